Background: an optimization exercise with open tools, aiming at small area and a short achievable clock period. Do not read the settings as production practice. RTL that was checked went through simulation tests only; none was proved equivalent to the original. Runs are listed by start time; runs that overlapped did not see each other's results, and the first one shown may already differ from the original design. Not every run is shown, and edits may drop behaviour that the tests do not exercise. The RTL of runs 7 and 8 was laid out without a check of its function. No activity file was given, so power comes from the tool's default toggle rates.

==> flow/design.v <==
module mf_normalize #(
    parameter EW = 8,    
    parameter MW = 24    
) (
    input  wire [EW-1:0] e_in,
    input  wire [MW-1:0] m_in,
    output reg  [2:0]    e_out,
    output reg  [3:0]    m_out
);
    reg [EW-1:0] e;
    reg [MW-1:0] m;
    reg          sat;
    integer      i;
    always @* begin
        e   = e_in;
        m   = m_in;
        sat = (e_in >= 7);
        for (i = 0; i < 7; i = i + 1) begin
            if (!sat && (m > 15)) begin
                if (e == 0) begin
                    sat = 1'b1;
                end else begin
                    e = e - 1'b1;
                    m = m >> 1;
                end
            end
        end
        if (sat) begin
            e_out = 3'd7;
            m_out = 4'd0;
        end else begin
            e_out = e[2:0];
            m_out = m[3:0];
        end
    end
endmodule
module mf_adder (
    input  wire [7:0] a,
    input  wire [7:0] b,
    output reg  [7:0] y
);
    wire       sa = a[7];
    wire       sb = b[7];
    wire [2:0] ea = a[6:4];
    wire [2:0] eb = b[6:4];
    wire [3:0] ma = a[3:0];
    wire [3:0] mb = b[3:0];
    wire [2:0]  ex = (ea > eb) ? ea : eb;
    wire [10:0] xa = (ea < eb) ? ({7'd0, ma} << (eb - ea)) : {7'd0, ma};
    wire [10:0] xb = (eb < ea) ? ({7'd0, mb} << (ea - eb)) : {7'd0, mb};
    wire        same_sign = (sa == sb);
    wire        a_larger  = (xa > xb);
    wire        tie       = (xa == xb);
    wire [10:0] msum  = xa + xb;
    wire [10:0] mdiff = a_larger ? (xa - xb) : (xb - xa);
    wire [10:0] mraw  = same_sign ? msum : mdiff;
    wire        sres  = same_sign ? sa : (a_larger ? sa : sb);
    wire [2:0] en;
    wire [3:0] mn;
    mf_normalize #(.EW(3), .MW(11)) u_norm (
        .e_in (ex),
        .m_in (mraw),
        .e_out(en),
        .m_out(mn)
    );
    always @* begin
        if (!same_sign && tie)
            y = 8'h00;
        else
            y = {sres, en, mn};
    end
endmodule
module mf_multiplier (
    input  wire [7:0] a,
    input  wire [7:0] b,
    output reg  [7:0] y
);
    wire       s    = a[7] ^ b[7];
    wire [3:0] esum = {1'b0, a[6:4]} + {1'b0, b[6:4]};    
    wire [7:0] p    = a[3:0] * b[3:0];                    
    wire       under = (esum < 4'd2);
    wire [3:0] ebias = esum - 4'd2;                       
    wire [2:0] en;
    wire [3:0] mn;
    mf_normalize #(.EW(4), .MW(8)) u_norm (
        .e_in (ebias),
        .m_in (p),
        .e_out(en),
        .m_out(mn)
    );
    always @* begin
        if (under)
            y = {s, 7'd0};
        else
            y = {s, en, mn};
    end
endmodule
module mf_converter (
    input  wire [7:0]  v,           
    input  wire [31:0] f,           
    output reg  [31:0] to_f32,
    output reg  [7:0]  exact_y,
    output wire        exact_absent,
    output reg  [7:0]  approx_y
);
    wire       vs = v[7];
    wire [2:0] ve = v[6:4];
    wire [3:0] vm = v[3:0];
    reg  [1:0] p;            
    reg  [7:0] xexp;
    reg  [22:0] frac;
    always @* begin
        if (vm[3])      p = 2'd3;
        else if (vm[2]) p = 2'd2;
        else if (vm[1]) p = 2'd1;
        else            p = 2'd0;
        xexp = 8'd125 + {5'd0, ve} + {6'd0, p};
        frac = {19'd0, vm & ~(4'd1 << p)} << (5'd23 - {3'd0, p});
        if (vm == 4'd0)
            to_f32 = {vs, 31'd0};
        else
            to_f32 = {vs, xexp, frac};
    end
    wire        fs = f[31];
    wire [7:0]  fx = f[30:23];
    wire [22:0] ff = f[22:0];
    wire [23:0] dm = (fx == 8'd0) ? {1'b0, ff} : {1'b1, ff};
    wire signed [10:0] de = (fx == 8'd0) ? -11'sd147 : ($signed({3'b000, fx}) - 11'sd148);
    wire        is_zero = (dm == 24'd0);
    reg [4:0]  tz;           
    integer    i;
    always @* begin
        tz = 5'd0;
        for (i = 23; i >= 0; i = i - 1)
            if (dm[i]) tz = i[4:0];
    end
    wire [23:0]        mo  = dm >> tz;                           
    wire signed [10:0] ebo = de + $signed({6'd0, tz});           
    wire               neg = ebo[10];
    wire [2:0] xe;
    wire [3:0] xm;
    mf_normalize #(.EW(8), .MW(24)) u_norm_exact (
        .e_in (ebo[7:0]),
        .m_in (mo),
        .e_out(xe),
        .m_out(xm)
    );
    assign exact_absent = !is_zero && neg;
    always @* begin
        if (is_zero)
            exact_y = {fs, 7'd0};
        else
            exact_y = {fs, xe, xm};
    end
    wire [10:0] rsh = -ebo;                                      
    wire [23:0] ma  = neg ? ((rsh > 11'd23) ? 24'd0 : (mo >> rsh[4:0])) : mo;
    wire [7:0]  ea  = neg ? 8'd0 : ebo[7:0];
    wire [2:0] ae;
    wire [3:0] am;
    mf_normalize #(.EW(8), .MW(24)) u_norm_approx (
        .e_in (ea),
        .m_in (ma),
        .e_out(ae),
        .m_out(am)
    );
    always @* begin
        if (is_zero)
            approx_y = {fs, 7'd0};
        else
            approx_y = {fs, ae, am};
    end
endmodule
module minifloat_pipe (
    input  wire        clk,
    input  wire        rst,
    input  wire        in_valid,
    input  wire [4:0]  op,
    input  wire [31:0] a,
    input  wire [31:0] b,
    output reg  [31:0] y,
    output reg  [1:0]  st,
    output reg         out_valid
);
    localparam OP_ZERO     = 5'd0;
    localparam OP_ONE      = 5'd1;
    localparam OP_PACK     = 5'd2;
    localparam OP_SBIT     = 5'd3;
    localparam OP_EXPF     = 5'd4;
    localparam OP_SIGF     = 5'd5;
    localparam OP_ISNEG    = 5'd6;
    localparam OP_ISNNEG   = 5'd7;
    localparam OP_SGN      = 5'd8;
    localparam OP_EQ       = 5'd9;
    localparam OP_NORM     = 5'd10;
    localparam OP_NEG      = 5'd11;
    localparam OP_ADD      = 5'd12;
    localparam OP_SUB      = 5'd13;
    localparam OP_MUL      = 5'd14;
    localparam OP_TOF32    = 5'd15;
    localparam OP_XFROMF32 = 5'd16;
    localparam OP_AFROMF32 = 5'd17;
    localparam ST_OK      = 2'd0;
    localparam ST_ABSENT  = 2'd1;
    localparam ST_ILLEGAL = 2'd2;
    reg [4:0]  op_q;
    reg [31:0] a_q;
    reg [31:0] b_q;
    reg        valid_q;
    always @(posedge clk) begin
        if (rst)
            valid_q <= 1'b0;
        else
            valid_q <= in_valid;
    end
    always @(posedge clk) begin
        op_q <= op;
        a_q  <= a;
        b_q  <= b;
    end
    wire [7:0] va = a_q[7:0];
    wire [7:0] vb = b_q[7:0];
    wire [2:0] norm_e;
    wire [3:0] norm_m;
    mf_normalize #(.EW(8), .MW(24)) u_norm (
        .e_in (a_q[31:24]),
        .m_in (a_q[23:0]),
        .e_out(norm_e),
        .m_out(norm_m)
    );
    wire [7:0] add_b = (op_q == OP_SUB) ? (vb ^ 8'h80) : vb;
    wire [7:0] add_y;
    mf_adder u_add (
        .a(va),
        .b(add_b),
        .y(add_y)
    );
    wire [7:0] mul_y;
    mf_multiplier u_mul (
        .a(va),
        .b(vb),
        .y(mul_y)
    );
    wire [31:0] tof32_y;
    wire [7:0]  xfrom_y;
    wire        xfrom_absent;
    wire [7:0]  afrom_y;
    mf_converter u_conv (
        .v           (va),
        .f           (a_q),
        .to_f32      (tof32_y),
        .exact_y     (xfrom_y),
        .exact_absent(xfrom_absent),
        .approx_y    (afrom_y)
    );
    reg [31:0] y_d;
    reg [1:0]  st_d;
    always @* begin
        y_d  = 32'd0;
        st_d = ST_OK;
        case (op_q)
            OP_ZERO:     y_d = 32'd0;
            OP_ONE:      y_d = 32'h21;
            OP_PACK:     y_d = {24'd0, a_q[16], a_q[10:8], a_q[3:0]};
            OP_SBIT:     y_d = {31'd0, va[7]};
            OP_EXPF:     y_d = {29'd0, va[6:4]};
            OP_SIGF:     y_d = {28'd0, va[3:0]};
            OP_ISNEG:    y_d = {31'd0, va[7]};
            OP_ISNNEG:   y_d = {31'd0, ~va[7]};
            OP_SGN:      y_d = (va[6:0] == 7'd0) ? 32'd0 : (va[7] ? 32'hFF : 32'h01);
            OP_EQ:       y_d = {31'd0, (va == vb)};
            OP_NORM:     y_d = {24'd0, 1'b0, norm_e, norm_m};
            OP_NEG:      y_d = {24'd0, va ^ 8'h80};
            OP_ADD:      y_d = {24'd0, add_y};
            OP_SUB:      y_d = {24'd0, add_y};
            OP_MUL:      y_d = {24'd0, mul_y};
            OP_TOF32:    y_d = tof32_y;
            OP_XFROMF32: begin
                if (xfrom_absent) begin
                    y_d  = 32'd0;
                    st_d = ST_ABSENT;
                end else begin
                    y_d = {24'd0, xfrom_y};
                end
            end
            OP_AFROMF32: y_d = {24'd0, afrom_y};
            default: begin
                y_d  = 32'd0;
                st_d = ST_ILLEGAL;
            end
        endcase
    end
    always @(posedge clk) begin
        if (rst)
            out_valid <= 1'b0;
        else
            out_valid <= valid_q;
    end
    always @(posedge clk) begin
        y  <= y_d;
        st <= st_d;
    end
endmodule
==> flow/run.sh <==
#!/bin/bash
# synth_recipe.tcl (not shown) runs the flow's synth.tcl, then flattens the netlist and writes it again
# the make line also repeats each setting of config.mk as NAME=value (left out here)
make -C /OpenROAD-flow-scripts/flow DESIGN_CONFIG=/design/flow/config.mk WORK_HOME=/design/flow/orfs CLKGATE_MAP_FILE= SYNTH_SCRIPT=/design/flow/synth_recipe.tcl finish
==> flow/config.mk <==
export PLATFORM = sky130hd
export DESIGN_NAME = minifloat_pipe
export DESIGN_NICKNAME = minifloat_pipe
export VERILOG_FILES = /design/flow/design.v
export SDC_FILE = /design/flow/constraint.sdc
export NUM_CORES = 4
export LEC_CHECK = 0
export CAP_MARGIN = 20
export CORE_MARGIN = 2
export CORE_UTILIZATION = 40
export SLEW_MARGIN = 20
==> flow/constraint.sdc <==
create_clock -name core_clock -period 15.0 [get_ports {clk}]
set_input_delay 3.0000 -clock core_clock [delete_from_list [all_inputs] [get_ports {clk}]]
set_output_delay 3.0000 -clock core_clock [all_outputs]
set_load 0.01 [all_outputs]
==> qor_table.md, run 1 <==
| Stage | Metric | This run |
|---|---|---|
| drt | Remaining routing DRC violations | 0 |
| setup path | Crit path buffers/inverters | 7 |
| yosys | Dominant register cell in the synthesized netlist | sky130_fd_sc_hd__dfxtp_1 |
| clocking | Hold buffer count at cts | 0 |
| clocking | Worst skew pair latency | 0.37 ns |
| clocking | Clock tree from TritonCTS | built |
| setup path | Slowest library cell on the worst path | sky130_fd_sc_hd__o31ai_2 |
| layout | Ant diodes | 0 |
| floorplan | Initial standard-cell utilization of the core | 40.28% |
| setup path | Termination of the worst setup path | y[1] |
| clocking | CTS root buf | sky130_fd_sc_hd__clkbuf_16 |
| layout | Total number of nets in the final design | 3130 |
| setup path | Logic depth of the worst setup path including buffers | 57 |
| flow run | Max Cap Viol | 0 |
| pwr | Sw Ratio | 53.70% |
| yosys | Number of register bits inferred by synthesis | 67 |
| placement | Count of input and output buffers | 70 |
| timing | Slew margin rel. | 26.38% |
| drt | Number of iterations in the first detailed-routing pass | 9 |
| setup path | Cell family with the largest share of critical-path delay | simple AND/OR/NAND/NOR gates |
| pwr | Worst-case vdd ir drop | 0.0002113 V |
| placement | Final HPWL from detailed placement | 63930 um |
| timing | Highest achievable clock rate | 70.73 MHz |
| setup path | Worst Path Required | 15.26 ns |
| timing | Worst hold-check slack | 0.4638 ns |
| yosys | Cells after synthesis | 2891 |
| timing | Tmin final | 14.14 ns |
| layout | Summed area of non-filler cells in the final layout | 22040 um^2 |
| timing | Final-report max-slew violation count | 0 |
| timing | Final period util | 94.25% |
| floorplan | Std-Cell Rows | 82 |
| drt | Number of DRC violations after detailed-routing iteration 0 | 2681 |
| drt | Via total after detailed routing | 23960 |
| clocking | Number of H-tree levels | 3 |
| pwr | Proportion of power drawn by the clock network | 7.9% |
| pwr | Internal power contribution | 1520 uW |
| placement | Post-place instance area | 21470 um^2 |
| placement | GPL Wtd Cong | 1.003 |
| layout | Share of cells above drive strength 1 | 12.01% |
| floorplan | Number of top-level pins | 107 |
| setup path | Startpoint of the worst setup timing path | a_q[25] |
| timing | Worst-Margin Slew | 1.076 ns |
| pwr | Power density over the cells | 148.9 nW/um^2 |
| yosys | Most area-hungry cell type in the Yosys netlist | sky130_fd_sc_hd__ha_1 |
| setup path | Largest stage delay on the critical path | 0.53 ns |
| grt | Global-route wire length before repair | 127500 um |
| grt | Pin count of the biggest net entering global routing | 43 |
| timing | Hold violation total from the final report | 0 |
| drt | Total routed wirelength | 82390 um |
| pwr | Power spent charging and discharging nets | 1763 uW |
| yosys | Synthesized cell area | 20040 um^2 |
| drt | Remaining number of nets flagged by the antenna check after routing | 0 |
| setup path | Element type at the critical path end | flip-flop |
| floorplan | Die X-Extent | 227.9 um |
| timing | Aggregate negative setup slack | 0 ns |
| clocking | Cts bufs inserted | 9 |
| yosys | Proportion of synthesized flip-flops having asynchronous set or reset | 0% |
| pwr | Sequential share of power | 6.6% |
| setup path | Critical path's most frequent cell | sky130_fd_sc_hd__ha_1 |
| clocking | Register clock-pin slew on the reported worst setup and hold paths | 0.07 ns |
| timing | Count of final setup violators | 0 |
| setup path | Path type of the worst setup path | reg2reg |
| setup path | CP max FO | 38 |
| drt | Average wire length per cell after detail routing | 22.87 um |
| pwr | Leakage | 0.008573 uW |
| layout | Signed area change from the synthesized netlist to the final layout | 9.944% |
| worst hold path | Tightest Hold Check Type | reg2reg |
| yosys | Number of warnings issued by yosys | 7 |
| drt | Average vias per placed instance | 6.650 |
| floorplan | Area of the core | 49760 um^2 |
| grt | Number of global-route vias before repair | 22180 |
| setup path | Critical register-to-register path startpoint | a_q[25] |
| yosys | Yosys top cell area share | 7.491% |
| floorplan | Y dimension of the die | 227.9 um |
| setup path | Startpoint kind of the worst setup timing path | flip-flop |
| floorplan | Total die area | 51920 um^2 |
| timing | Final worst clock skew | 0.008905 ns |
| yosys | Average footprint of a synthesized cell | 6.933 um^2 |
| setup path | Capturing point of the worst reg2reg path | y[1] |
| grt | Overall routing resource usage | 30.02% |
| yosys | Cell variety after synth | 127 |
| clocking | Clock buffer depth | 2 |
| yosys | Cell types occupying the most area after synthesis | sky130_fd_sc_hd__ha_1 7.5%, sky130_fd_sc_hd__dfxtp_1 6.7%, sky130_fd_sc_hd__nor2_1 5.6%, sky130_fd_sc_hd__nand2_1 5.1%, sky130_fd_sc_hd__a21oi_1 4.9% |
| grt | Remaining global-route overflow | 0 |
| layout | Final design utilization | 44.29% |
| pwr | Proportion of power drawn by combinational gates | 85.5% |
| setup path | Worst reg2reg setup slack | 0.86 ns |
| setup path | Worst EP arrival | 14.39 ns |
| yosys | Post-synth EDFFs | 0 |
| setup path | Number of cell instances on the worst register-to-register path | 57 |
| clocking | Total clock sinks | 67 |
| yosys | Sequential cell area fraction in the yosys report | 6.692% |
| status | Status | no timing/DRC/antenna violations |
| grt | Number of antenna violations at the first check in global routing | 1 |
-- state kept, by name, indices dropped and copies added, names as in the netlist --
name	flops
a_q	32
out_valid	1
valid_q	1
op_q	5
b_q	8
y	18
st	2
-- cell type report --
| cell class | instances | area (um^2) |
|---|---|---|
| fillers | 5196 | 27720 |
| well taps | 672 | 840.8 |
| inverters | 152 | 570.5 |
| repair buffers | 189 | 1623 |
| clock buffers | 10 | 239.0 |
| clock inverters | 6 | 112.6 |
| flip-flops and latches | 67 | 1343 |
| multi-input cells | 2507 | 17310 |
-- worst min path at each step --
| stage | slack, ns | to | start | cells past startpoint |
|---|---|---|---|---|
| final | 0.46 | out_valid | valid_q | 1 |
| after global routing | 0.48 | out_valid | valid_q | 1 |
| after CTS | 0.47 | out_valid | valid_q | 1 |
| after detailed placement | 0.45 | out_valid | valid_q | 1 |
| after global placement | 0.43 | out_valid | valid_q | 1 |
| after floorplan | 0.41 | out_valid | valid_q | 1 |
-- cells in the mapped netlist (all sizes together) (41+ instances only) --
master,instances
nor2,302
nor4,49
o211ai,41
dfxtp,67
a21oi,201
o21ai,178
nor3,95
buf,91
nand2,275
clkbuf,81
inv,148
mux2i,97
xnor2,54
mux2,62
a211oi,62
ha,120
nand3,86
-- power by group through the flow --
stage	combinational (uW)	clock (uW)	sequential (uW)
6_report	2810	259	217
5_1_grt	3090	271	218
4_1_cts	2700	261	216
3_5_place_dp	2680	0	219
3_3_place_gp	2630	0	219
2_1_floorplan	2020	0	209
-- what timing repair did --
item,4_1_cts,5_1_grt
hold endpoints to repair,0,0
endpoints found under the setup margin,0,7
setup buffers,0,10
gates resized for setup,0,31
-- layer usage --
layer / vias to the layer above / GRT usage [%] / routed length, um
met3: 248 / 4.438 / 6669
met2: 1276 / 47.91 / 36360
met1: 11370 / 40.91 / 36170
met4: 0 / 10.97 / 3186
met5: - / 0 / 0
li1: 11070 / - / -
-- logic make-up (layout without fill, tap and decap cells) --
logic type,count (synthesis),in the layout,synth area share [%]
muxes,161,161,8.695
DFF,67,67,6.692
and+or+nand+nor,1125,1125,28.63
adders and majority gates,132,132,8.689
other,1,12,0.01871
xor gates and xnor gates,77,77,3.433
buffers and inverters,328,357,8.046
AOI/OAI and AO/OA,1000,1000,35.80
-- stage by stage --
step	cells	power, uW	setup WS (ns)
global placement	3576	2849	0.4702
floorplan	2902	2233	0.05424
CTS	3592	3173	0.1040
global route	3603	3583	-0.02604
finish	3603	3282	0.8620
detailed placement	3576	2898	0.2056
-- layout by cell type, fill, tap and decap left out, types with 32 or more instances in the layout --
cell type	Yosys	routed
sky130_fd_sc_hd__ha_1	120	118
sky130_fd_sc_hd__clkdlybuf4s50_1	0	70
sky130_fd_sc_hd__a31oi_1	37	37
sky130_fd_sc_hd__nand4_1	32	32
sky130_fd_sc_hd__nor2_1	297	296
sky130_fd_sc_hd__a21oi_1	198	194
sky130_fd_sc_hd__dfxtp_1	67	66
sky130_fd_sc_hd__nand2_1	270	269
sky130_fd_sc_hd__o211ai_1	38	38
sky130_fd_sc_hd__nand2b_1	38	38
sky130_fd_sc_hd__a211oi_1	51	48
sky130_fd_sc_hd__inv_1	146	146
sky130_fd_sc_hd__and3_1	39	39
sky130_fd_sc_hd__nor4_1	40	40
sky130_fd_sc_hd__a21o_1	34	33
sky130_fd_sc_hd__o22ai_1	40	39
sky130_fd_sc_hd__or2_2	32	33
sky130_fd_sc_hd__and2_1	38	37
sky130_fd_sc_hd__xnor2_1	54	52
sky130_fd_sc_hd__mux2i_1	95	95
sky130_fd_sc_hd__mux2_2	61	61
sky130_fd_sc_hd__buf_4	26	116
sky130_fd_sc_hd__nor3_1	95	94
sky130_fd_sc_hd__o21ai_0	152	149
sky130_fd_sc_hd__nand3_1	85	85
==> run 2: changes to the inputs <==
==> flow/design.v (replaced) <==
module mf_normalize #(
    parameter MW = 10
) (
    input  wire [2:0]    e_in,
    input  wire          sat_in,
    input  wire [MW-1:0] m_in,
    output reg  [6:0]    y
);
    reg [3:0]    n;
    reg [MW-1:0] ms;
    integer      i;
    always @* begin
        n = 4'd0;
        for (i = 4; i < MW; i = i + 1)
            if (m_in[i]) n = i - 3;
        ms = m_in >> n;
        if (sat_in || (n > {1'b0, e_in}))
            y = 7'h70;
        else
            y = {e_in - n[2:0], ms[3:0]};
    end
endmodule
module mf_adder (
    input  wire [7:0] a,
    input  wire [7:0] b,
    output wire [7:0] y
);
    wire       sa = a[7];
    wire       sb = b[7];
    wire [2:0] ea = a[6:4];
    wire [2:0] eb = b[6:4];
    wire [3:0] ma = a[3:0];
    wire [3:0] mb = b[3:0];
    wire        a_ge = (ea >= eb);
    wire [2:0]  ex   = a_ge ? ea : eb;
    wire [2:0]  d    = a_ge ? (ea - eb) : (eb - ea);
    wire [10:0] xa   = a_ge ? {7'd0, ma} : ({7'd0, ma} << d);
    wire [10:0] xb   = a_ge ? ({7'd0, mb} << d) : {7'd0, mb};
    wire        same_sign = (sa == sb);
    wire [11:0] dab  = {1'b0, xa} - {1'b0, xb};
    wire [11:0] dba  = {1'b0, xb} - {1'b0, xa};
    wire        b_gt = dab[11];
    wire        tie  = (xa == xb);
    wire [10:0] msum = xa + xb;
    wire [10:0] mraw = same_sign ? msum : (b_gt ? dba[10:0] : dab[10:0]);
    wire        sres = (same_sign || !b_gt) ? sa : sb;
    wire [6:0] n;
    mf_normalize #(.MW(10)) u_norm (
        .e_in  (ex),
        .sat_in((ex == 3'd7) || mraw[10]),
        .m_in  (mraw[9:0]),
        .y     (n)
    );
    assign y = (!same_sign && tie) ? 8'h00 : {sres, n};
endmodule
module mf_multiplier (
    input  wire [7:0] a,
    input  wire [7:0] b,
    output wire [7:0] y
);
    wire       s     = a[7] ^ b[7];
    wire [3:0] esum  = {1'b0, a[6:4]} + {1'b0, b[6:4]};
    wire [7:0] p     = a[3:0] * b[3:0];
    wire       under = (esum < 4'd2);
    wire [3:0] eb    = esum - 4'd2;
    wire [6:0] n;
    mf_normalize #(.MW(8)) u_norm (
        .e_in  (eb[2:0]),
        .sat_in(eb >= 4'd7),
        .m_in  (p),
        .y     (n)
    );
    assign y = under ? {s, 7'd0} : {s, n};
endmodule
module mf_converter (
    input  wire [7:0]  v,
    input  wire [31:0] f,
    output reg  [11:0] to_f32_hi,      
    output reg  [7:0]  exact_y,
    output reg         exact_absent,
    output reg  [7:0]  approx_y
);
    wire       vs = v[7];
    wire [2:0] ve = v[6:4];
    wire [3:0] vm = v[3:0];
    reg  [1:0] p;
    reg  [7:0] xexp;
    reg  [2:0] frac;
    always @* begin
        if (vm[3])      p = 2'd3;
        else if (vm[2]) p = 2'd2;
        else if (vm[1]) p = 2'd1;
        else            p = 2'd0;
        xexp = 8'd125 + {5'd0, ve} + {6'd0, p};
        case (p)
            2'd3:    frac = vm[2:0];
            2'd2:    frac = {vm[1:0], 1'b0};
            2'd1:    frac = {vm[0], 2'b0};
            default: frac = 3'd0;
        endcase
        if (vm == 4'd0)
            to_f32_hi = {vs, 11'd0};
        else
            to_f32_hi = {vs, xexp, frac};
    end
    wire        fs = f[31];
    wire [7:0]  fx = f[30:23];
    wire [22:0] ff = f[22:0];
    wire        xz = (fx == 8'd0);
    wire        is_zero = xz && (ff == 23'd0);
    reg neg;
    integer i;
    always @* begin
        neg = xz || (fx <= 8'd124);
        for (i = 0; i < 23; i = i + 1)
            if (ff[i] && (fx <= 8'd147 - i)) neg = 1'b1;
    end
    wire       z14 = (ff[13:0] == 14'd0);
    reg  [3:0] u;
    always @* begin
        u = 4'd0;
        for (i = 14; i < 23; i = i + 1)
            if (ff[i] && u == 4'd0) u = 23 - i;
    end
    wire       xin  = (fx >= 8'd125) && (fx <= 8'd140);
    wire [3:0] xo   = fx[3:0] - 4'd13;                  
    wire [4:0] eo1  = {1'b0, xo} - {1'b0, u};           
    wire [5:0] eo2  = {2'b0, xo} - {1'b0, u, 1'b0} + 6'd3;   
    wire [3:0] top  = {1'b1, ff[22:20]};
    reg        psat;
    reg  [6:0] pos;
    always @* begin
        psat = eo1[4] || (eo1[3:0] > 4'd6);
        if (u <= 4'd3) begin
            pos  = {eo1[2:0], top >> (2'd3 - u[1:0])};
        end else begin
            if (eo2[5]) psat = 1'b1;
            pos  = {eo2[2:0], top};
        end
        if (!xin || !z14) psat = 1'b1;
    end
    wire [6:0] pres = psat ? 7'h70 : pos;
    reg [6:0] nres;
    always @* begin
        if (xz || fx <= 8'd124) nres = 7'h00;
        else if (fx >= 8'd129)  nres = 7'h70;
        else                    nres = {3'd0, top >> (2'd3 - fx[1:0] + 2'd1)};
    end
    always @* begin
        exact_absent = !is_zero && neg;
        if (is_zero)
            exact_y = {fs, 7'd0};
        else
            exact_y = {fs, pres};
        if (is_zero)
            approx_y = {fs, 7'd0};
        else
            approx_y = {fs, neg ? nres : pres};
    end
endmodule
module minifloat_pipe (
    input  wire        clk,
    input  wire        rst,
    input  wire        in_valid,
    input  wire [4:0]  op,
    input  wire [31:0] a,
    input  wire [31:0] b,
    output wire [31:0] y,
    output reg  [1:0]  st,
    output reg         out_valid
);
    localparam ST_OK      = 2'd0;
    localparam ST_ABSENT  = 2'd1;
    localparam ST_ILLEGAL = 2'd2;
    reg [4:0]  op_q;
    reg [31:0] a_q;
    reg [7:0]  b_q;
    reg        valid_q;
    always @(posedge clk) begin
        if (rst)
            valid_q <= 1'b0;
        else
            valid_q <= in_valid;
    end
    always @(posedge clk) begin
        op_q <= op;
        a_q  <= a;
        b_q  <= b[7:0];
    end
    wire [7:0] va = a_q[7:0];
    wire [7:0] vb = b_q;
    wire [6:0] norm_y;
    mf_normalize #(.MW(10)) u_norm (
        .e_in  (a_q[26:24]),
        .sat_in((a_q[31:24] >= 8'd7) || (a_q[23:10] != 14'd0)),
        .m_in  (a_q[9:0]),
        .y     (norm_y)
    );
    wire [7:0] add_y;
    mf_adder u_add (
        .a(va),
        .b({vb[7] ^ op_q[0], vb[6:0]}),
        .y(add_y)
    );
    wire [7:0] mul_y;
    mf_multiplier u_mul (
        .a(va),
        .b(vb),
        .y(mul_y)
    );
    wire [11:0] tof32_hi;
    wire [7:0]  xfrom_y;
    wire        xfrom_absent;
    wire [7:0]  afrom_y;
    mf_converter u_conv (
        .v           (va),
        .f           (a_q),
        .to_f32_hi   (tof32_hi),
        .exact_y     (xfrom_y),
        .exact_absent(xfrom_absent),
        .approx_y    (afrom_y)
    );
    reg [7:0]  r_d;
    reg [11:0] h_d;
    reg [1:0]  st_d;
    always @* begin
        r_d  = 8'd0;
        h_d  = 12'd0;
        st_d = ST_OK;
        case (op_q)
            5'd0:  r_d = 8'd0;
            5'd1:  r_d = 8'h21;
            5'd2:  r_d = {a_q[16], a_q[10:8], a_q[3:0]};
            5'd3:  r_d = {7'd0, va[7]};
            5'd4:  r_d = {5'd0, va[6:4]};
            5'd5:  r_d = {4'd0, va[3:0]};
            5'd6:  r_d = {7'd0, va[7]};
            5'd7:  r_d = {7'd0, ~va[7]};
            5'd8:  r_d = (va[6:0] == 7'd0) ? 8'd0 : (va[7] ? 8'hFF : 8'h01);
            5'd9:  r_d = {7'd0, (va == vb)};
            5'd10: r_d = {1'b0, norm_y};
            5'd11: r_d = va ^ 8'h80;
            5'd12: r_d = add_y;
            5'd13: r_d = add_y;
            5'd14: r_d = mul_y;
            5'd15: h_d = tof32_hi;
            5'd16: begin
                if (xfrom_absent) st_d = ST_ABSENT;
                else              r_d  = xfrom_y;
            end
            5'd17: r_d = afrom_y;
            default: st_d = ST_ILLEGAL;
        endcase
    end
    reg [7:0]  r_q;
    reg [11:0] h_q;
    always @(posedge clk) begin
        if (rst)
            out_valid <= 1'b0;
        else
            out_valid <= valid_q;
    end
    always @(posedge clk) begin
        r_q <= r_d;
        h_q <= h_d;
        st  <= st_d;
    end
    assign y = {h_q, 12'd0, r_q};
endmodule
==> run 2 against run 1 <==
Against the previous run: first-iteration DRC count decreased by 77%; sequential power decreased by 6%; critical path type unchanged; wire length decreased by 75%; design area decreased by 63%; critical endpoint is now r_q[2]; still clean; highest routed layer unchanged; total power decreased by 73%; register-to-register slack improved by 5.7 ns.
==> qor_table.md, run 2 <==
| Stage | Metric | This run | Change |
|---|---|---|---|
| timing | Hold violation total from the final report | 0 | unchanged |
| timing | Post-layout worst setup margin | 6.545 ns | was 0.8620 ns |
| yosys | Post-synthesis mux area share | 4.444% | was 8.695% |
| flow run | Max Cap Viol | 0 | unchanged |
| placement | GPL Wtd Cong | 0.8712 | was 1.003 |
| floorplan | Area of the core | 17240 um^2 | was 49760 um^2 |
| layout | Most frequent cells in the layout | 85 x sky130_fd_sc_hd__nand2_1, 81 x sky130_fd_sc_hd__nor2_1, 74 x sky130_fd_sc_hd__a21oi_1, 74 x sky130_fd_sc_hd__inv_1, 70 x sky130_fd_sc_hd__clkdlybuf4s50_1 | was 296 x sky130_fd_sc_hd__nor2_1, 269 x sky130_fd_sc_hd__nand2_1, 194 x sky130_fd_sc_hd__a21oi_1 |
| timing | Unrepaired setup endpoints after global routing | false |  |
| yosys | Number of warnings issued by yosys | 4 | was 7 |
| timing | Aggregate negative setup slack | 0 ns | unchanged |
| drt | Number of iterations in the first detailed-routing pass | 5 | was 9 |
| yosys | Cell variety after synth | 86 | was 127 |
| drt | Via total after detailed routing | 6882 | was 23960 |
| grt | Global-route wire length before repair | 33310 um | was 127500 um |
| layout | Count of fill cells added during filler insertion | 1724 | was 5196 |
| worst hold path | Tightest Hold Check Type | reg2reg | unchanged |
| timing | Final worst clock skew | 0.003226 ns | was 0.008905 ns |
| yosys | Most area-hungry cell type in the Yosys netlist | sky130_fd_sc_hd__dfxtp_1 | was sky130_fd_sc_hd__ha_1 |
| drt | Average vias per placed instance | 5.730 | was 6.650 |
| yosys | Area fraction in and, or, nand and nor cells after synthesis | 22.61% | was 28.63% |
| clocking | Post_cts resized | 0 | unchanged |
| yosys | Post-synth EDFFs | 0 | unchanged |
| layout | Total number of nets in the final design | 1127 | was 3130 |
| drt | Average wire length per cell after detail routing | 17.42 um | was 22.87 um |
| timing | Count of final setup violators | 0 | unchanged |
| clocking | Number of H-tree levels | 3 | unchanged |
| placement | Count of input and output buffers | 70 | unchanged |
| layout | Signed area change from the synthesized netlist to the final layout | 15.54% | was 9.944% |
| grt | Overall routing resource usage | 22.67% | was 30.02% |
| yosys | Cell types occupying the most area after synthesis | sky130_fd_sc_hd__dfxtp_1 19%, sky130_fd_sc_hd__ha_1 12%, sky130_fd_sc_hd__a21oi_1 5.3%, sky130_fd_sc_hd__fa_1 4.6%, sky130_fd_sc_hd__nand2_1 4.5% | was sky130_fd_sc_hd__ha_1 7.5%, sky130_fd_sc_hd__dfxtp_1 6.7%, sky130_fd_sc_hd__nor2_1 5.6%, sky130_fd_sc_hd__nand2_1 5.1%, sky130_fd_sc_hd__a21oi_1 4.9% |
| grt | Number of antenna violations at the first check in global routing | 0 | was 1 |
| floorplan | Y dimension of the die | 136.7 um | was 227.9 um |
| layout | Final design utilization | 47.18% | was 44.29% |
| floorplan | Number of top-level pins | 107 | unchanged |
| yosys | Most instantiated library cell after synthesis | sky130_fd_sc_hd__nand2_1 | was sky130_fd_sc_hd__nor2_1 |
| grt | Pin count of the biggest net entering global routing | 26 | was 43 |
| setup path | Path type of the worst setup path | reg2reg | unchanged |
| floorplan | Die X-Extent | 136.7 um | was 227.9 um |
| setup path | CP max FO | 25 | was 38 |
| layout | Most common library cell in the layout ignoring fill and taps | sky130_fd_sc_hd__nand2_1 | was sky130_fd_sc_hd__nor2_1 |
| grt | Global-route track usage on met2 | 34.67% | was 47.91% |
| timing | Worst-Margin Slew | 0.9672 ns | was 1.076 ns |
| pwr | Worst-case vdd ir drop | 0.00005883 V | was 0.0002113 V |
| yosys | XOR/XNOR Fraction of Synth Area | 4.053% | was 3.433% |
| drt | Remaining routing DRC violations | 0 | unchanged |
| floorplan | Std-Cell Rows | 48 | was 82 |
| yosys | Average footprint of a synthesized cell | 7.626 um^2 | was 6.933 um^2 |
| yosys | Yosys top cell area share | 19.05% | was 7.491% |
| setup path | Critical path's most frequent cell | sky130_fd_sc_hd__o21ai_0 | was sky130_fd_sc_hd__ha_1 |
| setup path | Worst Path Required | 15.27 ns | was 15.26 ns |
| yosys | Dominant register cell in the synthesized netlist | sky130_fd_sc_hd__dfxtp_1 | unchanged |
| yosys | Area fraction in compound gates after synthesis | 25.44% | was 35.80% |
| timing | Final period util | 56.37% | was 94.25% |
| yosys | Cells after synthesis | 923 | was 2891 |
| setup path | Worst EP arrival | 8.72 ns | was 14.39 ns |
| layout | Share of cells above drive strength 1 | 5.738% | was 12.01% |
| pwr | Power density over the cells | 108.3 nW/um^2 | was 148.9 nW/um^2 |
| grt | Remaining global-route overflow | 0 | unchanged |
| setup path | Slowest library cell on the worst path | sky130_fd_sc_hd__ha_1 | was sky130_fd_sc_hd__o31ai_2 |
| layout | Ant diodes | 0 | unchanged |
| timing | Slew margin rel. | 35.06% | was 26.38% |
| yosys | Post-synth top cells | 85 x sky130_fd_sc_hd__nand2_1, 81 x sky130_fd_sc_hd__nor2_1, 74 x sky130_fd_sc_hd__a21oi_1, 74 x sky130_fd_sc_hd__inv_1, 68 x sky130_fd_sc_hd__ha_1 | was 297 x sky130_fd_sc_hd__nor2_1, 270 x sky130_fd_sc_hd__nand2_1, 198 x sky130_fd_sc_hd__a21oi_1 |
| placement | Post-place instance area | 7861 um^2 | was 21470 um^2 |
| yosys | Number of register bits inferred by synthesis | 67 | unchanged |
| pwr | Total power after layout | 881.0 uW | was 3282 uW |
| clocking | Register clock-pin slew on the reported worst setup and hold paths | 0.06 ns | was 0.07 ns |
| clocking | CTS root buf | sky130_fd_sc_hd__clkbuf_16 | unchanged |
| grt | Most heavily used metal layer in global routing | met2 | unchanged |
| pwr | Leakage | 0.003521 uW | was 0.008573 uW |
| timing | Tmin final | 8.455 ns | was 14.14 ns |
| clocking | Clock buffer depth | 2 | unchanged |
| setup path | Element type at the critical path end | flip-flop | unchanged |
| yosys | Synthesized cell area | 7039 um^2 | was 20040 um^2 |
| clocking | Total clock sinks | 67 | unchanged |
| yosys | Dominant combinational cell family by area after synthesis | compound AO/OA/AOI/OAI gates | unchanged |
| floorplan | Total die area | 18670 um^2 | was 51920 um^2 |
| layout | Reg with most FFs | a_q | unchanged |
| clocking | Cts bufs inserted | 9 | unchanged |
| grt | Met1 capacity usage during global routing | 33.19% | was 40.91% |
| placement | Final HPWL from detailed placement | 16100 um | was 63930 um |
| layout | Number of flip-flops in the largest register | 32 | unchanged |
| timing | Final-report max-slew violation count | 0 | unchanged |
| floorplan | Initial standard-cell utilization of the core | 40.84% | was 40.28% |
| yosys | Sequential cell area fraction in the yosys report | 19.05% | was 6.692% |
| drt | Total routed wirelength | 20920 um | was 82390 um |
| placement | Place WS | 6.678 ns | was 0.2056 ns |
| yosys | Synthesized-area fraction occupied by adder cells | 16.64% | was 8.689% |
| grt | Number of global-route vias before repair | 6284 | was 22180 |
| setup path | Startpoint kind of the worst setup timing path | flip-flop | unchanged |
| drt | Remaining number of nets flagged by the antenna check after routing | 0 | unchanged |
| clocking | Number of post-CTS setup repair buffers | 0 | unchanged |
| layout | Summed area of non-filler cells in the final layout | 8133 um^2 | was 22040 um^2 |
| grt | Met3 global-route usage | 3.815% | was 4.438% |
| timing | Highest achievable clock rate | 118.3 MHz | was 70.73 MHz |
| clocking | Hold buffer count at cts | 0 | unchanged |
| setup path | Largest stage delay on the critical path | 0.96 ns | was 0.53 ns |
| layout | Largest registers in the final layout | a_q (32), h_q (10) | was a_q (32), y (18), b_q (8) |
| clocking | Worst skew pair latency | 0.34 ns | was 0.37 ns |
| status | Status | no timing/DRC/antenna violations | unchanged |
| yosys | Proportion of synthesized flip-flops having asynchronous set or reset | 0% | unchanged |
| clocking | Clock tree from TritonCTS | built | unchanged |
| drt | Number of DRC violations after detailed-routing iteration 0 | 622 | was 2681 |
[run 2: changes by cell type after synthesis, moves of 39 or more]
| cell | previous run | this run |
|---|---|---|
| sky130_fd_sc_hd__nand3_1 | 85 | 34 |
| sky130_fd_sc_hd__mux2i_1 | 95 | 20 |
| sky130_fd_sc_hd__a21oi_1 | 198 | 74 |
| sky130_fd_sc_hd__clkbuf_1 | 79 | 32 |
| sky130_fd_sc_hd__nand2_1 | 270 | 85 |
| sky130_fd_sc_hd__o22ai_1 | 40 | 1 |
| sky130_fd_sc_hd__nor3_1 | 95 | 30 |
| sky130_fd_sc_hd__mux2_2 | 61 | 4 |
| sky130_fd_sc_hd__ha_1 | 120 | 68 |
| sky130_fd_sc_hd__inv_1 | 146 | 74 |
| sky130_fd_sc_hd__nor2_1 | 297 | 81 |
| sky130_fd_sc_hd__o21ai_0 | 152 | 42 |
[run 2: metrics by stage]
stage	cells	hold slack, ns
after global routing	1201	0.4804
after detailed placement	1185	0.4339
final	1201	0.4534
after floorplan	934	0.4138
after global placement	1185	0.4187
after CTS	1201	0.4537
[run 2: kinds of logic (layout without fill, tap and decap cells)]
| logic type | after synthesis | in the layout |
|---|---|---|
| and+or+nand+nor | 326 | 326 |
| AOI/OAI and AO/OA | 261 | 261 |
| buffers and inverters | 127 | 169 |
| adders and majority gates | 84 | 84 |
| DFF | 67 | 67 |
| xor gates and xnor gates | 30 | 30 |
| muxes | 27 | 27 |
| other | 1 | 12 |
[run 2: worst paths after layout]
check               start   endpoint  slack (ns)  depth (start not counted)
setup / recovery   a_q[4]     r_q[2]        6.54                         27
hold / removal    valid_q  out_valid        0.45                          1
setup reg to reg   a_q[4]     r_q[2]        6.54                         27
hold reg to reg   valid_q  out_valid        0.45                          1
[run 2: critical path: cells and delay by family (launching register included)]
kind	cells	cell delay, ns
compound gates	14	3.35
buf+inv	3	0.50
fa+ha+maj	3	1.71
flops	1	0.65
simple gates	5	1.42
mux	2	0.74
[run 2: per-layer routing]
layer  vias up  part of all wire (%)
met3        27                   7.8
met5         -                     0
met4         0                   1.7
met2       290                    43
li1       3378                     -
met1      3187                    47
[run 2: report_power, final]
group / internal [uW] / switching [uW] / total [uW]
sequential: 189 / 16.3 / 205
clock: 112 / 81.2 / 193
combinational: 196 / 287 / 483
total: 496 / 385 / 881
[run 2: layout make-up]
type,count,area [um^2],share of cell area (%)
multi-input cells,740,5196,63.89
flip-flops and latches,67,1341,16.49
repair buffers,78,760.7,9.354
inverters,75,281.5,3.462
well taps,225,281.5,3.462
clock buffers,10,229.0,2.815
clock inverters,6,42.54,0.5231
==> run 3: changes to the inputs <==
--- a/flow/design.v
+++ b/flow/design.v
@@ -1,75 +1,68 @@
-module mf_normalize #(
-    parameter MW = 10
-) (
-    input  wire [2:0]    e_in,
-    input  wire          sat_in,
-    input  wire [MW-1:0] m_in,
-    output reg  [6:0]    y
-);
-    reg [3:0]    n;
-    reg [MW-1:0] ms;
-    integer      i;
-    always @* begin
-        n = 4'd0;
-        for (i = 4; i < MW; i = i + 1)
+module mf_normalize (
+    input  wire [2:0]  e_in,
+    input  wire        sat_in,
+    input  wire [10:0] m_in,
+    output reg  [6:0]  y
+);
+    reg [2:0]  n;
+    reg        big;
+    reg [3:0]  w;
+    integer    i;
+    always @* begin
+        n   = 3'd0;
+        big = m_in[10];                  
+        for (i = 4; i < 10; i = i + 1)
             if (m_in[i]) n = i - 3;
-        ms = m_in >> n;
-        if (sat_in || (n > {1'b0, e_in}))
+        w = 4'd0;
+        for (i = 0; i < 7; i = i + 1)
+            if (n == i) w = m_in[i +: 4];
+        if (sat_in || big || (n > e_in))
             y = 7'h70;
         else
-            y = {e_in - n[2:0], ms[3:0]};
+            y = {e_in - n, w};
     end
 endmodule
 module mf_adder (
-    input  wire [7:0] a,
-    input  wire [7:0] b,
-    output wire [7:0] y
-);
-    wire       sa = a[7];
-    wire       sb = b[7];
-    wire [2:0] ea = a[6:4];
-    wire [2:0] eb = b[6:4];
-    wire [3:0] ma = a[3:0];
-    wire [3:0] mb = b[3:0];
-    wire        a_ge = (ea >= eb);
-    wire [2:0]  ex   = a_ge ? ea : eb;
-    wire [2:0]  d    = a_ge ? (ea - eb) : (eb - ea);
-    wire [10:0] xa   = a_ge ? {7'd0, ma} : ({7'd0, ma} << d);
-    wire [10:0] xb   = a_ge ? ({7'd0, mb} << d) : {7'd0, mb};
-    wire        same_sign = (sa == sb);
-    wire [11:0] dab  = {1'b0, xa} - {1'b0, xb};
-    wire [11:0] dba  = {1'b0, xb} - {1'b0, xa};
-    wire        b_gt = dab[11];
-    wire        tie  = (xa == xb);
-    wire [10:0] msum = xa + xb;
-    wire [10:0] mraw = same_sign ? msum : (b_gt ? dba[10:0] : dab[10:0]);
-    wire        sres = (same_sign || !b_gt) ? sa : sb;
-    wire [6:0] n;
-    mf_normalize #(.MW(10)) u_norm (
-        .e_in  (ex),
-        .sat_in((ex == 3'd7) || mraw[10]),
-        .m_in  (mraw[9:0]),
-        .y     (n)
-    );
-    assign y = (!same_sign && tie) ? 8'h00 : {sres, n};
+    input  wire [7:0]  a,
+    input  wire [7:0]  b,
+    output wire [10:0] x,
+    output wire [2:0]  e,
+    output wire        s,
+    output wire        tie
+);
+    wire       a_ge = (a[6:4] >= b[6:4]);
+    wire       sB = a_ge ? a[7] : b[7];
+    wire       sS = a_ge ? b[7] : a[7];
+    wire [2:0] eB = a_ge ? a[6:4] : b[6:4];
+    wire [3:0] mB = a_ge ? a[3:0] : b[3:0];
+    wire [3:0] mS = a_ge ? b[3:0] : a[3:0];
+    wire [2:0] d  = a_ge ? (a[6:4] - b[6:4]) : (b[6:4] - a[6:4]);
+    wire [10:0] xS = {7'd0, mS} << d;
+    wire        same = (a[7] == b[7]);
+    wire [10:0] sum  = xS + {7'd0, mB};
+    wire [11:0] t1   = {1'b0, xS} - {8'd0, mB};
+    wire [3:0]  t2   = mB - xS[3:0];
+    wire        bor  = t1[11];
+    assign tie = !same && (t1 == 12'd0);
+    assign x   = same ? sum : (bor ? {7'd0, t2} : t1[10:0]);
+    assign s   = (same || bor) ? sB : sS;
+    assign e   = eB;
 endmodule
 module mf_multiplier (
     input  wire [7:0] a,
     input  wire [7:0] b,
-    output wire [7:0] y
-);
-    wire       s     = a[7] ^ b[7];
-    wire [3:0] esum  = {1'b0, a[6:4]} + {1'b0, b[6:4]};
-    wire [7:0] p     = a[3:0] * b[3:0];
-    wire       under = (esum < 4'd2);
-    wire [3:0] eb    = esum - 4'd2;
-    wire [6:0] n;
-    mf_normalize #(.MW(8)) u_norm (
-        .e_in  (eb[2:0]),
-        .sat_in(eb >= 4'd7),
-        .m_in  (p),
-        .y     (n)
-    );
-    assign y = under ? {s, 7'd0} : {s, n};
+    output wire [7:0] p,
+    output wire [2:0] e,
+    output wire       sat,
+    output wire       under,
+    output wire       s
+);
+    wire [3:0] esum = {1'b0, a[6:4]} + {1'b0, b[6:4]};
+    wire [3:0] eb   = esum - 4'd2;
+    assign s     = a[7] ^ b[7];
+    assign p     = a[3:0] * b[3:0];
+    assign under = (esum < 4'd2);
+    assign sat   = (esum >= 4'd9);
+    assign e     = eb[2:0];
 endmodule
 module mf_converter (
@@ -190,22 +183,48 @@
     wire [7:0] va = a_q[7:0];
     wire [7:0] vb = b_q;
+    wire [10:0] add_x;
+    wire [2:0]  add_e;
+    wire        add_s, add_tie;
+    mf_adder u_add (
+        .a  (va),
+        .b  ({vb[7] ^ op_q[0], vb[6:0]}),
+        .x  (add_x),
+        .e  (add_e),
+        .s  (add_s),
+        .tie(add_tie)
+    );
+    wire [7:0] mul_p;
+    wire [2:0] mul_e;
+    wire       mul_sat, mul_under, mul_s;
+    mf_multiplier u_mul (
+        .a    (va),
+        .b    (vb),
+        .p    (mul_p),
+        .e    (mul_e),
+        .sat  (mul_sat),
+        .under(mul_under),
+        .s    (mul_s)
+    );
+    wire is_add  = (op_q[4:1] == 4'b0110);
+    wire is_mul  = (op_q == 5'd14);
+    reg  [10:0] nm;
+    reg  [2:0]  ne;
+    reg         nsat;
+    always @* begin
+        if (is_add) begin
+            nm = add_x;  ne = add_e;  nsat = (add_e == 3'd7);
+        end else if (is_mul) begin
+            nm = {3'd0, mul_p};  ne = mul_e;  nsat = mul_sat;
+        end else begin
+            nm = {1'b0, a_q[9:0]};  ne = a_q[26:24];
+            nsat = (a_q[31:24] >= 8'd7) || (a_q[23:10] != 14'd0);
+        end
+    end
     wire [6:0] norm_y;
-    mf_normalize #(.MW(10)) u_norm (
-        .e_in  (a_q[26:24]),
-        .sat_in((a_q[31:24] >= 8'd7) || (a_q[23:10] != 14'd0)),
-        .m_in  (a_q[9:0]),
+    mf_normalize u_norm (
+        .e_in  (ne),
+        .sat_in(nsat),
+        .m_in  (nm),
         .y     (norm_y)
-    );
-    wire [7:0] add_y;
-    mf_adder u_add (
-        .a(va),
-        .b({vb[7] ^ op_q[0], vb[6:0]}),
-        .y(add_y)
-    );
-    wire [7:0] mul_y;
-    mf_multiplier u_mul (
-        .a(va),
-        .b(vb),
-        .y(mul_y)
     );
     wire [11:0] tof32_hi;
@@ -241,7 +260,6 @@
             5'd10: r_d = {1'b0, norm_y};
             5'd11: r_d = va ^ 8'h80;
-            5'd12: r_d = add_y;
-            5'd13: r_d = add_y;
-            5'd14: r_d = mul_y;
+            5'd12, 5'd13: r_d = add_tie ? 8'h00 : {add_s, norm_y};
+            5'd14: r_d = mul_under ? {mul_s, 7'd0} : {mul_s, norm_y};
             5'd15: h_d = tof32_hi;
             5'd16: begin
==> run 3 against run 2 <==
Against the previous run: flip-flop and latch count is the same; largest power group unchanged; count of clock-buffer cells in the layout shrank 1; final cell count shrank 16%; sequential share of layout area grew 2.5 points; critical endpoint unchanged; utilization grew 1.1 points.
==> qor_table.md, run 3 <==
| Stage | Metric | This run | Change |
|---|---|---|---|
| grt | Pin count of the biggest net entering global routing | 17 | was 26 |
| pwr | Power density over the cells | 93.58 nW/um^2 | was 108.3 nW/um^2 |
| layout | Most common library cell in the layout ignoring fill and taps | sky130_fd_sc_hd__nand2_1 | unchanged |
| grt | Number of antenna violations at the first check in global routing | 0 | unchanged |
| floorplan | Total die area | 16100 um^2 | was 18670 um^2 |
| layout | Ant diodes | 0 | unchanged |
| pwr | Worst-case vdd ir drop | 0.00006074 V | was 0.00005883 V |
| pwr | Total power after layout | 661.6 uW | was 881.0 uW |
| timing | Unrepaired setup endpoints after global routing | false | unchanged |
| timing | Final-report max-slew violation count | 0 | unchanged |
| setup path | Number of cell instances on the worst register-to-register path | 28 | was 27 |
| timing | Aggregate negative setup slack | 0 ns | unchanged |
| drt | Number of iterations in the first detailed-routing pass | 5 | unchanged |
| setup path | Capturing point of the worst reg2reg path | r_q[2] | unchanged |
| layout | Total area of multi-input combinational cells | 4279 um^2 | was 5196 um^2 |
| layout | Share of cells above drive strength 1 | 5.109% | was 5.738% |
| status | Status | no timing/DRC/antenna violations | unchanged |
| placement | Count of input and output buffers | 70 | unchanged |
| yosys | Yosys top cell area share | 22.20% | was 19.05% |
| clocking | CTS root buf | sky130_fd_sc_hd__clkbuf_16 | unchanged |
| timing | Post-layout worst setup margin | 7.098 ns | was 6.545 ns |
| setup path | Logic depth of the worst setup path including buffers | 28 | was 27 |
| placement | Place WS | 7.145 ns | was 6.678 ns |
| yosys | Proportion of synthesized flip-flops having asynchronous set or reset | 0% | unchanged |
| yosys | Cell variety after synth | 78 | was 86 |
| layout | Total number of nets in the final design | 958 | was 1127 |
| drt | Number of DRC violations after detailed-routing iteration 0 | 515 | was 622 |
| layout | Count of fill cells added during filler insertion | 1447 | was 1724 |
| timing | Worst hold-check slack | 0.4519 ns | was 0.4534 ns |
| floorplan | Std-Cell Rows | 44 | was 48 |
| clocking | Number of post-CTS setup repair buffers | 0 | unchanged |
| yosys | Most area-hungry cell type in the Yosys netlist | sky130_fd_sc_hd__dfxtp_1 | unchanged |
| flow run | Max Cap Viol | 0 | unchanged |
| clocking | Register clock-pin slew on the reported worst setup and hold paths | 0.06 ns | about the same |
| clocking | Clock tree from TritonCTS | built | unchanged |
| setup path | Path type of the worst setup path | reg2reg | unchanged |
| layout | Most frequent cells in the layout | 77 x sky130_fd_sc_hd__nand2_1, 76 x sky130_fd_sc_hd__nor2_1, 70 x sky130_fd_sc_hd__clkdlybuf4s50_1 | was 85 x sky130_fd_sc_hd__nand2_1, 81 x sky130_fd_sc_hd__nor2_1, 74 x sky130_fd_sc_hd__a21oi_1, 74 x sky130_fd_sc_hd__inv_1, 70 x sky130_fd_sc_hd__clkdlybuf4s50_1 |
| setup path | Largest stage delay on the critical path | 0.71 ns | was 0.96 ns |
| timing | Final period util | 52.68% | was 56.37% |
| worst hold path | Hold EP | out_valid | unchanged |
| yosys | Dominant register cell in the synthesized netlist | sky130_fd_sc_hd__dfxtp_1 | unchanged |
| grt | Global-route track usage on met2 | 40.80% | was 34.67% |
| yosys | Synthesized cell area | 6041 um^2 | was 7039 um^2 |
| floorplan | Number of top-level pins | 107 | unchanged |
| timing | Slew margin rel. | 39.80% | was 35.06% |
| grt | Met3 global-route usage | 3.543% | was 3.815% |
| setup path | Element type at the critical path end | flip-flop | unchanged |
| timing | Hold violation total from the final report | 0 | unchanged |
| yosys | Cells after synthesis | 774 | was 923 |
| setup path | Worst Path Required | 15.26 ns | was 15.27 ns |
| placement | Final HPWL from detailed placement | 14650 um | was 16100 um |
| setup path | Worst reg2reg setup slack | 7.10 ns | was 6.54 ns |
| floorplan | Die X-Extent | 126.9 um | was 136.7 um |
| pwr | Leakage | 0.003057 uW | was 0.003521 uW |
| timing | Final worst clock skew | 0.007746 ns | was 0.003226 ns |
| yosys | Cell types occupying the most area after synthesis | sky130_fd_sc_hd__dfxtp_1 22%, sky130_fd_sc_hd__ha_1 11%, sky130_fd_sc_hd__nand2_1 4.8%, sky130_fd_sc_hd__nor2_1 4.7%, sky130_fd_sc_hd__fa_1 4.6% | was sky130_fd_sc_hd__dfxtp_1 19%, sky130_fd_sc_hd__ha_1 12%, sky130_fd_sc_hd__a21oi_1 5.3%, sky130_fd_sc_hd__fa_1 4.6%, sky130_fd_sc_hd__nand2_1 4.5% |
| grt | Global-route wire length before repair | 30570 um | was 33310 um |
| setup path | Critical register-to-register path startpoint | a_q[4] | unchanged |
| worst hold path | Hold path start | valid_q | unchanged |
| layout | Largest registers in the final layout | a_q (32), h_q (10) | unchanged |
| worst hold path | WHS Path Cells | 1 | unchanged |
| setup path | Crit path buffers/inverters | 3 | unchanged |
| clocking | Hold buffer count at cts | 0 | unchanged |
| drt | Average wire length per cell after detail routing | 18.50 um | was 17.42 um |
| clocking | Total clock sinks | 67 | unchanged |
| grt | Number of global-route vias before repair | 6029 | was 6284 |
| timing | Tmin final | 7.902 ns | was 8.455 ns |
| floorplan | Y dimension of the die | 126.9 um | was 136.7 um |
| layout | Signed area change from the synthesized netlist to the final layout | 17.05% | was 15.54% |
| timing | Worst-Margin Slew | 0.8803 ns | was 0.9672 ns |
| yosys | Most instantiated library cell after synthesis | sky130_fd_sc_hd__nand2_1 | unchanged |
| floorplan | Initial standard-cell utilization of the core | 41.25% | was 40.84% |
| setup path | Worst EP arrival | 8.16 ns | was 8.72 ns |
| grt | Remaining global-route overflow | 0 | unchanged |
| clocking | Number of H-tree levels | 3 | unchanged |
| setup path | Slowest library cell on the worst path | sky130_fd_sc_hd__a311o_1 | was sky130_fd_sc_hd__ha_1 |
| drt | Total routed wirelength | 18610 um | was 20920 um |
| yosys | Post-synth top cells | 77 x sky130_fd_sc_hd__nand2_1, 76 x sky130_fd_sc_hd__nor2_1, 67 x sky130_fd_sc_hd__dfxtp_1 | was 85 x sky130_fd_sc_hd__nand2_1, 81 x sky130_fd_sc_hd__nor2_1, 74 x sky130_fd_sc_hd__a21oi_1, 74 x sky130_fd_sc_hd__inv_1, 68 x sky130_fd_sc_hd__ha_1 |
| yosys | Average footprint of a synthesized cell | 7.805 um^2 | was 7.626 um^2 |
| worst hold path | Tightest Hold Check Type | reg2reg | unchanged |
| setup path | CP max FO | 16 | was 25 |
| placement | GPL Wtd Cong | 1.011 | was 0.8712 |
| drt | Via total after detailed routing | 5909 | was 6882 |
| floorplan | Area of the core | 14640 um^2 | was 17240 um^2 |
| drt | Remaining routing DRC violations | 0 | unchanged |
| clocking | Cts bufs inserted | 9 | unchanged |
| layout | Footprint of the flip-flops and latches | 1341 um^2 | unchanged |
| clocking | Clock buffer depth | 2 | unchanged |
| timing | Count of final setup violators | 0 | unchanged |
| setup path | Cell family with the largest share of critical-path delay | compound AO/OA/AOI/OAI gates | unchanged |
| yosys | Number of register bits inferred by synthesis | 67 | unchanged |
| layout | Reg with most FFs | a_q | unchanged |
| drt | Remaining number of nets flagged by the antenna check after routing | 0 | unchanged |
| grt | Met1 capacity usage during global routing | 28.61% | was 33.19% |
| clocking | Worst skew pair latency | 0.34 ns | about the same |
| drt | Average vias per placed instance | 5.874 | was 5.730 |
| grt | Most heavily used metal layer in global routing | met2 | unchanged |
| yosys | Number of warnings issued by yosys | 3 | was 4 |
| layout | Number of flip-flops in the largest register | 32 | unchanged |
| yosys | Sequential cell area fraction in the yosys report | 22.20% | was 19.05% |
| clocking | Post_cts resized | 0 | unchanged |
| setup path | Startpoint kind of the worst setup timing path | flip-flop | unchanged |
| grt | Overall routing resource usage | 23.72% | was 22.67% |
| yosys | Post-synth EDFFs | 0 | unchanged |
| timing | Highest achievable clock rate | 126.5 MHz | was 118.3 MHz |
==> run 3: changes by cell type in the layout (fill, tap and decap cells not counted), moves of 8 or more <==
cell / previous run / this run
sky130_fd_sc_hd__o21ai_0: 42 / 28
sky130_fd_sc_hd__ha_1: 68 / 55
sky130_fd_sc_hd__inv_1: 74 / 51
sky130_fd_sc_hd__nand2_1: 85 / 77
sky130_fd_sc_hd__nor3_1: 30 / 15
sky130_fd_sc_hd__a21oi_1: 74 / 54
==> run 3: cell families (layout without fill, tap and decap cells) <==
kind of cell | after synthesis | in the layout | synth area share (%)
flip-flops | 67 | 67 | 22.20
AO/OA/AOI/OAI | 208 | 208 | 24.15
buffers and inverters | 105 | 142 | 7.664
AND/OR/NAND/NOR | 286 | 286 | 23.30
multiplexers | 20 | 20 | 3.977
other | 1 | 12 | 0.06208
adder cells (fa/ha/maj) | 69 | 69 | 16.03
XOR/XNOR | 18 | 18 | 2.610
==> run 3: per-layer routing <==
layer | vias up | wire length (um)
li1 | 2857 | -
met1 | 2775 | 7795
met2 | 222 | 9027
met3 | 55 | 941
met4 | 0 | 846
met5 | - | 0
==> run 3: report_power, final <==
group | switching (uW) | internal [uW]
logic | 152 | 103
clock network | 87.4 | 116
registers | 15.8 | 187
total | 255 | 406
==> run 3: how the worst max path moves through the flow <==
| stage | from | to | slack, ns |
|---|---|---|---|
| after floorplan | a_q[4] | r_q[1] | 8.83 |
| after global placement | a_q[4] | r_q[1] | 7.31 |
| after detailed placement | a_q[4] | r_q[2] | 7.15 |
| after CTS | a_q[4] | r_q[2] | 7.13 |
| after global routing | a_q[4] | r_q[2] | 6.50 |
| final | a_q[4] | r_q[2] | 7.10 |
==> run 3: final cells by class <==
class	instances	area share, %
multi-input combinational	613	60.52
tap	184	3.256
inverter	51	2.707
clock buffer	9	3.185
clock inverter	7	0.9202
timing repair buffer	75	10.44
sequential	67	18.97
==> run 3: through the flow <==
stage               utilization (%)  instance area (um^2)  instances
finish                        48.28                  7071       1006
global route                  48.28                  7071       1006
CTS                           48.27                  7069       1006
detailed placement            46.29                  6779        990
global placement              46.29                  6779        990
floorplan                         -                  6082        785
==> run 4: changes to the inputs <==
==> flow/design.v (replaced) <==
module mf_normalize (
    input  wire [2:0]  e_in,
    input  wire        sat_in,
    input  wire [10:0] m_in,
    output reg  [6:0]  y
);
    reg [2:0]  n;
    reg        big;
    reg [3:0]  w;
    integer    i;
    always @* begin
        n   = 3'd0;
        big = m_in[10];                  
        for (i = 4; i < 10; i = i + 1)
            if (m_in[i]) n = i - 3;
        w = 4'd0;
        for (i = 0; i < 7; i = i + 1)
            if (n == i) w = m_in[i +: 4];
        if (sat_in || big || (n > e_in))
            y = 7'h70;
        else
            y = {e_in - n, w};
    end
endmodule
module mf_adder (
    input  wire [7:0]  big,
    input  wire [7:0]  sml,
    output wire [10:0] x,
    output wire        s,
    output wire        tie
);
    wire       sB = big[7];
    wire       sS = sml[7];
    wire [3:0] mB = big[3:0];
    wire [3:0] mS = sml[3:0];
    wire [2:0] d  = big[6:4] - sml[6:4];
    wire [10:0] xS = {7'd0, mS} << d;
    wire        same = (sB == sS);
    wire [10:0] sum  = xS + {7'd0, mB};
    wire [11:0] t1   = {1'b0, xS} - {8'd0, mB};
    wire [3:0]  t2   = mB - xS[3:0];
    wire        bor  = t1[11];
    assign tie = !same && (t1 == 12'd0);
    assign x   = same ? sum : (bor ? {7'd0, t2} : t1[10:0]);
    assign s   = (same || bor) ? sB : sS;
endmodule
module mf_order (
    input  wire [4:0] op,
    input  wire [7:0] a,
    input  wire [7:0] b,
    output wire [7:0] p,
    output wire [7:0] q
);
    wire is_add = (op[4:1] == 4'b0110);
    wire [7:0] bn = {b[7] ^ (op == 5'd13), b[6:0]};
    wire swap = is_add && (b[6:4] > a[6:4]);
    assign p = swap ? bn : a;
    assign q = swap ? a : bn;
endmodule
module mf_multiplier (
    input  wire [7:0] a,
    input  wire [7:0] b,
    output wire [7:0] p,
    output wire [2:0] e,
    output wire       sat,
    output wire       under,
    output wire       s
);
    wire [3:0] esum = {1'b0, a[6:4]} + {1'b0, b[6:4]};
    wire [3:0] eb   = esum - 4'd2;
    assign s     = a[7] ^ b[7];
    assign p     = a[3:0] * b[3:0];
    assign under = (esum < 4'd2);
    assign sat   = (esum >= 4'd9);
    assign e     = eb[2:0];
endmodule
module mf_converter (
    input  wire [31:0] f,
    output reg  [7:0]  exact_y,
    output reg         exact_absent,
    output reg  [7:0]  approx_y
);
    wire        fs = f[31];
    wire [7:0]  fx = f[30:23];
    wire [22:0] ff = f[22:0];
    wire        xz = (fx == 8'd0);
    wire        is_zero = xz && (ff == 23'd0);
    reg [4:0] tz;                        
    integer i;
    always @* begin
        tz = 5'd23;
        for (i = 22; i >= 0; i = i - 1)
            if (ff[i]) tz = i;
    end
    wire [8:0] sx  = {1'b0, fx} + {4'd0, tz};        
    wire       neg = xz || (sx < 9'd148);
    wire [2:0] ebo = sx[2:0] - 3'd4;                 
    wire [3:0] top = {1'b1, ff[22:20]};
    reg        psat;
    reg  [6:0] pos;
    reg  [2:0] n;
    always @* begin
        psat = (sx > 9'd154);
        if (tz >= 5'd20) begin
            pos = {ebo, top >> (tz[1:0] - 2'd0)};
        end else begin
            n = 3'd4 - tz[2:0];                      
            if (tz < 5'd14 || n > ebo) psat = 1'b1;
            pos = {ebo - n, top};
        end
    end
    wire [6:0] pres = psat ? 7'h70 : pos;
    reg [6:0] nres;
    always @* begin
        if (xz || fx <= 8'd124) nres = 7'h00;
        else if (fx >= 8'd129)  nres = 7'h70;
        else                    nres = {3'd0, top >> (2'd0 - fx[1:0])};
    end
    always @* begin
        exact_absent = !is_zero && neg;
        exact_y  = is_zero ? {fs, 7'd0} : {fs, pres};
        approx_y = is_zero ? {fs, 7'd0} : {fs, neg ? nres : pres};
    end
endmodule
module mf_tof32 (
    input  wire [7:0]  v,
    output reg  [11:0] y
);
    wire       vs = v[7];
    wire [2:0] ve = v[6:4];
    wire [3:0] vm = v[3:0];
    reg  [1:0] p;
    reg  [2:0] frac;
    always @* begin
        if (vm[3])      p = 2'd3;
        else if (vm[2]) p = 2'd2;
        else if (vm[1]) p = 2'd1;
        else            p = 2'd0;
        case (p)
            2'd3:    frac = vm[2:0];
            2'd2:    frac = {vm[1:0], 1'b0};
            2'd1:    frac = {vm[0], 2'b0};
            default: frac = 3'd0;
        endcase
        if (vm == 4'd0)
            y = {vs, 11'd0};
        else
            y = {vs, 8'd125 + {5'd0, ve} + {6'd0, p}, frac};
    end
endmodule
module minifloat_pipe (
    input  wire        clk,
    input  wire        rst,
    input  wire        in_valid,
    input  wire [4:0]  op,
    input  wire [31:0] a,
    input  wire [31:0] b,
    output wire [31:0] y,
    output reg  [1:0]  st,
    output reg         out_valid
);
    localparam ST_OK      = 2'd0;
    localparam ST_ABSENT  = 2'd1;
    localparam ST_ILLEGAL = 2'd2;
    wire [7:0] p_d, q_d;
    mf_order u_ord (.op(op), .a(a[7:0]), .b(b[7:0]), .p(p_d), .q(q_d));
    reg [4:0]  op_q;
    reg [31:8] a_q;
    reg [7:0]  p_q, q_q;             
    reg        v1;
    always @(posedge clk) begin
        if (rst) v1 <= 1'b0;
        else     v1 <= in_valid;
        op_q <= op;
        a_q  <= a[31:8];
        p_q  <= p_d;
        q_q  <= q_d;
    end
    wire [31:0] f  = {a_q, p_q};     
    wire [7:0]  va = p_q;
    wire [7:0]  vb = q_q;
    wire [10:0] add_x;
    wire        add_s, add_tie;
    mf_adder u_add (.big(p_q), .sml(q_q), .x(add_x), .s(add_s), .tie(add_tie));
    wire [7:0] mul_p;
    wire [2:0] mul_e;
    wire       mul_sat, mul_under, mul_s;
    mf_multiplier u_mul (.a(va), .b(vb), .p(mul_p), .e(mul_e), .sat(mul_sat),
                         .under(mul_under), .s(mul_s));
    wire [7:0] xfrom_y, afrom_y;
    wire       xfrom_absent;
    mf_converter u_conv (.f(f), .exact_y(xfrom_y), .exact_absent(xfrom_absent),
                         .approx_y(afrom_y));
    reg [10:0] x_d;
    reg [2:0]  ne_d;
    reg        nsat_d, rs_d, rz_d;
    reg [1:0]  cls_d, st_d;
    always @* begin
        x_d    = 11'd0;
        ne_d   = 3'd0;
        nsat_d = 1'b0;
        rs_d   = 1'b0;
        rz_d   = 1'b0;
        cls_d  = 2'd1;
        st_d   = ST_OK;
        case (op_q)
            5'd0:  x_d = 11'd0;
            5'd1:  x_d = 11'h21;
            5'd2:  x_d = {3'd0, a_q[16], a_q[10:8], va[3:0]};
            5'd3:  x_d = {10'd0, va[7]};
            5'd4:  x_d = {8'd0, va[6:4]};
            5'd5:  x_d = {7'd0, va[3:0]};
            5'd6:  x_d = {10'd0, va[7]};
            5'd7:  x_d = {10'd0, ~va[7]};
            5'd8:  x_d = (va[6:0] == 7'd0) ? 11'd0 : (va[7] ? 11'hFF : 11'h01);
            5'd9:  x_d = {10'd0, (va == vb)};
            5'd10: begin
                cls_d  = 2'd0;
                x_d    = {1'b0, a_q[9:8], va};
                ne_d   = a_q[26:24];
                nsat_d = (a_q[31:24] >= 8'd7) || (a_q[23:10] != 14'd0);
            end
            5'd11: x_d = {3'd0, va ^ 8'h80};
            5'd12, 5'd13: begin
                cls_d  = 2'd0;
                x_d    = add_x;
                ne_d   = va[6:4];
                nsat_d = (va[6:4] == 3'd7);
                rs_d   = add_s && !add_tie;
                rz_d   = add_tie;
            end
            5'd14: begin
                cls_d  = 2'd0;
                x_d    = {3'd0, mul_p};
                ne_d   = mul_e;
                nsat_d = mul_sat;
                rs_d   = mul_s;
                rz_d   = mul_under;
            end
            5'd15: begin
                cls_d  = 2'd2;
                x_d    = {3'd0, va};
            end
            5'd16: begin
                if (xfrom_absent) st_d = ST_ABSENT;
                else              x_d  = {3'd0, xfrom_y};
            end
            5'd17: x_d = {3'd0, afrom_y};
            default: st_d = ST_ILLEGAL;
        endcase
    end
    reg [10:0] x_q;
    reg [2:0]  ne_q;
    reg        nsat_q, rs_q, rz_q;
    reg [1:0]  cls_q, st2_q;
    reg        v2;
    always @(posedge clk) begin
        if (rst) v2 <= 1'b0;
        else     v2 <= v1;
        x_q    <= x_d;
        ne_q   <= ne_d;
        nsat_q <= nsat_d;
        rs_q   <= rs_d;
        rz_q   <= rz_d;
        cls_q  <= cls_d;
        st2_q  <= st_d;
    end
    wire [6:0] norm_y;
    mf_normalize u_norm (.e_in(ne_q), .sat_in(nsat_q), .m_in(x_q), .y(norm_y));
    wire [11:0] tof_y;
    mf_tof32 u_tof (.v(x_q[7:0]), .y(tof_y));
    reg [7:0]  r_d;
    reg [11:0] h_d;
    always @* begin
        r_d = 8'd0;
        h_d = 12'd0;
        case (cls_q)
            2'd0:    r_d = rz_q ? {rs_q, 7'd0} : {rs_q, norm_y};
            2'd1:    r_d = x_q[7:0];
            default: h_d = tof_y;
        endcase
    end
    reg [7:0]  r_q;
    reg [11:0] h_q;
    always @(posedge clk) begin
        if (rst) out_valid <= 1'b0;
        else     out_valid <= v2;
        r_q <= r_d;
        h_q <= h_d;
        st  <= st2_q;
    end
    assign y = {h_q, 12'd0, r_q};
endmodule
==> run 4 against run 3 <==
Against the previous run: still clean; critical path depth is 8 lower; area after synthesis is 5.6% higher; clock skew is 0.0022 ns higher; first-iteration DRC count is 20% lower; worst hold slack worse by 0.11 ns; setup slack better by 3.0 ns; final cell count is 3.4% higher; utilization is 0.70 points lower; design area is 5.7% higher; total power is 10% higher; sequential power is 35% higher; clock power is 7% higher.
==> qor_table.md, run 4 <==
| Stage | Metric | This run | Change |
|---|---|---|---|
| status | Status | no timing/DRC/antenna violations | unchanged |
| floorplan | Initial standard-cell utilization of the core | 40.61% | was 41.25% |
| timing | Highest achievable clock rate | 203.1 MHz | was 126.5 MHz |
| timing | Count of final setup violators | 0 | unchanged |
| yosys | Proportion of synthesized flip-flops having asynchronous set or reset | 0% | unchanged |
| setup path | Cells traversed along the worst timing path | nor2b_1 -> o21bai_1 -> a21oi_1 -> o211ai_1 -> a22oi_1 -> inv_1 -> ha_1 -> ha_1 -> a31oi_1 -> nand2_1 -> xnor2_1 -> ha_1 -> o21a_1 -> o22ai_1 -> nor4_1 -> a21o_1 -> o31ai_1 -> nand4b_1 -> a221oi_1 -> o211ai_1 |  |
| layout | Reg with most FFs | a_q | unchanged |
| grt | Pin count of the biggest net entering global routing | 21 | was 17 |
| layout | Largest registers in the final layout | a_q (24), x_q (11), h_q (10) | was a_q (32), h_q (10) |
| layout | Share of cells above drive strength 1 | 5.947% | was 5.109% |
| setup path | Worst EP arrival | 5.14 ns | was 8.16 ns |
| grt | Remaining global-route overflow | 0 | unchanged |
| layout | Ant diodes | 0 | unchanged |
| yosys | Sequential cell area fraction in the yosys report | 27.92% | was 22.20% |
| worst hold path | Tightest Hold Check Type | reg2reg | unchanged |
| clocking | Number of post-CTS setup repair buffers | 0 | unchanged |
| yosys | Synthesized-area fraction occupied by adder cells | 13.96% | was 16.03% |
| timing | Final period util | 32.82% | was 52.68% |
| layout | Total number of nets in the final design | 955 | was 958 |
| grt | Overall routing resource usage | 20.48% | was 23.72% |
| yosys | Cell types occupying the most area after synthesis | sky130_fd_sc_hd__dfxtp_1 28%, sky130_fd_sc_hd__ha_1 10%, sky130_fd_sc_hd__a21oi_1 4.2%, sky130_fd_sc_hd__inv_1 3.8%, sky130_fd_sc_hd__fa_1 3.8% | was sky130_fd_sc_hd__dfxtp_1 22%, sky130_fd_sc_hd__ha_1 11%, sky130_fd_sc_hd__nand2_1 4.8%, sky130_fd_sc_hd__nor2_1 4.7%, sky130_fd_sc_hd__fa_1 4.6% |
| yosys | Post-synthesis mux area share | 4.137% | was 3.977% |
| yosys | Area fraction in compound gates after synthesis | 21.86% | was 24.15% |
| drt | Via total after detailed routing | 5825 | was 5909 |
| drt | Number of iterations in the first detailed-routing pass | 5 | unchanged |
| placement | Final HPWL from detailed placement | 13260 um | was 14650 um |
| yosys | Area fraction in and, or, nand and nor cells after synthesis | 20.82% | was 23.30% |
| yosys | Number of register bits inferred by synthesis | 89 | was 67 |
| floorplan | Y dimension of the die | 130.3 um | was 126.9 um |
| floorplan | Number of top-level pins | 107 | unchanged |
| setup path | Slowest library cell on the worst path | sky130_fd_sc_hd__a22oi_1 | was sky130_fd_sc_hd__a311o_1 |
| timing | Hold violation total from the final report | 0 | unchanged |
| yosys | Average footprint of a synthesized cell | 8.266 um^2 | was 7.805 um^2 |
| clocking | Post_cts resized | 0 | unchanged |
| grt | Global-route wire length before repair | 27210 um | was 30570 um |
| drt | Remaining number of nets flagged by the antenna check after routing | 0 | unchanged |
| setup path | Critical register-to-register path startpoint | a_q[22] | was a_q[4] |
| drt | Total routed wirelength | 17020 um | was 18610 um |
| timing | Unrepaired setup endpoints after global routing | false | unchanged |
| yosys | Yosys top cell area share | 27.92% | was 22.20% |
| pwr | Power density over the cells | 97.65 nW/um^2 | was 93.58 nW/um^2 |
| timing | Aggregate negative setup slack | 0 ns | unchanged |
| clocking | Number of H-tree levels | 3 | unchanged |
| timing | Slew margin rel. | 47.49% | was 39.80% |
| setup path | CP max FO | 9 | was 16 |
| setup path | Startpoint kind of the worst setup timing path | flip-flop | unchanged |
| yosys | Synthesized cell area | 6381 um^2 | was 6041 um^2 |
| placement | Count of input and output buffers | 70 | unchanged |
| floorplan | Total die area | 16980 um^2 | was 16100 um^2 |
| setup path | Critical path's most frequent cell | sky130_fd_sc_hd__ha_1 |  |
| setup path | Worst Path Required | 15.22 ns | was 15.26 ns |
| clocking | Hold buffer count at cts | 0 | unchanged |
| pwr | Leakage | 0.003122 uW | was 0.003057 uW |
| clocking | Cts bufs inserted | 9 | unchanged |
| yosys | Most area-hungry cell type in the Yosys netlist | sky130_fd_sc_hd__dfxtp_1 | unchanged |
| yosys | Most instantiated library cell after synthesis | sky130_fd_sc_hd__dfxtp_1 | was sky130_fd_sc_hd__nand2_1 |
| placement | Place WS | 9.976 ns | was 7.145 ns |
| setup path | Path type of the worst setup path | reg2reg | unchanged |
| grt | Number of global-route vias before repair | 5405 | was 6029 |
| drt | Number of DRC violations after detailed-routing iteration 0 | 411 | was 515 |
| clocking | Clock buffer depth | 2 | unchanged |
| yosys | Number of warnings issued by yosys | 4 | was 3 |
| yosys | Dominant combinational cell family by area after synthesis | compound AO/OA/AOI/OAI gates | unchanged |
| floorplan | Std-Cell Rows | 46 | was 44 |
| worst hold path | WHS Path Cells | 0 | was 1 |
| drt | Average wire length per cell after detail routing | 16.37 um | was 18.50 um |
| flow run | Max Cap Viol | 0 | unchanged |
| layout | Number of flip-flops in the largest register | 24 | was 32 |
| layout | Summed area of non-filler cells in the final layout | 7476 um^2 | was 7071 um^2 |
| timing | Worst-Margin Slew | 0.7816 ns | was 0.8803 ns |
| clocking | CTS root buf | sky130_fd_sc_hd__clkbuf_16 | unchanged |
| clocking | Total clock sinks | 89 | was 67 |
| layout | Signed area change from the synthesized netlist to the final layout | 17.16% | was 17.05% |
| layout | Count of fill cells added during filler insertion | 1543 | was 1447 |
| setup path | Number of cell instances on the worst register-to-register path | 20 | was 28 |
| yosys | XOR/XNOR Fraction of Synth Area | 3.706% | was 2.610% |
| clocking | Clock tree from TritonCTS | built | unchanged |
| pwr | Worst-case vdd ir drop | 0.00006022 V | was 0.00006074 V |
| setup path | Startpoint of the worst setup timing path | a_q[22] | was a_q[4] |
| placement | Post-place instance area | 7186 um^2 | was 6779 um^2 |
| worst hold path | Hold path start | st2_q[0] | was valid_q |
| yosys | Cell variety after synth | 76 | was 78 |
| clocking | Register clock-pin slew on the reported worst setup and hold paths | 0.07 ns | was 0.06 ns |
| setup path | Element type at the critical path end | flip-flop | unchanged |
| placement | GPL Wtd Cong | 0.9451 | was 1.011 |
| clocking | Worst skew pair latency | 0.35 ns | was 0.34 ns |
| yosys | Post-synth top cells | 89 x sky130_fd_sc_hd__dfxtp_1, 65 x sky130_fd_sc_hd__inv_1, 60 x sky130_fd_sc_hd__nor2_1 | was 77 x sky130_fd_sc_hd__nand2_1, 76 x sky130_fd_sc_hd__nor2_1, 67 x sky130_fd_sc_hd__dfxtp_1 |
| floorplan | Area of the core | 15710 um^2 | was 14640 um^2 |
| timing | Final-report max-slew violation count | 0 | unchanged |
| layout | Most frequent cells in the layout | 89 x sky130_fd_sc_hd__dfxtp_1, 70 x sky130_fd_sc_hd__clkdlybuf4s50_1, 65 x sky130_fd_sc_hd__inv_1 | was 77 x sky130_fd_sc_hd__nand2_1, 76 x sky130_fd_sc_hd__nor2_1, 70 x sky130_fd_sc_hd__clkdlybuf4s50_1 |
| layout | Most common library cell in the layout ignoring fill and taps | sky130_fd_sc_hd__dfxtp_1 | was sky130_fd_sc_hd__nand2_1 |
| yosys | Dominant register cell in the synthesized netlist | sky130_fd_sc_hd__dfxtp_1 | unchanged |
| yosys | Cells after synthesis | 772 | was 774 |
| floorplan | Die X-Extent | 130.3 um | was 126.9 um |
| setup path | Largest stage delay on the critical path | 0.53 ns | was 0.71 ns |
| drt | Average vias per placed instance | 5.601 | was 5.874 |
| yosys | Post-synth EDFFs | 0 | unchanged |
| drt | Remaining routing DRC violations | 0 | unchanged |
| timing | Final worst clock skew | 0.009929 ns | was 0.007746 ns |
| timing | Tmin final | 4.923 ns | was 7.902 ns |
| grt | Number of antenna violations at the first check in global routing | 0 | unchanged |
| timing | Post-layout worst setup margin | 10.08 ns | was 7.098 ns |
## run 4: cell types whose count changed in the layout (fill, tap and decap cells not counted), moves of 13 or more
cell                      before  now
sky130_fd_sc_hd__dfxtp_1      67   89
sky130_fd_sc_hd__nand2_1      77   41
sky130_fd_sc_hd__mux2_2        2   15
sky130_fd_sc_hd__nor2b_1       9   23
sky130_fd_sc_hd__nor2_1       76   60
sky130_fd_sc_hd__inv_1        51   65
## run 4: critical path, delay by kind of cell (launching register included)
kind | cells | cell delay [ns]
buf+inv | 1 | 0.10
xor+xnor | 1 | 0.37
fa+ha+maj | 3 | 0.87
simple gates | 4 | 0.86
flops | 1 | 0.49
compound gates | 11 | 2.08
## run 4: worst paths after layout
kind | end | slack, ns
setup / recovery | x_q[5] | 10.08
hold / removal | st[0] | 0.34
setup reg to reg | x_q[5] | 10.08
hold reg to reg | st[0] | 0.34
## run 4: metal layers
metal / routed length [um] / global-route usage [%] / part of all wire, % / vias to the layer above
li1: - / - / - / 2851
met1: 7848 / 28.46 / 46 / 2712
met2: 7640 / 32.03 / 45 / 229
met3: 1075 / 3.198 / 6.3 / 33
met4: 456 / 7.843 / 2.7 / 0
met5: 0 / 0 / 0 / -
## run 4: cells by family after synthesis
logic type | Yosys count
multiplexers | 24
adder cells (fa/ha/maj) | 64
buffers and inverters | 113
AO/OA/AOI/OAI | 206
other | 1
XOR/XNOR | 27
flip-flops | 89
AND/OR/NAND/NOR | 248
## run 4: layout make-up
cell class	instances	area [um^2]	share of cell area (%)
Tap cell	216	270.3	3.615
Sequential cell	89	1782	23.83
Multi-Input combinational cell	581	4167	55.73
Clock inverter	7	65.06	0.8703
Clock buffer	9	225.2	3.013
Inverter	65	244.0	3.264
Timing Repair Buffer	73	723.2	9.674
## run 4: power by group
| group | leakage [uW] | switching, uW | internal (uW) |
|---|---|---|---|
| clock | 0.000137 | 102 | 115 |
| combinational | 0.00225 | 130 | 107 |
| sequential | 0.000739 | 24.4 | 251 |
## run 4: metrics by stage
step                      std cells  utilization (%)  total power [uW]  hold WS (ns)
after floorplan                 783                -             444.8        0.3096
after global placement         1024            45.73             508.1        0.3150
after detailed placement       1024            45.73             514.1        0.3205
after CTS                      1040            47.58             734.9        0.3445
after global routing           1040            47.58             773.9        0.3599
final                          1040            47.58             730.1        0.3404
==> run 5: changes to the inputs <==
--- a/flow/design.v
+++ b/flow/design.v
@@ -24,37 +24,30 @@
 endmodule
 module mf_adder (
-    input  wire [7:0]  big,
-    input  wire [7:0]  sml,
+    input  wire [7:0]  a,
+    input  wire [7:0]  b,           
+    input  wire        swp,
+    input  wire [2:0]  d,
     output wire [10:0] x,
     output wire        s,
     output wire        tie
 );
-    wire       sB = big[7];
-    wire       sS = sml[7];
-    wire [3:0] mB = big[3:0];
-    wire [3:0] mS = sml[3:0];
-    wire [2:0] d  = big[6:4] - sml[6:4];
+    wire       sB = swp ? b[7] : a[7];
+    wire       sS = swp ? a[7] : b[7];
+    wire [3:0] mB = swp ? b[3:0] : a[3:0];
+    wire [3:0] mS = swp ? a[3:0] : b[3:0];
     wire [10:0] xS = {7'd0, mS} << d;
-    wire        same = (sB == sS);
-    wire [10:0] sum  = xS + {7'd0, mB};
-    wire [11:0] t1   = {1'b0, xS} - {8'd0, mB};
-    wire [3:0]  t2   = mB - xS[3:0];
-    wire        bor  = t1[11];
-    assign tie = !same && (t1 == 12'd0);
-    assign x   = same ? sum : (bor ? {7'd0, t2} : t1[10:0]);
+    wire [6:0]  hi = xS[10:4];
+    wire [3:0]  lo = xS[3:0];
+    wire        hiz = (hi == 7'd0);
+    wire        same = (a[7] == b[7]);
+    wire [4:0]  ls   = {1'b0, lo} + {1'b0, mB};
+    wire [4:0]  ld   = {1'b0, lo} - {1'b0, mB};
+    wire [3:0]  t2   = mB - lo;
+    wire        bor  = hiz && ld[4];
+    wire [10:0] sum  = {hi + {6'd0, ls[4]}, ls[3:0]};
+    wire [10:0] dif  = {hi - {6'd0, ld[4]}, ld[3:0]};
+    assign tie = !same && hiz && (lo == mB);
+    assign x   = same ? sum : (bor ? {7'd0, t2} : dif);
     assign s   = (same || bor) ? sB : sS;
-endmodule
-module mf_order (
-    input  wire [4:0] op,
-    input  wire [7:0] a,
-    input  wire [7:0] b,
-    output wire [7:0] p,
-    output wire [7:0] q
-);
-    wire is_add = (op[4:1] == 4'b0110);
-    wire [7:0] bn = {b[7] ^ (op == 5'd13), b[6:0]};
-    wire swap = is_add && (b[6:4] > a[6:4]);
-    assign p = swap ? bn : a;
-    assign q = swap ? a : bn;
 endmodule
 module mf_multiplier (
@@ -86,27 +79,34 @@
     wire        xz = (fx == 8'd0);
     wire        is_zero = xz && (ff == 23'd0);
-    reg [4:0] tz;                        
+    reg neg;
     integer i;
     always @* begin
-        tz = 5'd23;
-        for (i = 22; i >= 0; i = i - 1)
-            if (ff[i]) tz = i;
-    end
-    wire [8:0] sx  = {1'b0, fx} + {4'd0, tz};        
-    wire       neg = xz || (sx < 9'd148);
-    wire [2:0] ebo = sx[2:0] - 3'd4;                 
-    wire [3:0] top = {1'b1, ff[22:20]};
+        neg = xz || (fx <= 8'd124);
+        for (i = 0; i < 23; i = i + 1)
+            if (ff[i] && (fx <= 8'd147 - i)) neg = 1'b1;
+    end
+    wire       z14 = (ff[13:0] == 14'd0);
+    reg  [3:0] u;
+    always @* begin
+        u = 4'd0;
+        for (i = 14; i < 23; i = i + 1)
+            if (ff[i] && u == 4'd0) u = 23 - i;
+    end
+    wire       xin  = (fx >= 8'd125) && (fx <= 8'd140);
+    wire [3:0] xo   = fx[3:0] - 4'd13;                  
+    wire [4:0] eo1  = {1'b0, xo} - {1'b0, u};           
+    wire [5:0] eo2  = {2'b0, xo} - {1'b0, u, 1'b0} + 6'd3;   
+    wire [3:0] top  = {1'b1, ff[22:20]};
     reg        psat;
     reg  [6:0] pos;
-    reg  [2:0] n;
-    always @* begin
-        psat = (sx > 9'd154);
-        if (tz >= 5'd20) begin
-            pos = {ebo, top >> (tz[1:0] - 2'd0)};
+    always @* begin
+        psat = eo1[4] || (eo1[3:0] > 4'd6);
+        if (u <= 4'd3) begin
+            pos  = {eo1[2:0], top >> (2'd3 - u[1:0])};
         end else begin
-            n = 3'd4 - tz[2:0];                      
-            if (tz < 5'd14 || n > ebo) psat = 1'b1;
-            pos = {ebo - n, top};
+            if (eo2[5]) psat = 1'b1;
+            pos  = {eo2[2:0], top};
         end
+        if (!xin || !z14) psat = 1'b1;
     end
     wire [6:0] pres = psat ? 7'h70 : pos;
@@ -115,10 +115,16 @@
         if (xz || fx <= 8'd124) nres = 7'h00;
         else if (fx >= 8'd129)  nres = 7'h70;
-        else                    nres = {3'd0, top >> (2'd0 - fx[1:0])};
+        else                    nres = {3'd0, top >> (2'd3 - fx[1:0] + 2'd1)};
     end
     always @* begin
         exact_absent = !is_zero && neg;
-        exact_y  = is_zero ? {fs, 7'd0} : {fs, pres};
-        approx_y = is_zero ? {fs, 7'd0} : {fs, neg ? nres : pres};
+        if (is_zero)
+            exact_y = {fs, 7'd0};
+        else
+            exact_y = {fs, pres};
+        if (is_zero)
+            approx_y = {fs, 7'd0};
+        else
+            approx_y = {fs, neg ? nres : pres};
     end
 endmodule
@@ -163,24 +169,30 @@
     localparam ST_ABSENT  = 2'd1;
     localparam ST_ILLEGAL = 2'd2;
-    wire [7:0] p_d, q_d;
-    mf_order u_ord (.op(op), .a(a[7:0]), .b(b[7:0]), .p(p_d), .q(q_d));
+    wire [2:0] dab = a[6:4] - b[6:4];
+    wire [2:0] dba = b[6:4] - a[6:4];
+    wire       bgt = (b[6:4] > a[6:4]);
     reg [4:0]  op_q;
-    reg [31:8] a_q;
-    reg [7:0]  p_q, q_q;             
+    reg [31:0] a_q;
+    reg [7:0]  b_q;
+    reg        swp_q;
+    reg [2:0]  d_q;
     reg        v1;
     always @(posedge clk) begin
         if (rst) v1 <= 1'b0;
         else     v1 <= in_valid;
-        op_q <= op;
-        a_q  <= a[31:8];
-        p_q  <= p_d;
-        q_q  <= q_d;
-    end
-    wire [31:0] f  = {a_q, p_q};     
-    wire [7:0]  va = p_q;
-    wire [7:0]  vb = q_q;
+        op_q  <= op;
+        a_q   <= a;
+        b_q   <= b[7:0];
+        swp_q <= bgt;
+        d_q   <= bgt ? dba : dab;
+    end
+    wire [7:0] va = a_q[7:0];
+    wire [7:0] vb = b_q;
+    wire        is_add = (op_q[4:1] == 4'b0110);
     wire [10:0] add_x;
     wire        add_s, add_tie;
-    mf_adder u_add (.big(p_q), .sml(q_q), .x(add_x), .s(add_s), .tie(add_tie));
+    mf_adder u_add (.a(va), .b({vb[7] ^ op_q[0], vb[6:0]}), .swp(swp_q), .d(d_q),
+                    .x(add_x), .s(add_s), .tie(add_tie));
+    wire [2:0]  add_e = swp_q ? vb[6:4] : va[6:4];
     wire [7:0] mul_p;
     wire [2:0] mul_e;
@@ -190,12 +202,12 @@
     wire [7:0] xfrom_y, afrom_y;
     wire       xfrom_absent;
-    mf_converter u_conv (.f(f), .exact_y(xfrom_y), .exact_absent(xfrom_absent),
+    mf_converter u_conv (.f(a_q), .exact_y(xfrom_y), .exact_absent(xfrom_absent),
                          .approx_y(afrom_y));
-    reg [10:0] x_d;
+    reg [10:0] o_d;
     reg [2:0]  ne_d;
     reg        nsat_d, rs_d, rz_d;
     reg [1:0]  cls_d, st_d;
     always @* begin
-        x_d    = 11'd0;
+        o_d    = 11'd0;
         ne_d   = 3'd0;
         nsat_d = 1'b0;
@@ -205,26 +217,25 @@
         st_d   = ST_OK;
         case (op_q)
-            5'd0:  x_d = 11'd0;
-            5'd1:  x_d = 11'h21;
-            5'd2:  x_d = {3'd0, a_q[16], a_q[10:8], va[3:0]};
-            5'd3:  x_d = {10'd0, va[7]};
-            5'd4:  x_d = {8'd0, va[6:4]};
-            5'd5:  x_d = {7'd0, va[3:0]};
-            5'd6:  x_d = {10'd0, va[7]};
-            5'd7:  x_d = {10'd0, ~va[7]};
-            5'd8:  x_d = (va[6:0] == 7'd0) ? 11'd0 : (va[7] ? 11'hFF : 11'h01);
-            5'd9:  x_d = {10'd0, (va == vb)};
+            5'd0:  o_d = 11'd0;
+            5'd1:  o_d = 11'h21;
+            5'd2:  o_d = {3'd0, a_q[16], a_q[10:8], va[3:0]};
+            5'd3:  o_d = {10'd0, va[7]};
+            5'd4:  o_d = {8'd0, va[6:4]};
+            5'd5:  o_d = {7'd0, va[3:0]};
+            5'd6:  o_d = {10'd0, va[7]};
+            5'd7:  o_d = {10'd0, ~va[7]};
+            5'd8:  o_d = (va[6:0] == 7'd0) ? 11'd0 : (va[7] ? 11'hFF : 11'h01);
+            5'd9:  o_d = {10'd0, (va == vb)};
             5'd10: begin
                 cls_d  = 2'd0;
-                x_d    = {1'b0, a_q[9:8], va};
+                o_d    = {1'b0, a_q[9:0]};
                 ne_d   = a_q[26:24];
                 nsat_d = (a_q[31:24] >= 8'd7) || (a_q[23:10] != 14'd0);
             end
-            5'd11: x_d = {3'd0, va ^ 8'h80};
+            5'd11: o_d = {3'd0, va ^ 8'h80};
             5'd12, 5'd13: begin
                 cls_d  = 2'd0;
-                x_d    = add_x;
-                ne_d   = va[6:4];
-                nsat_d = (va[6:4] == 3'd7);
+                ne_d   = add_e;
+                nsat_d = (add_e == 3'd7);
                 rs_d   = add_s && !add_tie;
                 rz_d   = add_tie;
@@ -232,5 +243,5 @@
             5'd14: begin
                 cls_d  = 2'd0;
-                x_d    = {3'd0, mul_p};
+                o_d    = {3'd0, mul_p};
                 ne_d   = mul_e;
                 nsat_d = mul_sat;
@@ -240,14 +251,15 @@
             5'd15: begin
                 cls_d  = 2'd2;
-                x_d    = {3'd0, va};
+                o_d    = {3'd0, va};
             end
             5'd16: begin
                 if (xfrom_absent) st_d = ST_ABSENT;
-                else              x_d  = {3'd0, xfrom_y};
-            end
-            5'd17: x_d = {3'd0, afrom_y};
+                else              o_d  = {3'd0, xfrom_y};
+            end
+            5'd17: o_d = {3'd0, afrom_y};
             default: st_d = ST_ILLEGAL;
         endcase
     end
+    wire [10:0] x_d = is_add ? add_x : o_d;
     reg [10:0] x_q;
     reg [2:0]  ne_q;
==> run 5 against run 4 <==
Against the previous run: wire length rose by 1.9%; die area fell by 0.76%; non-clock buffer count is 3 lower; combinational power is essentially flat; critical endpoint is now d_q[2]; first-iteration DRC count up 0.97%; critical path depth shrank 12; still clean on timing, DRC and antenna; design area decreased by 1.5%; final cell count shrank 3.3%; area after synthesis is 0.78% lower; largest cell class unchanged; flip-flop and latch count rose by 4.
==> qor_table.md, run 5 <==
| Stage | Metric | This run | Change |
|---|---|---|---|
| setup path | Worst Path Required | 15.28 ns | was 15.22 ns |
| timing | Unrepaired setup endpoints after global routing | false | unchanged |
| timing | Slew margin rel. | 37.15% | was 47.49% |
| layout | Total number of nets in the final design | 932 | was 955 |
| grt | Number of global-route vias before repair | 5233 | was 5405 |
| timing | Aggregate negative setup slack | 0 ns | unchanged |
| floorplan | Initial standard-cell utilization of the core | 41.34% | was 40.61% |
| placement | Post-place instance area | 7069 um^2 | was 7186 um^2 |
| yosys | Cell variety after synth | 80 | was 76 |
| yosys | Proportion of synthesized flip-flops having asynchronous set or reset | 0% | unchanged |
| pwr | Power density over the cells | 103.2 nW/um^2 | was 97.65 nW/um^2 |
| clocking | Clock tree from TritonCTS | built | unchanged |
| grt | Pin count of the biggest net entering global routing | 21 | unchanged |
| clocking | Number of post-CTS setup repair buffers | 0 | unchanged |
| yosys | Yosys top cell area share | 29.41% | was 27.92% |
| yosys | Number of warnings issued by yosys | 4 | unchanged |
| flow run | Max Cap Viol | 0 | unchanged |
| timing | Final-report max-slew violation count | 0 | unchanged |
| setup path | Number of cell instances on the worst register-to-register path | 13 | was 20 |
| placement | Count of input and output buffers | 70 | unchanged |
| floorplan | Area of the core | 15310 um^2 | was 15710 um^2 |
| setup path | Path type of the worst setup path | in2reg | was reg2reg |
| pwr | Worst-case vdd ir drop | 0.00005884 V | was 0.00006022 V |
| worst hold path | Hold EP | st[1] | was st[0] |
| yosys | Most instantiated library cell after synthesis | sky130_fd_sc_hd__dfxtp_1 | unchanged |
| timing | Post-layout worst setup margin | 10.38 ns | was 10.08 ns |
| drt | Average vias per placed instance | 5.553 | was 5.601 |
| layout | Ant diodes | 0 | unchanged |
| clocking | Total clock sinks | 93 | was 89 |
| clocking | Clock buffer depth | 2 | unchanged |
| placement | Place WS | 10.02 ns | was 9.976 ns |
| clocking | Worst skew pair latency | 0.35 ns | about the same |
| setup path | CP max FO | 3 | was 9 |
| worst hold path | Tightest Hold Check Type | reg2reg | unchanged |
| yosys | Sequential cell area fraction in the yosys report | 29.41% | was 27.92% |
| layout | Share of cells above drive strength 1 | 4.277% | was 5.947% |
| yosys | Post-synth EDFFs | 0 | unchanged |
| clocking | Post_cts resized | 0 | unchanged |
| drt | Average wire length per cell after detail routing | 17.24 um | was 16.37 um |
| clocking | Cts bufs inserted | 9 | unchanged |
| floorplan | Y dimension of the die | 129.8 um | was 130.3 um |
| floorplan | Total die area | 16850 um^2 | was 16980 um^2 |
| floorplan | Std-Cell Rows | 45 | was 46 |
| timing | Final worst clock skew | 0.01140 ns | was 0.009929 ns |
| clocking | Number of H-tree levels | 3 | unchanged |
| yosys | Average footprint of a synthesized cell | 8.441 um^2 | was 8.266 um^2 |
| pwr | Leakage | 0.003120 uW | was 0.003122 uW |
| yosys | Number of register bits inferred by synthesis | 93 | was 89 |
| timing | Hold violation total from the final report | 0 | unchanged |
| yosys | Cell types occupying the most area after synthesis | sky130_fd_sc_hd__dfxtp_1 29%, sky130_fd_sc_hd__ha_1 11%, sky130_fd_sc_hd__fa_1 4.4%, sky130_fd_sc_hd__inv_1 4.0%, sky130_fd_sc_hd__nor2_1 3.7% | was sky130_fd_sc_hd__dfxtp_1 28%, sky130_fd_sc_hd__ha_1 10%, sky130_fd_sc_hd__a21oi_1 4.2%, sky130_fd_sc_hd__inv_1 3.8%, sky130_fd_sc_hd__fa_1 3.8% |
| yosys | Cells after synthesis | 750 | was 772 |
| timing | Final period util | 30.77% | was 32.82% |
| drt | Number of iterations in the first detailed-routing pass | 5 | unchanged |
| layout | Reg with most FFs | a_q | unchanged |
| timing | Worst-Margin Slew | 0.9361 ns | was 0.7816 ns |
| timing | Tmin final | 4.616 ns | was 4.923 ns |
| layout | Most common library cell in the layout ignoring fill and taps | sky130_fd_sc_hd__dfxtp_1 | unchanged |
| layout | Signed area change from the synthesized netlist to the final layout | 16.32% | was 17.16% |
| layout | Final design utilization | 48.09% | was 47.58% |
| layout | Summed area of non-filler cells in the final layout | 7365 um^2 | was 7476 um^2 |
| status | Status | no timing/DRC/antenna violations | unchanged |
| grt | Overall routing resource usage | 20.97% | was 20.48% |
| timing | Highest achievable clock rate | 216.6 MHz | was 203.1 MHz |
| drt | Remaining routing DRC violations | 0 | unchanged |
| worst hold path | Hold path start | st2_q[1] | was st2_q[0] |
| placement | GPL Wtd Cong | 0.8937 | was 0.9451 |
| placement | Final HPWL from detailed placement | 13490 um | was 13260 um |
| setup path | Critical register-to-register path startpoint | a_q[16] | was a_q[22] |
| drt | Via total after detailed routing | 5586 | was 5825 |
| clocking | Register clock-pin slew on the reported worst setup and hold paths | 0.07 ns | about the same |
| setup path | Worst reg2reg setup slack | 10.76 ns | was 10.08 ns |
| timing | Count of final setup violators | 0 | unchanged |
| drt | Total routed wirelength | 17350 um | was 17020 um |
| setup path | Startpoint of the worst setup timing path | a[5] | was a_q[22] |
| yosys | Post-synth top cells | 93 x sky130_fd_sc_hd__dfxtp_1, 68 x sky130_fd_sc_hd__inv_1, 62 x sky130_fd_sc_hd__nor2_1 | was 89 x sky130_fd_sc_hd__dfxtp_1, 65 x sky130_fd_sc_hd__inv_1, 60 x sky130_fd_sc_hd__nor2_1 |
| clocking | CTS root buf | sky130_fd_sc_hd__clkbuf_16 | unchanged |
| layout | Number of flip-flops in the largest register | 32 | was 24 |
| yosys | Dominant register cell in the synthesized netlist | sky130_fd_sc_hd__dfxtp_1 | unchanged |
| yosys | Most area-hungry cell type in the Yosys netlist | sky130_fd_sc_hd__dfxtp_1 | unchanged |
| setup path | Element type at the critical path end | flip-flop | unchanged |
| drt | Remaining number of nets flagged by the antenna check after routing | 0 | unchanged |
| setup path | Capturing point of the worst reg2reg path | x_q[6] | was x_q[5] |
| floorplan | Die X-Extent | 129.8 um | was 130.3 um |
| floorplan | Number of top-level pins | 107 | unchanged |
| grt | Global-route wire length before repair | 27540 um | was 27210 um |
| worst hold path | WHS Path Cells | 0 | unchanged |
| layout | Largest registers in the final layout | a_q (32), x_q (11), h_q (10) | was a_q (24), x_q (11), h_q (10) |
| yosys | Synthesized cell area | 6331 um^2 | was 6381 um^2 |
| layout | Most frequent cells in the layout | 93 x sky130_fd_sc_hd__dfxtp_1, 70 x sky130_fd_sc_hd__clkdlybuf4s50_1, 68 x sky130_fd_sc_hd__inv_1 | was 89 x sky130_fd_sc_hd__dfxtp_1, 70 x sky130_fd_sc_hd__clkdlybuf4s50_1, 65 x sky130_fd_sc_hd__inv_1 |
| clocking | Hold buffer count at cts | 0 | unchanged |
| setup path | Startpoint kind of the worst setup timing path | primary input | was flip-flop |
| grt | Number of antenna violations at the first check in global routing | 0 | unchanged |
| grt | Remaining global-route overflow | 0 | unchanged |
| setup path | Worst EP arrival | 4.90 ns | was 5.14 ns |
| drt | Number of DRC violations after detailed-routing iteration 0 | 415 | was 411 |
run 5: area by class of cell:
class | count | area, um^2
inverters | 69 | 259.0
well taps | 211 | 264.0
clock inverters | 7 | 70.07
repair buffers | 70 | 700.7
flip-flops and latches | 93 | 1862
multi-input cells | 547 | 3984
clock buffers | 9 | 225.2
fillers | 1511 | 7950
run 5: where the power goes:
group | switching (uW) | internal (uW)
combinational | 128 | 110
sequential | 33.4 | 264
clock | 107 | 117
run 5: how the worst max path moves through the flow:
stage               depth (start not counted)     end  slack, ns
global placement                            8  d_q[2]      10.14
finish                                      8  d_q[2]      10.38
CTS                                         8  d_q[2]      10.39
floorplan                                   7  d_q[2]      10.81
detailed placement                          8  d_q[2]      10.02
global route                                8  d_q[2]      10.26
run 5: kinds of logic (layout without fill, tap and decap cells):
kind of cell | after synthesis | in the layout | share of synthesized area [%]
multiplexers | 27 | 27 | 5.059
AND/OR/NAND/NOR | 241 | 241 | 19.51
AO/OA/AOI/OAI | 171 | 171 | 18.54
buffers and inverters | 121 | 155 | 8.320
XOR/XNOR | 25 | 25 | 3.458
flip-flops | 93 | 93 | 29.41
adder cells (fa/ha/maj) | 71 | 71 | 15.65
other | 1 | 12 | 0.05923
run 5: critical path: stages:
cell	delay (ns)
sky130_fd_sc_hd__clkdlybuf4s50_1	0.53
sky130_fd_sc_hd__inv_1	0.10
sky130_fd_sc_hd__ha_1	0.32
sky130_fd_sc_hd__a21o_1	0.12
sky130_fd_sc_hd__a21oi_1	0.07
sky130_fd_sc_hd__a31oi_1	0.33
sky130_fd_sc_hd__mux2i_1	0.28
sky130_fd_sc_hd__xor2_1	0.15
run 5: per-layer routing:
layer / GRT usage (%) / vias up / part of all wire [%] / wire length [um]
met2: 33.51 / 232 / 45 / 7770
li1: - / 2714 / - / -
met3: 3.444 / 29 / 6.7 / 1160
met1: 28.78 / 2611 / 46 / 7960
met5: 0 / - / 0 / 0
met4: 7.337 / 0 / 2.6 / 456
run 5: metrics by stage:
step,hold WS (ns),power [uW],cells
after floorplan,0.3096,468.7,761
after global placement,0.3164,535.4,990
after detailed placement,0.3143,538.9,990
after CTS,0.3298,767.6,1006
after global routing,0.3312,805.4,1006
final,0.3296,759.8,1006
==> run 6: changes to the inputs <==
==> flow/flow/run.sh (new file) <==
#!/bin/bash
set -euo pipefail
export BUFFER_PORTS_ARGS="-buffer_cell sky130_fd_sc_hd__buf_2"
bash standard.sh SETUP_SLACK_MARGIN=11 finish > standard.log 2>&1
==> flow/standard.sh (new file) <==
#!/bin/bash
# synth_recipe.tcl (not shown) runs the flow's synth.tcl, then flattens the netlist and writes it again
# the make line also repeats each setting of config.mk as NAME=value (left out here)
make -C /OpenROAD-flow-scripts/flow DESIGN_CONFIG=/design/flow/config.mk WORK_HOME=/design/flow/orfs CLKGATE_MAP_FILE= SYNTH_SCRIPT=/design/flow/synth_recipe.tcl "${@:-finish}"
removed: flow/run.sh
==> run 6 against run 5 <==
Against the previous run: sequential power is essentially flat; via count shrank 0.20%; still clean on timing, DRC and antenna; count of clock-buffer cells in the layout grew 1; largest power group unchanged; clock skew grew 0.0017 ns; largest cell class unchanged; sequential share of layout area grew 0.98 points; wire length shrank 2.2%; clock power grew 4%; critical path depth shrank 1; global-route usage shrank 0.39 points; non-clock buffer count grew 1; die area is the same.
==> qor_table.md, run 6 <==
| Stage | Metric | This run | Change |
|---|---|---|---|
| yosys | Sequential cell area fraction in the yosys report | 29.41% | unchanged |
| placement | Final HPWL from detailed placement | 13070 um | was 13490 um |
| flow run | Max Cap Viol | 0 | unchanged |
| timing | Final worst clock skew | 0.01313 ns | was 0.01140 ns |
| floorplan | Initial standard-cell utilization of the core | 41.34% | unchanged |
| pwr | Worst-case vdd ir drop | 0.00005306 V | was 0.00005884 V |
| clocking | Number of H-tree levels | 3 | unchanged |
| grt | Overall routing resource usage | 20.58% | was 20.97% |
| placement | GPL Wtd Cong | 0.9038 | was 0.8937 |
| drt | Total routed wirelength | 16960 um | was 17350 um |
| yosys | Dominant register cell in the synthesized netlist | sky130_fd_sc_hd__dfxtp_1 | unchanged |
| yosys | Post-synth EDFFs | 0 | unchanged |
| worst hold path | Tightest Hold Check Type | reg2reg | unchanged |
| pwr | Proportion of power drawn by the clock network | 30.6% | was 29.5% |
| layout | Total number of nets in the final design | 933 | was 932 |
| yosys | Proportion of synthesized flip-flops having asynchronous set or reset | 0% | unchanged |
| yosys | Number of warnings issued by yosys | 4 | unchanged |
| yosys | Area fraction in compound gates after synthesis | 18.54% | unchanged |
| yosys | Cells after synthesis | 750 | unchanged |
| pwr | Power spent charging and discharging nets | 264.4 uW | was 268.8 uW |
| clocking | Register clock-pin slew on the reported worst setup and hold paths | 0.07 ns | about the same |
| drt | Number of iterations in the first detailed-routing pass | 5 | unchanged |
| setup path | Path type of the worst setup path | in2reg | unchanged |
| clocking | Clock tree from TritonCTS | built | unchanged |
| floorplan | Std-Cell Rows | 45 | unchanged |
| setup path | CP max FO | 3 | unchanged |
| setup path | Crit path buffers/inverters | 2 | unchanged |
| clocking | Hold buffer count at cts | 0 | unchanged |
| setup path | Element type at the critical path end | flip-flop | unchanged |
| layout | Final design utilization | 46.45% | was 48.09% |
| setup path | Worst EP arrival | 4.19 ns | was 4.90 ns |
| timing | Worst hold-check slack | 0.3225 ns | was 0.3296 ns |
| layout | Share of cells above drive strength 1 | 14.57% | was 4.277% |
| timing | Tmin final | 3.905 ns | was 4.616 ns |
| yosys | Cell types occupying the most area after synthesis | sky130_fd_sc_hd__dfxtp_1 29%, sky130_fd_sc_hd__ha_1 11%, sky130_fd_sc_hd__fa_1 4.4%, sky130_fd_sc_hd__inv_1 4.0%, sky130_fd_sc_hd__nor2_1 3.7% | unchanged |
| yosys | Post-synth top cells | 93 x sky130_fd_sc_hd__dfxtp_1, 68 x sky130_fd_sc_hd__inv_1, 62 x sky130_fd_sc_hd__nor2_1 | unchanged |
| yosys | Yosys top cell area share | 29.41% | unchanged |
| yosys | Post-synthesis mux area share | 5.059% | unchanged |
| layout | Signed area change from the synthesized netlist to the final layout | 12.37% | was 16.32% |
| clocking | Cts bufs inserted | 9 | unchanged |
| layout | Most common library cell in the layout ignoring fill and taps | sky130_fd_sc_hd__dfxtp_1 | unchanged |
| grt | Number of global-route vias before repair | 5279 | was 5233 |
| clocking | Worst skew pair latency | 0.36 ns | was 0.35 ns |
| setup path | Cell family with the largest share of critical-path delay | adder cells | was buffers and inverters |
| floorplan | Y dimension of the die | 129.8 um | unchanged |
| drt | Via total after detailed routing | 5575 | was 5586 |
| floorplan | Number of top-level pins | 107 | unchanged |
| grt | Pin count of the biggest net entering global routing | 21 | unchanged |
| yosys | Cell variety after synth | 80 | unchanged |
| layout | Reg with most FFs | a_q | unchanged |
| yosys | XOR/XNOR Fraction of Synth Area | 3.458% | unchanged |
| placement | Place WS | 10.59 ns | was 10.02 ns |
| yosys | Number of register bits inferred by synthesis | 93 | unchanged |
| grt | Remaining global-route overflow | 0 | unchanged |
| pwr | Internal power contribution | 498.2 uW | was 491.0 uW |
| timing | Aggregate negative setup slack | 0 ns | unchanged |
| timing | Final-report max-slew violation count | 0 | unchanged |
| timing | Slew margin rel. | 37.91% | was 37.15% |
| pwr | Proportion of power drawn by combinational gates | 30.4% | was 31.4% |
| floorplan | Total die area | 16850 um^2 | unchanged |
| pwr | Sequential share of power | 39.0% | was 39.1% |
| timing | Post-layout worst setup margin | 11.09 ns | was 10.38 ns |
| timing | Highest achievable clock rate | 256.1 MHz | was 216.6 MHz |
| drt | Average wire length per cell after detail routing | 16.85 um | was 17.24 um |
| drt | Average vias per placed instance | 5.536 | was 5.553 |
| layout | Largest registers in the final layout | a_q (32), x_q (11), h_q (10) | unchanged |
| timing | Worst-Margin Slew | 0.9242 ns | was 0.9361 ns |
| timing | Unrepaired setup endpoints after global routing | false | unchanged |
| layout | Number of flip-flops in the largest register | 32 | unchanged |
| clocking | Clock buffer depth | 2 | unchanged |
| setup path | Slowest library cell on the worst path | sky130_fd_sc_hd__ha_1 | was sky130_fd_sc_hd__clkdlybuf4s50_1 |
| timing | Count of final setup violators | 0 | unchanged |
| yosys | Dominant combinational cell family by area after synthesis | simple AND/OR/NAND/NOR gates | unchanged |
| timing | Final period util | 26.04% | was 30.77% |
| layout | Most frequent cells in the layout | 88 x sky130_fd_sc_hd__dfxtp_1, 69 x sky130_fd_sc_hd__buf_2, 67 x sky130_fd_sc_hd__inv_1 | was 93 x sky130_fd_sc_hd__dfxtp_1, 70 x sky130_fd_sc_hd__clkdlybuf4s50_1, 68 x sky130_fd_sc_hd__inv_1 |
| yosys | Synthesized cell area | 6331 um^2 | unchanged |
| drt | Remaining number of nets flagged by the antenna check after routing | 0 | unchanged |
| grt | Number of antenna violations at the first check in global routing | 0 | unchanged |
| yosys | Most instantiated library cell after synthesis | sky130_fd_sc_hd__dfxtp_1 | unchanged |
| clocking | Total clock sinks | 93 | unchanged |
| pwr | Sw Ratio | 34.67% | was 35.38% |
| pwr | Leakage | 0.003193 uW | was 0.003120 uW |
| setup path | Cells traversed along the worst timing path | buf_2 -> inv_1 -> ha_1 -> a21oi_2 -> a31oi_4 -> mux2i_1 -> xor2_1 | was clkdlybuf4s50_1 -> inv_1 -> ha_1 -> a21o_1 -> a21oi_1 -> a31oi_1 -> mux2i_1 -> xor2_1 |
| setup path | Worst Path Required | 15.28 ns | about the same |
| pwr | Power density over the cells | 107.2 nW/um^2 | was 103.2 nW/um^2 |
| drt | Number of DRC violations after detailed-routing iteration 0 | 410 | was 415 |
| yosys | Most area-hungry cell type in the Yosys netlist | sky130_fd_sc_hd__dfxtp_1 | unchanged |
| yosys | Average footprint of a synthesized cell | 8.441 um^2 | unchanged |
| drt | Remaining routing DRC violations | 0 | unchanged |
| placement | Count of input and output buffers | 70 | unchanged |
| timing | Hold violation total from the final report | 0 | unchanged |
| grt | Global-route wire length before repair | 27030 um | was 27540 um |
| layout | Ant diodes | 0 | unchanged |
| clocking | CTS root buf | sky130_fd_sc_hd__clkbuf_16 | unchanged |
| setup path | Largest stage delay on the critical path | 0.38 ns | was 0.53 ns |
| status | Status | no timing/DRC/antenna violations | unchanged |
| setup path | Startpoint kind of the worst setup timing path | primary input | unchanged |
| floorplan | Area of the core | 15310 um^2 | unchanged |
| floorplan | Die X-Extent | 129.8 um | unchanged |
| yosys | Area fraction in and, or, nand and nor cells after synthesis | 19.51% | unchanged |
| yosys | Synthesized-area fraction occupied by adder cells | 15.65% | unchanged |
[run 6: per-stage QoR]
| stage | std cells | total power (uW) | area, um^2 |
|---|---|---|---|
| after global placement | 990 | 523.9 | 6754 |
| after detailed placement | 990 | 529.2 | 6754 |
| after CTS | 1006 | 766.9 | 7082 |
| after global routing | 1007 | 812.9 | 7114 |
| after floorplan | 761 | 469.8 | 6407 |
| final | 1007 | 762.7 | 7114 |
[run 6: kinds of logic (layout without fill, tap and decap cells)]
group	Yosys count	after routing
buffers and inverters	121	156
adders and majority gates	71	71
xor gates and xnor gates	25	25
other	1	12
muxes	27	27
AOI/OAI and AO/OA	171	171
and+or+nand+nor	241	241
DFF	93	93
[run 6: worst paths after layout]
kind                                to      from  cells after the start  slack, ns
worst max-delay path            d_q[2]      a[6]                      7      11.09
worst min-delay path             st[1]  st2_q[1]                      0       0.32
worst max register to register  x_q[0]   a_q[23]                     13      11.21
worst min register to register   st[1]  st2_q[1]                      0       0.32
[run 6: repair_timing]
item	CTS	global route
setup buffers	0	1
endpoints found under the hold margin	0	0
setup endpoints to repair	6	10
pin swaps	0	1
gates resized for setup	5	8
cloned	0	0
[run 6: cell type report]
cell class / count / area (um^2)
well taps: 211 / 264.0
clock buffers: 10 / 229.0
flip-flops and latches: 93 / 1868
clock inverters: 6 / 76.32
fillers: 1513 / 8200
multi-input cells: 547 / 4041
repair buffers: 71 / 364.1
inverters: 69 / 271.5
[run 6: power by group through the flow]
stage	logic, uW	registers [uW]	clock network [uW]
after floorplan	189	281	0
after global placement	223	301	0
after detailed placement	228	301	0
after CTS	231	296	240
after global routing	261	301	251
final	232	297	233
[run 6: worst reg2reg max path, stage by stage, from the launching register on]
cell and delay [ns]:
sky130_fd_sc_hd__dfxtp_2 0.49, sky130_fd_sc_hd__inv_1 0.17, sky130_fd_sc_hd__ha_1 0.42, sky130_fd_sc_hd__xnor2_2 0.28, sky130_fd_sc_hd__inv_1 0.13, sky130_fd_sc_hd__ha_1 0.29
sky130_fd_sc_hd__inv_1 0.08, sky130_fd_sc_hd__fa_1 0.17, sky130_fd_sc_hd__a21o_1 0.10, sky130_fd_sc_hd__a21oi_1 0.06, sky130_fd_sc_hd__a2111oi_0 0.37, sky130_fd_sc_hd__or4b_1 0.62
sky130_fd_sc_hd__o41a_1 0.42, sky130_fd_sc_hd__o31ai_1 0.09
[run 6: per-layer routing]
metal	up-vias	track usage (%)	routed length (um)
met5	-	0	0
met4	0	8.096	424
met3	21	3.608	1061
met2	194	32.21	7598
met1	2643	28.30	7879
li1	2717	-	-
==> run 7: changes to the inputs <==
--- a/flow/design.v
+++ b/flow/design.v
@@ -87,27 +87,39 @@
     end
     wire       z14 = (ff[13:0] == 14'd0);
-    reg  [3:0] u;
+    wire [8:0] fl  = ff[22:14];
+    reg  [9:0] oh;
+    integer k;
     always @* begin
-        u = 4'd0;
-        for (i = 14; i < 23; i = i + 1)
-            if (ff[i] && u == 4'd0) u = 23 - i;
+        oh[0] = (fl == 9'd0);
+        for (k = 1; k < 10; k = k + 1)
+            oh[k] = fl[9 - k] && ((fl & ((9'd1 << (9 - k)) - 9'd1)) == 9'd0);
     end
-    wire       xin  = (fx >= 8'd125) && (fx <= 8'd140);
-    wire [3:0] xo   = fx[3:0] - 4'd13;                  
-    wire [4:0] eo1  = {1'b0, xo} - {1'b0, u};           
-    wire [5:0] eo2  = {2'b0, xo} - {1'b0, u, 1'b0} + 6'd3;   
-    wire [3:0] top  = {1'b1, ff[22:20]};
-    reg        psat;
+    wire       xin = (fx >= 8'd125) && (fx <= 8'd140);
+    wire [3:0] xo  = fx[3:0] - 4'd13;
+    wire [3:0] top = {1'b1, ff[22:20]};
+    reg        pok;
     reg  [6:0] pos;
+    integer    lo, hi;
+    reg  [2:0] c;
     always @* begin
-        psat = eo1[4] || (eo1[3:0] > 4'd6);
-        if (u <= 4'd3) begin
-            pos  = {eo1[2:0], top >> (2'd3 - u[1:0])};
-        end else begin
-            if (eo2[5]) psat = 1'b1;
-            pos  = {eo2[2:0], top};
+        pok = 1'b0;
+        pos = 7'd0;
+        for (k = 0; k < 10; k = k + 1) begin
+            lo = (k <= 3) ? k : 2 * k - 3;
+            hi = k + 6;
+            if (oh[k] && xo >= lo && xo <= hi) pok = 1'b1;
         end
-        if (!xin || !z14) psat = 1'b1;
+        for (k = 0; k < 10; k = k + 1)
+            if (oh[k]) begin
+                if (k <= 3) begin
+                    c   = k;
+                    pos = {xo[2:0] - c, top >> (3 - k)};
+                end else begin
+                    c   = 2 * k - 3;
+                    pos = {xo[2:0] - c, top};
+                end
+            end
     end
+    wire psat = !(pok && xin && z14);
     wire [6:0] pres = psat ? 7'h70 : pos;
     reg [6:0] nres;
==> flow/flow/run.sh (replaced) <==
#!/bin/bash
set -euo pipefail
export BUFFER_PORTS_ARGS="-buffer_cell sky130_fd_sc_hd__buf_2"
bash standard.sh SETUP_SLACK_MARGIN=11.3 finish > standard.log 2>&1
==> run 7 against run 6 <==
Against the previous run: utilization grew 0.50 points; design area grew 9.4%; sequential share of layout area shrank 2.0 points; clock power grew 5%; count of clock-buffer cells in the layout grew 2; via count grew 9.0%; worst hold slack gained 0.0071 ns; flip-flop and latch count is the same; global-route usage shrank 0.21 points; largest cell class unchanged.
==> qor_table.md, run 7 <==
| Stage | Metric | This run | Change |
|---|---|---|---|
| yosys | Number of register bits inferred by synthesis | 93 | unchanged |
| placement | Post-place instance area | 7189 um^2 | was 6754 um^2 |
| clocking | Clock buffer depth | 2 | unchanged |
| setup path | Element type at the critical path end | flip-flop | unchanged |
| setup path | Path type of the worst setup path | in2reg | unchanged |
| floorplan | Die X-Extent | 134.5 um | was 129.8 um |
| setup path | Number of cell instances on the worst register-to-register path | 13 | unchanged |
| clocking | Worst skew pair latency | 0.35 ns | was 0.36 ns |
| setup path | Worst Path Required | 15.27 ns | was 15.28 ns |
| timing | Aggregate negative setup slack | 0 ns | unchanged |
| timing | Unrepaired setup endpoints after global routing | true | was false |
| drt | Remaining number of nets flagged by the antenna check after routing | 0 | unchanged |
| yosys | Post-synth top cells | 93 x sky130_fd_sc_hd__dfxtp_1, 71 x sky130_fd_sc_hd__nor2_1, 59 x sky130_fd_sc_hd__inv_1 | was 93 x sky130_fd_sc_hd__dfxtp_1, 68 x sky130_fd_sc_hd__inv_1, 62 x sky130_fd_sc_hd__nor2_1 |
| setup path | Startpoint kind of the worst setup timing path | primary input | unchanged |
| drt | Via total after detailed routing | 6078 | was 5575 |
| yosys | Cell variety after synth | 89 | was 80 |
| layout | Number of non-filler instances in the completed layout | 1084 | was 1007 |
| floorplan | Initial standard-cell utilization of the core | 41.05% | was 41.34% |
| clocking | Cts bufs inserted | 9 | unchanged |
| layout | Ant diodes | 0 | unchanged |
| drt | Remaining routing DRC violations | 0 | unchanged |
| grt | Number of antenna violations at the first check in global routing | 0 | unchanged |
| grt | Pin count of the biggest net entering global routing | 24 | was 21 |
| floorplan | Area of the core | 16580 um^2 | was 15310 um^2 |
| layout | Count of fill cells added during filler insertion | 1634 | was 1513 |
| yosys | Cells after synthesis | 818 | was 750 |
| drt | Number of DRC violations after detailed-routing iteration 0 | 715 | was 410 |
| layout | Most frequent cells in the layout | 76 x sky130_fd_sc_hd__dfxtp_1, 70 x sky130_fd_sc_hd__nor2_1, 59 x sky130_fd_sc_hd__buf_2 | was 88 x sky130_fd_sc_hd__dfxtp_1, 69 x sky130_fd_sc_hd__buf_2, 67 x sky130_fd_sc_hd__inv_1 |
| placement | GPL Wtd Cong | 0.9354 | was 0.9038 |
| layout | Total number of nets in the final design | 996 | was 933 |
| grt | Remaining global-route overflow | 0 | unchanged |
| worst hold path | Tightest Hold Check Type | reg2reg | unchanged |
| yosys | Number of warnings issued by yosys | 4 | unchanged |
| pwr | Power density over the cells | 101.3 nW/um^2 | was 107.2 nW/um^2 |
| timing | Hold violation total from the final report | 0 | unchanged |
| floorplan | Std-Cell Rows | 47 | was 45 |
| drt | Average vias per placed instance | 5.607 | was 5.536 |
| layout | Summed area of non-filler cells in the final layout | 7786 um^2 | was 7114 um^2 |
| yosys | Dominant register cell in the synthesized netlist | sky130_fd_sc_hd__dfxtp_1 | unchanged |
| timing | Worst-Margin Slew | 0.9566 ns | was 0.9242 ns |
| timing | Tmin final | 3.805 ns | was 3.905 ns |
| clocking | Register clock-pin slew on the reported worst setup and hold paths | 0.06 ns | was 0.07 ns |
| pwr | Leakage | 0.003248 uW | was 0.003193 uW |
| clocking | Clock tree from TritonCTS | built | unchanged |
| flow run | Max Cap Viol | 0 | unchanged |
| timing | Count of final setup violators | 0 | unchanged |
| floorplan | Y dimension of the die | 134.5 um | was 129.8 um |
| layout | Signed area change from the synthesized netlist to the final layout | 14.37% | was 12.37% |
| yosys | Most instantiated library cell after synthesis | sky130_fd_sc_hd__dfxtp_1 | unchanged |
| pwr | Worst-case vdd ir drop | 0.00006806 V | was 0.00005306 V |
| layout | Share of cells above drive strength 1 | 19.79% | was 14.57% |
| yosys | Yosys top cell area share | 27.35% | was 29.41% |
| placement | Count of placed standard cells including taps | 1058 | was 990 |
| placement | Final HPWL from detailed placement | 13670 um | was 13070 um |
| pwr | Total power after layout | 788.6 uW | was 762.7 uW |
| layout | Number of flip-flops in the largest register | 32 | unchanged |
| setup path | Worst EP arrival | 4.08 ns | was 4.19 ns |
| drt | Total routed wirelength | 18080 um | was 16960 um |
| grt | Global-route wire length before repair | 29350 um | was 27030 um |
| timing | Final worst clock skew | 0.006999 ns | was 0.01313 ns |
| layout | Reg with most FFs | a_q | unchanged |
| status | Status | no timing/DRC/antenna violations | unchanged |
| timing | Final period util | 25.37% | was 26.04% |
| setup path | CP max FO | 2 | was 3 |
| clocking | Number of H-tree levels | 3 | unchanged |
| yosys | Average footprint of a synthesized cell | 8.322 um^2 | was 8.441 um^2 |
| drt | Number of iterations in the first detailed-routing pass | 5 | unchanged |
| timing | Worst hold-check slack | 0.3296 ns | was 0.3225 ns |
| floorplan | Number of top-level pins | 107 | unchanged |
| yosys | Post-synth EDFFs | 0 | unchanged |
| worst hold path | WHS Path Cells | 0 | unchanged |
| yosys | Most area-hungry cell type in the Yosys netlist | sky130_fd_sc_hd__dfxtp_1 | unchanged |
| yosys | Proportion of synthesized flip-flops having asynchronous set or reset | 0% | unchanged |
| drt | Average wire length per cell after detail routing | 16.68 um | was 16.85 um |
| clocking | Total clock sinks | 93 | unchanged |
| timing | Slew margin rel. | 35.74% | was 37.91% |
| yosys | Cell types occupying the most area after synthesis | sky130_fd_sc_hd__dfxtp_1 27%, sky130_fd_sc_hd__ha_1 9.7%, sky130_fd_sc_hd__nor2_1 3.9%, sky130_fd_sc_hd__fa_1 3.5%, sky130_fd_sc_hd__inv_1 3.3% | was sky130_fd_sc_hd__dfxtp_1 29%, sky130_fd_sc_hd__ha_1 11%, sky130_fd_sc_hd__fa_1 4.4%, sky130_fd_sc_hd__inv_1 4.0%, sky130_fd_sc_hd__nor2_1 3.7% |
| layout | Most common library cell in the layout ignoring fill and taps | sky130_fd_sc_hd__dfxtp_1 | unchanged |
| timing | Final-report max-slew violation count | 0 | unchanged |
| yosys | Synthesized cell area | 6808 um^2 | was 6331 um^2 |
| timing | Highest achievable clock rate | 262.8 MHz | was 256.1 MHz |
| yosys | Sequential cell area fraction in the yosys report | 27.35% | was 29.41% |
| floorplan | Total die area | 18080 um^2 | was 16850 um^2 |
| clocking | CTS root buf | sky130_fd_sc_hd__clkbuf_16 | unchanged |
| grt | Overall routing resource usage | 20.38% | was 20.58% |
| grt | Number of global-route vias before repair | 5647 | was 5279 |
| placement | Count of input and output buffers | 70 | unchanged |
| clocking | Hold buffer count at cts | 0 | unchanged |
| layout | Largest registers in the final layout | a_q (32), x_q (11), h_q (10) | unchanged |
[run 7: cell type report]
type | instances | area (um^2) | area share, %
Inverter | 60 | 240.2 | 3.085
Clock buffer | 12 | 256.5 | 3.294
Tap cell | 220 | 275.3 | 3.535
Clock inverter | 4 | 70.07 | 0.8999
Timing Repair Buffer | 81 | 518.0 | 6.653
Multi-Input combinational cell | 614 | 4536 | 58.25
Sequential cell | 93 | 1891 | 24.28
[run 7: metrics by stage]
step	setup WS [ns]	utilization, %
2_1_floorplan	10.93	-
3_3_place_gp	10.61	43.35
3_5_place_dp	10.61	43.35
4_1_cts	11.19	46.16
5_1_grt	11.10	46.95
6_report	11.20	46.95
[run 7: worst paths after layout]
path             from      end  slack (ns)
max              a[5]   d_q[2]       11.20
min          st2_q[1]    st[1]        0.33
max reg2reg    a_q[2]  x_q[10]       11.31
min reg2reg  st2_q[1]    st[1]        0.33
[run 7: repair_timing]
item                                    CTS  global route
gates cloned                              0             0
resized for setup                        29            25
endpoints found under the setup margin   36            36
pin swaps                                 3             2
endpoints found under the hold margin     0             0
setup buffers                             6             4
[run 7: kinds of logic after synthesis]
group / synth area share, %
AOI/OAI and AO/OA: 21.15
xor gates and xnor gates: 3.731
adders and majority gates: 13.27
buffers and inverters: 8.123
DFF: 27.35
muxes: 4.981
other: 0.05508
and+or+nand+nor: 21.34
[run 7: layer usage]
layer | share of wire (%) | GRT usage (%)
met5 | 0 | 0
met4 | 2.0 | 5.789
met3 | 7.1 | 3.003
met2 | 44 | 31.60
met1 | 47 | 29.50
[run 7: worst max-delay path, cell delays in order]
cell and delay, ns:
sky130_fd_sc_hd__buf_12 0.09, sky130_fd_sc_hd__inv_12 0.03, sky130_fd_sc_hd__ha_4 0.24, sky130_fd_sc_hd__a21o_1 0.11
sky130_fd_sc_hd__a21oi_2 0.05, sky130_fd_sc_hd__a31oi_2 0.17, sky130_fd_sc_hd__mux2i_1 0.23, sky130_fd_sc_hd__xor2_1 0.15
[run 7: power by group]
part / switching [uW] / total, uW / internal [uW]
Clock: 89.6 / 244 / 154
Combinational: 136 / 246 / 110
Sequential: 34.4 / 299 / 264
Total: 260 / 789 / 529
==> run 8: changes to the inputs <==
--- a/flow/design.v
+++ b/flow/design.v
@@ -29,4 +29,7 @@
     input  wire [2:0]  d,
     output wire [10:0] x,
+    output wire        inc,
+    output wire        dec,
+    output wire        p1,
     output wire        s,
     output wire        tie
@@ -41,12 +44,12 @@
     wire        hiz = (hi == 7'd0);
     wire        same = (a[7] == b[7]);
-    wire [4:0]  ls   = {1'b0, lo} + {1'b0, mB};
-    wire [4:0]  ld   = {1'b0, lo} - {1'b0, mB};
-    wire [3:0]  t2   = mB - lo;
-    wire        bor  = hiz && ld[4];
-    wire [10:0] sum  = {hi + {6'd0, ls[4]}, ls[3:0]};
-    wire [10:0] dif  = {hi - {6'd0, ld[4]}, ld[3:0]};
-    assign tie = !same && hiz && (lo == mB);
-    assign x   = same ? sum : (bor ? {7'd0, t2} : dif);
+    wire [4:0]  r   = {1'b0, lo} + {1'b0, mB ^ {4{!same}}} + {4'd0, !same};
+    wire        c   = r[4];
+    wire        bor = !same && !c && hiz;    
+    assign x   = {hi, bor ? ~r[3:0] : r[3:0]};
+    assign inc = same && c;
+    assign dec = !same && !c && !hiz;
+    assign p1  = bor;
+    assign tie = !same && hiz && c && (r[3:0] == 4'd0);
     assign s   = (same || bor) ? sB : sS;
 endmodule
@@ -87,39 +90,27 @@
     end
     wire       z14 = (ff[13:0] == 14'd0);
-    wire [8:0] fl  = ff[22:14];
-    reg  [9:0] oh;
-    integer k;
+    reg  [3:0] u;
     always @* begin
-        oh[0] = (fl == 9'd0);
-        for (k = 1; k < 10; k = k + 1)
-            oh[k] = fl[9 - k] && ((fl & ((9'd1 << (9 - k)) - 9'd1)) == 9'd0);
+        u = 4'd0;
+        for (i = 14; i < 23; i = i + 1)
+            if (ff[i] && u == 4'd0) u = 23 - i;
     end
-    wire       xin = (fx >= 8'd125) && (fx <= 8'd140);
-    wire [3:0] xo  = fx[3:0] - 4'd13;
-    wire [3:0] top = {1'b1, ff[22:20]};
-    reg        pok;
+    wire       xin  = (fx >= 8'd125) && (fx <= 8'd140);
+    wire [3:0] xo   = fx[3:0] - 4'd13;                  
+    wire [4:0] eo1  = {1'b0, xo} - {1'b0, u};           
+    wire [5:0] eo2  = {2'b0, xo} - {1'b0, u, 1'b0} + 6'd3;   
+    wire [3:0] top  = {1'b1, ff[22:20]};
+    reg        psat;
     reg  [6:0] pos;
-    integer    lo, hi;
-    reg  [2:0] c;
     always @* begin
-        pok = 1'b0;
-        pos = 7'd0;
-        for (k = 0; k < 10; k = k + 1) begin
-            lo = (k <= 3) ? k : 2 * k - 3;
-            hi = k + 6;
-            if (oh[k] && xo >= lo && xo <= hi) pok = 1'b1;
+        psat = eo1[4] || (eo1[3:0] > 4'd6);
+        if (u <= 4'd3) begin
+            pos  = {eo1[2:0], top >> (2'd3 - u[1:0])};
+        end else begin
+            if (eo2[5]) psat = 1'b1;
+            pos  = {eo2[2:0], top};
         end
-        for (k = 0; k < 10; k = k + 1)
-            if (oh[k]) begin
-                if (k <= 3) begin
-                    c   = k;
-                    pos = {xo[2:0] - c, top >> (3 - k)};
-                end else begin
-                    c   = 2 * k - 3;
-                    pos = {xo[2:0] - c, top};
-                end
-            end
+        if (!xin || !z14) psat = 1'b1;
     end
-    wire psat = !(pok && xin && z14);
     wire [6:0] pres = psat ? 7'h70 : pos;
     reg [6:0] nres;
@@ -203,7 +194,8 @@
     wire        is_add = (op_q[4:1] == 4'b0110);
     wire [10:0] add_x;
-    wire        add_s, add_tie;
+    wire        add_s, add_tie, add_inc, add_dec, add_p1;
     mf_adder u_add (.a(va), .b({vb[7] ^ op_q[0], vb[6:0]}), .swp(swp_q), .d(d_q),
-                    .x(add_x), .s(add_s), .tie(add_tie));
+                    .x(add_x), .inc(add_inc), .dec(add_dec), .p1(add_p1),
+                    .s(add_s), .tie(add_tie));
     wire [2:0]  add_e = swp_q ? vb[6:4] : va[6:4];
     wire [7:0] mul_p;
@@ -276,5 +268,5 @@
     reg [10:0] x_q;
     reg [2:0]  ne_q;
-    reg        nsat_q, rs_q, rz_q;
+    reg        nsat_q, rs_q, rz_q, inc_q, dec_q, p1_q;
     reg [1:0]  cls_q, st2_q;
     reg        v2;
@@ -283,4 +275,7 @@
         else     v2 <= v1;
         x_q    <= x_d;
+        inc_q  <= is_add && add_inc;
+        dec_q  <= is_add && add_dec;
+        p1_q   <= is_add && add_p1;
         ne_q   <= ne_d;
         nsat_q <= nsat_d;
@@ -291,5 +286,7 @@
     end
     wire [6:0] norm_y;
-    mf_normalize u_norm (.e_in(ne_q), .sat_in(nsat_q), .m_in(x_q), .y(norm_y));
+    wire [6:0] xh = x_q[10:4] + (dec_q ? 7'h7F : {6'd0, inc_q});
+    wire [3:0] xl = x_q[3:0] + {3'd0, p1_q};
+    mf_normalize u_norm (.e_in(ne_q), .sat_in(nsat_q), .m_in({xh, xl}), .y(norm_y));
     wire [11:0] tof_y;
     mf_tof32 u_tof (.v(x_q[7:0]), .y(tof_y));
==> run 8 against run 7 <==
Against the previous run: sequential power up 1%; wire length decreased by 7.4%; global-route usage rose by 0.24 points; clock skew increased by 0.0052 ns; register-to-register slack better by 0.15 ns; highest routed layer unchanged; combinational power shrank 15%; maximum frequency decreased by 1.4%.
==> qor_table.md, run 8 <==
| Stage | Metric | This run | Change |
|---|---|---|---|
| yosys | Cells after synthesis | 731 | was 818 |
| timing | Final-report max-slew violation count | 0 | unchanged |
| placement | Post-place instance area | 6787 um^2 | was 7189 um^2 |
| drt | Remaining number of nets flagged by the antenna check after routing | 0 | unchanged |
| yosys | Sequential cell area fraction in the yosys report | 30.49% | was 27.35% |
| timing | Worst-Margin Slew | 0.9259 ns | was 0.9566 ns |
| yosys | Most area-hungry cell type in the Yosys netlist | sky130_fd_sc_hd__dfxtp_1 | unchanged |
| pwr | Internal power contribution | 501.9 uW | was 528.6 uW |
| drt | Average vias per placed instance | 5.589 | was 5.607 |
| drt | Total routed wirelength | 16740 um | was 18080 um |
| drt | Average wire length per cell after detail routing | 16.73 um | was 16.68 um |
| layout | Number of flip-flops in the largest register | 32 | unchanged |
| setup path | Capturing point of the worst reg2reg path | rz_q | was x_q[10] |
| timing | Final period util | 25.73% | was 25.37% |
| drt | Number of DRC violations after detailed-routing iteration 0 | 376 | was 715 |
| placement | Count of placed standard cells including taps | 978 | was 1058 |
| setup path | Number of cell instances on the worst register-to-register path | 9 | was 13 |
| setup path | Element type at the critical path end | flip-flop | unchanged |
| setup path | Worst EP arrival | 4.14 ns | was 4.08 ns |
| layout | Number of non-filler instances in the completed layout | 1001 | was 1084 |
| layout | Reg with most FFs | a_q | unchanged |
| timing | Post-layout worst setup margin | 11.14 ns | was 11.20 ns |
| timing | Final worst clock skew | 0.01224 ns | was 0.006999 ns |
| yosys | Synthesized cell area | 6302 um^2 | was 6808 um^2 |
| yosys | Post-synthesis mux area share | 4.288% | was 4.981% |
| yosys | Area fraction in and, or, nand and nor cells after synthesis | 19.22% | was 21.34% |
| grt | Global-route wire length before repair | 27170 um | was 29350 um |
| pwr | Power spent charging and discharging nets | 255.1 uW | was 260.0 uW |
| yosys | Area fraction in compound gates after synthesis | 20.07% | was 21.15% |
| layout | Total number of nets in the final design | 922 | was 996 |
| timing | Unrepaired setup endpoints after global routing | true | unchanged |
| worst hold path | Hold EP | st[1] | unchanged |
| yosys | Dominant combinational cell family by area after synthesis | compound AO/OA/AOI/OAI gates | was simple AND/OR/NAND/NOR gates |
| drt | Remaining routing DRC violations | 0 | unchanged |
| layout | Count of fill cells added during filler insertion | 1515 | was 1634 |
| layout | Signed area change from the synthesized netlist to the final layout | 16.95% | was 14.37% |
| setup path | Worst Path Required | 15.28 ns | was 15.27 ns |
| floorplan | Total die area | 16780 um^2 | was 18080 um^2 |
| setup path | Path type of the worst setup path | in2reg | unchanged |
| pwr | Power density over the cells | 102.7 nW/um^2 | was 101.3 nW/um^2 |
| status | Status | no timing/DRC/antenna violations | unchanged |
| timing | Tmin final | 3.859 ns | was 3.805 ns |
| clocking | CTS root buf | sky130_fd_sc_hd__clkbuf_16 | unchanged |
| floorplan | Die X-Extent | 129.5 um | was 134.5 um |
| layout | Most frequent cells in the layout | 80 x sky130_fd_sc_hd__dfxtp_1, 58 x sky130_fd_sc_hd__buf_2, 52 x sky130_fd_sc_hd__nor2_1 | was 76 x sky130_fd_sc_hd__dfxtp_1, 70 x sky130_fd_sc_hd__nor2_1, 59 x sky130_fd_sc_hd__buf_2 |
| floorplan | Number of top-level pins | 107 | unchanged |
| floorplan | Y dimension of the die | 129.5 um | was 134.5 um |
| worst hold path | Tightest Hold Check Type | reg2reg | unchanged |
| flow run | Max Cap Viol | 0 | unchanged |
| timing | Hold violation total from the final report | 0 | unchanged |
| grt | Pin count of the biggest net entering global routing | 21 | was 24 |
| timing | Aggregate negative setup slack | 0 ns | unchanged |
| clocking | Clock buffer depth | 2 | unchanged |
| timing | Count of final setup violators | 0 | unchanged |
| clocking | Number of H-tree levels | 3 | unchanged |
| layout | Summed area of non-filler cells in the final layout | 7371 um^2 | was 7786 um^2 |
| timing | Highest achievable clock rate | 259.1 MHz | was 262.8 MHz |
| yosys | Yosys top cell area share | 30.49% | was 27.35% |
| setup path | Startpoint kind of the worst setup timing path | primary input | unchanged |
| placement | Place WS | 10.58 ns | was 10.61 ns |
| yosys | Proportion of synthesized flip-flops having asynchronous set or reset | 0% | unchanged |
| drt | Via total after detailed routing | 5595 | was 6078 |
| pwr | Worst-case vdd ir drop | 0.00005715 V | was 0.00006806 V |
| layout | Most common library cell in the layout ignoring fill and taps | sky130_fd_sc_hd__dfxtp_1 | unchanged |
| clocking | Register clock-pin slew on the reported worst setup and hold paths | 0.07 ns | was 0.06 ns |
| floorplan | Area of the core | 15310 um^2 | was 16580 um^2 |
| drt | Number of iterations in the first detailed-routing pass | 4 | was 5 |
| clocking | Clock tree from TritonCTS | built | unchanged |
| yosys | Most instantiated library cell after synthesis | sky130_fd_sc_hd__dfxtp_1 | unchanged |
| grt | Number of antenna violations at the first check in global routing | 0 | unchanged |
| grt | Overall routing resource usage | 20.62% | was 20.38% |
| floorplan | Std-Cell Rows | 45 | was 47 |
| yosys | XOR/XNOR Fraction of Synth Area | 4.705% | was 3.731% |
| clocking | Hold buffer count at cts | 0 | unchanged |
| worst hold path | WHS Path Cells | 0 | unchanged |
| placement | Final HPWL from detailed placement | 12770 um | was 13670 um |
| yosys | Cell variety after synth | 79 | was 89 |
| grt | Remaining global-route overflow | 0 | unchanged |
| placement | Count of input and output buffers | 70 | unchanged |
| worst hold path | Hold path start | st2_q[1] | unchanged |
| pwr | Sw Ratio | 33.70% | was 32.97% |
| clocking | Worst skew pair latency | 0.36 ns | was 0.35 ns |
| timing | Slew margin rel. | 37.80% | was 35.74% |
| yosys | Dominant register cell in the synthesized netlist | sky130_fd_sc_hd__dfxtp_1 | unchanged |
| clocking | Cts bufs inserted | 9 | unchanged |
| pwr | Leakage | 0.003187 uW | was 0.003248 uW |
| layout | Largest registers in the final layout | a_q (32), x_q (11), h_q (10) | unchanged |
| setup path | Worst reg2reg setup slack | 11.46 ns | was 11.31 ns |
| layout | Final design utilization | 48.13% | was 46.95% |
| pwr | Proportion of power drawn by the clock network | 32.3% | was 30.9% |
| yosys | Post-synth EDFFs | 0 | unchanged |
| layout | Ant diodes | 0 | unchanged |
| clocking | Total clock sinks | 96 | was 93 |
| setup path | CP max FO | 2 | unchanged |
| yosys | Average footprint of a synthesized cell | 8.621 um^2 | was 8.322 um^2 |
| yosys | Number of register bits inferred by synthesis | 96 | was 93 |
| yosys | Number of warnings issued by yosys | 4 | unchanged |
| pwr | Proportion of power drawn by combinational gates | 27.7% | was 31.2% |
| setup path | Critical register-to-register path startpoint | swp_q | was a_q[2] |
| yosys | Cell types occupying the most area after synthesis | sky130_fd_sc_hd__dfxtp_1 30%, sky130_fd_sc_hd__ha_1 10%, sky130_fd_sc_hd__fa_1 4.1%, sky130_fd_sc_hd__a21oi_1 3.3%, sky130_fd_sc_hd__nand2_1 3.1% | was sky130_fd_sc_hd__dfxtp_1 27%, sky130_fd_sc_hd__ha_1 9.7%, sky130_fd_sc_hd__nor2_1 3.9%, sky130_fd_sc_hd__fa_1 3.5%, sky130_fd_sc_hd__inv_1 3.3% |
| pwr | Sequential share of power | 40.0% | was 37.9% |
| placement | GPL Wtd Cong | 0.9986 | was 0.9354 |
| yosys | Synthesized-area fraction occupied by adder cells | 14.45% | was 13.27% |
| floorplan | Initial standard-cell utilization of the core | 41.15% | was 41.05% |
| yosys | Post-synth top cells | 96 x sky130_fd_sc_hd__dfxtp_1, 52 x sky130_fd_sc_hd__ha_1, 52 x sky130_fd_sc_hd__nand2_1, 52 x sky130_fd_sc_hd__nor2_1, 49 x sky130_fd_sc_hd__inv_1 | was 93 x sky130_fd_sc_hd__dfxtp_1, 71 x sky130_fd_sc_hd__nor2_1, 59 x sky130_fd_sc_hd__inv_1 |
| grt | Number of global-route vias before repair | 5422 | was 5647 |
| layout | Share of cells above drive strength 1 | 19.24% | was 19.79% |
## run 8: power by group through the flow
stage	clock (uW)	combinational, uW	sequential, uW
after floorplan	0	162	290
after global placement	0	193	307
after detailed placement	0	198	307
after CTS	252	203	302
after global routing	262	235	306
final	245	210	303
## run 8: what timing repair did
item | in CTS | in global routing
resized for setup | 29 | 28
cloned | 0 | 0
hold endpoints to repair | 0 | 0
pin swaps | 4 | 8
setup buffers | 5 | 2
endpoints found under the setup margin | 41 | 41
## run 8: how the worst max path moves through the flow
stage	cells after the start	slack, ns	to	from
after detailed placement	8	10.58	d_q[2]	a[5]
after CTS	8	11.15	d_q[2]	a[5]
after global placement	8	10.64	d_q[2]	a[5]
final	8	11.14	d_q[2]	a[5]
after floorplan	7	10.94	d_q[2]	a[5]
after global routing	8	11.08	d_q[2]	a[5]
## run 8: metrics by stage
stage,hold WS (ns),total power (uW)
floorplan,0.3096,452.0
global placement,0.3226,499.7
detailed placement,0.3147,505.0
CTS,0.3319,756.4
global route,0.3319,803.3
finish,0.3274,756.9
## run 8: cell families (layout without fill, tap and decap cells)
group / after synthesis / after routing
other cells: 1 / 12
xor+xnor: 32 / 32
mux: 25 / 25
compound gates: 182 / 182
fa+ha+maj: 65 / 65
flops: 96 / 96
buf+inv: 95 / 143
simple gates: 235 / 235
## run 8: routing by layer
metal | track usage [%] | vias up | wire length, um
li1 | - | 2719 | -
met1 | 26.49 | 2634 | 7462
met2 | 33.90 | 199 | 7830
met3 | 3.179 | 43 | 903
met4 | 10.06 | 0 | 546
met5 | 0 | - | 0
## run 8: final cells by class
cell class / count / area, um^2 / area share [%]
Clock buffer: 9 / 225.2 / 3.056
Sequential cell: 96 / 1947 / 26.41
Inverter: 49 / 196.4 / 2.665
Clock inverter: 7 / 96.34 / 1.307
Timing Repair Buffer: 78 / 494.2 / 6.705
Tap cell: 211 / 264.0 / 3.582
Multi-Input combinational cell: 551 / 4148 / 56.27
## run 8: worst max-delay path, cell delays in order
cell and delay (ns):
sky130_fd_sc_hd__buf_12 0.09, sky130_fd_sc_hd__inv_12 0.03, sky130_fd_sc_hd__ha_4 0.25, sky130_fd_sc_hd__a21o_1 0.11
sky130_fd_sc_hd__a21oi_2 0.05, sky130_fd_sc_hd__a31oi_2 0.18, sky130_fd_sc_hd__mux2i_1 0.25, sky130_fd_sc_hd__xor2_1 0.17
==> run 9: changes to the inputs <==
--- a/flow/design.v
+++ b/flow/design.v
@@ -29,7 +29,4 @@
     input  wire [2:0]  d,
     output wire [10:0] x,
-    output wire        inc,
-    output wire        dec,
-    output wire        p1,
     output wire        s,
     output wire        tie
@@ -47,8 +44,7 @@
     wire        c   = r[4];
     wire        bor = !same && !c && hiz;    
-    assign x   = {hi, bor ? ~r[3:0] : r[3:0]};
-    assign inc = same && c;
-    assign dec = !same && !c && !hiz;
-    assign p1  = bor;
+    wire [3:0]  l4  = bor ? (~r[3:0] + 4'd1) : r[3:0];
+    wire [6:0]  h7  = hi + (same ? {6'd0, c} : ((!c && !hiz) ? 7'h7F : 7'd0));
+    assign x   = {h7, l4};
     assign tie = !same && hiz && c && (r[3:0] == 4'd0);
     assign s   = (same || bor) ? sB : sS;
@@ -81,13 +77,15 @@
     wire [22:0] ff = f[22:0];
     wire        xz = (fx == 8'd0);
-    wire        is_zero = xz && (ff == 23'd0);
-    reg neg;
-    integer i;
-    always @* begin
-        neg = xz || (fx <= 8'd124);
-        for (i = 0; i < 23; i = i + 1)
-            if (ff[i] && (fx <= 8'd147 - i)) neg = 1'b1;
+    wire        is_zero = xz && !po[22];
+    wire [22:0] po;
+    genvar g;
+    assign po[0] = ff[0];
+    for (g = 1; g < 23; g = g + 1) begin : g_po
+        assign po[g] = po[g - 1] | ff[g];
     end
-    wire       z14 = (ff[13:0] == 14'd0);
+    wire [7:0] j   = 8'd147 - fx;
+    wire       neg = (fx <= 8'd124) || ((fx <= 8'd147) && po[j[4:0]]);
+    integer i;
+    wire       z14 = !po[13];
     reg  [3:0] u;
     always @* begin
@@ -134,27 +132,141 @@
 module mf_tof32 (
     input  wire [7:0]  v,
-    output reg  [11:0] y
+    output wire [11:0] y
 );
-    wire       vs = v[7];
-    wire [2:0] ve = v[6:4];
-    wire [3:0] vm = v[3:0];
-    reg  [1:0] p;
-    reg  [2:0] frac;
+    reg [10:0] t;
     always @* begin
-        if (vm[3])      p = 2'd3;
-        else if (vm[2]) p = 2'd2;
-        else if (vm[1]) p = 2'd1;
-        else            p = 2'd0;
-        case (p)
-            2'd3:    frac = vm[2:0];
-            2'd2:    frac = {vm[1:0], 1'b0};
-            2'd1:    frac = {vm[0], 2'b0};
-            default: frac = 3'd0;
+        case (v[6:0])
+            7'h00: t = 11'h000;
+            7'h01: t = 11'h3e8;
+            7'h02: t = 11'h3f0;
+            7'h03: t = 11'h3f4;
+            7'h04: t = 11'h3f8;
+            7'h05: t = 11'h3fa;
+            7'h06: t = 11'h3fc;
+            7'h07: t = 11'h3fe;
+            7'h08: t = 11'h400;
+            7'h09: t = 11'h401;
+            7'h0a: t = 11'h402;
+            7'h0b: t = 11'h403;
+            7'h0c: t = 11'h404;
+            7'h0d: t = 11'h405;
+            7'h0e: t = 11'h406;
+            7'h0f: t = 11'h407;
+            7'h10: t = 11'h000;
+            7'h11: t = 11'h3f0;
+            7'h12: t = 11'h3f8;
+            7'h13: t = 11'h3fc;
+            7'h14: t = 11'h400;
+            7'h15: t = 11'h402;
+            7'h16: t = 11'h404;
+            7'h17: t = 11'h406;
+            7'h18: t = 11'h408;
+            7'h19: t = 11'h409;
+            7'h1a: t = 11'h40a;
+            7'h1b: t = 11'h40b;
+            7'h1c: t = 11'h40c;
+            7'h1d: t = 11'h40d;
+            7'h1e: t = 11'h40e;
+            7'h1f: t = 11'h40f;
+            7'h20: t = 11'h000;
+            7'h21: t = 11'h3f8;
+            7'h22: t = 11'h400;
+            7'h23: t = 11'h404;
+            7'h24: t = 11'h408;
+            7'h25: t = 11'h40a;
+            7'h26: t = 11'h40c;
+            7'h27: t = 11'h40e;
+            7'h28: t = 11'h410;
+            7'h29: t = 11'h411;
+            7'h2a: t = 11'h412;
+            7'h2b: t = 11'h413;
+            7'h2c: t = 11'h414;
+            7'h2d: t = 11'h415;
+            7'h2e: t = 11'h416;
+            7'h2f: t = 11'h417;
+            7'h30: t = 11'h000;
+            7'h31: t = 11'h400;
+            7'h32: t = 11'h408;
+            7'h33: t = 11'h40c;
+            7'h34: t = 11'h410;
+            7'h35: t = 11'h412;
+            7'h36: t = 11'h414;
+            7'h37: t = 11'h416;
+            7'h38: t = 11'h418;
+            7'h39: t = 11'h419;
+            7'h3a: t = 11'h41a;
+            7'h3b: t = 11'h41b;
+            7'h3c: t = 11'h41c;
+            7'h3d: t = 11'h41d;
+            7'h3e: t = 11'h41e;
+            7'h3f: t = 11'h41f;
+            7'h40: t = 11'h000;
+            7'h41: t = 11'h408;
+            7'h42: t = 11'h410;
+            7'h43: t = 11'h414;
+            7'h44: t = 11'h418;
+            7'h45: t = 11'h41a;
+            7'h46: t = 11'h41c;
+            7'h47: t = 11'h41e;
+            7'h48: t = 11'h420;
+            7'h49: t = 11'h421;
+            7'h4a: t = 11'h422;
+            7'h4b: t = 11'h423;
+            7'h4c: t = 11'h424;
+            7'h4d: t = 11'h425;
+            7'h4e: t = 11'h426;
+            7'h4f: t = 11'h427;
+            7'h50: t = 11'h000;
+            7'h51: t = 11'h410;
+            7'h52: t = 11'h418;
+            7'h53: t = 11'h41c;
+            7'h54: t = 11'h420;
+            7'h55: t = 11'h422;
+            7'h56: t = 11'h424;
+            7'h57: t = 11'h426;
+            7'h58: t = 11'h428;
+            7'h59: t = 11'h429;
+            7'h5a: t = 11'h42a;
+            7'h5b: t = 11'h42b;
+            7'h5c: t = 11'h42c;
+            7'h5d: t = 11'h42d;
+            7'h5e: t = 11'h42e;
+            7'h5f: t = 11'h42f;
+            7'h60: t = 11'h000;
+            7'h61: t = 11'h418;
+            7'h62: t = 11'h420;
+            7'h63: t = 11'h424;
+            7'h64: t = 11'h428;
+            7'h65: t = 11'h42a;
+            7'h66: t = 11'h42c;
+            7'h67: t = 11'h42e;
+            7'h68: t = 11'h430;
+            7'h69: t = 11'h431;
+            7'h6a: t = 11'h432;
+            7'h6b: t = 11'h433;
+            7'h6c: t = 11'h434;
+            7'h6d: t = 11'h435;
+            7'h6e: t = 11'h436;
+            7'h6f: t = 11'h437;
+            7'h70: t = 11'h000;
+            7'h71: t = 11'h420;
+            7'h72: t = 11'h428;
+            7'h73: t = 11'h42c;
+            7'h74: t = 11'h430;
+            7'h75: t = 11'h432;
+            7'h76: t = 11'h434;
+            7'h77: t = 11'h436;
+            7'h78: t = 11'h438;
+            7'h79: t = 11'h439;
+            7'h7a: t = 11'h43a;
+            7'h7b: t = 11'h43b;
+            7'h7c: t = 11'h43c;
+            7'h7d: t = 11'h43d;
+            7'h7e: t = 11'h43e;
+            7'h7f: t = 11'h43f;
+            default: t = 11'h000;
         endcase
-        if (vm == 4'd0)
-            y = {vs, 11'd0};
-        else
-            y = {vs, 8'd125 + {5'd0, ve} + {6'd0, p}, frac};
     end
+    assign y = {v[7], t};
 endmodule
 module minifloat_pipe (
@@ -194,8 +306,7 @@
     wire        is_add = (op_q[4:1] == 4'b0110);
     wire [10:0] add_x;
-    wire        add_s, add_tie, add_inc, add_dec, add_p1;
+    wire        add_s, add_tie;
     mf_adder u_add (.a(va), .b({vb[7] ^ op_q[0], vb[6:0]}), .swp(swp_q), .d(d_q),
-                    .x(add_x), .inc(add_inc), .dec(add_dec), .p1(add_p1),
-                    .s(add_s), .tie(add_tie));
+                    .x(add_x), .s(add_s), .tie(add_tie));
     wire [2:0]  add_e = swp_q ? vb[6:4] : va[6:4];
     wire [7:0] mul_p;
@@ -268,5 +379,5 @@
     reg [10:0] x_q;
     reg [2:0]  ne_q;
-    reg        nsat_q, rs_q, rz_q, inc_q, dec_q, p1_q;
+    reg        nsat_q, rs_q, rz_q;
     reg [1:0]  cls_q, st2_q;
     reg        v2;
@@ -275,7 +386,4 @@
         else     v2 <= v1;
         x_q    <= x_d;
-        inc_q  <= is_add && add_inc;
-        dec_q  <= is_add && add_dec;
-        p1_q   <= is_add && add_p1;
         ne_q   <= ne_d;
         nsat_q <= nsat_d;
@@ -286,7 +394,5 @@
     end
     wire [6:0] norm_y;
-    wire [6:0] xh = x_q[10:4] + (dec_q ? 7'h7F : {6'd0, inc_q});
-    wire [3:0] xl = x_q[3:0] + {3'd0, p1_q};
-    mf_normalize u_norm (.e_in(ne_q), .sat_in(nsat_q), .m_in({xh, xl}), .y(norm_y));
+    mf_normalize u_norm (.e_in(ne_q), .sat_in(nsat_q), .m_in(x_q), .y(norm_y));
     wire [11:0] tof_y;
     mf_tof32 u_tof (.v(x_q[7:0]), .y(tof_y));
==> flow/flow/run.sh (replaced) <==
#!/bin/bash
set -euo pipefail
export BUFFER_PORTS_ARGS="-buffer_cell sky130_fd_sc_hd__buf_2"
bash standard.sh SETUP_SLACK_MARGIN=11 finish > standard.log 2>&1
==> run 9 against run 8 <==
Against the previous run: clock power increased by 2%; register-to-register slack got worse by 0.31 ns; largest power group unchanged; sequential share of layout area increased by 0.62 points; flip-flop and latch count decreased by 4; total power increased by 4.4%; highest routed layer unchanged; setup slack got worse by 0.051 ns; critical path type unchanged; global-route usage decreased by 1.5 points; still clean on timing, DRC and antenna.
==> qor_table.md, run 9 <==
| Stage | Metric | This run | Change |
|---|---|---|---|
| yosys | Cell types occupying the most area after synthesis | sky130_fd_sc_hd__dfxtp_1 30%, sky130_fd_sc_hd__ha_1 10%, sky130_fd_sc_hd__fa_1 4.0%, sky130_fd_sc_hd__a21oi_1 3.8%, sky130_fd_sc_hd__inv_1 3.5% | was sky130_fd_sc_hd__dfxtp_1 30%, sky130_fd_sc_hd__ha_1 10%, sky130_fd_sc_hd__fa_1 4.1%, sky130_fd_sc_hd__a21oi_1 3.3%, sky130_fd_sc_hd__nand2_1 3.1% |
| grt | Global-route wire length before repair | 25010 um | was 27170 um |
| layout | Reg with most FFs | a_q | unchanged |
| grt | Remaining global-route overflow | 0 | unchanged |
| layout | Share of cells above drive strength 1 | 18.92% | was 19.24% |
| timing | Final worst clock skew | 0.009981 ns | was 0.01224 ns |
| status | Status | no timing/DRC/antenna violations | unchanged |
| grt | Pin count of the biggest net entering global routing | 18 | was 21 |
| timing | Unrepaired setup endpoints after global routing | true | unchanged |
| yosys | Post-synthesis mux area share | 4.403% | was 4.288% |
| placement | GPL Wtd Cong | 0.9023 | was 0.9986 |
| yosys | Yosys top cell area share | 30.43% | was 30.49% |
| layout | Ant diodes | 0 | unchanged |
| drt | Average vias per placed instance | 5.552 | was 5.589 |
| layout | Most common library cell in the layout ignoring fill and taps | sky130_fd_sc_hd__dfxtp_1 | unchanged |
| timing | Count of final setup violators | 0 | unchanged |
| yosys | Most area-hungry cell type in the Yosys netlist | sky130_fd_sc_hd__dfxtp_1 | unchanged |
| floorplan | Number of top-level pins | 107 | unchanged |
| setup path | Worst EP arrival | 4.18 ns | was 4.14 ns |
| clocking | Worst skew pair latency | 0.35 ns | was 0.36 ns |
| timing | Slew margin rel. | 32.12% | was 37.80% |
| placement | Final HPWL from detailed placement | 11740 um | was 12770 um |
| drt | Remaining routing DRC violations | 0 | unchanged |
| drt | Remaining number of nets flagged by the antenna check after routing | 0 | unchanged |
| yosys | Post-synth top cells | 92 x sky130_fd_sc_hd__dfxtp_1, 56 x sky130_fd_sc_hd__inv_1, 54 x sky130_fd_sc_hd__nor2_1 | was 96 x sky130_fd_sc_hd__dfxtp_1, 52 x sky130_fd_sc_hd__ha_1, 52 x sky130_fd_sc_hd__nand2_1, 52 x sky130_fd_sc_hd__nor2_1, 49 x sky130_fd_sc_hd__inv_1 |
| placement | Count of input and output buffers | 70 | unchanged |
| timing | Hold violation total from the final report | 0 | unchanged |
| flow run | Max Cap Viol | 0 | unchanged |
| worst hold path | Hold path start | st2_q[1] | unchanged |
| timing | Aggregate negative setup slack | 0 ns | unchanged |
| clocking | Hold buffer count at cts | 0 | unchanged |
| pwr | Leakage | 0.003165 uW | was 0.003187 uW |
| clocking | Clock buffer depth | 2 | unchanged |
| layout | Most frequent cells in the layout | 80 x sky130_fd_sc_hd__dfxtp_1, 69 x sky130_fd_sc_hd__buf_2, 55 x sky130_fd_sc_hd__inv_1 | was 80 x sky130_fd_sc_hd__dfxtp_1, 58 x sky130_fd_sc_hd__buf_2, 52 x sky130_fd_sc_hd__nor2_1 |
| setup path | Path type of the worst setup path | in2reg | unchanged |
| setup path | Element type at the critical path end | flip-flop | unchanged |
| yosys | Most instantiated library cell after synthesis | sky130_fd_sc_hd__dfxtp_1 | unchanged |
| timing | Tmin final | 3.910 ns | was 3.859 ns |
| yosys | Synthesized-area fraction occupied by adder cells | 14.30% | was 14.45% |
| timing | Final period util | 26.07% | was 25.73% |
| yosys | Synthesized cell area | 6053 um^2 | was 6302 um^2 |
| yosys | Dominant combinational cell family by area after synthesis | compound AO/OA/AOI/OAI gates | unchanged |
| drt | Average wire length per cell after detail routing | 16.11 um | was 16.73 um |
| floorplan | Area of the core | 14640 um^2 | was 15310 um^2 |
| floorplan | Total die area | 16130 um^2 | was 16780 um^2 |
| pwr | Total power after layout | 790.1 uW | was 756.9 uW |
| layout | Number of flip-flops in the largest register | 32 | unchanged |
| floorplan | Initial standard-cell utilization of the core | 41.34% | was 41.15% |
| clocking | Cts bufs inserted | 9 | unchanged |
| yosys | Area fraction in and, or, nand and nor cells after synthesis | 18.19% | was 19.22% |
| layout | Signed area change from the synthesized netlist to the final layout | 14.55% | was 16.95% |
| yosys | Post-synth EDFFs | 0 | unchanged |
| layout | Largest registers in the final layout | a_q (32), x_q (11), h_q (9) | was a_q (32), x_q (11), h_q (10) |
| pwr | Worst-case vdd ir drop | 0.00005476 V | was 0.00005715 V |
| yosys | Cell variety after synth | 81 | was 79 |
| grt | Number of antenna violations at the first check in global routing | 0 | unchanged |
| setup path | Slowest library cell on the worst path | sky130_fd_sc_hd__ha_4 | unchanged |
| yosys | Sequential cell area fraction in the yosys report | 30.43% | was 30.49% |
| clocking | Register clock-pin slew on the reported worst setup and hold paths | 0.06 ns | was 0.07 ns |
| clocking | Number of H-tree levels | 3 | unchanged |
| floorplan | Die X-Extent | 127.0 um | was 129.5 um |
| clocking | Total clock sinks | 92 | was 96 |
| yosys | XOR/XNOR Fraction of Synth Area | 4.981% | was 4.705% |
| drt | Number of iterations in the first detailed-routing pass | 5 | was 4 |
| pwr | Power density over the cells | 113.9 nW/um^2 | was 102.7 nW/um^2 |
| yosys | Cells after synthesis | 703 | was 731 |
| yosys | Area fraction in compound gates after synthesis | 19.37% | was 20.07% |
| timing | Final-report max-slew violation count | 0 | unchanged |
| yosys | Number of warnings issued by yosys | 4 | unchanged |
| drt | Total routed wirelength | 15220 um | was 16740 um |
| layout | Count of fill cells added during filler insertion | 1429 | was 1515 |
| setup path | Cells traversed along the worst timing path | buf_2 -> ha_4 -> a21o_1 -> a21oi_2 -> a31oi_4 -> mux2i_1 -> xor2_1 | was buf_12 -> inv_12 -> ha_4 -> a21o_1 -> a21oi_2 -> a31oi_2 -> mux2i_1 -> xor2_1 |
| drt | Number of DRC violations after detailed-routing iteration 0 | 421 | was 376 |
| setup path | Worst Path Required | 15.27 ns | was 15.28 ns |
| timing | Highest achievable clock rate | 255.7 MHz | was 259.1 MHz |
| timing | Worst-Margin Slew | 1.016 ns | was 0.9259 ns |
| yosys | Dominant register cell in the synthesized netlist | sky130_fd_sc_hd__dfxtp_1 | unchanged |
| setup path | Startpoint kind of the worst setup timing path | primary input | unchanged |
| grt | Number of global-route vias before repair | 4926 | was 5422 |
| setup path | Crit path buffers/inverters | 1 | was 2 |
| yosys | Average footprint of a synthesized cell | 8.611 um^2 | was 8.621 um^2 |
| worst hold path | Tightest Hold Check Type | reg2reg | unchanged |
| yosys | Number of register bits inferred by synthesis | 92 | was 96 |
| timing | Worst hold-check slack | 0.3343 ns | was 0.3274 ns |
| setup path | Largest stage delay on the critical path | 0.28 ns | was 0.25 ns |
| setup path | CP max FO | 4 | was 2 |
| clocking | Clock tree from TritonCTS | built | unchanged |
| layout | Total number of nets in the final design | 890 | was 922 |
| setup path | Critical register-to-register path startpoint | d_q[0] | was swp_q |
| drt | Via total after detailed routing | 5247 | was 5595 |
| clocking | CTS root buf | sky130_fd_sc_hd__clkbuf_16 | unchanged |
| floorplan | Y dimension of the die | 127.0 um | was 129.5 um |
| floorplan | Std-Cell Rows | 44 | was 45 |
| layout | Total area of multi-input combinational cells | 3837 um^2 | was 4148 um^2 |
| layout | Final design utilization | 47.35% | was 48.13% |
| grt | Overall routing resource usage | 19.09% | was 20.62% |
| yosys | Proportion of synthesized flip-flops having asynchronous set or reset | 0% | unchanged |
| layout | Footprint of the flip-flops and latches | 1874 um^2 | was 1947 um^2 |
| setup path | Cell family with the largest share of critical-path delay | compound AO/OA/AOI/OAI gates | unchanged |
| setup path | Startpoint of the worst setup timing path | b[5] | was a[5] |
==> run 9: repair_timing <==
action / 4_1_cts / 5_1_grt
setup endpoints to repair: 12 / 12
hold endpoints to repair: 0 / 0
pin swaps: 1 / 5
gates resized for setup: 20 / 18
setup buffers: 1 / 9
==> run 9: cell type report <==
class / instances / share of cell area (%)
Clock buffer: 10 / 3.446
Tap cell: 184 / 3.320
Inverter: 57 / 3.266
Sequential cell: 92 / 27.03
Clock inverter: 6 / 1.371
Multi-Input combinational cell: 516 / 55.34
Timing Repair Buffer: 80 / 6.225
==> run 9: cell families after synthesis <==
group | Yosys count
AOI/OAI and AO/OA | 175
xor gates and xnor gates | 31
adders and majority gates | 62
buffers and inverters | 106
DFF | 92
muxes | 22
other | 1
and+or+nand+nor | 214
==> run 9: through the flow <==
step / instance area, um^2 / worst slack, ns / instances
2_1_floorplan: 6130 / 10.93 / 714
3_3_place_gp: 6424 / 10.55 / 919
3_5_place_dp: 6424 / 10.46 / 919
4_1_cts: 6813 / 11.01 / 936
5_1_grt: 6934 / 10.96 / 945
6_report: 6934 / 11.09 / 945
==> run 9: final timing paths <==
check / cells past startpoint / slack (ns) / end
setup / recovery: 7 / 11.09 / d_q[2]
hold / removal: 0 / 0.33 / st[1]
setup reg to reg: 16 / 11.15 / x_q[6]
hold reg to reg: 0 / 0.33 / st[1]
==> run 9: worst reg2reg max path: stages, from the launching register on <==
cell and delay, ns:
sky130_fd_sc_hd__dfxtp_4 0.39, sky130_fd_sc_hd__mux4_2 0.53, sky130_fd_sc_hd__mux2i_1 0.16, sky130_fd_sc_hd__nor2_1 0.06, sky130_fd_sc_hd__ha_1 0.35, sky130_fd_sc_hd__nor2b_1 0.15, sky130_fd_sc_hd__o21ai_1 0.14, sky130_fd_sc_hd__and3b_2 0.24
sky130_fd_sc_hd__nand2_2 0.10, sky130_fd_sc_hd__o21ai_0 0.10, sky130_fd_sc_hd__ha_2 0.21, sky130_fd_sc_hd__inv_1 0.05, sky130_fd_sc_hd__fa_1 0.39, sky130_fd_sc_hd__xor2_1 0.19, sky130_fd_sc_hd__o21ai_0 0.13, sky130_fd_sc_hd__a221o_1 0.28
sky130_fd_sc_hd__a211o_1 0.28
==> run 9: per-layer routing <==
| metal | up-vias | track usage (%) | share of wire [%] |
|---|---|---|---|
| met3 | 8 | 3.894 | 5.8 |
| met1 | 2465 | 26.73 | 48 |
| met5 | - | 0 | 0 |
| met2 | 194 | 30.58 | 46 |
| met4 | 0 | 4.202 | 0.78 |
| li1 | 2580 | - | - |
==> run 9: where the power goes <==
part | total (uW) | internal (uW) | leakage [uW] | switching (uW)
Combinational | 246 | 115 | 0.00223 | 131
Sequential | 295 | 262 | 0.000768 | 32.8
Clock | 250 | 152 | 0.000163 | 97.8
==> run 10: changes to the inputs <==
--- a/flow/config.mk
+++ b/flow/config.mk
@@ -8,4 +8,4 @@
 export CAP_MARGIN = 20
 export CORE_MARGIN = 2
-export CORE_UTILIZATION = 40
+export CORE_UTILIZATION = 65
 export SLEW_MARGIN = 20
==> run 10 against run 9 <==
Against the previous run: flip-flop and latch count did not move; sequential power barely moved; first-iteration DRC count rose by 5.9%; still clean; final cell count fell by 7.3%; utilization rose by 27 points; total power fell by 8.9%; design area fell by 2.4%.
==> qor_table.md, run 10 <==
| Stage | Metric | This run | Change |
|---|---|---|---|
| setup path | Largest stage delay on the critical path | 0.29 ns | was 0.28 ns |
| clocking | Hold buffer count at cts | 0 | unchanged |
| layout | Reg with most FFs | a_q | unchanged |
| timing | Highest achievable clock rate | 254.2 MHz | was 255.7 MHz |
| yosys | Yosys top cell area share | 30.43% | unchanged |
| setup path | Path type of the worst setup path | in2reg | unchanged |
| pwr | Power density over the cells | 106.4 nW/um^2 | was 113.9 nW/um^2 |
| flow run | Max Cap Viol | 0 | unchanged |
| setup path | Startpoint kind of the worst setup timing path | primary input | unchanged |
| floorplan | Die X-Extent | 100.5 um | was 127.0 um |
| setup path | Cells traversed along the worst timing path | buf_2 -> ha_4 -> a21o_1 -> a21oi_2 -> a31oi_4 -> mux2i_1 -> xor2_1 | unchanged |
| clocking | Cts bufs inserted | 9 | unchanged |
| timing | Aggregate negative setup slack | 0 ns | unchanged |
| layout | Number of flip-flops in the largest register | 32 | unchanged |
| placement | Final HPWL from detailed placement | 11360 um | was 11740 um |
| yosys | Number of register bits inferred by synthesis | 92 | unchanged |
| floorplan | Std-Cell Rows | 35 | was 44 |
| yosys | Post-synth EDFFs | 0 | unchanged |
| timing | Unrepaired setup endpoints after global routing | false | was true |
| timing | Tmin final | 3.934 ns | was 3.910 ns |
| yosys | Cells after synthesis | 703 | unchanged |
| drt | Average vias per placed instance | 6.148 | was 5.552 |
| setup path | Worst Path Required | 15.29 ns | was 15.27 ns |
| setup path | Slowest library cell on the worst path | sky130_fd_sc_hd__ha_4 | unchanged |
| grt | Global-route wire length before repair | 23630 um | was 25010 um |
| worst hold path | Tightest Hold Check Type | reg2reg | unchanged |
| timing | Hold violation total from the final report | 0 | unchanged |
| layout | Ant diodes | 0 | unchanged |
| clocking | Total clock sinks | 92 | unchanged |
| placement | GPL Wtd Cong | 0.9549 | was 0.9023 |
| drt | Total routed wirelength | 15110 um | was 15220 um |
| setup path | CP max FO | 4 | unchanged |
| setup path | Cell family with the largest share of critical-path delay | compound AO/OA/AOI/OAI gates | unchanged |
| yosys | Number of warnings issued by yosys | 4 | unchanged |
| floorplan | Initial standard-cell utilization of the core | 66.14% | was 41.34% |
| grt | Pin count of the biggest net entering global routing | 20 | was 18 |
| yosys | Average footprint of a synthesized cell | 8.611 um^2 | unchanged |
| clocking | Clock tree from TritonCTS | built | unchanged |
| timing | Slew margin rel. | 33.43% | was 32.12% |
| setup path | Element type at the critical path end | flip-flop | unchanged |
| floorplan | Area of the core | 9153 um^2 | was 14640 um^2 |
| drt | Remaining number of nets flagged by the antenna check after routing | 0 | unchanged |
| drt | Average wire length per cell after detail routing | 17.25 um | was 16.11 um |
| drt | Number of iterations in the first detailed-routing pass | 6 | was 5 |
| yosys | Most instantiated library cell after synthesis | sky130_fd_sc_hd__dfxtp_1 | unchanged |
| yosys | Cell types occupying the most area after synthesis | sky130_fd_sc_hd__dfxtp_1 30%, sky130_fd_sc_hd__ha_1 10%, sky130_fd_sc_hd__fa_1 4.0%, sky130_fd_sc_hd__a21oi_1 3.8%, sky130_fd_sc_hd__inv_1 3.5% | unchanged |
| drt | Via total after detailed routing | 5386 | was 5247 |
| yosys | Sequential cell area fraction in the yosys report | 30.43% | unchanged |
| clocking | CTS root buf | sky130_fd_sc_hd__clkbuf_8 | was sky130_fd_sc_hd__clkbuf_16 |
| layout | Signed area change from the synthesized netlist to the final layout | 11.76% | was 14.55% |
| floorplan | Total die area | 10100 um^2 | was 16130 um^2 |
| yosys | Proportion of synthesized flip-flops having asynchronous set or reset | 0% | unchanged |
| timing | Final-report max-slew violation count | 0 | unchanged |
| status | Status | no timing/DRC/antenna violations | unchanged |
| clocking | Register clock-pin slew on the reported worst setup and hold paths | 0.11 ns | was 0.06 ns |
| yosys | Most area-hungry cell type in the Yosys netlist | sky130_fd_sc_hd__dfxtp_1 | unchanged |
| drt | Remaining routing DRC violations | 0 | unchanged |
| layout | Total number of nets in the final design | 894 | was 890 |
| setup path | Worst EP arrival | 4.23 ns | was 4.18 ns |
| pwr | Leakage | 0.003123 uW | was 0.003165 uW |
| placement | Count of input and output buffers | 70 | unchanged |
| yosys | Cell variety after synth | 81 | unchanged |
| timing | Final period util | 26.23% | was 26.07% |
| grt | Number of global-route vias before repair | 4902 | was 4926 |
| layout | Largest registers in the final layout | a_q (32), x_q (11), h_q (9) | unchanged |
| grt | Overall routing resource usage | 29.82% | was 19.09% |
| clocking | Number of H-tree levels | 3 | unchanged |
| timing | Worst hold-check slack | 0.3378 ns | was 0.3343 ns |
| floorplan | Number of top-level pins | 107 | unchanged |
| grt | Remaining global-route overflow | 0 | unchanged |
| yosys | Dominant register cell in the synthesized netlist | sky130_fd_sc_hd__dfxtp_1 | unchanged |
| layout | Most common library cell in the layout ignoring fill and taps | sky130_fd_sc_hd__dfxtp_1 | unchanged |
| timing | Worst-Margin Slew | 0.9965 ns | was 1.016 ns |
| layout | Share of cells above drive strength 1 | 20.00% | was 18.92% |
| yosys | Synthesized cell area | 6053 um^2 | unchanged |
| clocking | Worst skew pair latency | 0.37 ns | was 0.35 ns |
| clocking | Clock buffer depth | 2 | unchanged |
| yosys | Post-synth top cells | 92 x sky130_fd_sc_hd__dfxtp_1, 56 x sky130_fd_sc_hd__inv_1, 54 x sky130_fd_sc_hd__nor2_1 | unchanged |
| pwr | Worst-case vdd ir drop | 0.00006085 V | was 0.00005476 V |
| layout | Most frequent cells in the layout | 81 x sky130_fd_sc_hd__dfxtp_1, 69 x sky130_fd_sc_hd__buf_2, 55 x sky130_fd_sc_hd__inv_1 | was 80 x sky130_fd_sc_hd__dfxtp_1, 69 x sky130_fd_sc_hd__buf_2, 55 x sky130_fd_sc_hd__inv_1 |
| timing | Final worst clock skew | 0.01308 ns | was 0.009981 ns |
| timing | Count of final setup violators | 0 | unchanged |
| setup path | Crit path buffers/inverters | 1 | unchanged |
| floorplan | Y dimension of the die | 100.5 um | was 127.0 um |
| grt | Number of antenna violations at the first check in global routing | 0 | unchanged |
| drt | Number of DRC violations after detailed-routing iteration 0 | 446 | was 421 |
| pwr | Total power after layout | 720.0 uW | was 790.1 uW |
-- run 10: final cells by class --
type / count / area [um^2]
repair buffers: 84 / 461.7
multi-input cells: 516 / 3864
fillers: 700 / 2387
flip-flops and latches: 92 / 1866
clock inverters: 7 / 85.08
clock buffers: 9 / 123.9
inverters: 57 / 226.5
well taps: 111 / 138.9
-- run 10: worst register-to-register path: cells and delay by family (launching register included) --
family / cells / cell delay (ns)
fa+ha+maj: 3 / 0.76
xor+xnor: 2 / 0.76
flops: 1 / 0.43
buf+inv: 3 / 0.30
simple gates: 3 / 0.40
compound gates: 6 / 1.14
-- run 10: logic make-up (layout without fill, tap and decap cells) --
logic type               Yosys count  count (layout)  share of synthesized area, %
AND/OR/NAND/NOR                  214             214                         18.19
AO/OA/AOI/OAI                    175             175                         19.37
buffers and inverters            106             157                         8.268
flip-flops                        92              92                         30.43
adder cells (fa/ha/maj)           62              62                         14.30
XOR/XNOR                          31              31                         4.981
multiplexers                      22              22                         4.403
other                              1              12                       0.06195
-- run 10: repair_timing --
item,in CTS,in global routing
endpoints found under the setup margin,12,10
resized for setup,21,20
pin swaps,2,6
endpoints found under the hold margin,0,0
setup buffers,3,11
-- run 10: final timing paths --
path                            startpoint      to  slack (ns)  cells past startpoint
worst max-delay path                  b[5]  d_q[2]       11.07                      7
worst min-delay path              st2_q[0]   st[0]        0.34                      0
worst max register to register     op_q[0]  x_q[6]       11.11                     17
worst min register to register    st2_q[0]   st[0]        0.34                      0
-- run 10: layer usage --
metal | part of all wire [%] | GRT usage, % | vias up
met4 | 1.9 | 10.75 | 0
li1 | - | - | 2578
met2 | 48 | 49.46 | 270
met3 | 8.2 | 5.409 | 27
met5 | 0 | 0 | -
met1 | 42 | 39.03 | 2511
-- run 10: metrics by stage --
step / setup slack (ns) / instance area, um^2 / instances / utilization (%)
finish: 11.07 / 6765 / 876 / 73.92
detailed placement: 10.47 / 6332 / 846 / 69.19
CTS: 11.00 / 6616 / 865 / 72.29
global route: 10.99 / 6765 / 876 / 73.92
global placement: 10.54 / 6332 / 846 / 69.19
floorplan: 10.93 / 6130 / 714 / -
-- run 10: power breakdown --
| part | internal, uW | switching [uW] | leakage (uW) | total [uW] |
|---|---|---|---|---|
| clock | 66.4 | 103 | 0.000100 | 170 |
| combinational | 120 | 134 | 0.00226 | 254 |
| sequential | 262 | 34.3 | 0.000767 | 296 |
| total | 448 | 272 | 0.00312 | 720 |
==> run 11: changes to the inputs <==
==> flow/flow/run.sh (replaced) <==
#!/bin/bash
set -euo pipefail
export BUFFER_PORTS_ARGS="-buffer_cell sky130_fd_sc_hd__buf_1"
bash standard.sh SETUP_SLACK_MARGIN=11 finish > standard.log 2>&1
--- a/flow/config.mk
+++ b/flow/config.mk
@@ -8,4 +8,4 @@
 export CAP_MARGIN = 20
 export CORE_MARGIN = 2
-export CORE_UTILIZATION = 65
+export CORE_UTILIZATION = 40
 export SLEW_MARGIN = 20
==> run 11 against run 10 <==
Against the previous run: sequential power is essentially flat; non-clock buffer count fell by 6; combinational power is 4% lower; worst hold slack better by 0.0018 ns; first-iteration DRC count decreased by 20%; register-to-register slack improved by 0.08 ns; design area up 0.96%; critical path type unchanged; largest cell class unchanged; highest routed layer unchanged.
==> qor_table.md, run 11 <==
| Stage | Metric | This run | Change |
|---|---|---|---|
| status | Status | no timing/DRC/antenna violations | unchanged |
| clocking | Total clock sinks | 92 | unchanged |
| yosys | Proportion of synthesized flip-flops having asynchronous set or reset | 0% | unchanged |
| floorplan | Total die area | 16130 um^2 | was 10100 um^2 |
| worst hold path | Hold EP | st[0] | unchanged |
| setup path | Number of cell instances on the worst register-to-register path | 16 | was 17 |
| yosys | Synthesized cell area | 6053 um^2 | unchanged |
| drt | Remaining routing DRC violations | 0 | unchanged |
| drt | Average vias per placed instance | 5.492 | was 6.148 |
| yosys | Area fraction in and, or, nand and nor cells after synthesis | 18.19% | unchanged |
| yosys | Number of register bits inferred by synthesis | 92 | unchanged |
| layout | Signed area change from the synthesized netlist to the final layout | 12.84% | was 11.76% |
| floorplan | Number of top-level pins | 107 | unchanged |
| clocking | Register clock-pin slew on the reported worst setup and hold paths | 0.07 ns | was 0.11 ns |
| layout | Ant diodes | 0 | unchanged |
| drt | Number of iterations in the first detailed-routing pass | 6 | unchanged |
| yosys | XOR/XNOR Fraction of Synth Area | 4.981% | unchanged |
| yosys | Sequential cell area fraction in the yosys report | 30.43% | unchanged |
| yosys | Post-synthesis mux area share | 4.403% | unchanged |
| yosys | Cells after synthesis | 703 | unchanged |
| pwr | Leakage | 0.002926 uW | was 0.003123 uW |
| layout | Share of cells above drive strength 1 | 10.01% | was 20.00% |
| yosys | Post-synth top cells | 92 x sky130_fd_sc_hd__dfxtp_1, 56 x sky130_fd_sc_hd__inv_1, 54 x sky130_fd_sc_hd__nor2_1 | unchanged |
| layout | Most common library cell in the layout ignoring fill and taps | sky130_fd_sc_hd__dfxtp_1 | unchanged |
| setup path | Capturing point of the worst reg2reg path | x_q[6] | unchanged |
| yosys | Cell types occupying the most area after synthesis | sky130_fd_sc_hd__dfxtp_1 30%, sky130_fd_sc_hd__ha_1 10%, sky130_fd_sc_hd__fa_1 4.0%, sky130_fd_sc_hd__a21oi_1 3.8%, sky130_fd_sc_hd__inv_1 3.5% | unchanged |
| clocking | Number of H-tree levels | 3 | unchanged |
| setup path | Critical register-to-register path startpoint | d_q[0] | was op_q[0] |
| timing | Final worst clock skew | 0.008855 ns | was 0.01308 ns |
| floorplan | Y dimension of the die | 127.0 um | was 100.5 um |
| layout | Largest registers in the final layout | a_q (32), x_q (11), h_q (9) | unchanged |
| yosys | Dominant register cell in the synthesized netlist | sky130_fd_sc_hd__dfxtp_1 | unchanged |
| setup path | Startpoint of the worst setup timing path | b[5] | unchanged |
| clocking | CTS root buf | sky130_fd_sc_hd__clkbuf_16 | was sky130_fd_sc_hd__clkbuf_8 |
| worst hold path | Tightest Hold Check Type | reg2reg | unchanged |
| worst hold path | WHS Path Cells | 0 | unchanged |
| setup path | Largest stage delay on the critical path | 0.28 ns | was 0.29 ns |
| yosys | Cell variety after synth | 81 | unchanged |
| layout | Total number of nets in the final design | 888 | was 894 |
| layout | Total area of multi-input combinational cells | 3855 um^2 | was 3864 um^2 |
| timing | Count of final setup violators | 0 | unchanged |
| timing | Final period util | 25.97% | was 26.23% |
| yosys | Yosys top cell area share | 30.43% | unchanged |
| placement | GPL Wtd Cong | 0.8914 | was 0.9549 |
| setup path | Worst Path Required | 15.27 ns | was 15.29 ns |
| setup path | Slowest library cell on the worst path | sky130_fd_sc_hd__ha_4 | unchanged |
| yosys | Most instantiated library cell after synthesis | sky130_fd_sc_hd__dfxtp_1 | unchanged |
| yosys | Dominant combinational cell family by area after synthesis | compound AO/OA/AOI/OAI gates | unchanged |
| drt | Remaining number of nets flagged by the antenna check after routing | 0 | unchanged |
| drt | Via total after detailed routing | 5179 | was 5386 |
| floorplan | Std-Cell Rows | 44 | was 35 |
| grt | Global-route wire length before repair | 24610 um | was 23630 um |
| timing | Final-report max-slew violation count | 0 | unchanged |
| layout | Count of fill cells added during filler insertion | 1405 | was 700 |
| pwr | Worst-case vdd ir drop | 0.00009359 V | was 0.00006085 V |
| setup path | Crit path buffers/inverters | 1 | unchanged |
| grt | Remaining global-route overflow | 0 | unchanged |
| setup path | Cells traversed along the worst timing path | buf_4 -> ha_4 -> a21o_1 -> a21oi_2 -> a31oi_4 -> mux2i_1 -> xor2_1 | was buf_2 -> ha_4 -> a21o_1 -> a21oi_2 -> a31oi_4 -> mux2i_1 -> xor2_1 |
| setup path | Element type at the critical path end | flip-flop | unchanged |
| layout | Footprint of the flip-flops and latches | 1868 um^2 | was 1866 um^2 |
| timing | Tmin final | 3.896 ns | was 3.934 ns |
| yosys | Number of warnings issued by yosys | 4 | unchanged |
| setup path | Worst EP arrival | 4.17 ns | was 4.23 ns |
| timing | Slew margin rel. | 33.52% | was 33.43% |
| setup path | Worst reg2reg setup slack | 11.19 ns | was 11.11 ns |
| layout | Most frequent cells in the layout | 81 x sky130_fd_sc_hd__dfxtp_1, 67 x sky130_fd_sc_hd__buf_1, 55 x sky130_fd_sc_hd__inv_1 | was 81 x sky130_fd_sc_hd__dfxtp_1, 69 x sky130_fd_sc_hd__buf_2, 55 x sky130_fd_sc_hd__inv_1 |
| yosys | Average footprint of a synthesized cell | 8.611 um^2 | unchanged |
| pwr | Power density over the cells | 113.0 nW/um^2 | was 106.4 nW/um^2 |
| clocking | Clock tree from TritonCTS | built | unchanged |
| timing | Unrepaired setup endpoints after global routing | false | unchanged |
| floorplan | Initial standard-cell utilization of the core | 41.34% | was 66.14% |
| yosys | Area fraction in compound gates after synthesis | 19.37% | unchanged |
| layout | Number of non-filler instances in the completed layout | 943 | was 876 |
| worst hold path | Hold path start | st2_q[0] | unchanged |
| layout | Number of flip-flops in the largest register | 32 | unchanged |
| setup path | Startpoint kind of the worst setup timing path | primary input | unchanged |
| drt | Average wire length per cell after detail routing | 16.08 um | was 17.25 um |
| timing | Highest achievable clock rate | 256.7 MHz | was 254.2 MHz |
| setup path | Cell family with the largest share of critical-path delay | compound AO/OA/AOI/OAI gates | unchanged |
| placement | Final HPWL from detailed placement | 11610 um | was 11360 um |
| floorplan | Area of the core | 14640 um^2 | was 9153 um^2 |
| clocking | Clock buffer depth | 2 | unchanged |
| grt | Overall routing resource usage | 19.01% | was 29.82% |
| clocking | Worst skew pair latency | 0.35 ns | was 0.37 ns |
| timing | Hold violation total from the final report | 0 | unchanged |
| grt | Number of global-route vias before repair | 4925 | was 4902 |
| drt | Number of DRC violations after detailed-routing iteration 0 | 356 | was 446 |
| timing | Worst-Margin Slew | 0.9951 ns | was 0.9965 ns |
| timing | Aggregate negative setup slack | 0 ns | unchanged |
| drt | Total routed wirelength | 15160 um | was 15110 um |
| grt | Number of antenna violations at the first check in global routing | 0 | unchanged |
| setup path | Path type of the worst setup path | in2reg | unchanged |
| clocking | Cts bufs inserted | 9 | unchanged |
| placement | Count of input and output buffers | 70 | unchanged |
| yosys | Synthesized-area fraction occupied by adder cells | 14.30% | unchanged |
| layout | Reg with most FFs | a_q | unchanged |
| floorplan | Die X-Extent | 127.0 um | was 100.5 um |
| placement | Count of placed standard cells including taps | 919 | was 846 |
| grt | Pin count of the biggest net entering global routing | 18 | was 20 |
| flow run | Max Cap Viol | 0 | unchanged |
| yosys | Most area-hungry cell type in the Yosys netlist | sky130_fd_sc_hd__dfxtp_1 | unchanged |
| setup path | CP max FO | 4 | unchanged |
| yosys | Post-synth EDFFs | 0 | unchanged |
==> run 11: area by class of cell <==
| class | instances | share of cell area [%] |
|---|---|---|
| tap | 184 | 3.371 |
| inverter | 57 | 3.316 |
| clock inverter | 5 | 0.8610 |
| sequential | 92 | 27.35 |
| clock buffer | 11 | 3.700 |
| timing repair buffer | 78 | 4.964 |
| multi-input combinational | 516 | 56.44 |
==> run 11: power breakdown <==
group,leakage [uW],total (uW),switching [uW],internal [uW]
registers,0.000767,297,34.6,262
clock network,0.000148,232,93.3,138
logic,0.00201,243,130,113
==> run 11: logic make-up after synthesis <==
family          after synthesis
buf+inv                     106
simple gates                214
flops                        92
xor+xnor                     31
compound gates              175
other cells                   1
mux                          22
fa+ha+maj                    62
==> run 11: worst max path at each step <==
stage / endpoint / slack (ns) / cells after the start
detailed placement: d_q[2] / 10.41 / 8
CTS: x_q[10] / 10.96 / 19
global placement: d_q[2] / 10.46 / 8
floorplan: d_q[2] / 10.93 / 7
global route: d_q[2] / 10.99 / 7
finish: d_q[2] / 11.10 / 7
==> run 11: stage by stage <==
stage	hold slack [ns]	setup slack [ns]	utilization, %	total power, uW	cell area, um^2
finish	0.3397	11.10	46.64	771.6	6830
global route	0.3517	10.99	46.64	821.7	6830
CTS	0.3473	10.96	45.70	768.6	6693
detailed placement	0.3282	10.41	43.27	530.5	6336
global placement	0.3144	10.46	43.27	523.0	6336
floorplan	0.3096	10.93	-	474.2	6130
==> run 11: what timing repair did <==
item	CTS	global route
resized for setup	18	29
pin swaps	1	9
setup buffers	2	6
endpoints found under the setup margin	13	12
hold buffers	0	0
==> run 11: routing by layer <==
layer / wire length, um / track usage, % / vias up
met2: 6724 / 28.97 / 179
met4: 334 / 7.628 / 0
met5: 0 / 0 / -
li1: - / - / 2558
met3: 851 / 4.229 / 24
met1: 7253 / 26.21 / 2418
==> run 12: changes to the inputs <==
==> flow/flow/run.sh (replaced) <==
#!/bin/bash
set -euo pipefail
export BUFFER_PORTS_ARGS="-buffer_cell sky130_fd_sc_hd__buf_2"
bash standard.sh SETUP_SLACK_MARGIN=11 finish > standard.log 2>&1
--- a/flow/config.mk
+++ b/flow/config.mk
@@ -9,3 +9,4 @@
 export CORE_MARGIN = 2
 export CORE_UTILIZATION = 40
+export CTS_BUF_LIST = sky130_fd_sc_hd__clkbuf_8
 export SLEW_MARGIN = 20
==> run 12 against run 11 <==
Against the previous run: global-route usage about the same; wire length down 0.32%; combinational power about the same; via count up 1.8%.
==> qor_table.md, run 12 <==
| Stage | Metric | This run | Change |
|---|---|---|---|
| layout | Ant diodes | 0 | unchanged |
| yosys | Synthesized cell area | 6053 um^2 | unchanged |
| status | Status | no timing/DRC/antenna violations | unchanged |
| pwr | Power spent charging and discharging nets | 253.1 uW | was 257.9 uW |
| drt | Remaining number of nets flagged by the antenna check after routing | 0 | unchanged |
| timing | Count of final setup violators | 0 | unchanged |
| setup path | Termination of the worst setup path | d_q[2] | unchanged |
| layout | Total number of nets in the final design | 890 | was 888 |
| pwr | Proportion of power drawn by the clock network | 25.9% | was 30.0% |
| yosys | Dominant register cell in the synthesized netlist | sky130_fd_sc_hd__dfxtp_1 | unchanged |
| worst hold path | WHS Path Cells | 0 | unchanged |
| layout | Share of cells above drive strength 1 | 18.79% | was 10.01% |
| timing | Final period util | 26.12% | was 25.97% |
| yosys | Proportion of synthesized flip-flops having asynchronous set or reset | 0% | unchanged |
| grt | Global-route wire length before repair | 24890 um | was 24610 um |
| grt | Remaining global-route overflow | 0 | unchanged |
| timing | Final worst clock skew | 0.01722 ns | was 0.008855 ns |
| timing | Final-report max-slew violation count | 0 | unchanged |
| setup path | Critical register-to-register path startpoint | d_q[0] | unchanged |
| drt | Number of DRC violations after detailed-routing iteration 0 | 428 | was 356 |
| clocking | Worst skew pair latency | 0.38 ns | was 0.35 ns |
| layout | Most frequent cells in the layout | 80 x sky130_fd_sc_hd__dfxtp_1, 69 x sky130_fd_sc_hd__buf_2, 55 x sky130_fd_sc_hd__inv_1 | was 81 x sky130_fd_sc_hd__dfxtp_1, 67 x sky130_fd_sc_hd__buf_1, 55 x sky130_fd_sc_hd__inv_1 |
| drt | Average wire length per cell after detail routing | 15.99 um | was 16.08 um |
| setup path | Startpoint kind of the worst setup timing path | primary input | unchanged |
| layout | Number of flip-flops in the largest register | 32 | unchanged |
| clocking | Total clock sinks | 92 | unchanged |
| placement | Final HPWL from detailed placement | 11740 um | was 11610 um |
| setup path | Number of cell instances on the worst register-to-register path | 16 | unchanged |
| clocking | Clock tree from TritonCTS | built | unchanged |
| timing | Slew margin rel. | 31.87% | was 33.52% |
| pwr | Total power after layout | 729.1 uW | was 771.6 uW |
| setup path | Worst Path Required | 15.29 ns | was 15.27 ns |
| setup path | Element type at the critical path end | flip-flop | unchanged |
| clocking | CTS root buf | sky130_fd_sc_hd__clkbuf_8 | was sky130_fd_sc_hd__clkbuf_16 |
| yosys | Cell variety after synth | 81 | unchanged |
| setup path | Capturing point of the worst reg2reg path | x_q[6] | unchanged |
| placement | Count of input and output buffers | 70 | unchanged |
| pwr | Leakage | 0.003117 uW | was 0.002926 uW |
| yosys | Number of warnings issued by yosys | 4 | unchanged |
| grt | Pin count of the biggest net entering global routing | 18 | unchanged |
| timing | Hold violation total from the final report | 0 | unchanged |
| clocking | Register clock-pin slew on the reported worst setup and hold paths | 0.09 ns | was 0.07 ns |
| layout | Most common library cell in the layout ignoring fill and taps | sky130_fd_sc_hd__dfxtp_1 | unchanged |
| clocking | Cts bufs inserted | 9 | unchanged |
| setup path | Worst EP arrival | 4.21 ns | was 4.17 ns |
| pwr | Sw Ratio | 34.71% | was 33.43% |
| layout | Reg with most FFs | a_q | unchanged |
| timing | Tmin final | 3.918 ns | was 3.896 ns |
| flow run | Max Cap Viol | 0 | unchanged |
| clocking | Clock buffer depth | 2 | unchanged |
| placement | GPL Wtd Cong | 0.9023 | was 0.8914 |
| timing | Worst-Margin Slew | 1.020 ns | was 0.9951 ns |
| drt | Via total after detailed routing | 5270 | was 5179 |
| worst hold path | Tightest Hold Check Type | reg2reg | unchanged |
| yosys | Cell types occupying the most area after synthesis | sky130_fd_sc_hd__dfxtp_1 30%, sky130_fd_sc_hd__ha_1 10%, sky130_fd_sc_hd__fa_1 4.0%, sky130_fd_sc_hd__a21oi_1 3.8%, sky130_fd_sc_hd__inv_1 3.5% | unchanged |
| yosys | Cells after synthesis | 703 | unchanged |
| floorplan | Std-Cell Rows | 44 | unchanged |
| yosys | Most instantiated library cell after synthesis | sky130_fd_sc_hd__dfxtp_1 | unchanged |
| clocking | Number of H-tree levels | 3 | unchanged |
| floorplan | Y dimension of the die | 127.0 um | unchanged |
| pwr | Worst-case vdd ir drop | 0.00005722 V | was 0.00009359 V |
| setup path | CP max FO | 3 | was 4 |
| layout | Signed area change from the synthesized netlist to the final layout | 12.73% | was 12.84% |
| drt | Remaining routing DRC violations | 0 | unchanged |
| grt | Number of antenna violations at the first check in global routing | 0 | unchanged |
| floorplan | Die X-Extent | 127.0 um | unchanged |
| drt | Total routed wirelength | 15120 um | was 15160 um |
| worst hold path | Hold path start | st2_q[1] | was st2_q[0] |
| floorplan | Number of top-level pins | 107 | unchanged |
| yosys | Yosys top cell area share | 30.43% | unchanged |
| grt | Overall routing resource usage | 19.01% | about the same |
| layout | Largest registers in the final layout | a_q (32), x_q (11), h_q (9) | unchanged |
| drt | Average vias per placed instance | 5.577 | was 5.492 |
| timing | Highest achievable clock rate | 255.2 MHz | was 256.7 MHz |
| timing | Unrepaired setup endpoints after global routing | true | was false |
| setup path | Path type of the worst setup path | in2reg | unchanged |
| pwr | Power density over the cells | 106.8 nW/um^2 | was 113.0 nW/um^2 |
| timing | Aggregate negative setup slack | 0 ns | unchanged |
| yosys | Post-synth top cells | 92 x sky130_fd_sc_hd__dfxtp_1, 56 x sky130_fd_sc_hd__inv_1, 54 x sky130_fd_sc_hd__nor2_1 | unchanged |
| yosys | Sequential cell area fraction in the yosys report | 30.43% | unchanged |
| floorplan | Initial standard-cell utilization of the core | 41.34% | unchanged |
| yosys | Post-synth EDFFs | 0 | unchanged |
| setup path | Worst reg2reg setup slack | 11.18 ns | was 11.19 ns |
| floorplan | Area of the core | 14640 um^2 | unchanged |
| yosys | Average footprint of a synthesized cell | 8.611 um^2 | unchanged |
| yosys | Most area-hungry cell type in the Yosys netlist | sky130_fd_sc_hd__dfxtp_1 | unchanged |
| pwr | Internal power contribution | 476.0 uW | was 513.7 uW |
| setup path | Startpoint of the worst setup timing path | a[5] | was b[5] |
| yosys | Number of register bits inferred by synthesis | 92 | unchanged |
| pwr | Sequential share of power | 40.3% | was 38.5% |
| floorplan | Total die area | 16130 um^2 | unchanged |
| drt | Number of iterations in the first detailed-routing pass | 5 | was 6 |
| grt | Number of global-route vias before repair | 4906 | was 4925 |
| pwr | Proportion of power drawn by combinational gates | 33.7% | was 31.5% |
## run 12: cell count changes in the layout (fill, tap and decap cells not counted), moves of 2 or more
cell and delta:
sky130_fd_sc_hd__clkbuf_16 -9, sky130_fd_sc_hd__buf_2 +69, sky130_fd_sc_hd__ha_1 +2, sky130_fd_sc_hd__dfxtp_4 +2, sky130_fd_sc_hd__buf_1 -67, sky130_fd_sc_hd__clkinvlp_4 -2
sky130_fd_sc_hd__buf_4 +2, sky130_fd_sc_hd__clkinv_4 +3, sky130_fd_sc_hd__clkbuf_8 +8
## run 12: power by group through the flow
stage | clock, uW | sequential, uW | combinational [uW]
6_report | 189 | 294 | 246
5_1_grt | 205 | 298 | 277
4_1_cts | 195 | 296 | 237
3_5_place_dp | 0 | 301 | 232
3_3_place_gp | 0 | 300 | 226
2_1_floorplan | 0 | 279 | 195
## run 12: kinds of logic after synthesis
family | synth area share, %
and+or+nand+nor | 18.19
other | 0.06195
xor gates and xnor gates | 4.981
DFF | 30.43
muxes | 4.403
buffers and inverters | 8.268
AOI/OAI and AO/OA | 19.37
adders and majority gates | 14.30
## run 12: worst min-delay path by stage
stage,to,slack [ns]
after floorplan,st[0],0.31
after global placement,st[1],0.32
after detailed placement,st[1],0.32
after CTS,st[1],0.34
after global routing,st[0],0.35
final,st[1],0.34
## run 12: worst max-delay path, cell delays in order
cell and delay (ns):
sky130_fd_sc_hd__buf_4 0.15, sky130_fd_sc_hd__inv_12 0.04, sky130_fd_sc_hd__ha_4 0.27, sky130_fd_sc_hd__a21o_1 0.12
sky130_fd_sc_hd__a21oi_2 0.06, sky130_fd_sc_hd__a31oi_4 0.18, sky130_fd_sc_hd__mux2i_1 0.23, sky130_fd_sc_hd__xor2_1 0.15
## run 12: final cells by class
type	instances	area, um^2
clock buffers	10	137.6
clock inverters	6	95.09
fillers	1448	7820
inverters	57	226.5
multi-input cells	516	3832
flip-flops and latches	92	1874
well taps	184	230.2
repair buffers	80	427.9
## run 12: through the flow
step                      std cells  hold WS [ns]  util (%)  area (um^2)  worst slack, ns
after global placement          919        0.3160     43.87         6424            10.55
after detailed placement        919        0.3218     43.87         6424            10.46
after floorplan                 714        0.3096         -         6130            10.93
final                           945        0.3419     46.60         6824            11.08
after global routing            945        0.3510     46.60         6824            10.97
after CTS                       936        0.3431     45.84         6713            11.00
## run 12: layer usage
layer / part of all wire (%) / global-route usage [%] / vias up
met4: 1.3 / 5.688 / 0
met2: 45 / 30.39 / 190
met5: 0 / 0 / -
met3: 5.3 / 2.973 / 16
li1: - / - / 2575
met1: 48 / 26.61 / 2489
## run 12: timing repair
item | in CTS | in global routing
setup buffers | 1 | 9
hold buffers | 0 | 0
gates resized for setup | 21 | 15
cloned | 0 | 0
pin swaps | 1 | 5
setup endpoints to repair | 12 | 11
==> run 13: changes to the inputs <==
==> flow/flow/run.sh (replaced) <==
#!/bin/bash
set -euo pipefail
export BUFFER_PORTS_ARGS="-buffer_cell sky130_fd_sc_hd__buf_1"
bash standard.sh SETUP_SLACK_MARGIN=11 finish > standard.log 2>&1
--- a/flow/config.mk
+++ b/flow/config.mk
@@ -8,5 +8,5 @@
 export CAP_MARGIN = 20
 export CORE_MARGIN = 2
-export CORE_UTILIZATION = 40
+export CORE_UTILIZATION = 65
 export CTS_BUF_LIST = sky130_fd_sc_hd__clkbuf_8
 export SLEW_MARGIN = 20
==> run 13 against run 12 <==
Against the previous run: global-route usage rose by 10 points; worst hold slack got worse by 0.0027 ns; wire length rose by 1.8%; count of clock-buffer cells in the layout fell by 1; sequential share of layout area rose by 0.34 points; largest cell class unchanged; non-clock buffer count rose by 6; flip-flop and latch count did not move; via count rose by 3.2%; critical endpoint is now x_q[6]; clock skew fell by 0.0026 ns; still clean; sequential power barely moved.
==> qor_table.md, run 13 <==
| Stage | Metric | This run | Change |
|---|---|---|---|
| setup path | Worst EP arrival | 4.25 ns | was 4.21 ns |
| clocking | Cts bufs inserted | 9 | unchanged |
| pwr | Proportion of power drawn by the clock network | 24.4% | was 25.9% |
| drt | Number of DRC violations after detailed-routing iteration 0 | 467 | was 428 |
| timing | Worst hold-check slack | 0.3392 ns | was 0.3419 ns |
| timing | Tmin final | 4.004 ns | was 3.918 ns |
| grt | Overall routing resource usage | 29.43% | was 19.01% |
| setup path | Critical register-to-register path startpoint | b_q[1] | was d_q[0] |
| clocking | Number of H-tree levels | 3 | unchanged |
| layout | Total number of nets in the final design | 896 | was 890 |
| timing | Count of final setup violators | 0 | unchanged |
| yosys | Most instantiated library cell after synthesis | sky130_fd_sc_hd__dfxtp_1 | unchanged |
| yosys | Sequential cell area fraction in the yosys report | 30.43% | unchanged |
| yosys | Cell variety after synth | 81 | unchanged |
| grt | Remaining global-route overflow | 0 | unchanged |
| timing | Unrepaired setup endpoints after global routing | false | was true |
| floorplan | Die X-Extent | 100.5 um | was 127.0 um |
| worst hold path | Hold path start | st2_q[1] | unchanged |
| floorplan | Y dimension of the die | 100.5 um | was 127.0 um |
| clocking | Total clock sinks | 92 | unchanged |
| drt | Remaining routing DRC violations | 0 | unchanged |
| placement | Count of input and output buffers | 70 | unchanged |
| timing | Final period util | 26.69% | was 26.12% |
| yosys | Cell types occupying the most area after synthesis | sky130_fd_sc_hd__dfxtp_1 30%, sky130_fd_sc_hd__ha_1 10%, sky130_fd_sc_hd__fa_1 4.0%, sky130_fd_sc_hd__a21oi_1 3.8%, sky130_fd_sc_hd__inv_1 3.5% | unchanged |
| layout | Most frequent cells in the layout | 82 x sky130_fd_sc_hd__dfxtp_1, 66 x sky130_fd_sc_hd__buf_1, 55 x sky130_fd_sc_hd__inv_1 | was 80 x sky130_fd_sc_hd__dfxtp_1, 69 x sky130_fd_sc_hd__buf_2, 55 x sky130_fd_sc_hd__inv_1 |
| layout | Signed area change from the synthesized netlist to the final layout | 10.89% | was 12.73% |
| floorplan | Area of the core | 9153 um^2 | was 14640 um^2 |
| layout | Largest registers in the final layout | a_q (32), x_q (11), h_q (9) | unchanged |
| timing | Aggregate negative setup slack | 0 ns | unchanged |
| drt | Average vias per placed instance | 6.192 | was 5.577 |
| drt | Total routed wirelength | 15390 um | was 15120 um |
| yosys | Dominant register cell in the synthesized netlist | sky130_fd_sc_hd__dfxtp_1 | unchanged |
| setup path | Slowest library cell on the worst path | sky130_fd_sc_hd__mux4_2 | was sky130_fd_sc_hd__ha_4 |
| yosys | Most area-hungry cell type in the Yosys netlist | sky130_fd_sc_hd__dfxtp_1 | unchanged |
| grt | Number of global-route vias before repair | 4946 | was 4906 |
| layout | Reg with most FFs | a_q | unchanged |
| setup path | Worst Path Required | 15.25 ns | was 15.29 ns |
| clocking | Hold buffer count at cts | 0 | unchanged |
| placement | GPL Wtd Cong | 0.9585 | was 0.9023 |
| placement | Final HPWL from detailed placement | 11090 um | was 11740 um |
| timing | Final worst clock skew | 0.01461 ns | was 0.01722 ns |
| yosys | Number of register bits inferred by synthesis | 92 | unchanged |
| setup path | Largest stage delay on the critical path | 0.52 ns | was 0.27 ns |
| grt | Number of antenna violations at the first check in global routing | 0 | unchanged |
| status | Status | no timing/DRC/antenna violations | unchanged |
| pwr | Power spent charging and discharging nets | 272.5 uW | was 253.1 uW |
| clocking | Worst skew pair latency | 0.37 ns | was 0.38 ns |
| yosys | Post-synth EDFFs | 0 | unchanged |
| pwr | Sequential share of power | 40.3% | about the same |
| timing | Worst-Margin Slew | 0.9744 ns | was 1.020 ns |
| layout | Share of cells above drive strength 1 | 10.95% | was 18.79% |
| setup path | Critical path's most frequent cell | sky130_fd_sc_hd__o21ai_1 |  |
| floorplan | Initial standard-cell utilization of the core | 66.14% | was 41.34% |
| timing | Slew margin rel. | 34.90% | was 31.87% |
| floorplan | Std-Cell Rows | 35 | was 44 |
| setup path | Startpoint kind of the worst setup timing path | flip-flop | was primary input |
| grt | Pin count of the biggest net entering global routing | 18 | unchanged |
| yosys | Cells after synthesis | 703 | unchanged |
| yosys | Post-synth top cells | 92 x sky130_fd_sc_hd__dfxtp_1, 56 x sky130_fd_sc_hd__inv_1, 54 x sky130_fd_sc_hd__nor2_1 | unchanged |
| layout | Number of flip-flops in the largest register | 32 | unchanged |
| setup path | Startpoint of the worst setup timing path | b_q[1] | was a[5] |
| setup path | Element type at the critical path end | flip-flop | unchanged |
| pwr | Worst-case vdd ir drop | 0.00007144 V | was 0.00005722 V |
| pwr | Proportion of power drawn by combinational gates | 35.4% | was 33.7% |
| pwr | Internal power contribution | 462.2 uW | was 476.0 uW |
| pwr | Power density over the cells | 109.5 nW/um^2 | was 106.8 nW/um^2 |
| grt | Global-route wire length before repair | 23530 um | was 24890 um |
| drt | Number of iterations in the first detailed-routing pass | 5 | unchanged |
| pwr | Leakage | 0.002924 uW | was 0.003117 uW |
| pwr | Sw Ratio | 37.09% | was 34.71% |
| timing | Highest achievable clock rate | 249.8 MHz | was 255.2 MHz |
| setup path | Cell family with the largest share of critical-path delay | adder cells | was compound AO/OA/AOI/OAI gates |
| drt | Via total after detailed routing | 5437 | was 5270 |
| drt | Average wire length per cell after detail routing | 17.53 um | was 15.99 um |
| floorplan | Number of top-level pins | 107 | unchanged |
| yosys | Synthesized cell area | 6053 um^2 | unchanged |
| yosys | Number of warnings issued by yosys | 4 | unchanged |
| timing | Final-report max-slew violation count | 0 | unchanged |
| clocking | CTS root buf | sky130_fd_sc_hd__clkbuf_8 | unchanged |
| setup path | Cells traversed along the worst timing path | mux4_2 -> mux2i_1 -> nor2_1 -> ha_1 -> nor2b_1 -> o21ai_1 -> and3b_2 -> nand2_4 -> o21ai_2 -> ha_2 -> inv_1 -> fa_2 -> xor2_2 -> o21ai_1 -> a221o_1 -> a211o_1 | was buf_4 -> inv_12 -> ha_4 -> a21o_1 -> a21oi_2 -> a31oi_4 -> mux2i_1 -> xor2_1 |
| clocking | Clock buffer depth | 2 | unchanged |
| clocking | Clock tree from TritonCTS | built | unchanged |
| yosys | Yosys top cell area share | 30.43% | unchanged |
| worst hold path | Tightest Hold Check Type | reg2reg | unchanged |
| drt | Remaining number of nets flagged by the antenna check after routing | 0 | unchanged |
| layout | Most common library cell in the layout ignoring fill and taps | sky130_fd_sc_hd__dfxtp_1 | unchanged |
| yosys | Average footprint of a synthesized cell | 8.611 um^2 | unchanged |
| yosys | Proportion of synthesized flip-flops having asynchronous set or reset | 0% | unchanged |
| setup path | CP max FO | 7 | was 3 |
| layout | Ant diodes | 0 | unchanged |
| floorplan | Total die area | 10100 um^2 | was 16130 um^2 |
| setup path | Path type of the worst setup path | reg2reg | was in2reg |
| flow run | Max Cap Viol | 0 | unchanged |
| timing | Hold violation total from the final report | 0 | unchanged |
| setup path | Crit path buffers/inverters | 1 | was 2 |
| clocking | Register clock-pin slew on the reported worst setup and hold paths | 0.09 ns | about the same |
[run 13: cell counts after synthesis]
No cell type changed its count.
[run 13: worst paths after layout]
kind	endpoint	slack, ns	depth (start not counted)
worst max register to register	x_q[6]	11.00	16
worst min register to register	st[1]	0.34	0
worst min-delay path	st[1]	0.34	0
worst max-delay path	x_q[6]	11.00	16
[run 13: logic make-up after synthesis]
family,synth area share [%]
xor+xnor,4.981
simple gates,18.19
mux,4.403
fa+ha+maj,14.30
other cells,0.06195
compound gates,19.37
flops,30.43
buf+inv,8.268
[run 13: through the flow]
step / instance area, um^2 / power, uW / util [%] / worst slack, ns / std cells
after detailed placement: 6245 / 531.2 / 68.23 / 10.38 / 846
after global placement: 6245 / 519.9 / 68.23 / 10.44 / 846
after global routing: 6713 / 775.4 / 73.34 / 10.90 / 878
after floorplan: 6130 / 474.2 / - / 10.93 / 714
after CTS: 6520 / 712.9 / 71.24 / 10.99 / 863
final: 6713 / 734.8 / 73.34 / 11.00 / 878
[run 13: area by class of cell]
class	instances	area [um^2]
clock inverters	7	83.83
well taps	111	138.9
clock buffers	9	123.9
inverters	57	226.5
flip-flops and latches	92	1867
multi-input cells	516	3864
repair buffers	86	409.1
fillers	704	2440
[run 13: power by group through the flow]
stage	combinational, uW	sequential [uW]	clock [uW]
floorplan	195	279	0
finish	260	296	179
global placement	221	299	0
detailed placement	231	300	0
global route	286	299	190
CTS	239	295	180
[run 13: what timing repair did]
| item | CTS | global route |
|---|---|---|
| setup buffers | 1 | 15 |
| gates resized for setup | 25 | 24 |
| setup endpoints to repair | 13 | 10 |
| pin swaps | 2 | 13 |
[run 13: per-layer routing]
| metal | vias up | global-route usage, % | routed length [um] |
|---|---|---|---|
| met5 | - | 0 | 0 |
| met4 | 0 | 9.905 | 327 |
| met3 | 33 | 4.022 | 1148 |
| met2 | 264 | 47.70 | 7338 |
| met1 | 2553 | 40.60 | 6578 |
| li1 | 2587 | - | - |
==> run 14: changes to the inputs <==
--- a/flow/design.v
+++ b/flow/design.v
@@ -62,5 +62,9 @@
     wire [3:0] eb   = esum - 4'd2;
     assign s     = a[7] ^ b[7];
-    assign p     = a[3:0] * b[3:0];
+    wire [7:0] p0 = b[0] ? {4'd0, a[3:0]} : 8'd0;
+    wire [7:0] p1 = b[1] ? {3'd0, a[3:0], 1'b0} : 8'd0;
+    wire [7:0] p2 = b[2] ? {2'd0, a[3:0], 2'b0} : 8'd0;
+    wire [7:0] p3 = b[3] ? {1'd0, a[3:0], 3'b0} : 8'd0;
+    assign p     = (p0 + p1) + (p2 + p3);
     assign under = (esum < 4'd2);
     assign sat   = (esum >= 4'd9);
==> run 14 against run 13 <==
Against the previous run: sequential power is 1% lower; maximum frequency increased by 0.94%; clock power is 13% lower; highest routed layer unchanged; critical path type is now in2reg; largest power group unchanged; first-iteration DRC count fell by 9.4%; register-to-register slack improved by 0.13 ns; die area is 1.2% lower; clock skew increased by 0.0018 ns.
==> qor_table.md, run 14 <==
| Stage | Metric | This run | Change |
|---|---|---|---|
| floorplan | Initial standard-cell utilization of the core | 67.85% | was 66.14% |
| layout | Total number of nets in the final design | 910 | was 896 |
| grt | Number of global-route vias before repair | 5348 | was 4946 |
| timing | Unrepaired setup endpoints after global routing | true | was false |
| grt | Overall routing resource usage | 31.68% | was 29.43% |
| pwr | Leakage | 0.002857 uW | was 0.002924 uW |
| pwr | Worst-case vdd ir drop | 0.00007045 V | was 0.00007144 V |
| timing | Worst hold-check slack | 0.3311 ns | was 0.3392 ns |
| layout | Ant diodes | 0 | unchanged |
| yosys | Cell types occupying the most area after synthesis | sky130_fd_sc_hd__dfxtp_1 31%, sky130_fd_sc_hd__ha_1 10%, sky130_fd_sc_hd__a21oi_1 4.4%, sky130_fd_sc_hd__fa_1 4.4%, sky130_fd_sc_hd__nor2_1 4.2% | was sky130_fd_sc_hd__dfxtp_1 30%, sky130_fd_sc_hd__ha_1 10%, sky130_fd_sc_hd__fa_1 4.0%, sky130_fd_sc_hd__a21oi_1 3.8%, sky130_fd_sc_hd__inv_1 3.5% |
| floorplan | Total die area | 9974 um^2 | was 10100 um^2 |
| placement | GPL Wtd Cong | 0.9135 | was 0.9585 |
| yosys | Dominant combinational cell family by area after synthesis | compound AO/OA/AOI/OAI gates | unchanged |
| setup path | Worst Path Required | 15.30 ns | was 15.25 ns |
| floorplan | Area of the core | 8806 um^2 | was 9153 um^2 |
| layout | Share of cells above drive strength 1 | 11.00% | was 10.95% |
| yosys | Synthesized-area fraction occupied by adder cells | 14.58% | was 14.30% |
| clocking | Hold buffer count at cts | 0 | unchanged |
| grt | Global-route wire length before repair | 25540 um | was 23530 um |
| clocking | Number of H-tree levels | 3 | unchanged |
| clocking | Worst skew pair latency | 0.37 ns | about the same |
| clocking | Clock tree from TritonCTS | built | unchanged |
| clocking | Clock buffer depth | 2 | unchanged |
| layout | Most frequent cells in the layout | 78 x sky130_fd_sc_hd__dfxtp_1, 68 x sky130_fd_sc_hd__buf_1, 66 x sky130_fd_sc_hd__nor2_1 | was 82 x sky130_fd_sc_hd__dfxtp_1, 66 x sky130_fd_sc_hd__buf_1, 55 x sky130_fd_sc_hd__inv_1 |
| setup path | Startpoint kind of the worst setup timing path | primary input | was flip-flop |
| drt | Remaining routing DRC violations | 0 | unchanged |
| timing | Aggregate negative setup slack | 0 ns | unchanged |
| setup path | Capturing point of the worst reg2reg path | x_q[10] | was x_q[6] |
| yosys | Synthesized cell area | 5974 um^2 | was 6053 um^2 |
| yosys | Cell variety after synth | 67 | was 81 |
| timing | Worst-Margin Slew | 0.8742 ns | was 0.9744 ns |
| pwr | Proportion of power drawn by the clock network | 21.8% | was 24.4% |
| clocking | Cts bufs inserted | 9 | unchanged |
| grt | Pin count of the biggest net entering global routing | 18 | unchanged |
| yosys | Cells after synthesis | 721 | was 703 |
| layout | Reg with most FFs | a_q | unchanged |
| timing | Final period util | 26.44% | was 26.69% |
| pwr | Power spent charging and discharging nets | 270.9 uW | was 272.5 uW |
| pwr | Internal power contribution | 438.3 uW | was 462.2 uW |
| setup path | Worst EP arrival | 4.27 ns | was 4.25 ns |
| setup path | Element type at the critical path end | flip-flop | unchanged |
| worst hold path | WHS Path Cells | 0 | unchanged |
| clocking | Register clock-pin slew on the reported worst setup and hold paths | 0.10 ns | was 0.09 ns |
| drt | Total routed wirelength | 15580 um | was 15390 um |
| timing | Tmin final | 3.967 ns | was 4.004 ns |
| pwr | Sequential share of power | 41.2% | was 40.3% |
| timing | Hold violation total from the final report | 0 | unchanged |
| timing | Slew margin rel. | 41.50% | was 34.90% |
| grt | Remaining global-route overflow | 0 | unchanged |
| yosys | Area fraction in and, or, nand and nor cells after synthesis | 18.97% | was 18.19% |
| yosys | Post-synthesis mux area share | 4.063% | was 4.403% |
| floorplan | Die X-Extent | 99.87 um | was 100.5 um |
| yosys | Proportion of synthesized flip-flops having asynchronous set or reset | 0% | unchanged |
| layout | Number of flip-flops in the largest register | 32 | unchanged |
| drt | Via total after detailed routing | 5516 | was 5437 |
| setup path | Path type of the worst setup path | in2reg | was reg2reg |
| yosys | Most instantiated library cell after synthesis | sky130_fd_sc_hd__dfxtp_1 | unchanged |
| yosys | Number of warnings issued by yosys | 4 | unchanged |
| drt | Average wire length per cell after detail routing | 17.50 um | was 17.53 um |
| yosys | Yosys top cell area share | 30.83% | was 30.43% |
| yosys | Sequential cell area fraction in the yosys report | 30.83% | was 30.43% |
| placement | Count of input and output buffers | 70 | unchanged |
| yosys | Most area-hungry cell type in the Yosys netlist | sky130_fd_sc_hd__dfxtp_1 | unchanged |
| pwr | Total power after layout | 709.1 uW | was 734.8 uW |
| pwr | Sw Ratio | 38.20% | was 37.09% |
| drt | Average vias per placed instance | 6.198 | was 6.192 |
| floorplan | Std-Cell Rows | 34 | was 35 |
| flow run | Max Cap Viol | 0 | unchanged |
| yosys | Area fraction in compound gates after synthesis | 19.29% | was 19.37% |
| layout | Most common library cell in the layout ignoring fill and taps | sky130_fd_sc_hd__dfxtp_1 | unchanged |
| setup path | Worst reg2reg setup slack | 11.13 ns | was 11.00 ns |
| drt | Remaining number of nets flagged by the antenna check after routing | 0 | unchanged |
| pwr | Power density over the cells | 107.0 nW/um^2 | was 109.5 nW/um^2 |
| drt | Number of iterations in the first detailed-routing pass | 5 | unchanged |
| floorplan | Y dimension of the die | 99.87 um | was 100.5 um |
| yosys | XOR/XNOR Fraction of Synth Area | 4.503% | was 4.981% |
| yosys | Post-synth EDFFs | 0 | unchanged |
| pwr | Proportion of power drawn by combinational gates | 37.0% | was 35.4% |
| timing | Final-report max-slew violation count | 0 | unchanged |
| worst hold path | Hold path start | st2_q[0] | was st2_q[1] |
| worst hold path | Hold EP | st[0] | was st[1] |
| timing | Final worst clock skew | 0.01640 ns | was 0.01461 ns |
| drt | Number of DRC violations after detailed-routing iteration 0 | 423 | was 467 |
| setup path | Critical register-to-register path startpoint | op_q[0] | was b_q[1] |
| timing | Count of final setup violators | 0 | unchanged |
| setup path | Number of cell instances on the worst register-to-register path | 20 | was 16 |
| grt | Number of antenna violations at the first check in global routing | 0 | unchanged |
| layout | Signed area change from the synthesized netlist to the final layout | 10.95% | was 10.89% |
| yosys | Post-synth top cells | 92 x sky130_fd_sc_hd__dfxtp_1, 67 x sky130_fd_sc_hd__nor2_1, 61 x sky130_fd_sc_hd__nand2_1 | was 92 x sky130_fd_sc_hd__dfxtp_1, 56 x sky130_fd_sc_hd__inv_1, 54 x sky130_fd_sc_hd__nor2_1 |
| clocking | Total clock sinks | 92 | unchanged |
| status | Status | no timing/DRC/antenna violations | unchanged |
| layout | Largest registers in the final layout | a_q (32), x_q (11), h_q (9) | unchanged |
| placement | Final HPWL from detailed placement | 11440 um | was 11090 um |
| clocking | CTS root buf | sky130_fd_sc_hd__clkbuf_8 | unchanged |
| worst hold path | Tightest Hold Check Type | reg2reg | unchanged |
| timing | Highest achievable clock rate | 252.1 MHz | was 249.8 MHz |
| yosys | Average footprint of a synthesized cell | 8.286 um^2 | was 8.611 um^2 |
| setup path | CP max FO | 3 | was 7 |
| yosys | Number of register bits inferred by synthesis | 92 | unchanged |
| floorplan | Number of top-level pins | 107 | unchanged |
| yosys | Dominant register cell in the synthesized netlist | sky130_fd_sc_hd__dfxtp_1 | unchanged |
==> run 14: worst max path at each step <==
stage                     slack [ns]  cells past startpoint    start       to
after floorplan                10.93                      7     a[5]   d_q[2]
after global placement         10.49                      8     a[5]   d_q[2]
after detailed placement       10.35                     20  op_q[0]  x_q[10]
after CTS                      10.98                     20   a_q[7]  x_q[10]
after global routing           10.92                     19   a_q[3]  x_q[10]
final                          11.03                      8     a[5]   d_q[2]
==> run 14: layout make-up <==
| type | instances | area, um^2 |
|---|---|---|
| multi-input combinational | 535 | 3854 |
| fill | 674 | 2177 |
| sequential | 92 | 1874 |
| timing repair buffer | 84 | 372.9 |
| inverter | 55 | 219.0 |
| tap | 108 | 135.1 |
| clock buffer | 9 | 123.9 |
| clock inverter | 7 | 50.05 |
==> run 14: cell families after synthesis <==
| family | after synthesis |
|---|---|
| and+or+nand+nor | 234 |
| AOI/OAI and AO/OA | 177 |
| buffers and inverters | 106 |
| DFF | 92 |
| adders and majority gates | 62 |
| xor gates and xnor gates | 29 |
| muxes | 20 |
| other | 1 |
==> run 14: stage by stage <==
stage | util, % | worst slack [ns] | std cells | instance area (um^2)
6_report | 75.28 | 11.03 | 890 | 6629
3_5_place_dp | 70.35 | 10.35 | 859 | 6195
5_1_grt | 75.28 | 10.92 | 890 | 6629
4_1_cts | 73.32 | 10.98 | 879 | 6456
2_1_floorplan | - | 10.93 | 732 | 6051
3_3_place_gp | 70.35 | 10.49 | 859 | 6195
==> run 14: timing repair <==
| item | 4_1_cts | 5_1_grt |
|---|---|---|
| setup buffers | 4 | 10 |
| endpoints found under the setup margin | 12 | 9 |
| endpoints found under the hold margin | 0 | 0 |
| resized for setup | 19 | 32 |
| gates cloned | 0 | 1 |
| pin swaps | 1 | 11 |
==> run 14: per-layer routing <==
metal / up-vias / routed length, um / track usage, %
li1: 2610 / - / -
met1: 2602 / 6254 / 39.41
met2: 267 / 7998 / 56.19
met3: 37 / 1063 / 5.641
met4: 0 / 263 / 9.378
met5: - / 0 / 0
==> run 14: worst max-delay path: stages <==
cell                       delay (ns)
sky130_fd_sc_hd__clkbuf_4        0.18
sky130_fd_sc_hd__inv_12          0.04
sky130_fd_sc_hd__ha_4            0.28
sky130_fd_sc_hd__a21o_1          0.14
sky130_fd_sc_hd__a21oi_2         0.07
sky130_fd_sc_hd__a31oi_4         0.18
sky130_fd_sc_hd__mux2i_1         0.23
sky130_fd_sc_hd__xor2_1          0.15
==> run 14: power by group through the flow <==
stage	Combinational (uW)	Clock (uW)	Sequential, uW
global route	293	167	295
global placement	220	0	298
floorplan	193	0	278
finish	262	155	292
CTS	239	156	291
detailed placement	230	0	299
==> run 15: changes to the inputs <==
--- a/flow/config.mk
+++ b/flow/config.mk
@@ -8,5 +8,4 @@
 export CAP_MARGIN = 20
 export CORE_MARGIN = 2
-export CORE_UTILIZATION = 65
-export CTS_BUF_LIST = sky130_fd_sc_hd__clkbuf_8
+export CORE_UTILIZATION = 40
 export SLEW_MARGIN = 20
==> run 15 against run 14 <==
Against the previous run: register-to-register slack improved by 0.04 ns; count of clock-buffer cells in the layout up 4; final cell count is 8.4% higher; worst hold slack better by 0.013 ns; wire length down 3.4%; still clean.
==> qor_table.md, run 15 <==
| Stage | Metric | This run | Change |
|---|---|---|---|
| yosys | Yosys top cell area share | 30.83% | unchanged |
| floorplan | Y dimension of the die | 126.2 um | was 99.87 um |
| floorplan | Area of the core | 14590 um^2 | was 8806 um^2 |
| placement | GPL Wtd Cong | 0.9014 | was 0.9135 |
| drt | Remaining number of nets flagged by the antenna check after routing | 0 | unchanged |
| grt | Global-route wire length before repair | 24670 um | was 25540 um |
| setup path | Largest stage delay on the critical path | 0.27 ns | was 0.28 ns |
| layout | Largest registers in the final layout | a_q (32), x_q (11), h_q (9) | unchanged |
| yosys | Number of warnings issued by yosys | 4 | unchanged |
| drt | Remaining routing DRC violations | 0 | unchanged |
| timing | Highest achievable clock rate | 254.4 MHz | was 252.1 MHz |
| clocking | Clock tree from TritonCTS | built | unchanged |
| pwr | Sequential share of power | 37.4% | was 41.2% |
| timing | Tmin final | 3.931 ns | was 3.967 ns |
| grt | Pin count of the biggest net entering global routing | 18 | unchanged |
| floorplan | Number of top-level pins | 107 | unchanged |
| grt | Number of antenna violations at the first check in global routing | 0 | unchanged |
| yosys | Dominant register cell in the synthesized netlist | sky130_fd_sc_hd__dfxtp_1 | unchanged |
| timing | Worst-Margin Slew | 0.8929 ns | was 0.8742 ns |
| layout | Count of fill cells added during filler insertion | 1402 | was 674 |
| worst hold path | Tightest Hold Check Type | reg2reg | unchanged |
| yosys | Number of register bits inferred by synthesis | 92 | unchanged |
| yosys | Average footprint of a synthesized cell | 8.286 um^2 | unchanged |
| grt | Remaining global-route overflow | 0 | unchanged |
| grt | Overall routing resource usage | 19.11% | was 31.68% |
| setup path | Worst EP arrival | 4.21 ns | was 4.27 ns |
| pwr | Worst-case vdd ir drop | 0.00007397 V | was 0.00007045 V |
| clocking | Total clock sinks | 92 | unchanged |
| drt | Total routed wirelength | 15050 um | was 15580 um |
| grt | Number of global-route vias before repair | 4992 | was 5348 |
| timing | Post-layout worst setup margin | 11.07 ns | was 11.03 ns |
| timing | Hold violation total from the final report | 0 | unchanged |
| timing | Unrepaired setup endpoints after global routing | true | unchanged |
| clocking | Clock buffer depth | 2 | unchanged |
| layout | Total number of nets in the final design | 909 | was 910 |
| layout | Share of cells above drive strength 1 | 10.12% | was 11.00% |
| drt | Average vias per placed instance | 5.541 | was 6.198 |
| setup path | Path type of the worst setup path | in2reg | unchanged |
| clocking | Worst skew pair latency | 0.35 ns | was 0.37 ns |
| drt | Number of DRC violations after detailed-routing iteration 0 | 440 | was 423 |
| floorplan | Die X-Extent | 126.2 um | was 99.87 um |
| yosys | Synthesized cell area | 5974 um^2 | unchanged |
| pwr | Total power after layout | 781.2 uW | was 709.1 uW |
| setup path | Element type at the critical path end | flip-flop | unchanged |
| layout | Most frequent cells in the layout | 80 x sky130_fd_sc_hd__dfxtp_1, 68 x sky130_fd_sc_hd__buf_1, 66 x sky130_fd_sc_hd__nor2_1 | was 78 x sky130_fd_sc_hd__dfxtp_1, 68 x sky130_fd_sc_hd__buf_1, 66 x sky130_fd_sc_hd__nor2_1 |
| timing | Final period util | 26.21% | was 26.44% |
| yosys | Post-synth top cells | 92 x sky130_fd_sc_hd__dfxtp_1, 67 x sky130_fd_sc_hd__nor2_1, 61 x sky130_fd_sc_hd__nand2_1 | unchanged |
| setup path | Worst Path Required | 15.28 ns | was 15.30 ns |
| floorplan | Initial standard-cell utilization of the core | 40.95% | was 67.85% |
| clocking | Number of H-tree levels | 3 | unchanged |
| drt | Average wire length per cell after detail routing | 15.59 um | was 17.50 um |
| setup path | CP max FO | 3 | unchanged |
| timing | Aggregate negative setup slack | 0 ns | unchanged |
| layout | Ant diodes | 0 | unchanged |
| yosys | Sequential cell area fraction in the yosys report | 30.83% | unchanged |
| pwr | Proportion of power drawn by the clock network | 29.8% | was 21.8% |
| pwr | Leakage | 0.002916 uW | was 0.002857 uW |
| yosys | Most instantiated library cell after synthesis | sky130_fd_sc_hd__dfxtp_1 | unchanged |
| pwr | Sw Ratio | 33.58% | was 38.20% |
| status | Status | no timing/DRC/antenna violations | unchanged |
| clocking | Register clock-pin slew on the reported worst setup and hold paths | 0.06 ns | was 0.10 ns |
| setup path | Slowest library cell on the worst path | sky130_fd_sc_hd__ha_4 | unchanged |
| flow run | Max Cap Viol | 0 | unchanged |
| layout | Reg with most FFs | a_q | unchanged |
| yosys | Cells after synthesis | 721 | unchanged |
| timing | Slew margin rel. | 40.25% | was 41.50% |
| placement | Place WS | 10.38 ns | was 10.35 ns |
| clocking | Cts bufs inserted | 9 | unchanged |
| pwr | Power spent charging and discharging nets | 262.3 uW | was 270.9 uW |
| layout | Signed area change from the synthesized netlist to the final layout | 14.35% | was 10.95% |
| setup path | Cells traversed along the worst timing path | clkbuf_4 -> inv_12 -> ha_4 -> a21o_1 -> a21oi_2 -> a31oi_4 -> mux2i_1 -> xor2_1 | unchanged |
| drt | Via total after detailed routing | 5347 | was 5516 |
| pwr | Internal power contribution | 518.9 uW | was 438.3 uW |
| pwr | Proportion of power drawn by combinational gates | 32.8% | was 37.0% |
| drt | Number of iterations in the first detailed-routing pass | 5 | unchanged |
| yosys | Cell types occupying the most area after synthesis | sky130_fd_sc_hd__dfxtp_1 31%, sky130_fd_sc_hd__ha_1 10%, sky130_fd_sc_hd__a21oi_1 4.4%, sky130_fd_sc_hd__fa_1 4.4%, sky130_fd_sc_hd__nor2_1 4.2% | unchanged |
| yosys | Proportion of synthesized flip-flops having asynchronous set or reset | 0% | unchanged |
| setup path | Startpoint kind of the worst setup timing path | primary input | unchanged |
| timing | Final-report max-slew violation count | 0 | unchanged |
| timing | Count of final setup violators | 0 | unchanged |
| clocking | CTS root buf | sky130_fd_sc_hd__clkbuf_16 | was sky130_fd_sc_hd__clkbuf_8 |
| layout | Number of flip-flops in the largest register | 32 | unchanged |
| yosys | Cell variety after synth | 67 | unchanged |
| floorplan | Std-Cell Rows | 44 | was 34 |
| placement | Final HPWL from detailed placement | 11500 um | was 11440 um |
| placement | Count of input and output buffers | 70 | unchanged |
| yosys | Most area-hungry cell type in the Yosys netlist | sky130_fd_sc_hd__dfxtp_1 | unchanged |
| floorplan | Total die area | 15930 um^2 | was 9974 um^2 |
| timing | Final worst clock skew | 0.007215 ns | was 0.01640 ns |
| pwr | Power density over the cells | 114.4 nW/um^2 | was 107.0 nW/um^2 |
| yosys | Post-synth EDFFs | 0 | unchanged |
| layout | Most common library cell in the layout ignoring fill and taps | sky130_fd_sc_hd__dfxtp_1 | unchanged |
-- run 15: power by group through the flow --
stage          Combinational, uW  Clock (uW)  Sequential (uW)
2_1_floorplan                193           0              278
3_3_place_gp                 226           0              298
3_5_place_dp                 233           0              299
4_1_cts                      242         240              292
5_1_grt                      287         251              296
6_report                     256         232              292
-- run 15: metal layers --
metal  part of all wire, %  global-route usage (%)  vias to the layer above
met5                     0                       0                        -
met4                   2.0                   5.559                        0
met3                   5.8                   4.630                       28
met2                    46                   30.58                      210
met1                    46                   25.69                     2493
li1                      -                       -                     2616
-- run 15: worst max-delay path, delay by kind of cell --
kind                       cells  cell delay [ns]
muxes                          1             0.23
xor gates and xnor gates       1             0.15
adders and majority gates      1             0.27
buffers and inverters          2             0.22
AOI/OAI and AO/OA              3             0.34
-- run 15: cell type report --
class | instances | area [um^2] | area share (%)
timing repair buffer | 84 | 372.9 | 5.458
multi-input combinational | 534 | 3819 | 55.90
sequential | 92 | 1877 | 27.47
tap | 184 | 230.2 | 3.370
inverter | 55 | 219.0 | 3.205
clock buffer | 13 | 270.3 | 3.956
clock inverter | 3 | 43.79 | 0.6410
-- run 15: cells by family after synthesis --
group / Yosys count / share of synthesized area, %
AND/OR/NAND/NOR: 234 / 18.97
AO/OA/AOI/OAI: 177 / 19.29
buffers and inverters: 106 / 7.707
flip-flops: 92 / 30.83
adder cells (fa/ha/maj): 62 / 14.58
XOR/XNOR: 29 / 4.502
multiplexers: 20 / 4.063
other: 1 / 0.06277
-- run 15: final timing paths --
kind	endpoint	start	cells after the start	slack (ns)
max reg2reg	x_q[10]	swp_q	20	11.17
min	st[0]	st2_q[0]	0	0.34
max	d_q[2]	a[5]	8	11.07
min reg2reg	st[0]	st2_q[0]	0	0.34
-- run 15: what timing repair did --
item	in CTS	in global routing
setup buffers	6	7
gates resized for setup	15	30
hold buffers	0	0
setup endpoints to repair	12	12
pin swaps	1	7
-- run 15: through the flow --
step	cell area, um^2	std cells	hold WS [ns]	utilization [%]
CTS	6691	958	0.3447	45.87
detailed placement	6297	936	0.3260	43.16
global route	6832	965	0.3547	46.83
global placement	6297	936	0.3165	43.16
finish	6832	965	0.3439	46.83
floorplan	6051	732	0.3096	-
==> run 16: changes to the inputs <==
--- a/flow/config.mk
+++ b/flow/config.mk
@@ -9,3 +9,4 @@
 export CORE_MARGIN = 2
 export CORE_UTILIZATION = 40
+export CTS_BUF_LIST = sky130_fd_sc_hd__clkbuf_8
 export SLEW_MARGIN = 20
==> run 16 against run 15 <==
Against the previous run: first-iteration DRC count shrank 5.7%; wire length increased by 0.23%; die area unchanged; critical endpoint unchanged.
==> qor_table.md, run 16 <==
| Stage | Metric | This run | Change |
|---|---|---|---|
| status | Status | no timing/DRC/antenna violations | unchanged |
| yosys | Cells after synthesis | 721 | unchanged |
| drt | Remaining number of nets flagged by the antenna check after routing | 0 | unchanged |
| setup path | Cell family with the largest share of critical-path delay | compound AO/OA/AOI/OAI gates | unchanged |
| placement | GPL Wtd Cong | 0.9014 | unchanged |
| clocking | Worst skew pair latency | 0.37 ns | was 0.35 ns |
| drt | Remaining routing DRC violations | 0 | unchanged |
| grt | Pin count of the biggest net entering global routing | 18 | unchanged |
| pwr | Total power after layout | 725.7 uW | was 781.2 uW |
| placement | Final HPWL from detailed placement | 11500 um | unchanged |
| yosys | Cell types occupying the most area after synthesis | sky130_fd_sc_hd__dfxtp_1 31%, sky130_fd_sc_hd__ha_1 10%, sky130_fd_sc_hd__a21oi_1 4.4%, sky130_fd_sc_hd__fa_1 4.4%, sky130_fd_sc_hd__nor2_1 4.2% | unchanged |
| clocking | Clock buffer depth | 2 | unchanged |
| yosys | Post-synth top cells | 92 x sky130_fd_sc_hd__dfxtp_1, 67 x sky130_fd_sc_hd__nor2_1, 61 x sky130_fd_sc_hd__nand2_1 | unchanged |
| yosys | Dominant register cell in the synthesized netlist | sky130_fd_sc_hd__dfxtp_1 | unchanged |
| timing | Post-layout worst setup margin | 11.07 ns | about the same |
| drt | Average wire length per cell after detail routing | 15.56 um | was 15.59 um |
| yosys | Dominant combinational cell family by area after synthesis | compound AO/OA/AOI/OAI gates | unchanged |
| grt | Met3 global-route usage | 3.866% | was 4.630% |
| setup path | Crit path buffers/inverters | 2 | unchanged |
| drt | Number of iterations in the first detailed-routing pass | 6 | was 5 |
| timing | Hold violation total from the final report | 0 | unchanged |
| grt | Global-route track usage on met2 | 29.85% | was 30.58% |
| floorplan | Die X-Extent | 126.2 um | unchanged |
| floorplan | Initial standard-cell utilization of the core | 40.95% | unchanged |
| pwr | Sequential share of power | 40.2% | was 37.4% |
| timing | Slew margin rel. | 38.67% | was 40.25% |
| setup path | Worst reg2reg setup slack | 11.13 ns | was 11.17 ns |
| floorplan | Number of top-level pins | 107 | unchanged |
| pwr | Internal power contribution | 468.9 uW | was 518.9 uW |
| yosys | Synthesized cell area | 5974 um^2 | unchanged |
| yosys | Post-synth EDFFs | 0 | unchanged |
| setup path | Path type of the worst setup path | in2reg | unchanged |
| drt | Average vias per placed instance | 5.501 | was 5.541 |
| clocking | Clock tree from TritonCTS | built | unchanged |
| floorplan | Area of the core | 14590 um^2 | unchanged |
| yosys | Number of register bits inferred by synthesis | 92 | unchanged |
| yosys | Area fraction in and, or, nand and nor cells after synthesis | 18.97% | unchanged |
| grt | Most heavily used metal layer in global routing | met2 | unchanged |
| yosys | Sequential cell area fraction in the yosys report | 30.83% | unchanged |
| layout | Share of cells above drive strength 1 | 10.57% | was 10.12% |
| flow run | Max Cap Viol | 0 | unchanged |
| layout | Count of fill cells added during filler insertion | 1411 | was 1402 |
| yosys | Post-synthesis mux area share | 4.063% | unchanged |
| yosys | Proportion of synthesized flip-flops having asynchronous set or reset | 0% | unchanged |
| yosys | Most area-hungry cell type in the Yosys netlist | sky130_fd_sc_hd__dfxtp_1 | unchanged |
| timing | Final-report max-slew violation count | 0 | unchanged |
| grt | Number of global-route vias before repair | 4925 | was 4992 |
| worst hold path | Tightest Hold Check Type | reg2reg | unchanged |
| layout | Ant diodes | 0 | unchanged |
| clocking | Cts bufs inserted | 9 | unchanged |
| placement | Place WS | 10.38 ns | unchanged |
| drt | Number of DRC violations after detailed-routing iteration 0 | 415 | was 440 |
| floorplan | Total die area | 15930 um^2 | unchanged |
| timing | Aggregate negative setup slack | 0 ns | unchanged |
| pwr | Sw Ratio | 35.39% | was 33.58% |
| setup path | Element type at the critical path end | flip-flop | unchanged |
| drt | Via total after detailed routing | 5330 | was 5347 |
| pwr | Power spent charging and discharging nets | 256.8 uW | was 262.3 uW |
| yosys | Cell variety after synth | 67 | unchanged |
| floorplan | Y dimension of the die | 126.2 um | unchanged |
| grt | Remaining global-route overflow | 0 | unchanged |
| pwr | Proportion of power drawn by the clock network | 23.7% | was 29.8% |
| timing | Highest achievable clock rate | 254.3 MHz | was 254.4 MHz |
| floorplan | Std-Cell Rows | 44 | unchanged |
| timing | Tmin final | 3.933 ns | was 3.931 ns |
| setup path | Startpoint of the worst setup timing path | a[5] | unchanged |
| pwr | Worst-case vdd ir drop | 0.00006865 V | was 0.00007397 V |
| layout | Most common library cell in the layout ignoring fill and taps | sky130_fd_sc_hd__dfxtp_1 | unchanged |
| setup path | Cells traversed along the worst timing path | clkbuf_4 -> inv_12 -> ha_4 -> a21o_1 -> a21oi_2 -> a31oi_4 -> mux2i_1 -> xor2_1 | unchanged |
| setup path | Largest stage delay on the critical path | 0.27 ns | about the same |
| timing | Unrepaired setup endpoints after global routing | true | unchanged |
| layout | Most frequent cells in the layout | 80 x sky130_fd_sc_hd__dfxtp_1, 68 x sky130_fd_sc_hd__buf_1, 66 x sky130_fd_sc_hd__nor2_1 | unchanged |
| timing | Final worst clock skew | 0.008919 ns | was 0.007215 ns |
| grt | Overall routing resource usage | 18.88% | was 19.11% |
| setup path | Startpoint kind of the worst setup timing path | primary input | unchanged |
| setup path | Worst EP arrival | 4.24 ns | was 4.21 ns |
| timing | Count of final setup violators | 0 | unchanged |
| setup path | CP max FO | 3 | unchanged |
| yosys | Synthesized-area fraction occupied by adder cells | 14.58% | unchanged |
| layout | Signed area change from the synthesized netlist to the final layout | 13.19% | was 14.35% |
| grt | Met1 capacity usage during global routing | 25.79% | was 25.69% |
| yosys | Number of warnings issued by yosys | 4 | unchanged |
| layout | Total number of nets in the final design | 913 | was 909 |
| layout | Largest registers in the final layout | a_q (32), x_q (11), h_q (9) | unchanged |
| placement | Count of input and output buffers | 70 | unchanged |
| clocking | Register clock-pin slew on the reported worst setup and hold paths | 0.09 ns | was 0.06 ns |
| grt | Global-route wire length before repair | 24450 um | was 24670 um |
| yosys | Average footprint of a synthesized cell | 8.286 um^2 | unchanged |
| layout | Number of flip-flops in the largest register | 32 | unchanged |
| setup path | Worst Path Required | 15.31 ns | was 15.28 ns |
| yosys | Area fraction in compound gates after synthesis | 19.29% | unchanged |
| clocking | Total clock sinks | 92 | unchanged |
| layout | Footprint of the flip-flops and latches | 1872 um^2 | was 1877 um^2 |
| layout | Reg with most FFs | a_q | unchanged |
| yosys | Most instantiated library cell after synthesis | sky130_fd_sc_hd__dfxtp_1 | unchanged |
| grt | Number of antenna violations at the first check in global routing | 0 | unchanged |
| timing | Final period util | 26.22% | was 26.21% |
| yosys | XOR/XNOR Fraction of Synth Area | 4.503% | unchanged |
| pwr | Power density over the cells | 107.3 nW/um^2 | was 114.4 nW/um^2 |
| pwr | Leakage | 0.002893 uW | was 0.002916 uW |
| timing | Worst-Margin Slew | 0.9166 ns | was 0.8929 ns |
| worst hold path | Hold path start | st2_q[0] | unchanged |
| clocking | Number of H-tree levels | 3 | unchanged |
| yosys | Yosys top cell area share | 30.83% | unchanged |
| setup path | Critical register-to-register path startpoint | swp_q | unchanged |
| pwr | Proportion of power drawn by combinational gates | 36.1% | was 32.8% |
| drt | Total routed wirelength | 15080 um | was 15050 um |
| setup path | Slowest library cell on the worst path | sky130_fd_sc_hd__ha_4 | unchanged |
| clocking | CTS root buf | sky130_fd_sc_hd__clkbuf_8 | was sky130_fd_sc_hd__clkbuf_16 |
| layout | Total area of multi-input combinational cells | 3826 um^2 | was 3819 um^2 |
## run 16: cells by family after synthesis
logic type | Yosys count
fa+ha+maj | 62
buf+inv | 106
mux | 20
compound gates | 177
other cells | 1
flops | 92
xor+xnor | 29
simple gates | 234
## run 16: layout make-up
| cell class | count | share of cell area (%) |
|---|---|---|
| flip-flops and latches | 92 | 27.68 |
| clock inverters | 4 | 0.7031 |
| multi-input cells | 534 | 56.58 |
| well taps | 184 | 3.404 |
| inverters | 55 | 3.238 |
| repair buffers | 88 | 5.957 |
| clock buffers | 12 | 2.442 |
## run 16: repair_timing
action / 4_1_cts / 5_1_grt
cloned: 0 / 0
setup endpoints to repair: 12 / 12
hold endpoints to repair: 0 / 0
setup buffers: 4 / 13
pin swaps: 1 / 11
hold buffers: 0 / 0
gates resized for setup: 11 / 33
## run 16: routing by layer
layer | part of all wire (%) | vias up
met2 | 47 | 213
met4 | 2.0 | 0
met1 | 46 | 2474
li1 | - | 2621
met5 | 0 | -
met3 | 5.9 | 22
## run 16: worst paths after layout
kind	endpoint	cells after the start
worst min-delay path	st[0]	0
worst max-delay path	d_q[2]	8
worst min register to register	st[0]	0
worst max register to register	x_q[10]	20
## run 16: power groups by stage
stage	clock network, uW	registers, uW	logic (uW)
2_1_floorplan	0	278	193
3_3_place_gp	0	298	226
3_5_place_dp	0	299	233
4_1_cts	180	291	239
5_1_grt	190	296	293
6_report	172	292	262
## run 16: metrics by stage
step	cell area [um^2]	instances	hold WS, ns	utilization (%)
after global routing	6763	969	0.3642	46.36
final	6763	969	0.3430	46.36
after floorplan	6051	732	0.3096	-
after global placement	6297	936	0.3165	43.16
after detailed placement	6297	936	0.3260	43.16
after CTS	6561	956	0.3552	44.97
## run 16: worst register-to-register path: stages, from the launching register on
cell,delay [ns]
sky130_fd_sc_hd__dfxtp_4,0.37
sky130_fd_sc_hd__mux4_2,0.55
sky130_fd_sc_hd__nand2_1,0.09
sky130_fd_sc_hd__a21oi_1,0.07
sky130_fd_sc_hd__ha_1,0.35
sky130_fd_sc_hd__nor2b_1,0.15
sky130_fd_sc_hd__o21ai_1,0.17
sky130_fd_sc_hd__nor2b_4,0.23
sky130_fd_sc_hd__nand3_4,0.11
sky130_fd_sc_hd__o21ai_2,0.09
sky130_fd_sc_hd__ha_2,0.19
sky130_fd_sc_hd__inv_1,0.06
sky130_fd_sc_hd__fa_2,0.35
sky130_fd_sc_hd__inv_1,0.07
sky130_fd_sc_hd__a21o_1,0.12
sky130_fd_sc_hd__a21oi_2,0.07
sky130_fd_sc_hd__o21bai_1,0.15
sky130_fd_sc_hd__a21oi_1,0.09
sky130_fd_sc_hd__xor2_1,0.17
sky130_fd_sc_hd__xnor2_1,0.24
sky130_fd_sc_hd__nor2_1,0.07
==> run 17: changes to the inputs <==
--- a/flow/config.mk
+++ b/flow/config.mk
@@ -8,5 +8,5 @@
 export CAP_MARGIN = 20
 export CORE_MARGIN = 2
-export CORE_UTILIZATION = 40
+export CORE_UTILIZATION = 50
 export CTS_BUF_LIST = sky130_fd_sc_hd__clkbuf_8
 export SLEW_MARGIN = 20
==> run 17 against run 16 <==
Against the previous run: wire length shrank 1.0%; utilization grew 12 points; critical path type is now reg2out; setup slack gained 0.0083 ns; worst hold slack lost 0.0068 ns; area after synthesis is the same; via count shrank 1.8%; count of clock-buffer cells in the layout shrank 3; sequential share of layout area grew 0.35 points; still clean on timing, DRC and antenna; synthesized cell count is the same; die area shrank 19%; non-clock buffer count shrank 3.
==> qor_table.md, run 17 <==
| Stage | Metric | This run | Change |
|---|---|---|---|
| setup path | Element type at the critical path end | output pin | was flip-flop |
| worst hold path | WHS Path Cells | 0 | unchanged |
| yosys | Yosys top cell area share | 30.83% | unchanged |
| setup path | Capturing point of the worst reg2reg path | x_q[10] | unchanged |
| pwr | Proportion of power drawn by combinational gates | 35.6% | was 36.1% |
| setup path | Worst reg2reg setup slack | 11.20 ns | was 11.13 ns |
| layout | Total area of multi-input combinational cells | 3826 um^2 | unchanged |
| yosys | Cell types occupying the most area after synthesis | sky130_fd_sc_hd__dfxtp_1 31%, sky130_fd_sc_hd__ha_1 10%, sky130_fd_sc_hd__a21oi_1 4.4%, sky130_fd_sc_hd__fa_1 4.4%, sky130_fd_sc_hd__nor2_1 4.2% | unchanged |
| layout | Share of cells above drive strength 1 | 10.49% | was 10.57% |
| layout | Count of fill cells added during filler insertion | 1085 | was 1411 |
| floorplan | Total die area | 12840 um^2 | was 15930 um^2 |
| clocking | Clock buffer depth | 2 | unchanged |
| timing | Final-report max-slew violation count | 0 | unchanged |
| yosys | Cells after synthesis | 721 | unchanged |
| grt | Number of antenna violations at the first check in global routing | 0 | unchanged |
| timing | Count of final setup violators | 0 | unchanged |
| layout | Number of flip-flops in the largest register | 32 | unchanged |
| yosys | Average footprint of a synthesized cell | 8.286 um^2 | unchanged |
| pwr | Power spent charging and discharging nets | 265.0 uW | was 256.8 uW |
| clocking | CTS root buf | sky130_fd_sc_hd__clkbuf_8 | unchanged |
| layout | Reg with most FFs | a_q | unchanged |
| setup path | Logic depth of the worst setup path including buffers | 1 | was 8 |
| clocking | Cts bufs inserted | 9 | unchanged |
| drt | Total routed wirelength | 14930 um | was 15080 um |
| setup path | Slowest library cell on the worst path | sky130_fd_sc_hd__dfxtp_1 | was sky130_fd_sc_hd__ha_4 |
| yosys | Post-synth top cells | 92 x sky130_fd_sc_hd__dfxtp_1, 67 x sky130_fd_sc_hd__nor2_1, 61 x sky130_fd_sc_hd__nand2_1 | unchanged |
| setup path | Critical register-to-register path startpoint | op_q[0] | was swp_q |
| pwr | Leakage | 0.002859 uW | was 0.002893 uW |
| setup path | Cell family with the largest share of critical-path delay | flip-flops | was compound AO/OA/AOI/OAI gates |
| layout | Most common library cell in the layout ignoring fill and taps | sky130_fd_sc_hd__dfxtp_1 | unchanged |
| floorplan | Std-Cell Rows | 39 | was 44 |
| setup path | Largest stage delay on the critical path | 0.37 ns | was 0.27 ns |
| timing | Final period util | 26.16% | was 26.22% |
| yosys | Sequential cell area fraction in the yosys report | 30.83% | unchanged |
| pwr | Proportion of power drawn by the clock network | 22.9% | was 23.7% |
| pwr | Sequential share of power | 41.5% | was 40.2% |
| clocking | Worst skew pair latency | 0.39 ns | was 0.37 ns |
| pwr | Internal power contribution | 438.7 uW | was 468.9 uW |
| pwr | Worst-case vdd ir drop | 0.00006891 V | was 0.00006865 V |
| yosys | Cell variety after synth | 67 | unchanged |
| setup path | Cells traversed along the worst timing path | buf_1 | was clkbuf_4 -> inv_12 -> ha_4 -> a21o_1 -> a21oi_2 -> a31oi_4 -> mux2i_1 -> xor2_1 |
| layout | Final design utilization | 57.88% | was 46.36% |
| drt | Via total after detailed routing | 5236 | was 5330 |
| floorplan | Initial standard-cell utilization of the core | 51.88% | was 40.95% |
| grt | Pin count of the biggest net entering global routing | 19 | was 18 |
| floorplan | Y dimension of the die | 113.3 um | was 126.2 um |
| grt | Remaining global-route overflow | 0 | unchanged |
| setup path | Worst EP arrival | 0.92 ns | was 4.24 ns |
| pwr | Sw Ratio | 37.65% | was 35.39% |
| drt | Average vias per placed instance | 5.661 | was 5.501 |
| yosys | Post-synth EDFFs | 0 | unchanged |
| placement | GPL Wtd Cong | 0.9184 | was 0.9014 |
| clocking | Register clock-pin slew on the reported worst setup and hold paths | 0.10 ns | was 0.09 ns |
| setup path | Worst Path Required | 12.00 ns | was 15.31 ns |
| grt | Overall routing resource usage | 24.29% | was 18.88% |
| floorplan | Die X-Extent | 113.3 um | was 126.2 um |
| drt | Number of iterations in the first detailed-routing pass | 7 | was 6 |
| worst hold path | Hold EP | st[1] | was st[0] |
| status | Status | no timing/DRC/antenna violations | unchanged |
| layout | Signed area change from the synthesized netlist to the final layout | 11.56% | was 13.19% |
| setup path | Crit path buffers/inverters | 1 | was 2 |
| timing | Tmin final | 3.925 ns | was 3.933 ns |
| yosys | Synthesized cell area | 5974 um^2 | unchanged |
| placement | Count of input and output buffers | 70 | unchanged |
| timing | Aggregate negative setup slack | 0 ns | unchanged |
| yosys | Most instantiated library cell after synthesis | sky130_fd_sc_hd__dfxtp_1 | unchanged |
| timing | Final worst clock skew | 0.01555 ns | was 0.008919 ns |
| clocking | Total clock sinks | 92 | unchanged |
| timing | Hold violation total from the final report | 0 | unchanged |
| drt | Remaining routing DRC violations | 0 | unchanged |
| yosys | Dominant register cell in the synthesized netlist | sky130_fd_sc_hd__dfxtp_1 | unchanged |
| floorplan | Number of top-level pins | 107 | unchanged |
| clocking | Clock tree from TritonCTS | built | unchanged |
| grt | Global-route wire length before repair | 24780 um | was 24450 um |
| layout | Most frequent cells in the layout | 81 x sky130_fd_sc_hd__dfxtp_1, 67 x sky130_fd_sc_hd__buf_1, 66 x sky130_fd_sc_hd__nor2_1 | was 80 x sky130_fd_sc_hd__dfxtp_1, 68 x sky130_fd_sc_hd__buf_1, 66 x sky130_fd_sc_hd__nor2_1 |
| floorplan | Area of the core | 11520 um^2 | was 14590 um^2 |
| worst hold path | Hold path start | st2_q[1] | was st2_q[0] |
| pwr | Power density over the cells | 105.6 nW/um^2 | was 107.3 nW/um^2 |
| yosys | Most area-hungry cell type in the Yosys netlist | sky130_fd_sc_hd__dfxtp_1 | unchanged |
| flow run | Max Cap Viol | 0 | unchanged |
| layout | Largest registers in the final layout | a_q (32), x_q (11), h_q (9) | unchanged |
| layout | Footprint of the flip-flops and latches | 1868 um^2 | was 1872 um^2 |
| yosys | Number of warnings issued by yosys | 4 | unchanged |
| layout | Ant diodes | 0 | unchanged |
| setup path | Number of cell instances on the worst register-to-register path | 20 | unchanged |
| clocking | Number of H-tree levels | 3 | unchanged |
| timing | Unrepaired setup endpoints after global routing | true | unchanged |
| timing | Slew margin rel. | 38.86% | was 38.67% |
| layout | Total number of nets in the final design | 910 | was 913 |
| drt | Remaining number of nets flagged by the antenna check after routing | 0 | unchanged |
| setup path | Path type of the worst setup path | reg2out | was in2reg |
| timing | Highest achievable clock rate | 254.8 MHz | was 254.3 MHz |
| timing | Worst-Margin Slew | 0.9138 ns | was 0.9166 ns |
| worst hold path | Tightest Hold Check Type | reg2reg | unchanged |
| drt | Number of DRC violations after detailed-routing iteration 0 | 391 | was 415 |
| placement | Final HPWL from detailed placement | 11430 um | was 11500 um |
| grt | Number of global-route vias before repair | 5080 | was 4925 |
| setup path | CP max FO | 4 | was 3 |
| yosys | Proportion of synthesized flip-flops having asynchronous set or reset | 0% | unchanged |
| drt | Average wire length per cell after detail routing | 16.14 um | was 15.56 um |
| yosys | Number of register bits inferred by synthesis | 92 | unchanged |
| setup path | Startpoint kind of the worst setup timing path | flip-flop | was primary input |
[run 17: changes by cell type in the layout (fill, tap and decap cells not counted), moves of 2 or more]
| cell | change |
|---|---|
| sky130_fd_sc_hd__fa_2 | -2 |
| sky130_fd_sc_hd__clkbuf_8 | -3 |
| sky130_fd_sc_hd__buf_4 | -2 |
| sky130_fd_sc_hd__inv_6 | +4 |
| sky130_fd_sc_hd__fa_1 | +2 |
[run 17: how the worst max path moves through the flow]
stage                  from      end  slack, ns
floorplan              a[5]   d_q[2]      10.93
global placement       a[5]   d_q[2]      10.44
detailed placement  op_q[0]  x_q[10]      10.42
CTS                  b_q[7]  x_q[10]      11.00
global route        op_q[0]  x_q[10]      10.97
finish               h_q[9]    y[26]      11.08
[run 17: metal layers]
layer	track usage, %	vias up	wire length, um
met1	29.95	2450	6729
met4	8.862	0	344
met5	0	-	0
met2	42.08	144	7247
li1	-	2612	-
met3	4.874	30	608
[run 17: final cells by class]
| type | instances | area share, % |
|---|---|---|
| tap | 143 | 2.684 |
| multi-input combinational | 534 | 57.41 |
| sequential | 92 | 28.03 |
| timing repair buffer | 85 | 5.726 |
| inverter | 55 | 3.285 |
| clock buffer | 9 | 1.858 |
| clock inverter | 7 | 1.014 |
[run 17: timing repair]
| action | CTS | global route |
|---|---|---|
| hold buffers | 0 | 0 |
| resized for setup | 21 | 22 |
| setup buffers | 6 | 9 |
| hold endpoints to repair | 0 | 0 |
| pin swaps | 2 | 5 |
| setup endpoints to repair | 12 | 12 |
[run 17: through the flow]
stage               area [um^2]  power (uW)  hold slack [ns]  setup slack (ns)  cells
floorplan                  6051       471.4           0.3096             10.93    732
global placement           6238       525.2           0.3105             10.44    894
detailed placement         6238       531.4           0.3121             10.42    894
CTS                        6540       699.4           0.3369             11.00    916
global route               6665       752.8           0.3445             10.97    925
finish                     6665       703.7           0.3362             11.08    925
[run 17: power groups by stage]
stage	registers (uW)	clock network (uW)	logic [uW]
after floorplan	278	0	193
after global placement	299	0	226
after detailed placement	300	0	232
after CTS	292	166	242
after global routing	296	176	281
final	292	161	251
[run 17: kinds of logic after synthesis]
kind of cell    count (synthesis)  synth area share [%]
simple gates                  234                 18.97
compound gates                177                 19.29
buf+inv                       106                 7.707
flops                          92                 30.83
fa+ha+maj                      62                 14.58
xor+xnor                       29                 4.502
mux                            20                 4.063
other cells                     1               0.06277
==> run 18: changes to the inputs <==
==> flow/flow/run.sh (replaced) <==
#!/bin/bash
set -euo pipefail
export BUFFER_PORTS_ARGS="-buffer_cell sky130_fd_sc_hd__buf_1"
bash standard.sh SETUP_SLACK_MARGIN=11.2 finish > standard.log 2>&1
==> run 18 against run 17 <==
Against the previous run: non-clock buffer count is 11 higher; first-iteration DRC count grew 47%; combinational power is 8.8% higher; sequential share of layout area shrank 0.86 points; still clean; maximum frequency is 1.9% higher; utilization increased by 2.4 points; wire length up 6.1%; via count is 2.6% higher; critical endpoint unchanged; largest power group unchanged; critical path type unchanged; global-route usage rose by 0.66 points.
==> qor_table.md, run 18 <==
| Stage | Metric | This run | Change |
|---|---|---|---|
| status | Status | no timing/DRC/antenna violations | unchanged |
| yosys | Synthesized cell area | 5974 um^2 | unchanged |
| grt | Pin count of the biggest net entering global routing | 19 | unchanged |
| drt | Remaining number of nets flagged by the antenna check after routing | 0 | unchanged |
| grt | Number of global-route vias before repair | 5189 | was 5080 |
| clocking | Total clock sinks | 92 | unchanged |
| setup path | Slowest library cell on the worst path | sky130_fd_sc_hd__dfxtp_2 | was sky130_fd_sc_hd__dfxtp_1 |
| drt | Total routed wirelength | 15840 um | was 14930 um |
| floorplan | Y dimension of the die | 113.3 um | unchanged |
| drt | Average vias per placed instance | 5.731 | was 5.661 |
| yosys | Number of register bits inferred by synthesis | 92 | unchanged |
| drt | Via total after detailed routing | 5370 | was 5236 |
| setup path | Cells traversed along the worst timing path | buf_2 | was buf_1 |
| yosys | Post-synth EDFFs | 0 | unchanged |
| flow run | Max Cap Viol | 0 | unchanged |
| setup path | Termination of the worst setup path | y[26] | unchanged |
| yosys | Number of warnings issued by yosys | 4 | unchanged |
| yosys | Cell types occupying the most area after synthesis | sky130_fd_sc_hd__dfxtp_1 31%, sky130_fd_sc_hd__ha_1 10%, sky130_fd_sc_hd__a21oi_1 4.4%, sky130_fd_sc_hd__fa_1 4.4%, sky130_fd_sc_hd__nor2_1 4.2% | unchanged |
| layout | Ant diodes | 0 | unchanged |
| floorplan | Number of top-level pins | 107 | unchanged |
| layout | Most frequent cells in the layout | 72 x sky130_fd_sc_hd__dfxtp_1, 66 x sky130_fd_sc_hd__nor2_1, 60 x sky130_fd_sc_hd__nand2_1 | was 81 x sky130_fd_sc_hd__dfxtp_1, 67 x sky130_fd_sc_hd__buf_1, 66 x sky130_fd_sc_hd__nor2_1 |
| setup path | Critical register-to-register path startpoint | swp_q | was op_q[0] |
| setup path | Capturing point of the worst reg2reg path | x_q[5] | was x_q[10] |
| placement | Count of placed standard cells including taps | 894 | unchanged |
| layout | Reg with most FFs | a_q | unchanged |
| timing | Final-report max-slew violation count | 0 | unchanged |
| setup path | Largest stage delay on the critical path | 0.35 ns | was 0.37 ns |
| floorplan | Std-Cell Rows | 39 | unchanged |
| yosys | Cell variety after synth | 67 | unchanged |
| timing | Count of final setup violators | 0 | unchanged |
| setup path | Crit path buffers/inverters | 1 | unchanged |
| clocking | Clock tree from TritonCTS | built | unchanged |
| worst hold path | Tightest Hold Check Type | reg2reg | unchanged |
| clocking | Worst skew pair latency | 0.38 ns | was 0.39 ns |
| setup path | Worst EP arrival | 0.85 ns | was 0.92 ns |
| yosys | Cells after synthesis | 721 | unchanged |
| timing | Aggregate negative setup slack | 0 ns | unchanged |
| layout | Number of flip-flops in the largest register | 32 | unchanged |
| setup path | Worst Path Required | 12.00 ns | about the same |
| placement | GPL Wtd Cong | 0.9106 | was 0.9184 |
| yosys | Proportion of synthesized flip-flops having asynchronous set or reset | 0% | unchanged |
| setup path | Startpoint of the worst setup timing path | h_q[9] | unchanged |
| floorplan | Die X-Extent | 113.3 um | unchanged |
| timing | Unrepaired setup endpoints after global routing | true | unchanged |
| grt | Overall routing resource usage | 24.95% | was 24.29% |
| yosys | Sequential cell area fraction in the yosys report | 30.83% | unchanged |
| timing | Final period util | 25.68% | was 26.16% |
| setup path | Startpoint kind of the worst setup timing path | flip-flop | unchanged |
| setup path | Path type of the worst setup path | reg2out | unchanged |
| yosys | Most instantiated library cell after synthesis | sky130_fd_sc_hd__dfxtp_1 | unchanged |
| setup path | Number of cell instances on the worst register-to-register path | 18 | was 20 |
| setup path | Logic depth of the worst setup path including buffers | 1 | unchanged |
| layout | Total number of nets in the final design | 922 | was 910 |
| yosys | Post-synth top cells | 92 x sky130_fd_sc_hd__dfxtp_1, 67 x sky130_fd_sc_hd__nor2_1, 61 x sky130_fd_sc_hd__nand2_1 | unchanged |
| setup path | Worst reg2reg setup slack | 11.28 ns | was 11.20 ns |
| clocking | Hold buffer count at cts | 0 | unchanged |
| layout | Final design utilization | 60.31% | was 57.88% |
| floorplan | Area of the core | 11520 um^2 | unchanged |
| timing | Tmin final | 3.852 ns | was 3.925 ns |
| grt | Global-route wire length before repair | 25290 um | was 24780 um |
| clocking | Clock buffer depth | 2 | unchanged |
| layout | Share of cells above drive strength 1 | 18.64% | was 10.49% |
| setup path | Element type at the critical path end | output pin | unchanged |
| timing | Hold violation total from the final report | 0 | unchanged |
| drt | Number of DRC violations after detailed-routing iteration 0 | 576 | was 391 |
| layout | Number of non-filler instances in the completed layout | 937 | was 925 |
| placement | Count of input and output buffers | 70 | unchanged |
| drt | Remaining routing DRC violations | 0 | unchanged |
| setup path | CP max FO | 4 | unchanged |
| timing | Final worst clock skew | 0.01140 ns | was 0.01555 ns |
| layout | Signed area change from the synthesized netlist to the final layout | 16.25% | was 11.56% |
| placement | Post-place instance area | 6240 um^2 | was 6238 um^2 |
| timing | Slew margin rel. | 36.12% | was 38.86% |
| yosys | Most area-hungry cell type in the Yosys netlist | sky130_fd_sc_hd__dfxtp_1 | unchanged |
| grt | Number of antenna violations at the first check in global routing | 0 | unchanged |
| floorplan | Initial standard-cell utilization of the core | 51.88% | unchanged |
| yosys | Average footprint of a synthesized cell | 8.286 um^2 | unchanged |
| layout | Summed area of non-filler cells in the final layout | 6945 um^2 | was 6665 um^2 |
| pwr | Worst-case vdd ir drop | 0.00007029 V | was 0.00006891 V |
| layout | Largest registers in the final layout | a_q (32), x_q (11), h_q (9) | unchanged |
| setup path | Cell family with the largest share of critical-path delay | flip-flops | unchanged |
| layout | Footprint of the flip-flops and latches | 1887 um^2 | was 1868 um^2 |
| drt | Number of iterations in the first detailed-routing pass | 6 | was 7 |
| clocking | CTS root buf | sky130_fd_sc_hd__clkbuf_8 | unchanged |
| layout | Total area of multi-input combinational cells | 3938 um^2 | was 3826 um^2 |
| clocking | Number of H-tree levels | 3 | unchanged |
| grt | Remaining global-route overflow | 0 | unchanged |
| pwr | Power density over the cells | 104.4 nW/um^2 | was 105.6 nW/um^2 |
| yosys | Yosys top cell area share | 30.83% | unchanged |
| layout | Most common library cell in the layout ignoring fill and taps | sky130_fd_sc_hd__dfxtp_1 | unchanged |
| drt | Average wire length per cell after detail routing | 16.91 um | was 16.14 um |
| clocking | Register clock-pin slew on the reported worst setup and hold paths | 0.10 ns | about the same |
| floorplan | Total die area | 12840 um^2 | unchanged |
| yosys | Dominant register cell in the synthesized netlist | sky130_fd_sc_hd__dfxtp_1 | unchanged |
| timing | Highest achievable clock rate | 259.6 MHz | was 254.8 MHz |
| layout | Count of fill cells added during filler insertion | 1026 | was 1085 |
| timing | Worst-Margin Slew | 0.9547 ns | was 0.9138 ns |
| clocking | Cts bufs inserted | 9 | unchanged |
| placement | Final HPWL from detailed placement | 11660 um | was 11430 um |
| pwr | Leakage | 0.003016 uW | was 0.002859 uW |
==> run 18: final cells by class <==
| cell class | count | area share [%] |
|---|---|---|
| Multi-Input combinational cell | 535 | 56.69 |
| Sequential cell | 92 | 27.17 |
| Timing Repair Buffer | 96 | 7.656 |
| Inverter | 55 | 3.207 |
| Tap cell | 143 | 2.576 |
| Clock buffer | 9 | 1.783 |
| Clock inverter | 7 | 0.9188 |
==> run 18: report_power, final <==
part,internal (uW),switching [uW]
combinational,124,149
sequential,262,30.4
clock,63.9,96.3
total,449,276
==> run 18: what timing repair did <==
item,4_1_cts,5_1_grt
resized for setup,69,46
pin swaps,9,24
setup buffers,12,14
endpoints found under the setup margin,36,35
cloned,0,1
==> run 18: worst min-delay path by stage <==
| stage | from | to | cells past startpoint |
|---|---|---|---|
| 2_1_floorplan | st2_q[0] | st[0] | 0 |
| 3_3_place_gp | st2_q[0] | st[0] | 0 |
| 3_5_place_dp | st2_q[1] | st[1] | 0 |
| 4_1_cts | st2_q[1] | st[1] | 0 |
| 5_1_grt | st2_q[0] | st[0] | 0 |
| 6_report | st2_q[1] | st[1] | 0 |
==> run 18: routing by layer <==
metal | vias to the layer above | track usage, % | wire, um
li1 | 2649 | - | -
met1 | 2502 | 30.83 | 6687
met2 | 189 | 43.07 | 7942
met3 | 30 | 4.392 | 784
met4 | 0 | 10.16 | 429
met5 | - | 0 | 0
==> run 18: logic make-up after synthesis <==
logic type	after synthesis	synth area share, %
AO/OA/AOI/OAI	177	19.29
XOR/XNOR	29	4.502
AND/OR/NAND/NOR	234	18.97
multiplexers	20	4.063
buffers and inverters	106	7.707
adder cells (fa/ha/maj)	62	14.58
flip-flops	92	30.83
other	1	0.06277
==> run 18: per-stage QoR <==
stage	total power (uW)	setup WS [ns]	hold WS, ns
floorplan	471.7	10.93	0.3096
global placement	525.7	10.45	0.3096
detailed placement	532.3	10.41	0.3121
CTS	708.8	11.12	0.3372
global route	772.0	11.07	0.3540
finish	725.2	11.15	0.3359
==> run 19: changes to the inputs <==
==> flow/flow/run.sh (replaced) <==
#!/bin/bash
set -euo pipefail
export BUFFER_PORTS_ARGS="-buffer_cell sky130_fd_sc_hd__buf_1"
bash standard.sh SETUP_SLACK_MARGIN=11 REMOVE_ABC_BUFFERS=1 finish > standard.log 2>&1
==> run 19 against run 18 <==
Against the previous run: still clean on timing, DRC and antenna; via count decreased by 1.2%; die area did not move; maximum frequency is 1.7% lower; first-iteration DRC count down 9.5%; non-clock buffer count is 10 lower; sequential share of layout area increased by 0.86 points; register-to-register slack got worse by 0.12 ns; combinational power fell by 5%; sequential power barely moved; clock power is 4% higher; critical path depth stayed put; worst hold slack better by 0.0021 ns.
==> qor_table.md, run 19 <==
| Stage | Metric | This run | Change |
|---|---|---|---|
| status | Status | no timing/DRC/antenna violations | unchanged |
| layout | Reg with most FFs | a_q | unchanged |
| grt | Overall routing resource usage | 24.70% | was 24.95% |
| timing | Count of final setup violators | 0 | unchanged |
| floorplan | Area of the core | 11520 um^2 | unchanged |
| setup path | Cell family with the largest share of critical-path delay | flip-flops | unchanged |
| worst hold path | Tightest Hold Check Type | reg2reg | unchanged |
| layout | Most common library cell in the layout ignoring fill and taps | sky130_fd_sc_hd__dfxtp_1 | unchanged |
| drt | Number of DRC violations after detailed-routing iteration 0 | 521 | was 576 |
| layout | Number of non-filler instances in the completed layout | 926 | was 937 |
| timing | Unrepaired setup endpoints after global routing | true | unchanged |
| timing | Highest achievable clock rate | 255.1 MHz | was 259.6 MHz |
| layout | Count of fill cells added during filler insertion | 1109 | was 1026 |
| yosys | Cell types occupying the most area after synthesis | sky130_fd_sc_hd__dfxtp_1 31%, sky130_fd_sc_hd__ha_1 10%, sky130_fd_sc_hd__a21oi_1 4.4%, sky130_fd_sc_hd__fa_1 4.4%, sky130_fd_sc_hd__nor2_1 4.2% | unchanged |
| setup path | Crit path buffers/inverters | 1 | unchanged |
| yosys | Synthesized cell area | 5974 um^2 | unchanged |
| drt | Via total after detailed routing | 5308 | was 5370 |
| timing | Final-report max-slew violation count | 0 | unchanged |
| yosys | Yosys top cell area share | 30.83% | unchanged |
| drt | Remaining routing DRC violations | 0 | unchanged |
| yosys | Post-synth top cells | 92 x sky130_fd_sc_hd__dfxtp_1, 67 x sky130_fd_sc_hd__nor2_1, 61 x sky130_fd_sc_hd__nand2_1 | unchanged |
| clocking | CTS root buf | sky130_fd_sc_hd__clkbuf_8 | unchanged |
| layout | Most frequent cells in the layout | 80 x sky130_fd_sc_hd__dfxtp_1, 69 x sky130_fd_sc_hd__buf_1, 66 x sky130_fd_sc_hd__nor2_1 | was 72 x sky130_fd_sc_hd__dfxtp_1, 66 x sky130_fd_sc_hd__nor2_1, 60 x sky130_fd_sc_hd__nand2_1 |
| floorplan | Die X-Extent | 113.3 um | unchanged |
| timing | Tmin final | 3.921 ns | was 3.852 ns |
| layout | Footprint of the flip-flops and latches | 1869 um^2 | was 1887 um^2 |
| yosys | Most area-hungry cell type in the Yosys netlist | sky130_fd_sc_hd__dfxtp_1 | unchanged |
| layout | Total number of nets in the final design | 911 | was 922 |
| pwr | Power density over the cells | 107.5 nW/um^2 | was 104.4 nW/um^2 |
| clocking | Number of H-tree levels | 3 | unchanged |
| placement | Final HPWL from detailed placement | 11810 um | was 11660 um |
| timing | Hold violation total from the final report | 0 | unchanged |
| yosys | Average footprint of a synthesized cell | 8.286 um^2 | unchanged |
| floorplan | Initial standard-cell utilization of the core | 51.88% | unchanged |
| grt | Remaining global-route overflow | 0 | unchanged |
| yosys | Post-synth EDFFs | 0 | unchanged |
| setup path | Cells traversed along the worst timing path | buf_1 | was buf_2 |
| yosys | Number of warnings issued by yosys | 4 | unchanged |
| floorplan | Std-Cell Rows | 39 | unchanged |
| clocking | Register clock-pin slew on the reported worst setup and hold paths | 0.11 ns | was 0.10 ns |
| placement | Count of input and output buffers | 70 | unchanged |
| yosys | Dominant register cell in the synthesized netlist | sky130_fd_sc_hd__dfxtp_1 | unchanged |
| yosys | Number of register bits inferred by synthesis | 92 | unchanged |
| layout | Signed area change from the synthesized netlist to the final layout | 11.64% | was 16.25% |
| drt | Average wire length per cell after detail routing | 16.50 um | was 16.91 um |
| clocking | Worst skew pair latency | 0.39 ns | was 0.38 ns |
| drt | Number of iterations in the first detailed-routing pass | 6 | unchanged |
| layout | Largest registers in the final layout | a_q (32), x_q (11), h_q (9) | unchanged |
| drt | Remaining number of nets flagged by the antenna check after routing | 0 | unchanged |
| grt | Global-route wire length before repair | 25060 um | was 25290 um |
| yosys | Cells after synthesis | 721 | unchanged |
| layout | Ant diodes | 0 | unchanged |
| clocking | Cts bufs inserted | 9 | unchanged |
| grt | Number of antenna violations at the first check in global routing | 0 | unchanged |
| floorplan | Total die area | 12840 um^2 | unchanged |
| setup path | Worst EP arrival | 0.92 ns | was 0.85 ns |
| drt | Total routed wirelength | 15280 um | was 15840 um |
| layout | Number of flip-flops in the largest register | 32 | unchanged |
| timing | Final period util | 26.14% | was 25.68% |
| timing | Post-layout worst setup margin | 11.08 ns | was 11.15 ns |
| grt | Number of global-route vias before repair | 5100 | was 5189 |
| yosys | Sequential cell area fraction in the yosys report | 30.83% | unchanged |
| pwr | Total power after layout | 716.9 uW | was 725.2 uW |
| yosys | Cell variety after synth | 67 | unchanged |
| timing | Worst-Margin Slew | 1.054 ns | was 0.9547 ns |
| flow run | Max Cap Viol | 0 | unchanged |
| pwr | Leakage | 0.002860 uW | was 0.003016 uW |
| setup path | Largest stage delay on the critical path | 0.37 ns | was 0.35 ns |
| timing | Slew margin rel. | 29.55% | was 36.12% |
| placement | Count of placed standard cells including taps | 894 | unchanged |
| clocking | Clock tree from TritonCTS | built | unchanged |
| grt | Pin count of the biggest net entering global routing | 20 | was 19 |
| setup path | Worst Path Required | 12.00 ns | about the same |
| layout | Share of cells above drive strength 1 | 10.98% | was 18.64% |
| floorplan | Number of top-level pins | 107 | unchanged |
| setup path | Startpoint kind of the worst setup timing path | flip-flop | unchanged |
| timing | Aggregate negative setup slack | 0 ns | unchanged |
| setup path | Slowest library cell on the worst path | sky130_fd_sc_hd__dfxtp_1 | was sky130_fd_sc_hd__dfxtp_2 |
| pwr | Worst-case vdd ir drop | 0.00006853 V | was 0.00007029 V |
| yosys | Most instantiated library cell after synthesis | sky130_fd_sc_hd__dfxtp_1 | unchanged |
| clocking | Clock buffer depth | 2 | unchanged |
| setup path | CP max FO | 4 | unchanged |
| setup path | Path type of the worst setup path | reg2out | unchanged |
| drt | Average vias per placed instance | 5.732 | was 5.731 |
| yosys | Proportion of synthesized flip-flops having asynchronous set or reset | 0% | unchanged |
| floorplan | Y dimension of the die | 113.3 um | unchanged |
| clocking | Total clock sinks | 92 | unchanged |
| timing | Final worst clock skew | 0.01597 ns | was 0.01140 ns |
| layout | Total area of multi-input combinational cells | 3830 um^2 | was 3938 um^2 |
| placement | GPL Wtd Cong | 0.8807 | was 0.9106 |
| placement | Place WS | 10.30 ns | was 10.41 ns |
| setup path | Element type at the critical path end | output pin | unchanged |
## run 19: routing by layer
metal,share of wire (%),GRT usage (%),up-vias
met5,0,0,-
met2,50,42.83,175
met1,43,30.25,2487
li1,-,-,2616
met4,3.0,10.33,0
met3,4.4,4.339,30
## run 19: cell families (layout without fill, tap and decap cells)
group                      count (synthesis)  in the layout  share of synthesized area (%)
and+or+nand+nor                          234            234                          18.97
AOI/OAI and AO/OA                        177            177                          19.29
buffers and inverters                    106            157                          7.707
DFF                                       92             92                          30.83
adders and majority gates                 62             62                          14.58
xor gates and xnor gates                  29             29                          4.502
muxes                                     20             20                          4.063
other                                      1             12                        0.06277
## run 19: worst register-to-register path, stage by stage (launching register included)
cell and delay, ns:
sky130_fd_sc_hd__dfxtp_4 0.39, sky130_fd_sc_hd__buf_4 0.12, sky130_fd_sc_hd__mux4_2 0.55, sky130_fd_sc_hd__mux2i_2 0.19, sky130_fd_sc_hd__nor2_1 0.10, sky130_fd_sc_hd__ha_1 0.35, sky130_fd_sc_hd__o21ai_2 0.09, sky130_fd_sc_hd__nor2b_4 0.21
sky130_fd_sc_hd__nand3_4 0.13, sky130_fd_sc_hd__o21ai_2 0.12, sky130_fd_sc_hd__ha_2 0.20, sky130_fd_sc_hd__inv_1 0.05, sky130_fd_sc_hd__fa_2 0.34, sky130_fd_sc_hd__inv_1 0.07, sky130_fd_sc_hd__a21o_1 0.13, sky130_fd_sc_hd__a21oi_2 0.07
sky130_fd_sc_hd__o21bai_1 0.14, sky130_fd_sc_hd__a21oi_1 0.10, sky130_fd_sc_hd__xor2_1 0.18, sky130_fd_sc_hd__xnor2_1 0.14, sky130_fd_sc_hd__nor2_1 0.05
## run 19: timing repair
item / in CTS / in global routing
gates cloned: 0 / 0
pin swaps: 1 / 7
hold buffers: 0 / 0
gates resized for setup: 27 / 24
setup buffers: 7 / 9
hold endpoints to repair: 0 / 0
setup endpoints to repair: 12 / 12
## run 19: final timing paths
check | from | to | slack, ns | cells after the start
worst max-delay path | h_q[9] | y[26] | 11.08 | 1
worst min-delay path | st2_q[0] | st[0] | 0.34 | 0
worst max register to register | swp_q | x_q[10] | 11.16 | 20
worst min register to register | st2_q[0] | st[0] | 0.34 | 0
## run 19: report_power, final
part	internal (uW)	switching [uW]
Clock	65.9	101
Sequential	262	29.8
Combinational	118	140
Total	446	271
## run 19: layout make-up
cell class | instances | area share [%]
Inverter | 55 | 3.095
Clock buffer | 9 | 1.857
Clock inverter | 7 | 1.107
Multi-Input combinational cell | 534 | 57.42
Timing Repair Buffer | 86 | 5.815
Sequential cell | 92 | 28.02
Tap cell | 143 | 2.682
## run 19: through the flow
stage                     instance area, um^2  utilization [%]  hold WS [ns]
final                                    6670            57.92        0.3381
after global routing                     6670            57.92        0.3462
after CTS                                6528            56.68        0.3408
after detailed placement                 6203            53.87        0.3121
after global placement                   6203            53.87        0.3118
after floorplan                          5762                -        0.3096
==> run 20: changes to the inputs <==
--- a/flow/design.v
+++ b/flow/design.v
@@ -292,6 +292,5 @@
     wire       bgt = (b[6:4] > a[6:4]);
     reg [4:0]  op_q;
-    reg [31:0] a_q;
-    reg [7:0]  b_q;
+    reg [31:0] a_q;                  
     reg        swp_q;
     reg [2:0]  d_q;
@@ -301,11 +300,10 @@
         else     v1 <= in_valid;
         op_q  <= op;
-        a_q   <= a;
-        b_q   <= b[7:0];
+        a_q   <= {a[31:16], (op[3] && (op[2] || op[0])) ? b[7:0] : a[15:8], a[7:0]};
         swp_q <= bgt;
         d_q   <= bgt ? dba : dab;
     end
     wire [7:0] va = a_q[7:0];
-    wire [7:0] vb = b_q;
+    wire [7:0] vb = a_q[15:8];       
     wire        is_add = (op_q[4:1] == 4'b0110);
     wire [10:0] add_x;
==> flow/flow/run.sh (replaced) <==
#!/bin/bash
set -euo pipefail
export BUFFER_PORTS_ARGS="-buffer_cell sky130_fd_sc_hd__buf_1"
bash standard.sh SETUP_SLACK_MARGIN=11 finish > standard.log 2>&1
==> run 20 against run 19 <==
Against the previous run: still clean on timing, DRC and antenna; total power decreased by 0.77%; critical path depth stayed put; die area decreased by 0.12%; clock skew down 0.0010 ns; non-clock buffer count stayed put; wire length is 0.95% higher; maximum frequency up 0.12%; synthesized cell count decreased by 1.8%; setup slack improved by 0.0047 ns; register-to-register slack about the same; design area is 0.30% lower; area after synthesis is 0.13% lower; critical path type unchanged.
==> qor_table.md, run 20 <==
| Stage | Metric | This run | Change |
|---|---|---|---|
| status | Status | no timing/DRC/antenna violations | unchanged |
| layout | Most frequent cells in the layout | 74 x sky130_fd_sc_hd__dfxtp_1, 68 x sky130_fd_sc_hd__buf_1, 57 x sky130_fd_sc_hd__nand2_1 | was 80 x sky130_fd_sc_hd__dfxtp_1, 69 x sky130_fd_sc_hd__buf_1, 66 x sky130_fd_sc_hd__nor2_1 |
| drt | Via total after detailed routing | 5361 | was 5308 |
| setup path | Worst reg2reg setup slack | 11.17 ns | was 11.16 ns |
| floorplan | Std-Cell Rows | 39 | unchanged |
| timing | Final period util | 26.11% | was 26.14% |
| layout | Count of fill cells added during filler insertion | 1080 | was 1109 |
| yosys | Dominant register cell in the synthesized netlist | sky130_fd_sc_hd__dfxtp_1 | unchanged |
| setup path | Logic depth of the worst setup path including buffers | 1 | unchanged |
| floorplan | Number of top-level pins | 107 | unchanged |
| floorplan | Y dimension of the die | 113.2 um | was 113.3 um |
| yosys | Yosys top cell area share | 28.18% | was 30.83% |
| drt | Average vias per placed instance | 5.872 | was 5.732 |
| layout | Total number of nets in the final design | 898 | was 911 |
| drt | Remaining number of nets flagged by the antenna check after routing | 0 | unchanged |
| clocking | Total clock sinks | 84 | was 92 |
| timing | Tmin final | 3.916 ns | was 3.921 ns |
| floorplan | Total die area | 12820 um^2 | was 12840 um^2 |
| layout | Final design utilization | 57.75% | was 57.92% |
| setup path | Startpoint kind of the worst setup timing path | flip-flop | unchanged |
| yosys | Number of register bits inferred by synthesis | 84 | was 92 |
| layout | Number of flip-flops in the largest register | 32 | unchanged |
| yosys | Sequential cell area fraction in the yosys report | 28.18% | was 30.83% |
| worst hold path | Tightest Hold Check Type | reg2reg | unchanged |
| timing | Worst-Margin Slew | 0.8557 ns | was 1.054 ns |
| timing | Final worst clock skew | 0.01496 ns | was 0.01597 ns |
| clocking | Number of H-tree levels | 3 | unchanged |
| setup path | Worst Path Required | 12.00 ns | about the same |
| layout | Share of cells above drive strength 1 | 10.52% | was 10.98% |
| yosys | Average footprint of a synthesized cell | 8.428 um^2 | was 8.286 um^2 |
| clocking | Register clock-pin slew on the reported worst setup and hold paths | 0.09 ns | was 0.11 ns |
| layout | Footprint of the flip-flops and latches | 1702 um^2 | was 1869 um^2 |
| clocking | Cts bufs inserted | 9 | unchanged |
| pwr | Total power after layout | 711.4 uW | was 716.9 uW |
| timing | Highest achievable clock rate | 255.4 MHz | was 255.1 MHz |
| flow run | Max Cap Viol | 0 | unchanged |
| drt | Average wire length per cell after detail routing | 16.89 um | was 16.50 um |
| yosys | Synthesized cell area | 5967 um^2 | was 5974 um^2 |
| yosys | Cells after synthesis | 708 | was 721 |
| grt | Remaining global-route overflow | 0 | unchanged |
| setup path | Crit path buffers/inverters | 1 | unchanged |
| grt | Global-route wire length before repair | 25410 um | was 25060 um |
| clocking | Worst skew pair latency | 0.39 ns | about the same |
| timing | Unrepaired setup endpoints after global routing | true | unchanged |
| yosys | Most area-hungry cell type in the Yosys netlist | sky130_fd_sc_hd__dfxtp_1 | unchanged |
| drt | Total routed wirelength | 15420 um | was 15280 um |
| layout | Reg with most FFs | a_q | unchanged |
| placement | Post-place instance area | 6252 um^2 | was 6203 um^2 |
| setup path | Number of cell instances on the worst register-to-register path | 13 | was 20 |
| timing | Count of final setup violators | 0 | unchanged |
| clocking | Clock buffer depth | 2 | unchanged |
| clocking | Clock tree from TritonCTS | built | unchanged |
| timing | Hold violation total from the final report | 0 | unchanged |
| grt | Overall routing resource usage | 25.09% | was 24.70% |
| clocking | CTS root buf | sky130_fd_sc_hd__clkbuf_8 | unchanged |
| pwr | Leakage | 0.002825 uW | was 0.002860 uW |
| yosys | Proportion of synthesized flip-flops having asynchronous set or reset | 0% | unchanged |
| placement | GPL Wtd Cong | 0.9133 | was 0.8807 |
| yosys | Cell variety after synth | 74 | was 67 |
| grt | Pin count of the biggest net entering global routing | 17 | was 20 |
| timing | Aggregate negative setup slack | 0 ns | unchanged |
| setup path | Largest stage delay on the critical path | 0.37 ns | about the same |
| setup path | Worst EP arrival | 0.92 ns | about the same |
| layout | Total area of multi-input combinational cells | 3951 um^2 | was 3830 um^2 |
| placement | Count of input and output buffers | 70 | unchanged |
| setup path | Cell family with the largest share of critical-path delay | flip-flops | unchanged |
| drt | Number of DRC violations after detailed-routing iteration 0 | 377 | was 521 |
| yosys | Number of warnings issued by yosys | 4 | unchanged |
| setup path | Path type of the worst setup path | reg2out | unchanged |
| layout | Most common library cell in the layout ignoring fill and taps | sky130_fd_sc_hd__dfxtp_1 | unchanged |
| setup path | Element type at the critical path end | output pin | unchanged |
| layout | Ant diodes | 0 | unchanged |
| worst hold path | WHS Path Cells | 0 | unchanged |
| setup path | CP max FO | 4 | unchanged |
| grt | Number of global-route vias before repair | 5091 | was 5100 |
| drt | Number of iterations in the first detailed-routing pass | 16 | was 6 |
| timing | Slew margin rel. | 42.43% | was 29.55% |
| yosys | Post-synth top cells | 84 x sky130_fd_sc_hd__dfxtp_1, 57 x sky130_fd_sc_hd__nand2_1, 54 x sky130_fd_sc_hd__inv_1 | was 92 x sky130_fd_sc_hd__dfxtp_1, 67 x sky130_fd_sc_hd__nor2_1, 61 x sky130_fd_sc_hd__nand2_1 |
| layout | Largest registers in the final layout | a_q (32), x_q (11), h_q (9) | unchanged |
| timing | Final-report max-slew violation count | 0 | unchanged |
| floorplan | Die X-Extent | 113.2 um | was 113.3 um |
| setup path | Slowest library cell on the worst path | sky130_fd_sc_hd__dfxtp_1 | unchanged |
| yosys | Cell types occupying the most area after synthesis | sky130_fd_sc_hd__dfxtp_1 28%, sky130_fd_sc_hd__ha_1 10%, sky130_fd_sc_hd__fa_1 4.4%, sky130_fd_sc_hd__o21ai_0 4.0%, sky130_fd_sc_hd__nand2_1 3.6% | was sky130_fd_sc_hd__dfxtp_1 31%, sky130_fd_sc_hd__ha_1 10%, sky130_fd_sc_hd__a21oi_1 4.4%, sky130_fd_sc_hd__fa_1 4.4%, sky130_fd_sc_hd__nor2_1 4.2% |
| grt | Number of antenna violations at the first check in global routing | 0 | unchanged |
| setup path | Cells traversed along the worst timing path | buf_1 | unchanged |
| floorplan | Initial standard-cell utilization of the core | 51.81% | was 51.88% |
| drt | Remaining routing DRC violations | 0 | unchanged |
| floorplan | Area of the core | 11520 um^2 | unchanged |
| layout | Summed area of non-filler cells in the final layout | 6650 um^2 | was 6670 um^2 |
| timing | Worst hold-check slack | 0.3383 ns | was 0.3381 ns |
| pwr | Worst-case vdd ir drop | 0.00005289 V | was 0.00006853 V |
| pwr | Power density over the cells | 107.0 nW/um^2 | was 107.5 nW/um^2 |
| yosys | Most instantiated library cell after synthesis | sky130_fd_sc_hd__dfxtp_1 | unchanged |
| layout | Signed area change from the synthesized netlist to the final layout | 11.45% | was 11.64% |
| yosys | Post-synth EDFFs | 0 | unchanged |
| placement | Final HPWL from detailed placement | 11720 um | was 11810 um |
-- run 20: cell count changes in the layout (fill, tap and decap cells not counted), sizes merged, moves of 5 or more --
| cell | previous run | this run |
|---|---|---|
| or3 | 3 | 8 |
| nor2 | 67 | 44 |
| and3 | 2 | 8 |
| o21ai | 38 | 49 |
| nand3 | 19 | 7 |
| dfxtp | 92 | 84 |
| a21oi | 53 | 42 |
| mux2 | 4 | 10 |
-- run 20: layout make-up --
cell class	instances	area share [%]
Sequential cell	84	25.59
Tap cell	143	2.691
Timing Repair Buffer	86	5.945
Clock buffer	9	1.863
Inverter	55	3.293
Multi-Input combinational cell	529	59.42
Clock inverter	7	1.204
-- run 20: metrics by stage --
stage,worst slack [ns],cells
2_1_floorplan,10.93,719
3_3_place_gp,10.40,883
3_5_place_dp,10.37,883
4_1_cts,11.00,903
5_1_grt,10.99,913
6_report,11.08,913
-- run 20: power by group --
part	total (uW)	leakage (uW)	internal, uW	switching, uW
registers	273	0.000699	241	32.6
clock network	172	0.000102	79.2	92.3
logic	267	0.00202	120	147
total	711	0.00282	440	272
-- run 20: path summary, 6_finish.rpt --
check             startpoint  endpoint
setup / recovery      h_q[9]     y[28]
setup reg to reg     a_q[23]    x_q[5]
hold / removal      st2_q[1]     st[1]
hold reg to reg     st2_q[1]     st[1]
-- run 20: repair_timing --
action	CTS	global route
pin swaps	2	6
hold buffers	0	0
resized for setup	15	21
endpoints found under the hold margin	0	0
setup endpoints to repair	10	8
setup buffers	4	10
-- run 20: cell families after synthesis --
group	after synthesis	synth area share (%)
other	1	0.06285
buffers and inverters	106	7.612
flip-flops	84	28.18
XOR/XNOR	30	4.886
adder cells (fa/ha/maj)	63	14.76
multiplexers	25	5.096
AND/OR/NAND/NOR	217	19.19
AO/OA/AOI/OAI	182	20.21
-- run 20: routing by layer --
metal | share of wire [%] | vias to the layer above | GRT usage (%) | routed length [um]
met5 | 0 | - | 0 | 0
met4 | 2.6 | 0 | 10.24 | 395
met3 | 5.4 | 30 | 3.482 | 836
met2 | 47 | 207 | 41.08 | 7219
met1 | 45 | 2506 | 33.43 | 6973
li1 | - | 2618 | - | -

static timing again, ports no longer ideal:
In the flow no input, the clock included, has a driving cell. The finished layouts below were timed again as built, in two steps.
Step 1 (the two cells are an assumption about what drives the block):
set clk [get_ports {clk}]
set_driving_cell -lib_cell sky130_fd_sc_hd__clkbuf_16 $clk
set_driving_cell -lib_cell sky130_fd_sc_hd__buf_2 [delete_from_list [all_inputs] $clk]
Step 2, shift: input delay + t, output delay - t, t = (earliest + latest rising clock arrival at the registers) / 2. This alone moves slack from input paths to output paths.
Three values: ideal, step 1, step 2; two values: the first two.
run	shift t [ns]	setup WS [ns]	hold slack, ns
run 1	0.418	0.862 / 0.862 / 0.862	0.464 / 0.464 / 0.464
run 2	0.378	6.545 / 6.545 / 6.545	0.453 / 0.453 / 0.453
run 3	0.375	7.098 / 7.098 / 7.098	0.452 / 0.452 / 0.452
run 4	0.387	10.077 / 10.077 / 9.973	0.340 / 0.340 / 0.340
run 5	0.388	10.384 / 10.398 / 10.010	0.330 / 0.330 / 0.330
run 6	0.389	11.095 / 11.105 / 10.717	0.322 / 0.322 / 0.322
run 7	0.382	11.195 / 11.170 / 10.791	0.330 / 0.330 / 0.330
run 8	0.396	11.141 / 11.120 / 10.724	0.327 / 0.327 / 0.327
run 9	0.383	11.090 / 11.100 / 10.717	0.334 / 0.334 / 0.334
run 10	0.398	11.066 / 11.067 / 10.669	0.338 / 0.338 / 0.338
run 11	0.387	11.104 / 11.094 / 10.714	0.340 / 0.340 / 0.340
run 12	0.400	11.082 / 11.091 / 10.690	0.342 / 0.342 / 0.342
run 13	0.399	10.996 / 10.996 / 10.624	0.339 / 0.339 / 0.339
run 14	0.395	11.034 / 11.044 / 10.649	0.331 / 0.331 / 0.331
run 15	0.389	11.069 / 11.083 / 10.695	0.344 / 0.344 / 0.344
run 16	0.408	11.067 / 11.078 / 10.671	0.343 / 0.343 / 0.343
run 17	0.417	11.075 / 11.038 / 10.685	0.336 / 0.336 / 0.336
run 18	0.412	11.148 / 11.110 / 10.724	0.336 / 0.336 / 0.336
run 19	0.418	11.079 / 11.044 / 10.705	0.338 / 0.338 / 0.338
run 20	0.418	11.084 / 11.047 / 10.699	0.338 / 0.338 / 0.338
After both steps setup and hold are still met in every run listed. For run 18, which loses most, drivers alone change the setup slack by -0.038 ns; drivers and shift together by -0.424 ns.
